This is an optimization exercise on Yosys and OpenROAD, whose aim is small area, a short achievable clock period and few clock cycles per item, not a production implementation. RTL that was checked went through simulation tests only; none was proved equivalent to the original. Order is by start time. A run may have started before the one above it ended, and the first run may already hold edits. Some runs may be left out. An edit can pass the tests and still lose a function that they never use. Only the layout flow was run in runs 2 to 8, 12, 13 and 31; the RTL was not checked for function there.

[flow/design.v]
module nio61_proc (
    input  wire        clk,
    input  wire        rst,
    input  wire        in_valid,
    output wire        in_ready,
    input  wire [7:0]  in_len,
    input  wire [95:0] in_frame,
    output reg         out_valid,
    input  wire        out_ready,
    output reg         out_err,
    output reg  [31:0] out_data
);
    localparam [3:0] ST_MALFORMED = 4'h2, ST_CKSUM = 4'h3, ST_INVALID = 4'h4;
    localparam [2:0] S_IDLE = 3'd0,    
                     S_CRC  = 3'd1,    
                     S_CHK  = 3'd2,    
                     S_QENC = 3'd3,    
                     S_OUT  = 3'd4;    
    reg [2:0]  state;
    reg [95:0] frame;
    reg [15:0] crc;
    reg [3:0]  byte_idx;
    reg [15:0] rem;         
    reg        mag_zero;
    reg [15:0] weight;      
    reg [4:0]  dig_idx;
    reg [14:0] pat;
    assign in_ready = (state == S_IDLE);
    wire [7:0]  f_d0     = frame[79:72];
    wire [7:0]  f_d1     = frame[71:64];
    wire [7:0]  f_d2     = frame[63:56];
    wire [15:0] f_value  = frame[55:40];
    wire [15:0] f_vmax   = frame[39:24];
    wire [7:0]  f_digits = frame[23:16];
    wire [15:0] f_cksum  = frame[15:0];
    wire [15:0] f_mag    = f_value[15] ? (~f_value + 16'd1) : f_value;
    function [15:0] crc_byte(input [15:0] c_in, input [7:0] b);
        integer j;
        reg [15:0] c;
        begin
            c = c_in ^ {b, 8'h00};
            for (j = 0; j < 8; j = j + 1)
                c = c[15] ? ((c << 1) ^ 16'h1021) : (c << 1);
            crc_byte = c;
        end
    endfunction
    function [31:0] pack_resp(input s, input [14:0] p, input [3:0] d,
                              input [2:0] d0, input [2:0] d1, input [2:0] d2);
        reg [14:0] field;
        begin
            field = p << (15 - d);
            pack_resp = {1'b1, 2'b00, s, field, 4'd0, d0, d1, d2};
        end
    endfunction
    always @(posedge clk) begin
        if (rst) begin
            state     <= S_IDLE;
            out_valid <= 1'b0;
            out_err   <= 1'b0;
            out_data  <= 32'd0;
            frame     <= 96'd0;
            crc       <= 16'd0;
            byte_idx  <= 4'd0;
            rem       <= 16'd0;
            mag_zero  <= 1'b0;
            weight    <= 16'd0;
            dig_idx   <= 5'd0;
            pat       <= 15'd0;
        end else begin
            case (state)
            S_IDLE: begin
                if (in_valid) begin
                    if (in_len != 8'd12) begin
                        out_valid <= 1'b1;
                        out_err   <= 1'b1;
                        out_data  <= {28'd0, ST_MALFORMED};
                        state     <= S_OUT;
                    end else begin
                        frame    <= in_frame;
                        crc      <= 16'hFFFF;
                        byte_idx <= 4'd0;
                        state    <= S_CRC;
                    end
                end
            end
            S_CRC: begin
                crc      <= crc_byte(crc, frame[95 - 8*byte_idx -: 8]);
                byte_idx <= byte_idx + 4'd1;
                if (byte_idx == 4'd9)
                    state <= S_CHK;
            end
            S_CHK: begin
                if (crc != f_cksum) begin
                    out_valid <= 1'b1;
                    out_err   <= 1'b1;
                    out_data  <= {28'd0, ST_CKSUM};
                    state     <= S_OUT;
                end else if (f_digits < 8'd1 || f_digits > 8'd15 || f_vmax == 16'd0 ||
                             f_d0 > 8'd7 || f_d1 > 8'd7 || f_d2 > 8'd7) begin
                    out_valid <= 1'b1;
                    out_err   <= 1'b1;
                    out_data  <= {28'd0, ST_INVALID};
                    state     <= S_OUT;
                end else begin
                    rem      <= f_mag;
                    mag_zero <= (f_value == 16'd0);
                    weight   <= f_vmax;
                    dig_idx  <= 5'd0;
                    pat      <= 15'd0;
                    state    <= S_QENC;
                end
            end
            S_QENC: begin
                if (dig_idx == {1'b0, f_digits[3:0]}) begin
                    out_valid <= 1'b1;
                    out_err   <= 1'b0;
                    out_data  <= pack_resp(f_value[15], pat, f_digits[3:0],
                                           f_d0[2:0], f_d1[2:0], f_d2[2:0]);
                    state     <= S_OUT;
                end else begin
                    if (!mag_zero && rem >= weight) begin
                        pat <= {pat[13:0], 1'b1};
                        rem <= rem - weight;
                    end else begin
                        pat <= {pat[13:0], 1'b0};
                    end
                    weight  <= weight >> 1;
                    dig_idx <= dig_idx + 5'd1;
                end
            end
            S_OUT: begin
                if (out_ready) begin
                    out_valid <= 1'b0;
                    state     <= S_IDLE;
                end
            end
            default: state <= S_IDLE;
            endcase
        end
    end
endmodule
[flow/run.sh]
#!/bin/bash
# synth_recipe.tcl (not shown) runs the flow's synth.tcl, then flattens the netlist and writes it again
# the make line also repeats each setting of config.mk as NAME=value (left out here)
make -C /OpenROAD-flow-scripts/flow DESIGN_CONFIG=/design/flow/config.mk WORK_HOME=/design/flow/orfs CLKGATE_MAP_FILE= SYNTH_SCRIPT=/design/flow/synth_recipe.tcl finish
[flow/config.mk]
export PLATFORM = sky130hd
export DESIGN_NAME = nio61_proc
export DESIGN_NICKNAME = nio61_proc
export VERILOG_FILES = /design/flow/design.v
export SDC_FILE = /design/flow/constraint.sdc
export NUM_CORES = 4
export LEC_CHECK = 0
export CAP_MARGIN = 20
export CORE_MARGIN = 2
export CORE_UTILIZATION = 40
export PLACE_DENSITY = 0.6
export SLEW_MARGIN = 20
[flow/constraint.sdc]
create_clock -name core_clock -period 6.0 [get_ports {clk}]
set_input_delay 1.2000 -clock core_clock [delete_from_list [all_inputs] [get_ports {clk}]]
set_output_delay 1.2000 -clock core_clock [all_outputs]
set_load 0.01 [all_outputs]
==> notes.md, run 1 <==
- Outcome: no timing/DRC/antenna violations
- Crit end category: flop
- Number of gates resized after cts: 0
- Sequential fraction of the synthesis area: 37.1%
- PortBufs: 136
- Reg clk slew, reported paths: 70 ps
- Setup violations, final: 0
- Syn_area_per_cell: 7.87 µm²
- CP arrival: 4110 ps
- Critical path fanouts, max: 22
- Number of distinct library cells after synthesis: 77
- Die width: 168 µm
- Routed wire length: 32.8 mm
- Simple-Gate Fraction of Synth Area: 22.0%
- Vias in the first global route: 9166
- Gr ovfl total: 0
- Post-synthesis xor/xnor area fraction: 6.48%
- Crit path max-delay family: XOR/XNOR gates
- Final hold violations: 0
- H-tree depth: 4
- Nets: 1578
- CTS Buf Count: 17
- Crit path cell chain: inv_1 > ha_1 > xnor2_2 > buf_4 > mux2i_1 > a31oi_1 > a311oi_2 > xnor2_2 > xnor3_2 > xor2_1 > a211oi_1
- MaxCap Viol Count: 0
- Post-layout minimum cycle time: 3760 ps
- Boundary pin count: 143
- Mux cell area share after synthesis: 6.02%
- Antenna viol nets, final: 0
- DIE AREA: 0.0283 mm²
- Total Routing Usage GR: 22.7%
- Clock root buffer: clkbuf_16
- DRT Pass-1 Iters: 5
- Initial antenna violation count: 0
- HP Start: out_data[5]
- RSZ-0062 raised after global routing: false
- Post-route setup TNS: 0 ps
- Fraction of layout cells with a size suffix above 1: 5.84%
- Core ar.: 0.0267 mm²
- Synth Warn #: 1
- Post-CTS Hold Fix Bufs: 0
- Wire per inst: 18.2 µm
- Ys async rst share: 0%
- Largest net degree at the start of global routing: 100
- Worst setup path start: byte_idx[1]
- Slew Viols, Final: 0
- Ys flop type: dfxtp_1
- Crit Path Category: reg -> reg
- Complex-gate fraction of the synthesized area: 20.1%
- Number of flops mapped to enable cells by yosys: 0
- Max-Slew Margin vs Limit: 30.1%
- RR Startpoint: byte_idx[1]
- Worst-Skew Late Latency: 440 ps
- # Post-CTS Setup Buffers: 0
- Slowest CP cell: xnor2_2
- Area Overhead vs Synth: 18.9%
- Via-per-instance ratio: 5.61
- DRC Markers: 0
- Tightest Hold Check Type: reg -> reg
- WP buf/inv: 2
- Top cell by count, worst path: xnor2_2
- Startpoint types: flop
- DP Wirelength: 23.3 mm
- Final Cycle Share: 62.7%
- Placed Cells incl. Taps: 1767
- Worst EP required: 6350 ps
- TritonCTS clock tree: built
- Synth Cell Area: 0.0108 mm²
- Non-Filler Instances: 1797
- Initial Util: 40.4%
- Initial DRC Count: 732
- Combinational family with the most area after synthesis: simple AND/OR/NAND/NOR gates
- Final instance area: 0.0128 mm²
- Worst-Margin Slew: 1050 ps
- CTS Buffer Depth: 2
- Inserted Diodes: 0
- Hold_ws: 454 ps
- Global-route wire length before repair: 51.1 mm
- Placer congestion estimate: 0.965
- Row count: 60
- #FFs+latches synth: 200
- Worst clock skew: 14.4 ps
- Die H: 168 µm
- Vias post-DR: 10100
- CP peak stage delay: 820 ps
- Adder-cell area share of the yosys netlist: 2.97%
- Post-DP Area: 0.0123 mm²
- Fmax: 266 MHz
- Num Clock Sinks: 200
- Post-Syn Instances: 1373
[worst register-to-register path, delay by kind of cell (launching register included)]
| family | cells | cell delay (ps) |
|---|---|---|
| compound gates | 3 | 730 |
| mux | 1 | 210 |
| buf+inv | 2 | 430 |
| flops | 1 | 430 |
| xor+xnor | 4 | 1600 |
| fa+ha+maj | 1 | 270 |
[area by class of cell]
class,count,area [µm²]
fill,2675,13900
multi-input combinational,1044,6270
sequential,200,4000
timing repair buffer,152,1480
tap,341,427
clock buffer,17,425
clock inverter,13,120
inverter,30,113
[logic make-up after synthesis]
group                      count (synthesis)
AOI/OAI and AO/OA                        356
xor gates and xnor gates                  69
muxes                                     54
adders and majority gates                 25
other                                      1
and+or+nand+nor                          534
DFF                                      200
buffers and inverters                    134
[cell usage in the layout (no fill, tap or decap), types with 7 or more instances in the layout]
cell type / netlist / routed
o211ai_1: 11 / 11
nand3_1: 48 / 48
nor3b_1: 9 / 9
a211oi_1: 19 / 19
inv_1: 30 / 30
xnor2_1: 22 / 21
clkdlybuf4s50_1: 0 / 135
nor2_1: 73 / 72
buf_4: 10 / 16
mux2i_1: 38 / 38
nand2_1: 292 / 291
a31oi_1: 13 / 13
o31ai_1: 7 / 7
nor3_1: 33 / 32
clkbuf_16: 0 / 17
nor4_1: 15 / 15
xor2_1: 38 / 38
nand2b_1: 7 / 7
a21oi_1: 193 / 193
or3_1: 16 / 16
a22oi_1: 20 / 20
a21o_1: 7 / 7
nand4_1: 16 / 16
ha_1: 24 / 24
dfxtp_1: 200 / 200
o21ai_0: 37 / 37
mux4_2: 8 / 8
o21a_1: 7 / 7
[layer usage]
| metal | wire (µm) | up-vias | global-route usage (%) |
|---|---|---|---|
| li1 | - | 4964 | - |
| met1 | 15200 | 4815 | 31.4 |
| met2 | 15600 | 255 | 37.1 |
| met3 | 1340 | 45 | 3.10 |
| met4 | 629 | 0 | 6.22 |
| met5 | 0 | - | 0 |
[Yosys cell counts (3+ instances only)]
cell	n	area share, %
buf_2	8	0.37
clkbuf_1	78	2.7
o211ai_1	11	0.76
o21ai_0	37	1.7
o32ai_1	6	0.49
nor3b_1	9	0.63
mux2_2	6	0.63
dfxtp_1	200	37
nand2_1	292	10
a311oi_1	3	0.24
or3_1	16	0.93
nor2b_1	4	0.23
a21oi_1	193	8.9
ha_1	24	2.8
a22oi_1	20	1.4
a31oi_1	13	0.75
a211oi_1	19	1.3
and3_1	5	0.29
a21o_1	7	0.49
o31ai_1	7	0.49
o2111ai_1	3	0.24
a211o_1	4	0.32
buf_4	10	0.69
mux4_2	8	1.7
o21a_1	7	0.49
xor2_1	38	3.1
inv_1	30	1.0
or4_1	3	0.21
nor4_1	15	0.87
nand2b_1	7	0.41
buf_6	3	0.31
nand4_1	16	0.93
xnor2_2	4	0.60
nor2_1	73	2.5
mux2i_1	38	3.5
nand3_1	48	2.2
nor3_1	33	1.5
buf_1	5	0.17
xnor2_1	22	1.8
[registers in the layout, summed over array words and instances (netlist names)]
| name | count |
|---|---|
| frame | 96 |
| out_data | 26 |
| crc | 16 |
| rem | 16 |
| weight | 16 |
| pat | 15 |
| dig_idx | 5 |
| byte_idx | 4 |
| state | 3 |
| mag_zero | 1 |
| out_err | 1 |
| out_valid | 1 |
[path summary, 6_finish.rpt]
check	to	slack, ps	cells past startpoint
worst min register to register	out_data[5]	450	2
worst max-delay path	crc[6]	2240	11
worst min-delay path	out_data[5]	450	2
worst max register to register	crc[6]	2240	11
[through the flow]
step / worst slack, ps / util (%)
after detailed placement: 2120 / 46.0
after floorplan: 2760 / -
after CTS: 2260 / 48.0
after global routing: 1970 / 48.0
after global placement: 2140 / 46.0
final: 2240 / 48.0
Testbench counts, summed over its fixed seeds: cycles 312,626, items 16,000.
Power of run 1 is not shown: the default activity estimate is doubtful for this run.
==> run 2: too many edits to list; what changed since run 1 <==
flow/design.v: 141 -> 1362 lines; modules unchanged: 0
  nio61_proc: edited, 141 -> 1362 lines, shown in part
==> module nio61_proc as of run 2, first 24 of 1362 lines <==
module nio61_proc (
    input  wire        clk,
    input  wire        rst,
    input  wire        in_valid,
    output wire        in_ready,
    input  wire [7:0]  in_len,
    input  wire [95:0] in_frame,
    output wire        out_valid,
    input  wire        out_ready,
    output wire        out_err,
    output wire [31:0] out_data
);
    wire en = !out_valid || out_ready;    
    assign in_ready = en;
    wire [7:0]  f_d0     = in_frame[79:72];
    wire [7:0]  f_d1     = in_frame[71:64];
    wire [7:0]  f_d2     = in_frame[63:56];
    wire [15:0] f_value  = in_frame[55:40];
    wire [15:0] f_vmax   = in_frame[39:24];
    wire [7:0]  f_digits = in_frame[23:16];
    wire [15:0] f_cksum  = in_frame[15:0];
    wire [15:0] syn;
    assign syn[0] = 1'b1 ^ f_cksum[0] ^ in_frame[16] ^ in_frame[20] ^ in_frame[24] ^ in_frame[27] ^ in_frame[28] ^ in_frame[35] ^ in_frame[36] ^ in_frame[38] ^ in_frame[42] ^ in_frame[43] ^ in_frame[44] ^ in_frame[48] ^ in_frame[49] ^ in_frame[51] ^ in_frame[58] ^ in_frame[64] ^ in_frame[65] ^ in_frame[67] ^ in_frame[68] ^ in_frame[71] ^ in_frame[72] ^ in_frame[74] ^ in_frame[79] ^ in_frame[80] ^ in_frame[81] ^ in_frame[82] ^ in_frame[83] ^ in_frame[86] ^ in_frame[88] ^ in_frame[90] ^ in_frame[91] ^ in_frame[93];
    assign syn[1] = 1'b0 ^ f_cksum[1] ^ in_frame[17] ^ in_frame[21] ^ in_frame[25] ^ in_frame[28] ^ in_frame[29] ^ in_frame[36] ^ in_frame[37] ^ in_frame[39] ^ in_frame[43] ^ in_frame[44] ^ in_frame[45] ^ in_frame[49] ^ in_frame[50] ^ in_frame[52] ^ in_frame[59] ^ in_frame[65] ^ in_frame[66] ^ in_frame[68] ^ in_frame[69] ^ in_frame[72] ^ in_frame[73] ^ in_frame[75] ^ in_frame[80] ^ in_frame[81] ^ in_frame[82] ^ in_frame[83] ^ in_frame[84] ^ in_frame[87] ^ in_frame[89] ^ in_frame[91] ^ in_frame[92] ^ in_frame[94];
--- a/flow/config.mk
+++ b/flow/config.mk
@@ -6,7 +6,10 @@
 export NUM_CORES = 4
 export LEC_CHECK = 0
+export ABC_AREA = 1
+export ABC_CLOCK_PERIOD_IN_PS = 3000
 export CAP_MARGIN = 20
 export CORE_MARGIN = 2
 export CORE_UTILIZATION = 40
 export PLACE_DENSITY = 0.6
+export SETUP_SLACK_MARGIN = 2.5
 export SLEW_MARGIN = 20
==> run 2 against run 1 <==
Net effect: sequential share of layout area down 7.3 points; fmax fell by 9.4%; design area increased by 130%; largest cell class unchanged; hold slack got worse by 41 ps; clock-buffer cell count grew 23; highest routed layer unchanged; critical endpoint is now rem_q4[8].
==> notes.md, run 2 <==
- Setup violations, final: 0 (unchanged)
- Worst EP required: 6300 ps (was 6350 ps)
- Final worst slack: 1850 ps (was 2240 ps)
- Final Cycle Share: 69.2% (was 62.7%)
- Vias post-DR: 20200 (was 10100)
- MaxCap Viol Count: 0 (unchanged)
- Slew Viols, Final: 0 (unchanged)
- Vias in the first global route: 18800 (was 9166)
- PortBufs: 136 (unchanged)
- Nets: 3319 (was 1578)
- Non-Filler Instances: 3900 (was 1797)
- Boundary pin count: 143 (unchanged)
- DIE AREA: 0.0529 mm² (was 0.0283 mm²)
- Most frequent cells in the layout: nand2_1, buf_4, inv_1, edfxtp_1, xor2_1 (was nand2_1, dfxtp_1, a21oi_1, clkdlybuf4s50_1, nor2_1)
- Outcome: no timing/DRC/antenna violations (unchanged)
- Max-Slew Margin vs Limit: 30.8% (was 30.1%)
- Syn_area_per_cell: 7.53 µm² (was 7.87 µm²)
- Area Overhead vs Synth: 47.0% (was 18.9%)
- Ys flop type: edfxtp_1 (was dfxtp_1)
- DP Wirelength: 46.2 mm (was 23.3 mm)
- Initial DRC Count: 1464 (was 732)
- Cell taking the most area after synthesis: edfxtp_1 (was dfxtp_1)
- Post-Syn Instances: 2717 (was 1373)
- Row count: 82 (was 60)
- Initial antenna violation count: 0 (unchanged)
- Post-DP Area: 0.0228 mm² (was 0.0123 mm²)
- Fraction of layout cells with a size suffix above 1: 38.1% (was 5.84%)
- Largest Register: rem_q1 (was frame)
- RSZ-0062 raised after global routing: true (was false)
- Post-route setup TNS: 0 ps (unchanged)
- Worst Hold Path EP: p_q15[5] (was out_data[5])
- Number of flops mapped to enable cells by yosys: 235 (was 0)
- Top flop regs: rem_q1 x16, p_q15 x15, vm_q1 x15 (was frame x96, out_data x26)
- Final instance area: 0.0300 mm² (was 0.0128 mm²)
- Placed Cells incl. Taps: 3460 (was 1767)
- Crit Path Category: reg -> reg (unchanged)
- Fmax: 241 MHz (was 266 MHz)
- Worst-Margin Slew: 1040 ps (was 1050 ps)
- H-tree depth: 1 (was 4)
- Worst reg2reg path endpoint: rem_q4[8] (was crc[6])
- Reg2Reg Depth: 29 (was 11)
- Post-layout minimum cycle time: 4150 ps (was 3760 ps)
- Crit end category: flop (unchanged)
- Worst clock skew: 19.6 ps (was 14.4 ps)
- DRT Pass-1 Iters: 6 (was 5)
- Core ar.: 0.0503 mm² (was 0.0267 mm²)
- #FFs+latches synth: 241 (was 200)
- Reg area: 0.00718 mm² (was 0.00400 mm²)
- Final hold violations: 0 (unchanged)
- RR Startpoint: vm_q1[5] (was byte_idx[1])
- Startpoint types: flop (unchanged)
- Via-per-instance ratio: 5.17 (was 5.61)
- Slowest CP cell: edfxtp_1 (was xnor2_2)
- Multi-input logic area: 0.0151 mm² (was 0.00627 mm²)
- Tightest Hold Check Type: reg -> reg (unchanged)
- CP peak stage delay: 430 ps (was 820 ps)
- Worst-Skew Late Latency: 560 ps (was 440 ps)
- Routed wire length: 70.3 mm (was 32.8 mm)
- Place WS: 545 ps (was 2120 ps)
- Most area-consuming cells after synthesis: edfxtp_1, nand2_1, xor2_1 (was dfxtp_1, nand2_1, a21oi_1)
- Largest net degree at the start of global routing: 177 (was 100)
- Global-route wire length before repair: 101 mm (was 51.1 mm)
- Critical path fanouts, max: 6 (was 22)
- Post-CTS Hold Fix Bufs: 0 (unchanged)
- Fillers: 4130 (was 2675)
- Synth Warn #: 1 (unchanged)
- Hold depth: 0 (was 2)
- Placer congestion estimate: 0.990 (was 0.965)
- Top cell by count, worst path: nand2_4 (was xnor2_2)
- Die H: 230 µm (was 168 µm)
- Num Clock Sinks: 241 (was 200)
- Antenna viol nets, final: 0 (unchanged)
- Reg clk slew, reported paths: 60 ps (was 70 ps)
- Die width: 230 µm (was 168 µm)
- CTS Buf Count: 27 (was 17)
- Yosys top cell area share: 34.5% (was 37.1%)
- Sequential fraction of the synthesis area: 35.1% (was 37.1%)
- Initial Util: 40.7% (was 40.4%)
- Synth Cell Area: 0.0204 mm² (was 0.0108 mm²)
- Largest register FFs: 16 (was 96)
- CTS Buffer Depth: 3 (was 2)
- Clock root buffer: clkbuf_16 (unchanged)
- Most instantiated cells after synthesis: nand2_1, inv_1, xor2_1, xnor2_1, edfxtp_1 (was nand2_1, dfxtp_1, a21oi_1, clkbuf_1, nor2_1)
- TritonCTS clock tree: built (unchanged)
- Commonest non-fill, non-tap cell in the layout: nand2_1 (unchanged)
- Total Routing Usage GR: 24.0% (was 22.7%)
- Most frequent cell after synthesis: nand2_1 (unchanged)
- DRC Markers: 0 (unchanged)
- Number of distinct library cells after synthesis: 56 (was 77)
- R2r setup slk: 1850 ps (was 2240 ps)
- Ys async rst share: 0% (unchanged)
- Wire per inst: 18.0 µm (was 18.2 µm)
- HP Start: p_q13[3] (was out_data[5])
- Inserted Diodes: 0 (unchanged)
- Gr ovfl total: 0 (unchanged)
- CP arrival: 4460 ps (was 4110 ps)
==> run 2: cell type report <==
| class | instances | share of cell area (%) |
|---|---|---|
| sequential | 241 | 23.9 |
| clock buffer | 40 | 2.41 |
| tap | 672 | 2.80 |
| multi-input combinational | 2054 | 50.2 |
| clock inverter | 7 | 0.279 |
| timing repair inverter | 1 | 0.0375 |
| inverter | 359 | 4.78 |
| timing repair buffer | 526 | 15.6 |
==> run 2: timing repair <==
| action | in CTS | in global routing |
|---|---|---|
| setup buffers | 276 | 106 |
| setup endpoints to repair | 77 | 74 |
| cloned | 10 | 1 |
| pin swaps | 254 | 273 |
| resized for setup | 731 | 422 |
| hold endpoints to repair | 0 | 0 |
==> run 2: metal layers <==
layer  vias to the layer above  wire length (µm)  GRT usage (%)  part of all wire, %
met2                       705             35300           42.9                   50
met1                      9639             28300           29.8                   40
met4                         0              3410           9.27                  4.8
met5                         -                 0              0                    0
li1                       9631                 -              -                    -
met3                       205              3370           2.18                  4.8
==> run 2: critical path: cells and delay by family (launching register included) <==
kind	cells	cell delay (ps)
xor+xnor	1	250
compound gates	4	820
flops	1	430
buf+inv	5	560
simple gates	19	1810
==> run 2: cells by family (layout without fill, tap and decap cells) <==
logic type      count (synthesis)  after routing  synth area share (%)
simple gates                 1306           1313                  27.4
xor+xnor                      538            538                  23.1
buf+inv                       435            933                  8.41
flops                         241            241                  35.1
compound gates                194            195                  5.82
fa+ha+maj                       1              1                0.0612
other cells                     1              6                0.0183
mux                             1              1                0.0551
==> run 2: worst max path at each step <==
stage,slack (ps),end,startpoint
5_1_grt,1630,rem_q4[9],rem_q1[5]
3_5_place_dp,540,dd_q1[0],in_frame[36]
6_report,1850,rem_q4[8],vm_q1[5]
2_1_floorplan,630,dd_q10[0],out_ready
3_3_place_gp,570,dd_q1[0],in_frame[36]
4_1_cts,2050,rem_q4[6],vm_q1[6]
==> run 2: per-stage QoR <==
step                      hold WS, ps  util (%)
after global placement            401      45.3
after detailed placement          405      45.3
after floorplan                   400         -
after global routing              415      59.8
final                             413      59.8
after CTS                         412      54.9
Power of run 2 is not shown: the default activity estimate is doubtful for this run.
==> run 3, diff against run 2 <==
--- a/flow/config.mk
+++ b/flow/config.mk
@@ -12,4 +12,3 @@
 export CORE_UTILIZATION = 40
 export PLACE_DENSITY = 0.6
-export SETUP_SLACK_MARGIN = 2.5
 export SLEW_MARGIN = 20
==> run 3 against run 2 <==
Net effect: critical path depth grew 2; global-route usage fell by 3.0 points; setup slack got worse by 880 ps; clock-buffer cell count shrank 10.
==> notes.md, run 3 <==
- Area Overhead vs Synth: 13.6% (was 47.0%)
- Syn_area_per_cell: 7.53 µm² (unchanged)
- Setup violations, final: 0 (unchanged)
- Initial Util: 40.7% (unchanged)
- MaxCap Viol Count: 0 (unchanged)
- Boundary pin count: 143 (unchanged)
- Core ar.: 0.0503 mm² (unchanged)
- Most area-consuming cells after synthesis: edfxtp_1, nand2_1, xor2_1 (unchanged)
- Worst clock skew: 15.7 ps (was 19.6 ps)
- Nets: 2928 (was 3319)
- Post-route setup TNS: 0 ps (unchanged)
- Outcome: no timing/DRC/antenna violations (unchanged)
- Antenna viol nets, final: 0 (unchanged)
- Largest Register: rem_q1 (unchanged)
- Synth Cell Area: 0.0204 mm² (unchanged)
- Number of flops mapped to enable cells by yosys: 235 (unchanged)
- Inserted Diodes: 0 (unchanged)
- #FFs+latches synth: 241 (unchanged)
- Post-layout minimum cycle time: 5030 ps (was 4150 ps)
- Crit end category: flop (unchanged)
- Post-CTS Hold Fix Bufs: 0 (unchanged)
- Initial antenna violation count: 0 (unchanged)
- Vias in the first global route: 16500 (was 18800)
- Sequential fraction of the synthesis area: 35.1% (unchanged)
- Top cell by count, worst path: nand2_1 (was nand2_4)
- Total Routing Usage GR: 21.0% (was 24.0%)
- Commonest non-fill, non-tap cell in the layout: nand2_1 (unchanged)
- Critical path fanouts, max: 25 (was 6)
- Clock root buffer: clkbuf_16 (unchanged)
- Num Clock Sinks: 241 (unchanged)
- Crit Path Category: reg -> reg (unchanged)
- Tightest Hold Check Type: reg -> reg (unchanged)
- Max-Slew Margin vs Limit: 26.6% (was 30.8%)
- Most frequent cell after synthesis: nand2_1 (unchanged)
- Post-Syn Instances: 2717 (unchanged)
- Fmax: 199 MHz (was 241 MHz)
- Place WS: 626 ps (was 545 ps)
- Startpoint types: flop (unchanged)
- H-tree depth: 1 (unchanged)
- # Post-CTS Setup Buffers: 0 (was 276)
- CP peak stage delay: 570 ps (was 430 ps)
- CTS Buffer Depth: 3 (unchanged)
- Die width: 230 µm (unchanged)
- Largest register FFs: 16 (unchanged)
- Placer congestion estimate: 0.965 (was 0.990)
- Final Cycle Share: 83.9% (was 69.2%)
- Yosys top cell area share: 34.5% (unchanged)
- Synth Warn #: 1 (unchanged)
- Reg2Reg Depth: 31 (was 29)
- TritonCTS clock tree: built (unchanged)
- PortBufs: 136 (unchanged)
- Ys async rst share: 0% (unchanged)
- Number of distinct library cells after synthesis: 56 (unchanged)
- Hold depth: 0 (unchanged)
- DRC Markers: 0 (unchanged)
- Final worst slack: 967 ps (was 1850 ps)
- Ys flop type: edfxtp_1 (unchanged)
- Top flop regs: rem_q1 x16, p_q15 x15, vm_q1 x15 (unchanged)
- Worst-Skew Late Latency: 560 ps (about the same)
- Slowest CP cell: edfxtp_1 (unchanged)
- Worst EP required: 6300 ps (about the same)
- Global-route wire length before repair: 88.7 mm (was 101 mm)
- Slew Viols, Final: 0 (unchanged)
- Non-Filler Instances: 3511 (was 3900)
- CP arrival: 5340 ps (was 4460 ps)
- Routed wire length: 56.6 mm (was 70.3 mm)
- Worst-Margin Slew: 1100 ps (was 1040 ps)
- Initial DRC Count: 1147 (was 1464)
- Placed Cells incl. Taps: 3462 (was 3460)
- RSZ-0062 raised after global routing: false (was true)
- Via-per-instance ratio: 4.96 (was 5.17)
- Most frequent cells in the layout: nand2_1, inv_1, xor2_1, xnor2_1, edfxtp_1 (was nand2_1, buf_4, inv_1, edfxtp_1, xor2_1)
- DP Wirelength: 45.6 mm (was 46.2 mm)
- Largest net degree at the start of global routing: 199 (was 177)
- Gr ovfl total: 0 (unchanged)
- Die H: 230 µm (unchanged)
- Cell taking the most area after synthesis: edfxtp_1 (unchanged)
- DIE AREA: 0.0529 mm² (unchanged)
- Row count: 82 (unchanged)
- Most instantiated cells after synthesis: nand2_1, inv_1, xor2_1, xnor2_1, edfxtp_1 (unchanged)
- Number of gates resized after cts: 0 (was 731)
- Fraction of layout cells with a size suffix above 1: 5.14% (was 38.1%)
- DRT Pass-1 Iters: 5 (was 6)
- Reg clk slew, reported paths: 60 ps (about the same)
- Wire per inst: 16.1 µm (was 18.0 µm)
- Vias post-DR: 17400 (was 20200)
- CTS Buf Count: 27 (unchanged)
- Final hold violations: 0 (unchanged)
## run 3: kinds of logic (layout without fill, tap and decap cells)
kind of cell | count (synthesis) | in the layout | share of synthesized area, %
simple gates | 1306 | 1306 | 27.4
xor+xnor | 538 | 538 | 23.1
buf+inv | 435 | 552 | 8.41
flops | 241 | 241 | 35.1
compound gates | 194 | 194 | 5.82
fa+ha+maj | 1 | 1 | 0.0612
other cells | 1 | 6 | 0.0183
mux | 1 | 1 | 0.0551
## run 3: area by class of cell
type | count | area [µm²]
Fill cell | 4875 | 27000
Multi-Input combinational cell | 2046 | 11600
Sequential cell | 241 | 7180
Timing Repair Buffer | 144 | 1430
Inverter | 359 | 1360
Tap cell | 672 | 841
Clock buffer | 30 | 687
Clock inverter | 19 | 169
## run 3: final timing paths
path / start / to / slack, ps
setup reg to reg: vm_q1[11] / rem_q4[4] / 970
hold / removal: err_q1 / err_q4 / 410
hold reg to reg: err_q1 / err_q4 / 410
setup / recovery: vm_q1[11] / rem_q4[4] / 970
## run 3: metrics by stage
| step | util, % | hold WS, ps | cell area (µm²) |
|---|---|---|---|
| floorplan | - | 400 | 20500 |
| global placement | 44.5 | 401 | 22400 |
| detailed placement | 44.5 | 405 | 22400 |
| CTS | 46.2 | 408 | 23200 |
| global route | 46.2 | 421 | 23200 |
| finish | 46.2 | 408 | 23200 |
## run 3: critical path, delay by kind of cell (launching register included)
kind / cells / cell delay (ps)
DFF: 1 / 570
buffers and inverters: 5 / 430
AOI/OAI and AO/OA: 3 / 820
and+or+nand+nor: 22 / 2750
xor gates and xnor gates: 1 / 160
## run 3: layer usage
metal	track usage, %	routed length (µm)
met5	0	0
met2	37.6	27800
met3	2.13	2250
met1	26.4	24800
met4	7.04	1840
Power of run 3 is not shown: the default activity estimate is doubtful for this run.
==> run 4, diff against run 3 <==
--- a/flow/design.v
+++ b/flow/design.v
@@ -41,18 +41,38 @@
     wire par_bad = (f_digits[7:4] != 4'd0) || (f_digits[3:0] == 4'd0) || (f_vmax == 16'd0) ||
                    (f_d0[7:3] != 5'd0) || (f_d1[7:3] != 5'd0) || (f_d2[7:3] != 5'd0);
-    wire err_i = len_bad || crc_bad || par_bad;
-    wire [8:0] low9_i = len_bad ? 9'd2 : crc_bad ? 9'd3 : par_bad ? 9'd4 :
+    wire cb_i = crc_bad && !len_bad;
+    wire err_i = len_bad || par_bad;
+    wire [8:0] low9_i = len_bad ? 9'd2 : par_bad ? 9'd4 :
                         {f_d0[2:0], f_d1[2:0], f_d2[2:0]};
     wire mz_i = (f_value == 16'd0);
     wire sgn_i = f_value[15] && !err_i;
     wire [3:0] dd_i = (err_i || mz_i) ? 4'd0 : f_digits[3:0];   
-    wire [15:0] mag_i = f_value[15] ? (~f_value + 16'd1) : f_value;
+    wire [15:0] lo_any;    
+    assign lo_any[0] = 1'b0;
+    assign lo_any[1] = |f_value[0:0];
+    assign lo_any[2] = |f_value[1:0];
+    assign lo_any[3] = |f_value[2:0];
+    assign lo_any[4] = |f_value[3:0];
+    assign lo_any[5] = |f_value[4:0];
+    assign lo_any[6] = |f_value[5:0];
+    assign lo_any[7] = |f_value[6:0];
+    assign lo_any[8] = |f_value[7:0];
+    assign lo_any[9] = |f_value[8:0];
+    assign lo_any[10] = |f_value[9:0];
+    assign lo_any[11] = |f_value[10:0];
+    assign lo_any[12] = |f_value[11:0];
+    assign lo_any[13] = |f_value[12:0];
+    assign lo_any[14] = |f_value[13:0];
+    assign lo_any[15] = |f_value[14:0];
+    wire [15:0] mag_i = f_value ^ ({16{f_value[15]}} & lo_any);
     wire       v_0;
     wire       err_0;
     wire [8:0] low9_0;
     wire       sgn_0;
+    wire       cb_0;
     wire [3:0] dd_0;
     wire [15:0] rem_0;
     wire [15:0] vm_0;
+    assign cb_0 = cb_i;
     assign v_0 = in_valid;  assign err_0 = err_i;  assign low9_0 = low9_i;  assign sgn_0 = sgn_i;
     assign dd_0 = dd_i;  assign rem_0 = mag_i;  assign vm_0 = f_vmax;
@@ -61,4 +81,5 @@
     wire [8:0] low9_c1;
     wire       sgn_c1;
+    wire       cb_c1;
     wire [3:0] dd_c1;
     wire [15:0] rem_c1;
@@ -69,4 +90,5 @@
     wire [8:0] low9_c2;
     wire       sgn_c2;
+    wire       cb_c2;
     wire [3:0] dd_c2;
     wire [14:0] rem_c2;
@@ -78,4 +100,5 @@
     wire [8:0] low9_c3;
     wire       sgn_c3;
+    wire       cb_c3;
     wire [3:0] dd_c3;
     wire [13:0] rem_c3;
@@ -87,4 +110,5 @@
     wire [8:0] low9_c4;
     wire       sgn_c4;
+    wire       cb_c4;
     wire [3:0] dd_c4;
     wire [12:0] rem_c4;
@@ -96,4 +120,5 @@
     wire [8:0] low9_c5;
     wire       sgn_c5;
+    wire       cb_c5;
     wire [3:0] dd_c5;
     wire [11:0] rem_c5;
@@ -105,4 +130,5 @@
     wire [8:0] low9_c6;
     wire       sgn_c6;
+    wire       cb_c6;
     wire [3:0] dd_c6;
     wire [10:0] rem_c6;
@@ -114,4 +140,5 @@
     wire [8:0] low9_c7;
     wire       sgn_c7;
+    wire       cb_c7;
     wire [3:0] dd_c7;
     wire [9:0] rem_c7;
@@ -123,4 +150,5 @@
     wire [8:0] low9_c8;
     wire       sgn_c8;
+    wire       cb_c8;
     wire [3:0] dd_c8;
     wire [8:0] rem_c8;
@@ -132,4 +160,5 @@
     wire [8:0] low9_c9;
     wire       sgn_c9;
+    wire       cb_c9;
     wire [3:0] dd_c9;
     wire [7:0] rem_c9;
@@ -141,4 +170,5 @@
     wire [8:0] low9_c10;
     wire       sgn_c10;
+    wire       cb_c10;
     wire [3:0] dd_c10;
     wire [6:0] rem_c10;
@@ -150,4 +180,5 @@
     wire [8:0] low9_c11;
     wire       sgn_c11;
+    wire       cb_c11;
     wire [3:0] dd_c11;
     wire [5:0] rem_c11;
@@ -159,4 +190,5 @@
     wire [8:0] low9_c12;
     wire       sgn_c12;
+    wire       cb_c12;
     wire [3:0] dd_c12;
     wire [4:0] rem_c12;
@@ -168,4 +200,5 @@
     wire [8:0] low9_c13;
     wire       sgn_c13;
+    wire       cb_c13;
     wire [3:0] dd_c13;
     wire [3:0] rem_c13;
@@ -177,4 +210,5 @@
     wire [8:0] low9_c14;
     wire       sgn_c14;
+    wire       cb_c14;
     wire [3:0] dd_c14;
     wire [2:0] rem_c14;
@@ -186,4 +220,5 @@
     wire [8:0] low9_c15;
     wire       sgn_c15;
+    wire       cb_c15;
     wire [14:0] p_c15;
     wire v_q0;
@@ -191,4 +226,5 @@
     wire [8:0] low9_q0;
     wire sgn_q0;
+    wire cb_q0;
     wire [3:0] dd_q0;
     wire [15:0] rem_q0;
@@ -198,4 +234,5 @@
     reg  [8:0] low9_q1;
     reg  sgn_q1;
+    reg  cb_q1;
     reg  [3:0] dd_q1;
     reg  [15:0] rem_q1;
@@ -206,4 +243,5 @@
     wire [8:0] low9_q2;
     wire sgn_q2;
+    wire cb_q2;
     wire [3:0] dd_q2;
     wire [14:0] rem_q2;
@@ -211,35 +249,39 @@
     wire sat_q2;
     wire [1:0] p_q2;
-    wire v_q3;
-    wire err_q3;
-    wire [8:0] low9_q3;
-    wire sgn_q3;
-    wire [3:0] dd_q3;
-    wire [13:0] rem_q3;
-    wire [12:0] vm_q3;
-    wire sat_q3;
-    wire [2:0] p_q3;
-    reg  v_q4;
-    reg  err_q4;
-    reg  [8:0] low9_q4;
-    reg  sgn_q4;
-    reg  [3:0] dd_q4;
-    reg  [12:0] rem_q4;
-    reg  [11:0] vm_q4;
-    reg  sat_q4;
-    reg  [3:0] p_q4;
-    wire v_q5;
-    wire err_q5;
-    wire [8:0] low9_q5;
-    wire sgn_q5;
-    wire [3:0] dd_q5;
-    wire [11:0] rem_q5;
-    wire [10:0] vm_q5;
-    wire sat_q5;
-    wire [4:0] p_q5;
+    reg  v_q3;
+    reg  err_q3;
+    reg  [8:0] low9_q3;
+    reg  sgn_q3;
+    reg  cb_q3;
+    reg  [3:0] dd_q3;
+    reg  [13:0] rem_q3;
+    reg  [12:0] vm_q3;
+    reg  sat_q3;
+    reg  [2:0] p_q3;
+    wire v_q4;
+    wire err_q4;
+    wire [8:0] low9_q4;
+    wire sgn_q4;
+    wire cb_q4;
+    wire [3:0] dd_q4;
+    wire [12:0] rem_q4;
+    wire [11:0] vm_q4;
+    wire sat_q4;
+    wire [3:0] p_q4;
+    reg  v_q5;
+    reg  err_q5;
+    reg  [8:0] low9_q5;
+    reg  sgn_q5;
+    reg  cb_q5;
+    reg  [3:0] dd_q5;
+    reg  [11:0] rem_q5;
+    reg  [10:0] vm_q5;
+    reg  sat_q5;
+    reg  [4:0] p_q5;
     wire v_q6;
     wire err_q6;
     wire [8:0] low9_q6;
     wire sgn_q6;
+    wire cb_q6;
     wire [3:0] dd_q6;
     wire [10:0] rem_q6;
@@ -251,4 +293,5 @@
     reg  [8:0] low9_q7;
     reg  sgn_q7;
+    reg  cb_q7;
     reg  [3:0] dd_q7;
     reg  [9:0] rem_q7;
@@ -260,4 +303,5 @@
     wire [8:0] low9_q8;
     wire sgn_q8;
+    wire cb_q8;
     wire [3:0] dd_q8;
     wire [8:0] rem_q8;
@@ -265,35 +309,39 @@
     wire sat_q8;
     wire [7:0] p_q8;
-    wire v_q9;
-    wire err_q9;
-    wire [8:0] low9_q9;
-    wire sgn_q9;
-    wire [3:0] dd_q9;
-    wire [7:0] rem_q9;
-    wire [6:0] vm_q9;
-    wire sat_q9;
-    wire [8:0] p_q9;
-    reg  v_q10;
-    reg  err_q10;
-    reg  [8:0] low9_q10;
-    reg  sgn_q10;
-    reg  [3:0] dd_q10;
-    reg  [6:0] rem_q10;
-    reg  [5:0] vm_q10;
-    reg  sat_q10;
-    reg  [9:0] p_q10;
-    wire v_q11;
-    wire err_q11;
-    wire [8:0] low9_q11;
-    wire sgn_q11;
-    wire [3:0] dd_q11;
-    wire [5:0] rem_q11;
-    wire [4:0] vm_q11;
-    wire sat_q11;
-    wire [10:0] p_q11;
+    reg  v_q9;
+    reg  err_q9;
+    reg  [8:0] low9_q9;
+    reg  sgn_q9;
+    reg  cb_q9;
+    reg  [3:0] dd_q9;
+    reg  [7:0] rem_q9;
+    reg  [6:0] vm_q9;
+    reg  sat_q9;
+    reg  [8:0] p_q9;
+    wire v_q10;
+    wire err_q10;
+    wire [8:0] low9_q10;
+    wire sgn_q10;
+    wire cb_q10;
+    wire [3:0] dd_q10;
+    wire [6:0] rem_q10;
+    wire [5:0] vm_q10;
+    wire sat_q10;
+    wire [9:0] p_q10;
+    reg  v_q11;
+    reg  err_q11;
+    reg  [8:0] low9_q11;
+    reg  sgn_q11;
+    reg  cb_q11;
+    reg  [3:0] dd_q11;
+    reg  [5:0] rem_q11;
+    reg  [4:0] vm_q11;
+    reg  sat_q11;
+    reg  [10:0] p_q11;
     wire v_q12;
     wire err_q12;
     wire [8:0] low9_q12;
     wire sgn_q12;
+    wire cb_q12;
     wire [3:0] dd_q12;
     wire [4:0] rem_q12;
@@ -305,4 +353,5 @@
     reg  [8:0] low9_q13;
     reg  sgn_q13;
+    reg  cb_q13;
     reg  [3:0] dd_q13;
     reg  [3:0] rem_q13;
@@ -310,18 +359,20 @@
     reg  sat_q13;
     reg  [12:0] p_q13;
-    wire v_q14;
-    wire err_q14;
-    wire [8:0] low9_q14;
-    wire sgn_q14;
-    wire [3:0] dd_q14;
-    wire [2:0] rem_q14;
-    wire [1:0] vm_q14;
-    wire sat_q14;
-    wire [13:0] p_q14;
-    reg  v_q15;
-    reg  err_q15;
-    reg  [8:0] low9_q15;
-    reg  sgn_q15;
-    reg  [14:0] p_q15;
+    reg  v_q14;
+    reg  err_q14;
+    reg  [8:0] low9_q14;
+    reg  sgn_q14;
+    reg  cb_q14;
+    reg  [3:0] dd_q14;
+    reg  [2:0] rem_q14;
+    reg  [1:0] vm_q14;
+    reg  sat_q14;
+    reg  [13:0] p_q14;
+    wire v_q15;
+    wire err_q15;
+    wire [8:0] low9_q15;
+    wire sgn_q15;
+    wire cb_q15;
+    wire [14:0] p_q15;
     wire g0_0_0 = !rem_q0[0] && vm_q0[0];  wire p0_0_0 = !rem_q0[0] || vm_q0[0];
     wire g0_1_0 = !rem_q0[1] && vm_q0[1];  wire p0_1_0 = !rem_q0[1] || vm_q0[1];
@@ -413,4 +464,5 @@
     assign low9_c1 = low9_q0;
     assign sgn_c1 = sgn_q0;
+    assign cb_c1 = cb_q0;
     assign p_c1 = pk_0;
     assign dd_c1 = dd_q0;
@@ -505,4 +557,5 @@
     assign low9_c2 = low9_q1;
     assign sgn_c2 = sgn_q1;
+    assign cb_c2 = cb_q1;
     assign p_c2 = {p_q1, pk_1};
     assign dd_c2 = dd_q1;
@@ -591,4 +644,5 @@
     assign low9_c3 = low9_q2;
     assign sgn_c3 = sgn_q2;
+    assign cb_c3 = cb_q2;
     assign p_c3 = {p_q2, pk_2};
     assign dd_c3 = dd_q2;
@@ -671,4 +725,5 @@
     assign low9_c4 = low9_q3;
     assign sgn_c4 = sgn_q3;
+    assign cb_c4 = cb_q3;
     assign p_c4 = {p_q3, pk_3};
     assign dd_c4 = dd_q3;
@@ -745,4 +800,5 @@
     assign low9_c5 = low9_q4;
     assign sgn_c5 = sgn_q4;
+    assign cb_c5 = cb_q4;
     assign p_c5 = {p_q4, pk_4};
     assign dd_c5 = dd_q4;
@@ -814,4 +870,5 @@
     assign low9_c6 = low9_q5;
     assign sgn_c6 = sgn_q5;
+    assign cb_c6 = cb_q5;
     assign p_c6 = {p_q5, pk_5};
     assign dd_c6 = dd_q5;
@@ -877,4 +934,5 @@
     assign low9_c7 = low9_q6;
     assign sgn_c7 = sgn_q6;
+    assign cb_c7 = cb_q6;
     assign p_c7 = {p_q6, pk_6};
     assign dd_c7 = dd_q6;
@@ -935,4 +993,5 @@
     assign low9_c8 = low9_q7;
     assign sgn_c8 = sgn_q7;
+    assign cb_c8 = cb_q7;
     assign p_c8 = {p_q7, pk_7};
     assign dd_c8 = dd_q7;
@@ -988,4 +1047,5 @@
     assign low9_c9 = low9_q8;
     assign sgn_c9 = sgn_q8;
+    assign cb_c9 = cb_q8;
     assign p_c9 = {p_q8, pk_8};
     assign dd_c9 = dd_q8;
@@ -1037,4 +1097,5 @@
     assign low9_c10 = low9_q9;
     assign sgn_c10 = sgn_q9;
+    assign cb_c10 = cb_q9;
     assign p_c10 = {p_q9, pk_9};
     assign dd_c10 = dd_q9;
@@ -1080,4 +1141,5 @@
     assign low9_c11 = low9_q10;
     assign sgn_c11 = sgn_q10;
+    assign cb_c11 = cb_q10;
     assign p_c11 = {p_q10, pk_10};
     assign dd_c11 = dd_q10;
@@ -1118,4 +1180,5 @@
     assign low9_c12 = low9_q11;
     assign sgn_c12 = sgn_q11;
+    assign cb_c12 = cb_q11;
     assign p_c12 = {p_q11, pk_11};
     assign dd_c12 = dd_q11;
@@ -1151,4 +1214,5 @@
     assign low9_c13 = low9_q12;
     assign sgn_c13 = sgn_q12;
+    assign cb_c13 = cb_q12;
     assign p_c13 = {p_q12, pk_12};
     assign dd_c13 = dd_q12;
@@ -1180,4 +1244,5 @@
     assign low9_c14 = low9_q13;
     assign sgn_c14 = sgn_q13;
+    assign cb_c14 = cb_q13;
     assign p_c14 = {p_q13, pk_13};
     assign dd_c14 = dd_q13;
@@ -1204,4 +1269,5 @@
     assign low9_c15 = low9_q14;
     assign sgn_c15 = sgn_q14;
+    assign cb_c15 = cb_q14;
     assign p_c15 = {p_q14, pk_14};
     assign v_q0 = v_0;
@@ -1209,4 +1275,5 @@
     assign low9_q0 = low9_0;
     assign sgn_q0 = sgn_0;
+    assign cb_q0 = cb_0;
     assign dd_q0 = dd_0;
     assign rem_q0 = rem_0;
@@ -1216,4 +1283,5 @@
     assign low9_q2 = low9_c2;
     assign sgn_q2 = sgn_c2;
+    assign cb_q2 = cb_c2;
     assign dd_q2 = dd_c2;
     assign rem_q2 = rem_c2;
@@ -1221,26 +1289,19 @@
     assign sat_q2 = sat_c2;
     assign p_q2 = p_c2;
-    assign v_q3 = v_c3;
-    assign err_q3 = err_c3;
-    assign low9_q3 = low9_c3;
-    assign sgn_q3 = sgn_c3;
-    assign dd_q3 = dd_c3;
-    assign rem_q3 = rem_c3;
-    assign vm_q3 = vm_c3;
-    assign sat_q3 = sat_c3;
-    assign p_q3 = p_c3;
-    assign v_q5 = v_c5;
-    assign err_q5 = err_c5;
-    assign low9_q5 = low9_c5;
-    assign sgn_q5 = sgn_c5;
-    assign dd_q5 = dd_c5;
-    assign rem_q5 = rem_c5;
-    assign vm_q5 = vm_c5;
-    assign sat_q5 = sat_c5;
-    assign p_q5 = p_c5;
+    assign v_q4 = v_c4;
+    assign err_q4 = err_c4;
+    assign low9_q4 = low9_c4;
+    assign sgn_q4 = sgn_c4;
+    assign cb_q4 = cb_c4;
+    assign dd_q4 = dd_c4;
+    assign rem_q4 = rem_c4;
+    assign vm_q4 = vm_c4;
+    assign sat_q4 = sat_c4;
+    assign p_q4 = p_c4;
     assign v_q6 = v_c6;
     assign err_q6 = err_c6;
     assign low9_q6 = low9_c6;
     assign sgn_q6 = sgn_c6;
+    assign cb_q6 = cb_c6;
     assign dd_q6 = dd_c6;
     assign rem_q6 = rem_c6;
@@ -1252,4 +1313,5 @@
     assign low9_q8 = low9_c8;
     assign sgn_q8 = sgn_c8;
+    assign cb_q8 = cb_c8;
     assign dd_q8 = dd_c8;
     assign rem_q8 = rem_c8;
@@ -1257,26 +1319,19 @@
     assign sat_q8 = sat_c8;
     assign p_q8 = p_c8;
-    assign v_q9 = v_c9;
-    assign err_q9 = err_c9;
-    assign low9_q9 = low9_c9;
-    assign sgn_q9 = sgn_c9;
-    assign dd_q9 = dd_c9;
-    assign rem_q9 = rem_c9;
-    assign vm_q9 = vm_c9;
-    assign sat_q9 = sat_c9;
-    assign p_q9 = p_c9;
-    assign v_q11 = v_c11;
-    assign err_q11 = err_c11;
-    assign low9_q11 = low9_c11;
-    assign sgn_q11 = sgn_c11;
-    assign dd_q11 = dd_c11;
-    assign rem_q11 = rem_c11;
-    assign vm_q11 = vm_c11;
-    assign sat_q11 = sat_c11;
-    assign p_q11 = p_c11;
+    assign v_q10 = v_c10;
+    assign err_q10 = err_c10;
+    assign low9_q10 = low9_c10;
+    assign sgn_q10 = sgn_c10;
+    assign cb_q10 = cb_c10;
+    assign dd_q10 = dd_c10;
+    assign rem_q10 = rem_c10;
+    assign vm_q10 = vm_c10;
+    assign sat_q10 = sat_c10;
+    assign p_q10 = p_c10;
     assign v_q12 = v_c12;
     assign err_q12 = err_c12;
     assign low9_q12 = low9_c12;
     assign sgn_q12 = sgn_c12;
+    assign cb_q12 = cb_c12;
     assign dd_q12 = dd_c12;
     assign rem_q12 = rem_c12;
@@ -1284,28 +1339,29 @@
     assign sat_q12 = sat_c12;
     assign p_q12 = p_c12;
-    assign v_q14 = v_c14;
-    assign err_q14 = err_c14;
-    assign low9_q14 = low9_c14;
-    assign sgn_q14 = sgn_c14;
-    assign dd_q14 = dd_c14;
-    assign rem_q14 = rem_c14;
-    assign vm_q14 = vm_c14;
-    assign sat_q14 = sat_c14;
-    assign p_q14 = p_c14;
+    assign v_q15 = v_c15;
+    assign err_q15 = err_c15;
+    assign low9_q15 = low9_c15;
+    assign sgn_q15 = sgn_c15;
+    assign cb_q15 = cb_c15;
+    assign p_q15 = p_c15;
     always @(posedge clk) begin
         if (rst) begin
             v_q1 <= 1'b0;
-            v_q4 <= 1'b0;
+            v_q3 <= 1'b0;
+            v_q5 <= 1'b0;
             v_q7 <= 1'b0;
-            v_q10 <= 1'b0;
+            v_q9 <= 1'b0;
+            v_q11 <= 1'b0;
             v_q13 <= 1'b0;
-            v_q15 <= 1'b0;
+            v_q14 <= 1'b0;
         end else if (en) begin
             v_q1 <= v_c1;
-            v_q4 <= v_c4;
+            v_q3 <= v_c3;
+            v_q5 <= v_c5;
             v_q7 <= v_c7;
-            v_q10 <= v_c10;
+            v_q9 <= v_c9;
+            v_q11 <= v_c11;
             v_q13 <= v_c13;
-            v_q15 <= v_c15;
+            v_q14 <= v_c14;
         end
     end
@@ -1315,19 +1371,31 @@
             low9_q1 <= low9_c1;
             sgn_q1 <= sgn_c1;
+            cb_q1 <= cb_c1;
             dd_q1 <= dd_c1;
             rem_q1 <= rem_c1;
             vm_q1 <= vm_c1;
             p_q1 <= p_c1;
-            err_q4 <= err_c4;
-            low9_q4 <= low9_c4;
-            sgn_q4 <= sgn_c4;
-            dd_q4 <= dd_c4;
-            rem_q4 <= rem_c4;
-            vm_q4 <= vm_c4;
-            sat_q4 <= sat_c4;
-            p_q4 <= p_c4;
+            err_q3 <= err_c3;
+            low9_q3 <= low9_c3;
+            sgn_q3 <= sgn_c3;
+            cb_q3 <= cb_c3;
+            dd_q3 <= dd_c3;
+            rem_q3 <= rem_c3;
+            vm_q3 <= vm_c3;
+            sat_q3 <= sat_c3;
+            p_q3 <= p_c3;
+            err_q5 <= err_c5;
+            low9_q5 <= low9_c5;
+            sgn_q5 <= sgn_c5;
+            cb_q5 <= cb_c5;
+            dd_q5 <= dd_c5;
+            rem_q5 <= rem_c5;
+            vm_q5 <= vm_c5;
+            sat_q5 <= sat_c5;
+            p_q5 <= p_c5;
             err_q7 <= err_c7;
             low9_q7 <= low9_c7;
             sgn_q7 <= sgn_c7;
+            cb_q7 <= cb_c7;
             dd_q7 <= dd_c7;
             rem_q7 <= rem_c7;
@@ -1335,15 +1403,26 @@
             sat_q7 <= sat_c7;
             p_q7 <= p_c7;
-            err_q10 <= err_c10;
-            low9_q10 <= low9_c10;
-            sgn_q10 <= sgn_c10;
-            dd_q10 <= dd_c10;
-            rem_q10 <= rem_c10;
-            vm_q10 <= vm_c10;
-            sat_q10 <= sat_c10;
-            p_q10 <= p_c10;
+            err_q9 <= err_c9;
+            low9_q9 <= low9_c9;
+            sgn_q9 <= sgn_c9;
+            cb_q9 <= cb_c9;
+            dd_q9 <= dd_c9;
+            rem_q9 <= rem_c9;
+            vm_q9 <= vm_c9;
+            sat_q9 <= sat_c9;
+            p_q9 <= p_c9;
+            err_q11 <= err_c11;
+            low9_q11 <= low9_c11;
+            sgn_q11 <= sgn_c11;
+            cb_q11 <= cb_c11;
+            dd_q11 <= dd_c11;
+            rem_q11 <= rem_c11;
+            vm_q11 <= vm_c11;
+            sat_q11 <= sat_c11;
+            p_q11 <= p_c11;
             err_q13 <= err_c13;
             low9_q13 <= low9_c13;
             sgn_q13 <= sgn_c13;
+            cb_q13 <= cb_c13;
             dd_q13 <= dd_c13;
             rem_q13 <= rem_c13;
@@ -1351,12 +1430,18 @@
             sat_q13 <= sat_c13;
             p_q13 <= p_c13;
-            err_q15 <= err_c15;
-            low9_q15 <= low9_c15;
-            sgn_q15 <= sgn_c15;
-            p_q15 <= p_c15;
+            err_q14 <= err_c14;
+            low9_q14 <= low9_c14;
+            sgn_q14 <= sgn_c14;
+            cb_q14 <= cb_c14;
+            dd_q14 <= dd_c14;
+            rem_q14 <= rem_c14;
+            vm_q14 <= vm_c14;
+            sat_q14 <= sat_c14;
+            p_q14 <= p_c14;
         end
     end
     assign out_valid = v_q15;
-    assign out_err   = err_q15;
-    assign out_data  = {!err_q15, 2'b00, sgn_q15, p_q15, 4'd0, low9_q15};
+    assign out_err   = err_q15 || cb_q15;
+    assign out_data  = {!out_err, 2'b00, sgn_q15 && !cb_q15, p_q15 & {15{!cb_q15}}, 4'd0,
+                        cb_q15 ? 9'd3 : low9_q15};
 endmodule
--- a/flow/config.mk
+++ b/flow/config.mk
@@ -6,6 +6,5 @@
 export NUM_CORES = 4
 export LEC_CHECK = 0
-export ABC_AREA = 1
-export ABC_CLOCK_PERIOD_IN_PS = 3000
+export ABC_CLOCK_PERIOD_IN_PS = 3700
 export CAP_MARGIN = 20
 export CORE_MARGIN = 2
==> run 4 against run 3 <==
Net effect: synthesized cell count fell by 26%; clock-buffer cell count up 12; register-to-register slack got worse by 440 ps; global-route usage decreased by 4.0 points; area after synthesis up 6.6%; die area up 6.5%; wire length shrank 15%; setup slack got worse by 490 ps.
==> notes.md, run 4 <==
- Outcome: no timing/DRC/antenna violations (unchanged)
- Startpoint types: input port (was flop)
- Reg clk slew, reported paths: 60 ps (about the same)
- TritonCTS clock tree: built (unchanged)
- Fmax: 181 MHz (was 199 MHz)
- Worst clock skew: 16.0 ps (was 15.7 ps)
- Number of gates resized after cts: 0 (unchanged)
- Critical path fanouts, max: 13 (was 25)
- Via-per-instance ratio: 5.18 (was 4.96)
- Cell taking the most area after synthesis: edfxtp_1 (unchanged)
- Post-Syn Instances: 2010 (was 2717)
- Most frequent cells in the layout: xnor2_1, edfxtp_1, nand2_1, clkdlybuf4s50_1, nor2_1 (was nand2_1, inv_1, xor2_1, xnor2_1, edfxtp_1)
- Placed Cells incl. Taps: 2777 (was 3462)
- Number of cells on the critical path: 17 (was 31)
- Vias post-DR: 14800 (was 17400)
- CTS Buf Count: 38 (was 27)
- # Post-CTS Setup Buffers: 0 (unchanged)
- Max-Slew Margin vs Limit: 30.1% (was 26.6%)
- Worst EP required: 6290 ps (was 6300 ps)
- Die H: 237 µm (was 230 µm)
- Reg area: 0.0102 mm² (was 0.00718 mm²)
- Placer congestion estimate: 0.891 (was 0.965)
- CP arrival: 5810 ps (was 5340 ps)
- Grt met1 use: 20.5% (was 26.4%)
- Number of flops mapped to enable cells by yosys: 336 (was 235)
- Crit end category: flop (unchanged)
- Most area-consuming cells after synthesis: edfxtp_1, xnor2_1, xor2_1 (was edfxtp_1, nand2_1, xor2_1)
- Fillers: 4907 (was 4875)
- Hold_ws: 406 ps (was 408 ps)
- Met2 Use GR: 31.4% (was 37.6%)
- Synth Cell Area: 0.0218 mm² (was 0.0204 mm²)
- CP peak stage delay: 550 ps (was 570 ps)
- Top flop regs: rem_q1 x16, vm_q1 x15 (was rem_q1 x16, p_q15 x15, vm_q1 x15)
- Most frequent cell after synthesis: xnor2_1 (was nand2_1)
- Multi-input logic area: 0.0108 mm² (was 0.0116 mm²)
- Die width: 237 µm (was 230 µm)
- Core ar.: 0.0538 mm² (was 0.0503 mm²)
- DP Wirelength: 37.1 mm (was 45.6 mm)
- RSZ-0062 raised after global routing: false (unchanged)
- Ys flop type: edfxtp_1 (unchanged)
- HP Start: low9_q7[8] (was err_q1)
- Fraction of layout cells with a size suffix above 1: 7.85% (was 5.14%)
- #FFs+latches synth: 344 (was 241)
- Tightest Hold Check Type: reg -> reg (unchanged)
- Largest net degree at the start of global routing: 213 (was 199)
- Number of distinct library cells after synthesis: 116 (was 56)
- Non-Filler Instances: 2848 (was 3511)
- Nets: 2230 (was 2928)
- Row count: 85 (was 82)
- Final Cycle Share: 92.0% (was 83.9%)
- Synth Warn #: 1 (unchanged)
- Gr ovfl total: 0 (unchanged)
- Met3 Use GR: 2.49% (was 2.13%)
- Syn_area_per_cell: 10.8 µm² (was 7.53 µm²)
- Slowest CP cell: or4_1 (was edfxtp_1)
- Worst reg2reg path endpoint: rem_q7[7] (was rem_q4[4])
- Boundary pin count: 143 (unchanged)
- Sequential fraction of the synthesis area: 47.0% (was 35.1%)
- H-tree depth: 2 (was 1)
- Crit Path Category: in -> reg (was reg -> reg)
- Num Clock Sinks: 344 (was 241)
- Largest register FFs: 16 (unchanged)
- Busiest grt layer: met2 (unchanged)
- CTS Buffer Depth: 3 (unchanged)
- Area Overhead vs Synth: 15.8% (was 13.6%)
- Routed wire length: 47.9 mm (was 56.6 mm)
- Commonest non-fill, non-tap cell in the layout: xnor2_1 (was nand2_1)
- Global-route wire length before repair: 77.0 mm (was 88.7 mm)
- MaxCap Viol Count: 0 (unchanged)
- Largest Register: rem_q1 (unchanged)
- PortBufs: 136 (unchanged)
- Initial DRC Count: 912 (was 1147)
- Most instantiated cells after synthesis: xnor2_1, edfxtp_1, nand2_1, nor2_1, xor2_1 (was nand2_1, inv_1, xor2_1, xnor2_1, edfxtp_1)
- DIE AREA: 0.0564 mm² (was 0.0529 mm²)
- Worst-Margin Slew: 1050 ps (was 1100 ps)
- Hold depth: 0 (unchanged)
- Reg2Reg Depth: 16 (was 31)
- Worst Hold Path EP: low9_q9[8] (was err_q4)
- Yosys top cell area share: 46.3% (was 34.5%)
- Final hold violations: 0 (unchanged)
- Initial antenna violation count: 1 (was 0)
- RR Startpoint: vm_q5[1] (was vm_q1[11])
- DRC Markers: 0 (unchanged)
- Crit path max-delay family: simple AND/OR/NAND/NOR gates (unchanged)
- Slew Viols, Final: 0 (unchanged)
- Crit path cell chain: clkdlybuf4s50_1 > or4_1 > or3_1 > or4_1 > o21ai_1 > xor2_1 > a222oi_1 > a211oi_2 > maj3_1 > maj3_1 > a21bo_2 > nor2_1 > nor2_1 > o22ai_1 > buf_4 > nand2_1 > xor2_1
- Antenna viol nets, final: 0 (unchanged)
- Clock root buffer: clkbuf_16 (unchanged)
- Worst-Skew Late Latency: 550 ps (was 560 ps)
- Post-CTS Hold Fix Bufs: 0 (unchanged)
- Total Routing Usage GR: 17.1% (was 21.0%)
- R2r setup slk: 530 ps (was 970 ps)
- Initial Util: 40.5% (was 40.7%)
- WP buf/inv: 2 (was 5)
- DRT Pass-1 Iters: 6 (was 5)
- Post-layout minimum cycle time: 5520 ps (was 5030 ps)
- Setup violations, final: 0 (unchanged)
- Inserted Diodes: 0 (unchanged)
- Wire per inst: 16.8 µm (was 16.1 µm)
- Vias in the first global route: 14600 (was 16500)
- Ys async rst share: 0% (unchanged)
[run 4: metal layers]
layer,wire (µm),share of wire (%)
met5,0,0
met4,1330,2.8
met3,1750,3.6
met2,24700,51
met1,20200,42
[run 4: per-stage QoR]
step           util [%]  setup TNS (ps)  area (µm²)  setup WS [ps]
6_report           46.9               0       25200            477
5_1_grt            46.9               0       25200            119
4_1_cts            46.8               0       25200            533
3_5_place_dp       44.3            -367       23900          -41.7
3_3_place_gp       44.3               0       23900           33.3
2_1_floorplan         -               0       21800            314
[run 4: cell type report]
type	count	share of cell area [%]
inverters	75	1.17
repair buffers	164	6.45
well taps	696	3.45
clock buffers	42	3.83
clock inverters	28	1.52
multi-input cells	1499	43.0
flip-flops and latches	344	40.6
[run 4: worst max-delay path by stage]
stage	from	endpoint	slack (ps)
after global placement	in_frame[41]	rem_q1[3]	30
after floorplan	in_frame[43]	rem_q1[9]	310
after detailed placement	in_frame[41]	rem_q1[3]	-40
after CTS	in_frame[41]	rem_q1[3]	530
final	in_frame[41]	rem_q1[3]	480
after global routing	vm_q5[1]	rem_q7[7]	120
[run 4: logic make-up (layout without fill, tap and decap cells)]
kind of cell	after synthesis	in the layout	share of synthesized area, %
muxes	17	17	0.792
xor gates and xnor gates	527	527	21.2
DFF	344	344	47.0
other	1	6	0.0172
and+or+nand+nor	539	539	12.5
buffers and inverters	172	309	3.27
adders and majority gates	46	46	2.14
AOI/OAI and AO/OA	364	364	13.0
Power of run 4 is not shown: the default activity estimate is doubtful for this run.
==> run 5, diff against run 4 <==
--- a/flow/config.mk
+++ b/flow/config.mk
@@ -6,4 +6,5 @@
 export NUM_CORES = 4
 export LEC_CHECK = 0
+export ABC_AREA = 1
 export ABC_CLOCK_PERIOD_IN_PS = 3700
 export CAP_MARGIN = 20
==> run 5 against run 4 <==
Net effect: still clean; sequential share of layout area fell by 4.0 points; non-clock buffer count down 18; fmax is 31% higher; area after synthesis up 13%; core utilization shrank 0.71 points; synthesized cell count grew 55%; die area is 13% higher; clock skew is 2.7 ps higher; via count increased by 29%; setup slack better by 1300 ps; design area grew 11%; critical endpoint is now rem_q1[7]; highest routed layer unchanged.
==> notes.md, run 5 <==
- Largest net degree at the start of global routing: 175 (was 213)
- Row count: 90 (was 85)
- Cell taking the most area after synthesis: edfxtp_1 (unchanged)
- Commonest non-fill, non-tap cell in the layout: nand2_1 (was xnor2_1)
- Placer congestion estimate: 0.974 (was 0.891)
- Most frequent cell after synthesis: nand2_1 (was xnor2_1)
- Critical path fanouts, max: 18 (was 13)
- Final Cycle Share: 70.1% (was 92.0%)
- Slew Viols, Final: 0 (unchanged)
- Inserted Diodes: 0 (unchanged)
- Routed wl met2: 28.5 mm (was 24.7 mm)
- Slowest CP cell: clkdlybuf4s50_1 (was or4_1)
- Die H: 252 µm (was 237 µm)
- Crit Path Category: in -> reg (unchanged)
- CP arrival: 4490 ps (was 5810 ps)
- Top Metal Used: met4 (unchanged)
- Most frequent cells in the layout: nand2_1, inv_1, edfxtp_1, xor2_1, nand3_1 (was xnor2_1, edfxtp_1, nand2_1, clkdlybuf4s50_1, nor2_1)
- Fraction of layout cells with a size suffix above 1: 6.84% (was 7.85%)
- Met3 WL: 3.09 mm (was 1.75 mm)
- CTS Buffer Depth: 3 (unchanged)
- Crit path cell chain: clkdlybuf4s50_1 > nor2_4 > nand3_2 > nor2_2 > nand2_2 > nor2_4 > nand2_1 > nand2_1 > xor2_1 > nand2_1 > nand2_1 > o21ai_2 > nand2_1 > nand2_1 > nor2_4 > nand3_1 > xor2_1 (was clkdlybuf4s50_1 > or4_1 > or3_1 > or4_1 > o21ai_1 > xor2_1 > a222oi_1 > a211oi_2 > maj3_1 > maj3_1 > a21bo_2 > nor2_1 > nor2_1 > o22ai_1 > buf_4 > nand2_1 > xor2_1)
- Met1 WL: 24.6 mm (was 20.2 mm)
- Reg area: 0.0102 mm² (unchanged)
- Ys async rst share: 0% (unchanged)
- Total Routing Usage GR: 18.6% (was 17.1%)
- Max-Slew Margin vs Limit: 27.4% (was 30.1%)
- Yosys top cell area share: 41.0% (was 46.3%)
- # Post-CTS Setup Buffers: 0 (unchanged)
- Most instantiated cells after synthesis: nand2_1, inv_1, edfxtp_1, xor2_1, nand3_1 (was xnor2_1, edfxtp_1, nand2_1, nor2_1, xor2_1)
- Post-CTS Hold Fix Bufs: 0 (unchanged)
- Setup violations, final: 0 (unchanged)
- Post-route setup TNS: 0 ps (unchanged)
- Area Overhead vs Synth: 13.7% (was 15.8%)
- Worst EP required: 6280 ps (was 6290 ps)
- RSZ-0062 raised after global routing: false (unchanged)
- Fillers: 6008 (was 4907)
- Initial antenna violation count: 0 (was 1)
- Clock root buffer: clkbuf_16 (unchanged)
- TritonCTS clock tree: built (unchanged)
- Crit path max-delay family: simple AND/OR/NAND/NOR gates (unchanged)
- Worst clock skew: 18.7 ps (was 16.0 ps)
- Ys flop type: edfxtp_1 (unchanged)
- Vias post-DR: 19100 (was 14800)
- Synth Cell Area: 0.0246 mm² (was 0.0218 mm²)
- Top cell by count, worst path: nand2_1
- Initial Util: 40.6% (was 40.5%)
- Most area-consuming cells after synthesis: edfxtp_1, nand2_1, xor2_1 (was edfxtp_1, xnor2_1, xor2_1)
- Post-Syn Instances: 3107 (was 2010)
- DRT Pass-1 Iters: 5 (was 6)
- Worst-Skew Late Latency: 560 ps (was 550 ps)
- Nets: 3319 (was 2230)
- Number of distinct library cells after synthesis: 55 (was 116)
- Largest register FFs: 16 (unchanged)
- CTS Buf Count: 41 (was 38)
- Boundary pin count: 143 (unchanged)
- #FFs+latches synth: 344 (unchanged)
- PortBufs: 136 (unchanged)
- Crit end category: flop (unchanged)
- Reg clk slew, reported paths: 60 ps (about the same)
- Tightest Hold Check Type: reg -> reg (unchanged)
- Final hold violations: 0 (unchanged)
- H-tree depth: 2 (unchanged)
- Startpoint types: input port (unchanged)
- Worst-Margin Slew: 1090 ps (was 1050 ps)
- Via-per-instance ratio: 4.75 (was 5.18)
- Wire per inst: 14.4 µm (was 16.8 µm)
- Largest Register: rem_q1 (unchanged)
- Antenna viol nets, final: 0 (unchanged)
- Gr ovfl total: 0 (unchanged)
- DIE AREA: 0.0635 mm² (was 0.0564 mm²)
- Fmax: 238 MHz (was 181 MHz)
- Die width: 252 µm (was 237 µm)
- MaxCap Viol Count: 0 (unchanged)
- Synth Warn #: 1 (unchanged)
- Number of gates resized after cts: 0 (unchanged)
- Num Clock Sinks: 344 (unchanged)
- CP peak stage delay: 690 ps (was 550 ps)
- Global-route wire length before repair: 93.9 mm (was 77.0 mm)
- Outcome: no timing/DRC/antenna violations (unchanged)
- Vias in the first global route: 18100 (was 14600)
- DP Wirelength: 45.3 mm (was 37.1 mm)
- Routed wire length: 58.2 mm (was 47.9 mm)
- Core ar.: 0.0606 mm² (was 0.0538 mm²)
- Initial DRC Count: 1151 (was 912)
- Number of flops mapped to enable cells by yosys: 336 (unchanged)
- DRC Markers: 0 (unchanged)
- Post-layout minimum cycle time: 4210 ps (was 5520 ps)
- Top flop regs: rem_q1 x16, vm_q1 x15 (unchanged)
- Multi-input logic area: 0.0122 mm² (was 0.0108 mm²)
- WP buf/inv: 1 (was 2)
- Sequential fraction of the synthesis area: 41.7% (was 47.0%)
- Syn_area_per_cell: 7.92 µm² (was 10.8 µm²)
## run 5: metal layers
metal  up-vias  global-route usage (%)
met5         -                       0
met4         0                    6.71
met3       117                    3.21
met2       404                    33.3
met1      8559                    22.3
li1      10000                       -
## run 5: cells by family after synthesis
logic type	after synthesis	synth area share (%)
buffers and inverters	543	8.74
AO/OA/AOI/OAI	193	4.62
other	1	0.0152
flip-flops	344	41.7
adder cells (fa/ha/maj)	3	0.132
AND/OR/NAND/NOR	1528	27.0
XOR/XNOR	495	17.9
## run 5: stage by stage
| step | utilization [%] | area, µm² | std cells | hold WS [ps] | setup WS [ps] |
|---|---|---|---|---|---|
| finish | 46.2 | 28000 | 4026 | 410 | 1790 |
| global route | 46.2 | 28000 | 4026 | 417 | 1490 |
| CTS | 46.2 | 28000 | 4026 | 412 | 1820 |
| detailed placement | 43.9 | 26600 | 3950 | 405 | 1220 |
| global placement | 43.9 | 26600 | 3950 | 401 | 1220 |
| floorplan | - | 24600 | 3112 | 400 | 1470 |
## run 5: cell type report
cell class	count	share of cell area (%)
timing repair buffer	146	5.18
clock inverter	26	1.02
tap	782	3.50
clock buffer	50	3.86
multi-input combinational	2225	43.7
inverter	453	6.14
sequential	344	36.6
## run 5: path summary, 6_finish.rpt
kind,start,endpoint,slack (ps),cells past startpoint
worst max-delay path,in_frame[43],rem_q1[7],1790,17
worst min register to register,p_q11[4],p_q13[6],410,0
worst min-delay path,p_q11[4],p_q13[6],410,0
worst max register to register,vm_q1[5],rem_q3[9],2360,20
## run 5: worst reg2reg max path, stage by stage (launching register included)
cell,delay [ps]
edfxtp_1,480
inv_2,140
nand2_1,70
nand3_1,70
nand2_1,110
a21oi_2,210
nand2_4,130
a21oi_4,560
nand3_1,210
nand2_1,110
nand3_1,90
nand2_1,70
nand2_1,80
nand2_1,70
nand2_1,110
nand2_2,100
nand2_2,60
nor2_4,380
nand3_1,150
nand2_1,90
nand2_1,90
Power of run 5 is not shown: the default activity estimate is doubtful for this run.
==> run 6, diff against run 5 <==
--- a/flow/design.v
+++ b/flow/design.v
@@ -20,23 +20,8 @@
     wire [7:0]  f_digits = in_frame[23:16];
     wire [15:0] f_cksum  = in_frame[15:0];
-    wire [15:0] syn;
-    assign syn[0] = 1'b1 ^ f_cksum[0] ^ in_frame[16] ^ in_frame[20] ^ in_frame[24] ^ in_frame[27] ^ in_frame[28] ^ in_frame[35] ^ in_frame[36] ^ in_frame[38] ^ in_frame[42] ^ in_frame[43] ^ in_frame[44] ^ in_frame[48] ^ in_frame[49] ^ in_frame[51] ^ in_frame[58] ^ in_frame[64] ^ in_frame[65] ^ in_frame[67] ^ in_frame[68] ^ in_frame[71] ^ in_frame[72] ^ in_frame[74] ^ in_frame[79] ^ in_frame[80] ^ in_frame[81] ^ in_frame[82] ^ in_frame[83] ^ in_frame[86] ^ in_frame[88] ^ in_frame[90] ^ in_frame[91] ^ in_frame[93];
-    assign syn[1] = 1'b0 ^ f_cksum[1] ^ in_frame[17] ^ in_frame[21] ^ in_frame[25] ^ in_frame[28] ^ in_frame[29] ^ in_frame[36] ^ in_frame[37] ^ in_frame[39] ^ in_frame[43] ^ in_frame[44] ^ in_frame[45] ^ in_frame[49] ^ in_frame[50] ^ in_frame[52] ^ in_frame[59] ^ in_frame[65] ^ in_frame[66] ^ in_frame[68] ^ in_frame[69] ^ in_frame[72] ^ in_frame[73] ^ in_frame[75] ^ in_frame[80] ^ in_frame[81] ^ in_frame[82] ^ in_frame[83] ^ in_frame[84] ^ in_frame[87] ^ in_frame[89] ^ in_frame[91] ^ in_frame[92] ^ in_frame[94];
-    assign syn[2] = 1'b0 ^ f_cksum[2] ^ in_frame[18] ^ in_frame[22] ^ in_frame[26] ^ in_frame[29] ^ in_frame[30] ^ in_frame[37] ^ in_frame[38] ^ in_frame[40] ^ in_frame[44] ^ in_frame[45] ^ in_frame[46] ^ in_frame[50] ^ in_frame[51] ^ in_frame[53] ^ in_frame[60] ^ in_frame[66] ^ in_frame[67] ^ in_frame[69] ^ in_frame[70] ^ in_frame[73] ^ in_frame[74] ^ in_frame[76] ^ in_frame[81] ^ in_frame[82] ^ in_frame[83] ^ in_frame[84] ^ in_frame[85] ^ in_frame[88] ^ in_frame[90] ^ in_frame[92] ^ in_frame[93] ^ in_frame[95];
-    assign syn[3] = 1'b1 ^ f_cksum[3] ^ in_frame[19] ^ in_frame[23] ^ in_frame[27] ^ in_frame[30] ^ in_frame[31] ^ in_frame[38] ^ in_frame[39] ^ in_frame[41] ^ in_frame[45] ^ in_frame[46] ^ in_frame[47] ^ in_frame[51] ^ in_frame[52] ^ in_frame[54] ^ in_frame[61] ^ in_frame[67] ^ in_frame[68] ^ in_frame[70] ^ in_frame[71] ^ in_frame[74] ^ in_frame[75] ^ in_frame[77] ^ in_frame[82] ^ in_frame[83] ^ in_frame[84] ^ in_frame[85] ^ in_frame[86] ^ in_frame[89] ^ in_frame[91] ^ in_frame[93] ^ in_frame[94];
-    assign syn[4] = 1'b1 ^ f_cksum[4] ^ in_frame[20] ^ in_frame[24] ^ in_frame[28] ^ in_frame[31] ^ in_frame[32] ^ in_frame[39] ^ in_frame[40] ^ in_frame[42] ^ in_frame[46] ^ in_frame[47] ^ in_frame[48] ^ in_frame[52] ^ in_frame[53] ^ in_frame[55] ^ in_frame[62] ^ in_frame[68] ^ in_frame[69] ^ in_frame[71] ^ in_frame[72] ^ in_frame[75] ^ in_frame[76] ^ in_frame[78] ^ in_frame[83] ^ in_frame[84] ^ in_frame[85] ^ in_frame[86] ^ in_frame[87] ^ in_frame[90] ^ in_frame[92] ^ in_frame[94] ^ in_frame[95];
-    assign syn[5] = 1'b1 ^ f_cksum[5] ^ in_frame[16] ^ in_frame[20] ^ in_frame[21] ^ in_frame[24] ^ in_frame[25] ^ in_frame[27] ^ in_frame[28] ^ in_frame[29] ^ in_frame[32] ^ in_frame[33] ^ in_frame[35] ^ in_frame[36] ^ in_frame[38] ^ in_frame[40] ^ in_frame[41] ^ in_frame[42] ^ in_frame[44] ^ in_frame[47] ^ in_frame[51] ^ in_frame[53] ^ in_frame[54] ^ in_frame[56] ^ in_frame[58] ^ in_frame[63] ^ in_frame[64] ^ in_frame[65] ^ in_frame[67] ^ in_frame[68] ^ in_frame[69] ^ in_frame[70] ^ in_frame[71] ^ in_frame[73] ^ in_frame[74] ^ in_frame[76] ^ in_frame[77] ^ in_frame[80] ^ in_frame[81] ^ in_frame[82] ^ in_frame[83] ^ in_frame[84] ^ in_frame[85] ^ in_frame[87] ^ in_frame[90] ^ in_frame[95];
-    assign syn[6] = 1'b0 ^ f_cksum[6] ^ in_frame[17] ^ in_frame[21] ^ in_frame[22] ^ in_frame[25] ^ in_frame[26] ^ in_frame[28] ^ in_frame[29] ^ in_frame[30] ^ in_frame[33] ^ in_frame[34] ^ in_frame[36] ^ in_frame[37] ^ in_frame[39] ^ in_frame[41] ^ in_frame[42] ^ in_frame[43] ^ in_frame[45] ^ in_frame[48] ^ in_frame[52] ^ in_frame[54] ^ in_frame[55] ^ in_frame[57] ^ in_frame[59] ^ in_frame[64] ^ in_frame[65] ^ in_frame[66] ^ in_frame[68] ^ in_frame[69] ^ in_frame[70] ^ in_frame[71] ^ in_frame[72] ^ in_frame[74] ^ in_frame[75] ^ in_frame[77] ^ in_frame[78] ^ in_frame[81] ^ in_frame[82] ^ in_frame[83] ^ in_frame[84] ^ in_frame[85] ^ in_frame[86] ^ in_frame[88] ^ in_frame[91];
-    assign syn[7] = 1'b0 ^ f_cksum[7] ^ in_frame[18] ^ in_frame[22] ^ in_frame[23] ^ in_frame[26] ^ in_frame[27] ^ in_frame[29] ^ in_frame[30] ^ in_frame[31] ^ in_frame[34] ^ in_frame[35] ^ in_frame[37] ^ in_frame[38] ^ in_frame[40] ^ in_frame[42] ^ in_frame[43] ^ in_frame[44] ^ in_frame[46] ^ in_frame[49] ^ in_frame[53] ^ in_frame[55] ^ in_frame[56] ^ in_frame[58] ^ in_frame[60] ^ in_frame[65] ^ in_frame[66] ^ in_frame[67] ^ in_frame[69] ^ in_frame[70] ^ in_frame[71] ^ in_frame[72] ^ in_frame[73] ^ in_frame[75] ^ in_frame[76] ^ in_frame[78] ^ in_frame[79] ^ in_frame[82] ^ in_frame[83] ^ in_frame[84] ^ in_frame[85] ^ in_frame[86] ^ in_frame[87] ^ in_frame[89] ^ in_frame[92];
-    assign syn[8] = 1'b1 ^ f_cksum[8] ^ in_frame[19] ^ in_frame[23] ^ in_frame[24] ^ in_frame[27] ^ in_frame[28] ^ in_frame[30] ^ in_frame[31] ^ in_frame[32] ^ in_frame[35] ^ in_frame[36] ^ in_frame[38] ^ in_frame[39] ^ in_frame[41] ^ in_frame[43] ^ in_frame[44] ^ in_frame[45] ^ in_frame[47] ^ in_frame[50] ^ in_frame[54] ^ in_frame[56] ^ in_frame[57] ^ in_frame[59] ^ in_frame[61] ^ in_frame[66] ^ in_frame[67] ^ in_frame[68] ^ in_frame[70] ^ in_frame[71] ^ in_frame[72] ^ in_frame[73] ^ in_frame[74] ^ in_frame[76] ^ in_frame[77] ^ in_frame[79] ^ in_frame[80] ^ in_frame[83] ^ in_frame[84] ^ in_frame[85] ^ in_frame[86] ^ in_frame[87] ^ in_frame[88] ^ in_frame[90] ^ in_frame[93];
-    assign syn[9] = 1'b0 ^ f_cksum[9] ^ in_frame[20] ^ in_frame[24] ^ in_frame[25] ^ in_frame[28] ^ in_frame[29] ^ in_frame[31] ^ in_frame[32] ^ in_frame[33] ^ in_frame[36] ^ in_frame[37] ^ in_frame[39] ^ in_frame[40] ^ in_frame[42] ^ in_frame[44] ^ in_frame[45] ^ in_frame[46] ^ in_frame[48] ^ in_frame[51] ^ in_frame[55] ^ in_frame[57] ^ in_frame[58] ^ in_frame[60] ^ in_frame[62] ^ in_frame[67] ^ in_frame[68] ^ in_frame[69] ^ in_frame[71] ^ in_frame[72] ^ in_frame[73] ^ in_frame[74] ^ in_frame[75] ^ in_frame[77] ^ in_frame[78] ^ in_frame[80] ^ in_frame[81] ^ in_frame[84] ^ in_frame[85] ^ in_frame[86] ^ in_frame[87] ^ in_frame[88] ^ in_frame[89] ^ in_frame[91] ^ in_frame[94];
-    assign syn[10] = 1'b0 ^ f_cksum[10] ^ in_frame[21] ^ in_frame[25] ^ in_frame[26] ^ in_frame[29] ^ in_frame[30] ^ in_frame[32] ^ in_frame[33] ^ in_frame[34] ^ in_frame[37] ^ in_frame[38] ^ in_frame[40] ^ in_frame[41] ^ in_frame[43] ^ in_frame[45] ^ in_frame[46] ^ in_frame[47] ^ in_frame[49] ^ in_frame[52] ^ in_frame[56] ^ in_frame[58] ^ in_frame[59] ^ in_frame[61] ^ in_frame[63] ^ in_frame[68] ^ in_frame[69] ^ in_frame[70] ^ in_frame[72] ^ in_frame[73] ^ in_frame[74] ^ in_frame[75] ^ in_frame[76] ^ in_frame[78] ^ in_frame[79] ^ in_frame[81] ^ in_frame[82] ^ in_frame[85] ^ in_frame[86] ^ in_frame[87] ^ in_frame[88] ^ in_frame[89] ^ in_frame[90] ^ in_frame[92] ^ in_frame[95];
-    assign syn[11] = 1'b0 ^ f_cksum[11] ^ in_frame[22] ^ in_frame[26] ^ in_frame[27] ^ in_frame[30] ^ in_frame[31] ^ in_frame[33] ^ in_frame[34] ^ in_frame[35] ^ in_frame[38] ^ in_frame[39] ^ in_frame[41] ^ in_frame[42] ^ in_frame[44] ^ in_frame[46] ^ in_frame[47] ^ in_frame[48] ^ in_frame[50] ^ in_frame[53] ^ in_frame[57] ^ in_frame[59] ^ in_frame[60] ^ in_frame[62] ^ in_frame[64] ^ in_frame[69] ^ in_frame[70] ^ in_frame[71] ^ in_frame[73] ^ in_frame[74] ^ in_frame[75] ^ in_frame[76] ^ in_frame[77] ^ in_frame[79] ^ in_frame[80] ^ in_frame[82] ^ in_frame[83] ^ in_frame[86] ^ in_frame[87] ^ in_frame[88] ^ in_frame[89] ^ in_frame[90] ^ in_frame[91] ^ in_frame[93];
-    assign syn[12] = 1'b0 ^ f_cksum[12] ^ in_frame[16] ^ in_frame[20] ^ in_frame[23] ^ in_frame[24] ^ in_frame[31] ^ in_frame[32] ^ in_frame[34] ^ in_frame[38] ^ in_frame[39] ^ in_frame[40] ^ in_frame[44] ^ in_frame[45] ^ in_frame[47] ^ in_frame[54] ^ in_frame[60] ^ in_frame[61] ^ in_frame[63] ^ in_frame[64] ^ in_frame[67] ^ in_frame[68] ^ in_frame[70] ^ in_frame[75] ^ in_frame[76] ^ in_frame[77] ^ in_frame[78] ^ in_frame[79] ^ in_frame[82] ^ in_frame[84] ^ in_frame[86] ^ in_frame[87] ^ in_frame[89] ^ in_frame[92] ^ in_frame[93] ^ in_frame[94];
-    assign syn[13] = 1'b1 ^ f_cksum[13] ^ in_frame[17] ^ in_frame[21] ^ in_frame[24] ^ in_frame[25] ^ in_frame[32] ^ in_frame[33] ^ in_frame[35] ^ in_frame[39] ^ in_frame[40] ^ in_frame[41] ^ in_frame[45] ^ in_frame[46] ^ in_frame[48] ^ in_frame[55] ^ in_frame[61] ^ in_frame[62] ^ in_frame[64] ^ in_frame[65] ^ in_frame[68] ^ in_frame[69] ^ in_frame[71] ^ in_frame[76] ^ in_frame[77] ^ in_frame[78] ^ in_frame[79] ^ in_frame[80] ^ in_frame[83] ^ in_frame[85] ^ in_frame[87] ^ in_frame[88] ^ in_frame[90] ^ in_frame[93] ^ in_frame[94] ^ in_frame[95];
-    assign syn[14] = 1'b1 ^ f_cksum[14] ^ in_frame[18] ^ in_frame[22] ^ in_frame[25] ^ in_frame[26] ^ in_frame[33] ^ in_frame[34] ^ in_frame[36] ^ in_frame[40] ^ in_frame[41] ^ in_frame[42] ^ in_frame[46] ^ in_frame[47] ^ in_frame[49] ^ in_frame[56] ^ in_frame[62] ^ in_frame[63] ^ in_frame[65] ^ in_frame[66] ^ in_frame[69] ^ in_frame[70] ^ in_frame[72] ^ in_frame[77] ^ in_frame[78] ^ in_frame[79] ^ in_frame[80] ^ in_frame[81] ^ in_frame[84] ^ in_frame[86] ^ in_frame[88] ^ in_frame[89] ^ in_frame[91] ^ in_frame[94] ^ in_frame[95];
-    assign syn[15] = 1'b1 ^ f_cksum[15] ^ in_frame[19] ^ in_frame[23] ^ in_frame[26] ^ in_frame[27] ^ in_frame[34] ^ in_frame[35] ^ in_frame[37] ^ in_frame[41] ^ in_frame[42] ^ in_frame[43] ^ in_frame[47] ^ in_frame[48] ^ in_frame[50] ^ in_frame[57] ^ in_frame[63] ^ in_frame[64] ^ in_frame[66] ^ in_frame[67] ^ in_frame[70] ^ in_frame[71] ^ in_frame[73] ^ in_frame[78] ^ in_frame[79] ^ in_frame[80] ^ in_frame[81] ^ in_frame[82] ^ in_frame[85] ^ in_frame[87] ^ in_frame[89] ^ in_frame[90] ^ in_frame[92] ^ in_frame[95];
+    wire crc_mod_bad;
+    nio61_crc u_crc (.frame(in_frame), .bad(crc_mod_bad));
     wire len_bad = (in_len != 8'd12);
-    wire crc_bad = |syn;
+    wire crc_bad = crc_mod_bad;
     wire par_bad = (f_digits[7:4] != 4'd0) || (f_digits[3:0] == 4'd0) || (f_vmax == 16'd0) ||
                    (f_d0[7:3] != 5'd0) || (f_d1[7:3] != 5'd0) || (f_d2[7:3] != 5'd0);
@@ -1367,5 +1352,5 @@
     end
     always @(posedge clk) begin
-        if (en) begin
+        if (en && v_c1) begin
             err_q1 <= err_c1;
             low9_q1 <= low9_c1;
@@ -1376,4 +1361,8 @@
             vm_q1 <= vm_c1;
             p_q1 <= p_c1;
+        end
+    end
+    always @(posedge clk) begin
+        if (en && v_c3) begin
             err_q3 <= err_c3;
             low9_q3 <= low9_c3;
@@ -1385,4 +1374,8 @@
             sat_q3 <= sat_c3;
             p_q3 <= p_c3;
+        end
+    end
+    always @(posedge clk) begin
+        if (en && v_c5) begin
             err_q5 <= err_c5;
             low9_q5 <= low9_c5;
@@ -1394,4 +1387,8 @@
             sat_q5 <= sat_c5;
             p_q5 <= p_c5;
+        end
+    end
+    always @(posedge clk) begin
+        if (en && v_c7) begin
             err_q7 <= err_c7;
             low9_q7 <= low9_c7;
@@ -1403,4 +1400,8 @@
             sat_q7 <= sat_c7;
             p_q7 <= p_c7;
+        end
+    end
+    always @(posedge clk) begin
+        if (en && v_c9) begin
             err_q9 <= err_c9;
             low9_q9 <= low9_c9;
@@ -1412,4 +1413,8 @@
             sat_q9 <= sat_c9;
             p_q9 <= p_c9;
+        end
+    end
+    always @(posedge clk) begin
+        if (en && v_c11) begin
             err_q11 <= err_c11;
             low9_q11 <= low9_c11;
@@ -1421,4 +1426,8 @@
             sat_q11 <= sat_c11;
             p_q11 <= p_c11;
+        end
+    end
+    always @(posedge clk) begin
+        if (en && v_c13) begin
             err_q13 <= err_c13;
             low9_q13 <= low9_c13;
@@ -1430,4 +1439,8 @@
             sat_q13 <= sat_c13;
             p_q13 <= p_c13;
+        end
+    end
+    always @(posedge clk) begin
+        if (en && v_c14) begin
             err_q14 <= err_c14;
             low9_q14 <= low9_c14;
@@ -1446,2 +1459,25 @@
                         cb_q15 ? 9'd3 : low9_q15};
 endmodule
+module nio61_crc (
+    input  wire [95:0] frame,
+    output wire        bad
+);
+    wire [15:0] syn;
+    assign syn[0] = 1'b1 ^ frame[0] ^ frame[16] ^ frame[20] ^ frame[24] ^ frame[27] ^ frame[28] ^ frame[35] ^ frame[36] ^ frame[38] ^ frame[42] ^ frame[43] ^ frame[44] ^ frame[48] ^ frame[49] ^ frame[51] ^ frame[58] ^ frame[64] ^ frame[65] ^ frame[67] ^ frame[68] ^ frame[71] ^ frame[72] ^ frame[74] ^ frame[79] ^ frame[80] ^ frame[81] ^ frame[82] ^ frame[83] ^ frame[86] ^ frame[88] ^ frame[90] ^ frame[91] ^ frame[93];
+    assign syn[1] = 1'b0 ^ frame[1] ^ frame[17] ^ frame[21] ^ frame[25] ^ frame[28] ^ frame[29] ^ frame[36] ^ frame[37] ^ frame[39] ^ frame[43] ^ frame[44] ^ frame[45] ^ frame[49] ^ frame[50] ^ frame[52] ^ frame[59] ^ frame[65] ^ frame[66] ^ frame[68] ^ frame[69] ^ frame[72] ^ frame[73] ^ frame[75] ^ frame[80] ^ frame[81] ^ frame[82] ^ frame[83] ^ frame[84] ^ frame[87] ^ frame[89] ^ frame[91] ^ frame[92] ^ frame[94];
+    assign syn[2] = 1'b0 ^ frame[2] ^ frame[18] ^ frame[22] ^ frame[26] ^ frame[29] ^ frame[30] ^ frame[37] ^ frame[38] ^ frame[40] ^ frame[44] ^ frame[45] ^ frame[46] ^ frame[50] ^ frame[51] ^ frame[53] ^ frame[60] ^ frame[66] ^ frame[67] ^ frame[69] ^ frame[70] ^ frame[73] ^ frame[74] ^ frame[76] ^ frame[81] ^ frame[82] ^ frame[83] ^ frame[84] ^ frame[85] ^ frame[88] ^ frame[90] ^ frame[92] ^ frame[93] ^ frame[95];
+    assign syn[3] = 1'b1 ^ frame[3] ^ frame[19] ^ frame[23] ^ frame[27] ^ frame[30] ^ frame[31] ^ frame[38] ^ frame[39] ^ frame[41] ^ frame[45] ^ frame[46] ^ frame[47] ^ frame[51] ^ frame[52] ^ frame[54] ^ frame[61] ^ frame[67] ^ frame[68] ^ frame[70] ^ frame[71] ^ frame[74] ^ frame[75] ^ frame[77] ^ frame[82] ^ frame[83] ^ frame[84] ^ frame[85] ^ frame[86] ^ frame[89] ^ frame[91] ^ frame[93] ^ frame[94];
+    assign syn[4] = 1'b1 ^ frame[4] ^ frame[20] ^ frame[24] ^ frame[28] ^ frame[31] ^ frame[32] ^ frame[39] ^ frame[40] ^ frame[42] ^ frame[46] ^ frame[47] ^ frame[48] ^ frame[52] ^ frame[53] ^ frame[55] ^ frame[62] ^ frame[68] ^ frame[69] ^ frame[71] ^ frame[72] ^ frame[75] ^ frame[76] ^ frame[78] ^ frame[83] ^ frame[84] ^ frame[85] ^ frame[86] ^ frame[87] ^ frame[90] ^ frame[92] ^ frame[94] ^ frame[95];
+    assign syn[5] = 1'b1 ^ frame[5] ^ frame[16] ^ frame[20] ^ frame[21] ^ frame[24] ^ frame[25] ^ frame[27] ^ frame[28] ^ frame[29] ^ frame[32] ^ frame[33] ^ frame[35] ^ frame[36] ^ frame[38] ^ frame[40] ^ frame[41] ^ frame[42] ^ frame[44] ^ frame[47] ^ frame[51] ^ frame[53] ^ frame[54] ^ frame[56] ^ frame[58] ^ frame[63] ^ frame[64] ^ frame[65] ^ frame[67] ^ frame[68] ^ frame[69] ^ frame[70] ^ frame[71] ^ frame[73] ^ frame[74] ^ frame[76] ^ frame[77] ^ frame[80] ^ frame[81] ^ frame[82] ^ frame[83] ^ frame[84] ^ frame[85] ^ frame[87] ^ frame[90] ^ frame[95];
+    assign syn[6] = 1'b0 ^ frame[6] ^ frame[17] ^ frame[21] ^ frame[22] ^ frame[25] ^ frame[26] ^ frame[28] ^ frame[29] ^ frame[30] ^ frame[33] ^ frame[34] ^ frame[36] ^ frame[37] ^ frame[39] ^ frame[41] ^ frame[42] ^ frame[43] ^ frame[45] ^ frame[48] ^ frame[52] ^ frame[54] ^ frame[55] ^ frame[57] ^ frame[59] ^ frame[64] ^ frame[65] ^ frame[66] ^ frame[68] ^ frame[69] ^ frame[70] ^ frame[71] ^ frame[72] ^ frame[74] ^ frame[75] ^ frame[77] ^ frame[78] ^ frame[81] ^ frame[82] ^ frame[83] ^ frame[84] ^ frame[85] ^ frame[86] ^ frame[88] ^ frame[91];
+    assign syn[7] = 1'b0 ^ frame[7] ^ frame[18] ^ frame[22] ^ frame[23] ^ frame[26] ^ frame[27] ^ frame[29] ^ frame[30] ^ frame[31] ^ frame[34] ^ frame[35] ^ frame[37] ^ frame[38] ^ frame[40] ^ frame[42] ^ frame[43] ^ frame[44] ^ frame[46] ^ frame[49] ^ frame[53] ^ frame[55] ^ frame[56] ^ frame[58] ^ frame[60] ^ frame[65] ^ frame[66] ^ frame[67] ^ frame[69] ^ frame[70] ^ frame[71] ^ frame[72] ^ frame[73] ^ frame[75] ^ frame[76] ^ frame[78] ^ frame[79] ^ frame[82] ^ frame[83] ^ frame[84] ^ frame[85] ^ frame[86] ^ frame[87] ^ frame[89] ^ frame[92];
+    assign syn[8] = 1'b1 ^ frame[8] ^ frame[19] ^ frame[23] ^ frame[24] ^ frame[27] ^ frame[28] ^ frame[30] ^ frame[31] ^ frame[32] ^ frame[35] ^ frame[36] ^ frame[38] ^ frame[39] ^ frame[41] ^ frame[43] ^ frame[44] ^ frame[45] ^ frame[47] ^ frame[50] ^ frame[54] ^ frame[56] ^ frame[57] ^ frame[59] ^ frame[61] ^ frame[66] ^ frame[67] ^ frame[68] ^ frame[70] ^ frame[71] ^ frame[72] ^ frame[73] ^ frame[74] ^ frame[76] ^ frame[77] ^ frame[79] ^ frame[80] ^ frame[83] ^ frame[84] ^ frame[85] ^ frame[86] ^ frame[87] ^ frame[88] ^ frame[90] ^ frame[93];
+    assign syn[9] = 1'b0 ^ frame[9] ^ frame[20] ^ frame[24] ^ frame[25] ^ frame[28] ^ frame[29] ^ frame[31] ^ frame[32] ^ frame[33] ^ frame[36] ^ frame[37] ^ frame[39] ^ frame[40] ^ frame[42] ^ frame[44] ^ frame[45] ^ frame[46] ^ frame[48] ^ frame[51] ^ frame[55] ^ frame[57] ^ frame[58] ^ frame[60] ^ frame[62] ^ frame[67] ^ frame[68] ^ frame[69] ^ frame[71] ^ frame[72] ^ frame[73] ^ frame[74] ^ frame[75] ^ frame[77] ^ frame[78] ^ frame[80] ^ frame[81] ^ frame[84] ^ frame[85] ^ frame[86] ^ frame[87] ^ frame[88] ^ frame[89] ^ frame[91] ^ frame[94];
+    assign syn[10] = 1'b0 ^ frame[10] ^ frame[21] ^ frame[25] ^ frame[26] ^ frame[29] ^ frame[30] ^ frame[32] ^ frame[33] ^ frame[34] ^ frame[37] ^ frame[38] ^ frame[40] ^ frame[41] ^ frame[43] ^ frame[45] ^ frame[46] ^ frame[47] ^ frame[49] ^ frame[52] ^ frame[56] ^ frame[58] ^ frame[59] ^ frame[61] ^ frame[63] ^ frame[68] ^ frame[69] ^ frame[70] ^ frame[72] ^ frame[73] ^ frame[74] ^ frame[75] ^ frame[76] ^ frame[78] ^ frame[79] ^ frame[81] ^ frame[82] ^ frame[85] ^ frame[86] ^ frame[87] ^ frame[88] ^ frame[89] ^ frame[90] ^ frame[92] ^ frame[95];
+    assign syn[11] = 1'b0 ^ frame[11] ^ frame[22] ^ frame[26] ^ frame[27] ^ frame[30] ^ frame[31] ^ frame[33] ^ frame[34] ^ frame[35] ^ frame[38] ^ frame[39] ^ frame[41] ^ frame[42] ^ frame[44] ^ frame[46] ^ frame[47] ^ frame[48] ^ frame[50] ^ frame[53] ^ frame[57] ^ frame[59] ^ frame[60] ^ frame[62] ^ frame[64] ^ frame[69] ^ frame[70] ^ frame[71] ^ frame[73] ^ frame[74] ^ frame[75] ^ frame[76] ^ frame[77] ^ frame[79] ^ frame[80] ^ frame[82] ^ frame[83] ^ frame[86] ^ frame[87] ^ frame[88] ^ frame[89] ^ frame[90] ^ frame[91] ^ frame[93];
+    assign syn[12] = 1'b0 ^ frame[12] ^ frame[16] ^ frame[20] ^ frame[23] ^ frame[24] ^ frame[31] ^ frame[32] ^ frame[34] ^ frame[38] ^ frame[39] ^ frame[40] ^ frame[44] ^ frame[45] ^ frame[47] ^ frame[54] ^ frame[60] ^ frame[61] ^ frame[63] ^ frame[64] ^ frame[67] ^ frame[68] ^ frame[70] ^ frame[75] ^ frame[76] ^ frame[77] ^ frame[78] ^ frame[79] ^ frame[82] ^ frame[84] ^ frame[86] ^ frame[87] ^ frame[89] ^ frame[92] ^ frame[93] ^ frame[94];
+    assign syn[13] = 1'b1 ^ frame[13] ^ frame[17] ^ frame[21] ^ frame[24] ^ frame[25] ^ frame[32] ^ frame[33] ^ frame[35] ^ frame[39] ^ frame[40] ^ frame[41] ^ frame[45] ^ frame[46] ^ frame[48] ^ frame[55] ^ frame[61] ^ frame[62] ^ frame[64] ^ frame[65] ^ frame[68] ^ frame[69] ^ frame[71] ^ frame[76] ^ frame[77] ^ frame[78] ^ frame[79] ^ frame[80] ^ frame[83] ^ frame[85] ^ frame[87] ^ frame[88] ^ frame[90] ^ frame[93] ^ frame[94] ^ frame[95];
+    assign syn[14] = 1'b1 ^ frame[14] ^ frame[18] ^ frame[22] ^ frame[25] ^ frame[26] ^ frame[33] ^ frame[34] ^ frame[36] ^ frame[40] ^ frame[41] ^ frame[42] ^ frame[46] ^ frame[47] ^ frame[49] ^ frame[56] ^ frame[62] ^ frame[63] ^ frame[65] ^ frame[66] ^ frame[69] ^ frame[70] ^ frame[72] ^ frame[77] ^ frame[78] ^ frame[79] ^ frame[80] ^ frame[81] ^ frame[84] ^ frame[86] ^ frame[88] ^ frame[89] ^ frame[91] ^ frame[94] ^ frame[95];
+    assign syn[15] = 1'b1 ^ frame[15] ^ frame[19] ^ frame[23] ^ frame[26] ^ frame[27] ^ frame[34] ^ frame[35] ^ frame[37] ^ frame[41] ^ frame[42] ^ frame[43] ^ frame[47] ^ frame[48] ^ frame[50] ^ frame[57] ^ frame[63] ^ frame[64] ^ frame[66] ^ frame[67] ^ frame[70] ^ frame[71] ^ frame[73] ^ frame[78] ^ frame[79] ^ frame[80] ^ frame[81] ^ frame[82] ^ frame[85] ^ frame[87] ^ frame[89] ^ frame[90] ^ frame[92] ^ frame[95];
+    assign bad = |syn;
+endmodule
==> flow/flow/run.sh (new file) <==
#!/bin/bash
# Layout: the standard flow (standard.sh) with two changes:
#  - synthesis maps the checksum module with ABC's speed script (synth_mixed.tcl);
#  - the port buffers are sky130_fd_sc_hd__buf_2 cells.
set -euo pipefail
W=$PWD
bash standard.sh SYNTH_SCRIPT=$W/flow/synth_mixed.tcl SYNTH_HIERARCHICAL=1 \
  SYNTH_KEEP_MODULES=nio61_crc \
  "BUFFER_PORTS_ARGS=-buffer_cell sky130_fd_sc_hd__buf_2" finish > $W/flow.log 2>&1
==> flow/flow/synth_mixed.tcl (new file) <==
# The standard synthesis (synth_recipe.tcl), except that the checksum module
# nio61_crc, which is kept as its own module until the end, is mapped with
# ABC's speed script (it maps XOR trees to XOR cells) while the rest uses the
# script the flow settings select.  Registers are untouched: they are all in
# the top module and are mapped exactly as in the standard synthesis.
proc synth {args} { yosys synth -nofsm -noshare {*}$args }
proc abc {args} {
  set i [lsearch -exact $args -script]
  set speed [lreplace $args [expr {$i + 1}] [expr {$i + 1}] $::env(SCRIPTS_DIR)/abc_speed.script]
  yosys abc {*}$args nio61_proc
  yosys abc {*}$speed nio61_crc
}
source $::env(SCRIPTS_DIR)/synth.tcl
# left out here: clear keep_hierarchy, flatten, clean up, hide names made inside functions, write 1_2_yosys.v
==> flow/standard.sh (new file) <==
#!/bin/bash
# synth_recipe.tcl (not shown) runs the flow's synth.tcl, then flattens the netlist and writes it again
# the make line also repeats each setting of config.mk as NAME=value (left out here)
make -C /OpenROAD-flow-scripts/flow DESIGN_CONFIG=/design/flow/config.mk WORK_HOME=/design/flow/orfs CLKGATE_MAP_FILE= SYNTH_SCRIPT=/design/flow/synth_recipe.tcl "${@:-finish}"
removed: flow/run.sh
==> run 6 against run 5 <==
Net effect: clock skew rose by 2.8 ps; die area fell by 8.9%; highest routed layer unchanged; register-to-register slack got worse by 350 ps; area after synthesis fell by 9.0%; cell count fell by 14%; setup slack improved by 220 ps.
==> notes.md, run 6 <==
- DIE AREA: 0.0579 mm² (was 0.0635 mm²)
- Post-synthesis xor/xnor area fraction: 17.2% (was 17.9%)
- Worst-Margin Slew: 1090 ps (about the same)
- Synth Cell Area: 0.0224 mm² (was 0.0246 mm²)
- Critical path fanouts, max: 21 (was 18)
- PortBufs: 136 (unchanged)
- Row count: 86 (was 90)
- Num Clock Sinks: 344 (unchanged)
- Synth Warn #: 7 (was 1)
- CTS Buffer Depth: 3 (unchanged)
- Most instantiated cells after synthesis: nand2_1, edfxtp_1, inv_1, nand3_1, xnor2_1 (was nand2_1, inv_1, edfxtp_1, xor2_1, nand3_1)
- Initial antenna violation count: 0 (unchanged)
- Fillers: 5224 (was 6008)
- RR Startpoint: vm_q1[13] (was vm_q1[5])
- Top flop regs: rem_q1 x16, vm_q1 x15 (unchanged)
- Outcome: no timing/DRC/antenna violations (unchanged)
- Max-Slew Margin vs Limit: 27.5% (was 27.4%)
- Routed wire length: 54.7 mm (was 58.2 mm)
- Crit end category: flop (unchanged)
- Simple-Gate Fraction of Synth Area: 25.4% (was 27.0%)
- Most frequent cell after synthesis: nand2_1 (unchanged)
- Number of gates resized after cts: 0 (unchanged)
- Most frequent cells in the layout: nand2_1, edfxtp_1, inv_1, nand3_1, xnor2_1 (was nand2_1, inv_1, edfxtp_1, xor2_1, nand3_1)
- H-tree depth: 2 (unchanged)
- CP arrival: 4280 ps (was 4490 ps)
- Complex-gate fraction of the synthesized area: 4.65% (was 4.62%)
- Antenna viol nets, final: 0 (unchanged)
- Wire per inst: 15.7 µm (was 14.4 µm)
- Commonest non-fill, non-tap cell in the layout: nand2_1 (unchanged)
- Core ar.: 0.0552 mm² (was 0.0606 mm²)
- Largest net degree at the start of global routing: 49 (was 175)
- Initial DRC Count: 891 (was 1151)
- Fraction of layout cells with a size suffix above 1: 12.9% (was 6.84%)
- Nets: 2805 (was 3319)
- Yosys top cell area share: 45.1% (was 41.0%)
- Placer congestion estimate: 0.928 (was 0.974)
- Global-route wire length before repair: 85.0 mm (was 93.9 mm)
- Crit path cell chain: inv_2 > nand2_1 > nand2_1 > nor2_1 > a21oi_1 > nand2_2 > o21ai_0 > nand3_1 > nand2_1 > nand2_2 > nor2_8 > a21oi_4 > nor2_4 > inv_1 > o21bai_1 > nand2_1 (was clkdlybuf4s50_1 > nor2_4 > nand3_2 > nor2_2 > nand2_2 > nor2_4 > nand2_1 > nand2_1 > xor2_1 > nand2_1 > nand2_1 > o21ai_2 > nand2_1 > nand2_1 > nor2_4 > nand3_1 > xor2_1)
- Fmax: 251 MHz (was 238 MHz)
- Most area-consuming cells after synthesis: edfxtp_1, nand2_1, xnor2_1 (was edfxtp_1, nand2_1, xor2_1)
- Via-per-instance ratio: 4.89 (was 4.75)
- Boundary pin count: 143 (unchanged)
- CTS Buf Count: 39 (was 41)
- Top cell by count, worst path: nand2_1 (unchanged)
- DP Wirelength: 43.7 mm (was 45.3 mm)
- Worst Hold Path EP: sgn_q5 (was p_q13[6])
- Combinational family with the most area after synthesis: simple AND/OR/NAND/NOR gates (unchanged)
- Clock root buffer: clkbuf_16 (unchanged)
- Worst clock skew: 21.5 ps (was 18.7 ps)
- Hold depth: 0 (unchanged)
- Largest Register: rem_q1 (unchanged)
- Initial Util: 40.6% (about the same)
- Setup violations, final: 0 (unchanged)
- Number of distinct library cells after synthesis: 69 (was 55)
- Total Routing Usage GR: 18.8% (was 18.6%)
- # Post-CTS Setup Buffers: 0 (unchanged)
- Vias post-DR: 17000 (was 19100)
- Post-CTS Hold Fix Bufs: 0 (unchanged)
- MaxCap Viol Count: 0 (unchanged)
- R2r setup slk: 2010 ps (was 2360 ps)
- Post-Syn Instances: 2540 (was 3107)
- Cell taking the most area after synthesis: edfxtp_1 (unchanged)
- Area Overhead vs Synth: 12.3% (was 13.7%)
- Sequential fraction of the synthesis area: 45.8% (was 41.7%)
- Slew Viols, Final: 0 (unchanged)
- Reg clk slew, reported paths: 60 ps (about the same)
- Worst EP required: 6290 ps (was 6280 ps)
- Vias in the first global route: 16000 (was 18100)
- WP buf/inv: 2 (was 1)
- Largest register FFs: 16 (unchanged)
- DRT Pass-1 Iters: 5 (unchanged)
- Reg2Reg Depth: 16 (was 20)
- Syn_area_per_cell: 8.81 µm² (was 7.92 µm²)
- RSZ-0062 raised after global routing: false (unchanged)
- Startpoint types: flop (was input port)
- Number of flops mapped to enable cells by yosys: 336 (unchanged)
- Ys async rst share: 0% (unchanged)
- Post-layout minimum cycle time: 3990 ps (was 4210 ps)
- Inserted Diodes: 0 (unchanged)
- HP Start: sgn_q3 (was p_q11[4])
- Gr ovfl total: 0 (unchanged)
- Ys flop type: edfxtp_1 (unchanged)
- Final hold violations: 0 (unchanged)
- Final Cycle Share: 66.5% (was 70.1%)
- Worst reg2reg path endpoint: rem_q3[12] (was rem_q3[9])
- Mux cell area share after synthesis: 0.0447% (was 0%)
- #FFs+latches synth: 344 (unchanged)
- Post-route setup TNS: 0 ps (unchanged)
- Tightest Hold Check Type: reg -> reg (unchanged)
- TritonCTS clock tree: built (unchanged)
- Crit path max-delay family: simple AND/OR/NAND/NOR gates (unchanged)
- Slowest CP cell: a21oi_1 (was clkdlybuf4s50_1)
- Die width: 241 µm (was 252 µm)
- CP peak stage delay: 860 ps (was 690 ps)
- Adder-cell area share of the yosys netlist: 0.0894% (was 0.132%)
- Crit Path Category: reg -> reg (was in -> reg)
- DRC Markers: 0 (unchanged)
- Die H: 241 µm (was 252 µm)
- Worst-Skew Late Latency: 550 ps (was 560 ps)
==> run 6: cell count changes in the layout (fill, tap and decap cells not counted), moves of 19 or more <==
| cell | before | now |
|---|---|---|
| a21oi_1 | 70 | 42 |
| buf_2 | 0 | 136 |
| clkdlybuf4s50_1 | 136 | 0 |
| inv_1 | 412 | 314 |
| nand2_1 | 932 | 680 |
| nand3_1 | 241 | 208 |
| nor2_1 | 160 | 180 |
| or2_2 | 24 | 5 |
| xnor2_1 | 229 | 206 |
| xnor3_1 | 3 | 27 |
| xor2_1 | 261 | 123 |
==> run 6: per-module statistics from Yosys (local to each module, per instance) <==
module | flip-flops and latches | cells | area (µm²) | times used
nio61_proc | 344 | 2243 | 19300 | 1
nio61_crc | 0 | 297 | 3050 | 1
==> run 6: worst max-delay path by stage <==
| stage | startpoint | endpoint | cells past startpoint |
|---|---|---|---|
| after CTS | vm_q1[13] | rem_q3[12] | 16 |
| after global routing | in_frame[41] | rem_q1[1] | 18 |
| final | vm_q1[13] | rem_q3[12] | 16 |
| after detailed placement | in_frame[42] | rem_q1[1] | 18 |
| after floorplan | in_frame[68] | cb_q1 | 11 |
| after global placement | in_frame[30] | cb_q1 | 10 |
==> run 6: per-layer routing <==
metal / track usage, % / part of all wire [%] / up-vias
met5: 0 / 0 / -
met4: 6.40 / 3.1 / 0
met3: 2.56 / 4.6 / 100
met2: 32.1 / 48 / 398
met1: 24.7 / 45 / 7856
li1: - / - / 8639
==> run 6: final cells by class <==
cell class	instances	area (µm²)	area share (%)
clock buffers	43	991	3.94
clock inverters	26	293	1.17
inverters	344	1290	5.15
multi-input cells	1826	10600	42.3
flip-flops and latches	344	10200	40.8
well taps	748	936	3.72
repair buffers	142	726	2.89
==> run 6: cells by family (layout without fill, tap and decap cells) <==
| kind of cell | after synthesis | count (layout) |
|---|---|---|
| multiplexers | 1 | 1 |
| flip-flops | 344 | 344 |
| adder cells (fa/ha/maj) | 2 | 2 |
| buffers and inverters | 375 | 555 |
| AND/OR/NAND/NOR | 1271 | 1271 |
| other | 1 | 6 |
| XOR/XNOR | 374 | 374 |
| AO/OA/AOI/OAI | 172 | 172 |
==> run 6: stage by stage <==
stage | hold slack [ps] | instance area, µm² | setup slack (ps) | instances | utilization, %
after floorplan | 400 | 22400 | 2290 | 2545 | -
after global placement | 401 | 23800 | 1750 | 3404 | 43.2
after detailed placement | 405 | 23800 | 1520 | 3404 | 43.2
after CTS | 389 | 25100 | 2020 | 3473 | 45.5
after global routing | 397 | 25100 | 1640 | 3473 | 45.5
final | 396 | 25100 | 2010 | 3473 | 45.5
==> run 6: worst register-to-register path, cell delays in order (launching register included) <==
cell and delay, ps:
edfxtp_1 500, inv_2 140, nand2_1 90, nand2_1 200, nor2_1 90, a21oi_1 860, nand2_2 220, o21ai_0 290
nand3_1 140, nand2_1 100, nand2_2 80, nor2_8 140, a21oi_4 70, nor2_4 500, inv_1 120, o21bai_1 160
nand2_1 60
Power of run 6 is not shown: the default activity estimate is doubtful for this run.
==> run 7, diff against run 6 <==
--- a/flow/config.mk
+++ b/flow/config.mk
@@ -12,3 +12,4 @@
 export CORE_UTILIZATION = 40
 export PLACE_DENSITY = 0.6
+export SETUP_SLACK_MARGIN = 2.3
 export SLEW_MARGIN = 20
==> run 7 against run 6 <==
Net effect: largest cell class unchanged; non-clock buffer count increased by 14; sequential share of layout area down 0.28 points; clock-buffer cell count increased by 3; first-iteration DRC count decreased by 1.9%; via count rose by 0.56%; area after synthesis unchanged; register-to-register slack gained 590 ps; sequential cell count unchanged; hold slack is essentially flat; setup slack better by 370 ps; core utilization grew 0.31 points; critical path type is now in -> reg.
==> notes.md, run 7 <==
- Outcome: no timing/DRC/antenna violations (unchanged)
- Reg2Reg Depth: 18 (was 16)
- Inserted Diodes: 0 (unchanged)
- Crit Path Category: in -> reg (was reg -> reg)
- Largest net degree at the start of global routing: 49 (unchanged)
- RR Startpoint: vm_q1[11] (was vm_q1[13])
- Clock root buffer: clkbuf_16 (unchanged)
- Cell taking the most area after synthesis: edfxtp_1 (unchanged)
- Largest register FFs: 16 (unchanged)
- Slew Viols, Final: 0 (unchanged)
- Ys flop type: edfxtp_1 (unchanged)
- Most instantiated cells after synthesis: nand2_1, edfxtp_1, inv_1, nand3_1, xnor2_1 (unchanged)
- MaxCap Viol Count: 0 (unchanged)
- Num Clock Sinks: 344 (unchanged)
- Fmax: 276 MHz (was 251 MHz)
- Number of flops mapped to enable cells by yosys: 336 (unchanged)
- Syn_area_per_cell: 8.81 µm² (unchanged)
- Commonest non-fill, non-tap cell in the layout: nand2_1 (unchanged)
- Total Routing Usage GR: 18.4% (was 18.8%)
- Crit path cell chain: buf_2 > xnor3_1 > xnor3_1 > xor2_1 > xnor2_2 > xnor3_1 > or3_1 > a2111oi_2 > o2111ai_1 > inv_1 > nor2_1 (was inv_2 > nand2_1 > nand2_1 > nor2_1 > a21oi_1 > nand2_2 > o21ai_0 > nand3_1 > nand2_1 > nand2_2 > nor2_8 > a21oi_4 > nor2_4 > inv_1 > o21bai_1 > nand2_1)
- Largest Register: rem_q1 (unchanged)
- CTS Buffer Depth: 3 (unchanged)
- Antenna viol nets, final: 0 (unchanged)
- Synth Warn #: 7 (unchanged)
- Most area-consuming cells after synthesis: edfxtp_1, nand2_1, xnor2_1 (unchanged)
- PortBufs: 136 (unchanged)
- Post-layout minimum cycle time: 3620 ps (was 3990 ps)
- Die width: 241 µm (unchanged)
- DRC Markers: 0 (unchanged)
- Area Overhead vs Synth: 13.0% (was 12.3%)
- Post-CTS Hold Fix Bufs: 0 (unchanged)
- Final Cycle Share: 60.4% (was 66.5%)
- Initial antenna violation count: 0 (unchanged)
- Most frequent cells in the layout: nand2_1, edfxtp_1, inv_1, nand3_1, xnor2_1 (unchanged)
- Row count: 86 (unchanged)
- Placer congestion estimate: 0.915 (was 0.928)
- Worst EP required: 6290 ps (about the same)
- Vias in the first global route: 16200 (was 16000)
- Most frequent cell after synthesis: nand2_1 (unchanged)
- Boundary pin count: 143 (unchanged)
- Crit end category: flop (unchanged)
- Core ar.: 0.0552 mm² (unchanged)
- Reg clk slew, reported paths: 60 ps (about the same)
- Initial DRC Count: 874 (was 891)
- DRT Pass-1 Iters: 5 (unchanged)
- Worst reg2reg path endpoint: rem_q3[0] (was rem_q3[12])
- Yosys top cell area share: 45.1% (unchanged)
- Worst-Skew Late Latency: 560 ps (was 550 ps)
- Global-route wire length before repair: 83.9 mm (was 85.0 mm)
- Worst clock skew: 31.9 ps (was 21.5 ps)
- Max-Slew Margin vs Limit: 38.2% (was 27.5%)
- Synth Cell Area: 0.0224 mm² (unchanged)
- Setup violations, final: 0 (unchanged)
- Post-Syn Instances: 2540 (unchanged)
- Initial Util: 40.6% (unchanged)
- DP Wirelength: 43.0 mm (was 43.7 mm)
- RSZ-0062 raised after global routing: false (unchanged)
- CP peak stage delay: 460 ps (was 860 ps)
- Fillers: 5234 (was 5224)
- Worst-Margin Slew: 927 ps (was 1090 ps)
- Hold depth: 0 (unchanged)
- R2r setup slk: 2600 ps (was 2010 ps)
- Critical path fanouts, max: 8 (was 21)
- CP arrival: 3910 ps (was 4280 ps)
- DIE AREA: 0.0579 mm² (unchanged)
- Slowest CP cell: xnor3_1 (was a21oi_1)
- Nets: 2822 (was 2805)
- TritonCTS clock tree: built (unchanged)
- Top flop regs: rem_q1 x16, vm_q1 x15 (unchanged)
- Worst setup path start: in_frame[36] (was vm_q1[13])
- Wire per inst: 15.4 µm (was 15.7 µm)
- CTS Buf Count: 39 (unchanged)
- Gr ovfl total: 0 (unchanged)
- Final hold violations: 0 (unchanged)
- Vias post-DR: 17100 (was 17000)
- Top cell by count, worst path: xnor3_1 (was nand2_1)
- Sequential fraction of the synthesis area: 45.8% (unchanged)
- Fraction of layout cells with a size suffix above 1: 13.7% (was 12.9%)
- Via-per-instance ratio: 4.89 (about the same)
- H-tree depth: 2 (unchanged)
- Startpoint types: input port (was flop)
- Worst Hold Path EP: p_q11[6] (was sgn_q5)
- Ys async rst share: 0% (unchanged)
- Post-route setup TNS: 0 ps (unchanged)
- Number of distinct library cells after synthesis: 69 (unchanged)
- Tightest Hold Check Type: reg -> reg (unchanged)
- #FFs+latches synth: 344 (unchanged)
- Die H: 241 µm (unchanged)
- HP Start: p_q9[4] (was sgn_q3)
- Routed wire length: 53.8 mm (was 54.7 mm)
run 7: changes by cell type in the layout (fill, tap and decap cells not counted), sizes merged:
cell      before  now
nor2         195  198
clkinv        22   17
clkinvlp       3    4
bufinv         5    2
clkbuf        43   46
buf          142  156
inv          340  345
run 7: logic make-up after synthesis:
group,after synthesis,synth area share [%]
other cells,1,0.0168
simple gates,1271,25.4
compound gates,172,4.65
fa+ha+maj,2,0.0894
buf+inv,375,6.79
mux,1,0.0447
xor+xnor,374,17.2
flops,344,45.8
run 7: what timing repair did:
item	4_1_cts	5_1_grt
endpoints found under the setup margin	16	50
setup buffers	3	9
gates resized for setup	1	14
pin swaps	1	3
cloned	1	2
run 7: per-layer routing:
| layer | part of all wire (%) | routed length [µm] | vias up | global-route usage (%) |
|---|---|---|---|---|
| met3 | 4.1 | 2230 | 83 | 2.17 |
| met5 | 0 | 0 | - | 0 |
| li1 | - | - | 8677 | - |
| met4 | 2.9 | 1580 | 0 | 6.63 |
| met2 | 49 | 26100 | 387 | 31.9 |
| met1 | 44 | 23900 | 7941 | 23.8 |
run 7: per-module statistics from Yosys, one instance, submodules excluded:
module	area [µm²]	times used
nio61_crc	3050	1
nio61_proc	19300	1
run 7: worst max path at each step:
stage	end	slack, ps
after floorplan	cb_q1	2310
after global placement	rem_q1[1]	1690
after detailed placement	rem_q1[1]	1520
after CTS	in_ready	2330
after global routing	rem_q1[6]	2200
final	cb_q1	2380
run 7: worst max-delay path, delay by kind of cell:
kind	cells	cell delay, ps
compound gates	2	520
buf+inv	2	340
xor+xnor	5	1430
simple gates	2	430
run 7: area by class of cell:
class / count / area (µm²) / share of cell area, %
Clock inverter: 24 / 208 / 0.821
Multi-Input combinational cell: 1829 / 10700 / 42.4
Tap cell: 748 / 936 / 3.70
Inverter: 344 / 1290 / 5.11
Sequential cell: 344 / 10200 / 40.5
Clock buffer: 46 / 1010 / 4.00
Timing Repair Buffer: 156 / 876 / 3.46
run 7: through the flow:
step | instances | area (µm²) | hold WS (ps) | setup WS [ps] | utilization [%]
floorplan | 2545 | 22400 | 400 | 2310 | -
global placement | 3404 | 23800 | 401 | 1690 | 43.2
detailed placement | 3404 | 23800 | 405 | 1520 | 43.2
CTS | 3478 | 25100 | 395 | 2330 | 45.5
global route | 3491 | 25300 | 413 | 2200 | 45.8
finish | 3491 | 25300 | 396 | 2380 | 45.8
Power of run 7 is not shown: the default activity estimate is doubtful for this run.
==> run 8, diff against run 7 <==
--- a/flow/config.mk
+++ b/flow/config.mk
@@ -11,5 +11,5 @@
 export CORE_MARGIN = 2
 export CORE_UTILIZATION = 40
+export CTS_BUF_LIST = sky130_fd_sc_hd__clkbuf_4 sky130_fd_sc_hd__clkbuf_8
 export PLACE_DENSITY = 0.6
-export SETUP_SLACK_MARGIN = 2.3
 export SLEW_MARGIN = 20
==> run 8 against run 7 <==
Net effect: die area unchanged; sequential share of layout area increased by 0.41 points; area after synthesis is the same; critical path depth grew 5; global-route usage grew 0.44 points; via count barely moved; non-clock buffer count decreased by 14; sequential cell count unchanged; critical path type is now reg -> reg; clock skew increased by 0.84 ps; design area is 1.0% lower; cell count rose by 0.60%.
==> notes.md, run 8 <==
- Outcome: no timing/DRC/antenna violations (unchanged)
- Num Clock Sinks: 344 (unchanged)
- Grt met1 use: 24.6% (was 23.8%)
- Reg2Reg Depth: 16 (was 18)
- Worst-Skew Late Latency: 650 ps (was 560 ps)
- Routed wire length: 54.7 mm (was 53.8 mm)
- Setup violations, final: 0 (unchanged)
- Worst EP required: 6390 ps (was 6290 ps)
- Crit path max-delay family: simple AND/OR/NAND/NOR gates (was XOR/XNOR gates)
- Antenna viol nets, final: 0 (unchanged)
- #FFs+latches synth: 344 (unchanged)
- Sequential fraction of the synthesis area: 45.8% (unchanged)
- Largest net degree at the start of global routing: 49 (unchanged)
- TritonCTS clock tree: built (unchanged)
- Post-synthesis xor/xnor area fraction: 17.2% (unchanged)
- CP arrival: 4320 ps (was 3910 ps)
- Worst-Margin Slew: 1030 ps (was 927 ps)
- Number of flops mapped to enable cells by yosys: 336 (unchanged)
- Vias in the first global route: 16200 (unchanged)
- Crit Path Category: reg -> reg (was in -> reg)
- Simple-Gate Fraction of Synth Area: 25.4% (unchanged)
- Nets: 2825 (was 2822)
- DIE AREA: 0.0579 mm² (unchanged)
- CP peak stage delay: 810 ps (was 460 ps)
- RSZ-0062 raised after global routing: false (unchanged)
- Post-Syn Instances: 2540 (unchanged)
- Crit path cell chain: inv_2 > nand2_1 > nand2_1 > nor2_1 > a21oi_1 > nand2_2 > o21ai_0 > nand3_1 > nand2_1 > nand2_2 > nor2_8 > a21oi_4 > nor2_4 > inv_1 > o21bai_1 > nand2_1 (was buf_2 > xnor3_1 > xnor3_1 > xor2_1 > xnor2_2 > xnor3_1 > or3_1 > a2111oi_2 > o2111ai_1 > inv_1 > nor2_1)
- Adder-cell area share of the yosys netlist: 0.0894% (unchanged)
- Synth Warn #: 7 (unchanged)
- Initial DRC Count: 968 (was 874)
- Slowest CP cell: a21oi_1 (was xnor3_1)
- CTS Buffer Depth: 3 (unchanged)
- HP Start: p_q7[1] (was p_q9[4])
- # Post-CTS Setup Buffers: 0 (was 3)
- Worst setup path start: vm_q1[13] (was in_frame[36])
- WP buf/inv: 2 (unchanged)
- DRT Pass-1 Iters: 7 (was 5)
- Gr ovfl total: 0 (unchanged)
- Worst Hold Path EP: p_q9[3] (was p_q11[6])
- Total Routing Usage GR: 18.9% (was 18.4%)
- CTS Buf Count: 59 (was 39)
- Vias post-DR: 17100 (about the same)
- Yosys top cell area share: 45.1% (unchanged)
- Worst reg2reg path endpoint: rem_q3[12] (was rem_q3[0])
- Initial Util: 40.6% (unchanged)
- Commonest non-fill, non-tap cell in the layout: nand2_1 (unchanged)
- RR Startpoint: vm_q1[13] (was vm_q1[11])
- Post-route setup TNS: 0 ps (unchanged)
- Final hold violations: 0 (unchanged)
- Hold depth: 0 (unchanged)
- Top cell by count, worst path: nand2_1 (was xnor3_1)
- Combinational family with the most area after synthesis: simple AND/OR/NAND/NOR gates (unchanged)
- Max-Slew Margin vs Limit: 31.1% (was 38.2%)
- PortBufs: 136 (unchanged)
- Synth Cell Area: 0.0224 mm² (unchanged)
- Post-CTS Hold Fix Bufs: 0 (unchanged)
- Die width: 241 µm (unchanged)
- DP Wirelength: 43.7 mm (was 43.0 mm)
- Reg clk slew, reported paths: 60 ps (about the same)
- Largest Register: rem_q1 (unchanged)
- Area Overhead vs Synth: 11.9% (was 13.0%)
- MaxCap Viol Count: 0 (unchanged)
- Most frequent cell after synthesis: nand2_1 (unchanged)
- Met2 Use GR: 32.1% (was 31.9%)
- Mux cell area share after synthesis: 0.0447% (unchanged)
- Largest register FFs: 16 (unchanged)
- DRC Markers: 0 (unchanged)
- Die H: 241 µm (unchanged)
- Fmax: 255 MHz (was 276 MHz)
- Most frequent cells in the layout: nand2_1, edfxtp_1, inv_1, nand3_1, xnor2_1 (unchanged)
- Wire per inst: 15.6 µm (was 15.4 µm)
- Startpoint types: flop (was input port)
- Ys async rst share: 0% (unchanged)
- Post-layout minimum cycle time: 3930 ps (was 3620 ps)
- Slew Viols, Final: 0 (unchanged)
- Boundary pin count: 143 (unchanged)
- H-tree depth: 2 (unchanged)
- Cell taking the most area after synthesis: edfxtp_1 (unchanged)
- Most instantiated cells after synthesis: nand2_1, edfxtp_1, inv_1, nand3_1, xnor2_1 (unchanged)
- Core ar.: 0.0552 mm² (unchanged)
- Worst clock skew: 32.7 ps (was 31.9 ps)
- Complex-gate fraction of the synthesized area: 4.65% (unchanged)
- Met3 Use GR: 2.60% (was 2.17%)
- R2r setup slk: 2070 ps (was 2600 ps)
- Global-route wire length before repair: 85.3 mm (was 83.9 mm)
- Number of gates resized after cts: 0 (was 1)
- Clock root buffer: clkbuf_8 (was clkbuf_16)
- Most area-consuming cells after synthesis: edfxtp_1, nand2_1, xnor2_1 (unchanged)
- Top flop regs: rem_q1 x16, vm_q1 x15 (unchanged)
- Initial antenna violation count: 0 (unchanged)
- Critical path fanouts, max: 21 (was 8)
- Row count: 86 (unchanged)
- Via-per-instance ratio: 4.86 (was 4.89)
- Syn_area_per_cell: 8.81 µm² (unchanged)
- Tightest Hold Check Type: reg -> reg (unchanged)
- Ys flop type: edfxtp_1 (unchanged)
- Busiest grt layer: met2 (unchanged)
- Placer congestion estimate: 0.928 (was 0.915)
- Number of distinct library cells after synthesis: 69 (unchanged)
- Final Cycle Share: 65.5% (was 60.4%)
- Fraction of layout cells with a size suffix above 1: 14.0% (was 13.7%)
- Crit end category: flop (unchanged)
[run 8: cell counts after synthesis]
Identical to the previous run, type by type.
[run 8: modules after synthesis, one instance, submodules excluded]
module,cell area [µm²],flops+latches,cells,copies in the design
nio61_proc,19300,344,2243,1
nio61_crc,3050,0,297,1
[run 8: routing by layer]
metal / up-vias / wire length [µm]
met5: - / 0
met3: 109 / 2490
li1: 8690 / -
met2: 416 / 26100
met4: 0 / 1750
met1: 7870 / 24400
[run 8: through the flow]
step	util [%]	hold WS, ps	worst slack (ps)	instance area [µm²]	std cells
2_1_floorplan	-	400	2290	22400	2545
3_3_place_gp	43.2	401	1750	23800	3404
3_5_place_dp	43.2	405	1520	23800	3404
4_1_cts	45.4	402	2040	25000	3511
5_1_grt	45.4	417	1710	25000	3511
6_report	45.4	397	2070	25000	3512
[run 8: worst register-to-register path, cell delays in order (launching register included)]
cell,delay (ps)
edfxtp_1,500
inv_2,130
nand2_1,90
nand2_1,200
nor2_1,90
a21oi_1,810
nand2_2,210
o21ai_0,290
nand3_1,140
nand2_1,100
nand2_2,80
nor2_8,140
a21oi_4,70
nor2_4,490
inv_1,120
o21bai_1,160
nand2_1,60
[run 8: cells by family after synthesis]
kind of cell | after synthesis
XOR/XNOR | 374
adder cells (fa/ha/maj) | 2
flip-flops | 344
buffers and inverters | 375
other | 1
AND/OR/NAND/NOR | 1271
AO/OA/AOI/OAI | 172
multiplexers | 1
[run 8: how the worst max path moves through the flow]
stage,endpoint,slack (ps),depth (start not counted)
finish,rem_q3[12],2070,16
global route,rem_q3[12],1710,18
CTS,rem_q3[12],2040,16
detailed placement,rem_q1[1],1520,18
global placement,cb_q1,1750,10
floorplan,cb_q1,2290,11
[run 8: area by class of cell]
type | instances | area [µm²]
multi-input cells | 1826 | 10600
flip-flops and latches | 344 | 10200
clock buffers | 81 | 977
well taps | 748 | 936
repair buffers | 142 | 726
inverters | 344 | 1290
fillers | 5274 | 30200
diodes | 1 | 2.50
clock inverters | 26 | 223
Power of run 8 is not shown: the default activity estimate is doubtful for this run.
==> run 9, diff against run 8 <==
--- a/flow/design.v
+++ b/flow/design.v
@@ -1459,25 +1459,309 @@
                         cb_q15 ? 9'd3 : low9_q15};
 endmodule
+module nio61_x2 (
+    input  wire a,
+    input  wire b,
+    output wire y
+);
+    assign y = a ^ b;
+endmodule
 module nio61_crc (
     input  wire [95:0] frame,
     output wire        bad
 );
-    wire [15:0] syn;
-    assign syn[0] = 1'b1 ^ frame[0] ^ frame[16] ^ frame[20] ^ frame[24] ^ frame[27] ^ frame[28] ^ frame[35] ^ frame[36] ^ frame[38] ^ frame[42] ^ frame[43] ^ frame[44] ^ frame[48] ^ frame[49] ^ frame[51] ^ frame[58] ^ frame[64] ^ frame[65] ^ frame[67] ^ frame[68] ^ frame[71] ^ frame[72] ^ frame[74] ^ frame[79] ^ frame[80] ^ frame[81] ^ frame[82] ^ frame[83] ^ frame[86] ^ frame[88] ^ frame[90] ^ frame[91] ^ frame[93];
-    assign syn[1] = 1'b0 ^ frame[1] ^ frame[17] ^ frame[21] ^ frame[25] ^ frame[28] ^ frame[29] ^ frame[36] ^ frame[37] ^ frame[39] ^ frame[43] ^ frame[44] ^ frame[45] ^ frame[49] ^ frame[50] ^ frame[52] ^ frame[59] ^ frame[65] ^ frame[66] ^ frame[68] ^ frame[69] ^ frame[72] ^ frame[73] ^ frame[75] ^ frame[80] ^ frame[81] ^ frame[82] ^ frame[83] ^ frame[84] ^ frame[87] ^ frame[89] ^ frame[91] ^ frame[92] ^ frame[94];
-    assign syn[2] = 1'b0 ^ frame[2] ^ frame[18] ^ frame[22] ^ frame[26] ^ frame[29] ^ frame[30] ^ frame[37] ^ frame[38] ^ frame[40] ^ frame[44] ^ frame[45] ^ frame[46] ^ frame[50] ^ frame[51] ^ frame[53] ^ frame[60] ^ frame[66] ^ frame[67] ^ frame[69] ^ frame[70] ^ frame[73] ^ frame[74] ^ frame[76] ^ frame[81] ^ frame[82] ^ frame[83] ^ frame[84] ^ frame[85] ^ frame[88] ^ frame[90] ^ frame[92] ^ frame[93] ^ frame[95];
-    assign syn[3] = 1'b1 ^ frame[3] ^ frame[19] ^ frame[23] ^ frame[27] ^ frame[30] ^ frame[31] ^ frame[38] ^ frame[39] ^ frame[41] ^ frame[45] ^ frame[46] ^ frame[47] ^ frame[51] ^ frame[52] ^ frame[54] ^ frame[61] ^ frame[67] ^ frame[68] ^ frame[70] ^ frame[71] ^ frame[74] ^ frame[75] ^ frame[77] ^ frame[82] ^ frame[83] ^ frame[84] ^ frame[85] ^ frame[86] ^ frame[89] ^ frame[91] ^ frame[93] ^ frame[94];
-    assign syn[4] = 1'b1 ^ frame[4] ^ frame[20] ^ frame[24] ^ frame[28] ^ frame[31] ^ frame[32] ^ frame[39] ^ frame[40] ^ frame[42] ^ frame[46] ^ frame[47] ^ frame[48] ^ frame[52] ^ frame[53] ^ frame[55] ^ frame[62] ^ frame[68] ^ frame[69] ^ frame[71] ^ frame[72] ^ frame[75] ^ frame[76] ^ frame[78] ^ frame[83] ^ frame[84] ^ frame[85] ^ frame[86] ^ frame[87] ^ frame[90] ^ frame[92] ^ frame[94] ^ frame[95];
-    assign syn[5] = 1'b1 ^ frame[5] ^ frame[16] ^ frame[20] ^ frame[21] ^ frame[24] ^ frame[25] ^ frame[27] ^ frame[28] ^ frame[29] ^ frame[32] ^ frame[33] ^ frame[35] ^ frame[36] ^ frame[38] ^ frame[40] ^ frame[41] ^ frame[42] ^ frame[44] ^ frame[47] ^ frame[51] ^ frame[53] ^ frame[54] ^ frame[56] ^ frame[58] ^ frame[63] ^ frame[64] ^ frame[65] ^ frame[67] ^ frame[68] ^ frame[69] ^ frame[70] ^ frame[71] ^ frame[73] ^ frame[74] ^ frame[76] ^ frame[77] ^ frame[80] ^ frame[81] ^ frame[82] ^ frame[83] ^ frame[84] ^ frame[85] ^ frame[87] ^ frame[90] ^ frame[95];
-    assign syn[6] = 1'b0 ^ frame[6] ^ frame[17] ^ frame[21] ^ frame[22] ^ frame[25] ^ frame[26] ^ frame[28] ^ frame[29] ^ frame[30] ^ frame[33] ^ frame[34] ^ frame[36] ^ frame[37] ^ frame[39] ^ frame[41] ^ frame[42] ^ frame[43] ^ frame[45] ^ frame[48] ^ frame[52] ^ frame[54] ^ frame[55] ^ frame[57] ^ frame[59] ^ frame[64] ^ frame[65] ^ frame[66] ^ frame[68] ^ frame[69] ^ frame[70] ^ frame[71] ^ frame[72] ^ frame[74] ^ frame[75] ^ frame[77] ^ frame[78] ^ frame[81] ^ frame[82] ^ frame[83] ^ frame[84] ^ frame[85] ^ frame[86] ^ frame[88] ^ frame[91];
-    assign syn[7] = 1'b0 ^ frame[7] ^ frame[18] ^ frame[22] ^ frame[23] ^ frame[26] ^ frame[27] ^ frame[29] ^ frame[30] ^ frame[31] ^ frame[34] ^ frame[35] ^ frame[37] ^ frame[38] ^ frame[40] ^ frame[42] ^ frame[43] ^ frame[44] ^ frame[46] ^ frame[49] ^ frame[53] ^ frame[55] ^ frame[56] ^ frame[58] ^ frame[60] ^ frame[65] ^ frame[66] ^ frame[67] ^ frame[69] ^ frame[70] ^ frame[71] ^ frame[72] ^ frame[73] ^ frame[75] ^ frame[76] ^ frame[78] ^ frame[79] ^ frame[82] ^ frame[83] ^ frame[84] ^ frame[85] ^ frame[86] ^ frame[87] ^ frame[89] ^ frame[92];
-    assign syn[8] = 1'b1 ^ frame[8] ^ frame[19] ^ frame[23] ^ frame[24] ^ frame[27] ^ frame[28] ^ frame[30] ^ frame[31] ^ frame[32] ^ frame[35] ^ frame[36] ^ frame[38] ^ frame[39] ^ frame[41] ^ frame[43] ^ frame[44] ^ frame[45] ^ frame[47] ^ frame[50] ^ frame[54] ^ frame[56] ^ frame[57] ^ frame[59] ^ frame[61] ^ frame[66] ^ frame[67] ^ frame[68] ^ frame[70] ^ frame[71] ^ frame[72] ^ frame[73] ^ frame[74] ^ frame[76] ^ frame[77] ^ frame[79] ^ frame[80] ^ frame[83] ^ frame[84] ^ frame[85] ^ frame[86] ^ frame[87] ^ frame[88] ^ frame[90] ^ frame[93];
-    assign syn[9] = 1'b0 ^ frame[9] ^ frame[20] ^ frame[24] ^ frame[25] ^ frame[28] ^ frame[29] ^ frame[31] ^ frame[32] ^ frame[33] ^ frame[36] ^ frame[37] ^ frame[39] ^ frame[40] ^ frame[42] ^ frame[44] ^ frame[45] ^ frame[46] ^ frame[48] ^ frame[51] ^ frame[55] ^ frame[57] ^ frame[58] ^ frame[60] ^ frame[62] ^ frame[67] ^ frame[68] ^ frame[69] ^ frame[71] ^ frame[72] ^ frame[73] ^ frame[74] ^ frame[75] ^ frame[77] ^ frame[78] ^ frame[80] ^ frame[81] ^ frame[84] ^ frame[85] ^ frame[86] ^ frame[87] ^ frame[88] ^ frame[89] ^ frame[91] ^ frame[94];
-    assign syn[10] = 1'b0 ^ frame[10] ^ frame[21] ^ frame[25] ^ frame[26] ^ frame[29] ^ frame[30] ^ frame[32] ^ frame[33] ^ frame[34] ^ frame[37] ^ frame[38] ^ frame[40] ^ frame[41] ^ frame[43] ^ frame[45] ^ frame[46] ^ frame[47] ^ frame[49] ^ frame[52] ^ frame[56] ^ frame[58] ^ frame[59] ^ frame[61] ^ frame[63] ^ frame[68] ^ frame[69] ^ frame[70] ^ frame[72] ^ frame[73] ^ frame[74] ^ frame[75] ^ frame[76] ^ frame[78] ^ frame[79] ^ frame[81] ^ frame[82] ^ frame[85] ^ frame[86] ^ frame[87] ^ frame[88] ^ frame[89] ^ frame[90] ^ frame[92] ^ frame[95];
-    assign syn[11] = 1'b0 ^ frame[11] ^ frame[22] ^ frame[26] ^ frame[27] ^ frame[30] ^ frame[31] ^ frame[33] ^ frame[34] ^ frame[35] ^ frame[38] ^ frame[39] ^ frame[41] ^ frame[42] ^ frame[44] ^ frame[46] ^ frame[47] ^ frame[48] ^ frame[50] ^ frame[53] ^ frame[57] ^ frame[59] ^ frame[60] ^ frame[62] ^ frame[64] ^ frame[69] ^ frame[70] ^ frame[71] ^ frame[73] ^ frame[74] ^ frame[75] ^ frame[76] ^ frame[77] ^ frame[79] ^ frame[80] ^ frame[82] ^ frame[83] ^ frame[86] ^ frame[87] ^ frame[88] ^ frame[89] ^ frame[90] ^ frame[91] ^ frame[93];
-    assign syn[12] = 1'b0 ^ frame[12] ^ frame[16] ^ frame[20] ^ frame[23] ^ frame[24] ^ frame[31] ^ frame[32] ^ frame[34] ^ frame[38] ^ frame[39] ^ frame[40] ^ frame[44] ^ frame[45] ^ frame[47] ^ frame[54] ^ frame[60] ^ frame[61] ^ frame[63] ^ frame[64] ^ frame[67] ^ frame[68] ^ frame[70] ^ frame[75] ^ frame[76] ^ frame[77] ^ frame[78] ^ frame[79] ^ frame[82] ^ frame[84] ^ frame[86] ^ frame[87] ^ frame[89] ^ frame[92] ^ frame[93] ^ frame[94];
-    assign syn[13] = 1'b1 ^ frame[13] ^ frame[17] ^ frame[21] ^ frame[24] ^ frame[25] ^ frame[32] ^ frame[33] ^ frame[35] ^ frame[39] ^ frame[40] ^ frame[41] ^ frame[45] ^ frame[46] ^ frame[48] ^ frame[55] ^ frame[61] ^ frame[62] ^ frame[64] ^ frame[65] ^ frame[68] ^ frame[69] ^ frame[71] ^ frame[76] ^ frame[77] ^ frame[78] ^ frame[79] ^ frame[80] ^ frame[83] ^ frame[85] ^ frame[87] ^ frame[88] ^ frame[90] ^ frame[93] ^ frame[94] ^ frame[95];
-    assign syn[14] = 1'b1 ^ frame[14] ^ frame[18] ^ frame[22] ^ frame[25] ^ frame[26] ^ frame[33] ^ frame[34] ^ frame[36] ^ frame[40] ^ frame[41] ^ frame[42] ^ frame[46] ^ frame[47] ^ frame[49] ^ frame[56] ^ frame[62] ^ frame[63] ^ frame[65] ^ frame[66] ^ frame[69] ^ frame[70] ^ frame[72] ^ frame[77] ^ frame[78] ^ frame[79] ^ frame[80] ^ frame[81] ^ frame[84] ^ frame[86] ^ frame[88] ^ frame[89] ^ frame[91] ^ frame[94] ^ frame[95];
-    assign syn[15] = 1'b1 ^ frame[15] ^ frame[19] ^ frame[23] ^ frame[26] ^ frame[27] ^ frame[34] ^ frame[35] ^ frame[37] ^ frame[41] ^ frame[42] ^ frame[43] ^ frame[47] ^ frame[48] ^ frame[50] ^ frame[57] ^ frame[63] ^ frame[64] ^ frame[66] ^ frame[67] ^ frame[70] ^ frame[71] ^ frame[73] ^ frame[78] ^ frame[79] ^ frame[80] ^ frame[81] ^ frame[82] ^ frame[85] ^ frame[87] ^ frame[89] ^ frame[90] ^ frame[92] ^ frame[95];
-    assign bad = |syn;
+    wire [387:96] x;
+    nio61_x2 g96 (.a(frame[70]), .b(frame[82]), .y(x[96]));
+    nio61_x2 g97 (.a(frame[71]), .b(frame[85]), .y(x[97]));
+    nio61_x2 g98 (.a(frame[75]), .b(frame[86]), .y(x[98]));
+    nio61_x2 g99 (.a(frame[73]), .b(frame[87]), .y(x[99]));
+    nio61_x2 g100 (.a(frame[68]), .b(frame[84]), .y(x[100]));
+    nio61_x2 g101 (.a(frame[69]), .b(frame[83]), .y(x[101]));
+    nio61_x2 g102 (.a(frame[41]), .b(frame[77]), .y(x[102]));
+    nio61_x2 g103 (.a(frame[40]), .b(frame[76]), .y(x[103]));
+    nio61_x2 g104 (.a(frame[44]), .b(frame[67]), .y(x[104]));
+    nio61_x2 g105 (.a(frame[39]), .b(frame[45]), .y(x[105]));
+    nio61_x2 g106 (.a(frame[38]), .b(frame[74]), .y(x[106]));
+    nio61_x2 g107 (.a(frame[36]), .b(frame[72]), .y(x[107]));
+    nio61_x2 g108 (.a(frame[26]), .b(frame[34]), .y(x[108]));
+    nio61_x2 g109 (.a(frame[46]), .b(frame[88]), .y(x[109]));
+    nio61_x2 g110 (.a(frame[42]), .b(frame[48]), .y(x[110]));
+    nio61_x2 g111 (.a(frame[35]), .b(frame[80]), .y(x[111]));
+    nio61_x2 g112 (.a(frame[47]), .b(frame[90]), .y(x[112]));
+    nio61_x2 g113 (.a(frame[25]), .b(frame[81]), .y(x[113]));
+    nio61_x2 g114 (.a(frame[79]), .b(frame[89]), .y(x[114]));
+    nio61_x2 g115 (.a(frame[24]), .b(frame[32]), .y(x[115]));
+    nio61_x2 g116 (.a(frame[29]), .b(frame[37]), .y(x[116]));
+    nio61_x2 g117 (.a(frame[30]), .b(x[96]), .y(x[117]));
+    nio61_x2 g118 (.a(frame[78]), .b(x[97]), .y(x[118]));
+    nio61_x2 g119 (.a(frame[28]), .b(x[100]), .y(x[119]));
+    nio61_x2 g120 (.a(frame[31]), .b(x[98]), .y(x[120]));
+    nio61_x2 g121 (.a(frame[43]), .b(frame[66]), .y(x[121]));
+    nio61_x2 g122 (.a(frame[27]), .b(x[111]), .y(x[122]));
+    nio61_x2 g123 (.a(frame[94]), .b(x[105]), .y(x[123]));
+    nio61_x2 g124 (.a(frame[53]), .b(x[101]), .y(x[124]));
+    nio61_x2 g125 (.a(frame[91]), .b(x[107]), .y(x[125]));
+    nio61_x2 g126 (.a(frame[33]), .b(x[109]), .y(x[126]));
+    nio61_x2 g127 (.a(frame[95]), .b(x[103]), .y(x[127]));
+    nio61_x2 g128 (.a(x[99]), .b(x[112]), .y(x[128]));
+    nio61_x2 g129 (.a(frame[93]), .b(x[106]), .y(x[129]));
+    nio61_x2 g130 (.a(x[108]), .b(x[114]), .y(x[130]));
+    nio61_x2 g131 (.a(frame[55]), .b(x[118]), .y(x[131]));
+    nio61_x2 g132 (.a(frame[64]), .b(frame[65]), .y(x[132]));
+    nio61_x2 g133 (.a(frame[20]), .b(x[104]), .y(x[133]));
+    nio61_x2 g134 (.a(frame[21]), .b(x[113]), .y(x[134]));
+    nio61_x2 g135 (.a(frame[54]), .b(x[102]), .y(x[135]));
+    nio61_x2 g136 (.a(frame[57]), .b(x[110]), .y(x[136]));
+    nio61_x2 g137 (.a(frame[92]), .b(x[116]), .y(x[137]));
+    nio61_x2 g138 (.a(frame[62]), .b(x[126]), .y(x[138]));
+    nio61_x2 g139 (.a(frame[22]), .b(x[117]), .y(x[139]));
+    nio61_x2 g140 (.a(frame[60]), .b(x[120]), .y(x[140]));
+    nio61_x2 g141 (.a(x[122]), .b(x[128]), .y(x[141]));
+    nio61_x2 g142 (.a(x[115]), .b(x[119]), .y(x[142]));
+    nio61_x2 g143 (.a(frame[63]), .b(frame[78]), .y(x[143]));
+    nio61_x2 g144 (.a(frame[50]), .b(frame[59]), .y(x[144]));
+    nio61_x2 g145 (.a(frame[49]), .b(frame[56]), .y(x[145]));
+    nio61_x2 g146 (.a(frame[19]), .b(frame[23]), .y(x[146]));
+    nio61_x2 g147 (.a(frame[51]), .b(frame[58]), .y(x[147]));
+    nio61_x2 g148 (.a(frame[18]), .b(frame[84]), .y(x[148]));
+    nio61_x2 g149 (.a(frame[17]), .b(x[101]), .y(x[149]));
+    nio61_x2 g150 (.a(x[124]), .b(x[127]), .y(x[150]));
+    nio61_x2 g151 (.a(frame[83]), .b(x[129]), .y(x[151]));
+    nio61_x2 g152 (.a(frame[89]), .b(x[123]), .y(x[152]));
+    nio61_x2 g153 (.a(frame[80]), .b(x[125]), .y(x[153]));
+    nio61_x2 g154 (.a(frame[16]), .b(x[133]), .y(x[154]));
+    nio61_x2 g155 (.a(frame[52]), .b(x[134]), .y(x[155]));
+    nio61_x2 g156 (.a(x[97]), .b(x[135]), .y(x[156]));
+    nio61_x2 g157 (.a(x[130]), .b(x[145]), .y(x[157]));
+    nio61_x2 g158 (.a(x[102]), .b(x[138]), .y(x[158]));
+    nio61_x2 g159 (.a(frame[49]), .b(frame[82]), .y(x[159]));
+    nio61_x2 g160 (.a(frame[23]), .b(frame[38]), .y(x[160]));
+    nio61_x2 g161 (.a(frame[47]), .b(frame[61]), .y(x[161]));
+    nio61_x2 g162 (.a(frame[46]), .b(frame[72]), .y(x[162]));
+    nio61_x2 g163 (.a(frame[70]), .b(frame[86]), .y(x[163]));
+    nio61_x2 g164 (.a(frame[68]), .b(frame[79]), .y(x[164]));
+    nio61_x2 g165 (.a(frame[87]), .b(frame[92]), .y(x[165]));
+    nio61_x2 g166 (.a(frame[50]), .b(frame[81]), .y(x[166]));
+    nio61_x2 g167 (.a(frame[42]), .b(frame[65]), .y(x[167]));
+    nio61_x2 g168 (.a(frame[45]), .b(frame[85]), .y(x[168]));
+    nio61_x2 g169 (.a(frame[40]), .b(frame[69]), .y(x[169]));
+    nio61_x2 g170 (.a(frame[67]), .b(x[146]), .y(x[170]));
+    nio61_x2 g171 (.a(frame[88]), .b(x[132]), .y(x[171]));
+    nio61_x2 g172 (.a(x[148]), .b(x[167]), .y(x[172]));
+    nio61_x2 g173 (.a(x[113]), .b(x[169]), .y(x[173]));
+    nio61_x2 g174 (.a(frame[44]), .b(x[144]), .y(x[174]));
+    nio61_x2 g175 (.a(x[100]), .b(x[161]), .y(x[175]));
+    nio61_x2 g176 (.a(frame[59]), .b(x[98]), .y(x[176]));
+    nio61_x2 g177 (.a(x[99]), .b(x[121]), .y(x[177]));
+    nio61_x2 g178 (.a(frame[90]), .b(x[164]), .y(x[178]));
+    nio61_x2 g179 (.a(frame[63]), .b(x[96]), .y(x[179]));
+    nio61_x2 g180 (.a(frame[93]), .b(x[115]), .y(x[180]));
+    nio61_x2 g181 (.a(x[105]), .b(x[121]), .y(x[181]));
+    nio61_x2 g182 (.a(frame[74]), .b(x[116]), .y(x[182]));
+    nio61_x2 g183 (.a(x[103]), .b(x[160]), .y(x[183]));
+    nio61_x2 g184 (.a(frame[58]), .b(x[137]), .y(x[184]));
+    nio61_x2 g185 (.a(x[123]), .b(x[180]), .y(x[185]));
+    nio61_x2 g186 (.a(x[136]), .b(x[182]), .y(x[186]));
+    nio61_x2 g187 (.a(frame[64]), .b(x[136]), .y(x[187]));
+    nio61_x2 g188 (.a(x[119]), .b(x[149]), .y(x[188]));
+    nio61_x2 g189 (.a(frame[52]), .b(x[120]), .y(x[189]));
+    nio61_x2 g190 (.a(frame[61]), .b(x[127]), .y(x[190]));
+    nio61_x2 g191 (.a(x[125]), .b(x[171]), .y(x[191]));
+    nio61_x2 g192 (.a(x[157]), .b(x[172]), .y(x[192]));
+    nio61_x2 g193 (.a(x[141]), .b(x[156]), .y(x[193]));
+    nio61_x2 g194 (.a(x[131]), .b(x[162]), .y(x[194]));
+    nio61_x2 g195 (.a(x[147]), .b(x[154]), .y(x[195]));
+    nio61_x2 g196 (.a(x[124]), .b(x[139]), .y(x[196]));
+    nio61_x2 g197 (.a(x[130]), .b(x[141]), .y(x[197]));
+    nio61_x2 g198 (.a(x[131]), .b(x[186]), .y(x[198]));
+    nio61_x2 g199 (.a(x[152]), .b(x[153]), .y(x[199]));
+    nio61_x2 g200 (.a(x[142]), .b(x[150]), .y(x[200]));
+    nio61_x2 g201 (.a(x[155]), .b(x[176]), .y(x[201]));
+    nio61_x2 g202 (.a(frame[77]), .b(x[140]), .y(x[202]));
+    nio61_x2 g203 (.a(x[187]), .b(x[197]), .y(x[203]));
+    nio61_x2 g204 (.a(frame[56]), .b(x[193]), .y(x[204]));
+    nio61_x2 g205 (.a(x[140]), .b(x[196]), .y(x[205]));
+    nio61_x2 g206 (.a(frame[0]), .b(frame[24]), .y(x[206]));
+    nio61_x2 g207 (.a(frame[28]), .b(frame[43]), .y(x[207]));
+    nio61_x2 g208 (.a(frame[71]), .b(frame[81]), .y(x[208]));
+    nio61_x2 g209 (.a(frame[86]), .b(x[110]), .y(x[209]));
+    nio61_x2 g210 (.a(x[159]), .b(x[206]), .y(x[210]));
+    nio61_x2 g211 (.a(x[207]), .b(x[208]), .y(x[211]));
+    nio61_x2 g212 (.a(x[122]), .b(x[178]), .y(x[212]));
+    nio61_x2 g213 (.a(x[209]), .b(x[210]), .y(x[213]));
+    nio61_x2 g214 (.a(x[211]), .b(x[151]), .y(x[214]));
+    nio61_x2 g215 (.a(x[191]), .b(x[212]), .y(x[215]));
+    nio61_x2 g216 (.a(x[213]), .b(x[195]), .y(x[216]));
+    nio61_x2 g217 (.a(x[214]), .b(x[215]), .y(x[217]));
+    nio61_x2 g218 (.a(x[216]), .b(x[217]), .y(x[218]));
+    nio61_x2 g219 (.a(frame[1]), .b(frame[65]), .y(x[219]));
+    nio61_x2 g220 (.a(frame[75]), .b(x[159]), .y(x[220]));
+    nio61_x2 g221 (.a(x[219]), .b(x[137]), .y(x[221]));
+    nio61_x2 g222 (.a(x[174]), .b(x[177]), .y(x[222]));
+    nio61_x2 g223 (.a(x[220]), .b(x[155]), .y(x[223]));
+    nio61_x2 g224 (.a(x[188]), .b(x[221]), .y(x[224]));
+    nio61_x2 g225 (.a(x[222]), .b(x[199]), .y(x[225]));
+    nio61_x2 g226 (.a(x[223]), .b(x[224]), .y(x[226]));
+    nio61_x2 g227 (.a(x[225]), .b(x[226]), .y(x[227]));
+    nio61_x2 g228 (.a(frame[2]), .b(frame[26]), .y(x[228]));
+    nio61_x2 g229 (.a(frame[51]), .b(frame[60]), .y(x[229]));
+    nio61_x2 g230 (.a(frame[66]), .b(frame[73]), .y(x[230]));
+    nio61_x2 g231 (.a(frame[90]), .b(x[104]), .y(x[231]));
+    nio61_x2 g232 (.a(x[109]), .b(x[148]), .y(x[232]));
+    nio61_x2 g233 (.a(x[166]), .b(x[168]), .y(x[233]));
+    nio61_x2 g234 (.a(x[228]), .b(x[229]), .y(x[234]));
+    nio61_x2 g235 (.a(x[230]), .b(x[129]), .y(x[235]));
+    nio61_x2 g236 (.a(x[137]), .b(x[231]), .y(x[236]));
+    nio61_x2 g237 (.a(x[232]), .b(x[233]), .y(x[237]));
+    nio61_x2 g238 (.a(x[234]), .b(x[139]), .y(x[238]));
+    nio61_x2 g239 (.a(x[150]), .b(x[235]), .y(x[239]));
+    nio61_x2 g240 (.a(x[236]), .b(x[237]), .y(x[240]));
+    nio61_x2 g241 (.a(x[238]), .b(x[239]), .y(x[241]));
+    nio61_x2 g242 (.a(x[240]), .b(x[241]), .y(x[242]));
+    nio61_x2 g243 (.a(frame[3]), .b(frame[27]), .y(x[243]));
+    nio61_x2 g244 (.a(frame[46]), .b(frame[51]), .y(x[244]));
+    nio61_x2 g245 (.a(frame[91]), .b(x[243]), .y(x[245]));
+    nio61_x2 g246 (.a(x[244]), .b(x[117]), .y(x[246]));
+    nio61_x2 g247 (.a(x[170]), .b(x[175]), .y(x[247]));
+    nio61_x2 g248 (.a(x[245]), .b(x[151]), .y(x[248]));
+    nio61_x2 g249 (.a(x[152]), .b(x[156]), .y(x[249]));
+    nio61_x2 g250 (.a(x[189]), .b(x[246]), .y(x[250]));
+    nio61_x2 g251 (.a(x[247]), .b(x[248]), .y(x[251]));
+    nio61_x2 g252 (.a(x[249]), .b(x[250]), .y(x[252]));
+    nio61_x2 g253 (.a(x[251]), .b(x[252]), .y(x[253]));
+    nio61_x2 g254 (.a(frame[4]), .b(frame[20]), .y(x[254]));
+    nio61_x2 g255 (.a(frame[39]), .b(frame[62]), .y(x[255]));
+    nio61_x2 g256 (.a(frame[94]), .b(x[110]), .y(x[256]));
+    nio61_x2 g257 (.a(x[112]), .b(x[165]), .y(x[257]));
+    nio61_x2 g258 (.a(x[254]), .b(x[255]), .y(x[258]));
+    nio61_x2 g259 (.a(x[256]), .b(x[257]), .y(x[259]));
+    nio61_x2 g260 (.a(x[258]), .b(x[189]), .y(x[260]));
+    nio61_x2 g261 (.a(x[259]), .b(x[194]), .y(x[261]));
+    nio61_x2 g262 (.a(x[200]), .b(x[260]), .y(x[262]));
+    nio61_x2 g263 (.a(x[261]), .b(x[262]), .y(x[263]));
+    nio61_x2 g264 (.a(frame[5]), .b(frame[29]), .y(x[264]));
+    nio61_x2 g265 (.a(frame[33]), .b(frame[36]), .y(x[265]));
+    nio61_x2 g266 (.a(frame[42]), .b(x[106]), .y(x[266]));
+    nio61_x2 g267 (.a(x[132]), .b(x[264]), .y(x[267]));
+    nio61_x2 g268 (.a(x[265]), .b(x[134]), .y(x[268]));
+    nio61_x2 g269 (.a(x[179]), .b(x[266]), .y(x[269]));
+    nio61_x2 g270 (.a(x[267]), .b(x[268]), .y(x[270]));
+    nio61_x2 g271 (.a(x[269]), .b(x[195]), .y(x[271]));
+    nio61_x2 g272 (.a(x[200]), .b(x[270]), .y(x[272]));
+    nio61_x2 g273 (.a(x[204]), .b(x[271]), .y(x[273]));
+    nio61_x2 g274 (.a(x[272]), .b(x[273]), .y(x[274]));
+    nio61_x2 g275 (.a(frame[6]), .b(frame[33]), .y(x[275]));
+    nio61_x2 g276 (.a(x[108]), .b(x[275]), .y(x[276]));
+    nio61_x2 g277 (.a(x[135]), .b(x[181]), .y(x[277]));
+    nio61_x2 g278 (.a(x[276]), .b(x[139]), .y(x[278]));
+    nio61_x2 g279 (.a(x[188]), .b(x[191]), .y(x[279]));
+    nio61_x2 g280 (.a(x[277]), .b(x[198]), .y(x[280]));
+    nio61_x2 g281 (.a(x[201]), .b(x[278]), .y(x[281]));
+    nio61_x2 g282 (.a(x[279]), .b(x[280]), .y(x[282]));
+    nio61_x2 g283 (.a(x[281]), .b(x[282]), .y(x[283]));
+    nio61_x2 g284 (.a(frame[7]), .b(frame[27]), .y(x[284]));
+    nio61_x2 g285 (.a(frame[35]), .b(x[104]), .y(x[285]));
+    nio61_x2 g286 (.a(x[284]), .b(x[177]), .y(x[286]));
+    nio61_x2 g287 (.a(x[183]), .b(x[285]), .y(x[287]));
+    nio61_x2 g288 (.a(x[184]), .b(x[286]), .y(x[288]));
+    nio61_x2 g289 (.a(x[287]), .b(x[192]), .y(x[289]));
+    nio61_x2 g290 (.a(x[194]), .b(x[288]), .y(x[290]));
+    nio61_x2 g291 (.a(x[205]), .b(x[289]), .y(x[291]));
+    nio61_x2 g292 (.a(x[290]), .b(x[291]), .y(x[292]));
+    nio61_x2 g293 (.a(frame[8]), .b(frame[30]), .y(x[293]));
+    nio61_x2 g294 (.a(frame[31]), .b(frame[57]), .y(x[294]));
+    nio61_x2 g295 (.a(frame[61]), .b(frame[76]), .y(x[295]));
+    nio61_x2 g296 (.a(frame[79]), .b(frame[88]), .y(x[296]));
+    nio61_x2 g297 (.a(x[104]), .b(x[107]), .y(x[297]));
+    nio61_x2 g298 (.a(x[144]), .b(x[146]), .y(x[298]));
+    nio61_x2 g299 (.a(x[163]), .b(x[293]), .y(x[299]));
+    nio61_x2 g300 (.a(x[294]), .b(x[295]), .y(x[300]));
+    nio61_x2 g301 (.a(x[296]), .b(x[181]), .y(x[301]));
+    nio61_x2 g302 (.a(x[297]), .b(x[298]), .y(x[302]));
+    nio61_x2 g303 (.a(x[299]), .b(x[300]), .y(x[303]));
+    nio61_x2 g304 (.a(x[142]), .b(x[151]), .y(x[304]));
+    nio61_x2 g305 (.a(x[301]), .b(x[302]), .y(x[305]));
+    nio61_x2 g306 (.a(x[303]), .b(x[304]), .y(x[306]));
+    nio61_x2 g307 (.a(x[305]), .b(x[204]), .y(x[307]));
+    nio61_x2 g308 (.a(x[306]), .b(x[307]), .y(x[308]));
+    nio61_x2 g309 (.a(frame[9]), .b(x[99]), .y(x[309]));
+    nio61_x2 g310 (.a(x[147]), .b(x[133]), .y(x[310]));
+    nio61_x2 g311 (.a(x[173]), .b(x[309]), .y(x[311]));
+    nio61_x2 g312 (.a(x[138]), .b(x[142]), .y(x[312]));
+    nio61_x2 g313 (.a(x[310]), .b(x[311]), .y(x[313]));
+    nio61_x2 g314 (.a(x[198]), .b(x[199]), .y(x[314]));
+    nio61_x2 g315 (.a(x[202]), .b(x[312]), .y(x[315]));
+    nio61_x2 g316 (.a(x[313]), .b(x[314]), .y(x[316]));
+    nio61_x2 g317 (.a(x[315]), .b(x[316]), .y(x[317]));
+    nio61_x2 g318 (.a(frame[10]), .b(frame[32]), .y(x[318]));
+    nio61_x2 g319 (.a(frame[41]), .b(frame[43]), .y(x[319]));
+    nio61_x2 g320 (.a(frame[68]), .b(frame[69]), .y(x[320]));
+    nio61_x2 g321 (.a(frame[72]), .b(x[106]), .y(x[321]));
+    nio61_x2 g322 (.a(x[143]), .b(x[168]), .y(x[322]));
+    nio61_x2 g323 (.a(x[318]), .b(x[319]), .y(x[323]));
+    nio61_x2 g324 (.a(x[320]), .b(x[117]), .y(x[324]));
+    nio61_x2 g325 (.a(x[126]), .b(x[128]), .y(x[325]));
+    nio61_x2 g326 (.a(x[321]), .b(x[322]), .y(x[326]));
+    nio61_x2 g327 (.a(x[323]), .b(x[157]), .y(x[327]));
+    nio61_x2 g328 (.a(x[184]), .b(x[190]), .y(x[328]));
+    nio61_x2 g329 (.a(x[324]), .b(x[325]), .y(x[329]));
+    nio61_x2 g330 (.a(x[326]), .b(x[201]), .y(x[330]));
+    nio61_x2 g331 (.a(x[327]), .b(x[328]), .y(x[331]));
+    nio61_x2 g332 (.a(x[329]), .b(x[330]), .y(x[332]));
+    nio61_x2 g333 (.a(x[331]), .b(x[332]), .y(x[333]));
+    nio61_x2 g334 (.a(frame[11]), .b(frame[39]), .y(x[334]));
+    nio61_x2 g335 (.a(frame[71]), .b(frame[76]), .y(x[335]));
+    nio61_x2 g336 (.a(frame[91]), .b(x[334]), .y(x[336]));
+    nio61_x2 g337 (.a(x[335]), .b(x[129]), .y(x[337]));
+    nio61_x2 g338 (.a(x[174]), .b(x[336]), .y(x[338]));
+    nio61_x2 g339 (.a(x[337]), .b(x[338]), .y(x[339]));
+    nio61_x2 g340 (.a(x[158]), .b(x[339]), .y(x[340]));
+    nio61_x2 g341 (.a(x[203]), .b(x[205]), .y(x[341]));
+    nio61_x2 g342 (.a(x[340]), .b(x[341]), .y(x[342]));
+    nio61_x2 g343 (.a(frame[12]), .b(frame[34]), .y(x[343]));
+    nio61_x2 g344 (.a(frame[54]), .b(frame[64]), .y(x[344]));
+    nio61_x2 g345 (.a(x[96]), .b(x[114]), .y(x[345]));
+    nio61_x2 g346 (.a(x[143]), .b(x[165]), .y(x[346]));
+    nio61_x2 g347 (.a(x[343]), .b(x[344]), .y(x[347]));
+    nio61_x2 g348 (.a(x[175]), .b(x[183]), .y(x[348]));
+    nio61_x2 g349 (.a(x[345]), .b(x[346]), .y(x[349]));
+    nio61_x2 g350 (.a(x[347]), .b(x[154]), .y(x[350]));
+    nio61_x2 g351 (.a(x[185]), .b(x[348]), .y(x[351]));
+    nio61_x2 g352 (.a(x[349]), .b(x[202]), .y(x[352]));
+    nio61_x2 g353 (.a(x[350]), .b(x[351]), .y(x[353]));
+    nio61_x2 g354 (.a(x[352]), .b(x[353]), .y(x[354]));
+    nio61_x2 g355 (.a(frame[13]), .b(frame[21]), .y(x[355]));
+    nio61_x2 g356 (.a(frame[25]), .b(frame[48]), .y(x[356]));
+    nio61_x2 g357 (.a(frame[87]), .b(x[111]), .y(x[357]));
+    nio61_x2 g358 (.a(x[132]), .b(x[355]), .y(x[358]));
+    nio61_x2 g359 (.a(x[356]), .b(x[149]), .y(x[359]));
+    nio61_x2 g360 (.a(x[178]), .b(x[357]), .y(x[360]));
+    nio61_x2 g361 (.a(x[358]), .b(x[131]), .y(x[361]));
+    nio61_x2 g362 (.a(x[185]), .b(x[190]), .y(x[362]));
+    nio61_x2 g363 (.a(x[359]), .b(x[360]), .y(x[363]));
+    nio61_x2 g364 (.a(x[158]), .b(x[361]), .y(x[364]));
+    nio61_x2 g365 (.a(x[362]), .b(x[363]), .y(x[365]));
+    nio61_x2 g366 (.a(x[364]), .b(x[365]), .y(x[366]));
+    nio61_x2 g367 (.a(frame[14]), .b(frame[22]), .y(x[367]));
+    nio61_x2 g368 (.a(frame[47]), .b(frame[66]), .y(x[368]));
+    nio61_x2 g369 (.a(frame[94]), .b(frame[95]), .y(x[369]));
+    nio61_x2 g370 (.a(x[143]), .b(x[163]), .y(x[370]));
+    nio61_x2 g371 (.a(x[367]), .b(x[368]), .y(x[371]));
+    nio61_x2 g372 (.a(x[369]), .b(x[173]), .y(x[372]));
+    nio61_x2 g373 (.a(x[370]), .b(x[371]), .y(x[373]));
+    nio61_x2 g374 (.a(x[153]), .b(x[372]), .y(x[374]));
+    nio61_x2 g375 (.a(x[373]), .b(x[158]), .y(x[375]));
+    nio61_x2 g376 (.a(x[192]), .b(x[374]), .y(x[376]));
+    nio61_x2 g377 (.a(x[375]), .b(x[376]), .y(x[377]));
+    nio61_x2 g378 (.a(frame[15]), .b(frame[37]), .y(x[378]));
+    nio61_x2 g379 (.a(frame[41]), .b(frame[92]), .y(x[379]));
+    nio61_x2 g380 (.a(frame[95]), .b(x[121]), .y(x[380]));
+    nio61_x2 g381 (.a(x[166]), .b(x[378]), .y(x[381]));
+    nio61_x2 g382 (.a(x[379]), .b(x[118]), .y(x[382]));
+    nio61_x2 g383 (.a(x[170]), .b(x[179]), .y(x[383]));
+    nio61_x2 g384 (.a(x[380]), .b(x[381]), .y(x[384]));
+    nio61_x2 g385 (.a(x[382]), .b(x[383]), .y(x[385]));
+    nio61_x2 g386 (.a(x[384]), .b(x[385]), .y(x[386]));
+    nio61_x2 g387 (.a(x[203]), .b(x[386]), .y(x[387]));
+    wire [15:0] syn = {x[387], x[377], x[366], x[354], x[342], x[333], x[317], x[308], x[292], x[283], x[274], x[263], x[253], x[242], x[227], x[218]};
+    assign bad = (syn != 16'he139);
 endmodule
==> flow/flow/run.sh (replaced) <==
#!/bin/bash
# Layout: the standard flow (standard.sh) with two changes:
#  - synthesis maps the XOR gate module of the checksum network with ABC's
#    speed script (synth_x2.tcl); all else as in the standard synthesis;
#  - the port buffers are sky130_fd_sc_hd__buf_2 cells.
set -euo pipefail
W=$PWD
bash standard.sh SYNTH_SCRIPT=$W/flow/synth_x2.tcl \
  "BUFFER_PORTS_ARGS=-buffer_cell sky130_fd_sc_hd__buf_2" finish > $W/flow.log 2>&1
==> flow/flow/synth_x2.tcl (new file) <==
# The standard synthesis (synth_recipe.tcl) with one change: the one-gate
# module nio61_x2 (an XOR), of which the checksum network is built, is mapped
# with ABC's speed script, which maps it to an XOR cell; every other module
# is mapped with the script the flow settings select, exactly as in the
# standard synthesis.  Registers are untouched.
proc synth {args} { yosys synth -nofsm -noshare {*}$args }
proc abc {args} {
  set i [lsearch -exact $args -script]
  set speed [lreplace $args [expr {$i + 1}] [expr {$i + 1}] $::env(SCRIPTS_DIR)/abc_speed.script]
  yosys abc {*}$args nio61_proc nio61_crc
  yosys abc {*}$speed nio61_x2
}
source $::env(SCRIPTS_DIR)/synth.tcl
# left out here: clear keep_hierarchy, flatten, clean up, hide names made inside functions, write 1_2_yosys.v
--- a/flow/config.mk
+++ b/flow/config.mk
@@ -11,5 +11,6 @@
 export CORE_MARGIN = 2
 export CORE_UTILIZATION = 40
-export CTS_BUF_LIST = sky130_fd_sc_hd__clkbuf_4 sky130_fd_sc_hd__clkbuf_8
 export PLACE_DENSITY = 0.6
 export SLEW_MARGIN = 20
+export SYNTH_HIERARCHICAL = 1
+export SYNTH_MINIMUM_KEEP_SIZE = 0
removed: flow/flow/synth_mixed.tcl
==> run 9 against run 8 <==
Net effect: non-clock buffer count rose by 1; fmax increased by 1.9%; register-to-register slack better by 70 ps; sequential share of layout area is 0.47 points higher; design area down 1.1%; area after synthesis is 1.9% lower; via count down 0.77%; clock-buffer cell count shrank 39; critical endpoint unchanged.
==> notes.md, run 9 <==
- TritonCTS clock tree: built (unchanged)
- Cell taking the most area after synthesis: edfxtp_1 (unchanged)
- Final Cycle Share: 64.2% (was 65.5%)
- DIE AREA: 0.0568 mm² (was 0.0579 mm²)
- Slowest CP cell: nor2_4 (was a21oi_1)
- Number of flops mapped to enable cells by yosys: 336 (unchanged)
- Nets: 2828 (was 2825)
- Placer congestion estimate: 0.939 (was 0.928)
- Largest Register: rem_q1 (unchanged)
- Global-route wire length before repair: 83.2 mm (was 85.3 mm)
- Via-per-instance ratio: 4.92 (was 4.86)
- Syn_area_per_cell: 8.60 µm² (was 8.81 µm²)
- Initial DRC Count: 840 (was 968)
- Core ar.: 0.0540 mm² (was 0.0552 mm²)
- Post-route setup TNS: 0 ps (unchanged)
- Synth Cell Area: 0.0220 mm² (was 0.0224 mm²)
- Setup violations, final: 0 (unchanged)
- Fraction of layout cells with a size suffix above 1: 12.3% (was 14.0%)
- Worst EP required: 6310 ps (was 6390 ps)
- H-tree depth: 2 (unchanged)
- Die H: 238 µm (was 241 µm)
- Vias in the first global route: 16500 (was 16200)
- Yosys top cell area share: 45.9% (was 45.1%)
- Post-Syn Instances: 2553 (was 2540)
- Fmax: 260 MHz (was 255 MHz)
- Initial Util: 40.7% (was 40.6%)
- Top flop regs: rem_q1 x16, vm_q1 x15 (unchanged)
- Vias post-DR: 17000 (was 17100)
- CTS Buffer Depth: 3 (unchanged)
- MaxCap Viol Count: 0 (unchanged)
- Worst-Margin Slew: 1030 ps (about the same)
- Total Routing Usage GR: 18.4% (was 18.9%)
- Post-synthesis xor/xnor area fraction: 16.0% (was 17.2%)
- Largest net degree at the start of global routing: 49 (unchanged)
- Worst clock skew: 22.2 ps (was 32.7 ps)
- Inserted Diodes: 0 (was 1)
- Wire per inst: 14.9 µm (was 15.6 µm)
- Initial antenna violation count: 0 (unchanged)
- Top cell by count, worst path: nand2_1 (unchanged)
- Synth Warn #: 7 (unchanged)
- CP arrival: 4160 ps (was 4320 ps)
- Sequential fraction of the synthesis area: 46.7% (was 45.8%)
- Complex-gate fraction of the synthesized area: 4.60% (was 4.65%)
- Die width: 238 µm (was 241 µm)
- Outcome: no timing/DRC/antenna violations (unchanged)
- Crit path cell chain: inv_2 > nor2_1 > o21ai_0 > o21ai_0 > nor2_4 > nand2_4 > a21oi_4 > nand3_1 > nand2_1 > nand3_1 > nand2_1 > inv_1 > nand2_1 > nand2_2 > nand2_1 > nand2_1 > nor2_4 > inv_1 > o21bai_1 > nand2_1 (was inv_2 > nand2_1 > nand2_1 > nor2_1 > a21oi_1 > nand2_2 > o21ai_0 > nand3_1 > nand2_1 > nand2_2 > nor2_8 > a21oi_4 > nor2_4 > inv_1 > o21bai_1 > nand2_1)
- DRT Pass-1 Iters: 5 (was 7)
- Tightest Hold Check Type: reg -> reg (unchanged)
- Area Overhead vs Synth: 12.8% (was 11.9%)
- Reg clk slew, reported paths: 70 ps (was 60 ps)
- # Post-CTS Setup Buffers: 0 (unchanged)
- Mux cell area share after synthesis: 0% (was 0.0447%)
- Ys flop type: edfxtp_1 (unchanged)
- Routed wire length: 51.4 mm (was 54.7 mm)
- Final hold violations: 0 (unchanged)
- Startpoint types: flop (unchanged)
- CTS Buf Count: 39 (was 59)
- Row count: 85 (was 86)
- Antenna viol nets, final: 0 (unchanged)
- Simple-Gate Fraction of Synth Area: 25.8% (was 25.4%)
- Post-CTS Hold Fix Bufs: 0 (unchanged)
- Critical path fanouts, max: 21 (unchanged)
- Crit path max-delay family: simple AND/OR/NAND/NOR gates (unchanged)
- RSZ-0062 raised after global routing: false (unchanged)
- Crit end category: flop (unchanged)
- Slew Viols, Final: 0 (unchanged)
- DP Wirelength: 41.5 mm (was 43.7 mm)
- Crit Path Category: reg -> reg (unchanged)
- Largest register FFs: 16 (unchanged)
- Commonest non-fill, non-tap cell in the layout: nand2_1 (unchanged)
- Most area-consuming cells after synthesis: edfxtp_1, xor2_1, nand2_1 (was edfxtp_1, nand2_1, xnor2_1)
- WP buf/inv: 3 (was 2)
- Worst-Skew Late Latency: 550 ps (was 650 ps)
- Post-layout minimum cycle time: 3850 ps (was 3930 ps)
- Adder-cell area share of the yosys netlist: 0.0912% (was 0.0894%)
- CP peak stage delay: 540 ps (was 810 ps)
- Max-Slew Margin vs Limit: 31.2% (was 31.1%)
- Num Clock Sinks: 344 (unchanged)
- Gr ovfl total: 0 (unchanged)
- Most frequent cell after synthesis: nand2_1 (unchanged)
- Clock root buffer: clkbuf_16 (was clkbuf_8)
- Most instantiated cells after synthesis: nand2_1, xor2_1, edfxtp_1, inv_1, nand3_1 (was nand2_1, edfxtp_1, inv_1, nand3_1, xnor2_1)
- PortBufs: 136 (unchanged)
- Combinational family with the most area after synthesis: simple AND/OR/NAND/NOR gates (unchanged)
- Boundary pin count: 143 (unchanged)
- Number of distinct library cells after synthesis: 58 (was 69)
- Ys async rst share: 0% (unchanged)
- Number of gates resized after cts: 0 (unchanged)
- #FFs+latches synth: 344 (unchanged)
- Most frequent cells in the layout: nand2_1, xor2_1, edfxtp_1, inv_1, nand3_1 (was nand2_1, edfxtp_1, inv_1, nand3_1, xnor2_1)
- DRC Markers: 0 (unchanged)
run 9: cell count changes after synthesis, moves of 3 or more:
cell,delta
clkbuf_1,-3
buf_2,-4
inv_1,+4
xnor2_2,-5
xnor3_1,-27
xnor2_1,-186
xor2_1,+250
nand3_1,-3
nor2_1,+4
run 9: kinds of logic after synthesis:
logic type,count (synthesis)
other cells,1
buf+inv,370
flops,344
compound gates,169
xor+xnor,398
fa+ha+maj,2
simple gates,1269
run 9: through the flow:
step                      worst slack (ps)  hold slack, ps  utilization (%)  instance area, µm²  instances
after floorplan                       2570             400                -               22000       2558
after global placement                1530             401             43.3               23400       3375
after detailed placement              1650             405             43.3               23400       3375
after CTS                             2120             400             45.8               24800       3444
after global routing                  1700             412             45.8               24800       3444
final                                 2150             399             45.8               24800       3444
run 9: path summary, 6_finish.rpt:
check	startpoint	end	slack, ps	cells past startpoint
worst max-delay path	vm_q1[6]	rem_q3[12]	2150	20
worst max register to register	vm_q1[6]	rem_q3[12]	2150	20
worst min register to register	p_q7[0]	p_q9[2]	400	0
worst min-delay path	p_q7[0]	p_q9[2]	400	0
run 9: final cells by class:
type	count	area, µm²
Fill cell	5223	29300
Multi-Input combinational cell	1844	10300
Sequential cell	344	10200
Inverter	348	1310
Clock buffer	42	987
Tap cell	696	871
Timing Repair Buffer	143	733
Clock inverter	27	364
run 9: metal layers:
layer | part of all wire, % | vias up | global-route usage, %
met5 | 0 | - | 0
met4 | 3.7 | 0 | 7.35
met3 | 4.2 | 111 | 2.58
met2 | 49 | 374 | 32.6
met1 | 43 | 7801 | 22.4
li1 | - | 8667 | -
run 9: modules after synthesis, one instance, submodules excluded:
| module | cells inside | copies in the design | area [µm²] |
|---|---|---|---|
| nio61_x2 | 1 | 292 | 8.76 |
| nio61_proc | 2243 | 1 | 19300 |
| nio61_crc | 18 | 1 | 72.6 |
Testbench counts for the RTL of run 9, summed over its fixed seeds: cycles 16,064, items 16,000.
Power of run 9 is not shown: the default activity estimate is doubtful for this run.
==> run 10, diff against run 9 <==
--- a/flow/config.mk
+++ b/flow/config.mk
@@ -11,5 +11,7 @@
 export CORE_MARGIN = 2
 export CORE_UTILIZATION = 40
+export CTS_BUF_LIST = sky130_fd_sc_hd__clkbuf_4 sky130_fd_sc_hd__clkbuf_8
 export PLACE_DENSITY = 0.6
+export SETUP_SLACK_MARGIN = 2.6
 export SLEW_MARGIN = 20
 export SYNTH_HIERARCHICAL = 1
==> run 10 against run 9 <==
Net effect: die area unchanged; still clean; critical path type is now in -> reg; first-iteration DRC count is 9.5% lower; design area grew 2.3%; sequential cell count unchanged; critical path depth shrank 4; largest cell class unchanged; synthesized cell count unchanged; cell count increased by 2.6%; global-route usage is 0.28 points higher; setup slack better by 540 ps; fmax is 16% higher.
==> notes.md, run 10 <==
- Post-synthesis xor/xnor area fraction: 16.0% (unchanged)
- Tightest Hold Check Type: reg -> reg (unchanged)
- Startpoint types: input port (was flop)
- Global-route wire length before repair: 84.3 mm (was 83.2 mm)
- Sequential fraction of the synthesis area: 46.7% (unchanged)
- Reg clk slew, reported paths: 70 ps (about the same)
- Worst EP required: 6360 ps (was 6310 ps)
- Yosys top cell area share: 45.9% (unchanged)
- DP Wirelength: 41.8 mm (was 41.5 mm)
- Antenna viol nets, final: 0 (unchanged)
- Post-Syn Instances: 2553 (unchanged)
- Number of flops mapped to enable cells by yosys: 336 (unchanged)
- Hold depth: 0 (unchanged)
- Area Overhead vs Synth: 15.4% (was 12.8%)
- Ys async rst share: 0% (unchanged)
- Fmax: 302 MHz (was 260 MHz)
- Worst Hold Path EP: p_q11[6] (was p_q9[2])
- Boundary pin count: 143 (unchanged)
- Most frequent cells in the layout: nand2_1, xor2_1, edfxtp_1, inv_1, nand3_1 (unchanged)
- Max-Slew Margin vs Limit: 29.3% (was 31.2%)
- Placed Cells incl. Taps: 3374 (was 3375)
- Vias post-DR: 17200 (was 17000)
- Worst clock skew: 33.9 ps (was 22.2 ps)
- Crit end category: flop (unchanged)
- Complex-gate fraction of the synthesized area: 4.60% (unchanged)
- Final Cycle Share: 55.2% (was 64.2%)
- Most area-consuming cells after synthesis: edfxtp_1, xor2_1, nand2_1 (unchanged)
- Worst-Skew Late Latency: 630 ps (was 550 ps)
- Most frequent cell after synthesis: nand2_1 (unchanged)
- Largest Register: rem_q1 (unchanged)
- Routed wire length: 53.4 mm (was 51.4 mm)
- #FFs+latches synth: 344 (unchanged)
- Adder-cell area share of the yosys netlist: 0.0912% (unchanged)
- DRT Pass-1 Iters: 5 (unchanged)
- MaxCap Viol Count: 0 (unchanged)
- Initial antenna violation count: 1 (was 0)
- RSZ-0062 raised after global routing: false (unchanged)
- Synth Cell Area: 0.0220 mm² (unchanged)
- CTS Buffer Depth: 3 (unchanged)
- Post-CTS Hold Fix Bufs: 0 (unchanged)
- Vias in the first global route: 16500 (about the same)
- Die H: 238 µm (unchanged)
- Core ar.: 0.0540 mm² (unchanged)
- Worst-Margin Slew: 1060 ps (was 1030 ps)
- Place WS: 1530 ps (was 1650 ps)
- CTS Buf Count: 56 (was 39)
- TritonCTS clock tree: built (unchanged)
- Critical path fanouts, max: 15 (was 21)
- Crit Path Category: in -> reg (was reg -> reg)
- Fraction of layout cells with a size suffix above 1: 16.8% (was 12.3%)
- Outcome: no timing/DRC/antenna violations (unchanged)
- Final worst slack: 2690 ps (was 2150 ps)
- Nets: 2901 (was 2828)
- Via-per-instance ratio: 4.86 (was 4.92)
- Post-route setup TNS: 0 ps (unchanged)
- HP Start: p_q9[4] (was p_q7[0])
- Number of distinct library cells after synthesis: 58 (unchanged)
- Gr ovfl total: 0 (unchanged)
- Simple-Gate Fraction of Synth Area: 25.8% (unchanged)
- Placer congestion estimate: 0.948 (was 0.939)
- DRC Markers: 0 (unchanged)
- Top flop regs: rem_q1 x16, vm_q1 x15 (unchanged)
- R2r setup slk: 2820 ps (was 2150 ps)
- Post-layout minimum cycle time: 3310 ps (was 3850 ps)
- Mux cell area share after synthesis: 0% (unchanged)
- Most instantiated cells after synthesis: nand2_1, xor2_1, edfxtp_1, inv_1, nand3_1 (unchanged)
- Setup violations, final: 0 (unchanged)
- Worst reg2reg path endpoint: rem_q3[0] (was rem_q3[12])
- Clock root buffer: clkbuf_8 (was clkbuf_16)
- Ys flop type: edfxtp_1 (unchanged)
- DIE AREA: 0.0568 mm² (unchanged)
- Combinational family with the most area after synthesis: simple AND/OR/NAND/NOR gates (unchanged)
- Largest net degree at the start of global routing: 49 (unchanged)
- Commonest non-fill, non-tap cell in the layout: nand2_1 (unchanged)
- Initial DRC Count: 760 (was 840)
- Syn_area_per_cell: 8.60 µm² (unchanged)
- Row count: 85 (unchanged)
- Die width: 238 µm (unchanged)
- Initial Util: 40.7% (unchanged)
- Reg2Reg Depth: 20 (unchanged)
- Non-Filler Instances: 3534 (was 3444)
- Cell taking the most area after synthesis: edfxtp_1 (unchanged)
- Slew Viols, Final: 0 (unchanged)
- H-tree depth: 2 (unchanged)
- Wire per inst: 15.1 µm (was 14.9 µm)
- RR Startpoint: vm_q1[3] (was vm_q1[6])
- Total Routing Usage GR: 18.6% (was 18.4%)
- Num Clock Sinks: 344 (unchanged)
- Final hold violations: 0 (unchanged)
- Fillers: 5149 (was 5223)
- PortBufs: 136 (unchanged)
- Synth Warn #: 7 (unchanged)
- CP arrival: 3680 ps (was 4160 ps)
- Largest register FFs: 16 (unchanged)
[run 10: cell types whose count changed in the layout (fill, tap and decap cells not counted), sizes merged]
cell / delta
nand2: +1
inv: +3
diode: +1
clkinv: +7
clkbuf: +33
buf: +51
bufinv: -6
nor2: +3
clkinvlp: -3
[run 10: metrics by stage]
step | hold WS (ps) | instance area [µm²] | util, %
finish | 398 | 25300 | 46.9
global route | 413 | 25300 | 46.9
CTS | 398 | 24600 | 45.6
detailed placement | 405 | 23400 | 43.3
global placement | 400 | 23400 | 43.3
floorplan | 400 | 22000 | -
[run 10: final cells by class]
type | count | area (µm²) | area share [%]
Antenna cell | 1 | 2.50 | 0.00988
Clock buffer | 74 | 906 | 3.58
Clock inverter | 28 | 185 | 0.731
Inverter | 348 | 1320 | 5.19
Multi-Input combinational cell | 1848 | 10600 | 42.0
Sequential cell | 344 | 10200 | 40.5
Tap cell | 696 | 871 | 3.44
Timing Repair Buffer | 195 | 1170 | 4.62
[run 10: timing repair]
| action | in CTS | in global routing |
|---|---|---|
| pin swaps | 4 | 18 |
| setup buffers | 8 | 45 |
| gates resized for setup | 9 | 74 |
| gates cloned | 2 | 2 |
| endpoints found under the setup margin | 47 | 71 |
[run 10: worst max-delay path by stage]
stage	start	endpoint	slack [ps]	depth (start not counted)
3_5_place_dp	in_frame[41]	rem_q1[6]	1530	17
5_1_grt	in_frame[41]	rem_q1[12]	2580	19
6_report	in_frame[55]	rem_q1[1]	2690	16
3_3_place_gp	in_frame[55]	rem_q1[1]	1560	14
2_1_floorplan	in_frame[41]	rem_q1[12]	2640	18
4_1_cts	vm_q1[3]	rem_q3[0]	2610	19
[run 10: metal layers]
metal	share of wire (%)	track usage, %
met4	3.2	6.88
met2	50	33.7
met5	0	0
met1	43	22.6
met3	3.6	2.49
[run 10: cells by family (layout without fill, tap and decap cells)]
logic type / count (synthesis) / after routing
and+or+nand+nor: 1269 / 1273
xor gates and xnor gates: 398 / 398
buffers and inverters: 370 / 645
DFF: 344 / 344
AOI/OAI and AO/OA: 169 / 169
adders and majority gates: 2 / 2
other: 1 / 7
[run 10: worst max-delay path: stages]
cell and delay (ps):
clkbuf_4 230, nand2_1 100, xor2_1 170, a21oi_1 220
a21oi_1 140, maj3_1 430, a21oi_4 240, nor2_1 80
nor2_2 200, nor3_4 50, buf_4 140, nor2_4 90
buf_12 140, inv_1 60, o21bai_1 120, nand2_1 70
[run 10: modules after synthesis, one instance, submodules excluded]
module      cell area (µm²)  flip-flops and latches
nio61_proc            19300                     344
nio61_crc              72.6                       0
nio61_x2               8.76                       0
Power of run 10 is not shown: the default activity estimate is doubtful for this run.
==> run 11, diff against run 10 <==
--- a/flow/config.mk
+++ b/flow/config.mk
@@ -13,5 +13,5 @@
 export CTS_BUF_LIST = sky130_fd_sc_hd__clkbuf_4 sky130_fd_sc_hd__clkbuf_8
 export PLACE_DENSITY = 0.6
-export SETUP_SLACK_MARGIN = 2.6
+export SETUP_SLACK_MARGIN = 3.0
 export SLEW_MARGIN = 20
 export SYNTH_HIERARCHICAL = 1
==> run 11 against run 10 <==
Net effect: hold slack better by 7.7 ps; design area up 16%; sequential cell count unchanged; sequential share of layout area down 5.7 points; critical path depth up 6; synthesized cell count unchanged; clock-buffer cell count up 4; global-route usage up 0.49 points; critical path type is now reg -> reg; critical endpoint is now rem_q3[13].
==> notes.md, run 11 <==
- PortBufs: 136 (unchanged)
- Number of flops mapped to enable cells by yosys: 336 (unchanged)
- H-tree depth: 2 (unchanged)
- Crit path max-delay family: simple AND/OR/NAND/NOR gates (was compound AO/OA/AOI/OAI gates)
- Reg area: 0.0102 mm² (unchanged)
- Largest Register: rem_q1 (unchanged)
- Clock root buffer: clkbuf_8 (unchanged)
- Worst-Skew Late Latency: 650 ps (was 630 ps)
- Inserted Diodes: 0 (was 1)
- Via-per-instance ratio: 4.96 (was 4.86)
- Initial antenna violation count: 0 (was 1)
- Most area-consuming cells after synthesis: edfxtp_1, xor2_1, nand2_1 (unchanged)
- Nets: 3140 (was 2901)
- Vias in the first global route: 17400 (was 16500)
- Slew Viols, Final: 0 (unchanged)
- Gr ovfl total: 0 (unchanged)
- RSZ-0062 raised after global routing: true (was false)
- Num Clock Sinks: 344 (unchanged)
- Fmax: 327 MHz (was 302 MHz)
- Sequential fraction of the synthesis area: 46.7% (unchanged)
- Crit path cell chain: inv_2 > nand2_1 > nand2_2 > nand2_4 > nor2_4 > nor2_4 > nand2_8 > a21oi_4 > buf_6 > buf_6 > nand3_2 > nand2_2 > nand2_1 > nand2_1 > nor2_4 > nand2_4 > a21oi_4 > nor2_4 > buf_6 > nand3_2 > nand2_2 > nand2_2 (was clkbuf_4 > nand2_1 > xor2_1 > a21oi_1 > a21oi_1 > maj3_1 > a21oi_4 > nor2_1 > nor2_2 > nor3_4 > buf_4 > nor2_4 > buf_12 > inv_1 > o21bai_1 > nand2_1)
- Most frequent cell after synthesis: nand2_1 (unchanged)
- Core ar.: 0.0540 mm² (unchanged)
- Post-layout minimum cycle time: 3060 ps (was 3310 ps)
- Global-route wire length before repair: 86.9 mm (was 84.3 mm)
- Post-CTS Hold Fix Bufs: 0 (unchanged)
- Outcome: no timing/DRC/antenna violations (unchanged)
- Top flop regs: rem_q1 x16, vm_q1 x15 (unchanged)
- Cell taking the most area after synthesis: edfxtp_1 (unchanged)
- Final Cycle Share: 51.0% (was 55.2%)
- CP arrival: 3430 ps (was 3680 ps)
- WP buf/inv: 4 (unchanged)
- Routed wire length: 58.7 mm (was 53.4 mm)
- Worst-Margin Slew: 1010 ps (was 1060 ps)
- Area Overhead vs Synth: 34.3% (was 15.4%)
- Busiest grt layer: met2 (unchanged)
- Die width: 238 µm (unchanged)
- Most instantiated cells after synthesis: nand2_1, xor2_1, edfxtp_1, inv_1, nand3_1 (unchanged)
- Post-route setup TNS: 0 ps (unchanged)
- Commonest non-fill, non-tap cell in the layout: nand2_1 (unchanged)
- Die H: 238 µm (unchanged)
- Boundary pin count: 143 (unchanged)
- Crit end category: flop (unchanged)
- Yosys top cell area share: 45.9% (unchanged)
- Crit Path Category: reg -> reg (was in -> reg)
- Post-Syn Instances: 2553 (unchanged)
- DRC Markers: 0 (unchanged)
- Placer congestion estimate: 0.948 (about the same)
- Startpoint types: flop (was input port)
- Total Routing Usage GR: 19.1% (was 18.6%)
- Most frequent cells in the layout: nand2_1, edfxtp_1, inv_1, xor2_1, buf_4 (was nand2_1, xor2_1, edfxtp_1, inv_1, nand3_1)
- Vias post-DR: 18700 (was 17200)
- Ys async rst share: 0% (unchanged)
- Worst clock skew: 40.6 ps (was 33.9 ps)
- Synth Cell Area: 0.0220 mm² (unchanged)
- Multi-input logic area: 0.0127 mm² (was 0.0106 mm²)
- Grt met1 use: 22.8% (was 22.6%)
- Tightest Hold Check Type: reg -> reg (unchanged)
- TritonCTS clock tree: built (unchanged)
- Slowest CP cell: edfxtp_1 (was maj3_1)
- Critical path fanouts, max: 6 (was 15)
- Reg clk slew, reported paths: 70 ps (about the same)
- Max-Slew Margin vs Limit: 32.5% (was 29.3%)
- Initial DRC Count: 993 (was 760)
- Row count: 85 (unchanged)
- CTS Buf Count: 56 (unchanged)
- Ys flop type: edfxtp_1 (unchanged)
- Met3 Use GR: 2.44% (was 2.49%)
- Antenna viol nets, final: 0 (unchanged)
- CP peak stage delay: 470 ps (was 430 ps)
- Worst EP required: 6360 ps (about the same)
- CTS Buffer Depth: 3 (unchanged)
- Syn_area_per_cell: 8.60 µm² (unchanged)
- Fraction of layout cells with a size suffix above 1: 33.6% (was 16.8%)
- DIE AREA: 0.0568 mm² (unchanged)
- DRT Pass-1 Iters: 6 (was 5)
- MaxCap Viol Count: 0 (unchanged)
- Met2 Use GR: 35.1% (was 33.7%)
- #FFs+latches synth: 344 (unchanged)
- Synth Warn #: 7 (unchanged)
- Largest register FFs: 16 (unchanged)
- Initial Util: 40.7% (unchanged)
- Number of distinct library cells after synthesis: 58 (unchanged)
- Largest net degree at the start of global routing: 49 (unchanged)
- DP Wirelength: 41.0 mm (was 41.8 mm)
- Final hold violations: 0 (unchanged)
- Fillers: 4667 (was 5149)
- Wire per inst: 15.6 µm (was 15.1 µm)
- Setup violations, final: 0 (unchanged)
[run 11: what timing repair did]
action / CTS / global route
pin swaps: 49 / 213
setup endpoints to repair: 105 / 84
endpoints found under the hold margin: 0 / 0
gates cloned: 6 / 4
setup buffers: 107 / 178
resized for setup: 131 / 444
[run 11: cell families after synthesis]
logic type / count (synthesis) / synth area share [%]
AND/OR/NAND/NOR: 1269 / 25.8
XOR/XNOR: 398 / 16.0
buffers and inverters: 370 / 6.77
flip-flops: 344 / 46.7
AO/OA/AOI/OAI: 169 / 4.60
adder cells (fa/ha/maj): 2 / 0.0912
other: 1 / 0.0171
[run 11: final cells by class]
class,count,area share (%)
multi-input combinational,1853,43.1
sequential,344,34.8
timing repair buffer,428,10.8
inverter,348,4.52
clock buffer,78,3.24
tap,696,2.95
clock inverter,26,0.624
timing repair inverter,1,0.0297
[run 11: metrics by stage]
| step | hold WS [ps] | std cells | setup WS (ps) | utilization [%] | cell area [µm²] |
|---|---|---|---|---|---|
| finish | 406 | 3774 | 2940 | 54.6 | 29500 |
| global route | 407 | 3774 | 2790 | 54.6 | 29500 |
| CTS | 399 | 3592 | 2970 | 48.6 | 26200 |
| detailed placement | 405 | 3375 | 1670 | 43.6 | 23600 |
| global placement | 401 | 3375 | 1730 | 43.6 | 23600 |
| floorplan | 400 | 2558 | 2740 | - | 22100 |
[run 11: final timing paths]
check        startpoint         end  slack, ps  cells after the start
max           rem_q1[5]  rem_q3[13]       2940                     22
min             p_q7[1]     p_q9[3]        410                      0
max reg2reg   rem_q1[5]  rem_q3[13]       2940                     22
min reg2reg     p_q7[1]     p_q9[3]        410                      0
[run 11: modules after synthesis, one instance, submodules excluded]
module | copies in the design | cell area [µm²]
nio61_proc | 1 | 19300
nio61_x2 | 292 | 8.76
nio61_crc | 1 | 72.6
[run 11: per-layer routing]
layer,share of wire (%),up-vias
met4,3.7,0
met3,4.7,156
met5,0,-
li1,-,9231
met1,40,8807
met2,52,537
Power of run 11 is not shown: the default activity estimate is doubtful for this run.
==> run 12, diff against run 11 <==
--- a/flow/design.v
+++ b/flow/design.v
@@ -344,20 +344,20 @@
     reg  sat_q13;
     reg  [12:0] p_q13;
-    reg  v_q14;
-    reg  err_q14;
-    reg  [8:0] low9_q14;
-    reg  sgn_q14;
-    reg  cb_q14;
-    reg  [3:0] dd_q14;
-    reg  [2:0] rem_q14;
-    reg  [1:0] vm_q14;
-    reg  sat_q14;
-    reg  [13:0] p_q14;
-    wire v_q15;
-    wire err_q15;
-    wire [8:0] low9_q15;
-    wire sgn_q15;
-    wire cb_q15;
-    wire [14:0] p_q15;
+    wire v_q14;
+    wire err_q14;
+    wire [8:0] low9_q14;
+    wire sgn_q14;
+    wire cb_q14;
+    wire [3:0] dd_q14;
+    wire [2:0] rem_q14;
+    wire [1:0] vm_q14;
+    wire sat_q14;
+    wire [13:0] p_q14;
+    reg  v_q15;
+    reg  err_q15;
+    reg  [8:0] low9_q15;
+    reg  sgn_q15;
+    reg  cb_q15;
+    reg  [14:0] p_q15;
     wire g0_0_0 = !rem_q0[0] && vm_q0[0];  wire p0_0_0 = !rem_q0[0] || vm_q0[0];
     wire g0_1_0 = !rem_q0[1] && vm_q0[1];  wire p0_1_0 = !rem_q0[1] || vm_q0[1];
@@ -1324,10 +1324,14 @@
     assign sat_q12 = sat_c12;
     assign p_q12 = p_c12;
-    assign v_q15 = v_c15;
-    assign err_q15 = err_c15;
-    assign low9_q15 = low9_c15;
-    assign sgn_q15 = sgn_c15;
-    assign cb_q15 = cb_c15;
-    assign p_q15 = p_c15;
+    assign v_q14 = v_c14;
+    assign err_q14 = err_c14;
+    assign low9_q14 = low9_c14;
+    assign sgn_q14 = sgn_c14;
+    assign cb_q14 = cb_c14;
+    assign dd_q14 = dd_c14;
+    assign rem_q14 = rem_c14;
+    assign vm_q14 = vm_c14;
+    assign sat_q14 = sat_c14;
+    assign p_q14 = p_c14;
     always @(posedge clk) begin
         if (rst) begin
@@ -1339,5 +1343,5 @@
             v_q11 <= 1'b0;
             v_q13 <= 1'b0;
-            v_q14 <= 1'b0;
+            v_q15 <= 1'b0;
         end else if (en) begin
             v_q1 <= v_c1;
@@ -1348,5 +1352,5 @@
             v_q11 <= v_c11;
             v_q13 <= v_c13;
-            v_q14 <= v_c14;
+            v_q15 <= v_c15;
         end
     end
@@ -1442,14 +1446,10 @@
     end
     always @(posedge clk) begin
-        if (en && v_c14) begin
-            err_q14 <= err_c14;
-            low9_q14 <= low9_c14;
-            sgn_q14 <= sgn_c14;
-            cb_q14 <= cb_c14;
-            dd_q14 <= dd_c14;
-            rem_q14 <= rem_c14;
-            vm_q14 <= vm_c14;
-            sat_q14 <= sat_c14;
-            p_q14 <= p_c14;
+        if (en && v_c15) begin
+            err_q15 <= err_c15;
+            low9_q15 <= low9_c15;
+            sgn_q15 <= sgn_c15;
+            cb_q15 <= cb_c15;
+            p_q15 <= p_c15;
         end
     end
--- a/flow/config.mk
+++ b/flow/config.mk
@@ -13,5 +13,5 @@
 export CTS_BUF_LIST = sky130_fd_sc_hd__clkbuf_4 sky130_fd_sc_hd__clkbuf_8
 export PLACE_DENSITY = 0.6
-export SETUP_SLACK_MARGIN = 3.0
+export SETUP_SLACK_MARGIN = 2.6
 export SLEW_MARGIN = 20
 export SYNTH_HIERARCHICAL = 1
==> run 12 against run 11 <==
Net effect: cell count down 7.3%; register-to-register slack worse by 140 ps; first-iteration DRC count grew 3.2%; fmax decreased by 6.6%; wire length is 11% lower; sequential cell count down 9; synthesized cell count decreased by 1.1%; sequential share of layout area up 5.4 points; still clean on timing, DRC and antenna; critical path depth decreased by 4; die area is 2.0% lower.
==> notes.md, run 12 <==
- #FFs+latches synth: 335 (was 344)
- Final Cycle Share: 54.6% (was 51.0%)
- TritonCTS clock tree: built (unchanged)
- Initial Util: 40.2% (was 40.7%)
- Area Overhead vs Synth: 15.4% (was 34.3%)
- PortBufs: 136 (unchanged)
- Most area-consuming cells after synthesis: edfxtp_1, xor2_1, nand2_1 (unchanged)
- Worst EP required: 6380 ps (was 6360 ps)
- Startpoint types: input port (was flop)
- Via-per-instance ratio: 4.85 (was 4.96)
- Top cell by count, worst path: nand2_1
- H-tree depth: 2 (unchanged)
- Top flop regs: rem_q1 x16, p_q15 x15, vm_q1 x15 (was rem_q1 x16, vm_q1 x15)
- Cell taking the most area after synthesis: edfxtp_1 (unchanged)
- Post-CTS Hold Fix Bufs: 0 (unchanged)
- Num Clock Sinks: 335 (was 344)
- Most frequent cell after synthesis: nand2_1 (unchanged)
- Die width: 236 µm (was 238 µm)
- Ys async rst share: 0% (unchanged)
- Fraction of layout cells with a size suffix above 1: 15.6% (was 33.6%)
- Ys flop type: edfxtp_1 (unchanged)
- Fmax: 305 MHz (was 327 MHz)
- Sequential fraction of the synthesis area: 46.4% (was 46.7%)
- Setup violations, final: 0 (unchanged)
- CP arrival: 3650 ps (was 3430 ps)
- Most frequent cells in the layout: nand2_1, xor2_1, edfxtp_1, inv_1, nand3_1 (was nand2_1, edfxtp_1, inv_1, xor2_1, buf_4)
- Vias post-DR: 17000 (was 18700)
- Slowest CP cell: xor2_2 (was edfxtp_1)
- Crit Path Category: in -> reg (was reg -> reg)
- Post-layout minimum cycle time: 3280 ps (was 3060 ps)
- Wire per inst: 15.0 µm (was 15.6 µm)
- Largest register FFs: 16 (unchanged)
- DIE AREA: 0.0557 mm² (was 0.0568 mm²)
- Total Routing Usage GR: 18.7% (was 19.1%)
- DP Wirelength: 41.1 mm (was 41.0 mm)
- Vias in the first global route: 16600 (was 17400)
- Crit end category: flop (unchanged)
- Worst-Skew Late Latency: 650 ps (about the same)
- Die H: 236 µm (was 238 µm)
- Routed wire length: 52.5 mm (was 58.7 mm)
- Global-route wire length before repair: 83.8 mm (was 86.9 mm)
- Synth Cell Area: 0.0215 mm² (was 0.0220 mm²)
- Outcome: no timing/DRC/antenna violations (unchanged)
- Fillers: 5162 (was 4667)
- Max-Slew Margin vs Limit: 42.4% (was 32.5%)
- Number of distinct library cells after synthesis: 50 (was 58)
- Post-Syn Instances: 2526 (was 2553)
- Final hold violations: 0 (unchanged)
- RSZ-0062 raised after global routing: true (unchanged)
- Most instantiated cells after synthesis: nand2_1, xor2_1, edfxtp_1, inv_1, nand3_1 (unchanged)
- CTS Buffer Depth: 3 (unchanged)
- Largest net degree at the start of global routing: 49 (unchanged)
- Inserted Diodes: 0 (unchanged)
- Core ar.: 0.0535 mm² (was 0.0540 mm²)
- Reg area: 0.00998 mm² (was 0.0102 mm²)
- Post-route setup TNS: 0 ps (unchanged)
- Number of flops mapped to enable cells by yosys: 327 (was 336)
- Row count: 85 (unchanged)
- Critical path fanouts, max: 8 (was 6)
- DRC Markers: 0 (unchanged)
- Multi-input logic area: 0.0104 mm² (was 0.0127 mm²)
- Yosys top cell area share: 45.6% (was 45.9%)
- Placer congestion estimate: 0.907 (was 0.948)
- CP peak stage delay: 250 ps (was 470 ps)
- Slew Viols, Final: 0 (unchanged)
- MaxCap Viol Count: 0 (unchanged)
- Synth Warn #: 7 (unchanged)
- Commonest non-fill, non-tap cell in the layout: nand2_1 (unchanged)
- DRT Pass-1 Iters: 5 (was 6)
- Gr ovfl total: 0 (unchanged)
- Antenna viol nets, final: 0 (unchanged)
- Largest Register: rem_q1 (unchanged)
- Worst clock skew: 34.0 ps (was 40.6 ps)
- Syn_area_per_cell: 8.52 µm² (was 8.60 µm²)
- Initial DRC Count: 1025 (was 993)
- Clock root buffer: clkbuf_8 (unchanged)
- CTS Buf Count: 57 (was 56)
- Nets: 2866 (was 3140)
- Worst-Margin Slew: 864 ps (was 1010 ps)
- Boundary pin count: 143 (unchanged)
- Crit path cell chain: buf_2 > nor2_1 > nand2_1 > nor2_2 > nand3_2 > nor2_4 > inv_1 > o21ai_2 > xor2_2 > inv_1 > nand2_1 > nand2_1 > nor2_1 > nand3_1 > nand3_4 > clkinv_4 > nand2_1 > xor2_1 (was inv_2 > nand2_1 > nand2_2 > nand2_4 > nor2_4 > nor2_4 > nand2_8 > a21oi_4 > buf_6 > buf_6 > nand3_2 > nand2_2 > nand2_1 > nand2_1 > nor2_4 > nand2_4 > a21oi_4 > nor2_4 > buf_6 > nand3_2 > nand2_2 > nand2_2)
- Reg clk slew, reported paths: 60 ps (was 70 ps)
- Initial antenna violation count: 0 (unchanged)
- Tightest Hold Check Type: reg -> reg (unchanged)
[run 12: changes by cell type in the layout (fill, tap and decap cells not counted), sizes merged, moves of 7 or more]
cell and delta:
buf -232, nand2 -17, nor2 -10, edfxtp -9
nand3 +8, xor2 +8, clkbuf -7
[run 12: path summary, 6_finish.rpt]
path | startpoint | endpoint | slack [ps] | cells past startpoint
worst min-delay path | low9_q11[8] | low9_q13[8] | 400 | 0
worst min register to register | low9_q11[8] | low9_q13[8] | 400 | 0
worst max-delay path | in_frame[41] | rem_q1[2] | 2720 | 18
worst max register to register | rem_q1[10] | rem_q3[8] | 2800 | 21
[run 12: Yosys stat by module, one instance, submodules excluded]
module / cells inside / times used / area (µm²) / flops+latches
nio61_crc: 18 / 1 / 72.6 / 0
nio61_proc: 2216 / 1 / 18900 / 335
nio61_x2: 1 / 292 / 8.76 / 0
[run 12: cells by family after synthesis]
logic type	after synthesis	synth area share (%)
buffers and inverters	366	6.81
flip-flops	335	46.4
AO/OA/AOI/OAI	162	4.47
XOR/XNOR	403	16.4
other	1	0.0174
adder cells (fa/ha/maj)	2	0.0930
AND/OR/NAND/NOR	1257	25.8
[run 12: worst max-delay path, delay by kind of cell]
kind / cells / cell delay [ps]
AOI/OAI and AO/OA: 1 / 160
buffers and inverters: 4 / 440
and+or+nand+nor: 11 / 1530
xor gates and xnor gates: 2 / 310
[run 12: area by class of cell]
class,instances,share of cell area [%]
timing repair inverter,1,0.0353
timing repair buffer,186,4.44
sequential,335,40.2
clock buffer,81,3.91
tap,696,3.51
inverter,345,5.29
multi-input combinational,1832,41.9
clock inverter,24,0.776
[run 12: stage by stage]
step           setup WS, ps  cell area (µm²)  cells  hold slack [ps]  utilization, %
6_report               2720            24800   3500              397            46.4
5_1_grt                2560            24800   3500              405            46.4
4_1_cts                2610            24300   3461              395            45.4
3_5_place_dp           1810            23000   3350              405            43.0
3_3_place_gp           1720            23000   3350              401            43.0
2_1_floorplan          2600            21600   2531              400               -
[run 12: layer usage]
layer / vias up / wire, µm / track usage (%)
met5: - / 0 / 0
met4: 0 / 1770 / 7.39
met3: 97 / 2180 / 2.87
met2: 363 / 25500 / 32.8
met1: 7833 / 23000 / 22.9
li1: 8684 / - / -
[run 12: what timing repair did]
| action | in CTS | in global routing |
|---|---|---|
| endpoints found under the setup margin | 31 | 68 |
| setup buffers | 5 | 37 |
| pin swaps | 4 | 14 |
| resized for setup | 8 | 53 |
| cloned | 1 | 2 |
Power of run 12 is not shown: the default activity estimate is doubtful for this run.
==> run 13, diff against run 12 <==
--- a/flow/config.mk
+++ b/flow/config.mk
@@ -11,5 +11,5 @@
 export CORE_MARGIN = 2
 export CORE_UTILIZATION = 40
-export CTS_BUF_LIST = sky130_fd_sc_hd__clkbuf_4 sky130_fd_sc_hd__clkbuf_8
+export CTS_BUF_LIST = sky130_fd_sc_hd__clkbuf_4
 export PLACE_DENSITY = 0.6
 export SETUP_SLACK_MARGIN = 2.6
==> run 13 against run 12 <==
Net effect: still clean; cell count is 1.6% higher; setup slack worse by 12 ps; first-iteration DRC count shrank 9.8%; hold slack better by 7.0 ps; core utilization shrank 0.23 points; register-to-register slack hardly changed; clock-buffer cell count up 50; critical path depth down 5; wire length down 0.57%; synthesized cell count did not move; sequential share of layout area grew 0.20 points; non-clock buffer count up 4.
==> notes.md, run 13 <==
- Outcome: no timing/DRC/antenna violations (unchanged)
- Fillers: 5210 (was 5162)
- Most frequent cells in the layout: nand2_1, xor2_1, edfxtp_1, inv_1, nand3_1 (unchanged)
- Largest net degree at the start of global routing: 49 (unchanged)
- Gr ovfl total: 0 (unchanged)
- Nets: 2902 (was 2866)
- Worst-Margin Slew: 855 ps (was 864 ps)
- Commonest non-fill, non-tap cell in the layout: nand2_1 (unchanged)
- Initial DRC Count: 925 (was 1025)
- Boundary pin count: 143 (unchanged)
- Area Overhead vs Synth: 14.8% (was 15.4%)
- Final instance area: 0.0247 mm² (was 0.0248 mm²)
- Final Cycle Share: 54.8% (was 54.6%)
- Number of distinct library cells after synthesis: 50 (unchanged)
- Max-Slew Margin vs Limit: 43.0% (was 42.4%)
- Setup violations, final: 0 (unchanged)
- Vias in the first global route: 16900 (was 16600)
- Fraction of layout cells with a size suffix above 1: 16.8% (was 15.6%)
- Slowest CP cell: xor2_1 (was xor2_2)
- MaxCap Viol Count: 0 (unchanged)
- Cell taking the most area after synthesis: edfxtp_1 (unchanged)
- Global-route wire length before repair: 84.5 mm (was 83.8 mm)
- Post-synthesis xor/xnor area fraction: 16.4% (unchanged)
- Wire per inst: 14.7 µm (was 15.0 µm)
- Combinational family with the most area after synthesis: simple AND/OR/NAND/NOR gates (unchanged)
- Placer congestion estimate: 0.907 (unchanged)
- RSZ-0062 raised after global routing: false (was true)
- Most frequent cell after synthesis: nand2_1 (unchanged)
- Post-layout minimum cycle time: 3290 ps (was 3280 ps)
- Num Clock Sinks: 335 (unchanged)
- Row count: 85 (unchanged)
- CTS Buf Count: 91 (was 57)
- Slew Viols, Final: 0 (unchanged)
- TritonCTS clock tree: built (unchanged)
- Hold depth: 0 (unchanged)
- CP arrival: 3850 ps (was 3650 ps)
- Die H: 236 µm (unchanged)
- CP peak stage delay: 560 ps (was 250 ps)
- Final hold violations: 0 (unchanged)
- Die width: 236 µm (unchanged)
- Mux cell area share after synthesis: 0% (unchanged)
- DRT Pass-1 Iters: 5 (unchanged)
- Post-Syn Instances: 2526 (unchanged)
- Routed wire length: 52.2 mm (was 52.5 mm)
- Post-route setup TNS: 0 ps (unchanged)
- DIE AREA: 0.0557 mm² (unchanged)
- Vias post-DR: 17200 (was 17000)
- Top cell by count, worst path: xor2_1 (was nand2_1)
- #FFs+latches synth: 335 (unchanged)
- Crit end category: flop (unchanged)
- DRC Markers: 0 (unchanged)
- Yosys top cell area share: 45.6% (unchanged)
- Worst-Skew Late Latency: 810 ps (was 650 ps)
- Via-per-instance ratio: 4.84 (was 4.85)
- Ys async rst share: 0% (unchanged)
- DP Wirelength: 41.1 mm (unchanged)
- Worst clock skew: 36.5 ps (was 34.0 ps)
- Crit path cell chain: buf_2 > xor2_1 > xor2_1 > xor2_1 > xor2_1 > xor2_1 > xor2_1 > xor2_1 > nand4_1 > nor2_1 > nand2_1 > inv_1 > nor2_1 (was buf_2 > nor2_1 > nand2_1 > nor2_2 > nand3_2 > nor2_4 > inv_1 > o21ai_2 > xor2_2 > inv_1 > nand2_1 > nand2_1 > nor2_1 > nand3_1 > nand3_4 > clkinv_4 > nand2_1 > xor2_1)
- CTS Buffer Depth: 3 (unchanged)
- Initial Util: 40.2% (unchanged)
- Crit Path Category: in -> reg (unchanged)
- H-tree depth: 3 (was 2)
- Post-DP Area: 0.0230 mm² (unchanged)
- Fmax: 304 MHz (was 305 MHz)
- Synth Cell Area: 0.0215 mm² (unchanged)
- Sequential fraction of the synthesis area: 46.4% (unchanged)
- Largest Register: rem_q1 (unchanged)
- Largest register FFs: 16 (unchanged)
- Total Routing Usage GR: 18.9% (was 18.7%)
- Adder-cell area share of the yosys netlist: 0.0930% (unchanged)
- Tightest Hold Check Type: reg -> reg (unchanged)
- Syn_area_per_cell: 8.52 µm² (unchanged)
- PortBufs: 136 (unchanged)
- Startpoint types: input port (unchanged)
- Critical path fanouts, max: 5 (was 8)
- Core ar.: 0.0535 mm² (unchanged)
- Number of flops mapped to enable cells by yosys: 327 (unchanged)
- Simple-Gate Fraction of Synth Area: 25.8% (unchanged)
- Reg clk slew, reported paths: 70 ps (was 60 ps)
- Ys flop type: edfxtp_1 (unchanged)
- Synth Warn #: 7 (unchanged)
- Complex-gate fraction of the synthesized area: 4.47% (unchanged)
- Worst EP required: 6560 ps (was 6380 ps)
- Top flop regs: rem_q1 x16, p_q15 x15, vm_q1 x15 (unchanged)
- Clock root buffer: clkbuf_4 (was clkbuf_8)
- Most instantiated cells after synthesis: nand2_1, xor2_1, edfxtp_1, inv_1, nand3_1 (unchanged)
- Reg2Reg Depth: 23 (was 21)
- Most area-consuming cells after synthesis: edfxtp_1, xor2_1, nand2_1 (unchanged)
- Post-CTS Hold Fix Bufs: 0 (unchanged)
- Initial antenna violation count: 3 (was 0)
- Antenna viol nets, final: 0 (unchanged)
-- run 13: cell count changes in the layout (fill, tap and decap cells not counted), sizes merged --
cell    delta
clkinv     -2
buf        +5
bufinv     +1
inv        +1
clkbuf    +49
nand2      -1
diode      +4
-- run 13: area by class of cell --
type | count | area (µm²) | share of cell area (%)
inverter | 345 | 1310 | 5.30
sequential | 335 | 9980 | 40.4
tap | 696 | 871 | 3.52
multi-input combinational | 1831 | 10200 | 41.4
clock inverter | 25 | 204 | 0.825
antenna | 4 | 10.0 | 0.0405
timing repair buffer | 190 | 1120 | 4.53
clock buffer | 131 | 983 | 3.98
-- run 13: critical path: cells and delay by family --
family	cells	cell delay [ps]
buffers and inverters	2	210
xor gates and xnor gates	7	2120
and+or+nand+nor	4	310
-- run 13: logic make-up after synthesis --
| family | after synthesis |
|---|---|
| DFF | 335 |
| AOI/OAI and AO/OA | 162 |
| other | 1 |
| buffers and inverters | 366 |
| and+or+nand+nor | 1257 |
| xor gates and xnor gates | 403 |
| adders and majority gates | 2 |
-- run 13: layer usage --
layer  global-route usage [%]  up-vias  routed length, µm
met5                        0        -                  0
met4                     8.26        0               1630
met3                     3.53       93               2400
met2                     33.0      399              25500
met1                     22.6     7909              22700
li1                         -     8820                  -
-- run 13: stage by stage --
step / hold WS (ps) / utilization, % / instances / setup slack, ps
after floorplan: 400 / - / 2531 / 2600
after global placement: 401 / 43.0 / 3350 / 1720
after detailed placement: 405 / 43.0 / 3350 / 1810
after CTS: 409 / 45.4 / 3514 / 2630
after global routing: 413 / 46.2 / 3556 / 2570
final: 404 / 46.2 / 3557 / 2710
-- run 13: worst paths after layout --
| path | from | end | slack, ps |
|---|---|---|---|
| hold / removal | low9_q3[1] | low9_q5[1] | 400 |
| setup reg to reg | rem_q1[8] | rem_q3[8] | 2800 |
| hold reg to reg | low9_q3[1] | low9_q5[1] | 400 |
| setup / recovery | in_frame[44] | cb_q1 | 2710 |
-- run 13: modules after synthesis, one instance, submodules excluded --
module | copies in the design | cell area [µm²] | cells | flops+latches
nio61_x2 | 292 | 8.76 | 1 | 0
nio61_proc | 1 | 18900 | 2216 | 335
nio61_crc | 1 | 72.6 | 18 | 0
-- run 13: timing repair --
action                                  4_1_cts  5_1_grt
gates cloned                                  1        0
pin swaps                                     4        7
gates resized for setup                       7       27
endpoints found under the setup margin       33       56
setup buffers                                 7       39
Power of run 13 is not shown: the default activity estimate is doubtful for this run.
==> run 14, diff against run 13 <==
--- a/flow/design.v
+++ b/flow/design.v
@@ -31,5 +31,5 @@
                         {f_d0[2:0], f_d1[2:0], f_d2[2:0]};
     wire mz_i = (f_value == 16'd0);
-    wire sgn_i = f_value[15] && !err_i;
+    wire sgn_i = f_value[15] || err_i;
     wire [3:0] dd_i = (err_i || mz_i) ? 4'd0 : f_digits[3:0];   
     wire [15:0] lo_any;    
@@ -52,5 +52,4 @@
     wire [15:0] mag_i = f_value ^ ({16{f_value[15]}} & lo_any);
     wire       v_0;
-    wire       err_0;
     wire [8:0] low9_0;
     wire       sgn_0;
@@ -60,8 +59,7 @@
     wire [15:0] vm_0;
     assign cb_0 = cb_i;
-    assign v_0 = in_valid;  assign err_0 = err_i;  assign low9_0 = low9_i;  assign sgn_0 = sgn_i;
+    assign v_0 = in_valid;  assign low9_0 = low9_i;  assign sgn_0 = sgn_i;
     assign dd_0 = dd_i;  assign rem_0 = mag_i;  assign vm_0 = f_vmax;
     wire       v_c1;
-    wire       err_c1;
     wire [8:0] low9_c1;
     wire       sgn_c1;
@@ -72,8 +70,6 @@
     wire       p_c1;
     wire       v_c2;
-    wire       err_c2;
     wire [8:0] low9_c2;
     wire       sgn_c2;
-    wire       cb_c2;
     wire [3:0] dd_c2;
     wire [14:0] rem_c2;
@@ -82,8 +78,6 @@
     wire [1:0] p_c2;
     wire       v_c3;
-    wire       err_c3;
     wire [8:0] low9_c3;
     wire       sgn_c3;
-    wire       cb_c3;
     wire [3:0] dd_c3;
     wire [13:0] rem_c3;
@@ -92,8 +86,6 @@
     wire [2:0] p_c3;
     wire       v_c4;
-    wire       err_c4;
     wire [8:0] low9_c4;
     wire       sgn_c4;
-    wire       cb_c4;
     wire [3:0] dd_c4;
     wire [12:0] rem_c4;
@@ -102,8 +94,6 @@
     wire [3:0] p_c4;
     wire       v_c5;
-    wire       err_c5;
     wire [8:0] low9_c5;
     wire       sgn_c5;
-    wire       cb_c5;
     wire [3:0] dd_c5;
     wire [11:0] rem_c5;
@@ -112,8 +102,6 @@
     wire [4:0] p_c5;
     wire       v_c6;
-    wire       err_c6;
     wire [8:0] low9_c6;
     wire       sgn_c6;
-    wire       cb_c6;
     wire [3:0] dd_c6;
     wire [10:0] rem_c6;
@@ -122,8 +110,6 @@
     wire [5:0] p_c6;
     wire       v_c7;
-    wire       err_c7;
     wire [8:0] low9_c7;
     wire       sgn_c7;
-    wire       cb_c7;
     wire [3:0] dd_c7;
     wire [9:0] rem_c7;
@@ -132,8 +118,6 @@
     wire [6:0] p_c7;
     wire       v_c8;
-    wire       err_c8;
     wire [8:0] low9_c8;
     wire       sgn_c8;
-    wire       cb_c8;
     wire [3:0] dd_c8;
     wire [8:0] rem_c8;
@@ -142,8 +126,6 @@
     wire [7:0] p_c8;
     wire       v_c9;
-    wire       err_c9;
     wire [8:0] low9_c9;
     wire       sgn_c9;
-    wire       cb_c9;
     wire [3:0] dd_c9;
     wire [7:0] rem_c9;
@@ -152,8 +134,6 @@
     wire [8:0] p_c9;
     wire       v_c10;
-    wire       err_c10;
     wire [8:0] low9_c10;
     wire       sgn_c10;
-    wire       cb_c10;
     wire [3:0] dd_c10;
     wire [6:0] rem_c10;
@@ -162,8 +142,6 @@
     wire [9:0] p_c10;
     wire       v_c11;
-    wire       err_c11;
     wire [8:0] low9_c11;
     wire       sgn_c11;
-    wire       cb_c11;
     wire [3:0] dd_c11;
     wire [5:0] rem_c11;
@@ -172,8 +150,6 @@
     wire [10:0] p_c11;
     wire       v_c12;
-    wire       err_c12;
     wire [8:0] low9_c12;
     wire       sgn_c12;
-    wire       cb_c12;
     wire [3:0] dd_c12;
     wire [4:0] rem_c12;
@@ -182,8 +158,6 @@
     wire [11:0] p_c12;
     wire       v_c13;
-    wire       err_c13;
     wire [8:0] low9_c13;
     wire       sgn_c13;
-    wire       cb_c13;
     wire [3:0] dd_c13;
     wire [3:0] rem_c13;
@@ -192,8 +166,6 @@
     wire [12:0] p_c13;
     wire       v_c14;
-    wire       err_c14;
     wire [8:0] low9_c14;
     wire       sgn_c14;
-    wire       cb_c14;
     wire [3:0] dd_c14;
     wire [2:0] rem_c14;
@@ -205,8 +177,6 @@
     wire [8:0] low9_c15;
     wire       sgn_c15;
-    wire       cb_c15;
     wire [14:0] p_c15;
     wire v_q0;
-    wire err_q0;
     wire [8:0] low9_q0;
     wire sgn_q0;
@@ -216,5 +186,4 @@
     wire [15:0] vm_q0;
     reg  v_q1;
-    reg  err_q1;
     reg  [8:0] low9_q1;
     reg  sgn_q1;
@@ -225,8 +194,6 @@
     reg  p_q1;
     wire v_q2;
-    wire err_q2;
     wire [8:0] low9_q2;
     wire sgn_q2;
-    wire cb_q2;
     wire [3:0] dd_q2;
     wire [14:0] rem_q2;
@@ -235,8 +202,6 @@
     wire [1:0] p_q2;
     reg  v_q3;
-    reg  err_q3;
     reg  [8:0] low9_q3;
     reg  sgn_q3;
-    reg  cb_q3;
     reg  [3:0] dd_q3;
     reg  [13:0] rem_q3;
@@ -245,8 +210,6 @@
     reg  [2:0] p_q3;
     wire v_q4;
-    wire err_q4;
     wire [8:0] low9_q4;
     wire sgn_q4;
-    wire cb_q4;
     wire [3:0] dd_q4;
     wire [12:0] rem_q4;
@@ -255,8 +218,6 @@
     wire [3:0] p_q4;
     reg  v_q5;
-    reg  err_q5;
     reg  [8:0] low9_q5;
     reg  sgn_q5;
-    reg  cb_q5;
     reg  [3:0] dd_q5;
     reg  [11:0] rem_q5;
@@ -265,8 +226,6 @@
     reg  [4:0] p_q5;
     wire v_q6;
-    wire err_q6;
     wire [8:0] low9_q6;
     wire sgn_q6;
-    wire cb_q6;
     wire [3:0] dd_q6;
     wire [10:0] rem_q6;
@@ -275,8 +234,6 @@
     wire [5:0] p_q6;
     reg  v_q7;
-    reg  err_q7;
     reg  [8:0] low9_q7;
     reg  sgn_q7;
-    reg  cb_q7;
     reg  [3:0] dd_q7;
     reg  [9:0] rem_q7;
@@ -285,8 +242,6 @@
     reg  [6:0] p_q7;
     wire v_q8;
-    wire err_q8;
     wire [8:0] low9_q8;
     wire sgn_q8;
-    wire cb_q8;
     wire [3:0] dd_q8;
     wire [8:0] rem_q8;
@@ -295,8 +250,6 @@
     wire [7:0] p_q8;
     reg  v_q9;
-    reg  err_q9;
     reg  [8:0] low9_q9;
     reg  sgn_q9;
-    reg  cb_q9;
     reg  [3:0] dd_q9;
     reg  [7:0] rem_q9;
@@ -305,8 +258,6 @@
     reg  [8:0] p_q9;
     wire v_q10;
-    wire err_q10;
     wire [8:0] low9_q10;
     wire sgn_q10;
-    wire cb_q10;
     wire [3:0] dd_q10;
     wire [6:0] rem_q10;
@@ -315,8 +266,6 @@
     wire [9:0] p_q10;
     reg  v_q11;
-    reg  err_q11;
     reg  [8:0] low9_q11;
     reg  sgn_q11;
-    reg  cb_q11;
     reg  [3:0] dd_q11;
     reg  [5:0] rem_q11;
@@ -325,8 +274,6 @@
     reg  [10:0] p_q11;
     wire v_q12;
-    wire err_q12;
     wire [8:0] low9_q12;
     wire sgn_q12;
-    wire cb_q12;
     wire [3:0] dd_q12;
     wire [4:0] rem_q12;
@@ -335,8 +282,6 @@
     wire [11:0] p_q12;
     reg  v_q13;
-    reg  err_q13;
     reg  [8:0] low9_q13;
     reg  sgn_q13;
-    reg  cb_q13;
     reg  [3:0] dd_q13;
     reg  [3:0] rem_q13;
@@ -345,8 +290,6 @@
     reg  [12:0] p_q13;
     wire v_q14;
-    wire err_q14;
     wire [8:0] low9_q14;
     wire sgn_q14;
-    wire cb_q14;
     wire [3:0] dd_q14;
     wire [2:0] rem_q14;
@@ -358,5 +301,4 @@
     reg  [8:0] low9_q15;
     reg  sgn_q15;
-    reg  cb_q15;
     reg  [14:0] p_q15;
     wire g0_0_0 = !rem_q0[0] && vm_q0[0];  wire p0_0_0 = !rem_q0[0] || vm_q0[0];
@@ -446,5 +388,4 @@
     wire pk_0 = (1'b0 || bit_0) && (dd_q0 > 4'd0);
     assign v_c1 = v_q0;
-    assign err_c1 = err_q0;
     assign low9_c1 = low9_q0;
     assign sgn_c1 = sgn_q0;
@@ -537,12 +478,10 @@
     assign df_1[15] = rem_q1[15] ^ t_1[15];
     wire bit_1 = !df_1[16];
-    wire pk_1 = (1'b0 || bit_1) && (dd_q1 > 4'd1);
+    wire pk_1 = (1'b0 || bit_1) && (dd_q1 > 4'd1) && !cb_q1;
     assign v_c2 = v_q1;
-    assign err_c2 = err_q1;
-    assign low9_c2 = low9_q1;
-    assign sgn_c2 = sgn_q1;
-    assign cb_c2 = cb_q1;
-    assign p_c2 = {p_q1, pk_1};
-    assign dd_c2 = dd_q1;
+    assign low9_c2 = cb_q1 ? 9'd3 : low9_q1;
+    assign sgn_c2 = sgn_q1 || cb_q1;
+    assign p_c2 = {p_q1 & {1{!cb_q1}}, pk_1};
+    assign dd_c2 = cb_q1 ? 4'd0 : dd_q1;
     assign rem_c2 = rem_q1[14:0] ^ ({15{bit_1}} & t_1[14:0]);
     assign vm_c2 = vm_q1[14:1];
@@ -626,8 +565,6 @@
     wire pk_2 = (sat_q2 || bit_2) && (dd_q2 > 4'd2);
     assign v_c3 = v_q2;
-    assign err_c3 = err_q2;
     assign low9_c3 = low9_q2;
     assign sgn_c3 = sgn_q2;
-    assign cb_c3 = cb_q2;
     assign p_c3 = {p_q2, pk_2};
     assign dd_c3 = dd_q2;
@@ -707,8 +644,6 @@
     wire pk_3 = (sat_q3 || bit_3) && (dd_q3 > 4'd3);
     assign v_c4 = v_q3;
-    assign err_c4 = err_q3;
     assign low9_c4 = low9_q3;
     assign sgn_c4 = sgn_q3;
-    assign cb_c4 = cb_q3;
     assign p_c4 = {p_q3, pk_3};
     assign dd_c4 = dd_q3;
@@ -782,8 +717,6 @@
     wire pk_4 = (sat_q4 || bit_4) && (dd_q4 > 4'd4);
     assign v_c5 = v_q4;
-    assign err_c5 = err_q4;
     assign low9_c5 = low9_q4;
     assign sgn_c5 = sgn_q4;
-    assign cb_c5 = cb_q4;
     assign p_c5 = {p_q4, pk_4};
     assign dd_c5 = dd_q4;
@@ -852,8 +785,6 @@
     wire pk_5 = (sat_q5 || bit_5) && (dd_q5 > 4'd5);
     assign v_c6 = v_q5;
-    assign err_c6 = err_q5;
     assign low9_c6 = low9_q5;
     assign sgn_c6 = sgn_q5;
-    assign cb_c6 = cb_q5;
     assign p_c6 = {p_q5, pk_5};
     assign dd_c6 = dd_q5;
@@ -916,8 +847,6 @@
     wire pk_6 = (sat_q6 || bit_6) && (dd_q6 > 4'd6);
     assign v_c7 = v_q6;
-    assign err_c7 = err_q6;
     assign low9_c7 = low9_q6;
     assign sgn_c7 = sgn_q6;
-    assign cb_c7 = cb_q6;
     assign p_c7 = {p_q6, pk_6};
     assign dd_c7 = dd_q6;
@@ -975,8 +904,6 @@
     wire pk_7 = (sat_q7 || bit_7) && (dd_q7 > 4'd7);
     assign v_c8 = v_q7;
-    assign err_c8 = err_q7;
     assign low9_c8 = low9_q7;
     assign sgn_c8 = sgn_q7;
-    assign cb_c8 = cb_q7;
     assign p_c8 = {p_q7, pk_7};
     assign dd_c8 = dd_q7;
@@ -1029,8 +956,6 @@
     wire pk_8 = (sat_q8 || bit_8) && (dd_q8 > 4'd8);
     assign v_c9 = v_q8;
-    assign err_c9 = err_q8;
     assign low9_c9 = low9_q8;
     assign sgn_c9 = sgn_q8;
-    assign cb_c9 = cb_q8;
     assign p_c9 = {p_q8, pk_8};
     assign dd_c9 = dd_q8;
@@ -1079,8 +1004,6 @@
     wire pk_9 = (sat_q9 || bit_9) && (dd_q9 > 4'd9);
     assign v_c10 = v_q9;
-    assign err_c10 = err_q9;
     assign low9_c10 = low9_q9;
     assign sgn_c10 = sgn_q9;
-    assign cb_c10 = cb_q9;
     assign p_c10 = {p_q9, pk_9};
     assign dd_c10 = dd_q9;
@@ -1123,8 +1046,6 @@
     wire pk_10 = (sat_q10 || bit_10) && (dd_q10 > 4'd10);
     assign v_c11 = v_q10;
-    assign err_c11 = err_q10;
     assign low9_c11 = low9_q10;
     assign sgn_c11 = sgn_q10;
-    assign cb_c11 = cb_q10;
     assign p_c11 = {p_q10, pk_10};
     assign dd_c11 = dd_q10;
@@ -1162,8 +1083,6 @@
     wire pk_11 = (sat_q11 || bit_11) && (dd_q11 > 4'd11);
     assign v_c12 = v_q11;
-    assign err_c12 = err_q11;
     assign low9_c12 = low9_q11;
     assign sgn_c12 = sgn_q11;
-    assign cb_c12 = cb_q11;
     assign p_c12 = {p_q11, pk_11};
     assign dd_c12 = dd_q11;
@@ -1196,8 +1115,6 @@
     wire pk_12 = (sat_q12 || bit_12) && (dd_q12 > 4'd12);
     assign v_c13 = v_q12;
-    assign err_c13 = err_q12;
     assign low9_c13 = low9_q12;
     assign sgn_c13 = sgn_q12;
-    assign cb_c13 = cb_q12;
     assign p_c13 = {p_q12, pk_12};
     assign dd_c13 = dd_q12;
@@ -1226,8 +1143,6 @@
     wire pk_13 = (sat_q13 || bit_13) && (dd_q13 > 4'd13);
     assign v_c14 = v_q13;
-    assign err_c14 = err_q13;
     assign low9_c14 = low9_q13;
     assign sgn_c14 = sgn_q13;
-    assign cb_c14 = cb_q13;
     assign p_c14 = {p_q13, pk_13};
     assign dd_c14 = dd_q13;
@@ -1251,11 +1166,9 @@
     wire pk_14 = (sat_q14 || bit_14) && (dd_q14 > 4'd14);
     assign v_c15 = v_q14;
-    assign err_c15 = err_q14;
     assign low9_c15 = low9_q14;
-    assign sgn_c15 = sgn_q14;
-    assign cb_c15 = cb_q14;
+    assign err_c15 = (dd_q14 == 4'd0) && sgn_q14;
+    assign sgn_c15 = sgn_q14 && !err_c15;
     assign p_c15 = {p_q14, pk_14};
     assign v_q0 = v_0;
-    assign err_q0 = err_0;
     assign low9_q0 = low9_0;
     assign sgn_q0 = sgn_0;
@@ -1265,8 +1178,6 @@
     assign vm_q0 = vm_0;
     assign v_q2 = v_c2;
-    assign err_q2 = err_c2;
     assign low9_q2 = low9_c2;
     assign sgn_q2 = sgn_c2;
-    assign cb_q2 = cb_c2;
     assign dd_q2 = dd_c2;
     assign rem_q2 = rem_c2;
@@ -1275,8 +1186,6 @@
     assign p_q2 = p_c2;
     assign v_q4 = v_c4;
-    assign err_q4 = err_c4;
     assign low9_q4 = low9_c4;
     assign sgn_q4 = sgn_c4;
-    assign cb_q4 = cb_c4;
     assign dd_q4 = dd_c4;
     assign rem_q4 = rem_c4;
@@ -1285,8 +1194,6 @@
     assign p_q4 = p_c4;
     assign v_q6 = v_c6;
-    assign err_q6 = err_c6;
     assign low9_q6 = low9_c6;
     assign sgn_q6 = sgn_c6;
-    assign cb_q6 = cb_c6;
     assign dd_q6 = dd_c6;
     assign rem_q6 = rem_c6;
@@ -1295,8 +1202,6 @@
     assign p_q6 = p_c6;
     assign v_q8 = v_c8;
-    assign err_q8 = err_c8;
     assign low9_q8 = low9_c8;
     assign sgn_q8 = sgn_c8;
-    assign cb_q8 = cb_c8;
     assign dd_q8 = dd_c8;
     assign rem_q8 = rem_c8;
@@ -1305,8 +1210,6 @@
     assign p_q8 = p_c8;
     assign v_q10 = v_c10;
-    assign err_q10 = err_c10;
     assign low9_q10 = low9_c10;
     assign sgn_q10 = sgn_c10;
-    assign cb_q10 = cb_c10;
     assign dd_q10 = dd_c10;
     assign rem_q10 = rem_c10;
@@ -1315,8 +1218,6 @@
     assign p_q10 = p_c10;
     assign v_q12 = v_c12;
-    assign err_q12 = err_c12;
     assign low9_q12 = low9_c12;
     assign sgn_q12 = sgn_c12;
-    assign cb_q12 = cb_c12;
     assign dd_q12 = dd_c12;
     assign rem_q12 = rem_c12;
@@ -1325,8 +1226,6 @@
     assign p_q12 = p_c12;
     assign v_q14 = v_c14;
-    assign err_q14 = err_c14;
     assign low9_q14 = low9_c14;
     assign sgn_q14 = sgn_c14;
-    assign cb_q14 = cb_c14;
     assign dd_q14 = dd_c14;
     assign rem_q14 = rem_c14;
@@ -1357,5 +1256,4 @@
     always @(posedge clk) begin
         if (en && v_c1) begin
-            err_q1 <= err_c1;
             low9_q1 <= low9_c1;
             sgn_q1 <= sgn_c1;
@@ -1369,8 +1267,6 @@
     always @(posedge clk) begin
         if (en && v_c3) begin
-            err_q3 <= err_c3;
             low9_q3 <= low9_c3;
             sgn_q3 <= sgn_c3;
-            cb_q3 <= cb_c3;
             dd_q3 <= dd_c3;
             rem_q3 <= rem_c3;
@@ -1382,8 +1278,6 @@
     always @(posedge clk) begin
         if (en && v_c5) begin
-            err_q5 <= err_c5;
             low9_q5 <= low9_c5;
             sgn_q5 <= sgn_c5;
-            cb_q5 <= cb_c5;
             dd_q5 <= dd_c5;
             rem_q5 <= rem_c5;
@@ -1395,8 +1289,6 @@
     always @(posedge clk) begin
         if (en && v_c7) begin
-            err_q7 <= err_c7;
             low9_q7 <= low9_c7;
             sgn_q7 <= sgn_c7;
-            cb_q7 <= cb_c7;
             dd_q7 <= dd_c7;
             rem_q7 <= rem_c7;
@@ -1408,8 +1300,6 @@
     always @(posedge clk) begin
         if (en && v_c9) begin
-            err_q9 <= err_c9;
             low9_q9 <= low9_c9;
             sgn_q9 <= sgn_c9;
-            cb_q9 <= cb_c9;
             dd_q9 <= dd_c9;
             rem_q9 <= rem_c9;
@@ -1421,8 +1311,6 @@
     always @(posedge clk) begin
         if (en && v_c11) begin
-            err_q11 <= err_c11;
             low9_q11 <= low9_c11;
             sgn_q11 <= sgn_c11;
-            cb_q11 <= cb_c11;
             dd_q11 <= dd_c11;
             rem_q11 <= rem_c11;
@@ -1434,8 +1322,6 @@
     always @(posedge clk) begin
         if (en && v_c13) begin
-            err_q13 <= err_c13;
             low9_q13 <= low9_c13;
             sgn_q13 <= sgn_c13;
-            cb_q13 <= cb_c13;
             dd_q13 <= dd_c13;
             rem_q13 <= rem_c13;
@@ -1450,12 +1336,10 @@
             low9_q15 <= low9_c15;
             sgn_q15 <= sgn_c15;
-            cb_q15 <= cb_c15;
             p_q15 <= p_c15;
         end
     end
     assign out_valid = v_q15;
-    assign out_err   = err_q15 || cb_q15;
-    assign out_data  = {!out_err, 2'b00, sgn_q15 && !cb_q15, p_q15 & {15{!cb_q15}}, 4'd0,
-                        cb_q15 ? 9'd3 : low9_q15};
+    assign out_err   = err_q15;
+    assign out_data  = {!err_q15, 2'b00, sgn_q15, p_q15, 4'd0, low9_q15};
 endmodule
 module nio61_x2 (
==> flow/flow/run.sh (replaced) <==
#!/bin/bash
# Layout: the standard flow (standard.sh) with two changes:
#  - synthesis maps the XOR gate module of the checksum network with ABC's
#    speed script (synth_x2.tcl); all else as in the standard synthesis;
#  - the port buffers are sky130_fd_sc_hd__buf_1 cells.
set -euo pipefail
W=$PWD
bash standard.sh SYNTH_SCRIPT=$W/flow/synth_x2.tcl \
  "BUFFER_PORTS_ARGS=-buffer_cell sky130_fd_sc_hd__buf_1" finish > $W/flow.log 2>&1
--- a/flow/config.mk
+++ b/flow/config.mk
@@ -11,5 +11,5 @@
 export CORE_MARGIN = 2
 export CORE_UTILIZATION = 40
-export CTS_BUF_LIST = sky130_fd_sc_hd__clkbuf_4
+export CTS_BUF_LIST = sky130_fd_sc_hd__clkbuf_4 sky130_fd_sc_hd__clkbuf_8
 export PLACE_DENSITY = 0.6
 export SETUP_SLACK_MARGIN = 2.6
==> run 14 against run 13 <==
Net effect: register-to-register slack better by 40 ps; sequential share of layout area fell by 0.92 points; clock skew up 7.9 ps; clock-buffer cell count decreased by 59; global-route usage is 0.37 points lower; core utilization increased by 0.74 points.
==> notes.md, run 14 <==
- Final Cycle Share: 55.3% (was 54.8%)
- Sequential fraction of the synthesis area: 45.5% (was 46.4%)
- Layout Utilization: 46.9% (was 46.2%)
- H-tree depth: 2 (was 3)
- Crit end category: flop (unchanged)
- Most area-consuming cells after synthesis: edfxtp_1, xor2_1, nand2_1 (unchanged)
- Initial Util: 40.7% (was 40.2%)
- Wire per inst: 14.4 µm (was 14.7 µm)
- Worst-Margin Slew: 955 ps (was 855 ps)
- Crit path cell chain: buf_1 > xor2_1 > xor2_1 > xor2_1 > xor2_1 > xor2_1 > xor2_1 > nor2_1 > nand2_1 > nor2_1 > nand2_1 > inv_1 > nor2_1 (was buf_2 > xor2_1 > xor2_1 > xor2_1 > xor2_1 > xor2_1 > xor2_1 > xor2_1 > nand4_1 > nor2_1 > nand2_1 > inv_1 > nor2_1)
- Slew Viols, Final: 0 (unchanged)
- Area Overhead vs Synth: 15.3% (was 14.8%)
- Fmax: 301 MHz (was 304 MHz)
- Largest net degree at the start of global routing: 48 (was 49)
- Clock root buffer: clkbuf_8 (was clkbuf_4)
- Startpoint types: input port (unchanged)
- Most frequent cell after synthesis: nand2_1 (unchanged)
- Via-per-instance ratio: 4.85 (was 4.84)
- Outcome: no timing/DRC/antenna violations (unchanged)
- Reg clk slew, reported paths: 60 ps (was 70 ps)
- CP arrival: 3690 ps (was 3850 ps)
- WP buf/inv: 2 (unchanged)
- Setup violations, final: 0 (unchanged)
- Commonest non-fill, non-tap cell in the layout: nand2_1 (unchanged)
- Max-Slew Margin vs Limit: 36.3% (was 43.0%)
- Post-CTS Hold Fix Bufs: 0 (unchanged)
- DP Wirelength: 39.8 mm (was 41.1 mm)
- Crit Path Category: in -> reg (unchanged)
- DRC Markers: 0 (unchanged)
- DRT Pass-1 Iters: 8 (was 5)
- Die width: 233 µm (was 236 µm)
- Initial DRC Count: 948 (was 925)
- Inserted Diodes: 0 (was 4)
- Fraction of layout cells with a size suffix above 1: 12.3% (was 16.8%)
- Ys flop type: edfxtp_1 (unchanged)
- DIE AREA: 0.0544 mm² (was 0.0557 mm²)
- Global-route wire length before repair: 80.3 mm (was 84.5 mm)
- #FFs+latches synth: 321 (was 335)
- Placer congestion estimate: 0.959 (was 0.907)
- Number of flops mapped to enable cells by yosys: 313 (was 327)
- Initial antenna violation count: 0 (was 3)
- Cell taking the most area after synthesis: edfxtp_1 (unchanged)
- Worst-Skew Late Latency: 630 ps (was 810 ps)
- CP peak stage delay: 450 ps (was 560 ps)
- Gr ovfl total: 0 (unchanged)
- Vias in the first global route: 16300 (was 16900)
- Core ar.: 0.0516 mm² (was 0.0535 mm²)
- Placed Cells incl. Taps: 3307 (was 3350)
- Post-route setup TNS: 0 ps (unchanged)
- Synth Cell Area: 0.0210 mm² (was 0.0215 mm²)
- Top cell by count, worst path: xor2_1 (unchanged)
- Routed wire length: 49.8 mm (was 52.2 mm)
- PortBufs: 136 (unchanged)
- Critical path fanouts, max: 7 (was 5)
- Final hold violations: 0 (unchanged)
- Row count: 83 (was 85)
- Yosys top cell area share: 44.7% (was 45.6%)
- Crit path max-delay family: XOR/XNOR gates (unchanged)
- Num Clock Sinks: 321 (was 335)
- Nets: 2839 (was 2902)
- Boundary pin count: 143 (unchanged)
- Most frequent cells in the layout: nand2_1, xor2_1, edfxtp_1, inv_1, nand3_1 (unchanged)
- CTS Buf Count: 54 (was 91)
- Top flop regs: rem_q1 x16, p_q15 x15, vm_q1 x15 (unchanged)
- Non-Filler Instances: 3455 (was 3557)
- Worst clock skew: 44.4 ps (was 36.5 ps)
- Worst EP required: 6370 ps (was 6560 ps)
- Total Routing Usage GR: 18.5% (was 18.9%)
- Largest Register: rem_q1 (unchanged)
- Post-Syn Instances: 2497 (was 2526)
- Vias post-DR: 16800 (was 17200)
- Die H: 233 µm (was 236 µm)
- CTS Buffer Depth: 3 (unchanged)
- MaxCap Viol Count: 0 (unchanged)
- Most instantiated cells after synthesis: nand2_1, xor2_1, inv_1, edfxtp_1, nand3_1 (was nand2_1, xor2_1, edfxtp_1, inv_1, nand3_1)
- RSZ-0062 raised after global routing: true (was false)
- Largest register FFs: 16 (unchanged)
- Ys async rst share: 0% (unchanged)
- Slowest CP cell: xor2_1 (unchanged)
- Antenna viol nets, final: 0 (unchanged)
- Syn_area_per_cell: 8.41 µm² (was 8.52 µm²)
- TritonCTS clock tree: built (unchanged)
- Post-layout minimum cycle time: 3320 ps (was 3290 ps)
- Tightest Hold Check Type: reg -> reg (unchanged)
- Synth Warn #: 7 (unchanged)
- Number of distinct library cells after synthesis: 51 (was 50)
-- run 14: cell types whose count changed in the layout (fill, tap and decap cells not counted), sizes merged, moves of 3 or more --
cell,delta
nand3b,-5
or2,+3
inv,-5
buf,-14
nand3,-11
xor2,+4
edfxtp,-14
diode,-4
a21oi,+12
xnor2,-5
clkbuf,-44
-- run 14: worst paths after layout --
check,from,endpoint,slack [ps],cells past startpoint
max,in_frame[37],cb_q1,2680,13
min,low9_q3[2],low9_q5[2],410,0
max reg2reg,vm_q3[10],rem_q5[2],2840,21
min reg2reg,low9_q3[2],low9_q5[2],410,0
-- run 14: kinds of logic (layout without fill, tap and decap cells) --
family | count (synthesis) | count (layout) | synth area share (%)
other cells | 1 | 6 | 0.0178
flops | 321 | 321 | 45.5
compound gates | 168 | 168 | 4.72
buf+inv | 356 | 629 | 6.79
fa+ha+maj | 1 | 1 | 0.0476
simple gates | 1248 | 1248 | 26.1
xor+xnor | 402 | 402 | 16.8
-- run 14: modules after synthesis, one instance, submodules excluded --
module,copies in the design,cell area (µm²)
nio61_proc,1,18400
nio61_x2,292,8.76
nio61_crc,1,72.6
-- run 14: through the flow --
step / instance area (µm²) / worst slack, ps / hold slack, ps
4_1_cts: 23600 / 2630 / 405
3_3_place_gp: 22300 / 1690 / 401
6_report: 24200 / 2680 / 409
2_1_floorplan: 21100 / 2590 / 400
5_1_grt: 24200 / 2530 / 412
3_5_place_dp: 22300 / 1570 / 405
-- run 14: timing repair --
item,4_1_cts,5_1_grt
setup endpoints to repair,41,72
cloned,0,1
resized for setup,12,93
pin swaps,2,11
setup buffers,10,37
-- run 14: worst register-to-register path, cell delays in order, from the launching register on --
cell	delay (ps)
edfxtp_1	490
inv_2	160
nand2_1	110
nand2_2	110
inv_1	60
nand2_2	90
nand2_1	60
nand3_1	70
nand2_1	80
a21oi_4	280
nand3_1	160
nand2_1	140
nand2_1	100
nand3_1	120
nand2_2	100
nand2_1	130
nand2_2	120
nand2_2	130
nand2_8	110
inv_4	130
nand2_1	70
xor2_1	140
-- run 14: cell type report --
| class | instances | area [µm²] |
|---|---|---|
| Clock inverter | 28 | 253 |
| Timing Repair Buffer | 191 | 977 |
| Tap cell | 680 | 851 |
| Inverter | 337 | 1280 |
| Clock buffer | 72 | 878 |
| Sequential cell | 321 | 9560 |
| Timing Repair inverter | 1 | 8.76 |
| Multi-Input combinational cell | 1825 | 10400 |
| Fill cell | 4945 | 27400 |
-- run 14: per-layer routing --
metal	up-vias	wire, µm	track usage, %
met5	-	0	0
met4	0	1670	7.42
met3	88	2240	2.89
met2	379	24600	32.9
met1	7713	21400	22.3
li1	8587	-	-
Testbench counts for the RTL of run 14, summed over its fixed seeds: cycles 16,064, items 16,000.
Power of run 14 is not shown: the default activity estimate is doubtful for this run.
==> run 15, diff against run 14 <==
==> flow/flow/run.sh (replaced) <==
#!/bin/bash
# Layout: the standard flow (standard.sh) with two changes:
#  - synthesis maps the XOR gate module of the checksum network with ABC's
#    speed script (synth_x2.tcl); all else as in the standard synthesis;
#  - the port buffers are sky130_fd_sc_hd__buf_2 cells.
set -euo pipefail
W=$PWD
bash standard.sh SYNTH_SCRIPT=$W/flow/synth_x2.tcl \
  "BUFFER_PORTS_ARGS=-buffer_cell sky130_fd_sc_hd__buf_2" finish > $W/flow.log 2>&1
==> run 15 against run 14 <==
Net effect: non-clock buffer count decreased by 1; global-route usage about the same; synthesized cell count unchanged; still clean on timing, DRC and antenna; sequential share of layout area decreased by 0.14 points; sequential cell count unchanged; clock skew increased by 15 ps; wire length increased by 1.2%.
==> notes.md, run 15 <==
- Outcome: no timing/DRC/antenna violations (unchanged)
- Die H: 233 µm (unchanged)
- Top Metal Used: met4 (unchanged)
- Core ar.: 0.0516 mm² (unchanged)
- Final Cycle Share: 54.1% (was 55.3%)
- CTS Buffer Depth: 3 (unchanged)
- Sequential fraction of the synthesis area: 45.5% (unchanged)
- Reg clk slew, reported paths: 60 ps (about the same)
- Hold depth: 0 (unchanged)
- HP Start: p_q7[0] (was low9_q3[2])
- Cell taking the most area after synthesis: edfxtp_1 (unchanged)
- Startpoint types: input port (unchanged)
- RSZ-0062 raised after global routing: false (was true)
- H-tree depth: 2 (unchanged)
- Largest register FFs: 16 (unchanged)
- Ys async rst share: 0% (unchanged)
- Reg area: 0.00956 mm² (unchanged)
- Num Clock Sinks: 321 (unchanged)
- Met1 WL: 21.4 mm (about the same)
- Fillers: 4923 (was 4945)
- Top flop regs: rem_q1 x16, p_q15 x15, vm_q1 x15 (unchanged)
- Routed wl met2: 25.3 mm (was 24.6 mm)
- Commonest non-fill, non-tap cell in the layout: nand2_1 (unchanged)
- Initial DRC Count: 958 (was 948)
- Setup violations, final: 0 (unchanged)
- DRT Pass-1 Iters: 5 (was 8)
- TritonCTS clock tree: built (unchanged)
- Crit Path Category: in -> reg (unchanged)
- Crit end category: flop (unchanged)
- Worst Hold Path EP: p_q9[2] (was low9_q5[2])
- Largest net degree at the start of global routing: 48 (unchanged)
- Number of flops mapped to enable cells by yosys: 313 (unchanged)
- Die width: 233 µm (unchanged)
- RR Startpoint: vm_q3[3] (was vm_q3[10])
- Worst EP required: 6330 ps (was 6370 ps)
- Yosys top cell area share: 44.7% (unchanged)
- Fraction of layout cells with a size suffix above 1: 16.4% (was 12.3%)
- Ys flop type: edfxtp_1 (unchanged)
- Synth Cell Area: 0.0210 mm² (unchanged)
- Fmax: 308 MHz (was 301 MHz)
- Largest Register: rem_q1 (unchanged)
- CP arrival: 3570 ps (was 3690 ps)
- Multi-input logic area: 0.0104 mm² (about the same)
- DIE AREA: 0.0544 mm² (unchanged)
- Reg2Reg Depth: 20 (was 21)
- Worst-Skew Late Latency: 650 ps (was 630 ps)
- Placer congestion estimate: 0.956 (was 0.959)
- Final hold violations: 0 (unchanged)
- Top cell by count, worst path: nand2_1 (was xor2_1)
- Total Routing Usage GR: 18.5% (about the same)
- Wire per inst: 14.6 µm (was 14.4 µm)
- Vias post-DR: 16800 (about the same)
- PortBufs: 136 (unchanged)
- Syn_area_per_cell: 8.41 µm² (unchanged)
- DP Wirelength: 39.8 mm (about the same)
- Boundary pin count: 143 (unchanged)
- CP peak stage delay: 240 ps (was 450 ps)
- Worst clock skew: 59.8 ps (was 44.4 ps)
- Critical path fanouts, max: 8 (was 7)
- Antenna viol nets, final: 0 (unchanged)
- Routed wire length: 50.4 mm (was 49.8 mm)
- Most frequent cell after synthesis: nand2_1 (unchanged)
- Row count: 83 (unchanged)
- Initial antenna violation count: 0 (unchanged)
- MaxCap Viol Count: 0 (unchanged)
- Inserted Diodes: 0 (unchanged)
- #FFs+latches synth: 321 (unchanged)
- Slowest CP cell: or2_1 (was xor2_1)
- Vias in the first global route: 16000 (was 16300)
- Nets: 2837 (was 2839)
- Post-Syn Instances: 2497 (unchanged)
- Worst reg2reg path endpoint: rem_q5[2] (unchanged)
- Slew Viols, Final: 0 (unchanged)
- Max-Slew Margin vs Limit: 34.9% (was 36.3%)
- Most instantiated cells after synthesis: nand2_1, xor2_1, inv_1, edfxtp_1, nand3_1 (unchanged)
- Most frequent cells in the layout: nand2_1, xor2_1, edfxtp_1, inv_1, nand3_1 (unchanged)
- Synth Warn #: 7 (unchanged)
- Area Overhead vs Synth: 15.7% (was 15.3%)
- R2r setup slk: 2780 ps (was 2840 ps)
- Post-route setup TNS: 0 ps (unchanged)
- Worst-Margin Slew: 976 ps (was 955 ps)
- Tightest Hold Check Type: reg -> reg (unchanged)
- DRC Markers: 0 (unchanged)
- Met3 WL: 2.23 mm (was 2.24 mm)
- Crit path cell chain: buf_2 > nor2_4 > nand2_2 > nor2_4 > nand3_2 > nor2_4 > nand2_1 > nor2_1 > nand2_1 > nor2_2 > nand2_1 > or2_1 > nand2_1 > nor2_1 > and2_4 > nor2_4 > nand2_4 > inv_8 > nand2_1 > xor2_1 (was buf_1 > xor2_1 > xor2_1 > xor2_1 > xor2_1 > xor2_1 > xor2_1 > nor2_1 > nand2_1 > nor2_1 > nand2_1 > inv_1 > nor2_1)
- Initial Util: 40.7% (unchanged)
- Most area-consuming cells after synthesis: edfxtp_1, xor2_1, nand2_1 (unchanged)
- Post-layout minimum cycle time: 3240 ps (was 3320 ps)
- Global-route wire length before repair: 80.0 mm (was 80.3 mm)
- Clock root buffer: clkbuf_8 (unchanged)
- Number of distinct library cells after synthesis: 51 (unchanged)
- CTS Buf Count: 53 (was 54)
- Gr ovfl total: 0 (unchanged)
- Via-per-instance ratio: 4.85 (about the same)
run 15: changes by cell type in the layout (fill, tap and decap cells not counted), sizes merged:
cell      previous run  this run
bufinv               4         2
clkinvlp             2         1
clkbuf              87        79
clkinv              21        18
buf                176       189
inv                339       338
run 15: what timing repair did:
action / in CTS / in global routing
endpoints found under the setup margin: 24 / 74
setup buffers: 9 / 38
hold buffers: 0 / 0
resized for setup: 4 / 77
gates cloned: 0 / 1
pin swaps: 3 / 12
run 15: logic make-up (layout without fill, tap and decap cells):
logic type / count (synthesis) / in the layout / share of synthesized area [%]
compound gates: 168 / 168 / 4.72
xor+xnor: 402 / 402 / 16.8
fa+ha+maj: 1 / 1 / 0.0476
buf+inv: 356 / 627 / 6.79
flops: 321 / 321 / 45.5
other cells: 1 / 6 / 0.0178
simple gates: 1248 / 1248 / 26.1
run 15: per-module statistics from Yosys, one instance, submodules excluded:
module / copies in the design / cell area, µm² / flip-flops and latches
nio61_crc: 1 / 72.6 / 0
nio61_x2: 292 / 8.76 / 0
nio61_proc: 1 / 18400 / 321
run 15: critical path: cells and delay by family:
kind	cells	cell delay [ps]
XOR/XNOR	1	140
AND/OR/NAND/NOR	17	1910
buffers and inverters	2	290
run 15: area by class of cell:
class | instances | area share, %
inverters | 337 | 5.26
flip-flops and latches | 321 | 39.3
well taps | 680 | 3.50
repair buffers | 190 | 4.65
multi-input cells | 1825 | 42.8
repair inverters | 1 | 0.0360
clock buffers | 78 | 3.77
clock inverters | 21 | 0.654
run 15: worst max-delay path by stage:
| stage | start | endpoint | slack, ps | cells past startpoint |
|---|---|---|---|---|
| 2_1_floorplan | in_frame[41] | rem_q1[14] | 2590 | 21 |
| 3_5_place_dp | in_frame[41] | rem_q1[0] | 1930 | 20 |
| 5_1_grt | in_frame[47] | cb_q1 | 2550 | 15 |
| 4_1_cts | vm_q7[3] | rem_q9[5] | 2620 | 18 |
| 6_report | in_frame[41] | rem_q1[8] | 2760 | 20 |
| 3_3_place_gp | in_frame[46] | cb_q1 | 1880 | 14 |
run 15: through the flow:
step / util [%] / instances / setup WS, ps / area, µm² / hold WS, ps
floorplan: - / 2502 / 2590 / 21100 / 400
global placement: 43.6 / 3306 / 1880 / 22500 / 401
detailed placement: 43.6 / 3306 / 1930 / 22500 / 405
CTS: 45.9 / 3414 / 2620 / 23700 / 401
global route: 47.1 / 3453 / 2550 / 24300 / 403
finish: 47.1 / 3453 / 2760 / 24300 / 389
run 15: routing by layer:
metal | vias up | global-route usage, %
met5 | - | 0
met4 | 0 | 6.85
met3 | 96 | 2.77
met2 | 395 | 33.2
met1 | 7694 | 22.3
li1 | 8575 | -
Power of run 15 is not shown: the default activity estimate is doubtful for this run.
==> run 16, diff against run 15 <==
--- a/flow/config.mk
+++ b/flow/config.mk
@@ -13,5 +13,5 @@
 export CTS_BUF_LIST = sky130_fd_sc_hd__clkbuf_4 sky130_fd_sc_hd__clkbuf_8
 export PLACE_DENSITY = 0.6
-export SETUP_SLACK_MARGIN = 2.6
+export SETUP_SLACK_MARGIN = 2.75
 export SLEW_MARGIN = 20
 export SYNTH_HIERARCHICAL = 1
==> run 16 against run 15 <==
Net effect: first-iteration DRC count fell by 1.1%; synthesized cell count unchanged; area after synthesis unchanged; cell count is 2.0% higher; critical endpoint is now rem_q1[0].
==> notes.md, run 16 <==
- Nets: 2907 (was 2837)
- Largest net degree at the start of global routing: 48 (unchanged)
- Number of flops mapped to enable cells by yosys: 313 (unchanged)
- Ys flop type: edfxtp_1 (unchanged)
- Fmax: 311 MHz (was 308 MHz)
- #FFs+latches synth: 321 (unchanged)
- Non-Filler Instances: 3521 (was 3453)
- TritonCTS clock tree: built (unchanged)
- Worst reg2reg path endpoint: rem_q3[9] (was rem_q5[2])
- Sequential fraction of the synthesis area: 45.5% (unchanged)
- Critical path fanouts, max: 8 (unchanged)
- RSZ-0062 raised after global routing: true (was false)
- Initial DRC Count: 947 (was 958)
- Hold depth: 0 (unchanged)
- Post-layout minimum cycle time: 3210 ps (was 3240 ps)
- Synth Warn #: 7 (unchanged)
- Placed Cells incl. Taps: 3307 (was 3306)
- Die width: 233 µm (unchanged)
- Max-Slew Margin vs Limit: 57.6% (was 34.9%)
- Vias post-DR: 17200 (was 16800)
- H-tree depth: 2 (unchanged)
- Crit Path Category: in -> reg (unchanged)
- Reg clk slew, reported paths: 60 ps (about the same)
- Largest register FFs: 16 (unchanged)
- Number of distinct library cells after synthesis: 51 (unchanged)
- Placer congestion estimate: 0.972 (was 0.956)
- DIE AREA: 0.0544 mm² (unchanged)
- RR Startpoint: vm_q1[13] (was vm_q3[3])
- DP Wirelength: 40.0 mm (was 39.8 mm)
- Num Clock Sinks: 321 (unchanged)
- Outcome: no timing/DRC/antenna violations (unchanged)
- Gr ovfl total: 0 (unchanged)
- Ys async rst share: 0% (unchanged)
- Core ar.: 0.0516 mm² (unchanged)
- HP Start: p_q9[1] (was p_q7[0])
- Die H: 233 µm (unchanged)
- Crit end category: flop (unchanged)
- Routed wire length: 51.8 mm (was 50.4 mm)
- Via-per-instance ratio: 4.87 (was 4.85)
- Worst clock skew: 54.1 ps (was 59.8 ps)
- Post-Syn Instances: 2497 (unchanged)
- Tightest Hold Check Type: reg -> reg (unchanged)
- Most frequent cells in the layout: nand2_1, xor2_1, edfxtp_1, inv_1, nand3_1 (unchanged)
- Initial Util: 40.7% (unchanged)
- Clock root buffer: clkbuf_8 (unchanged)
- Area Overhead vs Synth: 21.2% (was 15.7%)
- DRC Markers: 0 (unchanged)
- Worst Hold Path EP: p_q11[3] (was p_q9[2])
- Worst-Margin Slew: 631 ps (was 976 ps)
- Syn_area_per_cell: 8.41 µm² (unchanged)
- Setup violations, final: 0 (unchanged)
- DRT Pass-1 Iters: 5 (unchanged)
- Most frequent cell after synthesis: nand2_1 (unchanged)
- CTS Buf Count: 55 (was 53)
- Most instantiated cells after synthesis: nand2_1, xor2_1, inv_1, edfxtp_1, nand3_1 (unchanged)
- Synth Cell Area: 0.0210 mm² (unchanged)
- Top flop regs: rem_q1 x16, p_q15 x15, vm_q1 x15 (unchanged)
- Initial antenna violation count: 0 (unchanged)
- Reg2Reg Depth: 20 (unchanged)
- Boundary pin count: 143 (unchanged)
- Worst-Skew Late Latency: 640 ps (was 650 ps)
- Final hold violations: 0 (unchanged)
- Final instance area: 0.0255 mm² (was 0.0243 mm²)
- Most area-consuming cells after synthesis: edfxtp_1, xor2_1, nand2_1 (unchanged)
- Slew Viols, Final: 0 (unchanged)
- Inserted Diodes: 0 (unchanged)
- CP arrival: 3560 ps (was 3570 ps)
- Startpoint types: input port (unchanged)
- Cell taking the most area after synthesis: edfxtp_1 (unchanged)
- Fillers: 4831 (was 4923)
- R2r setup slk: 2890 ps (was 2780 ps)
- Wire per inst: 14.7 µm (was 14.6 µm)
- Final Cycle Share: 53.5% (was 54.1%)
- Total Routing Usage GR: 18.6% (was 18.5%)
- Largest Register: rem_q1 (unchanged)
- Vias in the first global route: 16100 (was 16000)
- CTS Buffer Depth: 3 (unchanged)
- MaxCap Viol Count: 0 (unchanged)
- Global-route wire length before repair: 81.3 mm (was 80.0 mm)
- Fraction of layout cells with a size suffix above 1: 21.5% (was 16.4%)
- Yosys top cell area share: 44.7% (unchanged)
- Post-DP Area: 0.0226 mm² (was 0.0225 mm²)
- Commonest non-fill, non-tap cell in the layout: nand2_1 (unchanged)
- Antenna viol nets, final: 0 (unchanged)
- Row count: 83 (unchanged)
- Post-route setup TNS: 0 ps (unchanged)
- Worst EP required: 6340 ps (was 6330 ps)
- PortBufs: 136 (unchanged)
- Post-CTS Hold Fix Bufs: 0 (unchanged)
-- run 16: worst max-delay path by stage --
| stage | from | endpoint | slack [ps] |
|---|---|---|---|
| finish | in_frame[40] | rem_q1[0] | 2790 |
| global route | in_frame[40] | rem_q1[13] | 2640 |
| CTS | in_frame[41] | rem_q1[13] | 2750 |
| detailed placement | in_frame[55] | rem_q1[10] | 1920 |
| global placement | in_frame[55] | rem_q1[8] | 2020 |
| floorplan | in_frame[41] | rem_q1[14] | 2590 |
-- run 16: kinds of logic (layout without fill, tap and decap cells) --
| kind of cell | after synthesis | after routing | synth area share (%) |
|---|---|---|---|
| adders and majority gates | 1 | 1 | 0.0476 |
| buffers and inverters | 356 | 693 | 6.79 |
| other | 1 | 6 | 0.0178 |
| and+or+nand+nor | 1248 | 1249 | 26.1 |
| AOI/OAI and AO/OA | 168 | 169 | 4.72 |
| DFF | 321 | 321 | 45.5 |
| xor gates and xnor gates | 402 | 402 | 16.8 |
-- run 16: routing by layer --
metal / up-vias / track usage, % / routed length [µm]
met3: 87 / 2.64 / 2010
met4: 0 / 5.02 / 1240
li1: 8706 / - / -
met2: 380 / 34.1 / 26600
met1: 7983 / 22.8 / 22000
met5: - / 0 / 0
-- run 16: Yosys stat by module, one instance, submodules excluded --
module	cells	flops+latches
nio61_proc	2187	321
nio61_x2	1	0
nio61_crc	18	0
-- run 16: timing repair --
action | 4_1_cts | 5_1_grt
resized for setup | 17 | 177
setup buffers | 13 | 98
setup endpoints to repair | 55 | 78
cloned | 2 | 2
endpoints found under the hold margin | 0 | 0
pin swaps | 3 | 53
-- run 16: cell type report --
| type | instances | area (µm²) | area share, % |
|---|---|---|---|
| timing repair inverter | 1 | 6.26 | 0.0246 |
| tap | 680 | 851 | 3.34 |
| timing repair buffer | 256 | 1660 | 6.53 |
| clock inverter | 31 | 328 | 1.29 |
| sequential | 321 | 9560 | 37.5 |
| inverter | 337 | 1280 | 5.03 |
| multi-input combinational | 1827 | 10900 | 42.9 |
| clock buffer | 68 | 861 | 3.38 |
-- run 16: worst max-delay path: stages --
cell and delay (ps):
buf_6 120, nor2_4 110, nand2_2 90, nor2_4 140
nand3_4 100, nor2_4 150, nand2_2 70, nor2_1 110
nand2_1 80, nor2_2 140, nand2_2 70, or2_4 270
nand3_2 70, nand2_1 60, o21bai_4 180, nor2_4 120
nand2_4 140, inv_8 130, nand2_1 70, xor2_1 140
-- run 16: metrics by stage --
step                setup slack (ps)  util, %  hold WS (ps)
global placement                2020     43.8           400
global route                    2640     49.4           394
detailed placement              1920     43.8           405
floorplan                       2590        -           400
finish                          2790     49.4           394
CTS                             2750     46.5           385
Power of run 16 is not shown: the default activity estimate is doubtful for this run.
==> run 17, diff against run 16 <==
--- a/flow/config.mk
+++ b/flow/config.mk
@@ -10,8 +10,8 @@
 export CAP_MARGIN = 20
 export CORE_MARGIN = 2
-export CORE_UTILIZATION = 40
+export CORE_UTILIZATION = 60
 export CTS_BUF_LIST = sky130_fd_sc_hd__clkbuf_4 sky130_fd_sc_hd__clkbuf_8
-export PLACE_DENSITY = 0.6
-export SETUP_SLACK_MARGIN = 2.75
+export PLACE_DENSITY = 0.75
+export SETUP_SLACK_MARGIN = 2.6
 export SLEW_MARGIN = 20
 export SYNTH_HIERARCHICAL = 1
==> run 17 against run 16 <==
Net effect: first-iteration DRC count rose by 12%; design area fell by 5.3%; cell count shrank 7.8%; core utilization is 21 points higher; register-to-register slack worse by 220 ps; via count rose by 1.9%; critical path depth is 2 higher; clock-buffer cell count down 1; area after synthesis unchanged; setup slack got worse by 120 ps; hold slack gained 18 ps; highest routed layer unchanged.
==> notes.md, run 17 <==
- Outcome: no timing/DRC/antenna violations (unchanged)
- Reg clk slew, reported paths: 60 ps (about the same)
- Critical path fanouts, max: 13 (was 8)
- Initial antenna violation count: 0 (unchanged)
- Most instantiated cells after synthesis: nand2_1, xor2_1, inv_1, edfxtp_1, nand3_1 (unchanged)
- Cell taking the most area after synthesis: edfxtp_1 (unchanged)
- Reg area: 0.00956 mm² (unchanged)
- Post-layout minimum cycle time: 3330 ps (was 3210 ps)
- Gr ovfl total: 0 (unchanged)
- Routed wire length: 51.7 mm (was 51.8 mm)
- HP Start: low9_q3[3] (was p_q9[1])
- Vias in the first global route: 16700 (was 16100)
- Largest Register: rem_q1 (unchanged)
- Wire per inst: 15.9 µm (was 14.7 µm)
- Hold depth: 0 (unchanged)
- CP arrival: 3680 ps (was 3560 ps)
- DRT Pass-1 Iters: 6 (was 5)
- Sequential fraction of the synthesis area: 45.5% (unchanged)
- Ys flop type: edfxtp_1 (unchanged)
- Setup violations, final: 0 (unchanged)
- Reg2Reg Depth: 22 (was 20)
- MaxCap Viol Count: 0 (unchanged)
- Max-Slew Margin vs Limit: 55.4% (was 57.6%)
- Synth Cell Area: 0.0210 mm² (unchanged)
- CTS Buf Count: 52 (was 55)
- Global-route wire length before repair: 81.0 mm (was 81.3 mm)
- Via-per-instance ratio: 5.39 (was 4.87)
- Initial DRC Count: 1063 (was 947)
- RR Startpoint: vm_q1[13] (unchanged)
- TritonCTS clock tree: built (unchanged)
- Worst EP required: 6350 ps (was 6340 ps)
- Syn_area_per_cell: 8.41 µm² (unchanged)
- Post-Syn Instances: 2497 (unchanged)
- R2r setup slk: 2670 ps (was 2890 ps)
- Most area-consuming cells after synthesis: edfxtp_1, xor2_1, nand2_1 (unchanged)
- Fillers: 2752 (was 4831)
- Worst Hold Path EP: low9_q5[3] (was p_q11[3])
- Inserted Diodes: 0 (unchanged)
- Fmax: 300 MHz (was 311 MHz)
- #FFs+latches synth: 321 (unchanged)
- Clock root buffer: clkbuf_8 (unchanged)
- Largest register FFs: 16 (unchanged)
- Worst-Skew Late Latency: 620 ps (was 640 ps)
- Antenna viol nets, final: 0 (unchanged)
- Boundary pin count: 143 (unchanged)
- Ys async rst share: 0% (unchanged)
- Number of distinct library cells after synthesis: 51 (unchanged)
- DRC Markers: 0 (unchanged)
- Num Clock Sinks: 321 (unchanged)
- Layout Utilization: 69.9% (was 49.4%)
- Yosys top cell area share: 44.7% (unchanged)
- Commonest non-fill, non-tap cell in the layout: nand2_1 (unchanged)
- Initial Util: 60.8% (was 40.7%)
- Multi-input logic area: 0.0104 mm² (was 0.0109 mm²)
- Total Routing Usage GR: 28.1% (was 18.6%)
- Die width: 191 µm (was 233 µm)
- Most frequent cells in the layout: nand2_1, xor2_1, edfxtp_1, inv_1, nand3_1 (unchanged)
- Tightest Hold Check Type: reg -> reg (unchanged)
- CTS Buffer Depth: 3 (unchanged)
- Die H: 191 µm (was 233 µm)
- Fraction of layout cells with a size suffix above 1: 16.9% (was 21.5%)
- Worst clock skew: 19.7 ps (was 54.1 ps)
- Vias post-DR: 17500 (was 17200)
- DP Wirelength: 40.0 mm (about the same)
- Final Cycle Share: 55.5% (was 53.5%)
- H-tree depth: 2 (unchanged)
- RSZ-0062 raised after global routing: true (unchanged)
- Crit Path Category: reg -> reg (was in -> reg)
- DIE AREA: 0.0365 mm² (was 0.0544 mm²)
- Number of flops mapped to enable cells by yosys: 313 (unchanged)
- Worst reg2reg path endpoint: rem_q3[10] (was rem_q3[9])
- Placer congestion estimate: 0.942 (was 0.972)
- Crit end category: flop (unchanged)
- Nets: 2857 (was 2907)
- Post-route setup TNS: 0 ps (unchanged)
- Core ar.: 0.0345 mm² (was 0.0516 mm²)
- Largest net degree at the start of global routing: 48 (unchanged)
- Row count: 68 (was 83)
- Synth Warn #: 7 (unchanged)
- Slew Viols, Final: 0 (unchanged)
- Area Overhead vs Synth: 14.9% (was 21.2%)
- Top flop regs: rem_q1 x16, p_q15 x15, vm_q1 x15 (unchanged)
- Worst-Margin Slew: 665 ps (was 631 ps)
- Startpoint types: flop (was input port)
- Final hold violations: 0 (unchanged)
- Most frequent cell after synthesis: nand2_1 (unchanged)
- PortBufs: 136 (unchanged)
## run 17: changes by cell type in the layout (fill, tap and decap cells not counted), moves of 5 or more
cell	before	now
buf_4	115	72
xor2_1	345	370
nand2_1	643	667
xor2_2	36	14
nand2_2	62	44
nand3_1	187	197
nand3_2	18	9
clkinv_1	11	18
a21oi_2	15	9
inv_1	301	307
o21ai_0	52	58
a21oi_1	39	44
## run 17: modules after synthesis, one instance, submodules excluded
module | area (µm²) | cells | copies in the design
nio61_proc | 18400 | 2187 | 1
nio61_crc | 72.6 | 18 | 1
nio61_x2 | 8.76 | 1 | 292
## run 17: logic make-up after synthesis
logic type,count (synthesis),share of synthesized area [%]
simple gates,1248,26.1
xor+xnor,402,16.8
buf+inv,356,6.79
flops,321,45.5
compound gates,168,4.72
fa+ha+maj,1,0.0476
other cells,1,0.0178
## run 17: area by class of cell
type | instances | share of cell area, %
inverter | 337 | 5.31
timing repair buffer | 210 | 5.24
tap | 455 | 2.36
sequential | 321 | 39.6
multi-input combinational | 1827 | 43.2
clock inverter | 29 | 0.783
clock buffer | 67 | 3.46
## run 17: stage by stage
stage | instance area, µm² | std cells | hold WS (ps) | setup slack (ps)
after global routing | 24100 | 3246 | 423 | 2530
final | 24100 | 3246 | 412 | 2670
after CTS | 23300 | 3188 | 408 | 2620
after detailed placement | 22200 | 3082 | 405 | 1890
after global placement | 22200 | 3082 | 401 | 1990
after floorplan | 21100 | 2502 | 400 | 2590
## run 17: timing repair
action                                 in CTS  in global routing
gates resized for setup                     5                 90
setup buffers                               9                 57
gates cloned                                1                  1
setup endpoints to repair                  25                 73
endpoints found under the hold margin       0                  0
hold buffers                                0                  0
pin swaps                                   2                 19
## run 17: worst max path at each step
stage,startpoint,to,slack (ps)
detailed placement,in_frame[41],rem_q1[8],1890
finish,vm_q1[13],rem_q3[10],2670
global route,vm_q1[10],rem_q3[9],2530
floorplan,in_frame[41],rem_q1[14],2590
global placement,in_frame[38],cb_q1,1990
CTS,vm_q3[10],rem_q5[10],2620
## run 17: layer usage
metal | vias up | part of all wire [%] | track usage (%)
li1 | 8619 | - | -
met1 | 8150 | 39 | 32.5
met2 | 568 | 51 | 52.0
met3 | 146 | 5.1 | 3.62
met4 | 0 | 4.2 | 12.5
met5 | - | 0 | 0
## run 17: worst max-delay path: stages (launching register included)
cell and delay [ps]:
edfxtp_1 470, inv_2 160, nand2_2 80, nand2_1 120, inv_2 50, nand2_1 130
inv_2 70, nand2_1 80, nand2_1 80, a21oi_4 140, buf_12 160, buf_4 120
buf_4 100, nand4_1 150, nand3_2 130, nand2_1 90, nor2_2 130, nand2_1 90
a21oi_4 250, nor2_4 120, buf_4 150, nand4_1 70, nand2_1 110
Power of run 17 is not shown: the default activity estimate is doubtful for this run.
--- run 18: outline of the changes from run 17 ---
flow/design.v: 1651 -> 1618 lines; modules unchanged: 2
  nio61_proc: edited, 1344 -> 1311 lines, shown in part
==> module nio61_proc as of run 18, first 45 of 1311 lines <==
module nio61_proc (
    input  wire        clk,
    input  wire        rst,
    input  wire        in_valid,
    output wire        in_ready,
    input  wire [7:0]  in_len,
    input  wire [95:0] in_frame,
    output wire        out_valid,
    input  wire        out_ready,
    output wire        out_err,
    output wire [31:0] out_data
);
    wire en = !out_valid || out_ready;    
    assign in_ready = en;
    wire [7:0]  f_d0     = in_frame[79:72];
    wire [7:0]  f_d1     = in_frame[71:64];
    wire [7:0]  f_d2     = in_frame[63:56];
    wire [15:0] f_value  = in_frame[55:40];
    wire [15:0] f_vmax   = in_frame[39:24];
    wire [7:0]  f_digits = in_frame[23:16];
    wire [15:0] f_cksum  = in_frame[15:0];
    wire crc_mod_bad;
    nio61_crc u_crc (.frame(in_frame), .bad(crc_mod_bad));
    wire len_bad = (in_len != 8'd12);
    wire crc_bad = crc_mod_bad;
    wire par_bad = (f_digits[7:4] != 4'd0) || (f_digits[3:0] == 4'd0) || (f_vmax == 16'd0) ||
                   (f_d0[7:3] != 5'd0) || (f_d1[7:3] != 5'd0) || (f_d2[7:3] != 5'd0);
    wire cb_i = crc_bad && !len_bad;
    wire err_i = len_bad || par_bad;
    wire [8:0] low9_i = len_bad ? 9'd2 : par_bad ? 9'd4 :
                        {f_d0[2:0], f_d1[2:0], f_d2[2:0]};
    wire mz_i = (f_value == 16'd0);
    wire sgn_i = f_value[15] || err_i;
    wire [3:0] dd_i = (err_i || mz_i) ? 4'd0 : f_digits[3:0];   
    wire [15:0] lo_any;    
    assign lo_any[0] = 1'b0;
    assign lo_any[1] = |f_value[0:0];
    assign lo_any[2] = |f_value[1:0];
    assign lo_any[3] = |f_value[2:0];
    assign lo_any[4] = |f_value[3:0];
    assign lo_any[5] = |f_value[4:0];
    assign lo_any[6] = |f_value[5:0];
    assign lo_any[7] = |f_value[6:0];
    assign lo_any[8] = |f_value[7:0];
    assign lo_any[9] = |f_value[8:0];
--- a/flow/config.mk
+++ b/flow/config.mk
@@ -10,7 +10,7 @@
 export CAP_MARGIN = 20
 export CORE_MARGIN = 2
-export CORE_UTILIZATION = 60
+export CORE_UTILIZATION = 40
 export CTS_BUF_LIST = sky130_fd_sc_hd__clkbuf_4 sky130_fd_sc_hd__clkbuf_8
-export PLACE_DENSITY = 0.75
+export PLACE_DENSITY = 0.6
 export SETUP_SLACK_MARGIN = 2.6
 export SLEW_MARGIN = 20
==> run 18 against run 17 <==
Net effect: area after synthesis down 3.5%; global-route usage down 11 points; first-iteration DRC count down 40%; fmax up 1.2%; critical endpoint is now cb_q1.
==> notes.md, run 18 <==
- Total Routing Usage GR: 17.0% (was 28.1%)
- Slowest CP cell: xor2_1 (was edfxtp_1)
- RSZ-0062 raised after global routing: true (unchanged)
- Number of distinct library cells after synthesis: 59 (was 51)
- Syn_area_per_cell: 8.94 µm² (was 8.41 µm²)
- H-tree depth: 2 (unchanged)
- Ys async rst share: 0% (unchanged)
- Post-DP Area: 0.0217 mm² (was 0.0222 mm²)
- Routed wire length: 45.8 mm (was 51.7 mm)
- Antenna viol nets, final: 0 (unchanged)
- Yosys top cell area share: 46.4% (was 44.7%)
- Reg clk slew, reported paths: 70 ps (was 60 ps)
- #FFs+latches synth: 321 (unchanged)
- Top cell by count, worst path: xor2_1 (was nand2_1)
- Final instance area: 0.0234 mm² (was 0.0241 mm²)
- Placer congestion estimate: 0.948 (was 0.942)
- Top flop regs: rem_q1 x16, p_q15 x15, vm_q1 x15 (unchanged)
- Hold_ws: 410 ps (was 412 ps)
- Crit end category: flop (unchanged)
- CP arrival: 3670 ps (was 3680 ps)
- Slew Viols, Final: 0 (unchanged)
- CTS Buf Count: 54 (was 52)
- Most instantiated cells after synthesis: nand2_1, xor2_1, edfxtp_1, inv_1, nor2_1 (was nand2_1, xor2_1, inv_1, edfxtp_1, nand3_1)
- Post-route setup TNS: 0 ps (unchanged)
- Max-Slew Margin vs Limit: 50.0% (was 55.4%)
- Wire per inst: 14.2 µm (was 15.9 µm)
- Num Clock Sinks: 321 (unchanged)
- Synth Warn #: 7 (unchanged)
- Crit Path Category: in -> reg (was reg -> reg)
- Gr ovfl total: 0 (unchanged)
- Die H: 229 µm (was 191 µm)
- Global-route wire length before repair: 71.7 mm (was 81.0 mm)
- Boundary pin count: 143 (unchanged)
- Core ar.: 0.0501 mm² (was 0.0345 mm²)
- Final Cycle Share: 54.8% (was 55.5%)
- Vias post-DR: 15200 (was 17500)
- Area Overhead vs Synth: 15.6% (was 14.9%)
- Most area-consuming cells after synthesis: edfxtp_1, xor2_1, nand2_1 (unchanged)
- Initial antenna violation count: 0 (unchanged)
- Most frequent cells in the layout: nand2_1, xor2_1, edfxtp_1, inv_1, nor2_1 (was nand2_1, xor2_1, edfxtp_1, inv_1, nand3_1)
- Row count: 82 (was 68)
- Fmax: 304 MHz (was 300 MHz)
- Final worst slack: 2710 ps (was 2670 ps)
- Largest register FFs: 16 (unchanged)
- Post-CTS Hold Fix Bufs: 0 (unchanged)
- Clock root buffer: clkbuf_8 (unchanged)
- DRC Markers: 0 (unchanged)
- Vias in the first global route: 14800 (was 16700)
- Post-layout minimum cycle time: 3290 ps (was 3330 ps)
- Crit path cell chain: buf_2 > xor2_1 > xor2_1 > xor2_1 > xor2_1 > xor2_1 > xor2_1 > xor2_1 > nor2_1 > nand2_1 > nor2_1 > nand2_1 > inv_1 > nor2_1 (was inv_2 > nand2_2 > nand2_1 > inv_2 > nand2_1 > inv_2 > nand2_1 > nand2_1 > a21oi_4 > buf_12 > buf_4 > buf_4 > nand4_1 > nand3_2 > nand2_1 > nor2_2 > nand2_1 > a21oi_4 > nor2_4 > buf_4 > nand4_1 > nand2_1)
- TritonCTS clock tree: built (unchanged)
- Initial DRC Count: 638 (was 1063)
- MaxCap Viol Count: 0 (unchanged)
- Outcome: no timing/DRC/antenna violations (unchanged)
- CP peak stage delay: 370 ps (was 470 ps)
- Die width: 229 µm (was 191 µm)
- RR Startpoint: vm_q1[5] (was vm_q1[13])
- Largest net degree at the start of global routing: 48 (unchanged)
- Setup violations, final: 0 (unchanged)
- Final hold violations: 0 (unchanged)
- PortBufs: 136 (unchanged)
- Tightest Hold Check Type: reg -> reg (unchanged)
- DIE AREA: 0.0525 mm² (was 0.0365 mm²)
- Cell taking the most area after synthesis: edfxtp_1 (unchanged)
- Most frequent cell after synthesis: nand2_1 (unchanged)
- DRT Pass-1 Iters: 5 (was 6)
- Sequential fraction of the synthesis area: 47.1% (was 45.5%)
- Worst EP required: 6380 ps (was 6350 ps)
- Inserted Diodes: 0 (unchanged)
- Via-per-instance ratio: 4.71 (was 5.39)
- Fraction of layout cells with a size suffix above 1: 17.9% (was 16.9%)
- HP Start: p_q11[8] (was low9_q3[3])
- Worst setup path start: in_frame[25] (was vm_q1[13])
- Startpoint types: input port (was flop)
- Synth Cell Area: 0.0203 mm² (was 0.0210 mm²)
- Post-Syn Instances: 2269 (was 2497)
- Number of flops mapped to enable cells by yosys: 313 (unchanged)
- Nets: 2606 (was 2857)
- DP Wirelength: 36.3 mm (was 40.0 mm)
- Initial Util: 40.5% (was 60.8%)
- Worst-Margin Slew: 742 ps (was 665 ps)
- Worst-Skew Late Latency: 630 ps (was 620 ps)
- Place WS: 1680 ps (was 1890 ps)
- Commonest non-fill, non-tap cell in the layout: nand2_1 (unchanged)
- Worst clock skew: 14.9 ps (was 19.7 ps)
- CTS Buffer Depth: 3 (unchanged)
- Critical path fanouts, max: 5 (was 13)
- Largest Register: rem_q1 (unchanged)
- Ys flop type: edfxtp_1 (unchanged)
[run 18: cell count changes in the layout (fill, tap and decap cells not counted), sizes merged, moves of 7 or more]
cell	previous run	this run
nor2	198	176
o21ai	83	102
inv	337	296
or2	10	21
buf	209	183
nand3	206	157
nor3	10	3
xnor2	17	32
nand2	726	596
nand4	71	35
xor2	385	400
[run 18: metrics by stage]
step | util (%) | std cells
floorplan | - | 2274
global placement | 43.4 | 3071
detailed placement | 43.4 | 3071
CTS | 45.6 | 3172
global route | 46.8 | 3214
finish | 46.8 | 3214
[run 18: worst max-delay path: cells and delay by family]
kind | cells | cell delay, ps
simple gates | 5 | 430
xor+xnor | 7 | 1790
buf+inv | 2 | 240
[run 18: repair_timing]
action | in CTS | in global routing
cloned | 0 | 4
hold endpoints to repair | 0 | 0
pin swaps | 1 | 10
setup endpoints to repair | 42 | 76
setup buffers | 1 | 38
gates resized for setup | 6 | 66
[run 18: cell families after synthesis]
kind of cell / Yosys count / synth area share (%)
AND/OR/NAND/NOR: 1016 / 22.6
XOR/XNOR: 432 / 18.8
flip-flops: 321 / 47.1
buffers and inverters: 315 / 6.31
AO/OA/AOI/OAI: 182 / 4.96
adder cells (fa/ha/maj): 2 / 0.105
other: 1 / 0.0185
[run 18: worst paths after layout]
kind	to	slack [ps]	depth (start not counted)
worst max-delay path	cb_q1	2710	14
worst min-delay path	p_q13[10]	410	0
worst max register to register	rem_q3[0]	2790	18
worst min register to register	p_q13[10]	410	0
[run 18: modules after synthesis, one instance, submodules excluded]
module,flip-flops and latches,cells,copies in the design
nio61_proc,321,1959,1
nio61_crc,0,18,1
nio61_x2,0,1,292
[run 18: area by class of cell]
cell class                 count  area, µm²
fill                        4872      26600
multi-input combinational   1642       9790
sequential                   321       9560
inverter                     295       1120
timing repair buffer         184       1060
clock buffer                  70        863
tap                          672        841
clock inverter                30        203
[run 18: layer usage]
layer	vias to the layer above	global-route usage, %	part of all wire [%]
li1	7817	-	-
met1	6926	19.8	42
met2	307	31.2	51
met3	103	2.80	3.8
met4	0	6.37	3.3
met5	-	0	0
Testbench counts for the RTL of run 18, summed over its fixed seeds: cycles 16,064, items 16,000.
Power of run 18 is not shown: the default activity estimate is doubtful for this run.
==> run 19, diff against run 18 <==
--- a/flow/config.mk
+++ b/flow/config.mk
@@ -13,5 +13,5 @@
 export CTS_BUF_LIST = sky130_fd_sc_hd__clkbuf_4 sky130_fd_sc_hd__clkbuf_8
 export PLACE_DENSITY = 0.6
-export SETUP_SLACK_MARGIN = 2.6
+export SETUP_SLACK_MARGIN = 2.45
 export SLEW_MARGIN = 20
 export SYNTH_HIERARCHICAL = 1
==> run 19 against run 18 <==
Net effect: clock skew rose by 7.3 ps; area after synthesis did not move; non-clock buffer count fell by 25; critical path depth rose by 1; highest routed layer unchanged; global-route usage rose by 0.25 points; largest cell class is now flip-flops and latches; sequential share of layout area rose by 0.83 points; core utilization fell by 0.93 points; sequential cell count did not move; critical path type unchanged; synthesized cell count did not move.
==> notes.md, run 19 <==
- Wire per inst: 14.2 µm (about the same)
- Adder-cell area share of the yosys netlist: 0.105% (unchanged)
- Worst EP required: 6360 ps (was 6380 ps)
- Startpoint types: input port (unchanged)
- Worst clock skew: 22.3 ps (was 14.9 ps)
- Largest register FFs: 16 (unchanged)
- Max-Slew Margin vs Limit: 40.0% (was 50.0%)
- Final hold violations: 0 (unchanged)
- Initial Util: 40.5% (unchanged)
- Antenna viol nets, final: 0 (unchanged)
- Complex-gate fraction of the synthesized area: 4.96% (unchanged)
- Initial DRC Count: 624 (was 638)
- PortBufs: 136 (unchanged)
- Fraction of layout cells with a size suffix above 1: 15.6% (was 17.9%)
- Post-Syn Instances: 2269 (unchanged)
- Worst-Margin Slew: 891 ps (was 742 ps)
- Worst-Skew Late Latency: 620 ps (was 630 ps)
- #FFs+latches synth: 321 (unchanged)
- Routed wire length: 45.4 mm (was 45.8 mm)
- Number of distinct library cells after synthesis: 59 (unchanged)
- Clock root buffer: clkbuf_8 (unchanged)
- CTS Buffer Depth: 3 (unchanged)
- Most frequent cells in the layout: nand2_1, xor2_1, edfxtp_1, inv_1, nor2_1 (unchanged)
- Setup violations, final: 0 (unchanged)
- Total Routing Usage GR: 17.2% (was 17.0%)
- TritonCTS clock tree: built (unchanged)
- Most instantiated cells after synthesis: nand2_1, xor2_1, edfxtp_1, inv_1, nor2_1 (unchanged)
- Yosys top cell area share: 46.4% (unchanged)
- Slew Viols, Final: 0 (unchanged)
- Final Cycle Share: 57.3% (was 54.8%)
- Nets: 2577 (was 2606)
- Mux cell area share after synthesis: 0% (unchanged)
- Most frequent cell after synthesis: nand2_1 (unchanged)
- Core ar.: 0.0501 mm² (unchanged)
- Post-layout minimum cycle time: 3440 ps (was 3290 ps)
- RSZ-0062 raised after global routing: false (was true)
- Row count: 82 (unchanged)
- Largest net degree at the start of global routing: 48 (unchanged)
- Syn_area_per_cell: 8.94 µm² (unchanged)
- Post-synthesis xor/xnor area fraction: 18.8% (unchanged)
- Synth Cell Area: 0.0203 mm² (unchanged)
- Vias in the first global route: 14800 (about the same)
- Simple-Gate Fraction of Synth Area: 22.6% (unchanged)
- Fillers: 4904 (was 4872)
- Ys async rst share: 0% (unchanged)
- DP Wirelength: 36.7 mm (was 36.3 mm)
- Most area-consuming cells after synthesis: edfxtp_1, xor2_1, nand2_1 (unchanged)
- Combinational family with the most area after synthesis: simple AND/OR/NAND/NOR gates (unchanged)
- Ys flop type: edfxtp_1 (unchanged)
- Largest Register: rem_q1 (unchanged)
- Global-route wire length before repair: 72.4 mm (was 71.7 mm)
- Reg clk slew, reported paths: 60 ps (was 70 ps)
- Die H: 229 µm (unchanged)
- Die width: 229 µm (unchanged)
- DIE AREA: 0.0525 mm² (unchanged)
- Placer congestion estimate: 0.934 (was 0.948)
- Initial antenna violation count: 1 (was 0)
- Critical path fanouts, max: 5 (unchanged)
- Fmax: 291 MHz (was 304 MHz)
- DRC Markers: 0 (unchanged)
- Tightest Hold Check Type: reg -> reg (unchanged)
- Sequential fraction of the synthesis area: 47.1% (unchanged)
- Crit end category: flop (unchanged)
- Synth Warn #: 7 (unchanged)
- Commonest non-fill, non-tap cell in the layout: nand2_1 (unchanged)
- Cell taking the most area after synthesis: edfxtp_1 (unchanged)
- Area Overhead vs Synth: 13.3% (was 15.6%)
- Number of flops mapped to enable cells by yosys: 313 (unchanged)
- Top flop regs: rem_q1 x16, p_q15 x15, vm_q1 x15 (unchanged)
- MaxCap Viol Count: 0 (unchanged)
- Boundary pin count: 143 (unchanged)
- H-tree depth: 2 (unchanged)
- Outcome: no timing/DRC/antenna violations (unchanged)
- CTS Buf Count: 54 (unchanged)
- Via-per-instance ratio: 4.72 (was 4.71)
- DRT Pass-1 Iters: 8 (was 5)
- Vias post-DR: 15000 (was 15200)
- Post-CTS Hold Fix Bufs: 0 (unchanged)
- Num Clock Sinks: 321 (unchanged)
- Gr ovfl total: 0 (unchanged)
- CP arrival: 3800 ps (was 3670 ps)
- Post-route setup TNS: 0 ps (unchanged)
- Crit Path Category: in -> reg (unchanged)
run 19: cell counts after synthesis:
Identical to the previous run, type by type.
run 19: area by class of cell:
class | instances | area (µm²) | area share (%)
Antenna cell | 1 | 2.50 | 0.0109
Clock buffer | 70 | 870 | 3.79
Clock inverter | 30 | 173 | 0.752
Inverter | 295 | 1110 | 4.85
Multi-Input combinational cell | 1638 | 9550 | 41.6
Sequential cell | 321 | 9560 | 41.6
Tap cell | 672 | 841 | 3.66
Timing Repair Buffer | 159 | 856 | 3.73
run 19: modules after synthesis, one instance, submodules excluded:
module      cells  cell area (µm²)  flip-flops and latches  copies in the design
nio61_x2        1             8.76                       0                   292
nio61_crc      18             72.6                       0                     1
nio61_proc   1959            17600                     321                     1
run 19: kinds of logic after synthesis:
group	after synthesis
AOI/OAI and AO/OA	182
DFF	321
xor gates and xnor gates	432
other	1
adders and majority gates	2
and+or+nand+nor	1016
buffers and inverters	315
run 19: per-layer routing:
layer	GRT usage, %	vias to the layer above	part of all wire [%]
met5	0	-	0
met3	2.91	93	4.0
li1	-	7767	-
met2	30.8	287	50
met1	20.4	6885	43
met4	7.24	0	3.3
run 19: path summary, 6_finish.rpt:
kind	start	endpoint	slack, ps	depth (start not counted)
min reg2reg	low9_q3[1]	low9_q5[1]	420	0
max	in_frame[41]	cb_q1	2560	15
min	low9_q3[1]	low9_q5[1]	420	0
max reg2reg	vm_q3[6]	rem_q5[9]	2720	23
run 19: what timing repair did:
action	CTS	global route
gates resized for setup	3	23
setup buffers	0	14
pin swaps	0	5
setup endpoints to repair	10	61
run 19: through the flow:
step                worst slack (ps)  cells  instance area [µm²]  utilization [%]  hold slack, ps
floorplan                       2500   2274                20300                -             400
global placement                1800   3071                21700             43.4             402
detailed placement              1760   3071                21700             43.4             405
CTS                             2510   3171                22800             45.5             416
global route                    2450   3186                23000             45.9             419
finish                          2560   3186                23000             45.9             415
run 19: worst max-delay path, cell delays in order:
cell and delay, ps:
buf_2 170, xor2_1 420, xor2_1 350, xor2_1 340, xor2_1 260, xor2_1 270
xor2_1 200, xor2_1 160, inv_1 50, nor2_1 80, nand2_1 60, nor2_1 90
nand2_1 50, inv_1 50, nor2_1 40
Power of run 19 is not shown: the default activity estimate is doubtful for this run.
==> run 20, diff against run 19 <==
--- a/flow/config.mk
+++ b/flow/config.mk
@@ -11,7 +11,9 @@
 export CORE_MARGIN = 2
 export CORE_UTILIZATION = 40
-export CTS_BUF_LIST = sky130_fd_sc_hd__clkbuf_4 sky130_fd_sc_hd__clkbuf_8
+export CTS_BUF_LIST = sky130_fd_sc_hd__clkbuf_8 sky130_fd_sc_hd__clkbuf_16
+export CTS_CLUSTER_DIAMETER = 100
+export CTS_CLUSTER_SIZE = 30
 export PLACE_DENSITY = 0.6
-export SETUP_SLACK_MARGIN = 2.45
+export SETUP_SLACK_MARGIN = 2.6
 export SLEW_MARGIN = 20
 export SYNTH_HIERARCHICAL = 1
==> run 20 against run 19 <==
Net effect: critical path type unchanged; global-route usage is 0.69 points lower; area after synthesis stayed put; wire length is 0.17% higher; critical endpoint unchanged; core utilization is 0.34 points higher; die area stayed put; largest cell class is now multi-input gates; highest routed layer unchanged; clock-buffer cell count is 53 lower; first-iteration DRC count is 3.5% higher; register-to-register slack better by 60 ps; non-clock buffer count is 34 higher; clock skew hardly changed; sequential share of layout area is 0.31 points lower.
==> notes.md, run 20 <==
- Worst EP required: 6290 ps (was 6360 ps)
- HP Start: low9_q3[6] (was low9_q3[1])
- Final hold violations: 0 (unchanged)
- RSZ-0062 raised after global routing: true (was false)
- Fraction of layout cells with a size suffix above 1: 17.7% (was 15.6%)
- Crit path max-delay family: XOR/XNOR gates (unchanged)
- Vias in the first global route: 14400 (was 14800)
- Cell taking the most area after synthesis: edfxtp_1 (unchanged)
- Combinational family with the most area after synthesis: simple AND/OR/NAND/NOR gates (unchanged)
- Fillers: 4879 (was 4904)
- Startpoint types: input port (unchanged)
- Critical path fanouts, max: 5 (unchanged)
- CTS Buffer Depth: 3 (unchanged)
- Initial antenna violation count: 0 (was 1)
- Sequential fraction of the synthesis area: 47.1% (unchanged)
- Area Overhead vs Synth: 14.1% (was 13.3%)
- DIE AREA: 0.0525 mm² (unchanged)
- Die H: 229 µm (unchanged)
- Global-route wire length before repair: 70.6 mm (was 72.4 mm)
- Reg clk slew, reported paths: 100 ps (was 60 ps)
- Ys flop type: edfxtp_1 (unchanged)
- Max-Slew Margin vs Limit: 50.1% (was 40.0%)
- Met3 Use GR: 1.61% (was 2.91%)
- Worst Hold Path EP: low9_q5[6] (was low9_q5[1])
- Most instantiated cells after synthesis: nand2_1, xor2_1, edfxtp_1, inv_1, nor2_1 (unchanged)
- Ys async rst share: 0% (unchanged)
- Largest register FFs: 16 (unchanged)
- Worst setup path start: in_frame[25] (was in_frame[41])
- Setup violations, final: 0 (unchanged)
- DRC Markers: 0 (unchanged)
- Post-synthesis xor/xnor area fraction: 18.8% (unchanged)
- Vias post-DR: 14900 (was 15000)
- Post-layout minimum cycle time: 3290 ps (was 3440 ps)
- Top flop regs: rem_q1 x16, p_q15 x15, vm_q1 x15 (unchanged)
- Simple-Gate Fraction of Synth Area: 22.6% (unchanged)
- Commonest non-fill, non-tap cell in the layout: nand2_1 (unchanged)
- R2r setup slk: 2780 ps (was 2720 ps)
- RR Startpoint: vm_q1[4] (was vm_q3[6])
- Row count: 82 (unchanged)
- Number of flops mapped to enable cells by yosys: 313 (unchanged)
- Routed wire length: 45.4 mm (about the same)
- Grt met1 use: 19.9% (was 20.4%)
- CP peak stage delay: 290 ps (was 420 ps)
- Total Routing Usage GR: 16.5% (was 17.2%)
- Busiest grt layer: met2 (unchanged)
- Post-Syn Instances: 2269 (unchanged)
- Most frequent cells in the layout: nand2_1, xor2_1, edfxtp_1, inv_1, nor2_1 (unchanged)
- Complex-gate fraction of the synthesized area: 4.96% (unchanged)
- Synth Warn #: 7 (unchanged)
- DRT Pass-1 Iters: 5 (was 8)
- #FFs+latches synth: 321 (unchanged)
- CP arrival: 3570 ps (was 3800 ps)
- Gr ovfl total: 0 (unchanged)
- Mux cell area share after synthesis: 0% (unchanged)
- Placer congestion estimate: 0.948 (was 0.934)
- Boundary pin count: 143 (unchanged)
- Slowest CP cell: xor2_1 (unchanged)
- H-tree depth: 1 (was 2)
- Worst reg2reg path endpoint: rem_q3[1] (was rem_q5[9])
- Die width: 229 µm (unchanged)
- PortBufs: 136 (unchanged)
- Yosys top cell area share: 46.4% (unchanged)
- Worst clock skew: 22.1 ps (was 22.3 ps)
- Adder-cell area share of the yosys netlist: 0.105% (unchanged)
- DP Wirelength: 36.3 mm (was 36.7 mm)
- Slew Viols, Final: 0 (unchanged)
- Synth Cell Area: 0.0203 mm² (unchanged)
- Largest Register: rem_q1 (unchanged)
- Wire per inst: 14.4 µm (was 14.2 µm)
- Via-per-instance ratio: 4.74 (was 4.72)
- Syn_area_per_cell: 8.94 µm² (unchanged)
- Most frequent cell after synthesis: nand2_1 (unchanged)
- Initial DRC Count: 646 (was 624)
- Fmax: 304 MHz (was 291 MHz)
- Most area-consuming cells after synthesis: edfxtp_1, xor2_1, nand2_1 (unchanged)
- Worst-Skew Late Latency: 520 ps (was 620 ps)
- CTS Buf Count: 16 (was 54)
- Tightest Hold Check Type: reg -> reg (unchanged)
- Crit path cell chain: buf_2 > xor2_2 > xor2_2 > xor2_1 > xor2_1 > xor2_1 > xor2_1 > xor2_1 > nor2_1 > nand2_1 > nor2_1 > nand2_1 > inv_1 > nor2_1 (was buf_2 > xor2_1 > xor2_1 > xor2_1 > xor2_1 > xor2_1 > xor2_1 > xor2_1 > inv_1 > nor2_1 > nand2_1 > nor2_1 > nand2_1 > inv_1 > nor2_1)
- TritonCTS clock tree: built (unchanged)
- Met2 Use GR: 31.1% (was 30.8%)
- Nets: 2578 (was 2577)
- Final Cycle Share: 54.8% (was 57.3%)
- Multi-input logic area: 0.00998 mm² (was 0.00955 mm²)
- Reg2Reg Depth: 23 (unchanged)
- Number of distinct library cells after synthesis: 59 (unchanged)
- Reg area: 0.00956 mm² (unchanged)
- Largest net degree at the start of global routing: 48 (unchanged)
- Hold depth: 0 (unchanged)
- Clock root buffer: clkbuf_16 (was clkbuf_8)
- Crit Path Category: in -> reg (unchanged)
- Initial Util: 40.5% (unchanged)
- WP buf/inv: 2 (was 3)
- Outcome: no timing/DRC/antenna violations (unchanged)
- Num Clock Sinks: 321 (unchanged)
- Worst-Margin Slew: 741 ps (was 891 ps)
- Post-route setup TNS: 0 ps (unchanged)
- Antenna viol nets, final: 0 (unchanged)
- Crit end category: flop (unchanged)
- MaxCap Viol Count: 0 (unchanged)
- Inserted Diodes: 0 (was 1)
- Top cell by count, worst path: xor2_1 (unchanged)
- Core ar.: 0.0501 mm² (unchanged)
-- run 20: cell counts after synthesis --
No cell type changed its count.
-- run 20: final cells by class --
type                       instances  share of cell area, %
clock inverter                    11                  0.416
tap                              672                   3.63
inverter                         295                   4.83
timing repair buffer             193                   4.84
clock buffer                      17                   1.84
sequential                       321                   41.3
multi-input combinational       1643                   43.1
-- run 20: per-layer routing --
layer	wire length, µm	vias up	share of wire (%)
li1	-	7706	-
met5	0	-	0
met1	19400	6928	43
met3	1210	71	2.7
met4	1300	0	2.9
met2	23500	222	52
-- run 20: cell families (layout without fill, tap and decap cells) --
group                    after synthesis  count (layout)
XOR/XNOR                             432             432
AND/OR/NAND/NOR                     1016            1021
adder cells (fa/ha/maj)                2               2
other                                  1               6
buffers and inverters                315             516
AO/OA/AOI/OAI                        182             182
flip-flops                           321             321
-- run 20: stage by stage --
step	setup WS [ps]	instances	utilization [%]	hold WS (ps)	instance area (µm²)
5_1_grt	2570	3152	46.2	434	23100
3_3_place_gp	1790	3071	43.4	402	21700
4_1_cts	2610	3101	44.5	425	22300
2_1_floorplan	2620	2274	-	400	20300
3_5_place_dp	1680	3071	43.4	405	21700
6_report	2710	3152	46.2	425	23100
-- run 20: worst max path at each step --
stage | cells after the start | slack [ps] | endpoint
after floorplan | 16 | 2620 | rem_q1[4]
after global placement | 15 | 1790 | rem_q1[12]
after detailed placement | 15 | 1680 | rem_q1[12]
after CTS | 23 | 2610 | rem_q5[9]
after global routing | 22 | 2570 | rem_q11[1]
final | 14 | 2710 | cb_q1
-- run 20: worst reg2reg max path, cell delays in order (launching register included) --
cell	delay (ps)
edfxtp_1	460
inv_2	140
nor2_1	80
o21ai_2	180
nor2_1	90
nor2_2	180
nand2_4	120
nand2_8	120
nand2_8	90
inv_4	140
nand2_1	90
nand3_1	140
nand2_2	100
nand3_1	100
nand2_2	90
nand2_1	90
nand2_2	90
nand2_2	90
nand2_4	70
nand2_4	60
nand2_4	100
nand2_8	130
nand2_1	80
xnor2_1	150
-- run 20: repair_timing --
action                                  4_1_cts  5_1_grt
gates resized for setup                       7      100
endpoints found under the setup margin       47       76
setup buffers                                 2       46
pin swaps                                     1       24
hold buffers                                  0        0
cloned                                        0        5
-- run 20: Yosys stat by module (local to each module, per instance) --
module | cell area, µm² | flops+latches | cells | copies in the design
nio61_crc | 72.6 | 0 | 18 | 1
nio61_x2 | 8.76 | 0 | 1 | 292
nio61_proc | 17600 | 321 | 1959 | 1
Power of run 20 is not shown: the default activity estimate is doubtful for this run.
==> run 21, diff against run 20 <==
--- a/flow/config.mk
+++ b/flow/config.mk
@@ -11,8 +11,8 @@
 export CORE_MARGIN = 2
 export CORE_UTILIZATION = 40
-export CTS_BUF_LIST = sky130_fd_sc_hd__clkbuf_8 sky130_fd_sc_hd__clkbuf_16
-export CTS_CLUSTER_DIAMETER = 100
-export CTS_CLUSTER_SIZE = 30
-export PLACE_DENSITY = 0.6
+export CTS_BUF_LIST = sky130_fd_sc_hd__clkbuf_4 sky130_fd_sc_hd__clkbuf_8
+export CTS_CLUSTER_DIAMETER = 60
+export CTS_CLUSTER_SIZE = 20
+export PLACE_DENSITY = 0.75
 export SETUP_SLACK_MARGIN = 2.6
 export SLEW_MARGIN = 20
==> run 21 against run 20 <==
Net effect: via count fell by 1.4%; critical path type unchanged; still clean; global-route usage decreased by 1.5 points; highest routed layer unchanged; fmax fell by 1.2%.
==> notes.md, run 21 <==
- Outcome: no timing/DRC/antenna violations (unchanged)
- Worst-Margin Slew: 967 ps (was 741 ps)
- Worst clock skew: 27.7 ps (was 22.1 ps)
- Number of cells on the critical path: 15 (was 14)
- CP arrival: 3700 ps (was 3570 ps)
- Mux cell area share after synthesis: 0% (unchanged)
- Setup violations, final: 0 (unchanged)
- Number of flops mapped to enable cells by yosys: 313 (unchanged)
- Num Clock Sinks: 321 (unchanged)
- Top flop regs: rem_q1 x16, p_q15 x15, vm_q1 x15 (unchanged)
- Number of distinct library cells after synthesis: 59 (unchanged)
- Post-synthesis xor/xnor area fraction: 18.8% (unchanged)
- Vias in the first global route: 13700 (was 14400)
- Worst setup path start: in_frame[41] (was in_frame[25])
- Ys async rst share: 0% (unchanged)
- WP buf/inv: 3 (was 2)
- Crit Path Category: in -> reg (unchanged)
- Core ar.: 0.0501 mm² (unchanged)
- Nets: 2566 (was 2578)
- Crit path max-delay family: XOR/XNOR gates (unchanged)
- Most area-consuming cells after synthesis: edfxtp_1, xor2_1, nand2_1 (unchanged)
- Slew Viols, Final: 0 (unchanged)
- RSZ-0062 raised after global routing: true (unchanged)
- Initial DRC Count: 818 (was 646)
- Area Overhead vs Synth: 13.0% (was 14.1%)
- Top cell by count, worst path: xor2_1 (unchanged)
- Post-route setup TNS: 0 ps (unchanged)
- Reg clk slew, reported paths: 120 ps (was 100 ps)
- DP Wirelength: 32.3 mm (was 36.3 mm)
- CTS Buf Count: 26 (was 16)
- Worst EP required: 6370 ps (was 6290 ps)
- Initial antenna violation count: 1 (was 0)
- Post-Syn Instances: 2269 (unchanged)
- Max-Slew Margin vs Limit: 35.3% (was 50.1%)
- Fraction of layout cells with a size suffix above 1: 16.5% (was 17.7%)
- Antenna viol nets, final: 0 (unchanged)
- Global-route wire length before repair: 65.4 mm (was 70.6 mm)
- Worst-Skew Late Latency: 590 ps (was 520 ps)
- Yosys top cell area share: 46.4% (unchanged)
- Synth Warn #: 7 (unchanged)
- Routed wire length: 40.6 mm (was 45.4 mm)
- DRC Markers: 0 (unchanged)
- Startpoint types: input port (unchanged)
- TritonCTS clock tree: built (unchanged)
- Boundary pin count: 143 (unchanged)
- Most frequent cells in the layout: nand2_1, xor2_1, edfxtp_1, inv_1, nor2_1 (unchanged)
- Crit end category: flop (unchanged)
- Tightest Hold Check Type: reg -> reg (unchanged)
- Vias post-DR: 14700 (was 14900)
- Final Cycle Share: 55.4% (was 54.8%)
- Commonest non-fill, non-tap cell in the layout: nand2_1 (unchanged)
- Sequential fraction of the synthesis area: 47.1% (unchanged)
- Reg2Reg Depth: 14 (was 23)
- Critical path fanouts, max: 5 (unchanged)
- Row count: 82 (unchanged)
- Combinational family with the most area after synthesis: simple AND/OR/NAND/NOR gates (unchanged)
- Gr ovfl total: 0 (unchanged)
- Post-layout minimum cycle time: 3330 ps (was 3290 ps)
- Fmax: 301 MHz (was 304 MHz)
- Adder-cell area share of the yosys netlist: 0.105% (unchanged)
- DIE AREA: 0.0525 mm² (unchanged)
- DRT Pass-1 Iters: 5 (unchanged)
- Largest net degree at the start of global routing: 48 (unchanged)
- End of the critical path: cb_q1 (unchanged)
- Most instantiated cells after synthesis: nand2_1, xor2_1, edfxtp_1, inv_1, nor2_1 (unchanged)
- MaxCap Viol Count: 0 (unchanged)
- H-tree depth: 1 (unchanged)
- PortBufs: 136 (unchanged)
- CP peak stage delay: 360 ps (was 290 ps)
- Crit path cell chain: buf_2 > xor2_2 > xor2_1 > xor2_2 > xor2_1 > xor2_1 > xor2_1 > xor2_1 > inv_1 > nor2_1 > nand2_1 > nor2_1 > nand2_1 > inv_1 > nor2_1 (was buf_2 > xor2_2 > xor2_2 > xor2_1 > xor2_1 > xor2_1 > xor2_1 > xor2_1 > nor2_1 > nand2_1 > nor2_1 > nand2_1 > inv_1 > nor2_1)
- Wire per inst: 12.9 µm (was 14.4 µm)
- Cell taking the most area after synthesis: edfxtp_1 (unchanged)
- CTS Buffer Depth: 3 (unchanged)
- Die width: 229 µm (unchanged)
- Placer congestion estimate: 0.974 (was 0.948)
- Largest register FFs: 16 (unchanged)
- Via-per-instance ratio: 4.67 (was 4.74)
- Most frequent cell after synthesis: nand2_1 (unchanged)
- Syn_area_per_cell: 8.94 µm² (unchanged)
- Initial Util: 40.5% (unchanged)
- Total Routing Usage GR: 15.0% (was 16.5%)
- Clock root buffer: clkbuf_8 (was clkbuf_16)
- Simple-Gate Fraction of Synth Area: 22.6% (unchanged)
- RR Startpoint: vm_q1[4] (unchanged)
- Slowest CP cell: xor2_1 (unchanged)
- Complex-gate fraction of the synthesized area: 4.96% (unchanged)
- R2r setup slk: 2790 ps (was 2780 ps)
- Synth Cell Area: 0.0203 mm² (unchanged)
- Worst reg2reg path endpoint: rem_q3[7] (was rem_q3[1])
- Die H: 229 µm (unchanged)
- #FFs+latches synth: 321 (unchanged)
- Final hold violations: 0 (unchanged)
- Largest Register: rem_q1 (unchanged)
- Ys flop type: edfxtp_1 (unchanged)
run 21: cell counts after synthesis:
Identical to the previous run, type by type.
run 21: layer usage:
metal	track usage (%)	up-vias	part of all wire [%]	routed length [µm]
met1	18.1	6635	43	17300
li1	-	7707	-	-
met4	4.79	0	3.0	1220
met2	27.7	308	50	20400
met3	1.88	70	4.1	1670
met5	0	-	0	0
run 21: stage by stage:
| stage | instances | setup WS [ps] | hold slack [ps] | area [µm²] | util, % |
|---|---|---|---|---|---|
| after floorplan | 2274 | 2620 | 400 | 20300 | - |
| after global placement | 3070 | 1830 | 401 | 21700 | 43.4 |
| after detailed placement | 3070 | 1830 | 405 | 21700 | 43.4 |
| after CTS | 3118 | 2600 | 405 | 22300 | 44.6 |
| after global routing | 3151 | 2500 | 420 | 22900 | 45.7 |
| final | 3151 | 2670 | 399 | 22900 | 45.7 |
run 21: what timing repair did:
action / 4_1_cts / 5_1_grt
pin swaps: 0 / 12
hold buffers: 0 / 0
gates resized for setup: 4 / 66
endpoints found under the hold margin: 0 / 0
cloned: 0 / 3
setup buffers: 0 / 29
endpoints found under the setup margin: 21 / 75
run 21: worst min-delay path by stage:
stage / depth (start not counted) / end / startpoint / slack [ps]
global placement: 0 / p_q9[6] / p_q7[4] / 400
finish: 0 / sgn_q13 / sgn_q11 / 400
CTS: 0 / sgn_q13 / sgn_q11 / 410
floorplan: 0 / low9_q11[0] / low9_q9[0] / 400
detailed placement: 0 / low9_q13[3] / low9_q11[3] / 400
global route: 0 / sgn_q13 / sgn_q11 / 420
run 21: Yosys stat by module, one instance, submodules excluded:
module,flip-flops and latches,area (µm²)
nio61_crc,0,72.6
nio61_proc,321,17600
nio61_x2,0,8.76
run 21: final cells by class:
| cell class | instances | area (µm²) |
|---|---|---|
| diodes | 1 | 2.50 |
| clock buffers | 33 | 417 |
| clock inverters | 15 | 194 |
| fillers | 4727 | 27200 |
| inverters | 295 | 1120 |
| multi-input cells | 1641 | 9780 |
| flip-flops and latches | 321 | 9560 |
| well taps | 672 | 841 |
| repair buffers | 173 | 986 |
run 21: cell families after synthesis:
family                     after synthesis
xor gates and xnor gates               432
buffers and inverters                  315
other                                    1
AOI/OAI and AO/OA                      182
and+or+nand+nor                       1016
DFF                                    321
adders and majority gates                2
Power of run 21 is not shown: the default activity estimate is doubtful for this run.
==> run 22, diff against run 21 <==
--- a/flow/config.mk
+++ b/flow/config.mk
@@ -14,5 +14,6 @@
 export CTS_CLUSTER_DIAMETER = 60
 export CTS_CLUSTER_SIZE = 20
-export PLACE_DENSITY = 0.75
+export GPL_ROUTABILITY_DRIVEN = 0
+export PLACE_DENSITY = 0.6
 export SETUP_SLACK_MARGIN = 2.6
 export SLEW_MARGIN = 20
==> run 22 against run 21 <==
Net effect: fmax rose by 0.95%; via count rose by 3.0%; largest cell class unchanged; non-clock buffer count rose by 10; synthesized cell count did not move; clock skew rose by 23 ps; hold slack improved by 1.0 ps; core utilization rose by 0.22 points.
==> notes.md, run 22 <==
- Worst-Margin Slew: 913 ps (was 967 ps)
- Most instantiated cells after synthesis: nand2_1, xor2_1, edfxtp_1, inv_1, nor2_1 (unchanged)
- DP Wirelength: 33.8 mm (was 32.3 mm)
- Worst EP required: 6390 ps (was 6370 ps)
- Tightest Hold Check Type: reg -> reg (unchanged)
- Vias in the first global route: 14500 (was 13700)
- Initial antenna violation count: 1 (unchanged)
- Outcome: no timing/DRC/antenna violations (unchanged)
- Nets: 2579 (was 2566)
- Final Cycle Share: 54.9% (was 55.4%)
- Die width: 229 µm (unchanged)
- RSZ-0062 raised after global routing: true (unchanged)
- Reg clk slew, reported paths: 110 ps (was 120 ps)
- Syn_area_per_cell: 8.94 µm² (unchanged)
- Ys async rst share: 0% (unchanged)
- Fmax: 304 MHz (was 301 MHz)
- Antenna viol nets, final: 0 (unchanged)
- Max-Slew Margin vs Limit: 39.0% (was 35.3%)
- Number of flops mapped to enable cells by yosys: 313 (unchanged)
- Worst-Skew Late Latency: 650 ps (was 590 ps)
- Row count: 82 (unchanged)
- Most area-consuming cells after synthesis: edfxtp_1, xor2_1, nand2_1 (unchanged)
- Ys flop type: edfxtp_1 (unchanged)
- Boundary pin count: 143 (unchanged)
- DRT Pass-1 Iters: 7 (was 5)
- Crit path cell chain: buf_2 > xor2_2 > xor2_2 > xor2_1 > xor2_1 > xor2_1 > xor2_1 > inv_1 > nor2_2 > nand2_1 > nor2_1 > nand2_1 > inv_1 > nor2_1 (was buf_2 > xor2_2 > xor2_1 > xor2_2 > xor2_1 > xor2_1 > xor2_1 > xor2_1 > inv_1 > nor2_1 > nand2_1 > nor2_1 > nand2_1 > inv_1 > nor2_1)
- Initial DRC Count: 845 (was 818)
- Core ar.: 0.0501 mm² (unchanged)
- Final hold violations: 0 (unchanged)
- CTS Buf Count: 27 (was 26)
- Fillers: 4745 (was 4727)
- Fraction of layout cells with a size suffix above 1: 17.3% (was 16.5%)
- Crit path max-delay family: XOR/XNOR gates (unchanged)
- Startpoint types: input port (unchanged)
- Worst clock skew: 51.2 ps (was 27.7 ps)
- Synth Warn #: 7 (unchanged)
- Yosys top cell area share: 46.4% (unchanged)
- Vias post-DR: 15200 (was 14700)
- Synth Cell Area: 0.0203 mm² (unchanged)
- CP arrival: 3690 ps (was 3700 ps)
- Crit end category: flop (unchanged)
- DIE AREA: 0.0525 mm² (unchanged)
- Post-layout minimum cycle time: 3290 ps (was 3330 ps)
- PortBufs: 136 (unchanged)
- Initial Util: 40.5% (unchanged)
- Num Clock Sinks: 321 (unchanged)
- Clock root buffer: clkbuf_8 (unchanged)
- Post-DP Area: 0.0217 mm² (unchanged)
- Largest Register: rem_q1 (unchanged)
- Die H: 229 µm (unchanged)
- Top flop regs: rem_q1 x16, p_q15 x15, vm_q1 x15 (unchanged)
- TritonCTS clock tree: built (unchanged)
- R2r setup slk: 2840 ps (was 2790 ps)
- Sequential fraction of the synthesis area: 47.1% (unchanged)
- Total Routing Usage GR: 15.9% (was 15.0%)
- Crit Path Category: in -> reg (unchanged)
- Most frequent cells in the layout: nand2_1, xor2_1, edfxtp_1, inv_1, nor2_1 (unchanged)
- Area Overhead vs Synth: 13.5% (was 13.0%)
- Post-CTS Hold Fix Bufs: 0 (unchanged)
- Slew Viols, Final: 0 (unchanged)
- Top cell by count, worst path: xor2_1 (unchanged)
- MaxCap Viol Count: 0 (unchanged)
- Wire per inst: 13.6 µm (was 12.9 µm)
- Global-route wire length before repair: 69.0 mm (was 65.4 mm)
- Gr ovfl total: 0 (unchanged)
- Post-Syn Instances: 2269 (unchanged)
- DRC Markers: 0 (unchanged)
- Cell taking the most area after synthesis: edfxtp_1 (unchanged)
- Final instance area: 0.0230 mm² (was 0.0229 mm²)
- Largest net degree at the start of global routing: 48 (unchanged)
- #FFs+latches synth: 321 (unchanged)
- Most frequent cell after synthesis: nand2_1 (unchanged)
- Routed wire length: 42.9 mm (was 40.6 mm)
- CTS Buffer Depth: 3 (unchanged)
- WP buf/inv: 3 (unchanged)
- Post-route setup TNS: 0 ps (unchanged)
- Commonest non-fill, non-tap cell in the layout: nand2_1 (unchanged)
- Slowest CP cell: xor2_1 (unchanged)
- CP peak stage delay: 470 ps (was 360 ps)
- Number of distinct library cells after synthesis: 59 (unchanged)
- Critical path fanouts, max: 7 (was 5)
- Setup violations, final: 0 (unchanged)
- H-tree depth: 1 (unchanged)
- Via-per-instance ratio: 4.79 (was 4.67)
- Largest register FFs: 16 (unchanged)
==> run 22: cell counts after synthesis <==
No cell type changed its count.
==> run 22: final timing paths <==
kind	startpoint	to	cells past startpoint
max	in_frame[38]	cb_q1	14
min	low9_q5[5]	low9_q7[5]	0
max reg2reg	vm_q1[10]	rem_q3[0]	23
min reg2reg	low9_q5[5]	low9_q7[5]	0
==> run 22: metrics by stage <==
| step | setup WS [ps] | hold slack [ps] | utilization [%] | cells |
|---|---|---|---|---|
| global placement | 1770 | 403 | 43.4 | 3070 |
| CTS | 2600 | 393 | 44.7 | 3122 |
| global route | 2560 | 401 | 46.0 | 3165 |
| floorplan | 2620 | 400 | - | 2274 |
| detailed placement | 1730 | 405 | 43.4 | 3070 |
| finish | 2710 | 400 | 46.0 | 3165 |
==> run 22: area by class of cell <==
cell class | count | area (µm²) | area share [%]
Antenna cell | 1 | 2.50 | 0.0109
Clock buffer | 34 | 424 | 1.84
Timing Repair Buffer | 183 | 1040 | 4.50
Clock inverter | 16 | 223 | 0.968
Multi-Input combinational cell | 1643 | 9810 | 42.6
Inverter | 295 | 1120 | 4.85
Sequential cell | 321 | 9560 | 41.5
Tap cell | 672 | 841 | 3.65
==> run 22: modules after synthesis, one instance, submodules excluded <==
module | flops+latches | area (µm²) | times used
nio61_proc | 321 | 17600 | 1
nio61_crc | 0 | 72.6 | 1
nio61_x2 | 0 | 8.76 | 292
==> run 22: cell families after synthesis <==
family / after synthesis / synth area share [%]
fa+ha+maj: 2 / 0.105
compound gates: 182 / 4.96
buf+inv: 315 / 6.31
simple gates: 1016 / 22.6
xor+xnor: 432 / 18.8
other cells: 1 / 0.0185
flops: 321 / 47.1
==> run 22: repair_timing <==
| action | 4_1_cts | 5_1_grt |
|---|---|---|
| gates resized for setup | 5 | 69 |
| gates cloned | 0 | 5 |
| pin swaps | 1 | 17 |
| setup buffers | 2 | 37 |
| endpoints found under the setup margin | 45 | 78 |
==> run 22: per-layer routing <==
layer / wire [µm] / vias up / GRT usage, %
met5: 0 / - / 0
met4: 1820 / 0 / 5.93
met2: 21900 / 330 / 29.6
li1: - / 7763 / -
met1: 17400 / 6941 / 18.5
met3: 1820 / 124 / 2.14
Power of run 22 is not shown: the default activity estimate is doubtful for this run.
==> run 23, diff against run 22 <==
--- a/flow/config.mk
+++ b/flow/config.mk
@@ -14,5 +14,4 @@
 export CTS_CLUSTER_DIAMETER = 60
 export CTS_CLUSTER_SIZE = 20
-export GPL_ROUTABILITY_DRIVEN = 0
 export PLACE_DENSITY = 0.6
 export SETUP_SLACK_MARGIN = 2.6
==> run 23 against run 22 <==
Net effect: sequential cell count did not move; register-to-register slack got worse by 50 ps; non-clock buffer count did not move; area after synthesis did not move; global-route usage rose by 0.70 points; clock skew fell by 6.4 ps; wire length rose by 5.3%.
==> notes.md, run 23 <==
- CP arrival: 3680 ps (was 3690 ps)
- Largest net degree at the start of global routing: 48 (unchanged)
- Top cell by count, worst path: xor2_1 (unchanged)
- Final worst slack: 2700 ps (was 2710 ps)
- Multi-input logic area: 0.00979 mm² (was 0.00981 mm²)
- TritonCTS clock tree: built (unchanged)
- Ys flop type: edfxtp_1 (unchanged)
- Via-per-instance ratio: 4.74 (was 4.79)
- MaxCap Viol Count: 0 (unchanged)
- Fraction of layout cells with a size suffix above 1: 17.3% (about the same)
- DP Wirelength: 36.3 mm (was 33.8 mm)
- Total Routing Usage GR: 16.6% (was 15.9%)
- Wire per inst: 14.3 µm (was 13.6 µm)
- Placer congestion estimate: 0.948
- Die width: 229 µm (unchanged)
- Core ar.: 0.0501 mm² (unchanged)
- RR Startpoint: vm_q5[1] (was vm_q1[10])
- Hold_ws: 414 ps (was 400 ps)
- Top flop regs: rem_q1 x16, p_q15 x15, vm_q1 x15 (unchanged)
- DIE AREA: 0.0525 mm² (unchanged)
- Most frequent cell after synthesis: nand2_1 (unchanged)
- Startpoint types: input port (unchanged)
- Critical path fanouts, max: 5 (was 7)
- Worst-Margin Slew: 751 ps (was 913 ps)
- Most frequent cells in the layout: nand2_1, xor2_1, edfxtp_1, inv_1, nor2_1 (unchanged)
- Reg clk slew, reported paths: 110 ps (about the same)
- Setup violations, final: 0 (unchanged)
- End of the critical path: cb_q1 (unchanged)
- Sequential fraction of the synthesis area: 47.1% (unchanged)
- Initial DRC Count: 669 (was 845)
- CP peak stage delay: 360 ps (was 470 ps)
- #FFs+latches synth: 321 (unchanged)
- Crit end category: flop (unchanged)
- Crit path cell chain: buf_2 > xor2_1 > xor2_1 > xor2_1 > xor2_1 > xor2_1 > xor2_1 > xor2_1 > nor2_1 > nand2_1 > nor2_1 > nand2_1 > inv_1 > nor2_1 (was buf_2 > xor2_2 > xor2_2 > xor2_1 > xor2_1 > xor2_1 > xor2_1 > inv_1 > nor2_2 > nand2_1 > nor2_1 > nand2_1 > inv_1 > nor2_1)
- Vias in the first global route: 14500 (about the same)
- DRC Markers: 0 (unchanged)
- Place WS: 1680 ps (was 1730 ps)
- Number of cells on the critical path: 14 (unchanged)
- Fillers: 4891 (was 4745)
- PortBufs: 136 (unchanged)
- Worst-Skew Late Latency: 630 ps (was 650 ps)
- Crit Path Category: in -> reg (unchanged)
- Area Overhead vs Synth: 13.5% (about the same)
- Nets: 2579 (unchanged)
- Post-Syn Instances: 2269 (unchanged)
- Post-layout minimum cycle time: 3300 ps (was 3290 ps)
- Post-route setup TNS: 0 ps (unchanged)
- Final hold violations: 0 (unchanged)
- Reg2Reg Depth: 21 (was 23)
- Commonest non-fill, non-tap cell in the layout: nand2_1 (unchanged)
- DRT Pass-1 Iters: 5 (was 7)
- Crit path max-delay family: XOR/XNOR gates (unchanged)
- Slew Viols, Final: 0 (unchanged)
- Antenna viol nets, final: 0 (unchanged)
- Most instantiated cells after synthesis: nand2_1, xor2_1, edfxtp_1, inv_1, nor2_1 (unchanged)
- Slowest CP cell: xor2_1 (unchanged)
- Clock root buffer: clkbuf_8 (unchanged)
- Inserted Diodes: 0 (was 1)
- Final Cycle Share: 55.0% (was 54.9%)
- RSZ-0062 raised after global routing: true (unchanged)
- Synth Cell Area: 0.0203 mm² (unchanged)
- Boundary pin count: 143 (unchanged)
- Outcome: no timing/DRC/antenna violations (unchanged)
- Worst clock skew: 44.8 ps (was 51.2 ps)
- CTS Buffer Depth: 3 (unchanged)
- Die H: 229 µm (unchanged)
- Worst EP required: 6390 ps (about the same)
- Reg area: 0.00956 mm² (unchanged)
- Layout Utilization: 46.0% (about the same)
- Vias post-DR: 15000 (was 15200)
- R2r setup slk: 2790 ps (was 2840 ps)
- Worst reg2reg path endpoint: rem_q7[4] (was rem_q3[0])
- Cell taking the most area after synthesis: edfxtp_1 (unchanged)
- Initial antenna violation count: 0 (was 1)
- Max-Slew Margin vs Limit: 49.4% (was 39.0%)
- Number of flops mapped to enable cells by yosys: 313 (unchanged)
- Gr ovfl total: 0 (unchanged)
- Initial Util: 40.5% (unchanged)
- Worst setup path start: in_frame[25] (was in_frame[38])
- Number of distinct library cells after synthesis: 59 (unchanged)
- Global-route wire length before repair: 70.9 mm (was 69.0 mm)
- Fmax: 303 MHz (was 304 MHz)
- Largest register FFs: 16 (unchanged)
- Tightest Hold Check Type: reg -> reg (unchanged)
- WP buf/inv: 2 (was 3)
- Synth Warn #: 7 (unchanged)
- H-tree depth: 1 (unchanged)
- Ys async rst share: 0% (unchanged)
- Row count: 82 (unchanged)
- Most area-consuming cells after synthesis: edfxtp_1, xor2_1, nand2_1 (unchanged)
- CTS Buf Count: 28 (was 27)
- Num Clock Sinks: 321 (unchanged)
- Yosys top cell area share: 46.4% (unchanged)
- Syn_area_per_cell: 8.94 µm² (unchanged)
- Routed wire length: 45.2 mm (was 42.9 mm)
- Largest Register: rem_q1 (unchanged)
-- run 23: cell counts after synthesis --
No cell type changed its count.
-- run 23: how the worst min path moves through the flow --
stage	end	slack, ps	start	cells past startpoint
6_report	p_q5[3]	410	p_q3[1]	0
5_1_grt	p_q5[3]	420	p_q3[1]	0
4_1_cts	p_q5[3]	420	p_q3[1]	0
3_5_place_dp	low9_q13[3]	400	low9_q11[3]	0
3_3_place_gp	p_q15[2]	400	p_q13[0]	0
2_1_floorplan	low9_q11[0]	400	low9_q9[0]	0
-- run 23: Yosys stat by module, one instance, submodules excluded --
module,cells inside,flops+latches,copies in the design,cell area (µm²)
nio61_proc,1959,321,1,17600
nio61_crc,18,0,1,72.6
nio61_x2,1,0,292,8.76
-- run 23: timing repair --
item                       CTS  global route
setup buffers                2            36
resized for setup            5            71
pin swaps                    1            16
hold buffers                 0             0
gates cloned                 0             4
setup endpoints to repair   37            77
-- run 23: through the flow --
step	area [µm²]	std cells
final	23000	3165
after global routing	23000	3165
after CTS	22400	3125
after detailed placement	21700	3071
after global placement	21700	3071
after floorplan	20300	2274
-- run 23: cell type report --
class                           instances  share of cell area (%)
Tap cell                              672                    3.65
Clock buffer                           34                    1.90
Timing Repair Buffer                  183                    4.56
Inverter                              295                    4.84
Clock inverter                         18                   0.957
Sequential cell                       321                    41.5
Multi-Input combinational cell       1642                    42.6
-- run 23: logic make-up (layout without fill, tap and decap cells) --
family	count (synthesis)	in the layout	synth area share (%)
other	1	6	0.0185
and+or+nand+nor	1016	1020	22.6
buffers and inverters	315	530	6.31
DFF	321	321	47.1
xor gates and xnor gates	432	432	18.8
AOI/OAI and AO/OA	182	182	4.96
adders and majority gates	2	2	0.105
-- run 23: metal layers --
layer	vias to the layer above	routed length, µm	track usage (%)
li1	7734	-	-
met1	6872	19000	19.8
met2	298	23200	31.0
met3	84	1620	1.95
met4	0	1380	5.28
met5	-	0	0
Power of run 23 is not shown: the default activity estimate is doubtful for this run.
==> run 24, diff against run 23 <==
--- a/flow/config.mk
+++ b/flow/config.mk
@@ -15,5 +15,5 @@
 export CTS_CLUSTER_SIZE = 20
 export PLACE_DENSITY = 0.6
-export SETUP_SLACK_MARGIN = 2.6
+export SETUP_SLACK_MARGIN = 2.7
 export SLEW_MARGIN = 20
 export SYNTH_HIERARCHICAL = 1
==> run 24 against run 23 <==
Net effect: sequential cell count stayed put; register-to-register slack better by 110 ps; fmax is 2.2% higher; clock-buffer cell count is 5 lower; core utilization is 1.5 points higher; global-route usage is 0.66 points higher; critical path depth is 5 higher; design area is 3.2% higher; area after synthesis stayed put; sequential share of layout area is 1.3 points lower.
==> notes.md, run 24 <==
- Outcome: no timing/DRC/antenna violations (unchanged)
- Critical path fanouts, max: 8 (was 5)
- Boundary pin count: 143 (unchanged)
- Row count: 82 (unchanged)
- Synth Warn #: 7 (unchanged)
- Initial Util: 40.5% (unchanged)
- Fmax: 310 MHz (was 303 MHz)
- Vias post-DR: 15200 (was 15000)
- Initial DRC Count: 762 (was 669)
- Area Overhead vs Synth: 17.1% (was 13.5%)
- PortBufs: 136 (unchanged)
- Reg2Reg Depth: 18 (was 21)
- Final Cycle Share: 53.8% (was 55.0%)
- Multi-input logic area: 0.0102 mm² (was 0.00979 mm²)
- Global-route wire length before repair: 73.4 mm (was 70.9 mm)
- Most frequent cells in the layout: nand2_1, xor2_1, edfxtp_1, inv_1, nor2_1 (unchanged)
- Vias in the first global route: 14900 (was 14500)
- Largest net degree at the start of global routing: 48 (unchanged)
- Startpoint types: input port (unchanged)
- Fillers: 4768 (was 4891)
- Worst EP required: 6350 ps (was 6390 ps)
- Most area-consuming cells after synthesis: edfxtp_1, xor2_1, nand2_1 (unchanged)
- Routed wire length: 46.7 mm (was 45.2 mm)
- Worst-Margin Slew: 1030 ps (was 751 ps)
- Most frequent cell after synthesis: nand2_1 (unchanged)
- Nets: 2618 (was 2579)
- Slowest CP cell: and3_4 (was xor2_1)
- Tightest Hold Check Type: reg -> reg (unchanged)
- Inserted Diodes: 0 (unchanged)
- Reg clk slew, reported paths: 110 ps (about the same)
- Slew Viols, Final: 0 (unchanged)
- CP arrival: 3580 ps (was 3680 ps)
- Post-route setup TNS: 0 ps (unchanged)
- Worst clock skew: 60.2 ps (was 44.8 ps)
- Crit Path Category: in -> reg (unchanged)
- Yosys top cell area share: 46.4% (unchanged)
- Max-Slew Margin vs Limit: 31.3% (was 49.4%)
- Post-CTS Hold Fix Bufs: 0 (unchanged)
- Commonest non-fill, non-tap cell in the layout: nand2_1 (unchanged)
- Final hold violations: 0 (unchanged)
- Largest Register: rem_q1 (unchanged)
- RSZ-0062 raised after global routing: true (unchanged)
- Post-Syn Instances: 2269 (unchanged)
- Sequential fraction of the synthesis area: 47.1% (unchanged)
- Hold depth: 0 (unchanged)
- TritonCTS clock tree: built (unchanged)
- DRC Markers: 0 (unchanged)
- Core ar.: 0.0501 mm² (unchanged)
- Number of cells on the critical path: 19 (was 14)
- DP Wirelength: 36.8 mm (was 36.3 mm)
- Crit end category: flop (unchanged)
- Most instantiated cells after synthesis: nand2_1, xor2_1, edfxtp_1, inv_1, nor2_1 (unchanged)
- Placer congestion estimate: 0.927 (was 0.948)
- Syn_area_per_cell: 8.94 µm² (unchanged)
- Die H: 229 µm (unchanged)
- Ys flop type: edfxtp_1 (unchanged)
- MaxCap Viol Count: 0 (unchanged)
- Ys async rst share: 0% (unchanged)
- Post-layout minimum cycle time: 3230 ps (was 3300 ps)
- Number of flops mapped to enable cells by yosys: 313 (unchanged)
- Num Clock Sinks: 321 (unchanged)
- Total Routing Usage GR: 17.3% (was 16.6%)
- DIE AREA: 0.0525 mm² (unchanged)
- Setup violations, final: 0 (unchanged)
- Top flop regs: rem_q1 x16, p_q15 x15, vm_q1 x15 (unchanged)
- Cell taking the most area after synthesis: edfxtp_1 (unchanged)
- Clock root buffer: clkbuf_8 (unchanged)
- CTS Buffer Depth: 3 (unchanged)
- CP peak stage delay: 340 ps (was 360 ps)
- #FFs+latches synth: 321 (unchanged)
- Reg area: 0.00956 mm² (unchanged)
- WP buf/inv: 5 (was 2)
- Crit path cell chain: clkbuf_4 > nor2_4 > nand2_2 > nor2_4 > nand3_4 > inv_2 > nand3_2 > nor2_1 > inv_1 > nor2_1 > inv_1 > nor2_1 > inv_1 > nor2_2 > o21ai_0 > a31oi_1 > and3_4 > nand3_1 > xor2_1 (was buf_2 > xor2_1 > xor2_1 > xor2_1 > xor2_1 > xor2_1 > xor2_1 > xor2_1 > nor2_1 > nand2_1 > nor2_1 > nand2_1 > inv_1 > nor2_1)
- Largest register FFs: 16 (unchanged)
- Via-per-instance ratio: 4.75 (was 4.74)
- H-tree depth: 1 (unchanged)
- DRT Pass-1 Iters: 5 (unchanged)
- Initial antenna violation count: 0 (unchanged)
- Antenna viol nets, final: 0 (unchanged)
- Number of distinct library cells after synthesis: 59 (unchanged)
- Worst-Skew Late Latency: 650 ps (was 630 ps)
- Wire per inst: 14.6 µm (was 14.3 µm)
- Crit path max-delay family: simple AND/OR/NAND/NOR gates (was XOR/XNOR gates)
- Gr ovfl total: 0 (unchanged)
- Fraction of layout cells with a size suffix above 1: 20.7% (was 17.3%)
- CTS Buf Count: 28 (unchanged)
- Synth Cell Area: 0.0203 mm² (unchanged)
- Die width: 229 µm (unchanged)
run 24: kinds of logic (layout without fill, tap and decap cells):
| kind of cell | Yosys count | in the layout | share of synthesized area [%] |
|---|---|---|---|
| xor+xnor | 432 | 432 | 18.8 |
| fa+ha+maj | 2 | 2 | 0.105 |
| other cells | 1 | 6 | 0.0185 |
| flops | 321 | 321 | 47.1 |
| buf+inv | 315 | 563 | 6.31 |
| simple gates | 1016 | 1022 | 22.6 |
| compound gates | 182 | 182 | 4.96 |
run 24: worst register-to-register path: stages, from the launching register on:
cell and delay [ps]:
edfxtp_1 450, inv_2 120, nor2_1 70, o21ai_2 200, nor2_1 90, nor2_2 180, nand2_4 110, a21oi_1 230
nand2_1 80, nand2_1 80, a21oi_1 60, o21ai_1 120, xor2_2 220, nand2_1 120, a21oi_2 260, nand2_8 130
nand2_8 110, nand2_2 70, xnor2_2 140
run 24: timing repair:
action | in CTS | in global routing
setup buffers | 6 | 69
endpoints found under the hold margin | 0 | 0
setup endpoints to repair | 67 | 76
pin swaps | 1 | 42
gates resized for setup | 15 | 126
cloned | 0 | 6
run 24: final timing paths:
path,slack (ps),to,from
worst max-delay path,2770,rem_q1[1],in_frame[40]
worst min-delay path,420,p_q9[8],p_q7[6]
worst max register to register,2900,rem_q3[0],vm_q1[4]
worst min register to register,420,p_q9[8],p_q7[6]
run 24: layout make-up:
class | count | area share [%]
Multi-Input combinational cell | 1644 | 43.1
Sequential cell | 321 | 40.3
Timing Repair Buffer | 220 | 5.78
Tap cell | 672 | 3.54
Clock buffer | 29 | 1.65
Clock inverter | 19 | 0.938
Inverter | 295 | 4.72
run 24: per-layer routing:
metal	wire length [µm]	vias to the layer above	part of all wire [%]	track usage (%)
met5	0	-	0	0
met4	2040	0	4.4	6.64
met3	1640	121	3.5	2.07
met2	23500	303	50	31.6
met1	19600	6983	42	20.6
li1	-	7805	-	-
run 24: per-module statistics from Yosys, one instance, submodules excluded:
module | times used | cells inside | flops+latches
nio61_crc | 1 | 18 | 0
nio61_x2 | 292 | 1 | 0
nio61_proc | 1 | 1959 | 321
run 24: per-stage QoR:
stage | area (µm²) | setup WS [ps] | hold WS, ps | std cells | utilization [%]
3_5_place_dp | 21800 | 1670 | 405 | 3071 | 43.6
2_1_floorplan | 20400 | 2640 | 400 | 2274 | -
3_3_place_gp | 21800 | 1690 | 402 | 3071 | 43.6
4_1_cts | 22500 | 2700 | 424 | 3125 | 45.0
5_1_grt | 23700 | 2660 | 432 | 3200 | 47.4
6_report | 23700 | 2770 | 424 | 3200 | 47.4
Power of run 24 is not shown: the default activity estimate is doubtful for this run.
==> run 25, diff against run 24 <==
--- a/flow/config.mk
+++ b/flow/config.mk
@@ -8,5 +8,5 @@
 export ABC_AREA = 1
 export ABC_CLOCK_PERIOD_IN_PS = 3700
-export CAP_MARGIN = 20
+export CAP_MARGIN = 5
 export CORE_MARGIN = 2
 export CORE_UTILIZATION = 40
@@ -15,6 +15,6 @@
 export CTS_CLUSTER_SIZE = 20
 export PLACE_DENSITY = 0.6
-export SETUP_SLACK_MARGIN = 2.7
-export SLEW_MARGIN = 20
+export SETUP_SLACK_MARGIN = 2.6
+export SLEW_MARGIN = 5
 export SYNTH_HIERARCHICAL = 1
 export SYNTH_MINIMUM_KEEP_SIZE = 0
==> run 25 against run 24 <==
Net effect: area after synthesis did not move; cell count decreased by 1.1%; via count decreased by 1.5%; global-route usage shrank 0.66 points; non-clock buffer count down 37; wire length shrank 3.3%; setup slack lost 70 ps; die area stayed put; critical path depth down 5; sequential share of layout area grew 1.3 points; hold slack worse by 9.6 ps; sequential cell count did not move; critical endpoint is now cb_q1.
==> notes.md, run 25 <==
- Outcome: no timing/DRC/antenna violations (unchanged)
- Commonest non-fill, non-tap cell in the layout: nand2_1 (unchanged)
- Num Clock Sinks: 321 (unchanged)
- RSZ-0062 raised after global routing: true (unchanged)
- Routed wire length: 45.2 mm (was 46.7 mm)
- Adder-cell area share of the yosys netlist: 0.105% (unchanged)
- DP Wirelength: 36.3 mm (was 36.8 mm)
- CP peak stage delay: 360 ps (was 340 ps)
- Fraction of layout cells with a size suffix above 1: 17.3% (was 20.7%)
- Post-route setup TNS: 0 ps (unchanged)
- Inserted Diodes: 0 (unchanged)
- Number of flops mapped to enable cells by yosys: 313 (unchanged)
- Crit end category: flop (unchanged)
- Syn_area_per_cell: 8.94 µm² (unchanged)
- Startpoint types: input port (unchanged)
- Critical path fanouts, max: 5 (was 8)
- Initial DRC Count: 669 (was 762)
- WP buf/inv: 2 (was 5)
- Slew Viols, Final: 0 (unchanged)
- CP arrival: 3680 ps (was 3580 ps)
- Placer congestion estimate: 0.948 (was 0.927)
- DRC Markers: 0 (unchanged)
- CTS Buf Count: 28 (unchanged)
- Post-CTS Hold Fix Bufs: 0 (unchanged)
- Number of distinct library cells after synthesis: 59 (unchanged)
- Busiest grt layer: met2 (unchanged)
- Largest net degree at the start of global routing: 48 (unchanged)
- Tightest Hold Check Type: reg -> reg (unchanged)
- Yosys top cell area share: 46.4% (unchanged)
- Worst clock skew: 44.8 ps (was 60.2 ps)
- Worst-Margin Slew: 751 ps (was 1030 ps)
- Initial Util: 40.5% (unchanged)
- Setup violations, final: 0 (unchanged)
- Worst EP required: 6390 ps (was 6350 ps)
- H-tree depth: 1 (unchanged)
- Largest register FFs: 16 (unchanged)
- Nets: 2579 (was 2618)
- Post-Syn Instances: 2269 (unchanged)
- Wire per inst: 14.3 µm (was 14.6 µm)
- Antenna viol nets, final: 0 (unchanged)
- Core ar.: 0.0501 mm² (unchanged)
- Top cell by count, worst path: xor2_1
- Boundary pin count: 143 (unchanged)
- DIE AREA: 0.0525 mm² (unchanged)
- Final hold violations: 0 (unchanged)
- Largest Register: rem_q1 (unchanged)
- MaxCap Viol Count: 0 (unchanged)
- Gr ovfl total: 0 (unchanged)
- Synth Cell Area: 0.0203 mm² (unchanged)
- Vias post-DR: 15000 (was 15200)
- DRT Pass-1 Iters: 5 (unchanged)
- Post-synthesis xor/xnor area fraction: 18.8% (unchanged)
- Die H: 229 µm (unchanged)
- Top flop regs: rem_q1 x16, p_q15 x15, vm_q1 x15 (unchanged)
- Via-per-instance ratio: 4.74 (was 4.75)
- Crit path max-delay family: XOR/XNOR gates (was simple AND/OR/NAND/NOR gates)
- Most area-consuming cells after synthesis: edfxtp_1, xor2_1, nand2_1 (unchanged)
- Slowest CP cell: xor2_1 (was and3_4)
- Global-route wire length before repair: 70.9 mm (was 73.4 mm)
- Clock root buffer: clkbuf_8 (unchanged)
- Initial antenna violation count: 0 (unchanged)
- Most frequent cells in the layout: nand2_1, xor2_1, edfxtp_1, inv_1, nor2_1 (unchanged)
- Row count: 82 (unchanged)
- Met3 Use GR: 1.95% (was 2.07%)
- Vias in the first global route: 14500 (was 14900)
- Cell taking the most area after synthesis: edfxtp_1 (unchanged)
- Final worst slack: 2700 ps (was 2770 ps)
- Fmax: 303 MHz (was 310 MHz)
- Reg clk slew, reported paths: 110 ps (about the same)
- Place WS: 1680 ps (was 1670 ps)
- Die width: 229 µm (unchanged)
- Combinational family with the most area after synthesis: simple AND/OR/NAND/NOR gates (unchanged)
- TritonCTS clock tree: built (unchanged)
- Grt met1 use: 19.8% (was 20.6%)
- Max-Slew Margin vs Limit: 49.4% (was 31.3%)
- Worst setup path start: in_frame[25] (was in_frame[40])
- Ys async rst share: 0% (unchanged)
- CTS Buffer Depth: 3 (unchanged)
- Crit path cell chain: buf_2 > xor2_1 > xor2_1 > xor2_1 > xor2_1 > xor2_1 > xor2_1 > xor2_1 > nor2_1 > nand2_1 > nor2_1 > nand2_1 > inv_1 > nor2_1 (was clkbuf_4 > nor2_4 > nand2_2 > nor2_4 > nand3_4 > inv_2 > nand3_2 > nor2_1 > inv_1 > nor2_1 > inv_1 > nor2_1 > inv_1 > nor2_2 > o21ai_0 > a31oi_1 > and3_4 > nand3_1 > xor2_1)
- #FFs+latches synth: 321 (unchanged)
- Ys flop type: edfxtp_1 (unchanged)
- Complex-gate fraction of the synthesized area: 4.96% (unchanged)
- RR Startpoint: vm_q5[1] (was vm_q1[4])
- Simple-Gate Fraction of Synth Area: 22.6% (unchanged)
- Total Routing Usage GR: 16.6% (was 17.3%)
- Met2 Use GR: 31.0% (was 31.6%)
- HP Start: p_q3[1] (was p_q7[6])
- Area Overhead vs Synth: 13.5% (was 17.1%)
- Crit Path Category: in -> reg (unchanged)
- Synth Warn #: 7 (unchanged)
- Mux cell area share after synthesis: 0% (unchanged)
- Sequential fraction of the synthesis area: 47.1% (unchanged)
- Most instantiated cells after synthesis: nand2_1, xor2_1, edfxtp_1, inv_1, nor2_1 (unchanged)
- Final Cycle Share: 55.0% (was 53.8%)
- Most frequent cell after synthesis: nand2_1 (unchanged)
- PortBufs: 136 (unchanged)
- Worst-Skew Late Latency: 630 ps (was 650 ps)
- Post-layout minimum cycle time: 3300 ps (was 3230 ps)
==> run 25: Yosys stat by module (local to each module, per instance) <==
module | copies in the design | flops+latches | cell area (µm²) | cells inside
nio61_x2 | 292 | 0 | 8.76 | 1
nio61_proc | 1 | 321 | 17600 | 1959
nio61_crc | 1 | 0 | 72.6 | 18
==> run 25: path summary, 6_finish.rpt <==
| check | end | slack (ps) | depth (start not counted) |
|---|---|---|---|
| worst max-delay path | cb_q1 | 2700 | 14 |
| worst min-delay path | p_q5[3] | 410 | 0 |
| worst max register to register | rem_q7[4] | 2790 | 21 |
| worst min register to register | p_q5[3] | 410 | 0 |
==> run 25: what timing repair did <==
| item | 4_1_cts | 5_1_grt |
|---|---|---|
| pin swaps | 1 | 16 |
| endpoints found under the hold margin | 0 | 0 |
| setup buffers | 2 | 36 |
| gates cloned | 0 | 4 |
| endpoints found under the setup margin | 37 | 77 |
| gates resized for setup | 5 | 71 |
==> run 25: cells by family (layout without fill, tap and decap cells) <==
group / count (synthesis) / in the layout
simple gates: 1016 / 1020
xor+xnor: 432 / 432
flops: 321 / 321
buf+inv: 315 / 530
compound gates: 182 / 182
fa+ha+maj: 2 / 2
other cells: 1 / 6
==> run 25: area by class of cell <==
cell class              instances  area, µm²
fillers                      4891      27100
flip-flops and latches        321       9560
clock inverters                18        220
multi-input cells            1642       9790
clock buffers                  34        437
well taps                     672        841
inverters                     295       1110
repair buffers                183       1050
==> run 25: metrics by stage <==
| step | area, µm² | std cells | util [%] | hold slack [ps] |
|---|---|---|---|---|
| final | 23000 | 3165 | 46.0 | 414 |
| after global routing | 23000 | 3165 | 46.0 | 420 |
| after CTS | 22400 | 3125 | 44.8 | 418 |
| after detailed placement | 21700 | 3071 | 43.4 | 405 |
| after global placement | 21700 | 3071 | 43.4 | 402 |
| after floorplan | 20300 | 2274 | - | 400 |
==> run 25: per-layer routing <==
metal,share of wire [%],routed length [µm]
met1,42,19000
met5,0,0
met3,3.6,1620
met4,3.1,1380
met2,51,23200
Power of run 25 is not shown: the default activity estimate is doubtful for this run.
==> run 26, diff against run 25 <==
--- a/flow/config.mk
+++ b/flow/config.mk
@@ -8,13 +8,13 @@
 export ABC_AREA = 1
 export ABC_CLOCK_PERIOD_IN_PS = 3700
-export CAP_MARGIN = 5
+export CAP_MARGIN = 20
 export CORE_MARGIN = 2
-export CORE_UTILIZATION = 40
+export CORE_UTILIZATION = 50
 export CTS_BUF_LIST = sky130_fd_sc_hd__clkbuf_4 sky130_fd_sc_hd__clkbuf_8
 export CTS_CLUSTER_DIAMETER = 60
 export CTS_CLUSTER_SIZE = 20
-export PLACE_DENSITY = 0.6
+export PLACE_DENSITY = 0.7
 export SETUP_SLACK_MARGIN = 2.6
-export SLEW_MARGIN = 5
+export SLEW_MARGIN = 20
 export SYNTH_HIERARCHICAL = 1
 export SYNTH_MINIMUM_KEEP_SIZE = 0
==> run 26 against run 25 <==
Net effect: core utilization grew 12 points; critical path depth grew 2; sequential share of layout area is essentially flat; via count grew 0.97%; die area shrank 20%; cell count shrank 4.5%; clock skew shrank 23 ps; register-to-register slack is essentially flat; fmax grew 0.44%; design area is essentially flat; sequential cell count is the same; critical path type unchanged; critical endpoint is now rem_q1[11].
==> notes.md, run 26 <==
- Placer congestion estimate: 0.968 (was 0.948)
- CTS Buf Count: 28 (unchanged)
- Fraction of layout cells with a size suffix above 1: 17.6% (was 17.3%)
- Final Cycle Share: 54.7% (was 55.0%)
- Vias post-DR: 15100 (was 15000)
- Outcome: no timing/DRC/antenna violations (unchanged)
- Max-Slew Margin vs Limit: 39.1% (was 49.4%)
- Yosys top cell area share: 46.4% (unchanged)
- CP arrival: 3630 ps (was 3680 ps)
- Met3 WL: 1.74 mm (was 1.62 mm)
- Most instantiated cells after synthesis: nand2_1, xor2_1, edfxtp_1, inv_1, nor2_1 (unchanged)
- Worst-Margin Slew: 910 ps (was 751 ps)
- Cell taking the most area after synthesis: edfxtp_1 (unchanged)
- Gr ovfl total: 0 (unchanged)
- Boundary pin count: 143 (unchanged)
- Commonest non-fill, non-tap cell in the layout: nand2_1 (unchanged)
- Final worst slack: 2720 ps (was 2700 ps)
- Top flop regs: rem_q1 x16, p_q15 x15, vm_q1 x15 (unchanged)
- Post-layout minimum cycle time: 3280 ps (was 3300 ps)
- Most area-consuming cells after synthesis: edfxtp_1, xor2_1, nand2_1 (unchanged)
- Worst EP required: 6350 ps (was 6390 ps)
- Ys async rst share: 0% (unchanged)
- Row count: 73 (was 82)
- Antenna viol nets, final: 0 (unchanged)
- Multi-input logic area: 0.00990 mm² (was 0.00979 mm²)
- Synth Warn #: 7 (unchanged)
- Fmax: 305 MHz (was 303 MHz)
- H-tree depth: 1 (unchanged)
- MaxCap Viol Count: 0 (unchanged)
- Area Overhead vs Synth: 13.4% (was 13.5%)
- Top Metal Used: met4 (unchanged)
- Most frequent cells in the layout: nand2_1, xor2_1, edfxtp_1, inv_1, nor2_1 (unchanged)
- Number of flops mapped to enable cells by yosys: 313 (unchanged)
- Reg clk slew, reported paths: 110 ps (about the same)
- TritonCTS clock tree: built (unchanged)
- PortBufs: 136 (unchanged)
- RSZ-0062 raised after global routing: true (unchanged)
- Sequential fraction of the synthesis area: 47.1% (unchanged)
- Vias in the first global route: 14800 (was 14500)
- Slew Viols, Final: 0 (unchanged)
- Final hold violations: 0 (unchanged)
- Largest Register: rem_q1 (unchanged)
- Number of distinct library cells after synthesis: 59 (unchanged)
- Die H: 205 µm (was 229 µm)
- Num Clock Sinks: 321 (unchanged)
- Startpoint types: input port (unchanged)
- Global-route wire length before repair: 71.1 mm (was 70.9 mm)
- Die width: 205 µm (was 229 µm)
- Via-per-instance ratio: 5.01 (was 4.74)
- CTS Buffer Depth: 3 (unchanged)
- Largest net degree at the start of global routing: 48 (unchanged)
- Inserted Diodes: 0 (unchanged)
- Syn_area_per_cell: 8.94 µm² (unchanged)
- DRC Markers: 0 (unchanged)
- DIE AREA: 0.0422 mm² (was 0.0525 mm²)
- Worst clock skew: 22.1 ps (was 44.8 ps)
- Setup violations, final: 0 (unchanged)
- #FFs+latches synth: 321 (unchanged)
- Initial antenna violation count: 0 (unchanged)
- Layout Utilization: 57.6% (was 46.0%)
- Total Routing Usage GR: 21.1% (was 16.6%)
- Routed wire length: 45.1 mm (was 45.2 mm)
- Most frequent cell after synthesis: nand2_1 (unchanged)
- Routed wl met2: 23.4 mm (was 23.2 mm)
- Met1 WL: 18.7 mm (was 19.0 mm)
- Post-route setup TNS: 0 ps (unchanged)
- Reg area: 0.00956 mm² (unchanged)
- Clock root buffer: clkbuf_8 (unchanged)
- Post-Syn Instances: 2269 (unchanged)
- Wire per inst: 14.9 µm (was 14.3 µm)
- Crit end category: flop (unchanged)
- Crit Path Category: in -> reg (unchanged)
- Critical path fanouts, max: 5 (unchanged)
- Core ar.: 0.0399 mm² (was 0.0501 mm²)
- Tightest Hold Check Type: reg -> reg (unchanged)
- DP Wirelength: 35.6 mm (was 36.3 mm)
- Fillers: 3457 (was 4891)
- Place WS: 1700 ps (was 1680 ps)
- Largest register FFs: 16 (unchanged)
- Nets: 2582 (was 2579)
- Synth Cell Area: 0.0203 mm² (unchanged)
- Ys flop type: edfxtp_1 (unchanged)
- Initial Util: 50.8% (was 40.5%)
- DRT Pass-1 Iters: 8 (was 5)
- Worst-Skew Late Latency: 600 ps (was 630 ps)
- Initial DRC Count: 816 (was 669)
-- run 26: per-layer routing --
layer,track usage (%),vias up
met5,0,-
met1,25.2,6990
met4,5.81,0
li1,-,7759
met2,39.8,305
met3,2.64,79
-- run 26: critical path, cell delays in order --
cell and delay (ps):
clkbuf_4 190, nor2_4 140, nand2_2 90, o21ai_0 220, xor2_1 400, nand3_1 130
o21ai_0 90, a21o_1 160, nand2_1 80, nand2_2 110, inv_1 50, o21ai_0 250
nand2_1 160, nand3_1 120, nand3_1 100, xnor2_1 120
-- run 26: repair_timing --
action,4_1_cts,5_1_grt
hold buffers,0,0
setup buffers,3,38
endpoints found under the setup margin,41,77
gates cloned,0,5
resized for setup,7,88
pin swaps,1,19
-- run 26: final cells by class --
class | count | area share [%]
clock buffer | 34 | 1.95
tap | 525 | 2.86
multi-input combinational | 1643 | 43.1
sequential | 321 | 41.6
clock inverter | 18 | 1.03
timing repair buffer | 185 | 4.64
inverter | 295 | 4.89
-- run 26: worst paths after layout --
kind | start | to | slack, ps | depth (start not counted)
min reg2reg | p_q13[5] | p_q15[7] | 420 | 0
max reg2reg | vm_q1[8] | rem_q3[0] | 2800 | 21
max | in_frame[41] | rem_q1[11] | 2720 | 16
min | p_q13[5] | p_q15[7] | 420 | 0
-- run 26: logic make-up after synthesis --
family,after synthesis,synth area share [%]
AO/OA/AOI/OAI,182,4.96
buffers and inverters,315,6.31
flip-flops,321,47.1
other,1,0.0185
adder cells (fa/ha/maj),2,0.105
AND/OR/NAND/NOR,1016,22.6
XOR/XNOR,432,18.8
-- run 26: per-stage QoR --
stage,std cells,instance area [µm²],hold slack [ps]
6_report,3021,23000,416
5_1_grt,3021,23000,424
4_1_cts,2978,22300,414
3_5_place_dp,2923,21500,405
3_3_place_gp,2923,21500,401
2_1_floorplan,2274,20300,400
-- run 26: modules after synthesis, one instance, submodules excluded --
module	cells	cell area [µm²]	flip-flops and latches	times used
nio61_proc	1959	17600	321	1
nio61_x2	1	8.76	0	292
nio61_crc	18	72.6	0	1
Power of run 26 is not shown: the default activity estimate is doubtful for this run.
==> run 27, diff against run 26 <==
--- a/flow/config.mk
+++ b/flow/config.mk
@@ -10,9 +10,9 @@
 export CAP_MARGIN = 20
 export CORE_MARGIN = 2
-export CORE_UTILIZATION = 50
+export CORE_UTILIZATION = 30
 export CTS_BUF_LIST = sky130_fd_sc_hd__clkbuf_4 sky130_fd_sc_hd__clkbuf_8
 export CTS_CLUSTER_DIAMETER = 60
 export CTS_CLUSTER_SIZE = 20
-export PLACE_DENSITY = 0.7
+export PLACE_DENSITY = 0.6
 export SETUP_SLACK_MARGIN = 2.6
 export SLEW_MARGIN = 20
==> run 27 against run 26 <==
Net effect: still clean; critical path depth is 2 lower; cell count is 11% higher; global-route usage is 9.1 points lower; area after synthesis stayed put; core utilization is 23 points lower; setup slack worse by 26 ps; hold slack better by 6.4 ps; non-clock buffer count is 2 higher; die area is 65% higher; register-to-register slack better by 70 ps; critical endpoint is now cb_q1; largest cell class unchanged.
==> notes.md, run 27 <==
- Gr ovfl total: 0 (unchanged)
- Top flop regs: rem_q1 x16, p_q15 x15, vm_q1 x15 (unchanged)
- Area Overhead vs Synth: 14.9% (was 13.4%)
- TritonCTS clock tree: built (unchanged)
- Post-Syn Instances: 2269 (unchanged)
- Boundary pin count: 143 (unchanged)
- Crit Path Category: in -> reg (unchanged)
- DP Wirelength: 34.3 mm (was 35.6 mm)
- Fraction of layout cells with a size suffix above 1: 16.9% (was 17.6%)
- Largest net degree at the start of global routing: 48 (unchanged)
- Worst-Margin Slew: 929 ps (was 910 ps)
- Worst clock skew: 35.8 ps (was 22.1 ps)
- Sequential fraction of the synthesis area: 47.1% (unchanged)
- Wire per inst: 12.7 µm (was 14.9 µm)
- Initial antenna violation count: 1 (was 0)
- Fillers: 6869 (was 3457)
- Slew Viols, Final: 0 (unchanged)
- Total Routing Usage GR: 12.0% (was 21.1%)
- Most instantiated cells after synthesis: nand2_1, xor2_1, edfxtp_1, inv_1, nor2_1 (unchanged)
- Syn_area_per_cell: 8.94 µm² (unchanged)
- Final instance area: 0.0233 mm² (was 0.0230 mm²)
- PortBufs: 136 (unchanged)
- Post-DP Area: 0.0220 mm² (was 0.0215 mm²)
- Placer congestion estimate: 0.927 (was 0.968)
- Fmax: 302 MHz (was 305 MHz)
- Startpoint types: input port (unchanged)
- Crit path max-delay family: XOR/XNOR gates (was simple AND/OR/NAND/NOR gates)
- Core ar.: 0.0670 mm² (was 0.0399 mm²)
- Initial DRC Count: 688 (was 816)
- CP peak stage delay: 380 ps (was 400 ps)
- Non-Filler Instances: 3367 (was 3021)
- DRC Markers: 0 (unchanged)
- Placed Cells incl. Taps: 3271 (was 2923)
- Row count: 95 (was 73)
- RSZ-0062 raised after global routing: true (unchanged)
- Outcome: no timing/DRC/antenna violations (unchanged)
- Number of flops mapped to enable cells by yosys: 313 (unchanged)
- CTS Buf Count: 27 (was 28)
- Commonest non-fill, non-tap cell in the layout: nand2_1 (unchanged)
- Multi-input logic area: 0.00979 mm² (was 0.00990 mm²)
- Most frequent cells in the layout: nand2_1, xor2_1, edfxtp_1, inv_1, nor2_1 (unchanged)
- Ys async rst share: 0% (unchanged)
- Largest Register: rem_q1 (unchanged)
- Via-per-instance ratio: 4.33 (was 5.01)
- #FFs+latches synth: 321 (unchanged)
- Antenna viol nets, final: 0 (unchanged)
- Slowest CP cell: xor2_1 (unchanged)
- Setup violations, final: 0 (unchanged)
- DIE AREA: 0.0697 mm² (was 0.0422 mm²)
- Clock root buffer: clkbuf_8 (unchanged)
- Largest register FFs: 16 (unchanged)
- Nets: 2582 (unchanged)
- Global-route wire length before repair: 68.4 mm (was 71.1 mm)
- Critical path fanouts, max: 3 (was 5)
- Most area-consuming cells after synthesis: edfxtp_1, xor2_1, nand2_1 (unchanged)
- Post-layout minimum cycle time: 3310 ps (was 3280 ps)
- Crit end category: flop (unchanged)
- Number of distinct library cells after synthesis: 59 (unchanged)
- Top cell by count, worst path: xor2_1
- Initial Util: 30.2% (was 50.8%)
- Crit path cell chain: buf_2 > xor2_2 > xor2_1 > xor2_1 > xor2_1 > xor2_1 > xor2_1 > xor2_1 > nor2_1 > nand2_1 > nor2_1 > nand2_1 > inv_1 > nor2_1 (was clkbuf_4 > nor2_4 > nand2_2 > o21ai_0 > xor2_1 > nand3_1 > o21ai_0 > a21o_1 > nand2_1 > nand2_2 > inv_1 > o21ai_0 > nand2_1 > nand3_1 > nand3_1 > xnor2_1)
- MaxCap Viol Count: 0 (unchanged)
- H-tree depth: 1 (unchanged)
- Final Cycle Share: 55.2% (was 54.7%)
- Num Clock Sinks: 321 (unchanged)
- Cell taking the most area after synthesis: edfxtp_1 (unchanged)
- Max-Slew Margin vs Limit: 38.1% (was 39.1%)
- Synth Cell Area: 0.0203 mm² (unchanged)
- Ys flop type: edfxtp_1 (unchanged)
- WP buf/inv: 2 (unchanged)
- CTS Buffer Depth: 3 (unchanged)
- Tightest Hold Check Type: reg -> reg (unchanged)
- Post-route setup TNS: 0 ps (unchanged)
- Most frequent cell after synthesis: nand2_1 (unchanged)
- DRT Pass-1 Iters: 5 (was 8)
- Vias post-DR: 14600 (was 15100)
- Reg clk slew, reported paths: 110 ps (about the same)
- Synth Warn #: 7 (unchanged)
- Worst-Skew Late Latency: 610 ps (was 600 ps)
- Hold_ws: 422 ps (was 416 ps)
- Die H: 264 µm (was 205 µm)
- Die width: 264 µm (was 205 µm)
- Vias in the first global route: 13700 (was 14800)
- CP arrival: 3700 ps (was 3630 ps)
- Reg area: 0.00956 mm² (unchanged)
- Worst EP required: 6390 ps (was 6350 ps)
- Final hold violations: 0 (unchanged)
- Routed wire length: 42.9 mm (was 45.1 mm)
- Yosys top cell area share: 46.4% (unchanged)
-- run 27: cell types whose count changed in the layout (fill, tap and decap cells not counted), moves of 3 or more --
| cell | change |
|---|---|
| o21ai_0 | +5 |
| xor2_2 | -3 |
| clkbuf_8 | -4 |
| clkinv_8 | +3 |
| nor2_4 | -3 |
| nand2_1 | +6 |
| nor2_1 | +3 |
| xor2_1 | +4 |
| nand2_2 | -6 |
| o21ai_2 | -3 |
-- run 27: per-stage QoR --
step	setup slack, ps	util (%)
after floorplan	2620	-
after global placement	1720	32.8
after detailed placement	1700	32.8
after CTS	2630	33.8
after global routing	2530	34.7
final	2690	34.7
-- run 27: per-module statistics from Yosys (local to each module, per instance) --
module | cells | copies in the design
nio61_x2 | 1 | 292
nio61_proc | 1959 | 1
nio61_crc | 18 | 1
-- run 27: worst reg2reg max path: cells and delay by family (launching register included) --
family,cells,cell delay (ps)
XOR/XNOR,1,110
flip-flops,1,440
buffers and inverters,3,370
AO/OA/AOI/OAI,1,180
AND/OR/NAND/NOR,19,1780
-- run 27: what timing repair did --
action | CTS | global route
gates cloned | 0 | 4
resized for setup | 4 | 63
pin swaps | 0 | 13
hold buffers | 0 | 0
setup buffers | 1 | 42
setup endpoints to repair | 35 | 74
-- run 27: area by class of cell --
type	count	area share (%)
Antenna cell	1	0.0107
Inverter	295	4.80
Tap cell	873	4.69
Sequential cell	321	41.1
Clock inverter	19	1.11
Clock buffer	29	1.66
Multi-Input combinational cell	1642	42.0
Timing Repair Buffer	187	4.65
-- run 27: final timing paths --
check        cells past startpoint    startpoint         to  slack, ps
max                             14  in_frame[82]      cb_q1       2690
min                              0      p_q11[3]   p_q13[5]        420
max reg2reg                     24      vm_q3[3]  rem_q5[6]       2870
min reg2reg                      0      p_q11[3]   p_q13[5]        420
-- run 27: kinds of logic (layout without fill, tap and decap cells) --
family | count (synthesis) | count (layout) | synth area share, %
compound gates | 182 | 182 | 4.96
other cells | 1 | 7 | 0.0185
simple gates | 1016 | 1020 | 22.6
xor+xnor | 432 | 432 | 18.8
flops | 321 | 321 | 47.1
buf+inv | 315 | 530 | 6.31
fa+ha+maj | 2 | 2 | 0.105
-- run 27: routing by layer --
metal  vias to the layer above  GRT usage (%)  wire (µm)  share of wire [%]
met2                       243           22.1      21600                 50
li1                       7738              -          -                  -
met3                        74           1.68       1430                3.3
met5                         -              0          0                  0
met4                         0           3.79       1390                3.2
met1                      6529           14.4      18400                 43
Power of run 27 is not shown: the default activity estimate is doubtful for this run.
==> run 28, diff against run 27 <==
--- a/flow/config.mk
+++ b/flow/config.mk
@@ -10,8 +10,8 @@
 export CAP_MARGIN = 20
 export CORE_MARGIN = 2
-export CORE_UTILIZATION = 30
+export CORE_UTILIZATION = 40
 export CTS_BUF_LIST = sky130_fd_sc_hd__clkbuf_4 sky130_fd_sc_hd__clkbuf_8
-export CTS_CLUSTER_DIAMETER = 60
-export CTS_CLUSTER_SIZE = 20
+export CTS_CLUSTER_DIAMETER = 50
+export CTS_CLUSTER_SIZE = 15
 export PLACE_DENSITY = 0.6
 export SETUP_SLACK_MARGIN = 2.6
==> run 28 against run 27 <==
Net effect: via count up 2.7%; fmax down 1.1%; area after synthesis is the same; clock skew up 9.4 ps; clock-buffer cell count up 13; register-to-register slack got worse by 50 ps; cell count down 5.5%; global-route usage rose by 4.8 points; largest cell class unchanged; highest routed layer unchanged.
==> notes.md, run 28 <==
- Slowest CP cell: xor2_1 (unchanged)
- Number of distinct library cells after synthesis: 59 (unchanged)
- Number of flops mapped to enable cells by yosys: 313 (unchanged)
- Worst clock skew: 45.1 ps (was 35.8 ps)
- CTS Buf Count: 35 (was 27)
- Commonest non-fill, non-tap cell in the layout: nand2_1 (unchanged)
- Max-Slew Margin vs Limit: 51.4% (was 38.1%)
- Clock root buffer: clkbuf_8 (unchanged)
- Largest Register: rem_q1 (unchanged)
- Busiest grt layer: met2 (unchanged)
- Die width: 229 µm (was 264 µm)
- Routed wire length: 45.6 mm (was 42.9 mm)
- Layout Utilization: 46.4% (was 34.7%)
- Post-Syn Instances: 2269 (unchanged)
- Worst-Margin Slew: 721 ps (was 929 ps)
- Gr ovfl total: 0 (unchanged)
- Largest net degree at the start of global routing: 48 (unchanged)
- Initial antenna violation count: 0 (was 1)
- Post-layout minimum cycle time: 3350 ps (was 3310 ps)
- PortBufs: 136 (unchanged)
- Total Routing Usage GR: 16.8% (was 12.0%)
- Vias in the first global route: 14500 (was 13700)
- HP Start: p_q13[8] (was p_q11[3])
- CP peak stage delay: 360 ps (was 380 ps)
- Vias post-DR: 15000 (was 14600)
- Worst setup path start: in_frame[25] (was in_frame[82])
- Worst EP required: 6340 ps (was 6390 ps)
- Nets: 2592 (was 2582)
- Most frequent cell after synthesis: nand2_1 (unchanged)
- Final hold violations: 0 (unchanged)
- Fmax: 299 MHz (was 302 MHz)
- Synth Warn #: 7 (unchanged)
- Initial Util: 40.5% (was 30.2%)
- Core ar.: 0.0501 mm² (was 0.0670 mm²)
- Post-DP Area: 0.0217 mm² (was 0.0220 mm²)
- Most instantiated cells after synthesis: nand2_1, xor2_1, edfxtp_1, inv_1, nor2_1 (unchanged)
- Post-route setup TNS: 0 ps (unchanged)
- Crit end category: flop (unchanged)
- DP Wirelength: 36.3 mm (was 34.3 mm)
- Synth Cell Area: 0.0203 mm² (unchanged)
- Most area-consuming cells after synthesis: edfxtp_1, xor2_1, nand2_1 (unchanged)
- Met2 Use GR: 30.9% (was 22.1%)
- Wire per inst: 14.3 µm (was 12.7 µm)
- Antenna viol nets, final: 0 (unchanged)
- Area Overhead vs Synth: 14.5% (was 14.9%)
- Fraction of layout cells with a size suffix above 1: 17.7% (was 16.9%)
- Met3 Use GR: 2.39% (was 1.68%)
- Row count: 82 (was 95)
- Multi-input logic area: 0.00981 mm² (was 0.00979 mm²)
- Reg area: 0.00956 mm² (unchanged)
- Grt met1 use: 20.0% (was 14.4%)
- Largest register FFs: 16 (unchanged)
- Crit path cell chain: buf_2 > xor2_1 > xor2_1 > xor2_1 > xor2_1 > xor2_1 > xor2_1 > xor2_1 > nor2_1 > nand2_1 > nor2_1 > nand2_1 > inv_1 > nor2_1 (was buf_2 > xor2_2 > xor2_1 > xor2_1 > xor2_1 > xor2_1 > xor2_1 > xor2_1 > nor2_1 > nand2_1 > nor2_1 > nand2_1 > inv_1 > nor2_1)
- Boundary pin count: 143 (unchanged)
- Inserted Diodes: 0 (was 1)
- Top cell by count, worst path: xor2_1 (unchanged)
- DRT Pass-1 Iters: 7 (was 5)
- CP arrival: 3690 ps (was 3700 ps)
- Post-CTS Hold Fix Bufs: 0 (unchanged)
- Global-route wire length before repair: 71.2 mm (was 68.4 mm)
- Placer congestion estimate: 0.948 (was 0.927)
- Sequential fraction of the synthesis area: 47.1% (unchanged)
- DIE AREA: 0.0525 mm² (was 0.0697 mm²)
- Critical path fanouts, max: 5 (was 3)
- Startpoint types: input port (unchanged)
- CTS Buffer Depth: 3 (unchanged)
- Worst-Skew Late Latency: 600 ps (was 610 ps)
- Num Clock Sinks: 321 (unchanged)
- Final instance area: 0.0232 mm² (was 0.0233 mm²)
- TritonCTS clock tree: built (unchanged)
- RR Startpoint: vm_q1[5] (was vm_q3[3])
- Die H: 229 µm (was 264 µm)
- Crit Path Category: in -> reg (unchanged)
- Yosys top cell area share: 46.4% (unchanged)
- #FFs+latches synth: 321 (unchanged)
- RSZ-0062 raised after global routing: false (was true)
- Fillers: 4869 (was 6869)
- Placed Cells incl. Taps: 3071 (was 3271)
- Reg clk slew, reported paths: 90 ps (was 110 ps)
- Via-per-instance ratio: 4.71 (was 4.33)
- Syn_area_per_cell: 8.94 µm² (unchanged)
- Tightest Hold Check Type: reg -> reg (unchanged)
- Setup violations, final: 0 (unchanged)
- DRC Markers: 0 (unchanged)
- Outcome: no timing/DRC/antenna violations (unchanged)
- Initial DRC Count: 632 (was 688)
- Cell taking the most area after synthesis: edfxtp_1 (unchanged)
- Final Cycle Share: 55.8% (was 55.2%)
- Non-Filler Instances: 3181 (was 3367)
- Top flop regs: rem_q1 x16, p_q15 x15, vm_q1 x15 (unchanged)
- Ys async rst share: 0% (unchanged)
- H-tree depth: 2 (was 1)
- MaxCap Viol Count: 0 (unchanged)
- Slew Viols, Final: 0 (unchanged)
- Ys flop type: edfxtp_1 (unchanged)
- Most frequent cells in the layout: nand2_1, xor2_1, edfxtp_1, inv_1, nor2_1 (unchanged)
-- run 28: changes by cell type in the layout (fill, tap and decap cells not counted), moves of 3 or more --
cell       delta
buf_4         +3
bufinv_16     +3
clkbuf_4      +4
clkbuf_8      +9
clkinv_4      +4
clkinv_8      -5
nand2_1       -4
nand2_2       +6
nor2_1        -5
nor2_2        +3
o21ai_0       -3
-- run 28: metal layers --
| metal | vias to the layer above | wire, µm |
|---|---|---|
| li1 | 7772 | - |
| met1 | 6853 | 19400 |
| met2 | 265 | 23400 |
| met3 | 85 | 1450 |
| met4 | 0 | 1370 |
| met5 | - | 0 |
-- run 28: worst paths after layout --
kind / to / depth (start not counted) / slack, ps
max: cb_q1 / 14 / 2650
min: p_q15[10] / 0 / 390
max reg2reg: rem_q3[0] / 18 / 2820
min reg2reg: p_q15[10] / 0 / 390
-- run 28: critical path: cells and delay by family --
family                    cells  cell delay, ps
xor gates and xnor gates      7            1810
and+or+nand+nor               5             440
buffers and inverters         2             250
-- run 28: metrics by stage --
step                hold slack, ps  setup WS, ps
floorplan                      400          2620
global placement               402          1790
detailed placement             405          1680
CTS                            412          2610
global route                   421          2540
finish                         393          2650
-- run 28: kinds of logic (layout without fill, tap and decap cells) --
family                   after synthesis  after routing  share of synthesized area (%)
AO/OA/AOI/OAI                        182            182                           4.96
other                                  1              6                         0.0185
AND/OR/NAND/NOR                     1016           1021                           22.6
adder cells (fa/ha/maj)                2              2                          0.105
buffers and inverters                315            545                           6.31
flip-flops                           321            321                           47.1
XOR/XNOR                             432            432                           18.8
-- run 28: per-module statistics from Yosys, one instance, submodules excluded --
module | cells | cell area (µm²) | times used
nio61_proc | 1959 | 17600 | 1
nio61_crc | 18 | 72.6 | 1
nio61_x2 | 1 | 8.76 | 292
-- run 28: area by class of cell --
cell class | count | share of cell area (%)
multi-input cells | 1643 | 42.3
flip-flops and latches | 321 | 41.2
inverters | 295 | 4.82
repair buffers | 188 | 4.63
well taps | 672 | 3.62
clock buffers | 42 | 2.33
clock inverters | 20 | 1.13
-- run 28: repair_timing --
item / 4_1_cts / 5_1_grt
pin swaps: 1 / 16
setup buffers: 1 / 42
cloned: 0 / 5
setup endpoints to repair: 40 / 76
resized for setup: 7 / 72
Power of run 28 is not shown: the default activity estimate is doubtful for this run.
==> run 29, diff against run 28 <==
--- a/flow/config.mk
+++ b/flow/config.mk
@@ -12,8 +12,8 @@
 export CORE_UTILIZATION = 40
 export CTS_BUF_LIST = sky130_fd_sc_hd__clkbuf_4 sky130_fd_sc_hd__clkbuf_8
-export CTS_CLUSTER_DIAMETER = 50
-export CTS_CLUSTER_SIZE = 15
+export CTS_CLUSTER_DIAMETER = 60
+export CTS_CLUSTER_SIZE = 20
 export PLACE_DENSITY = 0.6
-export SETUP_SLACK_MARGIN = 2.6
+export SETUP_SLACK_MARGIN = 2.55
 export SLEW_MARGIN = 20
 export SYNTH_HIERARCHICAL = 1
==> run 29 against run 28 <==
Net effect: still clean on timing, DRC and antenna; design area fell by 1.3%; area after synthesis did not move; sequential cell count did not move.
==> notes.md, run 29 <==
- DIE AREA: 0.0525 mm² (unchanged)
- Critical path fanouts, max: 14 (was 5)
- Reg2Reg Depth: 19 (was 18)
- Row count: 82 (unchanged)
- Largest Register: rem_q1 (unchanged)
- Setup violations, final: 0 (unchanged)
- Boundary pin count: 143 (unchanged)
- Die width: 229 µm (unchanged)
- Most frequent cell after synthesis: nand2_1 (unchanged)
- Worst EP required: 6360 ps (was 6340 ps)
- DP Wirelength: 37.0 mm (was 36.3 mm)
- Final hold violations: 0 (unchanged)
- Vias post-DR: 15000 (about the same)
- Worst-Margin Slew: 861 ps (was 721 ps)
- PortBufs: 136 (unchanged)
- Ys flop type: edfxtp_1 (unchanged)
- CP arrival: 3680 ps (was 3690 ps)
- Area Overhead vs Synth: 12.9% (was 14.5%)
- Hold depth: 0 (unchanged)
- Most frequent cells in the layout: nand2_1, xor2_1, edfxtp_1, inv_1, nor2_1 (unchanged)
- Most area-consuming cells after synthesis: edfxtp_1, xor2_1, nand2_1 (unchanged)
- Initial antenna violation count: 1 (was 0)
- Fillers: 4815 (was 4869)
- H-tree depth: 1 (was 2)
- Clock root buffer: clkbuf_8 (unchanged)
- Top flop regs: rem_q1 x16, p_q15 x15, vm_q1 x15 (unchanged)
- Largest net degree at the start of global routing: 48 (unchanged)
- Placer congestion estimate: 0.937 (was 0.948)
- Syn_area_per_cell: 8.94 µm² (unchanged)
- Crit path cell chain: clkbuf_4 > inv_2 > nor2_1 > xor2_2 > nand2_1 > nand2_1 > o21ai_0 > maj3_2 > a21o_1 > nand2_1 > nand2_2 > nand2_1 > nand2_1 > o21ai_0 > or2_2 > nand3_1 > xor2_1 (was buf_2 > xor2_1 > xor2_1 > xor2_1 > xor2_1 > xor2_1 > xor2_1 > xor2_1 > nor2_1 > nand2_1 > nor2_1 > nand2_1 > inv_1 > nor2_1)
- Commonest non-fill, non-tap cell in the layout: nand2_1 (unchanged)
- Fraction of layout cells with a size suffix above 1: 16.4% (was 17.7%)
- Cell taking the most area after synthesis: edfxtp_1 (unchanged)
- Post-Syn Instances: 2269 (unchanged)
- HP Start: sgn_q9 (was p_q13[8])
- Sequential fraction of the synthesis area: 47.1% (unchanged)
- Initial DRC Count: 740 (was 632)
- Number of flops mapped to enable cells by yosys: 313 (unchanged)
- Number of distinct library cells after synthesis: 59 (unchanged)
- Yosys top cell area share: 46.4% (unchanged)
- Die H: 229 µm (unchanged)
- Final Cycle Share: 55.4% (was 55.8%)
- Startpoint types: input port (unchanged)
- Via-per-instance ratio: 4.74 (was 4.71)
- Total Routing Usage GR: 17.2% (was 16.8%)
- R2r setup slk: 2770 ps (was 2820 ps)
- Slew Viols, Final: 0 (unchanged)
- Most instantiated cells after synthesis: nand2_1, xor2_1, edfxtp_1, inv_1, nor2_1 (unchanged)
- DRT Pass-1 Iters: 4 (was 7)
- Crit path max-delay family: simple AND/OR/NAND/NOR gates (was XOR/XNOR gates)
- Crit end category: flop (unchanged)
- RSZ-0062 raised after global routing: true (was false)
- Worst clock skew: 35.9 ps (was 45.1 ps)
- Nets: 2572 (was 2592)
- WP buf/inv: 2 (unchanged)
- Vias in the first global route: 14700 (was 14500)
- CTS Buffer Depth: 3 (unchanged)
- Antenna viol nets, final: 0 (unchanged)
- Fmax: 301 MHz (was 299 MHz)
- Worst reg2reg path endpoint: rem_q3[8] (was rem_q3[0])
- Tightest Hold Check Type: reg -> reg (unchanged)
- MaxCap Viol Count: 0 (unchanged)
- Synth Warn #: 7 (unchanged)
- TritonCTS clock tree: built (unchanged)
- Outcome: no timing/DRC/antenna violations (unchanged)
- Initial Util: 40.5% (unchanged)
- Reg clk slew, reported paths: 100 ps (was 90 ps)
- Largest register FFs: 16 (unchanged)
- DRC Markers: 0 (unchanged)
- Crit Path Category: in -> reg (unchanged)
- #FFs+latches synth: 321 (unchanged)
- Ys async rst share: 0% (unchanged)
- Slowest CP cell: maj3_2 (was xor2_1)
- Synth Cell Area: 0.0203 mm² (unchanged)
- CP peak stage delay: 340 ps (was 360 ps)
- Worst-Skew Late Latency: 620 ps (was 600 ps)
- CTS Buf Count: 29 (was 35)
- Post-route setup TNS: 0 ps (unchanged)
- Post-layout minimum cycle time: 3320 ps (was 3350 ps)
- Top cell by count, worst path: nand2_1 (was xor2_1)
- Worst Hold Path EP: sgn_q11 (was p_q15[10])
- Num Clock Sinks: 321 (unchanged)
- Post-CTS Hold Fix Bufs: 0 (unchanged)
- Max-Slew Margin vs Limit: 42.0% (was 51.4%)
- Wire per inst: 14.5 µm (was 14.3 µm)
- Gr ovfl total: 0 (unchanged)
- Global-route wire length before repair: 72.6 mm (was 71.2 mm)
- Routed wire length: 45.8 mm (was 45.6 mm)
- Core ar.: 0.0501 mm² (unchanged)
- RR Startpoint: vm_q1[4] (was vm_q1[5])
run 29: cell counts after synthesis:
Identical to the previous run, type by type.
run 29: per-layer routing:
metal	global-route usage, %	up-vias	part of all wire [%]
met1	20.2	6894	42
met5	0	-	0
met4	6.43	0	3.2
met2	31.7	271	51
met3	2.25	80	3.9
li1	-	7727	-
run 29: Yosys stat by module (local to each module, per instance):
module / flip-flops and latches / cells
nio61_crc: 0 / 18
nio61_proc: 321 / 1959
nio61_x2: 0 / 1
run 29: worst max-delay path by stage:
stage,start,end,slack (ps),cells after the start
after floorplan,in_frame[41],rem_q1[4],2570,16
after global placement,in_frame[73],cb_q1,1760,14
after detailed placement,in_frame[55],rem_q1[12],1730,15
after CTS,vm_q1[9],rem_q3[0],2560,21
after global routing,in_frame[41],rem_q1[12],2510,19
final,in_frame[55],rem_q1[13],2680,17
run 29: logic make-up after synthesis:
kind of cell / count (synthesis) / synth area share [%]
xor gates and xnor gates: 432 / 18.8
adders and majority gates: 2 / 0.105
AOI/OAI and AO/OA: 182 / 4.96
other: 1 / 0.0185
DFF: 321 / 47.1
and+or+nand+nor: 1016 / 22.6
buffers and inverters: 315 / 6.31
run 29: metrics by stage:
stage	cells	hold WS (ps)	utilization, %	instance area (µm²)	setup slack [ps]
finish	3159	420	45.7	22900	2680
global route	3159	420	45.7	22900	2510
CTS	3126	419	44.7	22400	2560
detailed placement	3072	405	43.4	21700	1730
global placement	3072	402	43.4	21700	1760
floorplan	2274	400	-	20300	2570
run 29: repair_timing:
item                       4_1_cts  5_1_grt
setup endpoints to repair       35       75
setup buffers                    1       30
pin swaps                        0        9
gates resized for setup          6       53
gates cloned                     0        2
run 29: area by class of cell:
| class | count | area [µm²] | share of cell area, % |
|---|---|---|---|
| Antenna cell | 1 | 2.50 | 0.0109 |
| Clock buffer | 35 | 444 | 1.94 |
| Clock inverter | 18 | 209 | 0.913 |
| Inverter | 295 | 1120 | 4.88 |
| Multi-Input combinational cell | 1640 | 9720 | 42.5 |
| Sequential cell | 321 | 9560 | 41.7 |
| Tap cell | 672 | 841 | 3.67 |
| Timing Repair Buffer | 177 | 1000 | 4.38 |
Power of run 29 is not shown: the default activity estimate is doubtful for this run.
==> run 30, diff against run 29 <==
--- a/flow/flow/run.sh
+++ b/flow/flow/run.sh
@@ -7,3 +7,3 @@
 W=$PWD
 bash standard.sh SYNTH_SCRIPT=$W/flow/synth_x2.tcl \
-  "BUFFER_PORTS_ARGS=-buffer_cell sky130_fd_sc_hd__buf_2" finish > $W/flow.log 2>&1
+  "BUFFER_PORTS_ARGS=-buffer_cell sky130_fd_sc_hd__buf_2" SKIP_GATE_CLONING=1 finish > $W/flow.log 2>&1
--- a/flow/config.mk
+++ b/flow/config.mk
@@ -15,5 +15,5 @@
 export CTS_CLUSTER_SIZE = 20
 export PLACE_DENSITY = 0.6
-export SETUP_SLACK_MARGIN = 2.55
+export SETUP_SLACK_MARGIN = 2.6
 export SLEW_MARGIN = 20
 export SYNTH_HIERARCHICAL = 1
==> run 30 against run 29 <==
Net effect: sequential share of layout area shrank 0.49 points; design area grew 1.2%; global-route usage shrank 0.54 points; register-to-register slack gained 20 ps; clock skew grew 14 ps; critical path depth shrank 3; sequential cell count is the same.
==> notes.md, run 30 <==
- R2r setup slk: 2790 ps (was 2770 ps)
- Num Clock Sinks: 321 (unchanged)
- Fillers: 4869 (was 4815)
- Initial Util: 40.5% (unchanged)
- H-tree depth: 1 (unchanged)
- Cell taking the most area after synthesis: edfxtp_1 (unchanged)
- RSZ-0062 raised after global routing: true (unchanged)
- CP arrival: 3650 ps (was 3680 ps)
- Worst-Skew Late Latency: 630 ps (was 620 ps)
- Sequential fraction of the synthesis area: 47.1% (unchanged)
- Fraction of layout cells with a size suffix above 1: 17.9% (was 16.4%)
- Max-Slew Margin vs Limit: 48.7% (was 42.0%)
- Post-layout minimum cycle time: 3260 ps (was 3320 ps)
- DP Wirelength: 36.3 mm (was 37.0 mm)
- Final instance area: 0.0232 mm² (was 0.0229 mm²)
- Reg area: 0.00956 mm² (unchanged)
- Multi-input logic area: 0.00977 mm² (was 0.00972 mm²)
- Largest net degree at the start of global routing: 48 (unchanged)
- Core ar.: 0.0501 mm² (unchanged)
- Largest register FFs: 16 (unchanged)
- Setup violations, final: 0 (unchanged)
- Post-Syn Instances: 2269 (unchanged)
- Worst-Margin Slew: 762 ps (was 861 ps)
- Total Routing Usage GR: 16.6% (was 17.2%)
- Initial DRC Count: 655 (was 740)
- Vias post-DR: 15000 (about the same)
- Crit Path Category: in -> reg (unchanged)
- PortBufs: 136 (unchanged)
- HP Start: p_q3[1] (was sgn_q9)
- CTS Buffer Depth: 3 (unchanged)
- Startpoint types: input port (unchanged)
- Wire per inst: 14.3 µm (was 14.5 µm)
- Number of flops mapped to enable cells by yosys: 313 (unchanged)
- TritonCTS clock tree: built (unchanged)
- Boundary pin count: 143 (unchanged)
- DIE AREA: 0.0525 mm² (unchanged)
- DRC Markers: 0 (unchanged)
- RR Startpoint: vm_q5[5] (was vm_q1[4])
- CTS Buf Count: 28 (was 29)
- Synth Cell Area: 0.0203 mm² (unchanged)
- Top flop regs: rem_q1 x16, p_q15 x15, vm_q1 x15 (unchanged)
- Outcome: no timing/DRC/antenna violations (unchanged)
- Non-Filler Instances: 3181 (was 3159)
- Synth Warn #: 7 (unchanged)
- Area Overhead vs Synth: 14.3% (was 12.9%)
- Die width: 229 µm (unchanged)
- Post-route setup TNS: 0 ps (unchanged)
- Slew Viols, Final: 0 (unchanged)
- Reg2Reg Depth: 21 (was 19)
- Critical path fanouts, max: 4 (was 14)
- Placer congestion estimate: 0.948 (was 0.937)
- Syn_area_per_cell: 8.94 µm² (unchanged)
- Top cell by count, worst path: xor2_1 (was nand2_1)
- Gr ovfl total: 0 (unchanged)
- Final Cycle Share: 54.3% (was 55.4%)
- Nets: 2595 (was 2572)
- Crit path cell chain: buf_2 > xor2_1 > xor2_1 > xor2_1 > xor2_1 > xor2_1 > xor2_1 > xor2_1 > nor2_1 > nand2_1 > nor2_1 > nand2_1 > inv_1 > nor2_1 (was clkbuf_4 > inv_2 > nor2_1 > xor2_2 > nand2_1 > nand2_1 > o21ai_0 > maj3_2 > a21o_1 > nand2_1 > nand2_2 > nand2_1 > nand2_1 > o21ai_0 > or2_2 > nand3_1 > xor2_1)
- Hold_ws: 414 ps (was 420 ps)
- Routed wire length: 45.4 mm (was 45.8 mm)
- Worst reg2reg path endpoint: rem_q7[4] (was rem_q3[8])
- Yosys top cell area share: 46.4% (unchanged)
- Post-DP Area: 0.0217 mm² (about the same)
- Most frequent cells in the layout: nand2_1, xor2_1, edfxtp_1, inv_1, nor2_1 (unchanged)
- #FFs+latches synth: 321 (unchanged)
- Final hold violations: 0 (unchanged)
- Fmax: 307 MHz (was 301 MHz)
- Crit end category: flop (unchanged)
- Reg clk slew, reported paths: 110 ps (was 100 ps)
- Initial antenna violation count: 0 (was 1)
- Die H: 229 µm (unchanged)
- Number of distinct library cells after synthesis: 59 (unchanged)
- MaxCap Viol Count: 0 (unchanged)
- Hold depth: 0 (unchanged)
- Most area-consuming cells after synthesis: edfxtp_1, xor2_1, nand2_1 (unchanged)
- Worst Hold Path EP: p_q5[3] (was sgn_q11)
- Antenna viol nets, final: 0 (unchanged)
- Worst EP required: 6390 ps (was 6360 ps)
- Vias in the first global route: 14500 (was 14700)
- Commonest non-fill, non-tap cell in the layout: nand2_1 (unchanged)
- Inserted Diodes: 0 (was 1)
- Tightest Hold Check Type: reg -> reg (unchanged)
- Slowest CP cell: xor2_1 (was maj3_2)
- Placed Cells incl. Taps: 3071 (was 3072)
- Most instantiated cells after synthesis: nand2_1, xor2_1, edfxtp_1, inv_1, nor2_1 (unchanged)
- CP peak stage delay: 410 ps (was 340 ps)
- Most frequent cell after synthesis: nand2_1 (unchanged)
- Via-per-instance ratio: 4.72 (was 4.74)
- Row count: 82 (unchanged)
- Ys async rst share: 0% (unchanged)
- Global-route wire length before repair: 70.9 mm (was 72.6 mm)
- Worst clock skew: 49.5 ps (was 35.9 ps)
- Largest Register: rem_q1 (unchanged)
- DRT Pass-1 Iters: 5 (was 4)
- Clock root buffer: clkbuf_8 (unchanged)
- Ys flop type: edfxtp_1 (unchanged)
## run 30: per-module statistics from Yosys (local to each module, per instance)
module | cells | cell area, µm² | flip-flops and latches | copies in the design
nio61_x2 | 1 | 8.76 | 0 | 292
nio61_crc | 18 | 72.6 | 0 | 1
nio61_proc | 1959 | 17600 | 321 | 1
## run 30: worst max path at each step
stage / from / to / slack [ps] / cells past startpoint
global placement: in_frame[55] / rem_q1[12] / 1790 / 15
global route: vm_q1[7] / rem_q3[7] / 2510 / 22
detailed placement: in_frame[55] / rem_q1[12] / 1680 / 15
CTS: in_frame[55] / rem_q1[12] / 2560 / 15
floorplan: in_frame[41] / rem_q1[4] / 2620 / 16
finish: in_frame[71] / cb_q1 / 2740 / 14
## run 30: timing repair
item | CTS | global route
hold endpoints to repair | 0 | 0
setup buffers | 2 | 56
hold buffers | 0 | 0
setup endpoints to repair | 37 | 77
gates resized for setup | 5 | 77
pin swaps | 1 | 19
## run 30: metal layers
| metal | GRT usage, % | share of wire, % |
|---|---|---|
| met5 | 0 | 0 |
| met2 | 31.0 | 51 |
| met4 | 5.28 | 3.1 |
| met1 | 19.8 | 42 |
| met3 | 1.95 | 3.2 |
## run 30: metrics by stage
step	setup WS, ps	util [%]
CTS	2560	44.8
global placement	1790	43.4
floorplan	2620	-
detailed placement	1680	43.4
global route	2510	46.3
finish	2740	46.3
## run 30: cell type report
class                   count  share of cell area, %
multi-input cells        1638                   42.2
flip-flops and latches    321                   41.3
repair buffers            203                   5.30
inverters                 295                   4.81
well taps                 672                   3.63
clock buffers              34                   1.88
clock inverters            18                  0.950
## run 30: critical path, delay by kind of cell
| kind | cells | cell delay [ps] |
|---|---|---|
| AND/OR/NAND/NOR | 5 | 340 |
| buffers and inverters | 2 | 200 |
| XOR/XNOR | 7 | 1900 |
## run 30: cell families (layout without fill, tap and decap cells)
group / Yosys count / after routing / synth area share (%)
AOI/OAI and AO/OA: 182 / 182 / 4.96
xor gates and xnor gates: 432 / 432 / 18.8
adders and majority gates: 2 / 2 / 0.105
buffers and inverters: 315 / 550 / 6.31
DFF: 321 / 321 / 47.1
other: 1 / 6 / 0.0185
and+or+nand+nor: 1016 / 1016 / 22.6
Power of run 30 is not shown: the default activity estimate is doubtful for this run.
==> run 31, diff against run 30 <==
--- a/flow/design.v
+++ b/flow/design.v
@@ -319,31 +319,37 @@
     wire g0_15_0 = !rem_q0[15] && vm_q0[15];  wire p0_15_0 = !rem_q0[15] || vm_q0[15];
     wire g0_1_1 = g0_1_0 || (p0_1_0 && g0_0_0);  wire p0_1_1 = p0_1_0 && p0_0_0;
-    wire g0_3_2 = g0_3_0 || (p0_3_0 && g0_2_0);  wire p0_3_2 = p0_3_0 && p0_2_0;
-    wire g0_5_3 = g0_5_0 || (p0_5_0 && g0_4_0);  wire p0_5_3 = p0_5_0 && p0_4_0;
-    wire g0_7_4 = g0_7_0 || (p0_7_0 && g0_6_0);  wire p0_7_4 = p0_7_0 && p0_6_0;
-    wire g0_9_5 = g0_9_0 || (p0_9_0 && g0_8_0);  wire p0_9_5 = p0_9_0 && p0_8_0;
-    wire g0_11_6 = g0_11_0 || (p0_11_0 && g0_10_0);  wire p0_11_6 = p0_11_0 && p0_10_0;
-    wire g0_13_7 = g0_13_0 || (p0_13_0 && g0_12_0);  wire p0_13_7 = p0_13_0 && p0_12_0;
-    wire g0_15_8 = g0_15_0 || (p0_15_0 && g0_14_0);  wire p0_15_8 = p0_15_0 && p0_14_0;
-    wire g0_3_9 = g0_3_2 || (p0_3_2 && g0_1_1);  wire p0_3_9 = p0_3_2 && p0_1_1;
-    wire g0_7_10 = g0_7_4 || (p0_7_4 && g0_5_3);  wire p0_7_10 = p0_7_4 && p0_5_3;
-    wire g0_11_11 = g0_11_6 || (p0_11_6 && g0_9_5);  wire p0_11_11 = p0_11_6 && p0_9_5;
-    wire g0_15_12 = g0_15_8 || (p0_15_8 && g0_13_7);  wire p0_15_12 = p0_15_8 && p0_13_7;
-    wire g0_7_13 = g0_7_10 || (p0_7_10 && g0_3_9);  wire p0_7_13 = p0_7_10 && p0_3_9;
-    wire g0_15_14 = g0_15_12 || (p0_15_12 && g0_11_11);  wire p0_15_14 = p0_15_12 && p0_11_11;
-    wire g0_15_15 = g0_15_14 || (p0_15_14 && g0_7_13);  wire p0_15_15 = p0_15_14 && p0_7_13;
-    wire g0_11_16 = g0_11_11 || (p0_11_11 && g0_7_13);  wire p0_11_16 = p0_11_11 && p0_7_13;
-    wire g0_5_17 = g0_5_3 || (p0_5_3 && g0_3_9);  wire p0_5_17 = p0_5_3 && p0_3_9;
-    wire g0_9_18 = g0_9_5 || (p0_9_5 && g0_7_13);  wire p0_9_18 = p0_9_5 && p0_7_13;
-    wire g0_13_19 = g0_13_7 || (p0_13_7 && g0_11_16);  wire p0_13_19 = p0_13_7 && p0_11_16;
-    wire g0_2_20 = g0_2_0 || (p0_2_0 && g0_1_1);  wire p0_2_20 = p0_2_0 && p0_1_1;
-    wire g0_4_21 = g0_4_0 || (p0_4_0 && g0_3_9);  wire p0_4_21 = p0_4_0 && p0_3_9;
-    wire g0_6_22 = g0_6_0 || (p0_6_0 && g0_5_17);  wire p0_6_22 = p0_6_0 && p0_5_17;
-    wire g0_8_23 = g0_8_0 || (p0_8_0 && g0_7_13);  wire p0_8_23 = p0_8_0 && p0_7_13;
-    wire g0_10_24 = g0_10_0 || (p0_10_0 && g0_9_18);  wire p0_10_24 = p0_10_0 && p0_9_18;
-    wire g0_12_25 = g0_12_0 || (p0_12_0 && g0_11_16);  wire p0_12_25 = p0_12_0 && p0_11_16;
-    wire g0_14_26 = g0_14_0 || (p0_14_0 && g0_13_19);  wire p0_14_26 = p0_14_0 && p0_13_19;
+    wire g0_3_1 = g0_3_0 || (p0_3_0 && g0_2_0);  wire p0_3_1 = p0_3_0 && p0_2_0;
+    wire g0_5_1 = g0_5_0 || (p0_5_0 && g0_4_0);  wire p0_5_1 = p0_5_0 && p0_4_0;
+    wire g0_7_1 = g0_7_0 || (p0_7_0 && g0_6_0);  wire p0_7_1 = p0_7_0 && p0_6_0;
+    wire g0_9_1 = g0_9_0 || (p0_9_0 && g0_8_0);  wire p0_9_1 = p0_9_0 && p0_8_0;
+    wire g0_11_1 = g0_11_0 || (p0_11_0 && g0_10_0);  wire p0_11_1 = p0_11_0 && p0_10_0;
+    wire g0_13_1 = g0_13_0 || (p0_13_0 && g0_12_0);  wire p0_13_1 = p0_13_0 && p0_12_0;
+    wire g0_15_1 = g0_15_0 || (p0_15_0 && g0_14_0);  wire p0_15_1 = p0_15_0 && p0_14_0;
+    wire g0_2_2 = g0_2_0 || (p0_2_0 && g0_1_1);  wire p0_2_2 = p0_2_0 && p0_1_1;
+    wire g0_3_2 = g0_3_1 || (p0_3_1 && g0_1_1);  wire p0_3_2 = p0_3_1 && p0_1_1;
+    wire g0_6_2 = g0_6_0 || (p0_6_0 && g0_5_1);  wire p0_6_2 = p0_6_0 && p0_5_1;
+    wire g0_7_2 = g0_7_1 || (p0_7_1 && g0_5_1);  wire p0_7_2 = p0_7_1 && p0_5_1;
+    wire g0_10_2 = g0_10_0 || (p0_10_0 && g0_9_1);  wire p0_10_2 = p0_10_0 && p0_9_1;
+    wire g0_11_2 = g0_11_1 || (p0_11_1 && g0_9_1);  wire p0_11_2 = p0_11_1 && p0_9_1;
+    wire g0_14_2 = g0_14_0 || (p0_14_0 && g0_13_1);  wire p0_14_2 = p0_14_0 && p0_13_1;
+    wire g0_15_2 = g0_15_1 || (p0_15_1 && g0_13_1);  wire p0_15_2 = p0_15_1 && p0_13_1;
+    wire g0_4_3 = g0_4_0 || (p0_4_0 && g0_3_2);  wire p0_4_3 = p0_4_0 && p0_3_2;
+    wire g0_5_3 = g0_5_1 || (p0_5_1 && g0_3_2);  wire p0_5_3 = p0_5_1 && p0_3_2;
+    wire g0_6_3 = g0_6_2 || (p0_6_2 && g0_3_2);  wire p0_6_3 = p0_6_2 && p0_3_2;
+    wire g0_7_3 = g0_7_2 || (p0_7_2 && g0_3_2);  wire p0_7_3 = p0_7_2 && p0_3_2;
+    wire g0_12_3 = g0_12_0 || (p0_12_0 && g0_11_2);  wire p0_12_3 = p0_12_0 && p0_11_2;
+    wire g0_13_3 = g0_13_1 || (p0_13_1 && g0_11_2);  wire p0_13_3 = p0_13_1 && p0_11_2;
+    wire g0_14_3 = g0_14_2 || (p0_14_2 && g0_11_2);  wire p0_14_3 = p0_14_2 && p0_11_2;
+    wire g0_15_3 = g0_15_2 || (p0_15_2 && g0_11_2);  wire p0_15_3 = p0_15_2 && p0_11_2;
+    wire g0_8_4 = g0_8_0 || (p0_8_0 && g0_7_3);  wire p0_8_4 = p0_8_0 && p0_7_3;
+    wire g0_9_4 = g0_9_1 || (p0_9_1 && g0_7_3);  wire p0_9_4 = p0_9_1 && p0_7_3;
+    wire g0_10_4 = g0_10_2 || (p0_10_2 && g0_7_3);  wire p0_10_4 = p0_10_2 && p0_7_3;
+    wire g0_11_4 = g0_11_2 || (p0_11_2 && g0_7_3);  wire p0_11_4 = p0_11_2 && p0_7_3;
+    wire g0_12_4 = g0_12_3 || (p0_12_3 && g0_7_3);  wire p0_12_4 = p0_12_3 && p0_7_3;
+    wire g0_13_4 = g0_13_3 || (p0_13_3 && g0_7_3);  wire p0_13_4 = p0_13_3 && p0_7_3;
+    wire g0_14_4 = g0_14_3 || (p0_14_3 && g0_7_3);  wire p0_14_4 = p0_14_3 && p0_7_3;
+    wire g0_15_4 = g0_15_3 || (p0_15_3 && g0_7_3);  wire p0_15_4 = p0_15_3 && p0_7_3;
     wire [16:0] df_0;
-    assign df_0[16] = g0_15_15;
+    assign df_0[16] = g0_15_4;
     wire [15:0] t_0;    
     assign t_0[0] = vm_q0[0] ^ 1'b0;
@@ -353,29 +359,29 @@
     assign t_0[2] = vm_q0[2] ^ g0_1_1;
     assign df_0[2] = rem_q0[2] ^ t_0[2];
-    assign t_0[3] = vm_q0[3] ^ g0_2_20;
+    assign t_0[3] = vm_q0[3] ^ g0_2_2;
     assign df_0[3] = rem_q0[3] ^ t_0[3];
-    assign t_0[4] = vm_q0[4] ^ g0_3_9;
+    assign t_0[4] = vm_q0[4] ^ g0_3_2;
     assign df_0[4] = rem_q0[4] ^ t_0[4];
-    assign t_0[5] = vm_q0[5] ^ g0_4_21;
+    assign t_0[5] = vm_q0[5] ^ g0_4_3;
     assign df_0[5] = rem_q0[5] ^ t_0[5];
-    assign t_0[6] = vm_q0[6] ^ g0_5_17;
+    assign t_0[6] = vm_q0[6] ^ g0_5_3;
     assign df_0[6] = rem_q0[6] ^ t_0[6];
-    assign t_0[7] = vm_q0[7] ^ g0_6_22;
+    assign t_0[7] = vm_q0[7] ^ g0_6_3;
     assign df_0[7] = rem_q0[7] ^ t_0[7];
-    assign t_0[8] = vm_q0[8] ^ g0_7_13;
+    assign t_0[8] = vm_q0[8] ^ g0_7_3;
     assign df_0[8] = rem_q0[8] ^ t_0[8];
-    assign t_0[9] = vm_q0[9] ^ g0_8_23;
+    assign t_0[9] = vm_q0[9] ^ g0_8_4;
     assign df_0[9] = rem_q0[9] ^ t_0[9];
-    assign t_0[10] = vm_q0[10] ^ g0_9_18;
+    assign t_0[10] = vm_q0[10] ^ g0_9_4;
     assign df_0[10] = rem_q0[10] ^ t_0[10];
-    assign t_0[11] = vm_q0[11] ^ g0_10_24;
+    assign t_0[11] = vm_q0[11] ^ g0_10_4;
     assign df_0[11] = rem_q0[11] ^ t_0[11];
-    assign t_0[12] = vm_q0[12] ^ g0_11_16;
+    assign t_0[12] = vm_q0[12] ^ g0_11_4;
     assign df_0[12] = rem_q0[12] ^ t_0[12];
-    assign t_0[13] = vm_q0[13] ^ g0_12_25;
+    assign t_0[13] = vm_q0[13] ^ g0_12_4;
     assign df_0[13] = rem_q0[13] ^ t_0[13];
-    assign t_0[14] = vm_q0[14] ^ g0_13_19;
+    assign t_0[14] = vm_q0[14] ^ g0_13_4;
     assign df_0[14] = rem_q0[14] ^ t_0[14];
-    assign t_0[15] = vm_q0[15] ^ g0_14_26;
+    assign t_0[15] = vm_q0[15] ^ g0_14_4;
     assign df_0[15] = rem_q0[15] ^ t_0[15];
     wire bit_0 = !df_0[16];
@@ -405,31 +411,37 @@
     wire g1_14_0 = !rem_q1[14] && vm_q1[14];  wire p1_14_0 = !rem_q1[14] || vm_q1[14];
     wire g1_1_1 = g1_1_0 || (p1_1_0 && g1_0_0);  wire p1_1_1 = p1_1_0 && p1_0_0;
-    wire g1_3_2 = g1_3_0 || (p1_3_0 && g1_2_0);  wire p1_3_2 = p1_3_0 && p1_2_0;
-    wire g1_5_3 = g1_5_0 || (p1_5_0 && g1_4_0);  wire p1_5_3 = p1_5_0 && p1_4_0;
-    wire g1_7_4 = g1_7_0 || (p1_7_0 && g1_6_0);  wire p1_7_4 = p1_7_0 && p1_6_0;
-    wire g1_9_5 = g1_9_0 || (p1_9_0 && g1_8_0);  wire p1_9_5 = p1_9_0 && p1_8_0;
-    wire g1_11_6 = g1_11_0 || (p1_11_0 && g1_10_0);  wire p1_11_6 = p1_11_0 && p1_10_0;
-    wire g1_13_7 = g1_13_0 || (p1_13_0 && g1_12_0);  wire p1_13_7 = p1_13_0 && p1_12_0;
-    wire g1_15_8 = 1'b0 || (!rem_q1[15] && g1_14_0);  wire p1_15_8 = !rem_q1[15] && p1_14_0;
-    wire g1_3_9 = g1_3_2 || (p1_3_2 && g1_1_1);  wire p1_3_9 = p1_3_2 && p1_1_1;
-    wire g1_7_10 = g1_7_4 || (p1_7_4 && g1_5_3);  wire p1_7_10 = p1_7_4 && p1_5_3;
-    wire g1_11_11 = g1_11_6 || (p1_11_6 && g1_9_5);  wire p1_11_11 = p1_11_6 && p1_9_5;
-    wire g1_15_12 = g1_15_8 || (p1_15_8 && g1_13_7);  wire p1_15_12 = p1_15_8 && p1_13_7;
-    wire g1_7_13 = g1_7_10 || (p1_7_10 && g1_3_9);  wire p1_7_13 = p1_7_10 && p1_3_9;
-    wire g1_15_14 = g1_15_12 || (p1_15_12 && g1_11_11);  wire p1_15_14 = p1_15_12 && p1_11_11;
-    wire g1_15_15 = g1_15_14 || (p1_15_14 && g1_7_13);  wire p1_15_15 = p1_15_14 && p1_7_13;
-    wire g1_11_16 = g1_11_11 || (p1_11_11 && g1_7_13);  wire p1_11_16 = p1_11_11 && p1_7_13;
-    wire g1_5_17 = g1_5_3 || (p1_5_3 && g1_3_9);  wire p1_5_17 = p1_5_3 && p1_3_9;
-    wire g1_9_18 = g1_9_5 || (p1_9_5 && g1_7_13);  wire p1_9_18 = p1_9_5 && p1_7_13;
-    wire g1_13_19 = g1_13_7 || (p1_13_7 && g1_11_16);  wire p1_13_19 = p1_13_7 && p1_11_16;
-    wire g1_2_20 = g1_2_0 || (p1_2_0 && g1_1_1);  wire p1_2_20 = p1_2_0 && p1_1_1;
-    wire g1_4_21 = g1_4_0 || (p1_4_0 && g1_3_9);  wire p1_4_21 = p1_4_0 && p1_3_9;
-    wire g1_6_22 = g1_6_0 || (p1_6_0 && g1_5_17);  wire p1_6_22 = p1_6_0 && p1_5_17;
-    wire g1_8_23 = g1_8_0 || (p1_8_0 && g1_7_13);  wire p1_8_23 = p1_8_0 && p1_7_13;
-    wire g1_10_24 = g1_10_0 || (p1_10_0 && g1_9_18);  wire p1_10_24 = p1_10_0 && p1_9_18;
-    wire g1_12_25 = g1_12_0 || (p1_12_0 && g1_11_16);  wire p1_12_25 = p1_12_0 && p1_11_16;
-    wire g1_14_26 = g1_14_0 || (p1_14_0 && g1_13_19);  wire p1_14_26 = p1_14_0 && p1_13_19;
+    wire g1_3_1 = g1_3_0 || (p1_3_0 && g1_2_0);  wire p1_3_1 = p1_3_0 && p1_2_0;
+    wire g1_5_1 = g1_5_0 || (p1_5_0 && g1_4_0);  wire p1_5_1 = p1_5_0 && p1_4_0;
+    wire g1_7_1 = g1_7_0 || (p1_7_0 && g1_6_0);  wire p1_7_1 = p1_7_0 && p1_6_0;
+    wire g1_9_1 = g1_9_0 || (p1_9_0 && g1_8_0);  wire p1_9_1 = p1_9_0 && p1_8_0;
+    wire g1_11_1 = g1_11_0 || (p1_11_0 && g1_10_0);  wire p1_11_1 = p1_11_0 && p1_10_0;
+    wire g1_13_1 = g1_13_0 || (p1_13_0 && g1_12_0);  wire p1_13_1 = p1_13_0 && p1_12_0;
+    wire g1_15_1 = 1'b0 || (!rem_q1[15] && g1_14_0);  wire p1_15_1 = !rem_q1[15] && p1_14_0;
+    wire g1_2_2 = g1_2_0 || (p1_2_0 && g1_1_1);  wire p1_2_2 = p1_2_0 && p1_1_1;
+    wire g1_3_2 = g1_3_1 || (p1_3_1 && g1_1_1);  wire p1_3_2 = p1_3_1 && p1_1_1;
+    wire g1_6_2 = g1_6_0 || (p1_6_0 && g1_5_1);  wire p1_6_2 = p1_6_0 && p1_5_1;
+    wire g1_7_2 = g1_7_1 || (p1_7_1 && g1_5_1);  wire p1_7_2 = p1_7_1 && p1_5_1;
+    wire g1_10_2 = g1_10_0 || (p1_10_0 && g1_9_1);  wire p1_10_2 = p1_10_0 && p1_9_1;
+    wire g1_11_2 = g1_11_1 || (p1_11_1 && g1_9_1);  wire p1_11_2 = p1_11_1 && p1_9_1;
+    wire g1_14_2 = g1_14_0 || (p1_14_0 && g1_13_1);  wire p1_14_2 = p1_14_0 && p1_13_1;
+    wire g1_15_2 = g1_15_1 || (p1_15_1 && g1_13_1);  wire p1_15_2 = p1_15_1 && p1_13_1;
+    wire g1_4_3 = g1_4_0 || (p1_4_0 && g1_3_2);  wire p1_4_3 = p1_4_0 && p1_3_2;
+    wire g1_5_3 = g1_5_1 || (p1_5_1 && g1_3_2);  wire p1_5_3 = p1_5_1 && p1_3_2;
+    wire g1_6_3 = g1_6_2 || (p1_6_2 && g1_3_2);  wire p1_6_3 = p1_6_2 && p1_3_2;
+    wire g1_7_3 = g1_7_2 || (p1_7_2 && g1_3_2);  wire p1_7_3 = p1_7_2 && p1_3_2;
+    wire g1_12_3 = g1_12_0 || (p1_12_0 && g1_11_2);  wire p1_12_3 = p1_12_0 && p1_11_2;
+    wire g1_13_3 = g1_13_1 || (p1_13_1 && g1_11_2);  wire p1_13_3 = p1_13_1 && p1_11_2;
+    wire g1_14_3 = g1_14_2 || (p1_14_2 && g1_11_2);  wire p1_14_3 = p1_14_2 && p1_11_2;
+    wire g1_15_3 = g1_15_2 || (p1_15_2 && g1_11_2);  wire p1_15_3 = p1_15_2 && p1_11_2;
+    wire g1_8_4 = g1_8_0 || (p1_8_0 && g1_7_3);  wire p1_8_4 = p1_8_0 && p1_7_3;
+    wire g1_9_4 = g1_9_1 || (p1_9_1 && g1_7_3);  wire p1_9_4 = p1_9_1 && p1_7_3;
+    wire g1_10_4 = g1_10_2 || (p1_10_2 && g1_7_3);  wire p1_10_4 = p1_10_2 && p1_7_3;
+    wire g1_11_4 = g1_11_2 || (p1_11_2 && g1_7_3);  wire p1_11_4 = p1_11_2 && p1_7_3;
+    wire g1_12_4 = g1_12_3 || (p1_12_3 && g1_7_3);  wire p1_12_4 = p1_12_3 && p1_7_3;
+    wire g1_13_4 = g1_13_3 || (p1_13_3 && g1_7_3);  wire p1_13_4 = p1_13_3 && p1_7_3;
+    wire g1_14_4 = g1_14_3 || (p1_14_3 && g1_7_3);  wire p1_14_4 = p1_14_3 && p1_7_3;
+    wire g1_15_4 = g1_15_3 || (p1_15_3 && g1_7_3);  wire p1_15_4 = p1_15_3 && p1_7_3;
     wire [16:0] df_1;
-    assign df_1[16] = g1_15_15;
+    assign df_1[16] = g1_15_4;
     wire [15:0] t_1;    
     assign t_1[0] = vm_q1[0] ^ 1'b0;
@@ -439,29 +451,29 @@
     assign t_1[2] = vm_q1[2] ^ g1_1_1;
     assign df_1[2] = rem_q1[2] ^ t_1[2];
-    assign t_1[3] = vm_q1[3] ^ g1_2_20;
+    assign t_1[3] = vm_q1[3] ^ g1_2_2;
     assign df_1[3] = rem_q1[3] ^ t_1[3];
-    assign t_1[4] = vm_q1[4] ^ g1_3_9;
+    assign t_1[4] = vm_q1[4] ^ g1_3_2;
     assign df_1[4] = rem_q1[4] ^ t_1[4];
-    assign t_1[5] = vm_q1[5] ^ g1_4_21;
+    assign t_1[5] = vm_q1[5] ^ g1_4_3;
     assign df_1[5] = rem_q1[5] ^ t_1[5];
-    assign t_1[6] = vm_q1[6] ^ g1_5_17;
+    assign t_1[6] = vm_q1[6] ^ g1_5_3;
     assign df_1[6] = rem_q1[6] ^ t_1[6];
-    assign t_1[7] = vm_q1[7] ^ g1_6_22;
+    assign t_1[7] = vm_q1[7] ^ g1_6_3;
     assign df_1[7] = rem_q1[7] ^ t_1[7];
-    assign t_1[8] = vm_q1[8] ^ g1_7_13;
+    assign t_1[8] = vm_q1[8] ^ g1_7_3;
     assign df_1[8] = rem_q1[8] ^ t_1[8];
-    assign t_1[9] = vm_q1[9] ^ g1_8_23;
+    assign t_1[9] = vm_q1[9] ^ g1_8_4;
     assign df_1[9] = rem_q1[9] ^ t_1[9];
-    assign t_1[10] = vm_q1[10] ^ g1_9_18;
+    assign t_1[10] = vm_q1[10] ^ g1_9_4;
     assign df_1[10] = rem_q1[10] ^ t_1[10];
-    assign t_1[11] = vm_q1[11] ^ g1_10_24;
+    assign t_1[11] = vm_q1[11] ^ g1_10_4;
     assign df_1[11] = rem_q1[11] ^ t_1[11];
-    assign t_1[12] = vm_q1[12] ^ g1_11_16;
+    assign t_1[12] = vm_q1[12] ^ g1_11_4;
     assign df_1[12] = rem_q1[12] ^ t_1[12];
-    assign t_1[13] = vm_q1[13] ^ g1_12_25;
+    assign t_1[13] = vm_q1[13] ^ g1_12_4;
     assign df_1[13] = rem_q1[13] ^ t_1[13];
-    assign t_1[14] = vm_q1[14] ^ g1_13_19;
+    assign t_1[14] = vm_q1[14] ^ g1_13_4;
     assign df_1[14] = rem_q1[14] ^ t_1[14];
-    assign t_1[15] = 1'b0 ^ g1_14_26;
+    assign t_1[15] = 1'b0 ^ g1_14_4;
     assign df_1[15] = rem_q1[15] ^ t_1[15];
     wire bit_1 = !df_1[16];
@@ -490,27 +502,33 @@
     wire g2_13_0 = !rem_q2[13] && vm_q2[13];  wire p2_13_0 = !rem_q2[13] || vm_q2[13];
     wire g2_1_1 = g2_1_0 || (p2_1_0 && g2_0_0);  wire p2_1_1 = p2_1_0 && p2_0_0;
-    wire g2_3_2 = g2_3_0 || (p2_3_0 && g2_2_0);  wire p2_3_2 = p2_3_0 && p2_2_0;
-    wire g2_5_3 = g2_5_0 || (p2_5_0 && g2_4_0);  wire p2_5_3 = p2_5_0 && p2_4_0;
-    wire g2_7_4 = g2_7_0 || (p2_7_0 && g2_6_0);  wire p2_7_4 = p2_7_0 && p2_6_0;
-    wire g2_9_5 = g2_9_0 || (p2_9_0 && g2_8_0);  wire p2_9_5 = p2_9_0 && p2_8_0;
-    wire g2_11_6 = g2_11_0 || (p2_11_0 && g2_10_0);  wire p2_11_6 = p2_11_0 && p2_10_0;
-    wire g2_13_7 = g2_13_0 || (p2_13_0 && g2_12_0);  wire p2_13_7 = p2_13_0 && p2_12_0;
-    wire g2_3_8 = g2_3_2 || (p2_3_2 && g2_1_1);  wire p2_3_8 = p2_3_2 && p2_1_1;
-    wire g2_7_9 = g2_7_4 || (p2_7_4 && g2_5_3);  wire p2_7_9 = p2_7_4 && p2_5_3;
-    wire g2_11_10 = g2_11_6 || (p2_11_6 && g2_9_5);  wire p2_11_10 = p2_11_6 && p2_9_5;
-    wire g2_7_11 = g2_7_9 || (p2_7_9 && g2_3_8);  wire p2_7_11 = p2_7_9 && p2_3_8;
-    wire g2_11_12 = g2_11_10 || (p2_11_10 && g2_7_11);  wire p2_11_12 = p2_11_10 && p2_7_11;
-    wire g2_5_13 = g2_5_3 || (p2_5_3 && g2_3_8);  wire p2_5_13 = p2_5_3 && p2_3_8;
-    wire g2_9_14 = g2_9_5 || (p2_9_5 && g2_7_11);  wire p2_9_14 = p2_9_5 && p2_7_11;
-    wire g2_13_15 = g2_13_7 || (p2_13_7 && g2_11_12);  wire p2_13_15 = p2_13_7 && p2_11_12;
-    wire g2_2_16 = g2_2_0 || (p2_2_0 && g2_1_1);  wire p2_2_16 = p2_2_0 && p2_1_1;
-    wire g2_4_17 = g2_4_0 || (p2_4_0 && g2_3_8);  wire p2_4_17 = p2_4_0 && p2_3_8;
-    wire g2_6_18 = g2_6_0 || (p2_6_0 && g2_5_13);  wire p2_6_18 = p2_6_0 && p2_5_13;
-    wire g2_8_19 = g2_8_0 || (p2_8_0 && g2_7_11);  wire p2_8_19 = p2_8_0 && p2_7_11;
-    wire g2_10_20 = g2_10_0 || (p2_10_0 && g2_9_14);  wire p2_10_20 = p2_10_0 && p2_9_14;
-    wire g2_12_21 = g2_12_0 || (p2_12_0 && g2_11_12);  wire p2_12_21 = p2_12_0 && p2_11_12;
-    wire g2_14_22 = 1'b0 || (!rem_q2[14] && g2_13_15);  wire p2_14_22 = !rem_q2[14] && p2_13_15;
+    wire g2_3_1 = g2_3_0 || (p2_3_0 && g2_2_0);  wire p2_3_1 = p2_3_0 && p2_2_0;
+    wire g2_5_1 = g2_5_0 || (p2_5_0 && g2_4_0);  wire p2_5_1 = p2_5_0 && p2_4_0;
+    wire g2_7_1 = g2_7_0 || (p2_7_0 && g2_6_0);  wire p2_7_1 = p2_7_0 && p2_6_0;
+    wire g2_9_1 = g2_9_0 || (p2_9_0 && g2_8_0);  wire p2_9_1 = p2_9_0 && p2_8_0;
+    wire g2_11_1 = g2_11_0 || (p2_11_0 && g2_10_0);  wire p2_11_1 = p2_11_0 && p2_10_0;
+    wire g2_13_1 = g2_13_0 || (p2_13_0 && g2_12_0);  wire p2_13_1 = p2_13_0 && p2_12_0;
+    wire g2_2_2 = g2_2_0 || (p2_2_0 && g2_1_1);  wire p2_2_2 = p2_2_0 && p2_1_1;
+    wire g2_3_2 = g2_3_1 || (p2_3_1 && g2_1_1);  wire p2_3_2 = p2_3_1 && p2_1_1;
+    wire g2_6_2 = g2_6_0 || (p2_6_0 && g2_5_1);  wire p2_6_2 = p2_6_0 && p2_5_1;
+    wire g2_7_2 = g2_7_1 || (p2_7_1 && g2_5_1);  wire p2_7_2 = p2_7_1 && p2_5_1;
+    wire g2_10_2 = g2_10_0 || (p2_10_0 && g2_9_1);  wire p2_10_2 = p2_10_0 && p2_9_1;
+    wire g2_11_2 = g2_11_1 || (p2_11_1 && g2_9_1);  wire p2_11_2 = p2_11_1 && p2_9_1;
+    wire g2_14_2 = 1'b0 || (!rem_q2[14] && g2_13_1);  wire p2_14_2 = !rem_q2[14] && p2_13_1;
+    wire g2_4_3 = g2_4_0 || (p2_4_0 && g2_3_2);  wire p2_4_3 = p2_4_0 && p2_3_2;
+    wire g2_5_3 = g2_5_1 || (p2_5_1 && g2_3_2);  wire p2_5_3 = p2_5_1 && p2_3_2;
+    wire g2_6_3 = g2_6_2 || (p2_6_2 && g2_3_2);  wire p2_6_3 = p2_6_2 && p2_3_2;
+    wire g2_7_3 = g2_7_2 || (p2_7_2 && g2_3_2);  wire p2_7_3 = p2_7_2 && p2_3_2;
+    wire g2_12_3 = g2_12_0 || (p2_12_0 && g2_11_2);  wire p2_12_3 = p2_12_0 && p2_11_2;
+    wire g2_13_3 = g2_13_1 || (p2_13_1 && g2_11_2);  wire p2_13_3 = p2_13_1 && p2_11_2;
+    wire g2_14_3 = g2_14_2 || (p2_14_2 && g2_11_2);  wire p2_14_3 = p2_14_2 && p2_11_2;
+    wire g2_8_4 = g2_8_0 || (p2_8_0 && g2_7_3);  wire p2_8_4 = p2_8_0 && p2_7_3;
+    wire g2_9_4 = g2_9_1 || (p2_9_1 && g2_7_3);  wire p2_9_4 = p2_9_1 && p2_7_3;
+    wire g2_10_4 = g2_10_2 || (p2_10_2 && g2_7_3);  wire p2_10_4 = p2_10_2 && p2_7_3;
+    wire g2_11_4 = g2_11_2 || (p2_11_2 && g2_7_3);  wire p2_11_4 = p2_11_2 && p2_7_3;
+    wire g2_12_4 = g2_12_3 || (p2_12_3 && g2_7_3);  wire p2_12_4 = p2_12_3 && p2_7_3;
+    wire g2_13_4 = g2_13_3 || (p2_13_3 && g2_7_3);  wire p2_13_4 = p2_13_3 && p2_7_3;
+    wire g2_14_4 = g2_14_3 || (p2_14_3 && g2_7_3);  wire p2_14_4 = p2_14_3 && p2_7_3;
     wire [15:0] df_2;
-    assign df_2[15] = g2_14_22;
+    assign df_2[15] = g2_14_4;
     wire [14:0] t_2;    
     assign t_2[0] = vm_q2[0] ^ 1'b0;
@@ -520,27 +538,27 @@
     assign t_2[2] = vm_q2[2] ^ g2_1_1;
     assign df_2[2] = rem_q2[2] ^ t_2[2];
-    assign t_2[3] = vm_q2[3] ^ g2_2_16;
+    assign t_2[3] = vm_q2[3] ^ g2_2_2;
     assign df_2[3] = rem_q2[3] ^ t_2[3];
-    assign t_2[4] = vm_q2[4] ^ g2_3_8;
+    assign t_2[4] = vm_q2[4] ^ g2_3_2;
     assign df_2[4] = rem_q2[4] ^ t_2[4];
-    assign t_2[5] = vm_q2[5] ^ g2_4_17;
+    assign t_2[5] = vm_q2[5] ^ g2_4_3;
     assign df_2[5] = rem_q2[5] ^ t_2[5];
-    assign t_2[6] = vm_q2[6] ^ g2_5_13;
+    assign t_2[6] = vm_q2[6] ^ g2_5_3;
     assign df_2[6] = rem_q2[6] ^ t_2[6];
-    assign t_2[7] = vm_q2[7] ^ g2_6_18;
+    assign t_2[7] = vm_q2[7] ^ g2_6_3;
     assign df_2[7] = rem_q2[7] ^ t_2[7];
-    assign t_2[8] = vm_q2[8] ^ g2_7_11;
+    assign t_2[8] = vm_q2[8] ^ g2_7_3;
     assign df_2[8] = rem_q2[8] ^ t_2[8];
-    assign t_2[9] = vm_q2[9] ^ g2_8_19;
+    assign t_2[9] = vm_q2[9] ^ g2_8_4;
     assign df_2[9] = rem_q2[9] ^ t_2[9];
-    assign t_2[10] = vm_q2[10] ^ g2_9_14;
+    assign t_2[10] = vm_q2[10] ^ g2_9_4;
     assign df_2[10] = rem_q2[10] ^ t_2[10];
-    assign t_2[11] = vm_q2[11] ^ g2_10_20;
+    assign t_2[11] = vm_q2[11] ^ g2_10_4;
     assign df_2[11] = rem_q2[11] ^ t_2[11];
-    assign t_2[12] = vm_q2[12] ^ g2_11_12;
+    assign t_2[12] = vm_q2[12] ^ g2_11_4;
     assign df_2[12] = rem_q2[12] ^ t_2[12];
-    assign t_2[13] = vm_q2[13] ^ g2_12_21;
+    assign t_2[13] = vm_q2[13] ^ g2_12_4;
     assign df_2[13] = rem_q2[13] ^ t_2[13];
-    assign t_2[14] = 1'b0 ^ g2_13_15;
+    assign t_2[14] = 1'b0 ^ g2_13_4;
     assign df_2[14] = rem_q2[14] ^ t_2[14];
     wire bit_2 = !df_2[15];
@@ -568,26 +586,30 @@
     wire g3_12_0 = !rem_q3[12] && vm_q3[12];  wire p3_12_0 = !rem_q3[12] || vm_q3[12];
     wire g3_1_1 = g3_1_0 || (p3_1_0 && g3_0_0);  wire p3_1_1 = p3_1_0 && p3_0_0;
-    wire g3_3_2 = g3_3_0 || (p3_3_0 && g3_2_0);  wire p3_3_2 = p3_3_0 && p3_2_0;
-    wire g3_5_3 = g3_5_0 || (p3_5_0 && g3_4_0);  wire p3_5_3 = p3_5_0 && p3_4_0;
-    wire g3_7_4 = g3_7_0 || (p3_7_0 && g3_6_0);  wire p3_7_4 = p3_7_0 && p3_6_0;
-    wire g3_9_5 = g3_9_0 || (p3_9_0 && g3_8_0);  wire p3_9_5 = p3_9_0 && p3_8_0;
-    wire g3_11_6 = g3_11_0 || (p3_11_0 && g3_10_0);  wire p3_11_6 = p3_11_0 && p3_10_0;
-    wire g3_13_7 = 1'b0 || (!rem_q3[13] && g3_12_0);  wire p3_13_7 = !rem_q3[13] && p3_12_0;
-    wire g3_3_8 = g3_3_2 || (p3_3_2 && g3_1_1);  wire p3_3_8 = p3_3_2 && p3_1_1;
-    wire g3_7_9 = g3_7_4 || (p3_7_4 && g3_5_3);  wire p3_7_9 = p3_7_4 && p3_5_3;
-    wire g3_11_10 = g3_11_6 || (p3_11_6 && g3_9_5);  wire p3_11_10 = p3_11_6 && p3_9_5;
-    wire g3_7_11 = g3_7_9 || (p3_7_9 && g3_3_8);  wire p3_7_11 = p3_7_9 && p3_3_8;
-    wire g3_11_12 = g3_11_10 || (p3_11_10 && g3_7_11);  wire p3_11_12 = p3_11_10 && p3_7_11;
-    wire g3_5_13 = g3_5_3 || (p3_5_3 && g3_3_8);  wire p3_5_13 = p3_5_3 && p3_3_8;
-    wire g3_9_14 = g3_9_5 || (p3_9_5 && g3_7_11);  wire p3_9_14 = p3_9_5 && p3_7_11;
-    wire g3_13_15 = g3_13_7 || (p3_13_7 && g3_11_12);  wire p3_13_15 = p3_13_7 && p3_11_12;
-    wire g3_2_16 = g3_2_0 || (p3_2_0 && g3_1_1);  wire p3_2_16 = p3_2_0 && p3_1_1;
-    wire g3_4_17 = g3_4_0 || (p3_4_0 && g3_3_8);  wire p3_4_17 = p3_4_0 && p3_3_8;
-    wire g3_6_18 = g3_6_0 || (p3_6_0 && g3_5_13);  wire p3_6_18 = p3_6_0 && p3_5_13;
-    wire g3_8_19 = g3_8_0 || (p3_8_0 && g3_7_11);  wire p3_8_19 = p3_8_0 && p3_7_11;
-    wire g3_10_20 = g3_10_0 || (p3_10_0 && g3_9_14);  wire p3_10_20 = p3_10_0 && p3_9_14;
-    wire g3_12_21 = g3_12_0 || (p3_12_0 && g3_11_12);  wire p3_12_21 = p3_12_0 && p3_11_12;
+    wire g3_3_1 = g3_3_0 || (p3_3_0 && g3_2_0);  wire p3_3_1 = p3_3_0 && p3_2_0;
+    wire g3_5_1 = g3_5_0 || (p3_5_0 && g3_4_0);  wire p3_5_1 = p3_5_0 && p3_4_0;
+    wire g3_7_1 = g3_7_0 || (p3_7_0 && g3_6_0);  wire p3_7_1 = p3_7_0 && p3_6_0;
+    wire g3_9_1 = g3_9_0 || (p3_9_0 && g3_8_0);  wire p3_9_1 = p3_9_0 && p3_8_0;
+    wire g3_11_1 = g3_11_0 || (p3_11_0 && g3_10_0);  wire p3_11_1 = p3_11_0 && p3_10_0;
+    wire g3_13_1 = 1'b0 || (!rem_q3[13] && g3_12_0);  wire p3_13_1 = !rem_q3[13] && p3_12_0;
+    wire g3_2_2 = g3_2_0 || (p3_2_0 && g3_1_1);  wire p3_2_2 = p3_2_0 && p3_1_1;
+    wire g3_3_2 = g3_3_1 || (p3_3_1 && g3_1_1);  wire p3_3_2 = p3_3_1 && p3_1_1;
+    wire g3_6_2 = g3_6_0 || (p3_6_0 && g3_5_1);  wire p3_6_2 = p3_6_0 && p3_5_1;
+    wire g3_7_2 = g3_7_1 || (p3_7_1 && g3_5_1);  wire p3_7_2 = p3_7_1 && p3_5_1;
+    wire g3_10_2 = g3_10_0 || (p3_10_0 && g3_9_1);  wire p3_10_2 = p3_10_0 && p3_9_1;
+    wire g3_11_2 = g3_11_1 || (p3_11_1 && g3_9_1);  wire p3_11_2 = p3_11_1 && p3_9_1;
+    wire g3_4_3 = g3_4_0 || (p3_4_0 && g3_3_2);  wire p3_4_3 = p3_4_0 && p3_3_2;
+    wire g3_5_3 = g3_5_1 || (p3_5_1 && g3_3_2);  wire p3_5_3 = p3_5_1 && p3_3_2;
+    wire g3_6_3 = g3_6_2 || (p3_6_2 && g3_3_2);  wire p3_6_3 = p3_6_2 && p3_3_2;
+    wire g3_7_3 = g3_7_2 || (p3_7_2 && g3_3_2);  wire p3_7_3 = p3_7_2 && p3_3_2;
+    wire g3_12_3 = g3_12_0 || (p3_12_0 && g3_11_2);  wire p3_12_3 = p3_12_0 && p3_11_2;
+    wire g3_13_3 = g3_13_1 || (p3_13_1 && g3_11_2);  wire p3_13_3 = p3_13_1 && p3_11_2;
+    wire g3_8_4 = g3_8_0 || (p3_8_0 && g3_7_3);  wire p3_8_4 = p3_8_0 && p3_7_3;
+    wire g3_9_4 = g3_9_1 || (p3_9_1 && g3_7_3);  wire p3_9_4 = p3_9_1 && p3_7_3;
+    wire g3_10_4 = g3_10_2 || (p3_10_2 && g3_7_3);  wire p3_10_4 = p3_10_2 && p3_7_3;
+    wire g3_11_4 = g3_11_2 || (p3_11_2 && g3_7_3);  wire p3_11_4 = p3_11_2 && p3_7_3;
+    wire g3_12_4 = g3_12_3 || (p3_12_3 && g3_7_3);  wire p3_12_4 = p3_12_3 && p3_7_3;
+    wire g3_13_4 = g3_13_3 || (p3_13_3 && g3_7_3);  wire p3_13_4 = p3_13_3 && p3_7_3;
     wire [14:0] df_3;
-    assign df_3[14] = g3_13_15;
+    assign df_3[14] = g3_13_4;
     wire [13:0] t_3;    
     assign t_3[0] = vm_q3[0] ^ 1'b0;
@@ -597,25 +619,25 @@
     assign t_3[2] = vm_q3[2] ^ g3_1_1;
     assign df_3[2] = rem_q3[2] ^ t_3[2];
-    assign t_3[3] = vm_q3[3] ^ g3_2_16;
+    assign t_3[3] = vm_q3[3] ^ g3_2_2;
     assign df_3[3] = rem_q3[3] ^ t_3[3];
-    assign t_3[4] = vm_q3[4] ^ g3_3_8;
+    assign t_3[4] = vm_q3[4] ^ g3_3_2;
     assign df_3[4] = rem_q3[4] ^ t_3[4];
-    assign t_3[5] = vm_q3[5] ^ g3_4_17;
+    assign t_3[5] = vm_q3[5] ^ g3_4_3;
     assign df_3[5] = rem_q3[5] ^ t_3[5];
-    assign t_3[6] = vm_q3[6] ^ g3_5_13;
+    assign t_3[6] = vm_q3[6] ^ g3_5_3;
     assign df_3[6] = rem_q3[6] ^ t_3[6];
-    assign t_3[7] = vm_q3[7] ^ g3_6_18;
+    assign t_3[7] = vm_q3[7] ^ g3_6_3;
     assign df_3[7] = rem_q3[7] ^ t_3[7];
-    assign t_3[8] = vm_q3[8] ^ g3_7_11;
+    assign t_3[8] = vm_q3[8] ^ g3_7_3;
     assign df_3[8] = rem_q3[8] ^ t_3[8];
-    assign t_3[9] = vm_q3[9] ^ g3_8_19;
+    assign t_3[9] = vm_q3[9] ^ g3_8_4;
     assign df_3[9] = rem_q3[9] ^ t_3[9];
-    assign t_3[10] = vm_q3[10] ^ g3_9_14;
+    assign t_3[10] = vm_q3[10] ^ g3_9_4;
     assign df_3[10] = rem_q3[10] ^ t_3[10];
-    assign t_3[11] = vm_q3[11] ^ g3_10_20;
+    assign t_3[11] = vm_q3[11] ^ g3_10_4;
     assign df_3[11] = rem_q3[11] ^ t_3[11];
-    assign t_3[12] = vm_q3[12] ^ g3_11_12;
+    assign t_3[12] = vm_q3[12] ^ g3_11_4;
     assign df_3[12] = rem_q3[12] ^ t_3[12];
-    assign t_3[13] = 1'b0 ^ g3_12_21;
+    assign t_3[13] = 1'b0 ^ g3_12_4;
     assign df_3[13] = rem_q3[13] ^ t_3[13];
     wire bit_3 = !df_3[14];
@@ -642,24 +664,27 @@
     wire g4_11_0 = !rem_q4[11] && vm_q4[11];  wire p4_11_0 = !rem_q4[11] || vm_q4[11];
     wire g4_1_1 = g4_1_0 || (p4_1_0 && g4_0_0);  wire p4_1_1 = p4_1_0 && p4_0_0;
-    wire g4_3_2 = g4_3_0 || (p4_3_0 && g4_2_0);  wire p4_3_2 = p4_3_0 && p4_2_0;
-    wire g4_5_3 = g4_5_0 || (p4_5_0 && g4_4_0);  wire p4_5_3 = p4_5_0 && p4_4_0;
-    wire g4_7_4 = g4_7_0 || (p4_7_0 && g4_6_0);  wire p4_7_4 = p4_7_0 && p4_6_0;
-    wire g4_9_5 = g4_9_0 || (p4_9_0 && g4_8_0);  wire p4_9_5 = p4_9_0 && p4_8_0;
-    wire g4_11_6 = g4_11_0 || (p4_11_0 && g4_10_0);  wire p4_11_6 = p4_11_0 && p4_10_0;
-    wire g4_3_7 = g4_3_2 || (p4_3_2 && g4_1_1);  wire p4_3_7 = p4_3_2 && p4_1_1;
-    wire g4_7_8 = g4_7_4 || (p4_7_4 && g4_5_3);  wire p4_7_8 = p4_7_4 && p4_5_3;
-    wire g4_11_9 = g4_11_6 || (p4_11_6 && g4_9_5);  wire p4_11_9 = p4_11_6 && p4_9_5;
-    wire g4_7_10 = g4_7_8 || (p4_7_8 && g4_3_7);  wire p4_7_10 = p4_7_8 && p4_3_7;
-    wire g4_11_11 = g4_11_9 || (p4_11_9 && g4_7_10);  wire p4_11_11 = p4_11_9 && p4_7_10;
-    wire g4_5_12 = g4_5_3 || (p4_5_3 && g4_3_7);  wire p4_5_12 = p4_5_3 && p4_3_7;
-    wire g4_9_13 = g4_9_5 || (p4_9_5 && g4_7_10);  wire p4_9_13 = p4_9_5 && p4_7_10;
-    wire g4_2_14 = g4_2_0 || (p4_2_0 && g4_1_1);  wire p4_2_14 = p4_2_0 && p4_1_1;
-    wire g4_4_15 = g4_4_0 || (p4_4_0 && g4_3_7);  wire p4_4_15 = p4_4_0 && p4_3_7;
-    wire g4_6_16 = g4_6_0 || (p4_6_0 && g4_5_12);  wire p4_6_16 = p4_6_0 && p4_5_12;
-    wire g4_8_17 = g4_8_0 || (p4_8_0 && g4_7_10);  wire p4_8_17 = p4_8_0 && p4_7_10;
-    wire g4_10_18 = g4_10_0 || (p4_10_0 && g4_9_13);  wire p4_10_18 = p4_10_0 && p4_9_13;
-    wire g4_12_19 = 1'b0 || (!rem_q4[12] && g4_11_11);  wire p4_12_19 = !rem_q4[12] && p4_11_11;
+    wire g4_3_1 = g4_3_0 || (p4_3_0 && g4_2_0);  wire p4_3_1 = p4_3_0 && p4_2_0;
+    wire g4_5_1 = g4_5_0 || (p4_5_0 && g4_4_0);  wire p4_5_1 = p4_5_0 && p4_4_0;
+    wire g4_7_1 = g4_7_0 || (p4_7_0 && g4_6_0);  wire p4_7_1 = p4_7_0 && p4_6_0;
+    wire g4_9_1 = g4_9_0 || (p4_9_0 && g4_8_0);  wire p4_9_1 = p4_9_0 && p4_8_0;
+    wire g4_11_1 = g4_11_0 || (p4_11_0 && g4_10_0);  wire p4_11_1 = p4_11_0 && p4_10_0;
+    wire g4_2_2 = g4_2_0 || (p4_2_0 && g4_1_1);  wire p4_2_2 = p4_2_0 && p4_1_1;
+    wire g4_3_2 = g4_3_1 || (p4_3_1 && g4_1_1);  wire p4_3_2 = p4_3_1 && p4_1_1;
+    wire g4_6_2 = g4_6_0 || (p4_6_0 && g4_5_1);  wire p4_6_2 = p4_6_0 && p4_5_1;
+    wire g4_7_2 = g4_7_1 || (p4_7_1 && g4_5_1);  wire p4_7_2 = p4_7_1 && p4_5_1;
+    wire g4_10_2 = g4_10_0 || (p4_10_0 && g4_9_1);  wire p4_10_2 = p4_10_0 && p4_9_1;
+    wire g4_11_2 = g4_11_1 || (p4_11_1 && g4_9_1);  wire p4_11_2 = p4_11_1 && p4_9_1;
+    wire g4_4_3 = g4_4_0 || (p4_4_0 && g4_3_2);  wire p4_4_3 = p4_4_0 && p4_3_2;
+    wire g4_5_3 = g4_5_1 || (p4_5_1 && g4_3_2);  wire p4_5_3 = p4_5_1 && p4_3_2;
+    wire g4_6_3 = g4_6_2 || (p4_6_2 && g4_3_2);  wire p4_6_3 = p4_6_2 && p4_3_2;
+    wire g4_7_3 = g4_7_2 || (p4_7_2 && g4_3_2);  wire p4_7_3 = p4_7_2 && p4_3_2;
+    wire g4_12_3 = 1'b0 || (!rem_q4[12] && g4_11_2);  wire p4_12_3 = !rem_q4[12] && p4_11_2;
+    wire g4_8_4 = g4_8_0 || (p4_8_0 && g4_7_3);  wire p4_8_4 = p4_8_0 && p4_7_3;
+    wire g4_9_4 = g4_9_1 || (p4_9_1 && g4_7_3);  wire p4_9_4 = p4_9_1 && p4_7_3;
+    wire g4_10_4 = g4_10_2 || (p4_10_2 && g4_7_3);  wire p4_10_4 = p4_10_2 && p4_7_3;
+    wire g4_11_4 = g4_11_2 || (p4_11_2 && g4_7_3);  wire p4_11_4 = p4_11_2 && p4_7_3;
+    wire g4_12_4 = g4_12_3 || (p4_12_3 && g4_7_3);  wire p4_12_4 = p4_12_3 && p4_7_3;
     wire [13:0] df_4;
-    assign df_4[13] = g4_12_19;
+    assign df_4[13] = g4_12_4;
     wire [12:0] t_4;    
     assign t_4[0] = vm_q4[0] ^ 1'b0;
@@ -669,23 +694,23 @@
     assign t_4[2] = vm_q4[2] ^ g4_1_1;
     assign df_4[2] = rem_q4[2] ^ t_4[2];
-    assign t_4[3] = vm_q4[3] ^ g4_2_14;
+    assign t_4[3] = vm_q4[3] ^ g4_2_2;
     assign df_4[3] = rem_q4[3] ^ t_4[3];
-    assign t_4[4] = vm_q4[4] ^ g4_3_7;
+    assign t_4[4] = vm_q4[4] ^ g4_3_2;
     assign df_4[4] = rem_q4[4] ^ t_4[4];
-    assign t_4[5] = vm_q4[5] ^ g4_4_15;
+    assign t_4[5] = vm_q4[5] ^ g4_4_3;
     assign df_4[5] = rem_q4[5] ^ t_4[5];
-    assign t_4[6] = vm_q4[6] ^ g4_5_12;
+    assign t_4[6] = vm_q4[6] ^ g4_5_3;
     assign df_4[6] = rem_q4[6] ^ t_4[6];
-    assign t_4[7] = vm_q4[7] ^ g4_6_16;
+    assign t_4[7] = vm_q4[7] ^ g4_6_3;
     assign df_4[7] = rem_q4[7] ^ t_4[7];
-    assign t_4[8] = vm_q4[8] ^ g4_7_10;
+    assign t_4[8] = vm_q4[8] ^ g4_7_3;
     assign df_4[8] = rem_q4[8] ^ t_4[8];
-    assign t_4[9] = vm_q4[9] ^ g4_8_17;
+    assign t_4[9] = vm_q4[9] ^ g4_8_4;
     assign df_4[9] = rem_q4[9] ^ t_4[9];
-    assign t_4[10] = vm_q4[10] ^ g4_9_13;
+    assign t_4[10] = vm_q4[10] ^ g4_9_4;
     assign df_4[10] = rem_q4[10] ^ t_4[10];
-    assign t_4[11] = vm_q4[11] ^ g4_10_18;
+    assign t_4[11] = vm_q4[11] ^ g4_10_4;
     assign df_4[11] = rem_q4[11] ^ t_4[11];
-    assign t_4[12] = 1'b0 ^ g4_11_11;
+    assign t_4[12] = 1'b0 ^ g4_11_4;
     assign df_4[12] = rem_q4[12] ^ t_4[12];
     wire bit_4 = !df_4[13];
@@ -711,23 +736,25 @@
     wire g5_10_0 = !rem_q5[10] && vm_q5[10];  wire p5_10_0 = !rem_q5[10] || vm_q5[10];
     wire g5_1_1 = g5_1_0 || (p5_1_0 && g5_0_0);  wire p5_1_1 = p5_1_0 && p5_0_0;
-    wire g5_3_2 = g5_3_0 || (p5_3_0 && g5_2_0);  wire p5_3_2 = p5_3_0 && p5_2_0;
-    wire g5_5_3 = g5_5_0 || (p5_5_0 && g5_4_0);  wire p5_5_3 = p5_5_0 && p5_4_0;
-    wire g5_7_4 = g5_7_0 || (p5_7_0 && g5_6_0);  wire p5_7_4 = p5_7_0 && p5_6_0;
-    wire g5_9_5 = g5_9_0 || (p5_9_0 && g5_8_0);  wire p5_9_5 = p5_9_0 && p5_8_0;
-    wire g5_11_6 = 1'b0 || (!rem_q5[11] && g5_10_0);  wire p5_11_6 = !rem_q5[11] && p5_10_0;
-    wire g5_3_7 = g5_3_2 || (p5_3_2 && g5_1_1);  wire p5_3_7 = p5_3_2 && p5_1_1;
-    wire g5_7_8 = g5_7_4 || (p5_7_4 && g5_5_3);  wire p5_7_8 = p5_7_4 && p5_5_3;
-    wire g5_11_9 = g5_11_6 || (p5_11_6 && g5_9_5);  wire p5_11_9 = p5_11_6 && p5_9_5;
-    wire g5_7_10 = g5_7_8 || (p5_7_8 && g5_3_7);  wire p5_7_10 = p5_7_8 && p5_3_7;
-    wire g5_11_11 = g5_11_9 || (p5_11_9 && g5_7_10);  wire p5_11_11 = p5_11_9 && p5_7_10;
-    wire g5_5_12 = g5_5_3 || (p5_5_3 && g5_3_7);  wire p5_5_12 = p5_5_3 && p5_3_7;
-    wire g5_9_13 = g5_9_5 || (p5_9_5 && g5_7_10);  wire p5_9_13 = p5_9_5 && p5_7_10;
-    wire g5_2_14 = g5_2_0 || (p5_2_0 && g5_1_1);  wire p5_2_14 = p5_2_0 && p5_1_1;
-    wire g5_4_15 = g5_4_0 || (p5_4_0 && g5_3_7);  wire p5_4_15 = p5_4_0 && p5_3_7;
-    wire g5_6_16 = g5_6_0 || (p5_6_0 && g5_5_12);  wire p5_6_16 = p5_6_0 && p5_5_12;
-    wire g5_8_17 = g5_8_0 || (p5_8_0 && g5_7_10);  wire p5_8_17 = p5_8_0 && p5_7_10;
-    wire g5_10_18 = g5_10_0 || (p5_10_0 && g5_9_13);  wire p5_10_18 = p5_10_0 && p5_9_13;
+    wire g5_3_1 = g5_3_0 || (p5_3_0 && g5_2_0);  wire p5_3_1 = p5_3_0 && p5_2_0;
+    wire g5_5_1 = g5_5_0 || (p5_5_0 && g5_4_0);  wire p5_5_1 = p5_5_0 && p5_4_0;
+    wire g5_7_1 = g5_7_0 || (p5_7_0 && g5_6_0);  wire p5_7_1 = p5_7_0 && p5_6_0;
+    wire g5_9_1 = g5_9_0 || (p5_9_0 && g5_8_0);  wire p5_9_1 = p5_9_0 && p5_8_0;
+    wire g5_11_1 = 1'b0 || (!rem_q5[11] && g5_10_0);  wire p5_11_1 = !rem_q5[11] && p5_10_0;
+    wire g5_2_2 = g5_2_0 || (p5_2_0 && g5_1_1);  wire p5_2_2 = p5_2_0 && p5_1_1;
+    wire g5_3_2 = g5_3_1 || (p5_3_1 && g5_1_1);  wire p5_3_2 = p5_3_1 && p5_1_1;
+    wire g5_6_2 = g5_6_0 || (p5_6_0 && g5_5_1);  wire p5_6_2 = p5_6_0 && p5_5_1;
+    wire g5_7_2 = g5_7_1 || (p5_7_1 && g5_5_1);  wire p5_7_2 = p5_7_1 && p5_5_1;
+    wire g5_10_2 = g5_10_0 || (p5_10_0 && g5_9_1);  wire p5_10_2 = p5_10_0 && p5_9_1;
+    wire g5_11_2 = g5_11_1 || (p5_11_1 && g5_9_1);  wire p5_11_2 = p5_11_1 && p5_9_1;
+    wire g5_4_3 = g5_4_0 || (p5_4_0 && g5_3_2);  wire p5_4_3 = p5_4_0 && p5_3_2;
+    wire g5_5_3 = g5_5_1 || (p5_5_1 && g5_3_2);  wire p5_5_3 = p5_5_1 && p5_3_2;
+    wire g5_6_3 = g5_6_2 || (p5_6_2 && g5_3_2);  wire p5_6_3 = p5_6_2 && p5_3_2;
+    wire g5_7_3 = g5_7_2 || (p5_7_2 && g5_3_2);  wire p5_7_3 = p5_7_2 && p5_3_2;
+    wire g5_8_4 = g5_8_0 || (p5_8_0 && g5_7_3);  wire p5_8_4 = p5_8_0 && p5_7_3;
+    wire g5_9_4 = g5_9_1 || (p5_9_1 && g5_7_3);  wire p5_9_4 = p5_9_1 && p5_7_3;
+    wire g5_10_4 = g5_10_2 || (p5_10_2 && g5_7_3);  wire p5_10_4 = p5_10_2 && p5_7_3;
+    wire g5_11_4 = g5_11_2 || (p5_11_2 && g5_7_3);  wire p5_11_4 = p5_11_2 && p5_7_3;
     wire [12:0] df_5;
-    assign df_5[12] = g5_11_11;
+    assign df_5[12] = g5_11_4;
     wire [11:0] t_5;    
     assign t_5[0] = vm_q5[0] ^ 1'b0;
@@ -737,21 +764,21 @@
     assign t_5[2] = vm_q5[2] ^ g5_1_1;
     assign df_5[2] = rem_q5[2] ^ t_5[2];
-    assign t_5[3] = vm_q5[3] ^ g5_2_14;
+    assign t_5[3] = vm_q5[3] ^ g5_2_2;
     assign df_5[3] = rem_q5[3] ^ t_5[3];
-    assign t_5[4] = vm_q5[4] ^ g5_3_7;
+    assign t_5[4] = vm_q5[4] ^ g5_3_2;
     assign df_5[4] = rem_q5[4] ^ t_5[4];
-    assign t_5[5] = vm_q5[5] ^ g5_4_15;
+    assign t_5[5] = vm_q5[5] ^ g5_4_3;
     assign df_5[5] = rem_q5[5] ^ t_5[5];
-    assign t_5[6] = vm_q5[6] ^ g5_5_12;
+    assign t_5[6] = vm_q5[6] ^ g5_5_3;
     assign df_5[6] = rem_q5[6] ^ t_5[6];
-    assign t_5[7] = vm_q5[7] ^ g5_6_16;
+    assign t_5[7] = vm_q5[7] ^ g5_6_3;
     assign df_5[7] = rem_q5[7] ^ t_5[7];
-    assign t_5[8] = vm_q5[8] ^ g5_7_10;
+    assign t_5[8] = vm_q5[8] ^ g5_7_3;
     assign df_5[8] = rem_q5[8] ^ t_5[8];
-    assign t_5[9] = vm_q5[9] ^ g5_8_17;
+    assign t_5[9] = vm_q5[9] ^ g5_8_4;
     assign df_5[9] = rem_q5[9] ^ t_5[9];
-    assign t_5[10] = vm_q5[10] ^ g5_9_13;
+    assign t_5[10] = vm_q5[10] ^ g5_9_4;
     assign df_5[10] = rem_q5[10] ^ t_5[10];
-    assign t_5[11] = 1'b0 ^ g5_10_18;
+    assign t_5[11] = 1'b0 ^ g5_10_4;
     assign df_5[11] = rem_q5[11] ^ t_5[11];
     wire bit_5 = !df_5[12];
@@ -776,20 +803,22 @@
     wire g6_9_0 = !rem_q6[9] && vm_q6[9];  wire p6_9_0 = !rem_q6[9] || vm_q6[9];
     wire g6_1_1 = g6_1_0 || (p6_1_0 && g6_0_0);  wire p6_1_1 = p6_1_0 && p6_0_0;
-    wire g6_3_2 = g6_3_0 || (p6_3_0 && g6_2_0);  wire p6_3_2 = p6_3_0 && p6_2_0;
-    wire g6_5_3 = g6_5_0 || (p6_5_0 && g6_4_0);  wire p6_5_3 = p6_5_0 && p6_4_0;
-    wire g6_7_4 = g6_7_0 || (p6_7_0 && g6_6_0);  wire p6_7_4 = p6_7_0 && p6_6_0;
-    wire g6_9_5 = g6_9_0 || (p6_9_0 && g6_8_0);  wire p6_9_5 = p6_9_0 && p6_8_0;
-    wire g6_3_6 = g6_3_2 || (p6_3_2 && g6_1_1);  wire p6_3_6 = p6_3_2 && p6_1_1;
-    wire g6_7_7 = g6_7_4 || (p6_7_4 && g6_5_3);  wire p6_7_7 = p6_7_4 && p6_5_3;
-    wire g6_7_8 = g6_7_7 || (p6_7_7 && g6_3_6);  wire p6_7_8 = p6_7_7 && p6_3_6;
-    wire g6_5_9 = g6_5_3 || (p6_5_3 && g6_3_6);  wire p6_5_9 = p6_5_3 && p6_3_6;
-    wire g6_9_10 = g6_9_5 || (p6_9_5 && g6_7_8);  wire p6_9_10 = p6_9_5 && p6_7_8;
-    wire g6_2_11 = g6_2_0 || (p6_2_0 && g6_1_1);  wire p6_2_11 = p6_2_0 && p6_1_1;
-    wire g6_4_12 = g6_4_0 || (p6_4_0 && g6_3_6);  wire p6_4_12 = p6_4_0 && p6_3_6;
-    wire g6_6_13 = g6_6_0 || (p6_6_0 && g6_5_9);  wire p6_6_13 = p6_6_0 && p6_5_9;
-    wire g6_8_14 = g6_8_0 || (p6_8_0 && g6_7_8);  wire p6_8_14 = p6_8_0 && p6_7_8;
-    wire g6_10_15 = 1'b0 || (!rem_q6[10] && g6_9_10);  wire p6_10_15 = !rem_q6[10] && p6_9_10;
+    wire g6_3_1 = g6_3_0 || (p6_3_0 && g6_2_0);  wire p6_3_1 = p6_3_0 && p6_2_0;
+    wire g6_5_1 = g6_5_0 || (p6_5_0 && g6_4_0);  wire p6_5_1 = p6_5_0 && p6_4_0;
+    wire g6_7_1 = g6_7_0 || (p6_7_0 && g6_6_0);  wire p6_7_1 = p6_7_0 && p6_6_0;
+    wire g6_9_1 = g6_9_0 || (p6_9_0 && g6_8_0);  wire p6_9_1 = p6_9_0 && p6_8_0;
+    wire g6_2_2 = g6_2_0 || (p6_2_0 && g6_1_1);  wire p6_2_2 = p6_2_0 && p6_1_1;
+    wire g6_3_2 = g6_3_1 || (p6_3_1 && g6_1_1);  wire p6_3_2 = p6_3_1 && p6_1_1;
+    wire g6_6_2 = g6_6_0 || (p6_6_0 && g6_5_1);  wire p6_6_2 = p6_6_0 && p6_5_1;
+    wire g6_7_2 = g6_7_1 || (p6_7_1 && g6_5_1);  wire p6_7_2 = p6_7_1 && p6_5_1;
+    wire g6_10_2 = 1'b0 || (!rem_q6[10] && g6_9_1);  wire p6_10_2 = !rem_q6[10] && p6_9_1;
+    wire g6_4_3 = g6_4_0 || (p6_4_0 && g6_3_2);  wire p6_4_3 = p6_4_0 && p6_3_2;
+    wire g6_5_3 = g6_5_1 || (p6_5_1 && g6_3_2);  wire p6_5_3 = p6_5_1 && p6_3_2;
+    wire g6_6_3 = g6_6_2 || (p6_6_2 && g6_3_2);  wire p6_6_3 = p6_6_2 && p6_3_2;
+    wire g6_7_3 = g6_7_2 || (p6_7_2 && g6_3_2);  wire p6_7_3 = p6_7_2 && p6_3_2;
+    wire g6_8_4 = g6_8_0 || (p6_8_0 && g6_7_3);  wire p6_8_4 = p6_8_0 && p6_7_3;
+    wire g6_9_4 = g6_9_1 || (p6_9_1 && g6_7_3);  wire p6_9_4 = p6_9_1 && p6_7_3;
+    wire g6_10_4 = g6_10_2 || (p6_10_2 && g6_7_3);  wire p6_10_4 = p6_10_2 && p6_7_3;
     wire [11:0] df_6;
-    assign df_6[11] = g6_10_15;
+    assign df_6[11] = g6_10_4;
     wire [10:0] t_6;    
     assign t_6[0] = vm_q6[0] ^ 1'b0;
@@ -799,19 +828,19 @@
     assign t_6[2] = vm_q6[2] ^ g6_1_1;
     assign df_6[2] = rem_q6[2] ^ t_6[2];
-    assign t_6[3] = vm_q6[3] ^ g6_2_11;
+    assign t_6[3] = vm_q6[3] ^ g6_2_2;
     assign df_6[3] = rem_q6[3] ^ t_6[3];
-    assign t_6[4] = vm_q6[4] ^ g6_3_6;
+    assign t_6[4] = vm_q6[4] ^ g6_3_2;
     assign df_6[4] = rem_q6[4] ^ t_6[4];
-    assign t_6[5] = vm_q6[5] ^ g6_4_12;
+    assign t_6[5] = vm_q6[5] ^ g6_4_3;
     assign df_6[5] = rem_q6[5] ^ t_6[5];
-    assign t_6[6] = vm_q6[6] ^ g6_5_9;
+    assign t_6[6] = vm_q6[6] ^ g6_5_3;
     assign df_6[6] = rem_q6[6] ^ t_6[6];
-    assign t_6[7] = vm_q6[7] ^ g6_6_13;
+    assign t_6[7] = vm_q6[7] ^ g6_6_3;
     assign df_6[7] = rem_q6[7] ^ t_6[7];
-    assign t_6[8] = vm_q6[8] ^ g6_7_8;
+    assign t_6[8] = vm_q6[8] ^ g6_7_3;
     assign df_6[8] = rem_q6[8] ^ t_6[8];
-    assign t_6[9] = vm_q6[9] ^ g6_8_14;
+    assign t_6[9] = vm_q6[9] ^ g6_8_4;
     assign df_6[9] = rem_q6[9] ^ t_6[9];
-    assign t_6[10] = 1'b0 ^ g6_9_10;
+    assign t_6[10] = 1'b0 ^ g6_9_4;
     assign df_6[10] = rem_q6[10] ^ t_6[10];
     wire bit_6 = !df_6[11];
--- a/flow/flow/run.sh
+++ b/flow/flow/run.sh
@@ -7,3 +7,3 @@
 W=$PWD
 bash standard.sh SYNTH_SCRIPT=$W/flow/synth_x2.tcl \
-  "BUFFER_PORTS_ARGS=-buffer_cell sky130_fd_sc_hd__buf_2" SKIP_GATE_CLONING=1 finish > $W/flow.log 2>&1
+  "BUFFER_PORTS_ARGS=-buffer_cell sky130_fd_sc_hd__buf_2" finish > $W/flow.log 2>&1
==> run 31 against run 30 <==
Net effect: still clean; clock-buffer cell count down 2; synthesized cell count up 7.9%; via count up 8.7%; setup slack worse by 14 ps; sequential cell count unchanged; non-clock buffer count down 3; die area up 3.2%; clock skew down 15 ps; fmax down 0.43%; critical endpoint is now rem_q1[5]; largest cell class unchanged; highest routed layer unchanged.
==> notes.md, run 31 <==
- Outcome: no timing/DRC/antenna violations (unchanged)
- PortBufs: 136 (unchanged)
- Crit path cell chain: buf_2 > nor2_2 > nand2_1 > nor2_4 > nand3_4 > inv_1 > nand4_1 > nand2_1 > xor2_2 > inv_1 > nand2_1 > nand2_1 > nor2_2 > nand2_1 > nor2_2 > nor2_4 > buf_4 > inv_2 > nor2_1 > xor2_1 (was buf_2 > xor2_1 > xor2_1 > xor2_1 > xor2_1 > xor2_1 > xor2_1 > xor2_1 > nor2_1 > nand2_1 > nor2_1 > nand2_1 > inv_1 > nor2_1)
- DRT Pass-1 Iters: 6 (was 5)
- Reg clk slew, reported paths: 110 ps (about the same)
- MaxCap Viol Count: 0 (unchanged)
- Vias in the first global route: 15600 (was 14500)
- Syn_area_per_cell: 8.55 µm² (was 8.94 µm²)
- Antenna viol nets, final: 0 (unchanged)
- Initial Util: 40.6% (was 40.5%)
- Worst EP required: 6360 ps (was 6390 ps)
- CTS Buffer Depth: 3 (unchanged)
- Vias post-DR: 16300 (was 15000)
- Worst-Margin Slew: 972 ps (was 762 ps)
- Number of distinct library cells after synthesis: 57 (was 59)
- Max-Slew Margin vs Limit: 34.7% (was 48.7%)
- TritonCTS clock tree: built (unchanged)
- Most area-consuming cells after synthesis: edfxtp_1, xor2_1, nand2_1 (unchanged)
- Final hold violations: 0 (unchanged)
- CTS Buf Count: 29 (was 28)
- RSZ-0062 raised after global routing: false (was true)
- Top cell by count, worst path: nand2_1 (was xor2_1)
- Area Overhead vs Synth: 13.4% (was 14.3%)
- Ys flop type: edfxtp_1 (unchanged)
- Total Routing Usage GR: 18.3% (was 16.6%)
- Most frequent cells in the layout: nand2_1, xor2_1, edfxtp_1, inv_1, nand3_1 (was nand2_1, xor2_1, edfxtp_1, inv_1, nor2_1)
- CP peak stage delay: 210 ps (was 410 ps)
- Largest net degree at the start of global routing: 48 (unchanged)
- Slew Viols, Final: 0 (unchanged)
- Worst clock skew: 34.9 ps (was 49.5 ps)
- Inserted Diodes: 0 (unchanged)
- Initial DRC Count: 918 (was 655)
- Multi-input logic area: 0.0103 mm² (was 0.00977 mm²)
- Num Clock Sinks: 321 (unchanged)
- Post-layout minimum cycle time: 3270 ps (was 3260 ps)
- Gr ovfl total: 0 (unchanged)
- Setup violations, final: 0 (unchanged)
- Global-route wire length before repair: 79.4 mm (was 70.9 mm)
- Post-Syn Instances: 2449 (was 2269)
- H-tree depth: 1 (unchanged)
- Number of flops mapped to enable cells by yosys: 313 (unchanged)
- Tightest Hold Check Type: reg -> reg (unchanged)
- Startpoint types: input port (unchanged)
- Wire per inst: 14.8 µm (was 14.3 µm)
- Sequential fraction of the synthesis area: 45.7% (was 47.1%)
- Clock root buffer: clkbuf_8 (unchanged)
- Critical path fanouts, max: 6 (was 4)
- Place WS: 1900 ps (was 1680 ps)
- Final worst slack: 2730 ps (was 2740 ps)
- Commonest non-fill, non-tap cell in the layout: nand2_1 (unchanged)
- Row count: 83 (was 82)
- Fillers: 4959 (was 4869)
- DRC Markers: 0 (unchanged)
- Yosys top cell area share: 44.9% (was 46.4%)
- Hold_ws: 396 ps (was 414 ps)
- Synth Cell Area: 0.0209 mm² (was 0.0203 mm²)
- #FFs+latches synth: 321 (unchanged)
- Cell taking the most area after synthesis: edfxtp_1 (unchanged)
- Nets: 2778 (was 2595)
- Placer congestion estimate: 0.949 (was 0.948)
- Boundary pin count: 143 (unchanged)
- Die width: 233 µm (was 229 µm)
- Most frequent cell after synthesis: nand2_1 (unchanged)
- Via-per-instance ratio: 4.85 (was 4.72)
- Largest register FFs: 16 (unchanged)
- Crit end category: flop (unchanged)
- Die H: 233 µm (was 229 µm)
- Post-route setup TNS: 0 ps (unchanged)
- Worst-Skew Late Latency: 640 ps (was 630 ps)
- Slowest CP cell: xor2_2 (was xor2_1)
- DIE AREA: 0.0542 mm² (was 0.0525 mm²)
- Synth Warn #: 7 (unchanged)
- CP arrival: 3630 ps (was 3650 ps)
- Fmax: 306 MHz (was 307 MHz)
- Fraction of layout cells with a size suffix above 1: 15.3% (was 17.9%)
- Largest Register: rem_q1 (unchanged)
- Top flop regs: rem_q1 x16, p_q15 x15, vm_q1 x15 (unchanged)
- Crit Path Category: in -> reg (unchanged)
- Ys async rst share: 0% (unchanged)
- Final Cycle Share: 54.5% (was 54.3%)
- R2r setup slk: 2810 ps (was 2790 ps)
- Core ar.: 0.0515 mm² (was 0.0501 mm²)
- Reg area: 0.00956 mm² (unchanged)
- Most instantiated cells after synthesis: nand2_1, xor2_1, edfxtp_1, inv_1, nand3_1 (was nand2_1, xor2_1, edfxtp_1, inv_1, nor2_1)
- Routed wire length: 49.9 mm (was 45.4 mm)
- Initial antenna violation count: 0 (unchanged)
- DP Wirelength: 40.3 mm (was 36.3 mm)
run 31: metal layers:
layer  global-route usage, %  up-vias  routed length [µm]
li1                        -     8419                   -
met1                    23.0     7503               21700
met2                    33.1      330               24800
met3                    1.89       78                1980
met4                    5.41        0                1360
met5                       0        -                   0
run 31: Yosys stat by module, one instance, submodules excluded:
module      copies in the design  flops+latches  area [µm²]  cells
nio61_x2                     292              0        8.76      1
nio61_crc                      1              0        72.6     18
nio61_proc                     1            321       18300   2139
run 31: cell type report:
cell class,count,share of cell area (%)
multi-input cells,1798,43.3
flip-flops and latches,321,40.3
inverters,320,5.10
repair buffers,200,5.01
well taps,680,3.58
clock buffers,32,1.78
clock inverters,19,0.980
run 31: worst paths after layout:
path                start   endpoint  cells after the start
min               p_q9[1]   p_q11[3]                      0
max reg2reg     rem_q1[8]  rem_q3[9]                     19
max          in_frame[41]  rem_q1[5]                     20
min reg2reg       p_q9[1]   p_q11[3]                      0
run 31: cells by family (layout without fill, tap and decap cells):
kind of cell	Yosys count	count (layout)	synth area share [%]
compound gates	168	169	4.85
xor+xnor	409	409	17.2
fa+ha+maj	2	2	0.102
buf+inv	338	571	6.44
flops	321	321	45.7
other cells	1	6	0.0179
simple gates	1210	1212	25.8
run 31: timing repair:
action	in CTS	in global routing
cloned	0	3
setup buffers	8	47
pin swaps	2	15
endpoints found under the setup margin	17	61
hold buffers	0	0
resized for setup	4	42
endpoints found under the hold margin	0	0
run 31: worst max-delay path, delay by kind of cell:
| kind | cells | cell delay, ps |
|---|---|---|
| and+or+nand+nor | 13 | 1490 |
| xor gates and xnor gates | 2 | 350 |
| buffers and inverters | 5 | 580 |
run 31: stage by stage:
step / cells / area [µm²] / util [%]
final: 3370 / 23700 / 46.1
after global routing: 3370 / 23700 / 46.1
after floorplan: 2454 / 21000 / -
after global placement: 3261 / 22400 / 43.5
after detailed placement: 3261 / 22400 / 43.5
after CTS: 3320 / 23200 / 45.0
Power of run 31 is not shown: the default activity estimate is doubtful for this run.

-- port drivers added, routing unchanged --
Ports are ideal in the flow. The routed layouts listed here were re-timed in OpenROAD. Step 1 (the two cells are an assumption about what drives the block):
set clk [get_ports {clk}]
set_driving_cell -lib_cell sky130_fd_sc_hd__clkbuf_16 $clk
set_driving_cell -lib_cell sky130_fd_sc_hd__buf_2 [delete_from_list [all_inputs] $clk]
Step 2, shift: input delay + t, output delay - t, t = (earliest + latest rising clock arrival at the registers) / 2. This alone moves slack from input paths to output paths. Three values: ideal, step 1, step 2; two values: the first two.
run | t (ns) | slack for setup (ns) | worst register clock-pin slew, ns
run 1 | 0.480 | 2.238 / 2.238 / 2.070 | 0.08 / 0.08
run 2 | 0.601 | 1.848 / 1.848 / 1.542 | 0.06 / 0.06
run 3 | 0.605 | 0.967 / 0.967 / 0.568 | 0.06 / 0.06
run 4 | 0.603 | 0.477 / 0.514 / -0.088 | 0.06 / 0.06
run 5 | 0.603 | 1.792 / 1.811 / 1.208 | 0.06 / 0.06
run 6 | 0.596 | 2.009 / 2.009 / 1.505 | 0.06 / 0.06
run 7 | 0.599 | 2.377 / 2.413 / 1.814 | 0.06 / 0.06
run 8 | 0.687 | 2.072 / 2.072 / 1.540 | 0.07 / 0.07
run 9 | 0.597 | 2.147 / 2.147 / 1.618 | 0.07 / 0.07
run 10 | 0.671 | 2.687 / 2.716 / 2.045 | 0.07 / 0.07
run 11 | 0.688 | 2.939 / 2.939 / 2.272 | 0.07 / 0.07
run 12 | 0.690 | 2.724 / 2.759 / 2.069 | 0.06 / 0.06
run 13 | 0.843 | 2.712 / 2.742 / 1.899 | 0.08 / 0.08
run 14 | 0.663 | 2.682 / 2.714 / 2.051 | 0.07 / 0.07
run 15 | 0.671 | 2.756 / 2.784 / 2.120 | 0.07 / 0.07
run 16 | 0.660 | 2.788 / 2.799 / 2.138 | 0.07 / 0.07
run 17 | 0.662 | 2.670 / 2.670 / 2.101 | 0.06 / 0.06
run 18 | 0.677 | 2.711 / 2.746 / 2.068 | 0.07 / 0.07
run 19 | 0.669 | 2.563 / 2.592 / 1.924 | 0.06 / 0.06
run 20 | 0.565 | 2.714 / 2.746 / 2.181 | 0.11 / 0.11
run 21 | 0.631 | 2.675 / 2.704 / 2.074 | 0.12 / 0.12
run 22 | 0.675 | 2.706 / 2.735 / 2.059 | 0.12 / 0.12
run 23 | 0.663 | 2.703 / 2.736 / 2.074 | 0.11 / 0.11
run 24 | 0.671 | 2.773 / 2.807 / 2.135 | 0.11 / 0.11
run 25 | 0.663 | 2.703 / 2.736 / 2.074 | 0.11 / 0.11
run 26 | 0.641 | 2.717 / 2.753 / 2.112 | 0.11 / 0.11
run 27 | 0.647 | 2.691 / 2.721 / 2.074 | 0.12 / 0.12
run 28 | 0.631 | 2.654 / 2.687 / 2.056 | 0.09 / 0.09
run 29 | 0.667 | 2.678 / 2.715 / 2.048 | 0.11 / 0.11
run 30 | 0.661 | 2.742 / 2.774 / 2.114 | 0.11 / 0.11
run 31 | 0.667 | 2.728 / 2.756 / 2.089 | 0.11 / 0.11
With both steps, setup timing fails in run 4, where it was met with ideal ports. For run 13, which loses most, drivers alone change the setup slack by +0.030 ns; drivers and shift together by -0.813 ns.
